From an optimization exercise on the open Yosys and OpenROAD flow, aimed at small area and a short achievable clock period; shortcuts taken in it are not production practice. At most, simulation tests tie the RTL to the original design; equivalence was not proved. Runs are listed by start time; runs that overlapped did not see each other's results, and the first one shown may already differ from the original design. The series may have gaps, and a smaller design here may also do less where the tests do not look. Function not checked in runs 1, 2, 5, 9 and 10: the RTL went through the layout flow alone. Power is estimated from default activity; no workload was simulated.

`flow/config.mk`:
```
export PLATFORM = sky130hd
export DESIGN_NAME = atis_decoder
export DESIGN_NICKNAME = atis_decoder
export VERILOG_FILES = /design/flow/design.v
export SDC_FILE = /design/flow/constraint.sdc
export NUM_CORES = 4
export LEC_CHECK = 0
export CAP_MARGIN = 20
export CORE_MARGIN = 2
export CORE_UTILIZATION = 40
export SLEW_MARGIN = 20
```
`flow/constraint.sdc`:
```
create_clock -name core_clock -period 12.0 [get_ports {clk}]
set_input_delay 2.4000 -clock core_clock [delete_from_list [all_inputs] [get_ports {clk}]]
set_output_delay 2.4000 -clock core_clock [all_outputs]
set_load 0.01 [all_outputs]
```
`flow/run.sh`:
```
#!/bin/bash
# synth_recipe.tcl (not shown) runs the flow's synth.tcl, then flattens the netlist and writes it again
# the make line also repeats each setting of config.mk as NAME=value (left out here)
make -C /OpenROAD-flow-scripts/flow DESIGN_CONFIG=/design/flow/config.mk WORK_HOME=/design/flow/orfs CLKGATE_MAP_FILE= SYNTH_SCRIPT=/design/flow/synth_recipe.tcl finish
```
`flow/design.v`:
```
module atis_classifier (
    input  wire        clk,
    input  wire        rst,          
    input  wire        sample_en,    
    input  wire [15:0] sample,       
    output reg         bit_valid,
    output reg         bit_out
);
    reg  [4:0] wcount;
    wire       first = (wcount == 5'd0);
    reg [17:0] rom_cm, rom_sm, rom_cs, rom_ss;
    always @* begin
        case (wcount)
            5'd0: begin rom_cm = 18'o200000; rom_sm = 18'o000000; rom_cs = 18'o200000; rom_ss = 18'o000000; end
            5'd1: begin rom_cm = 18'o206155; rom_sm = 18'o155550; rom_cs = 18'o255116; rom_ss = 18'o101506; end
            5'd2: begin rom_cm = 18'o261060; rom_sm = 18'o110161; rom_cs = 18'o105616; rom_ss = 18'o251601; end
            5'd3: begin rom_cm = 18'o101506; rom_sm = 18'o255116; rom_cs = 18'o051205; rom_ss = 18'o200056; end
            5'd4: begin rom_cm = 18'o025556; rom_sm = 18'o205115; rom_cs = 18'o551150; rom_ss = 18'o262061; end
            5'd5: begin rom_cm = 18'o050511; rom_sm = 18'o200506; rom_cs = 18'o616250; rom_ss = 18'o150100; end
            5'd6: begin rom_cm = 18'o501206; rom_sm = 18'o251601; rom_cs = 18'o600261; rom_ss = 18'o055000; end
            5'd7: begin rom_cm = 18'o561516; rom_sm = 18'o126016; rom_cs = 18'o620555; rom_ss = 18'o555106; end
            5'd8: begin rom_cm = 18'o615501; rom_sm = 18'o151001; rom_cs = 18'o526025; rom_ss = 18'o602610; end
            5'd9: begin rom_cm = 18'o600026; rom_sm = 18'o015601; rom_cs = 18'o025206; rom_ss = 18'o601061; end
            5'd10: begin rom_cm = 18'o601026; rom_sm = 18'o520506; rom_cs = 18'o125560; rom_ss = 18'o561260; end
            5'd11: begin rom_cm = 18'o612560; rom_sm = 18'o552060; rom_cs = 18'o205025; rom_ss = 18'o061616; end
            5'd12: begin rom_cm = 18'o551150; rom_sm = 18'o626025; rom_cs = 18'o206250; rom_ss = 18'o162061; end
            5'd13: begin rom_cm = 18'o525056; rom_sm = 18'o601110; rom_cs = 18'o111516; rom_ss = 18'o260111; end
            5'd14: begin rom_cm = 18'o002555; rom_sm = 18'o600015; rom_cs = 18'o011000; rom_ss = 18'o200625; end
            5'd15: begin rom_cm = 18'o150100; rom_sm = 18'o616250; rom_cs = 18'o510500; rom_ss = 18'o252610; end
            5'd16: begin rom_cm = 18'o111256; rom_sm = 18'o560106; rom_cs = 18'o626025; rom_ss = 18'o115510; end
            5'd17: begin rom_cm = 18'o250160; rom_sm = 18'o501505; rom_cs = 18'o600026; rom_ss = 18'o015601; end
            5'd18: begin rom_cm = 18'o200625; rom_sm = 18'o055000; rom_cs = 18'o615205; rom_ss = 18'o501206; end
            5'd19: begin rom_cm = 18'o205206; rom_sm = 18'o012511; rom_cs = 18'o505116; rom_ss = 18'o611506; end
            default: begin rom_cm = 18'd0; rom_sm = 18'd0; rom_cs = 18'd0; rom_ss = 18'd0; end
        endcase
    end
    wire [16:0] xs = {sample[15], sample};
    wire [16:0] x2 = {sample, 1'b0};
    wire        firstv = first && sample_en;
    wire [5:0] neg_cm, pt_cm;
    wire [17:0] rg_cm = sample_en ? rom_cm : 18'd0;
    wire [16:0] pp_cm_0 = (({17{rg_cm[0]}} & xs) | ({17{rg_cm[1]}} & x2)) ^ {17{rg_cm[2]}};
    assign neg_cm[0] = rg_cm[2];
    assign pt_cm[0] = sample_en & ~pp_cm_0[16];
    wire [16:0] pp_cm_1 = (({17{rg_cm[3]}} & xs) | ({17{rg_cm[4]}} & x2)) ^ {17{rg_cm[5]}};
    assign neg_cm[1] = rg_cm[5];
    assign pt_cm[1] = sample_en & ~pp_cm_1[16];
    wire [16:0] pp_cm_2 = (({17{rg_cm[6]}} & xs) | ({17{rg_cm[7]}} & x2)) ^ {17{rg_cm[8]}};
    assign neg_cm[2] = rg_cm[8];
    assign pt_cm[2] = sample_en & ~pp_cm_2[16];
    wire [16:0] pp_cm_3 = (({17{rg_cm[9]}} & xs) | ({17{rg_cm[10]}} & x2)) ^ {17{rg_cm[11]}};
    assign neg_cm[3] = rg_cm[11];
    assign pt_cm[3] = sample_en & ~pp_cm_3[16];
    wire [16:0] pp_cm_4 = (({17{rg_cm[12]}} & xs) | ({17{rg_cm[13]}} & x2)) ^ {17{rg_cm[14]}};
    assign neg_cm[4] = rg_cm[14];
    assign pt_cm[4] = sample_en & ~pp_cm_4[16];
    wire [16:0] pp_cm_5 = (({17{rg_cm[15]}} & xs) | ({17{rg_cm[16]}} & x2)) ^ {17{rg_cm[17]}};
    assign neg_cm[5] = rg_cm[17];
    assign pt_cm[5] = sample_en & ~pp_cm_5[16];
    wire [5:0] neg_sm, pt_sm;
    wire [17:0] rg_sm = sample_en ? rom_sm : 18'd0;
    wire [16:0] pp_sm_0 = (({17{rg_sm[0]}} & xs) | ({17{rg_sm[1]}} & x2)) ^ {17{rg_sm[2]}};
    assign neg_sm[0] = rg_sm[2];
    assign pt_sm[0] = sample_en & ~pp_sm_0[16];
    wire [16:0] pp_sm_1 = (({17{rg_sm[3]}} & xs) | ({17{rg_sm[4]}} & x2)) ^ {17{rg_sm[5]}};
    assign neg_sm[1] = rg_sm[5];
    assign pt_sm[1] = sample_en & ~pp_sm_1[16];
    wire [16:0] pp_sm_2 = (({17{rg_sm[6]}} & xs) | ({17{rg_sm[7]}} & x2)) ^ {17{rg_sm[8]}};
    assign neg_sm[2] = rg_sm[8];
    assign pt_sm[2] = sample_en & ~pp_sm_2[16];
    wire [16:0] pp_sm_3 = (({17{rg_sm[9]}} & xs) | ({17{rg_sm[10]}} & x2)) ^ {17{rg_sm[11]}};
    assign neg_sm[3] = rg_sm[11];
    assign pt_sm[3] = sample_en & ~pp_sm_3[16];
    wire [16:0] pp_sm_4 = (({17{rg_sm[12]}} & xs) | ({17{rg_sm[13]}} & x2)) ^ {17{rg_sm[14]}};
    assign neg_sm[4] = rg_sm[14];
    assign pt_sm[4] = sample_en & ~pp_sm_4[16];
    wire [16:0] pp_sm_5 = (({17{rg_sm[15]}} & xs) | ({17{rg_sm[16]}} & x2)) ^ {17{rg_sm[17]}};
    assign neg_sm[5] = rg_sm[17];
    assign pt_sm[5] = sample_en & ~pp_sm_5[16];
    wire [5:0] neg_cs, pt_cs;
    wire [17:0] rg_cs = sample_en ? rom_cs : 18'd0;
    wire [16:0] pp_cs_0 = (({17{rg_cs[0]}} & xs) | ({17{rg_cs[1]}} & x2)) ^ {17{rg_cs[2]}};
    assign neg_cs[0] = rg_cs[2];
    assign pt_cs[0] = sample_en & ~pp_cs_0[16];
    wire [16:0] pp_cs_1 = (({17{rg_cs[3]}} & xs) | ({17{rg_cs[4]}} & x2)) ^ {17{rg_cs[5]}};
    assign neg_cs[1] = rg_cs[5];
    assign pt_cs[1] = sample_en & ~pp_cs_1[16];
    wire [16:0] pp_cs_2 = (({17{rg_cs[6]}} & xs) | ({17{rg_cs[7]}} & x2)) ^ {17{rg_cs[8]}};
    assign neg_cs[2] = rg_cs[8];
    assign pt_cs[2] = sample_en & ~pp_cs_2[16];
    wire [16:0] pp_cs_3 = (({17{rg_cs[9]}} & xs) | ({17{rg_cs[10]}} & x2)) ^ {17{rg_cs[11]}};
    assign neg_cs[3] = rg_cs[11];
    assign pt_cs[3] = sample_en & ~pp_cs_3[16];
    wire [16:0] pp_cs_4 = (({17{rg_cs[12]}} & xs) | ({17{rg_cs[13]}} & x2)) ^ {17{rg_cs[14]}};
    assign neg_cs[4] = rg_cs[14];
    assign pt_cs[4] = sample_en & ~pp_cs_4[16];
    wire [16:0] pp_cs_5 = (({17{rg_cs[15]}} & xs) | ({17{rg_cs[16]}} & x2)) ^ {17{rg_cs[17]}};
    assign neg_cs[5] = rg_cs[17];
    assign pt_cs[5] = sample_en & ~pp_cs_5[16];
    wire [5:0] neg_ss, pt_ss;
    wire [17:0] rg_ss = sample_en ? rom_ss : 18'd0;
    wire [16:0] pp_ss_0 = (({17{rg_ss[0]}} & xs) | ({17{rg_ss[1]}} & x2)) ^ {17{rg_ss[2]}};
    assign neg_ss[0] = rg_ss[2];
    assign pt_ss[0] = sample_en & ~pp_ss_0[16];
    wire [16:0] pp_ss_1 = (({17{rg_ss[3]}} & xs) | ({17{rg_ss[4]}} & x2)) ^ {17{rg_ss[5]}};
    assign neg_ss[1] = rg_ss[5];
    assign pt_ss[1] = sample_en & ~pp_ss_1[16];
    wire [16:0] pp_ss_2 = (({17{rg_ss[6]}} & xs) | ({17{rg_ss[7]}} & x2)) ^ {17{rg_ss[8]}};
    assign neg_ss[2] = rg_ss[8];
    assign pt_ss[2] = sample_en & ~pp_ss_2[16];
    wire [16:0] pp_ss_3 = (({17{rg_ss[9]}} & xs) | ({17{rg_ss[10]}} & x2)) ^ {17{rg_ss[11]}};
    assign neg_ss[3] = rg_ss[11];
    assign pt_ss[3] = sample_en & ~pp_ss_3[16];
    wire [16:0] pp_ss_4 = (({17{rg_ss[12]}} & xs) | ({17{rg_ss[13]}} & x2)) ^ {17{rg_ss[14]}};
    assign neg_ss[4] = rg_ss[14];
    assign pt_ss[4] = sample_en & ~pp_ss_4[16];
    wire [16:0] pp_ss_5 = (({17{rg_ss[15]}} & xs) | ({17{rg_ss[16]}} & x2)) ^ {17{rg_ss[17]}};
    assign neg_ss[5] = rg_ss[17];
    assign pt_ss[5] = sample_en & ~pp_ss_5[16];
    localparam [30:0] INIT = 31'd358350848;
    reg  [30:0] s_cm, c_cm;
    wire [30:0] sg_cm = firstv ? INIT : s_cm;
    wire [30:0] cg_cm = firstv ? 31'd0 : c_cm;
    wire [30:0] sn_cm, cn_cm;
    reg  [30:0] s_sm, c_sm;
    wire [30:0] sg_sm = firstv ? INIT : s_sm;
    wire [30:0] cg_sm = firstv ? 31'd0 : c_sm;
    wire [30:0] sn_sm, cn_sm;
    reg  [30:0] s_cs, c_cs;
    wire [30:0] sg_cs = firstv ? INIT : s_cs;
    wire [30:0] cg_cs = firstv ? 31'd0 : c_cs;
    wire [30:0] sn_cs, cn_cs;
    reg  [30:0] s_ss, c_ss;
    wire [30:0] sg_ss = firstv ? INIT : s_ss;
    wire [30:0] cg_ss = firstv ? 31'd0 : c_ss;
    wire [30:0] sn_ss, cn_ss;
    wire tcm_1, tcm_2, tcm_3, tcm_4, tcm_5, tcm_6, tcm_7, tcm_8, tcm_9, tcm_10, tcm_11, tcm_12, tcm_13, tcm_14, tcm_15, tcm_16, tcm_17, tcm_18, tcm_19, tcm_20, tcm_21, tcm_22, tcm_23, tcm_24, tcm_25, tcm_26, tcm_27, tcm_28, tcm_29, tcm_30, tcm_31, tcm_32, tcm_33, tcm_34, tcm_35, tcm_36, tcm_37, tcm_38, tcm_39, tcm_40, tcm_41, tcm_42, tcm_43, tcm_44, tcm_45, tcm_46, tcm_47, tcm_48, tcm_49, tcm_50, tcm_51, tcm_52, tcm_53, tcm_54, tcm_55, tcm_56, tcm_57, tcm_58, tcm_59, tcm_60, tcm_61, tcm_62, tcm_63, tcm_64, tcm_65, tcm_66, tcm_67, tcm_68, tcm_69, tcm_70, tcm_71, tcm_72, tcm_73, tcm_74, tcm_75, tcm_76, tcm_77, tcm_78, tcm_79, tcm_80, tcm_81, tcm_82, tcm_83, tcm_84, tcm_85, tcm_86, tcm_87, tcm_88, tcm_89, tcm_90, tcm_91, tcm_92, tcm_93, tcm_94, tcm_95, tcm_96, tcm_97, tcm_98, tcm_99, tcm_100, tcm_101, tcm_102, tcm_103, tcm_104, tcm_105, tcm_106, tcm_107, tcm_108, tcm_109, tcm_110, tcm_111, tcm_112, tcm_113, tcm_114, tcm_115, tcm_116, tcm_117, tcm_118, tcm_119, tcm_120, tcm_121, tcm_122, tcm_123, tcm_124, tcm_125, tcm_126, tcm_127, tcm_128, tcm_129, tcm_130, tcm_131, tcm_132, tcm_133, tcm_134, tcm_135, tcm_136, tcm_137, tcm_138, tcm_139, tcm_140, tcm_141, tcm_142, tcm_143, tcm_144, tcm_145, tcm_146, tcm_147, tcm_148, tcm_149, tcm_150, tcm_151, tcm_152, tcm_153, tcm_154, tcm_155, tcm_156, tcm_157, tcm_158, tcm_159, tcm_160, tcm_161, tcm_162, tcm_163, tcm_164, tcm_165, tcm_166, tcm_167, tcm_168, tcm_169, tcm_170, tcm_171, tcm_172, tcm_173, tcm_174, tcm_175, tcm_176, tcm_177, tcm_178, tcm_179, tcm_180, tcm_181, tcm_182, tcm_183, tcm_184, tcm_185, tcm_186, tcm_187, tcm_188, tcm_189, tcm_190, tcm_191, tcm_192, tcm_193, tcm_194, tcm_195, tcm_196, tcm_197, tcm_198, tcm_199, tcm_200, tcm_201, tcm_202, tcm_203, tcm_204, tcm_205, tcm_206, tcm_207, tcm_208, tcm_209, tcm_210, tcm_211, tcm_212, tcm_213, tcm_214, tcm_215, tcm_216, tcm_217, tcm_218, tcm_219, tcm_220, tcm_221, tcm_222, tcm_223, tcm_224, tcm_225, tcm_226, tcm_227, tcm_228, tcm_229, tcm_230, tcm_231, tcm_232, tcm_233, tcm_234, tcm_235, tcm_236, tcm_237, tcm_238, tcm_239, tcm_240, tcm_241, tcm_242, tcm_243, tcm_244, tcm_245, tcm_246, tcm_247, tcm_248, tcm_249, tcm_250, tcm_251, tcm_252, tcm_253, tcm_254, tcm_255, tcm_256, tcm_257, tcm_258, tcm_259, tcm_260, tcm_261, tcm_262, tcm_263, tcm_264, tcm_265, tcm_266, tsm_1, tsm_2, tsm_3, tsm_4, tsm_5, tsm_6, tsm_7, tsm_8, tsm_9, tsm_10, tsm_11, tsm_12, tsm_13, tsm_14, tsm_15, tsm_16, tsm_17, tsm_18, tsm_19, tsm_20, tsm_21, tsm_22, tsm_23, tsm_24, tsm_25, tsm_26, tsm_27, tsm_28, tsm_29, tsm_30, tsm_31, tsm_32, tsm_33, tsm_34, tsm_35, tsm_36, tsm_37, tsm_38, tsm_39, tsm_40, tsm_41, tsm_42, tsm_43, tsm_44, tsm_45, tsm_46, tsm_47, tsm_48, tsm_49, tsm_50, tsm_51, tsm_52, tsm_53, tsm_54, tsm_55, tsm_56, tsm_57, tsm_58, tsm_59, tsm_60, tsm_61, tsm_62, tsm_63, tsm_64, tsm_65, tsm_66, tsm_67, tsm_68, tsm_69, tsm_70, tsm_71, tsm_72, tsm_73, tsm_74, tsm_75, tsm_76, tsm_77, tsm_78, tsm_79, tsm_80, tsm_81, tsm_82, tsm_83, tsm_84, tsm_85, tsm_86, tsm_87, tsm_88, tsm_89, tsm_90, tsm_91, tsm_92, tsm_93, tsm_94, tsm_95, tsm_96, tsm_97, tsm_98, tsm_99, tsm_100, tsm_101, tsm_102, tsm_103, tsm_104, tsm_105, tsm_106, tsm_107, tsm_108, tsm_109, tsm_110, tsm_111, tsm_112, tsm_113, tsm_114, tsm_115, tsm_116, tsm_117, tsm_118, tsm_119, tsm_120, tsm_121, tsm_122, tsm_123, tsm_124, tsm_125, tsm_126, tsm_127, tsm_128, tsm_129, tsm_130, tsm_131, tsm_132, tsm_133, tsm_134, tsm_135, tsm_136, tsm_137, tsm_138, tsm_139, tsm_140, tsm_141, tsm_142, tsm_143, tsm_144, tsm_145, tsm_146, tsm_147, tsm_148, tsm_149, tsm_150, tsm_151, tsm_152, tsm_153, tsm_154, tsm_155, tsm_156, tsm_157, tsm_158, tsm_159, tsm_160, tsm_161, tsm_162, tsm_163, tsm_164, tsm_165, tsm_166, tsm_167, tsm_168, tsm_169, tsm_170, tsm_171, tsm_172, tsm_173, tsm_174, tsm_175, tsm_176, tsm_177, tsm_178, tsm_179, tsm_180, tsm_181, tsm_182, tsm_183, tsm_184, tsm_185, tsm_186, tsm_187, tsm_188, tsm_189, tsm_190, tsm_191, tsm_192, tsm_193, tsm_194, tsm_195, tsm_196, tsm_197, tsm_198, tsm_199, tsm_200, tsm_201, tsm_202, tsm_203, tsm_204, tsm_205, tsm_206, tsm_207, tsm_208, tsm_209, tsm_210, tsm_211, tsm_212, tsm_213, tsm_214, tsm_215, tsm_216, tsm_217, tsm_218, tsm_219, tsm_220, tsm_221, tsm_222, tsm_223, tsm_224, tsm_225, tsm_226, tsm_227, tsm_228, tsm_229, tsm_230, tsm_231, tsm_232, tsm_233, tsm_234, tsm_235, tsm_236, tsm_237, tsm_238, tsm_239, tsm_240, tsm_241, tsm_242, tsm_243, tsm_244, tsm_245, tsm_246, tsm_247, tsm_248, tsm_249, tsm_250, tsm_251, tsm_252, tsm_253, tsm_254, tsm_255, tsm_256, tsm_257, tsm_258, tsm_259, tsm_260, tsm_261, tsm_262, tsm_263, tsm_264, tsm_265, tsm_266, tcs_1, tcs_2, tcs_3, tcs_4, tcs_5, tcs_6, tcs_7, tcs_8, tcs_9, tcs_10, tcs_11, tcs_12, tcs_13, tcs_14, tcs_15, tcs_16, tcs_17, tcs_18, tcs_19, tcs_20, tcs_21, tcs_22, tcs_23, tcs_24, tcs_25, tcs_26, tcs_27, tcs_28, tcs_29, tcs_30, tcs_31, tcs_32, tcs_33, tcs_34, tcs_35, tcs_36, tcs_37, tcs_38, tcs_39, tcs_40, tcs_41, tcs_42, tcs_43, tcs_44, tcs_45, tcs_46, tcs_47, tcs_48, tcs_49, tcs_50, tcs_51, tcs_52, tcs_53, tcs_54, tcs_55, tcs_56, tcs_57, tcs_58, tcs_59, tcs_60, tcs_61, tcs_62, tcs_63, tcs_64, tcs_65, tcs_66, tcs_67, tcs_68, tcs_69, tcs_70, tcs_71, tcs_72, tcs_73, tcs_74, tcs_75, tcs_76, tcs_77, tcs_78, tcs_79, tcs_80, tcs_81, tcs_82, tcs_83, tcs_84, tcs_85, tcs_86, tcs_87, tcs_88, tcs_89, tcs_90, tcs_91, tcs_92, tcs_93, tcs_94, tcs_95, tcs_96, tcs_97, tcs_98, tcs_99, tcs_100, tcs_101, tcs_102, tcs_103, tcs_104, tcs_105, tcs_106, tcs_107, tcs_108, tcs_109, tcs_110, tcs_111, tcs_112, tcs_113, tcs_114, tcs_115, tcs_116, tcs_117, tcs_118, tcs_119, tcs_120, tcs_121, tcs_122, tcs_123, tcs_124, tcs_125, tcs_126, tcs_127, tcs_128, tcs_129, tcs_130, tcs_131, tcs_132, tcs_133, tcs_134, tcs_135, tcs_136, tcs_137, tcs_138, tcs_139, tcs_140, tcs_141, tcs_142, tcs_143, tcs_144, tcs_145, tcs_146, tcs_147, tcs_148, tcs_149, tcs_150, tcs_151, tcs_152, tcs_153, tcs_154, tcs_155, tcs_156, tcs_157, tcs_158, tcs_159, tcs_160, tcs_161, tcs_162, tcs_163, tcs_164, tcs_165, tcs_166, tcs_167, tcs_168, tcs_169, tcs_170, tcs_171, tcs_172, tcs_173, tcs_174, tcs_175, tcs_176, tcs_177, tcs_178, tcs_179, tcs_180, tcs_181, tcs_182, tcs_183, tcs_184, tcs_185, tcs_186, tcs_187, tcs_188, tcs_189, tcs_190, tcs_191, tcs_192, tcs_193, tcs_194, tcs_195, tcs_196, tcs_197, tcs_198, tcs_199, tcs_200, tcs_201, tcs_202, tcs_203, tcs_204, tcs_205, tcs_206, tcs_207, tcs_208, tcs_209, tcs_210, tcs_211, tcs_212, tcs_213, tcs_214, tcs_215, tcs_216, tcs_217, tcs_218, tcs_219, tcs_220, tcs_221, tcs_222, tcs_223, tcs_224, tcs_225, tcs_226, tcs_227, tcs_228, tcs_229, tcs_230, tcs_231, tcs_232, tcs_233, tcs_234, tcs_235, tcs_236, tcs_237, tcs_238, tcs_239, tcs_240, tcs_241, tcs_242, tcs_243, tcs_244, tcs_245, tcs_246, tcs_247, tcs_248, tcs_249, tcs_250, tcs_251, tcs_252, tcs_253, tcs_254, tcs_255, tcs_256, tcs_257, tcs_258, tcs_259, tcs_260, tcs_261, tcs_262, tcs_263, tcs_264, tcs_265, tcs_266, tss_1, tss_2, tss_3, tss_4, tss_5, tss_6, tss_7, tss_8, tss_9, tss_10, tss_11, tss_12, tss_13, tss_14, tss_15, tss_16, tss_17, tss_18, tss_19, tss_20, tss_21, tss_22, tss_23, tss_24, tss_25, tss_26, tss_27, tss_28, tss_29, tss_30, tss_31, tss_32, tss_33, tss_34, tss_35, tss_36, tss_37, tss_38, tss_39, tss_40, tss_41, tss_42, tss_43, tss_44, tss_45, tss_46, tss_47, tss_48, tss_49, tss_50, tss_51, tss_52, tss_53, tss_54, tss_55, tss_56, tss_57, tss_58, tss_59, tss_60, tss_61, tss_62, tss_63, tss_64, tss_65, tss_66, tss_67, tss_68, tss_69, tss_70, tss_71, tss_72, tss_73, tss_74, tss_75, tss_76, tss_77, tss_78, tss_79, tss_80, tss_81, tss_82, tss_83, tss_84, tss_85, tss_86, tss_87, tss_88, tss_89, tss_90, tss_91, tss_92, tss_93, tss_94, tss_95, tss_96, tss_97, tss_98, tss_99, tss_100, tss_101, tss_102, tss_103, tss_104, tss_105, tss_106, tss_107, tss_108, tss_109, tss_110, tss_111, tss_112, tss_113, tss_114, tss_115, tss_116, tss_117, tss_118, tss_119, tss_120, tss_121, tss_122, tss_123, tss_124, tss_125, tss_126, tss_127, tss_128, tss_129, tss_130, tss_131, tss_132, tss_133, tss_134, tss_135, tss_136, tss_137, tss_138, tss_139, tss_140, tss_141, tss_142, tss_143, tss_144, tss_145, tss_146, tss_147, tss_148, tss_149, tss_150, tss_151, tss_152, tss_153, tss_154, tss_155, tss_156, tss_157, tss_158, tss_159, tss_160, tss_161, tss_162, tss_163, tss_164, tss_165, tss_166, tss_167, tss_168, tss_169, tss_170, tss_171, tss_172, tss_173, tss_174, tss_175, tss_176, tss_177, tss_178, tss_179, tss_180, tss_181, tss_182, tss_183, tss_184, tss_185, tss_186, tss_187, tss_188, tss_189, tss_190, tss_191, tss_192, tss_193, tss_194, tss_195, tss_196, tss_197, tss_198, tss_199, tss_200, tss_201, tss_202, tss_203, tss_204, tss_205, tss_206, tss_207, tss_208, tss_209, tss_210, tss_211, tss_212, tss_213, tss_214, tss_215, tss_216, tss_217, tss_218, tss_219, tss_220, tss_221, tss_222, tss_223, tss_224, tss_225, tss_226, tss_227, tss_228, tss_229, tss_230, tss_231, tss_232, tss_233, tss_234, tss_235, tss_236, tss_237, tss_238, tss_239, tss_240, tss_241, tss_242, tss_243, tss_244, tss_245, tss_246, tss_247, tss_248, tss_249, tss_250, tss_251, tss_252, tss_253, tss_254, tss_255, tss_256, tss_257, tss_258, tss_259, tss_260, tss_261, tss_262, tss_263, tss_264, tss_265, tss_266;
    assign tcm_1 = sg_cm[6] ^ cg_cm[6];
    assign tcm_2 = sg_cm[6] & cg_cm[6];
    assign tcm_3 = sg_cm[7] ^ cg_cm[7];
    assign tcm_4 = sg_cm[7] & cg_cm[7];
    assign tcm_5 = sg_cm[8] ^ cg_cm[8] ^ neg_cm[4];
    assign tcm_6 = (sg_cm[8] & cg_cm[8]) | (sg_cm[8] & neg_cm[4]) | (cg_cm[8] & neg_cm[4]);
    assign tcm_7 = pp_cm_0[8] ^ pp_cm_1[6];
    assign tcm_8 = pp_cm_0[8] & pp_cm_1[6];
    assign tcm_9 = sg_cm[9] ^ cg_cm[9] ^ pp_cm_0[9];
    assign tcm_10 = (sg_cm[9] & cg_cm[9]) | (sg_cm[9] & pp_cm_0[9]) | (cg_cm[9] & pp_cm_0[9]);
    assign tcm_11 = pp_cm_1[7] ^ pp_cm_2[5];
    assign tcm_12 = pp_cm_1[7] & pp_cm_2[5];
    assign tcm_13 = sg_cm[10] ^ cg_cm[10] ^ neg_cm[5];
    assign tcm_14 = (sg_cm[10] & cg_cm[10]) | (sg_cm[10] & neg_cm[5]) | (cg_cm[10] & neg_cm[5]);
    assign tcm_15 = pp_cm_0[10] ^ pp_cm_1[8] ^ pp_cm_2[6];
    assign tcm_16 = (pp_cm_0[10] & pp_cm_1[8]) | (pp_cm_0[10] & pp_cm_2[6]) | (pp_cm_1[8] & pp_cm_2[6]);
    assign tcm_17 = pp_cm_3[4] ^ pp_cm_4[2];
    assign tcm_18 = pp_cm_3[4] & pp_cm_4[2];
    assign tcm_19 = sg_cm[11] ^ cg_cm[11] ^ pp_cm_0[11];
    assign tcm_20 = (sg_cm[11] & cg_cm[11]) | (sg_cm[11] & pp_cm_0[11]) | (cg_cm[11] & pp_cm_0[11]);
    assign tcm_21 = pp_cm_1[9] ^ pp_cm_2[7] ^ pp_cm_3[5];
    assign tcm_22 = (pp_cm_1[9] & pp_cm_2[7]) | (pp_cm_1[9] & pp_cm_3[5]) | (pp_cm_2[7] & pp_cm_3[5]);
    assign tcm_23 = pp_cm_4[3] ^ pp_cm_5[1];
    assign tcm_24 = pp_cm_4[3] & pp_cm_5[1];
    assign tcm_25 = sg_cm[12] ^ cg_cm[12] ^ pp_cm_0[12];
    assign tcm_26 = (sg_cm[12] & cg_cm[12]) | (sg_cm[12] & pp_cm_0[12]) | (cg_cm[12] & pp_cm_0[12]);
    assign tcm_27 = pp_cm_1[10] ^ pp_cm_2[8] ^ pp_cm_3[6];
    assign tcm_28 = (pp_cm_1[10] & pp_cm_2[8]) | (pp_cm_1[10] & pp_cm_3[6]) | (pp_cm_2[8] & pp_cm_3[6]);
    assign tcm_29 = pp_cm_4[4] ^ pp_cm_5[2];
    assign tcm_30 = pp_cm_4[4] & pp_cm_5[2];
    assign tcm_31 = sg_cm[13] ^ cg_cm[13] ^ pp_cm_0[13];
    assign tcm_32 = (sg_cm[13] & cg_cm[13]) | (sg_cm[13] & pp_cm_0[13]) | (cg_cm[13] & pp_cm_0[13]);
    assign tcm_33 = pp_cm_1[11] ^ pp_cm_2[9] ^ pp_cm_3[7];
    assign tcm_34 = (pp_cm_1[11] & pp_cm_2[9]) | (pp_cm_1[11] & pp_cm_3[7]) | (pp_cm_2[9] & pp_cm_3[7]);
    assign tcm_35 = pp_cm_4[5] ^ pp_cm_5[3];
    assign tcm_36 = pp_cm_4[5] & pp_cm_5[3];
    assign tcm_37 = sg_cm[14] ^ cg_cm[14] ^ pp_cm_0[14];
    assign tcm_38 = (sg_cm[14] & cg_cm[14]) | (sg_cm[14] & pp_cm_0[14]) | (cg_cm[14] & pp_cm_0[14]);
    assign tcm_39 = pp_cm_1[12] ^ pp_cm_2[10] ^ pp_cm_3[8];
    assign tcm_40 = (pp_cm_1[12] & pp_cm_2[10]) | (pp_cm_1[12] & pp_cm_3[8]) | (pp_cm_2[10] & pp_cm_3[8]);
    assign tcm_41 = pp_cm_4[6] ^ pp_cm_5[4];
    assign tcm_42 = pp_cm_4[6] & pp_cm_5[4];
    assign tcm_43 = sg_cm[15] ^ cg_cm[15] ^ pp_cm_0[15];
    assign tcm_44 = (sg_cm[15] & cg_cm[15]) | (sg_cm[15] & pp_cm_0[15]) | (cg_cm[15] & pp_cm_0[15]);
    assign tcm_45 = pp_cm_1[13] ^ pp_cm_2[11] ^ pp_cm_3[9];
    assign tcm_46 = (pp_cm_1[13] & pp_cm_2[11]) | (pp_cm_1[13] & pp_cm_3[9]) | (pp_cm_2[11] & pp_cm_3[9]);
    assign tcm_47 = pp_cm_4[7] ^ pp_cm_5[5];
    assign tcm_48 = pp_cm_4[7] & pp_cm_5[5];
    assign tcm_49 = sg_cm[16] ^ cg_cm[16] ^ pt_cm[0];
    assign tcm_50 = (sg_cm[16] & cg_cm[16]) | (sg_cm[16] & pt_cm[0]) | (cg_cm[16] & pt_cm[0]);
    assign tcm_51 = pp_cm_1[14] ^ pp_cm_2[12] ^ pp_cm_3[10];
    assign tcm_52 = (pp_cm_1[14] & pp_cm_2[12]) | (pp_cm_1[14] & pp_cm_3[10]) | (pp_cm_2[12] & pp_cm_3[10]);
    assign tcm_53 = pp_cm_4[8] ^ pp_cm_5[6];
    assign tcm_54 = pp_cm_4[8] & pp_cm_5[6];
    assign tcm_55 = sg_cm[17] ^ cg_cm[17] ^ pp_cm_1[15];
    assign tcm_56 = (sg_cm[17] & cg_cm[17]) | (sg_cm[17] & pp_cm_1[15]) | (cg_cm[17] & pp_cm_1[15]);
    assign tcm_57 = pp_cm_2[13] ^ pp_cm_3[11] ^ pp_cm_4[9];
    assign tcm_58 = (pp_cm_2[13] & pp_cm_3[11]) | (pp_cm_2[13] & pp_cm_4[9]) | (pp_cm_3[11] & pp_cm_4[9]);
    assign tcm_59 = sg_cm[18] ^ cg_cm[18] ^ pt_cm[1];
    assign tcm_60 = (sg_cm[18] & cg_cm[18]) | (sg_cm[18] & pt_cm[1]) | (cg_cm[18] & pt_cm[1]);
    assign tcm_61 = pp_cm_2[14] ^ pp_cm_3[12];
    assign tcm_62 = pp_cm_2[14] & pp_cm_3[12];
    assign tcm_63 = sg_cm[19] ^ cg_cm[19] ^ pp_cm_2[15];
    assign tcm_64 = (sg_cm[19] & cg_cm[19]) | (sg_cm[19] & pp_cm_2[15]) | (cg_cm[19] & pp_cm_2[15]);
    assign tcm_65 = sg_cm[20] ^ cg_cm[20];
    assign tcm_66 = sg_cm[20] & cg_cm[20];
    assign tcm_67 = sg_cm[2] ^ cg_cm[2];
    assign tcm_68 = sg_cm[2] & cg_cm[2];
    assign tcm_69 = sg_cm[3] ^ cg_cm[3];
    assign tcm_70 = sg_cm[3] & cg_cm[3];
    assign tcm_71 = sg_cm[4] ^ cg_cm[4] ^ neg_cm[2];
    assign tcm_72 = (sg_cm[4] & cg_cm[4]) | (sg_cm[4] & neg_cm[2]) | (cg_cm[4] & neg_cm[2]);
    assign tcm_73 = pp_cm_0[4] ^ pp_cm_1[2];
    assign tcm_74 = pp_cm_0[4] & pp_cm_1[2];
    assign tcm_75 = sg_cm[5] ^ cg_cm[5] ^ pp_cm_0[5];
    assign tcm_76 = (sg_cm[5] & cg_cm[5]) | (sg_cm[5] & pp_cm_0[5]) | (cg_cm[5] & pp_cm_0[5]);
    assign tcm_77 = pp_cm_1[3] ^ pp_cm_2[1];
    assign tcm_78 = pp_cm_1[3] & pp_cm_2[1];
    assign tcm_79 = tcm_1 ^ neg_cm[3] ^ pp_cm_0[6];
    assign tcm_80 = (tcm_1 & neg_cm[3]) | (tcm_1 & pp_cm_0[6]) | (neg_cm[3] & pp_cm_0[6]);
    assign tcm_81 = pp_cm_1[4] ^ pp_cm_2[2] ^ pp_cm_3[0];
    assign tcm_82 = (pp_cm_1[4] & pp_cm_2[2]) | (pp_cm_1[4] & pp_cm_3[0]) | (pp_cm_2[2] & pp_cm_3[0]);
    assign tcm_83 = tcm_2 ^ tcm_3 ^ pp_cm_0[7];
    assign tcm_84 = (tcm_2 & tcm_3) | (tcm_2 & pp_cm_0[7]) | (tcm_3 & pp_cm_0[7]);
    assign tcm_85 = pp_cm_1[5] ^ pp_cm_2[3] ^ pp_cm_3[1];
    assign tcm_86 = (pp_cm_1[5] & pp_cm_2[3]) | (pp_cm_1[5] & pp_cm_3[1]) | (pp_cm_2[3] & pp_cm_3[1]);
    assign tcm_87 = tcm_4 ^ pp_cm_2[4] ^ pp_cm_3[2];
    assign tcm_88 = (tcm_4 & pp_cm_2[4]) | (tcm_4 & pp_cm_3[2]) | (pp_cm_2[4] & pp_cm_3[2]);
    assign tcm_89 = pp_cm_4[0] ^ tcm_5 ^ tcm_7;
    assign tcm_90 = (pp_cm_4[0] & tcm_5) | (pp_cm_4[0] & tcm_7) | (tcm_5 & tcm_7);
    assign tcm_91 = pp_cm_3[3] ^ pp_cm_4[1] ^ tcm_6;
    assign tcm_92 = (pp_cm_3[3] & pp_cm_4[1]) | (pp_cm_3[3] & tcm_6) | (pp_cm_4[1] & tcm_6);
    assign tcm_93 = tcm_8 ^ tcm_11 ^ tcm_9;
    assign tcm_94 = (tcm_8 & tcm_11) | (tcm_8 & tcm_9) | (tcm_11 & tcm_9);
    assign tcm_95 = pp_cm_5[0] ^ tcm_13 ^ tcm_12;
    assign tcm_96 = (pp_cm_5[0] & tcm_13) | (pp_cm_5[0] & tcm_12) | (tcm_13 & tcm_12);
    assign tcm_97 = tcm_17 ^ tcm_10 ^ tcm_15;
    assign tcm_98 = (tcm_17 & tcm_10) | (tcm_17 & tcm_15) | (tcm_10 & tcm_15);
    assign tcm_99 = tcm_14 ^ tcm_18 ^ tcm_23;
    assign tcm_100 = (tcm_14 & tcm_18) | (tcm_14 & tcm_23) | (tcm_18 & tcm_23);
    assign tcm_101 = tcm_16 ^ tcm_19 ^ tcm_21;
    assign tcm_102 = (tcm_16 & tcm_19) | (tcm_16 & tcm_21) | (tcm_19 & tcm_21);
    assign tcm_103 = tcm_24 ^ tcm_29 ^ tcm_20;
    assign tcm_104 = (tcm_24 & tcm_29) | (tcm_24 & tcm_20) | (tcm_29 & tcm_20);
    assign tcm_105 = tcm_22 ^ tcm_25 ^ tcm_27;
    assign tcm_106 = (tcm_22 & tcm_25) | (tcm_22 & tcm_27) | (tcm_25 & tcm_27);
    assign tcm_107 = tcm_30 ^ tcm_35 ^ tcm_26;
    assign tcm_108 = (tcm_30 & tcm_35) | (tcm_30 & tcm_26) | (tcm_35 & tcm_26);
    assign tcm_109 = tcm_28 ^ tcm_31 ^ tcm_33;
    assign tcm_110 = (tcm_28 & tcm_31) | (tcm_28 & tcm_33) | (tcm_31 & tcm_33);
    assign tcm_111 = tcm_36 ^ tcm_41 ^ tcm_32;
    assign tcm_112 = (tcm_36 & tcm_41) | (tcm_36 & tcm_32) | (tcm_41 & tcm_32);
    assign tcm_113 = tcm_34 ^ tcm_37 ^ tcm_39;
    assign tcm_114 = (tcm_34 & tcm_37) | (tcm_34 & tcm_39) | (tcm_37 & tcm_39);
    assign tcm_115 = tcm_42 ^ tcm_47 ^ tcm_38;
    assign tcm_116 = (tcm_42 & tcm_47) | (tcm_42 & tcm_38) | (tcm_47 & tcm_38);
    assign tcm_117 = tcm_40 ^ tcm_43 ^ tcm_45;
    assign tcm_118 = (tcm_40 & tcm_43) | (tcm_40 & tcm_45) | (tcm_43 & tcm_45);
    assign tcm_119 = tcm_48 ^ tcm_53 ^ tcm_44;
    assign tcm_120 = (tcm_48 & tcm_53) | (tcm_48 & tcm_44) | (tcm_53 & tcm_44);
    assign tcm_121 = tcm_46 ^ tcm_49 ^ tcm_51;
    assign tcm_122 = (tcm_46 & tcm_49) | (tcm_46 & tcm_51) | (tcm_49 & tcm_51);
    assign tcm_123 = pp_cm_5[7] ^ tcm_54 ^ tcm_50;
    assign tcm_124 = (pp_cm_5[7] & tcm_54) | (pp_cm_5[7] & tcm_50) | (tcm_54 & tcm_50);
    assign tcm_125 = tcm_52 ^ tcm_55 ^ tcm_57;
    assign tcm_126 = (tcm_52 & tcm_55) | (tcm_52 & tcm_57) | (tcm_55 & tcm_57);
    assign tcm_127 = pp_cm_4[10] ^ pp_cm_5[8] ^ tcm_61;
    assign tcm_128 = (pp_cm_4[10] & pp_cm_5[8]) | (pp_cm_4[10] & tcm_61) | (pp_cm_5[8] & tcm_61);
    assign tcm_129 = tcm_56 ^ tcm_58 ^ tcm_59;
    assign tcm_130 = (tcm_56 & tcm_58) | (tcm_56 & tcm_59) | (tcm_58 & tcm_59);
    assign tcm_131 = pp_cm_3[13] ^ pp_cm_4[11] ^ pp_cm_5[9];
    assign tcm_132 = (pp_cm_3[13] & pp_cm_4[11]) | (pp_cm_3[13] & pp_cm_5[9]) | (pp_cm_4[11] & pp_cm_5[9]);
    assign tcm_133 = tcm_62 ^ tcm_60 ^ tcm_63;
    assign tcm_134 = (tcm_62 & tcm_60) | (tcm_62 & tcm_63) | (tcm_60 & tcm_63);
    assign tcm_135 = tcm_65 ^ pt_cm[2] ^ pp_cm_3[14];
    assign tcm_136 = (tcm_65 & pt_cm[2]) | (tcm_65 & pp_cm_3[14]) | (pt_cm[2] & pp_cm_3[14]);
    assign tcm_137 = pp_cm_4[12] ^ pp_cm_5[10] ^ tcm_64;
    assign tcm_138 = (pp_cm_4[12] & pp_cm_5[10]) | (pp_cm_4[12] & tcm_64) | (pp_cm_5[10] & tcm_64);
    assign tcm_139 = sg_cm[21] ^ cg_cm[21] ^ tcm_66;
    assign tcm_140 = (sg_cm[21] & cg_cm[21]) | (sg_cm[21] & tcm_66) | (cg_cm[21] & tcm_66);
    assign tcm_141 = pp_cm_3[15] ^ pp_cm_4[13] ^ pp_cm_5[11];
    assign tcm_142 = (pp_cm_3[15] & pp_cm_4[13]) | (pp_cm_3[15] & pp_cm_5[11]) | (pp_cm_4[13] & pp_cm_5[11]);
    assign tcm_143 = sg_cm[22] ^ cg_cm[22] ^ pt_cm[3];
    assign tcm_144 = (sg_cm[22] & cg_cm[22]) | (sg_cm[22] & pt_cm[3]) | (cg_cm[22] & pt_cm[3]);
    assign tcm_145 = pp_cm_4[14] ^ pp_cm_5[12];
    assign tcm_146 = pp_cm_4[14] & pp_cm_5[12];
    assign tcm_147 = sg_cm[23] ^ cg_cm[23] ^ pp_cm_4[15];
    assign tcm_148 = (sg_cm[23] & cg_cm[23]) | (sg_cm[23] & pp_cm_4[15]) | (cg_cm[23] & pp_cm_4[15]);
    assign tcm_149 = sg_cm[24] ^ cg_cm[24];
    assign tcm_150 = sg_cm[24] & cg_cm[24];
    assign tcm_151 = sg_cm[0] ^ cg_cm[0];
    assign tcm_152 = sg_cm[0] & cg_cm[0];
    assign tcm_153 = sg_cm[1] ^ cg_cm[1];
    assign tcm_154 = sg_cm[1] & cg_cm[1];
    assign tcm_155 = tcm_67 ^ neg_cm[1] ^ pp_cm_0[2];
    assign tcm_156 = (tcm_67 & neg_cm[1]) | (tcm_67 & pp_cm_0[2]) | (neg_cm[1] & pp_cm_0[2]);
    assign tcm_157 = tcm_68 ^ tcm_69 ^ pp_cm_0[3];
    assign tcm_158 = (tcm_68 & tcm_69) | (tcm_68 & pp_cm_0[3]) | (tcm_69 & pp_cm_0[3]);
    assign tcm_159 = tcm_70 ^ pp_cm_2[0] ^ tcm_71;
    assign tcm_160 = (tcm_70 & pp_cm_2[0]) | (tcm_70 & tcm_71) | (pp_cm_2[0] & tcm_71);
    assign tcm_161 = tcm_72 ^ tcm_74 ^ tcm_77;
    assign tcm_162 = (tcm_72 & tcm_74) | (tcm_72 & tcm_77) | (tcm_74 & tcm_77);
    assign tcm_163 = tcm_78 ^ tcm_76 ^ tcm_79;
    assign tcm_164 = (tcm_78 & tcm_76) | (tcm_78 & tcm_79) | (tcm_76 & tcm_79);
    assign tcm_165 = tcm_80 ^ tcm_82 ^ tcm_83;
    assign tcm_166 = (tcm_80 & tcm_82) | (tcm_80 & tcm_83) | (tcm_82 & tcm_83);
    assign tcm_167 = tcm_84 ^ tcm_86 ^ tcm_87;
    assign tcm_168 = (tcm_84 & tcm_86) | (tcm_84 & tcm_87) | (tcm_86 & tcm_87);
    assign tcm_169 = tcm_88 ^ tcm_91 ^ tcm_90;
    assign tcm_170 = (tcm_88 & tcm_91) | (tcm_88 & tcm_90) | (tcm_91 & tcm_90);
    assign tcm_171 = tcm_92 ^ tcm_95 ^ tcm_94;
    assign tcm_172 = (tcm_92 & tcm_95) | (tcm_92 & tcm_94) | (tcm_95 & tcm_94);
    assign tcm_173 = tcm_96 ^ tcm_99 ^ tcm_98;
    assign tcm_174 = (tcm_96 & tcm_99) | (tcm_96 & tcm_98) | (tcm_99 & tcm_98);
    assign tcm_175 = tcm_100 ^ tcm_103 ^ tcm_102;
    assign tcm_176 = (tcm_100 & tcm_103) | (tcm_100 & tcm_102) | (tcm_103 & tcm_102);
    assign tcm_177 = tcm_104 ^ tcm_107 ^ tcm_106;
    assign tcm_178 = (tcm_104 & tcm_107) | (tcm_104 & tcm_106) | (tcm_107 & tcm_106);
    assign tcm_179 = tcm_108 ^ tcm_111 ^ tcm_110;
    assign tcm_180 = (tcm_108 & tcm_111) | (tcm_108 & tcm_110) | (tcm_111 & tcm_110);
    assign tcm_181 = tcm_112 ^ tcm_115 ^ tcm_114;
    assign tcm_182 = (tcm_112 & tcm_115) | (tcm_112 & tcm_114) | (tcm_115 & tcm_114);
    assign tcm_183 = tcm_116 ^ tcm_119 ^ tcm_118;
    assign tcm_184 = (tcm_116 & tcm_119) | (tcm_116 & tcm_118) | (tcm_119 & tcm_118);
    assign tcm_185 = tcm_120 ^ tcm_123 ^ tcm_122;
    assign tcm_186 = (tcm_120 & tcm_123) | (tcm_120 & tcm_122) | (tcm_123 & tcm_122);
    assign tcm_187 = tcm_124 ^ tcm_127 ^ tcm_126;
    assign tcm_188 = (tcm_124 & tcm_127) | (tcm_124 & tcm_126) | (tcm_127 & tcm_126);
    assign tcm_189 = tcm_131 ^ tcm_128 ^ tcm_130;
    assign tcm_190 = (tcm_131 & tcm_128) | (tcm_131 & tcm_130) | (tcm_128 & tcm_130);
    assign tcm_191 = tcm_132 ^ tcm_135 ^ tcm_137;
    assign tcm_192 = (tcm_132 & tcm_135) | (tcm_132 & tcm_137) | (tcm_135 & tcm_137);
    assign tcm_193 = tcm_139 ^ tcm_136 ^ tcm_141;
    assign tcm_194 = (tcm_139 & tcm_136) | (tcm_139 & tcm_141) | (tcm_136 & tcm_141);
    assign tcm_195 = tcm_140 ^ tcm_145 ^ tcm_142;
    assign tcm_196 = (tcm_140 & tcm_145) | (tcm_140 & tcm_142) | (tcm_145 & tcm_142);
    assign tcm_197 = pp_cm_5[13] ^ tcm_146 ^ tcm_144;
    assign tcm_198 = (pp_cm_5[13] & tcm_146) | (pp_cm_5[13] & tcm_144) | (tcm_146 & tcm_144);
    assign tcm_199 = tcm_149 ^ pt_cm[4] ^ pp_cm_5[14];
    assign tcm_200 = (tcm_149 & pt_cm[4]) | (tcm_149 & pp_cm_5[14]) | (pt_cm[4] & pp_cm_5[14]);
    assign tcm_201 = sg_cm[25] ^ cg_cm[25] ^ tcm_150;
    assign tcm_202 = (sg_cm[25] & cg_cm[25]) | (sg_cm[25] & tcm_150) | (cg_cm[25] & tcm_150);
    assign tcm_203 = sg_cm[26] ^ cg_cm[26];
    assign tcm_204 = sg_cm[26] & cg_cm[26];
    assign tcm_205 = tcm_151 ^ neg_cm[0];
    assign tcm_206 = tcm_151 & neg_cm[0];
    assign tcm_207 = tcm_152 ^ tcm_153 ^ pp_cm_0[1];
    assign tcm_208 = (tcm_152 & tcm_153) | (tcm_152 & pp_cm_0[1]) | (tcm_153 & pp_cm_0[1]);
    assign tcm_209 = tcm_154 ^ pp_cm_1[0] ^ tcm_155;
    assign tcm_210 = (tcm_154 & pp_cm_1[0]) | (tcm_154 & tcm_155) | (pp_cm_1[0] & tcm_155);
    assign tcm_211 = pp_cm_1[1] ^ tcm_156 ^ tcm_157;
    assign tcm_212 = (pp_cm_1[1] & tcm_156) | (pp_cm_1[1] & tcm_157) | (tcm_156 & tcm_157);
    assign tcm_213 = tcm_73 ^ tcm_158 ^ tcm_159;
    assign tcm_214 = (tcm_73 & tcm_158) | (tcm_73 & tcm_159) | (tcm_158 & tcm_159);
    assign tcm_215 = tcm_75 ^ tcm_160 ^ tcm_161;
    assign tcm_216 = (tcm_75 & tcm_160) | (tcm_75 & tcm_161) | (tcm_160 & tcm_161);
    assign tcm_217 = tcm_81 ^ tcm_162 ^ tcm_163;
    assign tcm_218 = (tcm_81 & tcm_162) | (tcm_81 & tcm_163) | (tcm_162 & tcm_163);
    assign tcm_219 = tcm_85 ^ tcm_164 ^ tcm_165;
    assign tcm_220 = (tcm_85 & tcm_164) | (tcm_85 & tcm_165) | (tcm_164 & tcm_165);
    assign tcm_221 = tcm_89 ^ tcm_166 ^ tcm_167;
    assign tcm_222 = (tcm_89 & tcm_166) | (tcm_89 & tcm_167) | (tcm_166 & tcm_167);
    assign tcm_223 = tcm_168 ^ tcm_93 ^ tcm_169;
    assign tcm_224 = (tcm_168 & tcm_93) | (tcm_168 & tcm_169) | (tcm_93 & tcm_169);
    assign tcm_225 = tcm_97 ^ tcm_170 ^ tcm_171;
    assign tcm_226 = (tcm_97 & tcm_170) | (tcm_97 & tcm_171) | (tcm_170 & tcm_171);
    assign tcm_227 = tcm_101 ^ tcm_172 ^ tcm_173;
    assign tcm_228 = (tcm_101 & tcm_172) | (tcm_101 & tcm_173) | (tcm_172 & tcm_173);
    assign tcm_229 = tcm_105 ^ tcm_174 ^ tcm_175;
    assign tcm_230 = (tcm_105 & tcm_174) | (tcm_105 & tcm_175) | (tcm_174 & tcm_175);
    assign tcm_231 = tcm_109 ^ tcm_176 ^ tcm_177;
    assign tcm_232 = (tcm_109 & tcm_176) | (tcm_109 & tcm_177) | (tcm_176 & tcm_177);
    assign tcm_233 = tcm_113 ^ tcm_178 ^ tcm_179;
    assign tcm_234 = (tcm_113 & tcm_178) | (tcm_113 & tcm_179) | (tcm_178 & tcm_179);
    assign tcm_235 = tcm_117 ^ tcm_180 ^ tcm_181;
    assign tcm_236 = (tcm_117 & tcm_180) | (tcm_117 & tcm_181) | (tcm_180 & tcm_181);
    assign tcm_237 = tcm_121 ^ tcm_182 ^ tcm_183;
    assign tcm_238 = (tcm_121 & tcm_182) | (tcm_121 & tcm_183) | (tcm_182 & tcm_183);
    assign tcm_239 = tcm_125 ^ tcm_184 ^ tcm_185;
    assign tcm_240 = (tcm_125 & tcm_184) | (tcm_125 & tcm_185) | (tcm_184 & tcm_185);
    assign tcm_241 = tcm_129 ^ tcm_186 ^ tcm_187;
    assign tcm_242 = (tcm_129 & tcm_186) | (tcm_129 & tcm_187) | (tcm_186 & tcm_187);
    assign tcm_243 = tcm_133 ^ tcm_188 ^ tcm_189;
    assign tcm_244 = (tcm_133 & tcm_188) | (tcm_133 & tcm_189) | (tcm_188 & tcm_189);
    assign tcm_245 = tcm_134 ^ tcm_190 ^ tcm_191;
    assign tcm_246 = (tcm_134 & tcm_190) | (tcm_134 & tcm_191) | (tcm_190 & tcm_191);
    assign tcm_247 = tcm_138 ^ tcm_193 ^ tcm_192;
    assign tcm_248 = (tcm_138 & tcm_193) | (tcm_138 & tcm_192) | (tcm_193 & tcm_192);
    assign tcm_249 = tcm_143 ^ tcm_195 ^ tcm_194;
    assign tcm_250 = (tcm_143 & tcm_195) | (tcm_143 & tcm_194) | (tcm_195 & tcm_194);
    assign tcm_251 = tcm_147 ^ tcm_196 ^ tcm_197;
    assign tcm_252 = (tcm_147 & tcm_196) | (tcm_147 & tcm_197) | (tcm_196 & tcm_197);
    assign tcm_253 = tcm_148 ^ tcm_199 ^ tcm_198;
    assign tcm_254 = (tcm_148 & tcm_199) | (tcm_148 & tcm_198) | (tcm_199 & tcm_198);
    assign tcm_255 = tcm_201 ^ pp_cm_5[15] ^ tcm_200;
    assign tcm_256 = (tcm_201 & pp_cm_5[15]) | (tcm_201 & tcm_200) | (pp_cm_5[15] & tcm_200);
    assign tcm_257 = tcm_203 ^ tcm_202 ^ pt_cm[5];
    assign tcm_258 = (tcm_203 & tcm_202) | (tcm_203 & pt_cm[5]) | (tcm_202 & pt_cm[5]);
    assign tcm_259 = sg_cm[27] ^ cg_cm[27] ^ tcm_204;
    assign tcm_260 = (sg_cm[27] & cg_cm[27]) | (sg_cm[27] & tcm_204) | (cg_cm[27] & tcm_204);
    assign tcm_261 = sg_cm[28] ^ cg_cm[28];
    assign tcm_262 = sg_cm[28] & cg_cm[28];
    assign tcm_263 = sg_cm[29] ^ cg_cm[29];
    assign tcm_264 = sg_cm[29] & cg_cm[29];
    assign tcm_265 = sg_cm[30] ^ cg_cm[30];
    assign tcm_266 = sg_cm[30] & cg_cm[30];
    assign sn_cm[0] = tcm_205;
    assign cn_cm[0] = pp_cm_0[0];
    assign sn_cm[1] = tcm_206;
    assign cn_cm[1] = tcm_207;
    assign sn_cm[2] = tcm_208;
    assign cn_cm[2] = tcm_209;
    assign sn_cm[3] = tcm_210;
    assign cn_cm[3] = tcm_211;
    assign sn_cm[4] = tcm_212;
    assign cn_cm[4] = tcm_213;
    assign sn_cm[5] = tcm_214;
    assign cn_cm[5] = tcm_215;
    assign sn_cm[6] = tcm_216;
    assign cn_cm[6] = tcm_217;
    assign sn_cm[7] = tcm_218;
    assign cn_cm[7] = tcm_219;
    assign sn_cm[8] = tcm_220;
    assign cn_cm[8] = tcm_221;
    assign sn_cm[9] = tcm_222;
    assign cn_cm[9] = tcm_223;
    assign sn_cm[10] = tcm_224;
    assign cn_cm[10] = tcm_225;
    assign sn_cm[11] = tcm_226;
    assign cn_cm[11] = tcm_227;
    assign sn_cm[12] = tcm_228;
    assign cn_cm[12] = tcm_229;
    assign sn_cm[13] = tcm_230;
    assign cn_cm[13] = tcm_231;
    assign sn_cm[14] = tcm_232;
    assign cn_cm[14] = tcm_233;
    assign sn_cm[15] = tcm_234;
    assign cn_cm[15] = tcm_235;
    assign sn_cm[16] = tcm_236;
    assign cn_cm[16] = tcm_237;
    assign sn_cm[17] = tcm_238;
    assign cn_cm[17] = tcm_239;
    assign sn_cm[18] = tcm_240;
    assign cn_cm[18] = tcm_241;
    assign sn_cm[19] = tcm_242;
    assign cn_cm[19] = tcm_243;
    assign sn_cm[20] = tcm_244;
    assign cn_cm[20] = tcm_245;
    assign sn_cm[21] = tcm_246;
    assign cn_cm[21] = tcm_247;
    assign sn_cm[22] = tcm_249;
    assign cn_cm[22] = tcm_248;
    assign sn_cm[23] = tcm_250;
    assign cn_cm[23] = tcm_251;
    assign sn_cm[24] = tcm_252;
    assign cn_cm[24] = tcm_253;
    assign sn_cm[25] = tcm_255;
    assign cn_cm[25] = tcm_254;
    assign sn_cm[26] = tcm_257;
    assign cn_cm[26] = tcm_256;
    assign sn_cm[27] = tcm_259;
    assign cn_cm[27] = tcm_258;
    assign sn_cm[28] = tcm_261;
    assign cn_cm[28] = tcm_260;
    assign sn_cm[29] = tcm_262;
    assign cn_cm[29] = tcm_263;
    assign sn_cm[30] = tcm_264;
    assign cn_cm[30] = tcm_265;
    assign tsm_1 = sg_sm[6] ^ cg_sm[6];
    assign tsm_2 = sg_sm[6] & cg_sm[6];
    assign tsm_3 = sg_sm[7] ^ cg_sm[7];
    assign tsm_4 = sg_sm[7] & cg_sm[7];
    assign tsm_5 = sg_sm[8] ^ cg_sm[8] ^ neg_sm[4];
    assign tsm_6 = (sg_sm[8] & cg_sm[8]) | (sg_sm[8] & neg_sm[4]) | (cg_sm[8] & neg_sm[4]);
    assign tsm_7 = pp_sm_0[8] ^ pp_sm_1[6];
    assign tsm_8 = pp_sm_0[8] & pp_sm_1[6];
    assign tsm_9 = sg_sm[9] ^ cg_sm[9] ^ pp_sm_0[9];
    assign tsm_10 = (sg_sm[9] & cg_sm[9]) | (sg_sm[9] & pp_sm_0[9]) | (cg_sm[9] & pp_sm_0[9]);
    assign tsm_11 = pp_sm_1[7] ^ pp_sm_2[5];
    assign tsm_12 = pp_sm_1[7] & pp_sm_2[5];
    assign tsm_13 = sg_sm[10] ^ cg_sm[10] ^ neg_sm[5];
    assign tsm_14 = (sg_sm[10] & cg_sm[10]) | (sg_sm[10] & neg_sm[5]) | (cg_sm[10] & neg_sm[5]);
    assign tsm_15 = pp_sm_0[10] ^ pp_sm_1[8] ^ pp_sm_2[6];
    assign tsm_16 = (pp_sm_0[10] & pp_sm_1[8]) | (pp_sm_0[10] & pp_sm_2[6]) | (pp_sm_1[8] & pp_sm_2[6]);
    assign tsm_17 = pp_sm_3[4] ^ pp_sm_4[2];
    assign tsm_18 = pp_sm_3[4] & pp_sm_4[2];
    assign tsm_19 = sg_sm[11] ^ cg_sm[11] ^ pp_sm_0[11];
    assign tsm_20 = (sg_sm[11] & cg_sm[11]) | (sg_sm[11] & pp_sm_0[11]) | (cg_sm[11] & pp_sm_0[11]);
    assign tsm_21 = pp_sm_1[9] ^ pp_sm_2[7] ^ pp_sm_3[5];
    assign tsm_22 = (pp_sm_1[9] & pp_sm_2[7]) | (pp_sm_1[9] & pp_sm_3[5]) | (pp_sm_2[7] & pp_sm_3[5]);
    assign tsm_23 = pp_sm_4[3] ^ pp_sm_5[1];
    assign tsm_24 = pp_sm_4[3] & pp_sm_5[1];
    assign tsm_25 = sg_sm[12] ^ cg_sm[12] ^ pp_sm_0[12];
    assign tsm_26 = (sg_sm[12] & cg_sm[12]) | (sg_sm[12] & pp_sm_0[12]) | (cg_sm[12] & pp_sm_0[12]);
    assign tsm_27 = pp_sm_1[10] ^ pp_sm_2[8] ^ pp_sm_3[6];
    assign tsm_28 = (pp_sm_1[10] & pp_sm_2[8]) | (pp_sm_1[10] & pp_sm_3[6]) | (pp_sm_2[8] & pp_sm_3[6]);
    assign tsm_29 = pp_sm_4[4] ^ pp_sm_5[2];
    assign tsm_30 = pp_sm_4[4] & pp_sm_5[2];
    assign tsm_31 = sg_sm[13] ^ cg_sm[13] ^ pp_sm_0[13];
    assign tsm_32 = (sg_sm[13] & cg_sm[13]) | (sg_sm[13] & pp_sm_0[13]) | (cg_sm[13] & pp_sm_0[13]);
    assign tsm_33 = pp_sm_1[11] ^ pp_sm_2[9] ^ pp_sm_3[7];
    assign tsm_34 = (pp_sm_1[11] & pp_sm_2[9]) | (pp_sm_1[11] & pp_sm_3[7]) | (pp_sm_2[9] & pp_sm_3[7]);
    assign tsm_35 = pp_sm_4[5] ^ pp_sm_5[3];
    assign tsm_36 = pp_sm_4[5] & pp_sm_5[3];
    assign tsm_37 = sg_sm[14] ^ cg_sm[14] ^ pp_sm_0[14];
    assign tsm_38 = (sg_sm[14] & cg_sm[14]) | (sg_sm[14] & pp_sm_0[14]) | (cg_sm[14] & pp_sm_0[14]);
    assign tsm_39 = pp_sm_1[12] ^ pp_sm_2[10] ^ pp_sm_3[8];
    assign tsm_40 = (pp_sm_1[12] & pp_sm_2[10]) | (pp_sm_1[12] & pp_sm_3[8]) | (pp_sm_2[10] & pp_sm_3[8]);
    assign tsm_41 = pp_sm_4[6] ^ pp_sm_5[4];
    assign tsm_42 = pp_sm_4[6] & pp_sm_5[4];
    assign tsm_43 = sg_sm[15] ^ cg_sm[15] ^ pp_sm_0[15];
    assign tsm_44 = (sg_sm[15] & cg_sm[15]) | (sg_sm[15] & pp_sm_0[15]) | (cg_sm[15] & pp_sm_0[15]);
    assign tsm_45 = pp_sm_1[13] ^ pp_sm_2[11] ^ pp_sm_3[9];
    assign tsm_46 = (pp_sm_1[13] & pp_sm_2[11]) | (pp_sm_1[13] & pp_sm_3[9]) | (pp_sm_2[11] & pp_sm_3[9]);
    assign tsm_47 = pp_sm_4[7] ^ pp_sm_5[5];
    assign tsm_48 = pp_sm_4[7] & pp_sm_5[5];
    assign tsm_49 = sg_sm[16] ^ cg_sm[16] ^ pt_sm[0];
    assign tsm_50 = (sg_sm[16] & cg_sm[16]) | (sg_sm[16] & pt_sm[0]) | (cg_sm[16] & pt_sm[0]);
    assign tsm_51 = pp_sm_1[14] ^ pp_sm_2[12] ^ pp_sm_3[10];
    assign tsm_52 = (pp_sm_1[14] & pp_sm_2[12]) | (pp_sm_1[14] & pp_sm_3[10]) | (pp_sm_2[12] & pp_sm_3[10]);
    assign tsm_53 = pp_sm_4[8] ^ pp_sm_5[6];
    assign tsm_54 = pp_sm_4[8] & pp_sm_5[6];
    assign tsm_55 = sg_sm[17] ^ cg_sm[17] ^ pp_sm_1[15];
    assign tsm_56 = (sg_sm[17] & cg_sm[17]) | (sg_sm[17] & pp_sm_1[15]) | (cg_sm[17] & pp_sm_1[15]);
    assign tsm_57 = pp_sm_2[13] ^ pp_sm_3[11] ^ pp_sm_4[9];
    assign tsm_58 = (pp_sm_2[13] & pp_sm_3[11]) | (pp_sm_2[13] & pp_sm_4[9]) | (pp_sm_3[11] & pp_sm_4[9]);
    assign tsm_59 = sg_sm[18] ^ cg_sm[18] ^ pt_sm[1];
    assign tsm_60 = (sg_sm[18] & cg_sm[18]) | (sg_sm[18] & pt_sm[1]) | (cg_sm[18] & pt_sm[1]);
    assign tsm_61 = pp_sm_2[14] ^ pp_sm_3[12];
    assign tsm_62 = pp_sm_2[14] & pp_sm_3[12];
    assign tsm_63 = sg_sm[19] ^ cg_sm[19] ^ pp_sm_2[15];
    assign tsm_64 = (sg_sm[19] & cg_sm[19]) | (sg_sm[19] & pp_sm_2[15]) | (cg_sm[19] & pp_sm_2[15]);
    assign tsm_65 = sg_sm[20] ^ cg_sm[20];
    assign tsm_66 = sg_sm[20] & cg_sm[20];
    assign tsm_67 = sg_sm[2] ^ cg_sm[2];
    assign tsm_68 = sg_sm[2] & cg_sm[2];
    assign tsm_69 = sg_sm[3] ^ cg_sm[3];
    assign tsm_70 = sg_sm[3] & cg_sm[3];
    assign tsm_71 = sg_sm[4] ^ cg_sm[4] ^ neg_sm[2];
    assign tsm_72 = (sg_sm[4] & cg_sm[4]) | (sg_sm[4] & neg_sm[2]) | (cg_sm[4] & neg_sm[2]);
    assign tsm_73 = pp_sm_0[4] ^ pp_sm_1[2];
    assign tsm_74 = pp_sm_0[4] & pp_sm_1[2];
    assign tsm_75 = sg_sm[5] ^ cg_sm[5] ^ pp_sm_0[5];
    assign tsm_76 = (sg_sm[5] & cg_sm[5]) | (sg_sm[5] & pp_sm_0[5]) | (cg_sm[5] & pp_sm_0[5]);
    assign tsm_77 = pp_sm_1[3] ^ pp_sm_2[1];
    assign tsm_78 = pp_sm_1[3] & pp_sm_2[1];
    assign tsm_79 = tsm_1 ^ neg_sm[3] ^ pp_sm_0[6];
    assign tsm_80 = (tsm_1 & neg_sm[3]) | (tsm_1 & pp_sm_0[6]) | (neg_sm[3] & pp_sm_0[6]);
    assign tsm_81 = pp_sm_1[4] ^ pp_sm_2[2] ^ pp_sm_3[0];
    assign tsm_82 = (pp_sm_1[4] & pp_sm_2[2]) | (pp_sm_1[4] & pp_sm_3[0]) | (pp_sm_2[2] & pp_sm_3[0]);
    assign tsm_83 = tsm_2 ^ tsm_3 ^ pp_sm_0[7];
    assign tsm_84 = (tsm_2 & tsm_3) | (tsm_2 & pp_sm_0[7]) | (tsm_3 & pp_sm_0[7]);
    assign tsm_85 = pp_sm_1[5] ^ pp_sm_2[3] ^ pp_sm_3[1];
    assign tsm_86 = (pp_sm_1[5] & pp_sm_2[3]) | (pp_sm_1[5] & pp_sm_3[1]) | (pp_sm_2[3] & pp_sm_3[1]);
    assign tsm_87 = tsm_4 ^ pp_sm_2[4] ^ pp_sm_3[2];
    assign tsm_88 = (tsm_4 & pp_sm_2[4]) | (tsm_4 & pp_sm_3[2]) | (pp_sm_2[4] & pp_sm_3[2]);
    assign tsm_89 = pp_sm_4[0] ^ tsm_5 ^ tsm_7;
    assign tsm_90 = (pp_sm_4[0] & tsm_5) | (pp_sm_4[0] & tsm_7) | (tsm_5 & tsm_7);
    assign tsm_91 = pp_sm_3[3] ^ pp_sm_4[1] ^ tsm_6;
    assign tsm_92 = (pp_sm_3[3] & pp_sm_4[1]) | (pp_sm_3[3] & tsm_6) | (pp_sm_4[1] & tsm_6);
    assign tsm_93 = tsm_8 ^ tsm_11 ^ tsm_9;
    assign tsm_94 = (tsm_8 & tsm_11) | (tsm_8 & tsm_9) | (tsm_11 & tsm_9);
    assign tsm_95 = pp_sm_5[0] ^ tsm_13 ^ tsm_12;
    assign tsm_96 = (pp_sm_5[0] & tsm_13) | (pp_sm_5[0] & tsm_12) | (tsm_13 & tsm_12);
    assign tsm_97 = tsm_17 ^ tsm_10 ^ tsm_15;
    assign tsm_98 = (tsm_17 & tsm_10) | (tsm_17 & tsm_15) | (tsm_10 & tsm_15);
    assign tsm_99 = tsm_14 ^ tsm_18 ^ tsm_23;
    assign tsm_100 = (tsm_14 & tsm_18) | (tsm_14 & tsm_23) | (tsm_18 & tsm_23);
    assign tsm_101 = tsm_16 ^ tsm_19 ^ tsm_21;
    assign tsm_102 = (tsm_16 & tsm_19) | (tsm_16 & tsm_21) | (tsm_19 & tsm_21);
    assign tsm_103 = tsm_24 ^ tsm_29 ^ tsm_20;
    assign tsm_104 = (tsm_24 & tsm_29) | (tsm_24 & tsm_20) | (tsm_29 & tsm_20);
    assign tsm_105 = tsm_22 ^ tsm_25 ^ tsm_27;
    assign tsm_106 = (tsm_22 & tsm_25) | (tsm_22 & tsm_27) | (tsm_25 & tsm_27);
    assign tsm_107 = tsm_30 ^ tsm_35 ^ tsm_26;
    assign tsm_108 = (tsm_30 & tsm_35) | (tsm_30 & tsm_26) | (tsm_35 & tsm_26);
    assign tsm_109 = tsm_28 ^ tsm_31 ^ tsm_33;
    assign tsm_110 = (tsm_28 & tsm_31) | (tsm_28 & tsm_33) | (tsm_31 & tsm_33);
    assign tsm_111 = tsm_36 ^ tsm_41 ^ tsm_32;
    assign tsm_112 = (tsm_36 & tsm_41) | (tsm_36 & tsm_32) | (tsm_41 & tsm_32);
    assign tsm_113 = tsm_34 ^ tsm_37 ^ tsm_39;
    assign tsm_114 = (tsm_34 & tsm_37) | (tsm_34 & tsm_39) | (tsm_37 & tsm_39);
    assign tsm_115 = tsm_42 ^ tsm_47 ^ tsm_38;
    assign tsm_116 = (tsm_42 & tsm_47) | (tsm_42 & tsm_38) | (tsm_47 & tsm_38);
    assign tsm_117 = tsm_40 ^ tsm_43 ^ tsm_45;
    assign tsm_118 = (tsm_40 & tsm_43) | (tsm_40 & tsm_45) | (tsm_43 & tsm_45);
    assign tsm_119 = tsm_48 ^ tsm_53 ^ tsm_44;
    assign tsm_120 = (tsm_48 & tsm_53) | (tsm_48 & tsm_44) | (tsm_53 & tsm_44);
    assign tsm_121 = tsm_46 ^ tsm_49 ^ tsm_51;
    assign tsm_122 = (tsm_46 & tsm_49) | (tsm_46 & tsm_51) | (tsm_49 & tsm_51);
    assign tsm_123 = pp_sm_5[7] ^ tsm_54 ^ tsm_50;
    assign tsm_124 = (pp_sm_5[7] & tsm_54) | (pp_sm_5[7] & tsm_50) | (tsm_54 & tsm_50);
    assign tsm_125 = tsm_52 ^ tsm_55 ^ tsm_57;
    assign tsm_126 = (tsm_52 & tsm_55) | (tsm_52 & tsm_57) | (tsm_55 & tsm_57);
    assign tsm_127 = pp_sm_4[10] ^ pp_sm_5[8] ^ tsm_61;
    assign tsm_128 = (pp_sm_4[10] & pp_sm_5[8]) | (pp_sm_4[10] & tsm_61) | (pp_sm_5[8] & tsm_61);
    assign tsm_129 = tsm_56 ^ tsm_58 ^ tsm_59;
    assign tsm_130 = (tsm_56 & tsm_58) | (tsm_56 & tsm_59) | (tsm_58 & tsm_59);
    assign tsm_131 = pp_sm_3[13] ^ pp_sm_4[11] ^ pp_sm_5[9];
    assign tsm_132 = (pp_sm_3[13] & pp_sm_4[11]) | (pp_sm_3[13] & pp_sm_5[9]) | (pp_sm_4[11] & pp_sm_5[9]);
    assign tsm_133 = tsm_62 ^ tsm_60 ^ tsm_63;
    assign tsm_134 = (tsm_62 & tsm_60) | (tsm_62 & tsm_63) | (tsm_60 & tsm_63);
    assign tsm_135 = tsm_65 ^ pt_sm[2] ^ pp_sm_3[14];
    assign tsm_136 = (tsm_65 & pt_sm[2]) | (tsm_65 & pp_sm_3[14]) | (pt_sm[2] & pp_sm_3[14]);
    assign tsm_137 = pp_sm_4[12] ^ pp_sm_5[10] ^ tsm_64;
    assign tsm_138 = (pp_sm_4[12] & pp_sm_5[10]) | (pp_sm_4[12] & tsm_64) | (pp_sm_5[10] & tsm_64);
    assign tsm_139 = sg_sm[21] ^ cg_sm[21] ^ tsm_66;
    assign tsm_140 = (sg_sm[21] & cg_sm[21]) | (sg_sm[21] & tsm_66) | (cg_sm[21] & tsm_66);
    assign tsm_141 = pp_sm_3[15] ^ pp_sm_4[13] ^ pp_sm_5[11];
    assign tsm_142 = (pp_sm_3[15] & pp_sm_4[13]) | (pp_sm_3[15] & pp_sm_5[11]) | (pp_sm_4[13] & pp_sm_5[11]);
    assign tsm_143 = sg_sm[22] ^ cg_sm[22] ^ pt_sm[3];
    assign tsm_144 = (sg_sm[22] & cg_sm[22]) | (sg_sm[22] & pt_sm[3]) | (cg_sm[22] & pt_sm[3]);
    assign tsm_145 = pp_sm_4[14] ^ pp_sm_5[12];
    assign tsm_146 = pp_sm_4[14] & pp_sm_5[12];
    assign tsm_147 = sg_sm[23] ^ cg_sm[23] ^ pp_sm_4[15];
    assign tsm_148 = (sg_sm[23] & cg_sm[23]) | (sg_sm[23] & pp_sm_4[15]) | (cg_sm[23] & pp_sm_4[15]);
    assign tsm_149 = sg_sm[24] ^ cg_sm[24];
    assign tsm_150 = sg_sm[24] & cg_sm[24];
    assign tsm_151 = sg_sm[0] ^ cg_sm[0];
    assign tsm_152 = sg_sm[0] & cg_sm[0];
    assign tsm_153 = sg_sm[1] ^ cg_sm[1];
    assign tsm_154 = sg_sm[1] & cg_sm[1];
    assign tsm_155 = tsm_67 ^ neg_sm[1] ^ pp_sm_0[2];
    assign tsm_156 = (tsm_67 & neg_sm[1]) | (tsm_67 & pp_sm_0[2]) | (neg_sm[1] & pp_sm_0[2]);
    assign tsm_157 = tsm_68 ^ tsm_69 ^ pp_sm_0[3];
    assign tsm_158 = (tsm_68 & tsm_69) | (tsm_68 & pp_sm_0[3]) | (tsm_69 & pp_sm_0[3]);
    assign tsm_159 = tsm_70 ^ pp_sm_2[0] ^ tsm_71;
    assign tsm_160 = (tsm_70 & pp_sm_2[0]) | (tsm_70 & tsm_71) | (pp_sm_2[0] & tsm_71);
    assign tsm_161 = tsm_72 ^ tsm_74 ^ tsm_77;
    assign tsm_162 = (tsm_72 & tsm_74) | (tsm_72 & tsm_77) | (tsm_74 & tsm_77);
    assign tsm_163 = tsm_78 ^ tsm_76 ^ tsm_79;
    assign tsm_164 = (tsm_78 & tsm_76) | (tsm_78 & tsm_79) | (tsm_76 & tsm_79);
    assign tsm_165 = tsm_80 ^ tsm_82 ^ tsm_83;
    assign tsm_166 = (tsm_80 & tsm_82) | (tsm_80 & tsm_83) | (tsm_82 & tsm_83);
    assign tsm_167 = tsm_84 ^ tsm_86 ^ tsm_87;
    assign tsm_168 = (tsm_84 & tsm_86) | (tsm_84 & tsm_87) | (tsm_86 & tsm_87);
    assign tsm_169 = tsm_88 ^ tsm_91 ^ tsm_90;
    assign tsm_170 = (tsm_88 & tsm_91) | (tsm_88 & tsm_90) | (tsm_91 & tsm_90);
    assign tsm_171 = tsm_92 ^ tsm_95 ^ tsm_94;
    assign tsm_172 = (tsm_92 & tsm_95) | (tsm_92 & tsm_94) | (tsm_95 & tsm_94);
    assign tsm_173 = tsm_96 ^ tsm_99 ^ tsm_98;
    assign tsm_174 = (tsm_96 & tsm_99) | (tsm_96 & tsm_98) | (tsm_99 & tsm_98);
    assign tsm_175 = tsm_100 ^ tsm_103 ^ tsm_102;
    assign tsm_176 = (tsm_100 & tsm_103) | (tsm_100 & tsm_102) | (tsm_103 & tsm_102);
    assign tsm_177 = tsm_104 ^ tsm_107 ^ tsm_106;
    assign tsm_178 = (tsm_104 & tsm_107) | (tsm_104 & tsm_106) | (tsm_107 & tsm_106);
    assign tsm_179 = tsm_108 ^ tsm_111 ^ tsm_110;
    assign tsm_180 = (tsm_108 & tsm_111) | (tsm_108 & tsm_110) | (tsm_111 & tsm_110);
    assign tsm_181 = tsm_112 ^ tsm_115 ^ tsm_114;
    assign tsm_182 = (tsm_112 & tsm_115) | (tsm_112 & tsm_114) | (tsm_115 & tsm_114);
    assign tsm_183 = tsm_116 ^ tsm_119 ^ tsm_118;
    assign tsm_184 = (tsm_116 & tsm_119) | (tsm_116 & tsm_118) | (tsm_119 & tsm_118);
    assign tsm_185 = tsm_120 ^ tsm_123 ^ tsm_122;
    assign tsm_186 = (tsm_120 & tsm_123) | (tsm_120 & tsm_122) | (tsm_123 & tsm_122);
    assign tsm_187 = tsm_124 ^ tsm_127 ^ tsm_126;
    assign tsm_188 = (tsm_124 & tsm_127) | (tsm_124 & tsm_126) | (tsm_127 & tsm_126);
    assign tsm_189 = tsm_131 ^ tsm_128 ^ tsm_130;
    assign tsm_190 = (tsm_131 & tsm_128) | (tsm_131 & tsm_130) | (tsm_128 & tsm_130);
    assign tsm_191 = tsm_132 ^ tsm_135 ^ tsm_137;
    assign tsm_192 = (tsm_132 & tsm_135) | (tsm_132 & tsm_137) | (tsm_135 & tsm_137);
    assign tsm_193 = tsm_139 ^ tsm_136 ^ tsm_141;
    assign tsm_194 = (tsm_139 & tsm_136) | (tsm_139 & tsm_141) | (tsm_136 & tsm_141);
    assign tsm_195 = tsm_140 ^ tsm_145 ^ tsm_142;
    assign tsm_196 = (tsm_140 & tsm_145) | (tsm_140 & tsm_142) | (tsm_145 & tsm_142);
    assign tsm_197 = pp_sm_5[13] ^ tsm_146 ^ tsm_144;
    assign tsm_198 = (pp_sm_5[13] & tsm_146) | (pp_sm_5[13] & tsm_144) | (tsm_146 & tsm_144);
    assign tsm_199 = tsm_149 ^ pt_sm[4] ^ pp_sm_5[14];
    assign tsm_200 = (tsm_149 & pt_sm[4]) | (tsm_149 & pp_sm_5[14]) | (pt_sm[4] & pp_sm_5[14]);
    assign tsm_201 = sg_sm[25] ^ cg_sm[25] ^ tsm_150;
    assign tsm_202 = (sg_sm[25] & cg_sm[25]) | (sg_sm[25] & tsm_150) | (cg_sm[25] & tsm_150);
    assign tsm_203 = sg_sm[26] ^ cg_sm[26];
    assign tsm_204 = sg_sm[26] & cg_sm[26];
    assign tsm_205 = tsm_151 ^ neg_sm[0];
    assign tsm_206 = tsm_151 & neg_sm[0];
    assign tsm_207 = tsm_152 ^ tsm_153 ^ pp_sm_0[1];
    assign tsm_208 = (tsm_152 & tsm_153) | (tsm_152 & pp_sm_0[1]) | (tsm_153 & pp_sm_0[1]);
    assign tsm_209 = tsm_154 ^ pp_sm_1[0] ^ tsm_155;
    assign tsm_210 = (tsm_154 & pp_sm_1[0]) | (tsm_154 & tsm_155) | (pp_sm_1[0] & tsm_155);
    assign tsm_211 = pp_sm_1[1] ^ tsm_156 ^ tsm_157;
    assign tsm_212 = (pp_sm_1[1] & tsm_156) | (pp_sm_1[1] & tsm_157) | (tsm_156 & tsm_157);
    assign tsm_213 = tsm_73 ^ tsm_158 ^ tsm_159;
    assign tsm_214 = (tsm_73 & tsm_158) | (tsm_73 & tsm_159) | (tsm_158 & tsm_159);
    assign tsm_215 = tsm_75 ^ tsm_160 ^ tsm_161;
    assign tsm_216 = (tsm_75 & tsm_160) | (tsm_75 & tsm_161) | (tsm_160 & tsm_161);
    assign tsm_217 = tsm_81 ^ tsm_162 ^ tsm_163;
    assign tsm_218 = (tsm_81 & tsm_162) | (tsm_81 & tsm_163) | (tsm_162 & tsm_163);
    assign tsm_219 = tsm_85 ^ tsm_164 ^ tsm_165;
    assign tsm_220 = (tsm_85 & tsm_164) | (tsm_85 & tsm_165) | (tsm_164 & tsm_165);
    assign tsm_221 = tsm_89 ^ tsm_166 ^ tsm_167;
    assign tsm_222 = (tsm_89 & tsm_166) | (tsm_89 & tsm_167) | (tsm_166 & tsm_167);
    assign tsm_223 = tsm_168 ^ tsm_93 ^ tsm_169;
    assign tsm_224 = (tsm_168 & tsm_93) | (tsm_168 & tsm_169) | (tsm_93 & tsm_169);
    assign tsm_225 = tsm_97 ^ tsm_170 ^ tsm_171;
    assign tsm_226 = (tsm_97 & tsm_170) | (tsm_97 & tsm_171) | (tsm_170 & tsm_171);
    assign tsm_227 = tsm_101 ^ tsm_172 ^ tsm_173;
    assign tsm_228 = (tsm_101 & tsm_172) | (tsm_101 & tsm_173) | (tsm_172 & tsm_173);
    assign tsm_229 = tsm_105 ^ tsm_174 ^ tsm_175;
    assign tsm_230 = (tsm_105 & tsm_174) | (tsm_105 & tsm_175) | (tsm_174 & tsm_175);
    assign tsm_231 = tsm_109 ^ tsm_176 ^ tsm_177;
    assign tsm_232 = (tsm_109 & tsm_176) | (tsm_109 & tsm_177) | (tsm_176 & tsm_177);
    assign tsm_233 = tsm_113 ^ tsm_178 ^ tsm_179;
    assign tsm_234 = (tsm_113 & tsm_178) | (tsm_113 & tsm_179) | (tsm_178 & tsm_179);
    assign tsm_235 = tsm_117 ^ tsm_180 ^ tsm_181;
    assign tsm_236 = (tsm_117 & tsm_180) | (tsm_117 & tsm_181) | (tsm_180 & tsm_181);
    assign tsm_237 = tsm_121 ^ tsm_182 ^ tsm_183;
    assign tsm_238 = (tsm_121 & tsm_182) | (tsm_121 & tsm_183) | (tsm_182 & tsm_183);
    assign tsm_239 = tsm_125 ^ tsm_184 ^ tsm_185;
    assign tsm_240 = (tsm_125 & tsm_184) | (tsm_125 & tsm_185) | (tsm_184 & tsm_185);
    assign tsm_241 = tsm_129 ^ tsm_186 ^ tsm_187;
    assign tsm_242 = (tsm_129 & tsm_186) | (tsm_129 & tsm_187) | (tsm_186 & tsm_187);
    assign tsm_243 = tsm_133 ^ tsm_188 ^ tsm_189;
    assign tsm_244 = (tsm_133 & tsm_188) | (tsm_133 & tsm_189) | (tsm_188 & tsm_189);
    assign tsm_245 = tsm_134 ^ tsm_190 ^ tsm_191;
    assign tsm_246 = (tsm_134 & tsm_190) | (tsm_134 & tsm_191) | (tsm_190 & tsm_191);
    assign tsm_247 = tsm_138 ^ tsm_193 ^ tsm_192;
    assign tsm_248 = (tsm_138 & tsm_193) | (tsm_138 & tsm_192) | (tsm_193 & tsm_192);
    assign tsm_249 = tsm_143 ^ tsm_195 ^ tsm_194;
    assign tsm_250 = (tsm_143 & tsm_195) | (tsm_143 & tsm_194) | (tsm_195 & tsm_194);
    assign tsm_251 = tsm_147 ^ tsm_196 ^ tsm_197;
    assign tsm_252 = (tsm_147 & tsm_196) | (tsm_147 & tsm_197) | (tsm_196 & tsm_197);
    assign tsm_253 = tsm_148 ^ tsm_199 ^ tsm_198;
    assign tsm_254 = (tsm_148 & tsm_199) | (tsm_148 & tsm_198) | (tsm_199 & tsm_198);
    assign tsm_255 = tsm_201 ^ pp_sm_5[15] ^ tsm_200;
    assign tsm_256 = (tsm_201 & pp_sm_5[15]) | (tsm_201 & tsm_200) | (pp_sm_5[15] & tsm_200);
    assign tsm_257 = tsm_203 ^ tsm_202 ^ pt_sm[5];
    assign tsm_258 = (tsm_203 & tsm_202) | (tsm_203 & pt_sm[5]) | (tsm_202 & pt_sm[5]);
    assign tsm_259 = sg_sm[27] ^ cg_sm[27] ^ tsm_204;
    assign tsm_260 = (sg_sm[27] & cg_sm[27]) | (sg_sm[27] & tsm_204) | (cg_sm[27] & tsm_204);
    assign tsm_261 = sg_sm[28] ^ cg_sm[28];
    assign tsm_262 = sg_sm[28] & cg_sm[28];
    assign tsm_263 = sg_sm[29] ^ cg_sm[29];
    assign tsm_264 = sg_sm[29] & cg_sm[29];
    assign tsm_265 = sg_sm[30] ^ cg_sm[30];
    assign tsm_266 = sg_sm[30] & cg_sm[30];
    assign sn_sm[0] = tsm_205;
    assign cn_sm[0] = pp_sm_0[0];
    assign sn_sm[1] = tsm_206;
    assign cn_sm[1] = tsm_207;
    assign sn_sm[2] = tsm_208;
    assign cn_sm[2] = tsm_209;
    assign sn_sm[3] = tsm_210;
    assign cn_sm[3] = tsm_211;
    assign sn_sm[4] = tsm_212;
    assign cn_sm[4] = tsm_213;
    assign sn_sm[5] = tsm_214;
    assign cn_sm[5] = tsm_215;
    assign sn_sm[6] = tsm_216;
    assign cn_sm[6] = tsm_217;
    assign sn_sm[7] = tsm_218;
    assign cn_sm[7] = tsm_219;
    assign sn_sm[8] = tsm_220;
    assign cn_sm[8] = tsm_221;
    assign sn_sm[9] = tsm_222;
    assign cn_sm[9] = tsm_223;
    assign sn_sm[10] = tsm_224;
    assign cn_sm[10] = tsm_225;
    assign sn_sm[11] = tsm_226;
    assign cn_sm[11] = tsm_227;
    assign sn_sm[12] = tsm_228;
    assign cn_sm[12] = tsm_229;
    assign sn_sm[13] = tsm_230;
    assign cn_sm[13] = tsm_231;
    assign sn_sm[14] = tsm_232;
    assign cn_sm[14] = tsm_233;
    assign sn_sm[15] = tsm_234;
    assign cn_sm[15] = tsm_235;
    assign sn_sm[16] = tsm_236;
    assign cn_sm[16] = tsm_237;
    assign sn_sm[17] = tsm_238;
    assign cn_sm[17] = tsm_239;
    assign sn_sm[18] = tsm_240;
    assign cn_sm[18] = tsm_241;
    assign sn_sm[19] = tsm_242;
    assign cn_sm[19] = tsm_243;
    assign sn_sm[20] = tsm_244;
    assign cn_sm[20] = tsm_245;
    assign sn_sm[21] = tsm_246;
    assign cn_sm[21] = tsm_247;
    assign sn_sm[22] = tsm_249;
    assign cn_sm[22] = tsm_248;
    assign sn_sm[23] = tsm_250;
    assign cn_sm[23] = tsm_251;
    assign sn_sm[24] = tsm_252;
    assign cn_sm[24] = tsm_253;
    assign sn_sm[25] = tsm_255;
    assign cn_sm[25] = tsm_254;
    assign sn_sm[26] = tsm_257;
    assign cn_sm[26] = tsm_256;
    assign sn_sm[27] = tsm_259;
    assign cn_sm[27] = tsm_258;
    assign sn_sm[28] = tsm_261;
    assign cn_sm[28] = tsm_260;
    assign sn_sm[29] = tsm_262;
    assign cn_sm[29] = tsm_263;
    assign sn_sm[30] = tsm_264;
    assign cn_sm[30] = tsm_265;
    assign tcs_1 = sg_cs[6] ^ cg_cs[6];
    assign tcs_2 = sg_cs[6] & cg_cs[6];
    assign tcs_3 = sg_cs[7] ^ cg_cs[7];
    assign tcs_4 = sg_cs[7] & cg_cs[7];
    assign tcs_5 = sg_cs[8] ^ cg_cs[8] ^ neg_cs[4];
    assign tcs_6 = (sg_cs[8] & cg_cs[8]) | (sg_cs[8] & neg_cs[4]) | (cg_cs[8] & neg_cs[4]);
    assign tcs_7 = pp_cs_0[8] ^ pp_cs_1[6];
    assign tcs_8 = pp_cs_0[8] & pp_cs_1[6];
    assign tcs_9 = sg_cs[9] ^ cg_cs[9] ^ pp_cs_0[9];
    assign tcs_10 = (sg_cs[9] & cg_cs[9]) | (sg_cs[9] & pp_cs_0[9]) | (cg_cs[9] & pp_cs_0[9]);
    assign tcs_11 = pp_cs_1[7] ^ pp_cs_2[5];
    assign tcs_12 = pp_cs_1[7] & pp_cs_2[5];
    assign tcs_13 = sg_cs[10] ^ cg_cs[10] ^ neg_cs[5];
    assign tcs_14 = (sg_cs[10] & cg_cs[10]) | (sg_cs[10] & neg_cs[5]) | (cg_cs[10] & neg_cs[5]);
    assign tcs_15 = pp_cs_0[10] ^ pp_cs_1[8] ^ pp_cs_2[6];
    assign tcs_16 = (pp_cs_0[10] & pp_cs_1[8]) | (pp_cs_0[10] & pp_cs_2[6]) | (pp_cs_1[8] & pp_cs_2[6]);
    assign tcs_17 = pp_cs_3[4] ^ pp_cs_4[2];
    assign tcs_18 = pp_cs_3[4] & pp_cs_4[2];
    assign tcs_19 = sg_cs[11] ^ cg_cs[11] ^ pp_cs_0[11];
    assign tcs_20 = (sg_cs[11] & cg_cs[11]) | (sg_cs[11] & pp_cs_0[11]) | (cg_cs[11] & pp_cs_0[11]);
    assign tcs_21 = pp_cs_1[9] ^ pp_cs_2[7] ^ pp_cs_3[5];
    assign tcs_22 = (pp_cs_1[9] & pp_cs_2[7]) | (pp_cs_1[9] & pp_cs_3[5]) | (pp_cs_2[7] & pp_cs_3[5]);
    assign tcs_23 = pp_cs_4[3] ^ pp_cs_5[1];
    assign tcs_24 = pp_cs_4[3] & pp_cs_5[1];
    assign tcs_25 = sg_cs[12] ^ cg_cs[12] ^ pp_cs_0[12];
    assign tcs_26 = (sg_cs[12] & cg_cs[12]) | (sg_cs[12] & pp_cs_0[12]) | (cg_cs[12] & pp_cs_0[12]);
    assign tcs_27 = pp_cs_1[10] ^ pp_cs_2[8] ^ pp_cs_3[6];
    assign tcs_28 = (pp_cs_1[10] & pp_cs_2[8]) | (pp_cs_1[10] & pp_cs_3[6]) | (pp_cs_2[8] & pp_cs_3[6]);
    assign tcs_29 = pp_cs_4[4] ^ pp_cs_5[2];
    assign tcs_30 = pp_cs_4[4] & pp_cs_5[2];
    assign tcs_31 = sg_cs[13] ^ cg_cs[13] ^ pp_cs_0[13];
    assign tcs_32 = (sg_cs[13] & cg_cs[13]) | (sg_cs[13] & pp_cs_0[13]) | (cg_cs[13] & pp_cs_0[13]);
    assign tcs_33 = pp_cs_1[11] ^ pp_cs_2[9] ^ pp_cs_3[7];
    assign tcs_34 = (pp_cs_1[11] & pp_cs_2[9]) | (pp_cs_1[11] & pp_cs_3[7]) | (pp_cs_2[9] & pp_cs_3[7]);
    assign tcs_35 = pp_cs_4[5] ^ pp_cs_5[3];
    assign tcs_36 = pp_cs_4[5] & pp_cs_5[3];
    assign tcs_37 = sg_cs[14] ^ cg_cs[14] ^ pp_cs_0[14];
    assign tcs_38 = (sg_cs[14] & cg_cs[14]) | (sg_cs[14] & pp_cs_0[14]) | (cg_cs[14] & pp_cs_0[14]);
    assign tcs_39 = pp_cs_1[12] ^ pp_cs_2[10] ^ pp_cs_3[8];
    assign tcs_40 = (pp_cs_1[12] & pp_cs_2[10]) | (pp_cs_1[12] & pp_cs_3[8]) | (pp_cs_2[10] & pp_cs_3[8]);
    assign tcs_41 = pp_cs_4[6] ^ pp_cs_5[4];
    assign tcs_42 = pp_cs_4[6] & pp_cs_5[4];
    assign tcs_43 = sg_cs[15] ^ cg_cs[15] ^ pp_cs_0[15];
    assign tcs_44 = (sg_cs[15] & cg_cs[15]) | (sg_cs[15] & pp_cs_0[15]) | (cg_cs[15] & pp_cs_0[15]);
    assign tcs_45 = pp_cs_1[13] ^ pp_cs_2[11] ^ pp_cs_3[9];
    assign tcs_46 = (pp_cs_1[13] & pp_cs_2[11]) | (pp_cs_1[13] & pp_cs_3[9]) | (pp_cs_2[11] & pp_cs_3[9]);
    assign tcs_47 = pp_cs_4[7] ^ pp_cs_5[5];
    assign tcs_48 = pp_cs_4[7] & pp_cs_5[5];
    assign tcs_49 = sg_cs[16] ^ cg_cs[16] ^ pt_cs[0];
    assign tcs_50 = (sg_cs[16] & cg_cs[16]) | (sg_cs[16] & pt_cs[0]) | (cg_cs[16] & pt_cs[0]);
    assign tcs_51 = pp_cs_1[14] ^ pp_cs_2[12] ^ pp_cs_3[10];
    assign tcs_52 = (pp_cs_1[14] & pp_cs_2[12]) | (pp_cs_1[14] & pp_cs_3[10]) | (pp_cs_2[12] & pp_cs_3[10]);
    assign tcs_53 = pp_cs_4[8] ^ pp_cs_5[6];
    assign tcs_54 = pp_cs_4[8] & pp_cs_5[6];
    assign tcs_55 = sg_cs[17] ^ cg_cs[17] ^ pp_cs_1[15];
    assign tcs_56 = (sg_cs[17] & cg_cs[17]) | (sg_cs[17] & pp_cs_1[15]) | (cg_cs[17] & pp_cs_1[15]);
    assign tcs_57 = pp_cs_2[13] ^ pp_cs_3[11] ^ pp_cs_4[9];
    assign tcs_58 = (pp_cs_2[13] & pp_cs_3[11]) | (pp_cs_2[13] & pp_cs_4[9]) | (pp_cs_3[11] & pp_cs_4[9]);
    assign tcs_59 = sg_cs[18] ^ cg_cs[18] ^ pt_cs[1];
    assign tcs_60 = (sg_cs[18] & cg_cs[18]) | (sg_cs[18] & pt_cs[1]) | (cg_cs[18] & pt_cs[1]);
    assign tcs_61 = pp_cs_2[14] ^ pp_cs_3[12];
    assign tcs_62 = pp_cs_2[14] & pp_cs_3[12];
    assign tcs_63 = sg_cs[19] ^ cg_cs[19] ^ pp_cs_2[15];
    assign tcs_64 = (sg_cs[19] & cg_cs[19]) | (sg_cs[19] & pp_cs_2[15]) | (cg_cs[19] & pp_cs_2[15]);
    assign tcs_65 = sg_cs[20] ^ cg_cs[20];
    assign tcs_66 = sg_cs[20] & cg_cs[20];
    assign tcs_67 = sg_cs[2] ^ cg_cs[2];
    assign tcs_68 = sg_cs[2] & cg_cs[2];
    assign tcs_69 = sg_cs[3] ^ cg_cs[3];
    assign tcs_70 = sg_cs[3] & cg_cs[3];
    assign tcs_71 = sg_cs[4] ^ cg_cs[4] ^ neg_cs[2];
    assign tcs_72 = (sg_cs[4] & cg_cs[4]) | (sg_cs[4] & neg_cs[2]) | (cg_cs[4] & neg_cs[2]);
    assign tcs_73 = pp_cs_0[4] ^ pp_cs_1[2];
    assign tcs_74 = pp_cs_0[4] & pp_cs_1[2];
    assign tcs_75 = sg_cs[5] ^ cg_cs[5] ^ pp_cs_0[5];
    assign tcs_76 = (sg_cs[5] & cg_cs[5]) | (sg_cs[5] & pp_cs_0[5]) | (cg_cs[5] & pp_cs_0[5]);
    assign tcs_77 = pp_cs_1[3] ^ pp_cs_2[1];
    assign tcs_78 = pp_cs_1[3] & pp_cs_2[1];
    assign tcs_79 = tcs_1 ^ neg_cs[3] ^ pp_cs_0[6];
    assign tcs_80 = (tcs_1 & neg_cs[3]) | (tcs_1 & pp_cs_0[6]) | (neg_cs[3] & pp_cs_0[6]);
    assign tcs_81 = pp_cs_1[4] ^ pp_cs_2[2] ^ pp_cs_3[0];
    assign tcs_82 = (pp_cs_1[4] & pp_cs_2[2]) | (pp_cs_1[4] & pp_cs_3[0]) | (pp_cs_2[2] & pp_cs_3[0]);
    assign tcs_83 = tcs_2 ^ tcs_3 ^ pp_cs_0[7];
    assign tcs_84 = (tcs_2 & tcs_3) | (tcs_2 & pp_cs_0[7]) | (tcs_3 & pp_cs_0[7]);
    assign tcs_85 = pp_cs_1[5] ^ pp_cs_2[3] ^ pp_cs_3[1];
    assign tcs_86 = (pp_cs_1[5] & pp_cs_2[3]) | (pp_cs_1[5] & pp_cs_3[1]) | (pp_cs_2[3] & pp_cs_3[1]);
    assign tcs_87 = tcs_4 ^ pp_cs_2[4] ^ pp_cs_3[2];
    assign tcs_88 = (tcs_4 & pp_cs_2[4]) | (tcs_4 & pp_cs_3[2]) | (pp_cs_2[4] & pp_cs_3[2]);
    assign tcs_89 = pp_cs_4[0] ^ tcs_5 ^ tcs_7;
    assign tcs_90 = (pp_cs_4[0] & tcs_5) | (pp_cs_4[0] & tcs_7) | (tcs_5 & tcs_7);
    assign tcs_91 = pp_cs_3[3] ^ pp_cs_4[1] ^ tcs_6;
    assign tcs_92 = (pp_cs_3[3] & pp_cs_4[1]) | (pp_cs_3[3] & tcs_6) | (pp_cs_4[1] & tcs_6);
    assign tcs_93 = tcs_8 ^ tcs_11 ^ tcs_9;
    assign tcs_94 = (tcs_8 & tcs_11) | (tcs_8 & tcs_9) | (tcs_11 & tcs_9);
    assign tcs_95 = pp_cs_5[0] ^ tcs_13 ^ tcs_12;
    assign tcs_96 = (pp_cs_5[0] & tcs_13) | (pp_cs_5[0] & tcs_12) | (tcs_13 & tcs_12);
    assign tcs_97 = tcs_17 ^ tcs_10 ^ tcs_15;
    assign tcs_98 = (tcs_17 & tcs_10) | (tcs_17 & tcs_15) | (tcs_10 & tcs_15);
    assign tcs_99 = tcs_14 ^ tcs_18 ^ tcs_23;
    assign tcs_100 = (tcs_14 & tcs_18) | (tcs_14 & tcs_23) | (tcs_18 & tcs_23);
    assign tcs_101 = tcs_16 ^ tcs_19 ^ tcs_21;
    assign tcs_102 = (tcs_16 & tcs_19) | (tcs_16 & tcs_21) | (tcs_19 & tcs_21);
    assign tcs_103 = tcs_24 ^ tcs_29 ^ tcs_20;
    assign tcs_104 = (tcs_24 & tcs_29) | (tcs_24 & tcs_20) | (tcs_29 & tcs_20);
    assign tcs_105 = tcs_22 ^ tcs_25 ^ tcs_27;
    assign tcs_106 = (tcs_22 & tcs_25) | (tcs_22 & tcs_27) | (tcs_25 & tcs_27);
    assign tcs_107 = tcs_30 ^ tcs_35 ^ tcs_26;
    assign tcs_108 = (tcs_30 & tcs_35) | (tcs_30 & tcs_26) | (tcs_35 & tcs_26);
    assign tcs_109 = tcs_28 ^ tcs_31 ^ tcs_33;
    assign tcs_110 = (tcs_28 & tcs_31) | (tcs_28 & tcs_33) | (tcs_31 & tcs_33);
    assign tcs_111 = tcs_36 ^ tcs_41 ^ tcs_32;
    assign tcs_112 = (tcs_36 & tcs_41) | (tcs_36 & tcs_32) | (tcs_41 & tcs_32);
    assign tcs_113 = tcs_34 ^ tcs_37 ^ tcs_39;
    assign tcs_114 = (tcs_34 & tcs_37) | (tcs_34 & tcs_39) | (tcs_37 & tcs_39);
    assign tcs_115 = tcs_42 ^ tcs_47 ^ tcs_38;
    assign tcs_116 = (tcs_42 & tcs_47) | (tcs_42 & tcs_38) | (tcs_47 & tcs_38);
    assign tcs_117 = tcs_40 ^ tcs_43 ^ tcs_45;
    assign tcs_118 = (tcs_40 & tcs_43) | (tcs_40 & tcs_45) | (tcs_43 & tcs_45);
    assign tcs_119 = tcs_48 ^ tcs_53 ^ tcs_44;
    assign tcs_120 = (tcs_48 & tcs_53) | (tcs_48 & tcs_44) | (tcs_53 & tcs_44);
    assign tcs_121 = tcs_46 ^ tcs_49 ^ tcs_51;
    assign tcs_122 = (tcs_46 & tcs_49) | (tcs_46 & tcs_51) | (tcs_49 & tcs_51);
    assign tcs_123 = pp_cs_5[7] ^ tcs_54 ^ tcs_50;
    assign tcs_124 = (pp_cs_5[7] & tcs_54) | (pp_cs_5[7] & tcs_50) | (tcs_54 & tcs_50);
    assign tcs_125 = tcs_52 ^ tcs_55 ^ tcs_57;
    assign tcs_126 = (tcs_52 & tcs_55) | (tcs_52 & tcs_57) | (tcs_55 & tcs_57);
    assign tcs_127 = pp_cs_4[10] ^ pp_cs_5[8] ^ tcs_61;
    assign tcs_128 = (pp_cs_4[10] & pp_cs_5[8]) | (pp_cs_4[10] & tcs_61) | (pp_cs_5[8] & tcs_61);
    assign tcs_129 = tcs_56 ^ tcs_58 ^ tcs_59;
    assign tcs_130 = (tcs_56 & tcs_58) | (tcs_56 & tcs_59) | (tcs_58 & tcs_59);
    assign tcs_131 = pp_cs_3[13] ^ pp_cs_4[11] ^ pp_cs_5[9];
    assign tcs_132 = (pp_cs_3[13] & pp_cs_4[11]) | (pp_cs_3[13] & pp_cs_5[9]) | (pp_cs_4[11] & pp_cs_5[9]);
    assign tcs_133 = tcs_62 ^ tcs_60 ^ tcs_63;
    assign tcs_134 = (tcs_62 & tcs_60) | (tcs_62 & tcs_63) | (tcs_60 & tcs_63);
    assign tcs_135 = tcs_65 ^ pt_cs[2] ^ pp_cs_3[14];
    assign tcs_136 = (tcs_65 & pt_cs[2]) | (tcs_65 & pp_cs_3[14]) | (pt_cs[2] & pp_cs_3[14]);
    assign tcs_137 = pp_cs_4[12] ^ pp_cs_5[10] ^ tcs_64;
    assign tcs_138 = (pp_cs_4[12] & pp_cs_5[10]) | (pp_cs_4[12] & tcs_64) | (pp_cs_5[10] & tcs_64);
    assign tcs_139 = sg_cs[21] ^ cg_cs[21] ^ tcs_66;
    assign tcs_140 = (sg_cs[21] & cg_cs[21]) | (sg_cs[21] & tcs_66) | (cg_cs[21] & tcs_66);
    assign tcs_141 = pp_cs_3[15] ^ pp_cs_4[13] ^ pp_cs_5[11];
    assign tcs_142 = (pp_cs_3[15] & pp_cs_4[13]) | (pp_cs_3[15] & pp_cs_5[11]) | (pp_cs_4[13] & pp_cs_5[11]);
    assign tcs_143 = sg_cs[22] ^ cg_cs[22] ^ pt_cs[3];
    assign tcs_144 = (sg_cs[22] & cg_cs[22]) | (sg_cs[22] & pt_cs[3]) | (cg_cs[22] & pt_cs[3]);
    assign tcs_145 = pp_cs_4[14] ^ pp_cs_5[12];
    assign tcs_146 = pp_cs_4[14] & pp_cs_5[12];
    assign tcs_147 = sg_cs[23] ^ cg_cs[23] ^ pp_cs_4[15];
    assign tcs_148 = (sg_cs[23] & cg_cs[23]) | (sg_cs[23] & pp_cs_4[15]) | (cg_cs[23] & pp_cs_4[15]);
    assign tcs_149 = sg_cs[24] ^ cg_cs[24];
    assign tcs_150 = sg_cs[24] & cg_cs[24];
    assign tcs_151 = sg_cs[0] ^ cg_cs[0];
    assign tcs_152 = sg_cs[0] & cg_cs[0];
    assign tcs_153 = sg_cs[1] ^ cg_cs[1];
    assign tcs_154 = sg_cs[1] & cg_cs[1];
    assign tcs_155 = tcs_67 ^ neg_cs[1] ^ pp_cs_0[2];
    assign tcs_156 = (tcs_67 & neg_cs[1]) | (tcs_67 & pp_cs_0[2]) | (neg_cs[1] & pp_cs_0[2]);
    assign tcs_157 = tcs_68 ^ tcs_69 ^ pp_cs_0[3];
    assign tcs_158 = (tcs_68 & tcs_69) | (tcs_68 & pp_cs_0[3]) | (tcs_69 & pp_cs_0[3]);
    assign tcs_159 = tcs_70 ^ pp_cs_2[0] ^ tcs_71;
    assign tcs_160 = (tcs_70 & pp_cs_2[0]) | (tcs_70 & tcs_71) | (pp_cs_2[0] & tcs_71);
    assign tcs_161 = tcs_72 ^ tcs_74 ^ tcs_77;
    assign tcs_162 = (tcs_72 & tcs_74) | (tcs_72 & tcs_77) | (tcs_74 & tcs_77);
    assign tcs_163 = tcs_78 ^ tcs_76 ^ tcs_79;
    assign tcs_164 = (tcs_78 & tcs_76) | (tcs_78 & tcs_79) | (tcs_76 & tcs_79);
    assign tcs_165 = tcs_80 ^ tcs_82 ^ tcs_83;
    assign tcs_166 = (tcs_80 & tcs_82) | (tcs_80 & tcs_83) | (tcs_82 & tcs_83);
    assign tcs_167 = tcs_84 ^ tcs_86 ^ tcs_87;
    assign tcs_168 = (tcs_84 & tcs_86) | (tcs_84 & tcs_87) | (tcs_86 & tcs_87);
    assign tcs_169 = tcs_88 ^ tcs_91 ^ tcs_90;
    assign tcs_170 = (tcs_88 & tcs_91) | (tcs_88 & tcs_90) | (tcs_91 & tcs_90);
    assign tcs_171 = tcs_92 ^ tcs_95 ^ tcs_94;
    assign tcs_172 = (tcs_92 & tcs_95) | (tcs_92 & tcs_94) | (tcs_95 & tcs_94);
    assign tcs_173 = tcs_96 ^ tcs_99 ^ tcs_98;
    assign tcs_174 = (tcs_96 & tcs_99) | (tcs_96 & tcs_98) | (tcs_99 & tcs_98);
    assign tcs_175 = tcs_100 ^ tcs_103 ^ tcs_102;
    assign tcs_176 = (tcs_100 & tcs_103) | (tcs_100 & tcs_102) | (tcs_103 & tcs_102);
    assign tcs_177 = tcs_104 ^ tcs_107 ^ tcs_106;
    assign tcs_178 = (tcs_104 & tcs_107) | (tcs_104 & tcs_106) | (tcs_107 & tcs_106);
    assign tcs_179 = tcs_108 ^ tcs_111 ^ tcs_110;
    assign tcs_180 = (tcs_108 & tcs_111) | (tcs_108 & tcs_110) | (tcs_111 & tcs_110);
    assign tcs_181 = tcs_112 ^ tcs_115 ^ tcs_114;
    assign tcs_182 = (tcs_112 & tcs_115) | (tcs_112 & tcs_114) | (tcs_115 & tcs_114);
    assign tcs_183 = tcs_116 ^ tcs_119 ^ tcs_118;
    assign tcs_184 = (tcs_116 & tcs_119) | (tcs_116 & tcs_118) | (tcs_119 & tcs_118);
    assign tcs_185 = tcs_120 ^ tcs_123 ^ tcs_122;
    assign tcs_186 = (tcs_120 & tcs_123) | (tcs_120 & tcs_122) | (tcs_123 & tcs_122);
    assign tcs_187 = tcs_124 ^ tcs_127 ^ tcs_126;
    assign tcs_188 = (tcs_124 & tcs_127) | (tcs_124 & tcs_126) | (tcs_127 & tcs_126);
    assign tcs_189 = tcs_131 ^ tcs_128 ^ tcs_130;
    assign tcs_190 = (tcs_131 & tcs_128) | (tcs_131 & tcs_130) | (tcs_128 & tcs_130);
    assign tcs_191 = tcs_132 ^ tcs_135 ^ tcs_137;
    assign tcs_192 = (tcs_132 & tcs_135) | (tcs_132 & tcs_137) | (tcs_135 & tcs_137);
    assign tcs_193 = tcs_139 ^ tcs_136 ^ tcs_141;
    assign tcs_194 = (tcs_139 & tcs_136) | (tcs_139 & tcs_141) | (tcs_136 & tcs_141);
    assign tcs_195 = tcs_140 ^ tcs_145 ^ tcs_142;
    assign tcs_196 = (tcs_140 & tcs_145) | (tcs_140 & tcs_142) | (tcs_145 & tcs_142);
    assign tcs_197 = pp_cs_5[13] ^ tcs_146 ^ tcs_144;
    assign tcs_198 = (pp_cs_5[13] & tcs_146) | (pp_cs_5[13] & tcs_144) | (tcs_146 & tcs_144);
    assign tcs_199 = tcs_149 ^ pt_cs[4] ^ pp_cs_5[14];
    assign tcs_200 = (tcs_149 & pt_cs[4]) | (tcs_149 & pp_cs_5[14]) | (pt_cs[4] & pp_cs_5[14]);
    assign tcs_201 = sg_cs[25] ^ cg_cs[25] ^ tcs_150;
    assign tcs_202 = (sg_cs[25] & cg_cs[25]) | (sg_cs[25] & tcs_150) | (cg_cs[25] & tcs_150);
    assign tcs_203 = sg_cs[26] ^ cg_cs[26];
    assign tcs_204 = sg_cs[26] & cg_cs[26];
    assign tcs_205 = tcs_151 ^ neg_cs[0];
    assign tcs_206 = tcs_151 & neg_cs[0];
    assign tcs_207 = tcs_152 ^ tcs_153 ^ pp_cs_0[1];
    assign tcs_208 = (tcs_152 & tcs_153) | (tcs_152 & pp_cs_0[1]) | (tcs_153 & pp_cs_0[1]);
    assign tcs_209 = tcs_154 ^ pp_cs_1[0] ^ tcs_155;
    assign tcs_210 = (tcs_154 & pp_cs_1[0]) | (tcs_154 & tcs_155) | (pp_cs_1[0] & tcs_155);
    assign tcs_211 = pp_cs_1[1] ^ tcs_156 ^ tcs_157;
    assign tcs_212 = (pp_cs_1[1] & tcs_156) | (pp_cs_1[1] & tcs_157) | (tcs_156 & tcs_157);
    assign tcs_213 = tcs_73 ^ tcs_158 ^ tcs_159;
    assign tcs_214 = (tcs_73 & tcs_158) | (tcs_73 & tcs_159) | (tcs_158 & tcs_159);
    assign tcs_215 = tcs_75 ^ tcs_160 ^ tcs_161;
    assign tcs_216 = (tcs_75 & tcs_160) | (tcs_75 & tcs_161) | (tcs_160 & tcs_161);
    assign tcs_217 = tcs_81 ^ tcs_162 ^ tcs_163;
    assign tcs_218 = (tcs_81 & tcs_162) | (tcs_81 & tcs_163) | (tcs_162 & tcs_163);
    assign tcs_219 = tcs_85 ^ tcs_164 ^ tcs_165;
    assign tcs_220 = (tcs_85 & tcs_164) | (tcs_85 & tcs_165) | (tcs_164 & tcs_165);
    assign tcs_221 = tcs_89 ^ tcs_166 ^ tcs_167;
    assign tcs_222 = (tcs_89 & tcs_166) | (tcs_89 & tcs_167) | (tcs_166 & tcs_167);
    assign tcs_223 = tcs_168 ^ tcs_93 ^ tcs_169;
    assign tcs_224 = (tcs_168 & tcs_93) | (tcs_168 & tcs_169) | (tcs_93 & tcs_169);
    assign tcs_225 = tcs_97 ^ tcs_170 ^ tcs_171;
    assign tcs_226 = (tcs_97 & tcs_170) | (tcs_97 & tcs_171) | (tcs_170 & tcs_171);
    assign tcs_227 = tcs_101 ^ tcs_172 ^ tcs_173;
    assign tcs_228 = (tcs_101 & tcs_172) | (tcs_101 & tcs_173) | (tcs_172 & tcs_173);
    assign tcs_229 = tcs_105 ^ tcs_174 ^ tcs_175;
    assign tcs_230 = (tcs_105 & tcs_174) | (tcs_105 & tcs_175) | (tcs_174 & tcs_175);
    assign tcs_231 = tcs_109 ^ tcs_176 ^ tcs_177;
    assign tcs_232 = (tcs_109 & tcs_176) | (tcs_109 & tcs_177) | (tcs_176 & tcs_177);
    assign tcs_233 = tcs_113 ^ tcs_178 ^ tcs_179;
    assign tcs_234 = (tcs_113 & tcs_178) | (tcs_113 & tcs_179) | (tcs_178 & tcs_179);
    assign tcs_235 = tcs_117 ^ tcs_180 ^ tcs_181;
    assign tcs_236 = (tcs_117 & tcs_180) | (tcs_117 & tcs_181) | (tcs_180 & tcs_181);
    assign tcs_237 = tcs_121 ^ tcs_182 ^ tcs_183;
    assign tcs_238 = (tcs_121 & tcs_182) | (tcs_121 & tcs_183) | (tcs_182 & tcs_183);
    assign tcs_239 = tcs_125 ^ tcs_184 ^ tcs_185;
    assign tcs_240 = (tcs_125 & tcs_184) | (tcs_125 & tcs_185) | (tcs_184 & tcs_185);
    assign tcs_241 = tcs_129 ^ tcs_186 ^ tcs_187;
    assign tcs_242 = (tcs_129 & tcs_186) | (tcs_129 & tcs_187) | (tcs_186 & tcs_187);
    assign tcs_243 = tcs_133 ^ tcs_188 ^ tcs_189;
    assign tcs_244 = (tcs_133 & tcs_188) | (tcs_133 & tcs_189) | (tcs_188 & tcs_189);
    assign tcs_245 = tcs_134 ^ tcs_190 ^ tcs_191;
    assign tcs_246 = (tcs_134 & tcs_190) | (tcs_134 & tcs_191) | (tcs_190 & tcs_191);
    assign tcs_247 = tcs_138 ^ tcs_193 ^ tcs_192;
    assign tcs_248 = (tcs_138 & tcs_193) | (tcs_138 & tcs_192) | (tcs_193 & tcs_192);
    assign tcs_249 = tcs_143 ^ tcs_195 ^ tcs_194;
    assign tcs_250 = (tcs_143 & tcs_195) | (tcs_143 & tcs_194) | (tcs_195 & tcs_194);
    assign tcs_251 = tcs_147 ^ tcs_196 ^ tcs_197;
    assign tcs_252 = (tcs_147 & tcs_196) | (tcs_147 & tcs_197) | (tcs_196 & tcs_197);
    assign tcs_253 = tcs_148 ^ tcs_199 ^ tcs_198;
    assign tcs_254 = (tcs_148 & tcs_199) | (tcs_148 & tcs_198) | (tcs_199 & tcs_198);
    assign tcs_255 = tcs_201 ^ pp_cs_5[15] ^ tcs_200;
    assign tcs_256 = (tcs_201 & pp_cs_5[15]) | (tcs_201 & tcs_200) | (pp_cs_5[15] & tcs_200);
    assign tcs_257 = tcs_203 ^ tcs_202 ^ pt_cs[5];
    assign tcs_258 = (tcs_203 & tcs_202) | (tcs_203 & pt_cs[5]) | (tcs_202 & pt_cs[5]);
    assign tcs_259 = sg_cs[27] ^ cg_cs[27] ^ tcs_204;
    assign tcs_260 = (sg_cs[27] & cg_cs[27]) | (sg_cs[27] & tcs_204) | (cg_cs[27] & tcs_204);
    assign tcs_261 = sg_cs[28] ^ cg_cs[28];
    assign tcs_262 = sg_cs[28] & cg_cs[28];
    assign tcs_263 = sg_cs[29] ^ cg_cs[29];
    assign tcs_264 = sg_cs[29] & cg_cs[29];
    assign tcs_265 = sg_cs[30] ^ cg_cs[30];
    assign tcs_266 = sg_cs[30] & cg_cs[30];
    assign sn_cs[0] = tcs_205;
    assign cn_cs[0] = pp_cs_0[0];
    assign sn_cs[1] = tcs_206;
    assign cn_cs[1] = tcs_207;
    assign sn_cs[2] = tcs_208;
    assign cn_cs[2] = tcs_209;
    assign sn_cs[3] = tcs_210;
    assign cn_cs[3] = tcs_211;
    assign sn_cs[4] = tcs_212;
    assign cn_cs[4] = tcs_213;
    assign sn_cs[5] = tcs_214;
    assign cn_cs[5] = tcs_215;
    assign sn_cs[6] = tcs_216;
    assign cn_cs[6] = tcs_217;
    assign sn_cs[7] = tcs_218;
    assign cn_cs[7] = tcs_219;
    assign sn_cs[8] = tcs_220;
    assign cn_cs[8] = tcs_221;
    assign sn_cs[9] = tcs_222;
    assign cn_cs[9] = tcs_223;
    assign sn_cs[10] = tcs_224;
    assign cn_cs[10] = tcs_225;
    assign sn_cs[11] = tcs_226;
    assign cn_cs[11] = tcs_227;
    assign sn_cs[12] = tcs_228;
    assign cn_cs[12] = tcs_229;
    assign sn_cs[13] = tcs_230;
    assign cn_cs[13] = tcs_231;
    assign sn_cs[14] = tcs_232;
    assign cn_cs[14] = tcs_233;
    assign sn_cs[15] = tcs_234;
    assign cn_cs[15] = tcs_235;
    assign sn_cs[16] = tcs_236;
    assign cn_cs[16] = tcs_237;
    assign sn_cs[17] = tcs_238;
    assign cn_cs[17] = tcs_239;
    assign sn_cs[18] = tcs_240;
    assign cn_cs[18] = tcs_241;
    assign sn_cs[19] = tcs_242;
    assign cn_cs[19] = tcs_243;
    assign sn_cs[20] = tcs_244;
    assign cn_cs[20] = tcs_245;
    assign sn_cs[21] = tcs_246;
    assign cn_cs[21] = tcs_247;
    assign sn_cs[22] = tcs_249;
    assign cn_cs[22] = tcs_248;
    assign sn_cs[23] = tcs_250;
    assign cn_cs[23] = tcs_251;
    assign sn_cs[24] = tcs_252;
    assign cn_cs[24] = tcs_253;
    assign sn_cs[25] = tcs_255;
    assign cn_cs[25] = tcs_254;
    assign sn_cs[26] = tcs_257;
    assign cn_cs[26] = tcs_256;
    assign sn_cs[27] = tcs_259;
    assign cn_cs[27] = tcs_258;
    assign sn_cs[28] = tcs_261;
    assign cn_cs[28] = tcs_260;
    assign sn_cs[29] = tcs_262;
    assign cn_cs[29] = tcs_263;
    assign sn_cs[30] = tcs_264;
    assign cn_cs[30] = tcs_265;
    assign tss_1 = sg_ss[6] ^ cg_ss[6];
    assign tss_2 = sg_ss[6] & cg_ss[6];
    assign tss_3 = sg_ss[7] ^ cg_ss[7];
    assign tss_4 = sg_ss[7] & cg_ss[7];
    assign tss_5 = sg_ss[8] ^ cg_ss[8] ^ neg_ss[4];
    assign tss_6 = (sg_ss[8] & cg_ss[8]) | (sg_ss[8] & neg_ss[4]) | (cg_ss[8] & neg_ss[4]);
    assign tss_7 = pp_ss_0[8] ^ pp_ss_1[6];
    assign tss_8 = pp_ss_0[8] & pp_ss_1[6];
    assign tss_9 = sg_ss[9] ^ cg_ss[9] ^ pp_ss_0[9];
    assign tss_10 = (sg_ss[9] & cg_ss[9]) | (sg_ss[9] & pp_ss_0[9]) | (cg_ss[9] & pp_ss_0[9]);
    assign tss_11 = pp_ss_1[7] ^ pp_ss_2[5];
    assign tss_12 = pp_ss_1[7] & pp_ss_2[5];
    assign tss_13 = sg_ss[10] ^ cg_ss[10] ^ neg_ss[5];
    assign tss_14 = (sg_ss[10] & cg_ss[10]) | (sg_ss[10] & neg_ss[5]) | (cg_ss[10] & neg_ss[5]);
    assign tss_15 = pp_ss_0[10] ^ pp_ss_1[8] ^ pp_ss_2[6];
    assign tss_16 = (pp_ss_0[10] & pp_ss_1[8]) | (pp_ss_0[10] & pp_ss_2[6]) | (pp_ss_1[8] & pp_ss_2[6]);
    assign tss_17 = pp_ss_3[4] ^ pp_ss_4[2];
    assign tss_18 = pp_ss_3[4] & pp_ss_4[2];
    assign tss_19 = sg_ss[11] ^ cg_ss[11] ^ pp_ss_0[11];
    assign tss_20 = (sg_ss[11] & cg_ss[11]) | (sg_ss[11] & pp_ss_0[11]) | (cg_ss[11] & pp_ss_0[11]);
    assign tss_21 = pp_ss_1[9] ^ pp_ss_2[7] ^ pp_ss_3[5];
    assign tss_22 = (pp_ss_1[9] & pp_ss_2[7]) | (pp_ss_1[9] & pp_ss_3[5]) | (pp_ss_2[7] & pp_ss_3[5]);
    assign tss_23 = pp_ss_4[3] ^ pp_ss_5[1];
    assign tss_24 = pp_ss_4[3] & pp_ss_5[1];
    assign tss_25 = sg_ss[12] ^ cg_ss[12] ^ pp_ss_0[12];
    assign tss_26 = (sg_ss[12] & cg_ss[12]) | (sg_ss[12] & pp_ss_0[12]) | (cg_ss[12] & pp_ss_0[12]);
    assign tss_27 = pp_ss_1[10] ^ pp_ss_2[8] ^ pp_ss_3[6];
    assign tss_28 = (pp_ss_1[10] & pp_ss_2[8]) | (pp_ss_1[10] & pp_ss_3[6]) | (pp_ss_2[8] & pp_ss_3[6]);
    assign tss_29 = pp_ss_4[4] ^ pp_ss_5[2];
    assign tss_30 = pp_ss_4[4] & pp_ss_5[2];
    assign tss_31 = sg_ss[13] ^ cg_ss[13] ^ pp_ss_0[13];
    assign tss_32 = (sg_ss[13] & cg_ss[13]) | (sg_ss[13] & pp_ss_0[13]) | (cg_ss[13] & pp_ss_0[13]);
    assign tss_33 = pp_ss_1[11] ^ pp_ss_2[9] ^ pp_ss_3[7];
    assign tss_34 = (pp_ss_1[11] & pp_ss_2[9]) | (pp_ss_1[11] & pp_ss_3[7]) | (pp_ss_2[9] & pp_ss_3[7]);
    assign tss_35 = pp_ss_4[5] ^ pp_ss_5[3];
    assign tss_36 = pp_ss_4[5] & pp_ss_5[3];
    assign tss_37 = sg_ss[14] ^ cg_ss[14] ^ pp_ss_0[14];
    assign tss_38 = (sg_ss[14] & cg_ss[14]) | (sg_ss[14] & pp_ss_0[14]) | (cg_ss[14] & pp_ss_0[14]);
    assign tss_39 = pp_ss_1[12] ^ pp_ss_2[10] ^ pp_ss_3[8];
    assign tss_40 = (pp_ss_1[12] & pp_ss_2[10]) | (pp_ss_1[12] & pp_ss_3[8]) | (pp_ss_2[10] & pp_ss_3[8]);
    assign tss_41 = pp_ss_4[6] ^ pp_ss_5[4];
    assign tss_42 = pp_ss_4[6] & pp_ss_5[4];
    assign tss_43 = sg_ss[15] ^ cg_ss[15] ^ pp_ss_0[15];
    assign tss_44 = (sg_ss[15] & cg_ss[15]) | (sg_ss[15] & pp_ss_0[15]) | (cg_ss[15] & pp_ss_0[15]);
    assign tss_45 = pp_ss_1[13] ^ pp_ss_2[11] ^ pp_ss_3[9];
    assign tss_46 = (pp_ss_1[13] & pp_ss_2[11]) | (pp_ss_1[13] & pp_ss_3[9]) | (pp_ss_2[11] & pp_ss_3[9]);
    assign tss_47 = pp_ss_4[7] ^ pp_ss_5[5];
    assign tss_48 = pp_ss_4[7] & pp_ss_5[5];
    assign tss_49 = sg_ss[16] ^ cg_ss[16] ^ pt_ss[0];
    assign tss_50 = (sg_ss[16] & cg_ss[16]) | (sg_ss[16] & pt_ss[0]) | (cg_ss[16] & pt_ss[0]);
    assign tss_51 = pp_ss_1[14] ^ pp_ss_2[12] ^ pp_ss_3[10];
    assign tss_52 = (pp_ss_1[14] & pp_ss_2[12]) | (pp_ss_1[14] & pp_ss_3[10]) | (pp_ss_2[12] & pp_ss_3[10]);
    assign tss_53 = pp_ss_4[8] ^ pp_ss_5[6];
    assign tss_54 = pp_ss_4[8] & pp_ss_5[6];
    assign tss_55 = sg_ss[17] ^ cg_ss[17] ^ pp_ss_1[15];
    assign tss_56 = (sg_ss[17] & cg_ss[17]) | (sg_ss[17] & pp_ss_1[15]) | (cg_ss[17] & pp_ss_1[15]);
    assign tss_57 = pp_ss_2[13] ^ pp_ss_3[11] ^ pp_ss_4[9];
    assign tss_58 = (pp_ss_2[13] & pp_ss_3[11]) | (pp_ss_2[13] & pp_ss_4[9]) | (pp_ss_3[11] & pp_ss_4[9]);
    assign tss_59 = sg_ss[18] ^ cg_ss[18] ^ pt_ss[1];
    assign tss_60 = (sg_ss[18] & cg_ss[18]) | (sg_ss[18] & pt_ss[1]) | (cg_ss[18] & pt_ss[1]);
    assign tss_61 = pp_ss_2[14] ^ pp_ss_3[12];
    assign tss_62 = pp_ss_2[14] & pp_ss_3[12];
    assign tss_63 = sg_ss[19] ^ cg_ss[19] ^ pp_ss_2[15];
    assign tss_64 = (sg_ss[19] & cg_ss[19]) | (sg_ss[19] & pp_ss_2[15]) | (cg_ss[19] & pp_ss_2[15]);
    assign tss_65 = sg_ss[20] ^ cg_ss[20];
    assign tss_66 = sg_ss[20] & cg_ss[20];
    assign tss_67 = sg_ss[2] ^ cg_ss[2];
    assign tss_68 = sg_ss[2] & cg_ss[2];
    assign tss_69 = sg_ss[3] ^ cg_ss[3];
    assign tss_70 = sg_ss[3] & cg_ss[3];
    assign tss_71 = sg_ss[4] ^ cg_ss[4] ^ neg_ss[2];
    assign tss_72 = (sg_ss[4] & cg_ss[4]) | (sg_ss[4] & neg_ss[2]) | (cg_ss[4] & neg_ss[2]);
    assign tss_73 = pp_ss_0[4] ^ pp_ss_1[2];
    assign tss_74 = pp_ss_0[4] & pp_ss_1[2];
    assign tss_75 = sg_ss[5] ^ cg_ss[5] ^ pp_ss_0[5];
    assign tss_76 = (sg_ss[5] & cg_ss[5]) | (sg_ss[5] & pp_ss_0[5]) | (cg_ss[5] & pp_ss_0[5]);
    assign tss_77 = pp_ss_1[3] ^ pp_ss_2[1];
    assign tss_78 = pp_ss_1[3] & pp_ss_2[1];
    assign tss_79 = tss_1 ^ neg_ss[3] ^ pp_ss_0[6];
    assign tss_80 = (tss_1 & neg_ss[3]) | (tss_1 & pp_ss_0[6]) | (neg_ss[3] & pp_ss_0[6]);
    assign tss_81 = pp_ss_1[4] ^ pp_ss_2[2] ^ pp_ss_3[0];
    assign tss_82 = (pp_ss_1[4] & pp_ss_2[2]) | (pp_ss_1[4] & pp_ss_3[0]) | (pp_ss_2[2] & pp_ss_3[0]);
    assign tss_83 = tss_2 ^ tss_3 ^ pp_ss_0[7];
    assign tss_84 = (tss_2 & tss_3) | (tss_2 & pp_ss_0[7]) | (tss_3 & pp_ss_0[7]);
    assign tss_85 = pp_ss_1[5] ^ pp_ss_2[3] ^ pp_ss_3[1];
    assign tss_86 = (pp_ss_1[5] & pp_ss_2[3]) | (pp_ss_1[5] & pp_ss_3[1]) | (pp_ss_2[3] & pp_ss_3[1]);
    assign tss_87 = tss_4 ^ pp_ss_2[4] ^ pp_ss_3[2];
    assign tss_88 = (tss_4 & pp_ss_2[4]) | (tss_4 & pp_ss_3[2]) | (pp_ss_2[4] & pp_ss_3[2]);
    assign tss_89 = pp_ss_4[0] ^ tss_5 ^ tss_7;
    assign tss_90 = (pp_ss_4[0] & tss_5) | (pp_ss_4[0] & tss_7) | (tss_5 & tss_7);
    assign tss_91 = pp_ss_3[3] ^ pp_ss_4[1] ^ tss_6;
    assign tss_92 = (pp_ss_3[3] & pp_ss_4[1]) | (pp_ss_3[3] & tss_6) | (pp_ss_4[1] & tss_6);
    assign tss_93 = tss_8 ^ tss_11 ^ tss_9;
    assign tss_94 = (tss_8 & tss_11) | (tss_8 & tss_9) | (tss_11 & tss_9);
    assign tss_95 = pp_ss_5[0] ^ tss_13 ^ tss_12;
    assign tss_96 = (pp_ss_5[0] & tss_13) | (pp_ss_5[0] & tss_12) | (tss_13 & tss_12);
    assign tss_97 = tss_17 ^ tss_10 ^ tss_15;
    assign tss_98 = (tss_17 & tss_10) | (tss_17 & tss_15) | (tss_10 & tss_15);
    assign tss_99 = tss_14 ^ tss_18 ^ tss_23;
    assign tss_100 = (tss_14 & tss_18) | (tss_14 & tss_23) | (tss_18 & tss_23);
    assign tss_101 = tss_16 ^ tss_19 ^ tss_21;
    assign tss_102 = (tss_16 & tss_19) | (tss_16 & tss_21) | (tss_19 & tss_21);
    assign tss_103 = tss_24 ^ tss_29 ^ tss_20;
    assign tss_104 = (tss_24 & tss_29) | (tss_24 & tss_20) | (tss_29 & tss_20);
    assign tss_105 = tss_22 ^ tss_25 ^ tss_27;
    assign tss_106 = (tss_22 & tss_25) | (tss_22 & tss_27) | (tss_25 & tss_27);
    assign tss_107 = tss_30 ^ tss_35 ^ tss_26;
    assign tss_108 = (tss_30 & tss_35) | (tss_30 & tss_26) | (tss_35 & tss_26);
    assign tss_109 = tss_28 ^ tss_31 ^ tss_33;
    assign tss_110 = (tss_28 & tss_31) | (tss_28 & tss_33) | (tss_31 & tss_33);
    assign tss_111 = tss_36 ^ tss_41 ^ tss_32;
    assign tss_112 = (tss_36 & tss_41) | (tss_36 & tss_32) | (tss_41 & tss_32);
    assign tss_113 = tss_34 ^ tss_37 ^ tss_39;
    assign tss_114 = (tss_34 & tss_37) | (tss_34 & tss_39) | (tss_37 & tss_39);
    assign tss_115 = tss_42 ^ tss_47 ^ tss_38;
    assign tss_116 = (tss_42 & tss_47) | (tss_42 & tss_38) | (tss_47 & tss_38);
    assign tss_117 = tss_40 ^ tss_43 ^ tss_45;
    assign tss_118 = (tss_40 & tss_43) | (tss_40 & tss_45) | (tss_43 & tss_45);
    assign tss_119 = tss_48 ^ tss_53 ^ tss_44;
    assign tss_120 = (tss_48 & tss_53) | (tss_48 & tss_44) | (tss_53 & tss_44);
    assign tss_121 = tss_46 ^ tss_49 ^ tss_51;
    assign tss_122 = (tss_46 & tss_49) | (tss_46 & tss_51) | (tss_49 & tss_51);
    assign tss_123 = pp_ss_5[7] ^ tss_54 ^ tss_50;
    assign tss_124 = (pp_ss_5[7] & tss_54) | (pp_ss_5[7] & tss_50) | (tss_54 & tss_50);
    assign tss_125 = tss_52 ^ tss_55 ^ tss_57;
    assign tss_126 = (tss_52 & tss_55) | (tss_52 & tss_57) | (tss_55 & tss_57);
    assign tss_127 = pp_ss_4[10] ^ pp_ss_5[8] ^ tss_61;
    assign tss_128 = (pp_ss_4[10] & pp_ss_5[8]) | (pp_ss_4[10] & tss_61) | (pp_ss_5[8] & tss_61);
    assign tss_129 = tss_56 ^ tss_58 ^ tss_59;
    assign tss_130 = (tss_56 & tss_58) | (tss_56 & tss_59) | (tss_58 & tss_59);
    assign tss_131 = pp_ss_3[13] ^ pp_ss_4[11] ^ pp_ss_5[9];
    assign tss_132 = (pp_ss_3[13] & pp_ss_4[11]) | (pp_ss_3[13] & pp_ss_5[9]) | (pp_ss_4[11] & pp_ss_5[9]);
    assign tss_133 = tss_62 ^ tss_60 ^ tss_63;
    assign tss_134 = (tss_62 & tss_60) | (tss_62 & tss_63) | (tss_60 & tss_63);
    assign tss_135 = tss_65 ^ pt_ss[2] ^ pp_ss_3[14];
    assign tss_136 = (tss_65 & pt_ss[2]) | (tss_65 & pp_ss_3[14]) | (pt_ss[2] & pp_ss_3[14]);
    assign tss_137 = pp_ss_4[12] ^ pp_ss_5[10] ^ tss_64;
    assign tss_138 = (pp_ss_4[12] & pp_ss_5[10]) | (pp_ss_4[12] & tss_64) | (pp_ss_5[10] & tss_64);
    assign tss_139 = sg_ss[21] ^ cg_ss[21] ^ tss_66;
    assign tss_140 = (sg_ss[21] & cg_ss[21]) | (sg_ss[21] & tss_66) | (cg_ss[21] & tss_66);
    assign tss_141 = pp_ss_3[15] ^ pp_ss_4[13] ^ pp_ss_5[11];
    assign tss_142 = (pp_ss_3[15] & pp_ss_4[13]) | (pp_ss_3[15] & pp_ss_5[11]) | (pp_ss_4[13] & pp_ss_5[11]);
    assign tss_143 = sg_ss[22] ^ cg_ss[22] ^ pt_ss[3];
    assign tss_144 = (sg_ss[22] & cg_ss[22]) | (sg_ss[22] & pt_ss[3]) | (cg_ss[22] & pt_ss[3]);
    assign tss_145 = pp_ss_4[14] ^ pp_ss_5[12];
    assign tss_146 = pp_ss_4[14] & pp_ss_5[12];
    assign tss_147 = sg_ss[23] ^ cg_ss[23] ^ pp_ss_4[15];
    assign tss_148 = (sg_ss[23] & cg_ss[23]) | (sg_ss[23] & pp_ss_4[15]) | (cg_ss[23] & pp_ss_4[15]);
    assign tss_149 = sg_ss[24] ^ cg_ss[24];
    assign tss_150 = sg_ss[24] & cg_ss[24];
    assign tss_151 = sg_ss[0] ^ cg_ss[0];
    assign tss_152 = sg_ss[0] & cg_ss[0];
    assign tss_153 = sg_ss[1] ^ cg_ss[1];
    assign tss_154 = sg_ss[1] & cg_ss[1];
    assign tss_155 = tss_67 ^ neg_ss[1] ^ pp_ss_0[2];
    assign tss_156 = (tss_67 & neg_ss[1]) | (tss_67 & pp_ss_0[2]) | (neg_ss[1] & pp_ss_0[2]);
    assign tss_157 = tss_68 ^ tss_69 ^ pp_ss_0[3];
    assign tss_158 = (tss_68 & tss_69) | (tss_68 & pp_ss_0[3]) | (tss_69 & pp_ss_0[3]);
    assign tss_159 = tss_70 ^ pp_ss_2[0] ^ tss_71;
    assign tss_160 = (tss_70 & pp_ss_2[0]) | (tss_70 & tss_71) | (pp_ss_2[0] & tss_71);
    assign tss_161 = tss_72 ^ tss_74 ^ tss_77;
    assign tss_162 = (tss_72 & tss_74) | (tss_72 & tss_77) | (tss_74 & tss_77);
    assign tss_163 = tss_78 ^ tss_76 ^ tss_79;
    assign tss_164 = (tss_78 & tss_76) | (tss_78 & tss_79) | (tss_76 & tss_79);
    assign tss_165 = tss_80 ^ tss_82 ^ tss_83;
    assign tss_166 = (tss_80 & tss_82) | (tss_80 & tss_83) | (tss_82 & tss_83);
    assign tss_167 = tss_84 ^ tss_86 ^ tss_87;
    assign tss_168 = (tss_84 & tss_86) | (tss_84 & tss_87) | (tss_86 & tss_87);
    assign tss_169 = tss_88 ^ tss_91 ^ tss_90;
    assign tss_170 = (tss_88 & tss_91) | (tss_88 & tss_90) | (tss_91 & tss_90);
    assign tss_171 = tss_92 ^ tss_95 ^ tss_94;
    assign tss_172 = (tss_92 & tss_95) | (tss_92 & tss_94) | (tss_95 & tss_94);
    assign tss_173 = tss_96 ^ tss_99 ^ tss_98;
    assign tss_174 = (tss_96 & tss_99) | (tss_96 & tss_98) | (tss_99 & tss_98);
    assign tss_175 = tss_100 ^ tss_103 ^ tss_102;
    assign tss_176 = (tss_100 & tss_103) | (tss_100 & tss_102) | (tss_103 & tss_102);
    assign tss_177 = tss_104 ^ tss_107 ^ tss_106;
    assign tss_178 = (tss_104 & tss_107) | (tss_104 & tss_106) | (tss_107 & tss_106);
    assign tss_179 = tss_108 ^ tss_111 ^ tss_110;
    assign tss_180 = (tss_108 & tss_111) | (tss_108 & tss_110) | (tss_111 & tss_110);
    assign tss_181 = tss_112 ^ tss_115 ^ tss_114;
    assign tss_182 = (tss_112 & tss_115) | (tss_112 & tss_114) | (tss_115 & tss_114);
    assign tss_183 = tss_116 ^ tss_119 ^ tss_118;
    assign tss_184 = (tss_116 & tss_119) | (tss_116 & tss_118) | (tss_119 & tss_118);
    assign tss_185 = tss_120 ^ tss_123 ^ tss_122;
    assign tss_186 = (tss_120 & tss_123) | (tss_120 & tss_122) | (tss_123 & tss_122);
    assign tss_187 = tss_124 ^ tss_127 ^ tss_126;
    assign tss_188 = (tss_124 & tss_127) | (tss_124 & tss_126) | (tss_127 & tss_126);
    assign tss_189 = tss_131 ^ tss_128 ^ tss_130;
    assign tss_190 = (tss_131 & tss_128) | (tss_131 & tss_130) | (tss_128 & tss_130);
    assign tss_191 = tss_132 ^ tss_135 ^ tss_137;
    assign tss_192 = (tss_132 & tss_135) | (tss_132 & tss_137) | (tss_135 & tss_137);
    assign tss_193 = tss_139 ^ tss_136 ^ tss_141;
    assign tss_194 = (tss_139 & tss_136) | (tss_139 & tss_141) | (tss_136 & tss_141);
    assign tss_195 = tss_140 ^ tss_145 ^ tss_142;
    assign tss_196 = (tss_140 & tss_145) | (tss_140 & tss_142) | (tss_145 & tss_142);
    assign tss_197 = pp_ss_5[13] ^ tss_146 ^ tss_144;
    assign tss_198 = (pp_ss_5[13] & tss_146) | (pp_ss_5[13] & tss_144) | (tss_146 & tss_144);
    assign tss_199 = tss_149 ^ pt_ss[4] ^ pp_ss_5[14];
    assign tss_200 = (tss_149 & pt_ss[4]) | (tss_149 & pp_ss_5[14]) | (pt_ss[4] & pp_ss_5[14]);
    assign tss_201 = sg_ss[25] ^ cg_ss[25] ^ tss_150;
    assign tss_202 = (sg_ss[25] & cg_ss[25]) | (sg_ss[25] & tss_150) | (cg_ss[25] & tss_150);
    assign tss_203 = sg_ss[26] ^ cg_ss[26];
    assign tss_204 = sg_ss[26] & cg_ss[26];
    assign tss_205 = tss_151 ^ neg_ss[0];
    assign tss_206 = tss_151 & neg_ss[0];
    assign tss_207 = tss_152 ^ tss_153 ^ pp_ss_0[1];
    assign tss_208 = (tss_152 & tss_153) | (tss_152 & pp_ss_0[1]) | (tss_153 & pp_ss_0[1]);
    assign tss_209 = tss_154 ^ pp_ss_1[0] ^ tss_155;
    assign tss_210 = (tss_154 & pp_ss_1[0]) | (tss_154 & tss_155) | (pp_ss_1[0] & tss_155);
    assign tss_211 = pp_ss_1[1] ^ tss_156 ^ tss_157;
    assign tss_212 = (pp_ss_1[1] & tss_156) | (pp_ss_1[1] & tss_157) | (tss_156 & tss_157);
    assign tss_213 = tss_73 ^ tss_158 ^ tss_159;
    assign tss_214 = (tss_73 & tss_158) | (tss_73 & tss_159) | (tss_158 & tss_159);
    assign tss_215 = tss_75 ^ tss_160 ^ tss_161;
    assign tss_216 = (tss_75 & tss_160) | (tss_75 & tss_161) | (tss_160 & tss_161);
    assign tss_217 = tss_81 ^ tss_162 ^ tss_163;
    assign tss_218 = (tss_81 & tss_162) | (tss_81 & tss_163) | (tss_162 & tss_163);
    assign tss_219 = tss_85 ^ tss_164 ^ tss_165;
    assign tss_220 = (tss_85 & tss_164) | (tss_85 & tss_165) | (tss_164 & tss_165);
    assign tss_221 = tss_89 ^ tss_166 ^ tss_167;
    assign tss_222 = (tss_89 & tss_166) | (tss_89 & tss_167) | (tss_166 & tss_167);
    assign tss_223 = tss_168 ^ tss_93 ^ tss_169;
    assign tss_224 = (tss_168 & tss_93) | (tss_168 & tss_169) | (tss_93 & tss_169);
    assign tss_225 = tss_97 ^ tss_170 ^ tss_171;
    assign tss_226 = (tss_97 & tss_170) | (tss_97 & tss_171) | (tss_170 & tss_171);
    assign tss_227 = tss_101 ^ tss_172 ^ tss_173;
    assign tss_228 = (tss_101 & tss_172) | (tss_101 & tss_173) | (tss_172 & tss_173);
    assign tss_229 = tss_105 ^ tss_174 ^ tss_175;
    assign tss_230 = (tss_105 & tss_174) | (tss_105 & tss_175) | (tss_174 & tss_175);
    assign tss_231 = tss_109 ^ tss_176 ^ tss_177;
    assign tss_232 = (tss_109 & tss_176) | (tss_109 & tss_177) | (tss_176 & tss_177);
    assign tss_233 = tss_113 ^ tss_178 ^ tss_179;
    assign tss_234 = (tss_113 & tss_178) | (tss_113 & tss_179) | (tss_178 & tss_179);
    assign tss_235 = tss_117 ^ tss_180 ^ tss_181;
    assign tss_236 = (tss_117 & tss_180) | (tss_117 & tss_181) | (tss_180 & tss_181);
    assign tss_237 = tss_121 ^ tss_182 ^ tss_183;
    assign tss_238 = (tss_121 & tss_182) | (tss_121 & tss_183) | (tss_182 & tss_183);
    assign tss_239 = tss_125 ^ tss_184 ^ tss_185;
    assign tss_240 = (tss_125 & tss_184) | (tss_125 & tss_185) | (tss_184 & tss_185);
    assign tss_241 = tss_129 ^ tss_186 ^ tss_187;
    assign tss_242 = (tss_129 & tss_186) | (tss_129 & tss_187) | (tss_186 & tss_187);
    assign tss_243 = tss_133 ^ tss_188 ^ tss_189;
    assign tss_244 = (tss_133 & tss_188) | (tss_133 & tss_189) | (tss_188 & tss_189);
    assign tss_245 = tss_134 ^ tss_190 ^ tss_191;
    assign tss_246 = (tss_134 & tss_190) | (tss_134 & tss_191) | (tss_190 & tss_191);
    assign tss_247 = tss_138 ^ tss_193 ^ tss_192;
    assign tss_248 = (tss_138 & tss_193) | (tss_138 & tss_192) | (tss_193 & tss_192);
    assign tss_249 = tss_143 ^ tss_195 ^ tss_194;
    assign tss_250 = (tss_143 & tss_195) | (tss_143 & tss_194) | (tss_195 & tss_194);
    assign tss_251 = tss_147 ^ tss_196 ^ tss_197;
    assign tss_252 = (tss_147 & tss_196) | (tss_147 & tss_197) | (tss_196 & tss_197);
    assign tss_253 = tss_148 ^ tss_199 ^ tss_198;
    assign tss_254 = (tss_148 & tss_199) | (tss_148 & tss_198) | (tss_199 & tss_198);
    assign tss_255 = tss_201 ^ pp_ss_5[15] ^ tss_200;
    assign tss_256 = (tss_201 & pp_ss_5[15]) | (tss_201 & tss_200) | (pp_ss_5[15] & tss_200);
    assign tss_257 = tss_203 ^ tss_202 ^ pt_ss[5];
    assign tss_258 = (tss_203 & tss_202) | (tss_203 & pt_ss[5]) | (tss_202 & pt_ss[5]);
    assign tss_259 = sg_ss[27] ^ cg_ss[27] ^ tss_204;
    assign tss_260 = (sg_ss[27] & cg_ss[27]) | (sg_ss[27] & tss_204) | (cg_ss[27] & tss_204);
    assign tss_261 = sg_ss[28] ^ cg_ss[28];
    assign tss_262 = sg_ss[28] & cg_ss[28];
    assign tss_263 = sg_ss[29] ^ cg_ss[29];
    assign tss_264 = sg_ss[29] & cg_ss[29];
    assign tss_265 = sg_ss[30] ^ cg_ss[30];
    assign tss_266 = sg_ss[30] & cg_ss[30];
    assign sn_ss[0] = tss_205;
    assign cn_ss[0] = pp_ss_0[0];
    assign sn_ss[1] = tss_206;
    assign cn_ss[1] = tss_207;
    assign sn_ss[2] = tss_208;
    assign cn_ss[2] = tss_209;
    assign sn_ss[3] = tss_210;
    assign cn_ss[3] = tss_211;
    assign sn_ss[4] = tss_212;
    assign cn_ss[4] = tss_213;
    assign sn_ss[5] = tss_214;
    assign cn_ss[5] = tss_215;
    assign sn_ss[6] = tss_216;
    assign cn_ss[6] = tss_217;
    assign sn_ss[7] = tss_218;
    assign cn_ss[7] = tss_219;
    assign sn_ss[8] = tss_220;
    assign cn_ss[8] = tss_221;
    assign sn_ss[9] = tss_222;
    assign cn_ss[9] = tss_223;
    assign sn_ss[10] = tss_224;
    assign cn_ss[10] = tss_225;
    assign sn_ss[11] = tss_226;
    assign cn_ss[11] = tss_227;
    assign sn_ss[12] = tss_228;
    assign cn_ss[12] = tss_229;
    assign sn_ss[13] = tss_230;
    assign cn_ss[13] = tss_231;
    assign sn_ss[14] = tss_232;
    assign cn_ss[14] = tss_233;
    assign sn_ss[15] = tss_234;
    assign cn_ss[15] = tss_235;
    assign sn_ss[16] = tss_236;
    assign cn_ss[16] = tss_237;
    assign sn_ss[17] = tss_238;
    assign cn_ss[17] = tss_239;
    assign sn_ss[18] = tss_240;
    assign cn_ss[18] = tss_241;
    assign sn_ss[19] = tss_242;
    assign cn_ss[19] = tss_243;
    assign sn_ss[20] = tss_244;
    assign cn_ss[20] = tss_245;
    assign sn_ss[21] = tss_246;
    assign cn_ss[21] = tss_247;
    assign sn_ss[22] = tss_249;
    assign cn_ss[22] = tss_248;
    assign sn_ss[23] = tss_250;
    assign cn_ss[23] = tss_251;
    assign sn_ss[24] = tss_252;
    assign cn_ss[24] = tss_253;
    assign sn_ss[25] = tss_255;
    assign cn_ss[25] = tss_254;
    assign sn_ss[26] = tss_257;
    assign cn_ss[26] = tss_256;
    assign sn_ss[27] = tss_259;
    assign cn_ss[27] = tss_258;
    assign sn_ss[28] = tss_261;
    assign cn_ss[28] = tss_260;
    assign sn_ss[29] = tss_262;
    assign cn_ss[29] = tss_263;
    assign sn_ss[30] = tss_264;
    assign cn_ss[30] = tss_265;
    reg fin_go;      
    always @(posedge clk) begin
        if (rst) begin
            wcount <= 5'd0;
            fin_go <= 1'b0;
        end else begin
            fin_go <= sample_en && (wcount == 5'd19);
            if (sample_en)
                wcount <= (wcount == 5'd19) ? 5'd0 : wcount + 5'd1;
        end
    end
    always @(posedge clk) begin
        s_cm <= sn_cm; c_cm <= cn_cm;
        s_sm <= sn_sm; c_sm <= cn_sm;
        s_cs <= sn_cs; c_cs <= cn_cs;
        s_ss <= sn_ss; c_ss <= cn_ss;
    end
    wire [30:0] a_cm = s_cm + c_cm;
    reg  [19:0] f_cm;
    wire [30:0] a_sm = s_sm + c_sm;
    reg  [19:0] f_sm;
    wire [30:0] a_cs = s_cs + c_cs;
    reg  [19:0] f_cs;
    wire [30:0] a_ss = s_ss + c_ss;
    reg  [19:0] f_ss;
    reg       dg, fin;
    reg [9:0] ph;
    always @(posedge clk) begin
        if (rst) begin
            dg  <= 1'b0;
            ph  <= 10'd0;
            fin <= 1'b0;
        end else begin
            dg  <= fin_go;
            ph  <= {ph[8:0], dg};
            fin <= ph[9];
        end
    end
    always @(posedge clk) begin
        if (fin_go) begin
            f_cm <= a_cm[30:11];
            f_sm <= a_sm[30:11];
            f_cs <= a_cs[30:11];
            f_ss <= a_ss[30:11];
        end
    end
    wire [10:0] fo_cm = {1'b0, f_cm[19], f_cm[17], f_cm[15], f_cm[13], f_cm[11], f_cm[9], f_cm[7], f_cm[5], f_cm[3], f_cm[1]};
    wire [10:0] fe_cm = {1'b0, f_cm[18], f_cm[16], f_cm[14], f_cm[12], f_cm[10], f_cm[8], f_cm[6], f_cm[4], f_cm[2], f_cm[0]};
    wire bh_cm = |({ph, dg} & fo_cm);
    wire bl_cm = |({ph, dg} & fe_cm);
    reg  bp_cm, dneg_cm;
    wire bpn_cm = dg ? 1'b0 : bp_cm;
    wire e_one_cm = bl_cm ^ bpn_cm;
    wire e_two_cm = (bh_cm & ~bl_cm & ~bpn_cm) | (~bh_cm & bl_cm & bpn_cm);
    wire e_neg_cm = bh_cm & ~(bl_cm & bpn_cm);
    wire [10:0] fo_sm = {1'b0, f_sm[19], f_sm[17], f_sm[15], f_sm[13], f_sm[11], f_sm[9], f_sm[7], f_sm[5], f_sm[3], f_sm[1]};
    wire [10:0] fe_sm = {1'b0, f_sm[18], f_sm[16], f_sm[14], f_sm[12], f_sm[10], f_sm[8], f_sm[6], f_sm[4], f_sm[2], f_sm[0]};
    wire bh_sm = |({ph, dg} & fo_sm);
    wire bl_sm = |({ph, dg} & fe_sm);
    reg  bp_sm, dneg_sm;
    wire bpn_sm = dg ? 1'b0 : bp_sm;
    wire e_one_sm = bl_sm ^ bpn_sm;
    wire e_two_sm = (bh_sm & ~bl_sm & ~bpn_sm) | (~bh_sm & bl_sm & bpn_sm);
    wire e_neg_sm = bh_sm & ~(bl_sm & bpn_sm);
    wire [10:0] fo_cs = {1'b0, f_cs[19], f_cs[17], f_cs[15], f_cs[13], f_cs[11], f_cs[9], f_cs[7], f_cs[5], f_cs[3], f_cs[1]};
    wire [10:0] fe_cs = {1'b0, f_cs[18], f_cs[16], f_cs[14], f_cs[12], f_cs[10], f_cs[8], f_cs[6], f_cs[4], f_cs[2], f_cs[0]};
    wire bh_cs = |({ph, dg} & fo_cs);
    wire bl_cs = |({ph, dg} & fe_cs);
    reg  bp_cs, dneg_cs;
    wire bpn_cs = dg ? 1'b0 : bp_cs;
    wire e_one_cs = bl_cs ^ bpn_cs;
    wire e_two_cs = (bh_cs & ~bl_cs & ~bpn_cs) | (~bh_cs & bl_cs & bpn_cs);
    wire e_neg_cs = (e_one_cs | e_two_cs) & ~(bh_cs & ~(bl_cs & bpn_cs));
    wire [10:0] fo_ss = {1'b0, f_ss[19], f_ss[17], f_ss[15], f_ss[13], f_ss[11], f_ss[9], f_ss[7], f_ss[5], f_ss[3], f_ss[1]};
    wire [10:0] fe_ss = {1'b0, f_ss[18], f_ss[16], f_ss[14], f_ss[12], f_ss[10], f_ss[8], f_ss[6], f_ss[4], f_ss[2], f_ss[0]};
    wire bh_ss = |({ph, dg} & fo_ss);
    wire bl_ss = |({ph, dg} & fe_ss);
    reg  bp_ss, dneg_ss;
    wire bpn_ss = dg ? 1'b0 : bp_ss;
    wire e_one_ss = bl_ss ^ bpn_ss;
    wire e_two_ss = (bh_ss & ~bl_ss & ~bpn_ss) | (~bh_ss & bl_ss & bpn_ss);
    wire e_neg_ss = (e_one_ss | e_two_ss) & ~(bh_ss & ~(bl_ss & bpn_ss));
    reg d_one_cm, d_one_sm, d_one_cs, d_one_ss;
    reg d_two_cm, d_two_sm, d_two_cs, d_two_ss;
    always @(posedge clk) begin
        bp_cm <= bh_cm;
        d_one_cm <= e_one_cm; d_two_cm <= e_two_cm; dneg_cm <= e_neg_cm;
        bp_sm <= bh_sm;
        d_one_sm <= e_one_sm; d_two_sm <= e_two_sm; dneg_sm <= e_neg_sm;
        bp_cs <= bh_cs;
        d_one_cs <= e_one_cs; d_two_cs <= e_two_cs; dneg_cs <= e_neg_cs;
        bp_ss <= bh_ss;
        d_one_ss <= e_one_ss; d_two_ss <= e_two_ss; dneg_ss <= e_neg_ss;
    end
    wire [20:0] fx_cm = {f_cm[19], f_cm};
    wire [20:0] f2_cm = {f_cm, 1'b0};
    wire [20:0] sp_cm = (({21{d_one_cm}} & fx_cm) | ({21{d_two_cm}} & f2_cm)) ^ {21{dneg_cm}};
    wire [20:0] fx_sm = {f_sm[19], f_sm};
    wire [20:0] f2_sm = {f_sm, 1'b0};
    wire [20:0] sp_sm = (({21{d_one_sm}} & fx_sm) | ({21{d_two_sm}} & f2_sm)) ^ {21{dneg_sm}};
    wire [20:0] fx_cs = {f_cs[19], f_cs};
    wire [20:0] f2_cs = {f_cs, 1'b0};
    wire [20:0] sp_cs = (({21{d_one_cs}} & fx_cs) | ({21{d_two_cs}} & f2_cs)) ^ {21{dneg_cs}};
    wire [20:0] fx_ss = {f_ss[19], f_ss};
    wire [20:0] f2_ss = {f_ss, 1'b0};
    wire [20:0] sp_ss = (({21{d_one_ss}} & fx_ss) | ({21{d_two_ss}} & f2_ss)) ^ {21{dneg_ss}};
    reg  [21:0] ps_s, ps_c;
    reg         ps_cf, sticky;
    wire [23:0] tsn_s, tsn_c;
    wire ts_1, ts_2, ts_3, ts_4, ts_5, ts_6, ts_7, ts_8, ts_9, ts_10, ts_11, ts_12, ts_13, ts_14, ts_15, ts_16, ts_17, ts_18, ts_19, ts_20, ts_21, ts_22, ts_23, ts_24, ts_25, ts_26, ts_27, ts_28, ts_29, ts_30, ts_31, ts_32, ts_33, ts_34, ts_35, ts_36, ts_37, ts_38, ts_39, ts_40, ts_41, ts_42, ts_43, ts_44, ts_45, ts_46, ts_47, ts_48, ts_49, ts_50, ts_51, ts_52, ts_53, ts_54, ts_55, ts_56, ts_57, ts_58, ts_59, ts_60, ts_61, ts_62, ts_63, ts_64, ts_65, ts_66, ts_67, ts_68, ts_69, ts_70, ts_71, ts_72, ts_73, ts_74, ts_75, ts_76, ts_77, ts_78, ts_79, ts_80, ts_81, ts_82, ts_83, ts_84, ts_85, ts_86, ts_87, ts_88, ts_89, ts_90, ts_91, ts_92, ts_93, ts_94, ts_95, ts_96, ts_97, ts_98, ts_99, ts_100, ts_101, ts_102, ts_103, ts_104, ts_105, ts_106, ts_107, ts_108, ts_109, ts_110, ts_111, ts_112, ts_113, ts_114, ts_115, ts_116, ts_117, ts_118, ts_119, ts_120, ts_121, ts_122, ts_123, ts_124, ts_125, ts_126, ts_127, ts_128, ts_129, ts_130, ts_131, ts_132, ts_133, ts_134, ts_135, ts_136, ts_137, ts_138, ts_139, ts_140, ts_141, ts_142, ts_143, ts_144, ts_145, ts_146, ts_147, ts_148, ts_149, ts_150, ts_151, ts_152, ts_153, ts_154, ts_155, ts_156, ts_157, ts_158, ts_159, ts_160, ts_161, ts_162, ts_163, ts_164, ts_165, ts_166, ts_167, ts_168, ts_169, ts_170, ts_171, ts_172, ts_173, ts_174, ts_175, ts_176, ts_177, ts_178, ts_179, ts_180, ts_181, ts_182, ts_183, ts_184, ts_185, ts_186, ts_187, ts_188, ts_189, ts_190, ts_191, ts_192, ts_193, ts_194, ts_195, ts_196, ts_197, ts_198, ts_199, ts_200, ts_201, ts_202, ts_203, ts_204, ts_205, ts_206, ts_207, ts_208, ts_209, ts_210, ts_211, ts_212, ts_213, ts_214, ts_215, ts_216, ts_217, ts_218, ts_219, ts_220, ts_221, ts_222;
    assign ts_1 = ps_s[0] ^ ps_c[0] ^ ps_cf;
    assign ts_2 = (ps_s[0] & ps_c[0]) | (ps_s[0] & ps_cf) | (ps_c[0] & ps_cf);
    assign ts_3 = dneg_cm ^ dneg_sm ^ dneg_cs;
    assign ts_4 = (dneg_cm & dneg_sm) | (dneg_cm & dneg_cs) | (dneg_sm & dneg_cs);
    assign ts_5 = dneg_ss ^ ts_1;
    assign ts_6 = dneg_ss & ts_1;
    assign ts_7 = ps_s[1] ^ ps_c[1] ^ ts_2;
    assign ts_8 = (ps_s[1] & ps_c[1]) | (ps_s[1] & ts_2) | (ps_c[1] & ts_2);
    assign ts_9 = sp_cm[1] ^ sp_sm[1];
    assign ts_10 = sp_cm[1] & sp_sm[1];
    assign ts_11 = ps_s[2] ^ ps_c[2] ^ sp_cm[2];
    assign ts_12 = (ps_s[2] & ps_c[2]) | (ps_s[2] & sp_cm[2]) | (ps_c[2] & sp_cm[2]);
    assign ts_13 = ps_s[3] ^ ps_c[3];
    assign ts_14 = ps_s[3] & ps_c[3];
    assign ts_15 = ps_s[4] ^ ps_c[4];
    assign ts_16 = ps_s[4] & ps_c[4];
    assign ts_17 = ps_s[5] ^ ps_c[5];
    assign ts_18 = ps_s[5] & ps_c[5];
    assign ts_19 = ps_s[6] ^ ps_c[6];
    assign ts_20 = ps_s[6] & ps_c[6];
    assign ts_21 = ps_s[7] ^ ps_c[7];
    assign ts_22 = ps_s[7] & ps_c[7];
    assign ts_23 = ps_s[8] ^ ps_c[8];
    assign ts_24 = ps_s[8] & ps_c[8];
    assign ts_25 = ps_s[9] ^ ps_c[9];
    assign ts_26 = ps_s[9] & ps_c[9];
    assign ts_27 = ps_s[10] ^ ps_c[10];
    assign ts_28 = ps_s[10] & ps_c[10];
    assign ts_29 = ps_s[11] ^ ps_c[11];
    assign ts_30 = ps_s[11] & ps_c[11];
    assign ts_31 = ps_s[12] ^ ps_c[12];
    assign ts_32 = ps_s[12] & ps_c[12];
    assign ts_33 = ps_s[13] ^ ps_c[13];
    assign ts_34 = ps_s[13] & ps_c[13];
    assign ts_35 = ps_s[14] ^ ps_c[14];
    assign ts_36 = ps_s[14] & ps_c[14];
    assign ts_37 = ps_s[15] ^ ps_c[15];
    assign ts_38 = ps_s[15] & ps_c[15];
    assign ts_39 = ps_s[16] ^ ps_c[16];
    assign ts_40 = ps_s[16] & ps_c[16];
    assign ts_41 = ps_s[17] ^ ps_c[17];
    assign ts_42 = ps_s[17] & ps_c[17];
    assign ts_43 = ps_s[18] ^ ps_c[18];
    assign ts_44 = ps_s[18] & ps_c[18];
    assign ts_45 = ps_s[19] ^ ps_c[19];
    assign ts_46 = ps_s[19] & ps_c[19];
    assign ts_47 = ps_s[20] ^ ps_c[20];
    assign ts_48 = ps_s[20] & ps_c[20];
    assign ts_49 = ts_3 ^ sp_cm[0] ^ sp_sm[0];
    assign ts_50 = (ts_3 & sp_cm[0]) | (ts_3 & sp_sm[0]) | (sp_cm[0] & sp_sm[0]);
    assign ts_51 = ts_4 ^ sp_cs[1] ^ sp_ss[1];
    assign ts_52 = (ts_4 & sp_cs[1]) | (ts_4 & sp_ss[1]) | (sp_cs[1] & sp_ss[1]);
    assign ts_53 = ts_6 ^ ts_7;
    assign ts_54 = ts_6 & ts_7;
    assign ts_55 = sp_sm[2] ^ sp_cs[2] ^ sp_ss[2];
    assign ts_56 = (sp_sm[2] & sp_cs[2]) | (sp_sm[2] & sp_ss[2]) | (sp_cs[2] & sp_ss[2]);
    assign ts_57 = ts_8 ^ ts_10 ^ ts_11;
    assign ts_58 = (ts_8 & ts_10) | (ts_8 & ts_11) | (ts_10 & ts_11);
    assign ts_59 = ts_13 ^ sp_cm[3] ^ sp_sm[3];
    assign ts_60 = (ts_13 & sp_cm[3]) | (ts_13 & sp_sm[3]) | (sp_cm[3] & sp_sm[3]);
    assign ts_61 = sp_cs[3] ^ sp_ss[3] ^ ts_12;
    assign ts_62 = (sp_cs[3] & sp_ss[3]) | (sp_cs[3] & ts_12) | (sp_ss[3] & ts_12);
    assign ts_63 = ts_14 ^ ts_15 ^ sp_cm[4];
    assign ts_64 = (ts_14 & ts_15) | (ts_14 & sp_cm[4]) | (ts_15 & sp_cm[4]);
    assign ts_65 = sp_sm[4] ^ sp_cs[4] ^ sp_ss[4];
    assign ts_66 = (sp_sm[4] & sp_cs[4]) | (sp_sm[4] & sp_ss[4]) | (sp_cs[4] & sp_ss[4]);
    assign ts_67 = ts_16 ^ ts_17 ^ sp_cm[5];
    assign ts_68 = (ts_16 & ts_17) | (ts_16 & sp_cm[5]) | (ts_17 & sp_cm[5]);
    assign ts_69 = sp_sm[5] ^ sp_cs[5] ^ sp_ss[5];
    assign ts_70 = (sp_sm[5] & sp_cs[5]) | (sp_sm[5] & sp_ss[5]) | (sp_cs[5] & sp_ss[5]);
    assign ts_71 = ts_18 ^ ts_19 ^ sp_cm[6];
    assign ts_72 = (ts_18 & ts_19) | (ts_18 & sp_cm[6]) | (ts_19 & sp_cm[6]);
    assign ts_73 = sp_sm[6] ^ sp_cs[6] ^ sp_ss[6];
    assign ts_74 = (sp_sm[6] & sp_cs[6]) | (sp_sm[6] & sp_ss[6]) | (sp_cs[6] & sp_ss[6]);
    assign ts_75 = ts_20 ^ ts_21 ^ sp_cm[7];
    assign ts_76 = (ts_20 & ts_21) | (ts_20 & sp_cm[7]) | (ts_21 & sp_cm[7]);
    assign ts_77 = sp_sm[7] ^ sp_cs[7] ^ sp_ss[7];
    assign ts_78 = (sp_sm[7] & sp_cs[7]) | (sp_sm[7] & sp_ss[7]) | (sp_cs[7] & sp_ss[7]);
    assign ts_79 = ts_22 ^ ts_23 ^ sp_cm[8];
    assign ts_80 = (ts_22 & ts_23) | (ts_22 & sp_cm[8]) | (ts_23 & sp_cm[8]);
    assign ts_81 = sp_sm[8] ^ sp_cs[8] ^ sp_ss[8];
    assign ts_82 = (sp_sm[8] & sp_cs[8]) | (sp_sm[8] & sp_ss[8]) | (sp_cs[8] & sp_ss[8]);
    assign ts_83 = ts_24 ^ ts_25 ^ sp_cm[9];
    assign ts_84 = (ts_24 & ts_25) | (ts_24 & sp_cm[9]) | (ts_25 & sp_cm[9]);
    assign ts_85 = sp_sm[9] ^ sp_cs[9] ^ sp_ss[9];
    assign ts_86 = (sp_sm[9] & sp_cs[9]) | (sp_sm[9] & sp_ss[9]) | (sp_cs[9] & sp_ss[9]);
    assign ts_87 = ts_26 ^ ts_27 ^ sp_cm[10];
    assign ts_88 = (ts_26 & ts_27) | (ts_26 & sp_cm[10]) | (ts_27 & sp_cm[10]);
    assign ts_89 = sp_sm[10] ^ sp_cs[10] ^ sp_ss[10];
    assign ts_90 = (sp_sm[10] & sp_cs[10]) | (sp_sm[10] & sp_ss[10]) | (sp_cs[10] & sp_ss[10]);
    assign ts_91 = ts_28 ^ ts_29 ^ sp_cm[11];
    assign ts_92 = (ts_28 & ts_29) | (ts_28 & sp_cm[11]) | (ts_29 & sp_cm[11]);
    assign ts_93 = sp_sm[11] ^ sp_cs[11] ^ sp_ss[11];
    assign ts_94 = (sp_sm[11] & sp_cs[11]) | (sp_sm[11] & sp_ss[11]) | (sp_cs[11] & sp_ss[11]);
    assign ts_95 = ts_30 ^ ts_31 ^ sp_cm[12];
    assign ts_96 = (ts_30 & ts_31) | (ts_30 & sp_cm[12]) | (ts_31 & sp_cm[12]);
    assign ts_97 = sp_sm[12] ^ sp_cs[12] ^ sp_ss[12];
    assign ts_98 = (sp_sm[12] & sp_cs[12]) | (sp_sm[12] & sp_ss[12]) | (sp_cs[12] & sp_ss[12]);
    assign ts_99 = ts_32 ^ ts_33 ^ sp_cm[13];
    assign ts_100 = (ts_32 & ts_33) | (ts_32 & sp_cm[13]) | (ts_33 & sp_cm[13]);
    assign ts_101 = sp_sm[13] ^ sp_cs[13] ^ sp_ss[13];
    assign ts_102 = (sp_sm[13] & sp_cs[13]) | (sp_sm[13] & sp_ss[13]) | (sp_cs[13] & sp_ss[13]);
    assign ts_103 = ts_34 ^ ts_35 ^ sp_cm[14];
    assign ts_104 = (ts_34 & ts_35) | (ts_34 & sp_cm[14]) | (ts_35 & sp_cm[14]);
    assign ts_105 = sp_sm[14] ^ sp_cs[14] ^ sp_ss[14];
    assign ts_106 = (sp_sm[14] & sp_cs[14]) | (sp_sm[14] & sp_ss[14]) | (sp_cs[14] & sp_ss[14]);
    assign ts_107 = ts_36 ^ ts_37 ^ sp_cm[15];
    assign ts_108 = (ts_36 & ts_37) | (ts_36 & sp_cm[15]) | (ts_37 & sp_cm[15]);
    assign ts_109 = sp_sm[15] ^ sp_cs[15] ^ sp_ss[15];
    assign ts_110 = (sp_sm[15] & sp_cs[15]) | (sp_sm[15] & sp_ss[15]) | (sp_cs[15] & sp_ss[15]);
    assign ts_111 = ts_38 ^ ts_39 ^ sp_cm[16];
    assign ts_112 = (ts_38 & ts_39) | (ts_38 & sp_cm[16]) | (ts_39 & sp_cm[16]);
    assign ts_113 = sp_sm[16] ^ sp_cs[16] ^ sp_ss[16];
    assign ts_114 = (sp_sm[16] & sp_cs[16]) | (sp_sm[16] & sp_ss[16]) | (sp_cs[16] & sp_ss[16]);
    assign ts_115 = ts_40 ^ ts_41 ^ sp_cm[17];
    assign ts_116 = (ts_40 & ts_41) | (ts_40 & sp_cm[17]) | (ts_41 & sp_cm[17]);
    assign ts_117 = sp_sm[17] ^ sp_cs[17] ^ sp_ss[17];
    assign ts_118 = (sp_sm[17] & sp_cs[17]) | (sp_sm[17] & sp_ss[17]) | (sp_cs[17] & sp_ss[17]);
    assign ts_119 = ts_42 ^ ts_43 ^ sp_cm[18];
    assign ts_120 = (ts_42 & ts_43) | (ts_42 & sp_cm[18]) | (ts_43 & sp_cm[18]);
    assign ts_121 = sp_sm[18] ^ sp_cs[18] ^ sp_ss[18];
    assign ts_122 = (sp_sm[18] & sp_cs[18]) | (sp_sm[18] & sp_ss[18]) | (sp_cs[18] & sp_ss[18]);
    assign ts_123 = ts_44 ^ ts_45 ^ sp_cm[19];
    assign ts_124 = (ts_44 & ts_45) | (ts_44 & sp_cm[19]) | (ts_45 & sp_cm[19]);
    assign ts_125 = sp_sm[19] ^ sp_cs[19] ^ sp_ss[19];
    assign ts_126 = (sp_sm[19] & sp_cs[19]) | (sp_sm[19] & sp_ss[19]) | (sp_cs[19] & sp_ss[19]);
    assign ts_127 = ts_46 ^ ts_47 ^ ~sp_cm[20];
    assign ts_128 = (ts_46 & ts_47) | (ts_46 & ~sp_cm[20]) | (ts_47 & ~sp_cm[20]);
    assign ts_129 = ~sp_sm[20] ^ ~sp_cs[20] ^ ~sp_ss[20];
    assign ts_130 = (~sp_sm[20] & ~sp_cs[20]) | (~sp_sm[20] & ~sp_ss[20]) | (~sp_cs[20] & ~sp_ss[20]);
    assign ts_131 = ps_s[21] ^ ps_c[21];
    assign ts_132 = ps_s[21] & ps_c[21];
    assign ts_133 = sp_cs[0] ^ sp_ss[0];
    assign ts_134 = sp_cs[0] & sp_ss[0];
    assign ts_135 = ts_9 ^ ts_50 ^ ts_51;
    assign ts_136 = (ts_9 & ts_50) | (ts_9 & ts_51) | (ts_50 & ts_51);
    assign ts_137 = ts_52 ^ ts_55 ^ ts_54;
    assign ts_138 = (ts_52 & ts_55) | (ts_52 & ts_54) | (ts_55 & ts_54);
    assign ts_139 = ts_56 ^ ts_59 ^ ts_61;
    assign ts_140 = (ts_56 & ts_59) | (ts_56 & ts_61) | (ts_59 & ts_61);
    assign ts_141 = ts_60 ^ ts_63 ^ ts_65;
    assign ts_142 = (ts_60 & ts_63) | (ts_60 & ts_65) | (ts_63 & ts_65);
    assign ts_143 = ts_64 ^ ts_66 ^ ts_67;
    assign ts_144 = (ts_64 & ts_66) | (ts_64 & ts_67) | (ts_66 & ts_67);
    assign ts_145 = ts_68 ^ ts_70 ^ ts_71;
    assign ts_146 = (ts_68 & ts_70) | (ts_68 & ts_71) | (ts_70 & ts_71);
    assign ts_147 = ts_72 ^ ts_74 ^ ts_75;
    assign ts_148 = (ts_72 & ts_74) | (ts_72 & ts_75) | (ts_74 & ts_75);
    assign ts_149 = ts_76 ^ ts_78 ^ ts_79;
    assign ts_150 = (ts_76 & ts_78) | (ts_76 & ts_79) | (ts_78 & ts_79);
    assign ts_151 = ts_80 ^ ts_82 ^ ts_83;
    assign ts_152 = (ts_80 & ts_82) | (ts_80 & ts_83) | (ts_82 & ts_83);
    assign ts_153 = ts_84 ^ ts_86 ^ ts_87;
    assign ts_154 = (ts_84 & ts_86) | (ts_84 & ts_87) | (ts_86 & ts_87);
    assign ts_155 = ts_88 ^ ts_90 ^ ts_91;
    assign ts_156 = (ts_88 & ts_90) | (ts_88 & ts_91) | (ts_90 & ts_91);
    assign ts_157 = ts_92 ^ ts_94 ^ ts_95;
    assign ts_158 = (ts_92 & ts_94) | (ts_92 & ts_95) | (ts_94 & ts_95);
    assign ts_159 = ts_96 ^ ts_98 ^ ts_99;
    assign ts_160 = (ts_96 & ts_98) | (ts_96 & ts_99) | (ts_98 & ts_99);
    assign ts_161 = ts_100 ^ ts_102 ^ ts_103;
    assign ts_162 = (ts_100 & ts_102) | (ts_100 & ts_103) | (ts_102 & ts_103);
    assign ts_163 = ts_104 ^ ts_106 ^ ts_107;
    assign ts_164 = (ts_104 & ts_106) | (ts_104 & ts_107) | (ts_106 & ts_107);
    assign ts_165 = ts_108 ^ ts_110 ^ ts_111;
    assign ts_166 = (ts_108 & ts_110) | (ts_108 & ts_111) | (ts_110 & ts_111);
    assign ts_167 = ts_112 ^ ts_114 ^ ts_115;
    assign ts_168 = (ts_112 & ts_114) | (ts_112 & ts_115) | (ts_114 & ts_115);
    assign ts_169 = ts_116 ^ ts_118 ^ ts_119;
    assign ts_170 = (ts_116 & ts_118) | (ts_116 & ts_119) | (ts_118 & ts_119);
    assign ts_171 = ts_120 ^ ts_122 ^ ts_123;
    assign ts_172 = (ts_120 & ts_122) | (ts_120 & ts_123) | (ts_122 & ts_123);
    assign ts_173 = ts_124 ^ ts_126 ^ ts_127;
    assign ts_174 = (ts_124 & ts_126) | (ts_124 & ts_127) | (ts_126 & ts_127);
    assign ts_175 = ts_48 ^ ts_131 ^ ts_128;
    assign ts_176 = (ts_48 & ts_131) | (ts_48 & ts_128) | (ts_131 & ts_128);
    assign ts_177 = ts_5 ^ ts_133;
    assign ts_178 = ts_5 & ts_133;
    assign ts_179 = ts_134 ^ ts_53 ^ ts_135;
    assign ts_180 = (ts_134 & ts_53) | (ts_134 & ts_135) | (ts_53 & ts_135);
    assign ts_181 = ts_136 ^ ts_57 ^ ts_137;
    assign ts_182 = (ts_136 & ts_57) | (ts_136 & ts_137) | (ts_57 & ts_137);
    assign ts_183 = ts_58 ^ ts_138 ^ ts_139;
    assign ts_184 = (ts_58 & ts_138) | (ts_58 & ts_139) | (ts_138 & ts_139);
    assign ts_185 = ts_62 ^ ts_141 ^ ts_140;
    assign ts_186 = (ts_62 & ts_141) | (ts_62 & ts_140) | (ts_141 & ts_140);
    assign ts_187 = ts_69 ^ ts_142 ^ ts_143;
    assign ts_188 = (ts_69 & ts_142) | (ts_69 & ts_143) | (ts_142 & ts_143);
    assign ts_189 = ts_73 ^ ts_144 ^ ts_145;
    assign ts_190 = (ts_73 & ts_144) | (ts_73 & ts_145) | (ts_144 & ts_145);
    assign ts_191 = ts_77 ^ ts_146 ^ ts_147;
    assign ts_192 = (ts_77 & ts_146) | (ts_77 & ts_147) | (ts_146 & ts_147);
    assign ts_193 = ts_81 ^ ts_148 ^ ts_149;
    assign ts_194 = (ts_81 & ts_148) | (ts_81 & ts_149) | (ts_148 & ts_149);
    assign ts_195 = ts_85 ^ ts_150 ^ ts_151;
    assign ts_196 = (ts_85 & ts_150) | (ts_85 & ts_151) | (ts_150 & ts_151);
    assign ts_197 = ts_89 ^ ts_152 ^ ts_153;
    assign ts_198 = (ts_89 & ts_152) | (ts_89 & ts_153) | (ts_152 & ts_153);
    assign ts_199 = ts_93 ^ ts_154 ^ ts_155;
    assign ts_200 = (ts_93 & ts_154) | (ts_93 & ts_155) | (ts_154 & ts_155);
    assign ts_201 = ts_97 ^ ts_156 ^ ts_157;
    assign ts_202 = (ts_97 & ts_156) | (ts_97 & ts_157) | (ts_156 & ts_157);
    assign ts_203 = ts_101 ^ ts_158 ^ ts_159;
    assign ts_204 = (ts_101 & ts_158) | (ts_101 & ts_159) | (ts_158 & ts_159);
    assign ts_205 = ts_105 ^ ts_160 ^ ts_161;
    assign ts_206 = (ts_105 & ts_160) | (ts_105 & ts_161) | (ts_160 & ts_161);
    assign ts_207 = ts_109 ^ ts_162 ^ ts_163;
    assign ts_208 = (ts_109 & ts_162) | (ts_109 & ts_163) | (ts_162 & ts_163);
    assign ts_209 = ts_113 ^ ts_164 ^ ts_165;
    assign ts_210 = (ts_113 & ts_164) | (ts_113 & ts_165) | (ts_164 & ts_165);
    assign ts_211 = ts_117 ^ ts_166 ^ ts_167;
    assign ts_212 = (ts_117 & ts_166) | (ts_117 & ts_167) | (ts_166 & ts_167);
    assign ts_213 = ts_121 ^ ts_168 ^ ts_169;
    assign ts_214 = (ts_121 & ts_168) | (ts_121 & ts_169) | (ts_168 & ts_169);
    assign ts_215 = ts_125 ^ ts_170 ^ ts_171;
    assign ts_216 = (ts_125 & ts_170) | (ts_125 & ts_171) | (ts_170 & ts_171);
    assign ts_217 = ts_129 ^ ts_172 ^ ts_173;
    assign ts_218 = (ts_129 & ts_172) | (ts_129 & ts_173) | (ts_172 & ts_173);
    assign ts_219 = ts_130 ^ ts_175 ^ ts_174;
    assign ts_220 = (ts_130 & ts_175) | (ts_130 & ts_174) | (ts_175 & ts_174);
    assign ts_221 = ts_132 ^ ts_176;
    assign ts_222 = ts_132 & ts_176;
    assign tsn_s[0] = ts_49;
    assign tsn_c[0] = ts_177;
    assign tsn_s[1] = ts_178;
    assign tsn_c[1] = ts_179;
    assign tsn_s[2] = ts_180;
    assign tsn_c[2] = ts_181;
    assign tsn_s[3] = ts_182;
    assign tsn_c[3] = ts_183;
    assign tsn_s[4] = ts_184;
    assign tsn_c[4] = ts_185;
    assign tsn_s[5] = ts_187;
    assign tsn_c[5] = ts_186;
    assign tsn_s[6] = ts_188;
    assign tsn_c[6] = ts_189;
    assign tsn_s[7] = ts_190;
    assign tsn_c[7] = ts_191;
    assign tsn_s[8] = ts_192;
    assign tsn_c[8] = ts_193;
    assign tsn_s[9] = ts_194;
    assign tsn_c[9] = ts_195;
    assign tsn_s[10] = ts_196;
    assign tsn_c[10] = ts_197;
    assign tsn_s[11] = ts_198;
    assign tsn_c[11] = ts_199;
    assign tsn_s[12] = ts_200;
    assign tsn_c[12] = ts_201;
    assign tsn_s[13] = ts_202;
    assign tsn_c[13] = ts_203;
    assign tsn_s[14] = ts_204;
    assign tsn_c[14] = ts_205;
    assign tsn_s[15] = ts_206;
    assign tsn_c[15] = ts_207;
    assign tsn_s[16] = ts_208;
    assign tsn_c[16] = ts_209;
    assign tsn_s[17] = ts_210;
    assign tsn_c[17] = ts_211;
    assign tsn_s[18] = ts_212;
    assign tsn_c[18] = ts_213;
    assign tsn_s[19] = ts_214;
    assign tsn_c[19] = ts_215;
    assign tsn_s[20] = ts_216;
    assign tsn_c[20] = ts_217;
    assign tsn_s[21] = ts_218;
    assign tsn_c[21] = ts_219;
    assign tsn_s[22] = ts_221;
    assign tsn_c[22] = ts_220;
    assign tsn_s[23] = ts_222;
    assign tsn_c[23] = 1'b0;
    wire [2:0] lo = {1'b0, tsn_s[1:0]} + {1'b0, tsn_c[1:0]};
    wire       busy = |ph;
    always @(posedge clk) begin
        if (dg) begin
            ps_s   <= 22'd0;
            ps_c   <= 22'd0;
            ps_cf  <= 1'b0;
            sticky <= 1'b0;
        end else if (busy) begin
            ps_s   <= tsn_s[23:2];
            ps_c   <= tsn_c[23:2];
            ps_cf  <= lo[2];
            sticky <= sticky | (lo[1:0] != 2'd0);
        end
    end
    localparam [22:0] BIAS = 23'd1398100;
    wire [22:0] u = ps_s + ps_c + ps_cf;
    always @(posedge clk) begin
        if (rst) begin
            bit_valid <= 1'b0;
        end else begin
            bit_valid <= fin;
        end
        if (fin)
            bit_out <= (u > BIAS) || ((u == BIAS) && sticky);
    end
endmodule
module atis_sync (
    input  wire        clk,
    input  wire        rst,
    input  wire        bit_valid,
    input  wire        bit_in,
    output reg         locked,
    output reg         id_valid,
    output reg  [34:0] id_pairs,    
    output wire [3:0]  id_len,
    output wire [79:0] id_text
);
    reg  [9:0] ring;
    reg  [3:0] cnt;        
    reg        pend;       
    reg        started;
    reg        alt;        
    reg  [2:0] out_len;
    reg        drop;       
    reg        ndrop;
    reg  [3:0] dig [0:9];  
    wire [6:0] sym_val   = ring[6:0];
    wire [2:0] sym_check = {ring[7], ring[8], ring[9]};
    wire [2:0] sym_ones  = {2'b00, sym_val[0]} + {2'b00, sym_val[1]}
                         + {2'b00, sym_val[2]} + {2'b00, sym_val[3]}
                         + {2'b00, sym_val[4]} + {2'b00, sym_val[5]}
                         + {2'b00, sym_val[6]};
    wire       sym_ok    = (sym_check == 3'd7 - sym_ones);
    wire       le99     = (sym_val <= 7'd99);
    wire       grp   = pend && locked && sym_ok;
    wire       read  = grp && !alt && (started || le99);
    wire       keep  = read && le99;
    wire       drop_n = (out_len == 3'd0) ? (sym_val < 7'd10) : drop;
    wire [3:0] tens = sym_val / 7'd10;
    wire [3:0] ones = sym_val % 7'd10;
    always @(posedge clk) begin
        if (rst) begin
            cnt      <= 4'd0;
            pend     <= 1'b0;
            locked   <= 1'b0;
            id_valid <= 1'b0;
            started  <= 1'b0;
            alt      <= 1'b0;
            out_len  <= 3'd0;
        end else begin
            id_valid <= 1'b0;
            pend     <= bit_valid && (cnt == 4'd9);
            if (bit_valid && cnt != 4'd9)
                cnt <= cnt + 4'd1;
            if (pend) begin
                if (!locked) begin
                    if (sym_ok && sym_val == 7'd125) begin
                        locked  <= 1'b1;
                        cnt     <= 4'd0;
                        started <= 1'b0;
                        alt     <= 1'b0;
                        out_len <= 3'd0;
                    end
                end else begin
                    cnt <= 4'd0;
                    if (!sym_ok) begin
                        locked <= 1'b0;
                    end else if (read) begin
                        started <= 1'b1;
                        alt     <= 1'b1;
                        if (le99) begin
                            out_len <= out_len + 3'd1;
                            if (out_len == 3'd4) begin
                                id_valid <= 1'b1;
                                locked   <= 1'b0;
                            end
                        end
                    end else if (started) begin
                        alt <= 1'b0;
                    end
                end
            end
        end
    end
    always @(posedge clk) begin
        if (bit_valid)
            ring <= {bit_in, ring[9:1]};
    end
    integer k;
    always @(posedge clk) begin
        if (keep) begin
            id_pairs <= {sym_val, id_pairs[34:7]};
            drop     <= drop_n;
            ndrop    <= !drop_n;
            for (k = 0; k < 7; k = k + 1)
                dig[k] <= dig[k+2];
            dig[7] <= drop_n ? tens : dig[9];
            dig[8] <= drop_n ? ones : tens;
            dig[9] <= drop_n ? 4'd0 : ones;
        end
    end
    genvar j;
    generate
        for (j = 0; j < 9; j = j + 1) begin : g_txt
            assign id_text[8*j +: 8] = {4'h3, dig[j]};
        end
    endgenerate
    assign id_text[79:72] = {2'b00, ndrop, ndrop, dig[9]};
    assign id_len = {1'b1, 1'b0, ndrop, drop};
endmodule
module atis_decoder (
    input  wire        clk,
    input  wire        rst,
    input  wire        sample_valid,
    input  wire [15:0] sample,
    output wire        id_valid,
    output wire [34:0] id_pairs,
    output wire [3:0]  id_len,
    output wire [79:0] id_text,
    output wire        locked,
    output wire        fault_ovf
);
    reg        rst_q;
    reg        valid_q;
    reg [15:0] sample_q;
    always @(posedge clk) begin
        rst_q    <= rst;
        valid_q  <= sample_valid && !rst;
        sample_q <= sample;
    end
    wire cls_bit_valid;
    wire cls_bit;
    atis_classifier u_classifier (
        .clk       (clk),
        .rst       (rst_q),
        .sample_en (valid_q),
        .sample    (sample_q),
        .bit_valid (cls_bit_valid),
        .bit_out   (cls_bit)
    );
    atis_sync u_sync (
        .clk       (clk),
        .rst       (rst_q),
        .bit_valid (cls_bit_valid),
        .bit_in    (cls_bit),
        .locked    (locked),
        .id_valid  (id_valid),
        .id_pairs  (id_pairs),
        .id_len    (id_len),
        .id_text   (id_text)
    );
    assign fault_ovf = 1'b0;
endmodule
```
==> out/summary.txt, run 1 <==
status - timing/DRC/antenna clean
Starting Density - 40.43%
Max Cap Viol - 0
Max stage delay cell, worst path - nor2_1
RSZ-0062 raised after global routing - no
Worst path max stage delay - 830 ps
sequential area share after synthesis - 26.78%
share of cells above drive strength 1 - 4.496%
Final nets - 6,054
area of the multi-input gates - 0.03326 mm^2
Post-Syn Area - 0.05090 mm^2
Die H - 360.7 um
Final period util - 38.33%
RR Endpoint - u_classifier.rom_cm[3]$_DFF_P_
Syn Area/Cell - 9.453 um^2
proportion of synthesized area in mux cells - 0.1647%
drt pass-1 iters - 6
Fmax - 217.4 MHz
Hold Path Cell Cnt - 0
post-route ant nets - 0
Syn-to-layout area delta - 8.232%
# Post-CTS Setup Buffers - 0
synth warn - 4
vias per inst - 5.279
CTS tree - done
first-pass GRT wire length - 212,000 um
final WL - 132,100 um
# DRC - 0
Post-synth top flop - dfxtp_1
area share of fa/ha/maj cells after synthesis - 28.08%
FF-to-FF path depth - 10
clk_skew - 29.97 ps
DR WL/cell - 19.08 um
CTS Buf Count - 72
crit-path max FO - 36
CTS Sinks - 597
Post-Synthesis Cells - 5,385
flops & latches, synth - 597
FILL cells - 12,270
Async SR Flop Fraction - 0%
Period minus WS final - 4599 ps
Hold Path Origin - u_sync.id_pairs[19]$_DFFE_PP_
port bufs - 99
post-synthesis compound-gate area fraction - 13.38%
type of origin of the critical path - flop
Die ar. - 0.1301 mm^2
largest family of logic cells by synthesized area - adder cells
Hold EP - u_sync.id_pairs[12]$_DFFE_PP_
WP data arrival - 5100 ps
XOR/XNOR Fraction of Synth Area - 10.39%
CP endpoint kind - flop
IO Pins - 141
Root Buffer - clkbuf_16
vias in the first global route - 37,160
Simple-Gate Fraction of Synth Area - 13.02%
Lkg Pwr - 23.07 nW
H-tree depth - 3
grt total ovfl - 0
count of flip-flops with a built-in enable after synthesis - 168
PwrDens - 138.2 mW/mm^2
Critical Path RT - 12,500 ps
largest net degree at the start of global routing - 181
r2r startpoint - u_classifier.wcount[1]$_SDFFE_PP0P_
DRT iter0 DRCs - 2,648
setup slack, reg-to-reg - 7400 ps
Worst-Margin Slew - 1157 ps
Global Route Usage Sum - 20.36%
initial antenna violation count - 3
WS Path Type - flop to flop
DIE WIDTH - 360.7 um
clk buf depth - 3
Worst-path clk slew - 60 ps
CORE AREA - 0.1259 mm^2
Critical Path, Cell by Cell - ha_1 -> nand2_1 -> nor3b_1 -> nor2_1 -> nand2_1 -> buf_4 -> clkinv_1 -> nor2_1 -> a22oi_1 -> o21ai_0
Slew headroom - 22.77%
PostCTS Resize Cnt - 0
setup violators final - 0
CTS Hold Bufs - 0
Final Slew Violations - 0
Setup TNS Final - 0 ps
FP Rows - 130
global placement routability congestion - 0.9002
worst vdd ir - 101.3 uV
vias - 36,540
Worst Hold Class - flop to flop
Synth cell types - 106
clock latency on the worst-skew pair - 660 ps
post-DP HPWL - 94,830 um
post-route core utilization - 43.76%
FF+latch area - 0.01367 mm^2
Fin. Hold Viols - 0
-- worst max-delay path, delay by kind of cell (launching register included) --
| family | cells | cell delay [ps] |
|---|---|---|
| flip-flops | 1 | 370 |
| AND/OR/NAND/NOR | 5 | 2040 |
| adder cells (fa/ha/maj) | 1 | 190 |
| buffers and inverters | 2 | 1180 |
| AO/OA/AOI/OAI | 2 | 640 |
-- power breakdown --
| group | switching (W) | internal (W) |
|---|---|---|
| clock network | 0.000932 | 0.00130 |
| logic | 0.00151 | 0.00114 |
| registers | 0.000244 | 0.00248 |
-- cell usage in the layout (no fill, tap or decap), types with 68 or more instances in the layout --
cell type and n:
a21oi_1 157, a22oi_1 465, and2_1 365, clkbuf_16 72, clkdlybuf4s50_1 99, dfxtp_1 400
edfxtp_1 168, fa_1 534, ha_1 288, inv_1 615, nand2_1 541, nor2_1 143
o21ai_0 135, xnor2_1 531, xor2_1 68
-- registers in the layout, indices dropped and copies added, names as in the netlist, 20 cells and up --
| name | flops |
|---|---|
| u_sync.id_pairs | 35 |
| u_classifier.f_sm | 20 |
| u_classifier.ps_c | 21 |
| u_classifier.f_cm | 20 |
| u_sync.dig | 40 |
| u_classifier.c_sm | 31 |
| u_classifier.s_sm | 31 |
| u_classifier.f_ss | 20 |
| u_classifier.f_cs | 20 |
| u_classifier.c_ss | 31 |
| u_classifier.ps_s | 21 |
| u_classifier.s_cs | 31 |
| u_classifier.c_cm | 31 |
| u_classifier.c_cs | 31 |
| u_classifier.s_ss | 31 |
| u_classifier.s_cm | 31 |
-- cell usage after synthesis (all sizes together) (35+ instances only) --
master / number / share of area (%)
a21o: 35 / 0.52
a21oi: 158 / 1.6
a22oi: 465 / 6.9
and2: 368 / 4.5
buf: 108 / 1.2
clkbuf: 324 / 2.4
dfxtp: 429 / 17
edfxtp: 168 / 9.9
fa: 534 / 21
ha: 288 / 7.1
inv: 616 / 4.5
nand2: 541 / 4.0
nand2b: 38 / 0.49
nand3: 38 / 0.37
nor2: 143 / 1.1
nor2b: 44 / 0.54
nor3: 47 / 0.46
o21ai: 138 / 1.4
xnor2: 533 / 9.2
xor2: 68 / 1.2
-- routing by layer --
layer / GRT usage (%) / vias up / part of all wire [%]
met1: 28.62 / 17990 / 46
met2: 31.70 / 1127 / 45
met3: 3.189 / 245 / 5.7
li1: - / 17180 / -
met5: 0 / - / 0.0068
met4: 7.203 / 2 / 3.4
-- cell families (layout without fill, tap and decap cells) --
kind of cell	after synthesis	count (layout)
simple gates	1325	1325
buf+inv	1049	896
compound gates	981	981
fa+ha+maj	822	822
xor+xnor	601	601
flops	597	597
mux	8	8
other cells	2	42
-- worst max-delay path by stage --
stage / startpoint / endpoint / slack (ps) / cells after the start
after global placement: valid_q$_DFF_P_ / u_classifier.c_ss[10]$_DFF_P_ / 7620 / 9
after global routing: u_sync.ring[2]$_DFFE_PP_ / u_sync.dig[8][2]$_DFFE_PP_ / 7140 / 16
after detailed placement: valid_q$_DFF_P_ / u_classifier.c_ss[10]$_DFF_P_ / 7540 / 9
after floorplan: u_sync.ring[4]$_DFFE_PP_ / u_sync.out_len[2]$_SDFFE_PP0P_ / 2180 / 15
final: u_classifier.wcount[1]$_SDFFE_PP0P_ / u_classifier.rom_cm[3]$_DFF_P_ / 7400 / 10
after CTS: u_sync.ring[2]$_DFFE_PP_ / u_sync.dig[8][2]$_DFFE_PP_ / 7520 / 16
-- final cells by class --
cell class                 instances  area share [%]
clock buffer                      99           3.527
sequential                       597           24.82
timing repair buffer             147           2.512
tap                             1650           3.747
clock inverter                    33          0.8085
antenna                            1        0.004542
inverter                         617           4.204
multi-input combinational       3778           60.38
-- per-stage QoR --
step | hold slack [ps] | power, W | std cells | setup slack, ps | cell area (um^2)
6_report | 442.0 | 0.007617 | 6922 | 7401 | 55090
5_1_grt | 452.3 | 0.008243 | 6921 | 7135 | 55090
4_1_cts | 446.6 | 0.007716 | 6920 | 7517 | 55050
3_5_place_dp | 434.3 | 0.005427 | 6788 | 7540 | 52670
3_3_place_gp | 429.1 | 0.005328 | 6788 | 7619 | 52660
2_1_floorplan | 400.3 | 0.004715 | 5424 | 2178 | 51050
--- run 2: outline of the changes from run 1 ---
flow/design.v: 2003 -> 1418 lines; modules unchanged: 0
  atis_classifier: edited, 1856 -> 1238 lines, shown in part
  atis_fa: new, 9 lines
  atis_ha: new, 8 lines
  atis_sync: edited, 104 -> 126 lines
  atis_decoder: edited, 43 -> 37 lines
==> module atis_classifier, changes in run 2, first 34 of 2816 lines <==
@@ -1,1463 +1,959 @@
 module atis_classifier (
     input  wire        clk,
-    input  wire        rst,          
-    input  wire        sample_en,    
-    input  wire [15:0] sample,       
+    input  wire        rst,            
+    input  wire        sample_valid,   
+    input  wire [15:0] sample,         
+    output reg         rst_q,          
     output reg         bit_valid,
     output reg         bit_out
 );
-    reg  [4:0] wcount;
-    wire       first = (wcount == 5'd0);
-    reg [17:0] rom_cm, rom_sm, rom_cs, rom_ss;
+    reg        valid_q;
+    reg        first_q;        
+    reg [15:0] x_q;
+    reg  [4:0] wcount;         
+    wire       take = sample_valid && !rst;
+    wire [4:0] wcount_n = rst_q ? 5'd0 :
+                          !valid_q ? wcount :
+                          (wcount == 5'd19) ? 5'd0 : wcount + 5'd1;
+    reg [17:0] rom_cm_n, rom_sm_n, rom_cs_n, rom_ss_n;
     always @* begin
-        case (wcount)
-            5'd0: begin rom_cm = 18'o200000; rom_sm = 18'o000000; rom_cs = 18'o200000; rom_ss = 18'o000000; end
-            5'd1: begin rom_cm = 18'o206155; rom_sm = 18'o155550; rom_cs = 18'o255116; rom_ss = 18'o101506; end
-            5'd2: begin rom_cm = 18'o261060; rom_sm = 18'o110161; rom_cs = 18'o105616; rom_ss = 18'o251601; end
-            5'd3: begin rom_cm = 18'o101506; rom_sm = 18'o255116; rom_cs = 18'o051205; rom_ss = 18'o200056; end
-            5'd4: begin rom_cm = 18'o025556; rom_sm = 18'o205115; rom_cs = 18'o551150; rom_ss = 18'o262061; end
-            5'd5: begin rom_cm = 18'o050511; rom_sm = 18'o200506; rom_cs = 18'o616250; rom_ss = 18'o150100; end
-            5'd6: begin rom_cm = 18'o501206; rom_sm = 18'o251601; rom_cs = 18'o600261; rom_ss = 18'o055000; end
==> module atis_fa as of run 2 <==
module atis_fa (
    input  wire a,
    input  wire b,
    input  wire c,
    output wire s,
    output wire co
);
    assign {co, s} = {1'b0, a} + {1'b0, b} + {1'b0, c};
endmodule
==> module atis_ha as of run 2 <==
module atis_ha (
    input  wire a,
    input  wire b,
    output wire s,
    output wire co
);
    assign {co, s} = {1'b0, a} + {1'b0, b};
endmodule
==> module atis_sync as of run 2 <==
module atis_sync (
    input  wire        clk,
    input  wire        rst,
    input  wire        bit_valid,
    input  wire        bit_in,
    output reg         locked,
    output reg         id_valid,
    output reg  [34:0] id_pairs,    
    output wire [3:0]  id_len,
    output wire [79:0] id_text
);
    reg  [9:0] ring;
    reg  [3:0] cnt;        
    reg        pend;       
    reg        act;        
    reg        started;
    reg        alt;        
    reg  [2:0] out_len;
    reg        drop;       
    reg        ndrop;
    reg  [3:0] dig [0:9];  
    wire [6:0] sym_val   = ring[6:0];
    wire [2:0] sym_check = {ring[7], ring[8], ring[9]};
    wire [2:0] sym_ones  = {2'b00, sym_val[0]} + {2'b00, sym_val[1]}
                         + {2'b00, sym_val[2]} + {2'b00, sym_val[3]}
                         + {2'b00, sym_val[4]} + {2'b00, sym_val[5]}
                         + {2'b00, sym_val[6]};
    reg  [3:0] tens_n;
    always @* begin
        if      (sym_val >= 7'd90) tens_n = 4'd9;
        else if (sym_val >= 7'd80) tens_n = 4'd8;
        else if (sym_val >= 7'd70) tens_n = 4'd7;
        else if (sym_val >= 7'd60) tens_n = 4'd6;
        else if (sym_val >= 7'd50) tens_n = 4'd5;
        else if (sym_val >= 7'd40) tens_n = 4'd4;
        else if (sym_val >= 7'd30) tens_n = 4'd3;
        else if (sym_val >= 7'd20) tens_n = 4'd2;
        else if (sym_val >= 7'd10) tens_n = 4'd1;
        else                       tens_n = 4'd0;
    end
    wire [6:0] ones_w = sym_val - {tens_n, 3'b000} - {2'b00, tens_n, 1'b0};
    reg        q_ok, q_le99, q_lock, q_lt10;
    reg  [3:0] q_tens, q_ones;
    always @(posedge clk) begin
        q_ok   <= (sym_check == 3'd7 - sym_ones);
        q_le99 <= (sym_val <= 7'd99);
        q_lock <= (sym_val == 7'd125);
        q_lt10 <= (sym_val < 7'd10);
        q_tens <= tens_n;
        q_ones <= ones_w[3:0];
    end
    wire       read   = act && locked && q_ok && !alt && (started || q_le99);
    wire       keep   = read && q_le99;
    wire       drop_n = (out_len == 3'd0) ? q_lt10 : drop;
    always @(posedge clk) begin
        if (rst) begin
            cnt      <= 4'd0;
            pend     <= 1'b0;
            act      <= 1'b0;
            locked   <= 1'b0;
            id_valid <= 1'b0;
            started  <= 1'b0;
            alt      <= 1'b0;
            out_len  <= 3'd0;
        end else begin
            id_valid <= 1'b0;
            pend     <= bit_valid && (cnt == 4'd9);
            act      <= pend;
            if (bit_valid && cnt != 4'd9)
                cnt <= cnt + 4'd1;
            if (act) begin
                if (!locked) begin
                    if (q_ok && q_lock) begin
                        locked  <= 1'b1;
                        cnt     <= 4'd0;
                        started <= 1'b0;
                        alt     <= 1'b0;
                        out_len <= 3'd0;
                    end
                end else begin
                    cnt <= 4'd0;
                    if (!q_ok) begin
                        locked <= 1'b0;
                    end else if (read) begin
                        started <= 1'b1;
                        alt     <= 1'b1;
                        if (q_le99) begin
                            out_len <= out_len + 3'd1;
                            if (out_len == 3'd4) begin
                                id_valid <= 1'b1;
                                locked   <= 1'b0;
                            end
                        end
                    end else if (started) begin
                        alt <= 1'b0;
                    end
                end
            end
        end
    end
    always @(posedge clk) begin
        if (bit_valid)
            ring <= {bit_in, ring[9:1]};
    end
    integer k;
    always @(posedge clk) begin
        if (keep) begin
            id_pairs <= {sym_val, id_pairs[34:7]};
            drop     <= drop_n;
            ndrop    <= !drop_n;
            for (k = 0; k < 7; k = k + 1)
                dig[k] <= dig[k+2];
            dig[7] <= drop_n ? q_tens : dig[9];
            dig[8] <= drop_n ? q_ones : q_tens;
            dig[9] <= drop_n ? 4'd0 : q_ones;
        end
    end
    genvar j;
    generate
        for (j = 0; j < 9; j = j + 1) begin : g_txt
            assign id_text[8*j +: 8] = {4'h3, dig[j]};
        end
    endgenerate
    assign id_text[79:72] = {2'b00, ndrop, ndrop, dig[9]};
    assign id_len = {1'b1, 1'b0, ndrop, drop};
endmodule
==> module atis_decoder as of run 2 <==
module atis_decoder (
    input  wire        clk,
    input  wire        rst,
    input  wire        sample_valid,
    input  wire [15:0] sample,
    output wire        id_valid,
    output wire [34:0] id_pairs,
    output wire [3:0]  id_len,
    output wire [79:0] id_text,
    output wire        locked,
    output wire        fault_ovf
);
    wire rst_q;
    wire cls_bit_valid;
    wire cls_bit;
    atis_classifier u_classifier (
        .clk          (clk),
        .rst          (rst),
        .sample_valid (sample_valid),
        .sample       (sample),
        .rst_q        (rst_q),
        .bit_valid    (cls_bit_valid),
        .bit_out      (cls_bit)
    );
    atis_sync u_sync (
        .clk       (clk),
        .rst       (rst_q),
        .bit_valid (cls_bit_valid),
        .bit_in    (cls_bit),
        .locked    (locked),
        .id_valid  (id_valid),
        .id_pairs  (id_pairs),
        .id_len    (id_len),
        .id_text   (id_text)
    );
    assign fault_ovf = 1'b0;
endmodule
--- a/flow/config.mk
+++ b/flow/config.mk
@@ -7,5 +7,7 @@
 export LEC_CHECK = 0
 export CAP_MARGIN = 20
 export CORE_MARGIN = 2
-export CORE_UTILIZATION = 40
+export CORE_UTILIZATION = 65
 export SLEW_MARGIN = 20
+export SYNTH_HIERARCHICAL = 1
+export SYNTH_MINIMUM_KEEP_SIZE = 0
==> run 2 against run 1 <==
  * Combinational power grew 74%
  * Worst setup slack better by 500 ps
  * Die area is 43% lower
  * Maximum frequency rose by 12%
  * Still clean on timing, DRC and antenna
  * Clock-buffer cell count down 3
  * Register-to-register slack better by 760 ps
  * Synthesized cell count down 19%
  * Hold slack got worse by 9.0 ps
==> out/summary.txt, run 2 <==
commonest non-fill, non-tap cell in the layout - fa_1 (was inv_1)
Period minus WS final - 4100 ps (was 4599 ps)
Fmax - 243.9 MHz (was 217.4 MHz)
Worst-path clk slew - 60 ps (about the same)
Worst Setup SP - u_sync.locked$_SDFFE_PP0P_ (was u_classifier.wcount[1]$_SDFFE_PP0P_)
status - timing/DRC/antenna clean (unchanged)
CP Buf/Inv Count - 1 (was 2)
CP endpoint kind - output pin (was flop)
Critical Path, Cell by Cell - clkdlybuf4s50_1 (was ha_1 -> nand2_1 -> nor3b_1 -> nor2_1 -> nand2_1 -> buf_4 -> clkinv_1 -> nor2_1 -> a22oi_1 -> o21ai_0)
Slew headroom - 23.87% (was 22.77%)
most frequent cells in the layout - 538 x fa_1, 518 x xnor2_1, 463 x a22oi_1 (was 615 x inv_1, 541 x nand2_1, 534 x fa_1)
FP Rows - 98 (was 130)
post-DP HPWL - 85,170 um (was 94,830 um)
Crit path max-delay family - buffers and inverters (was simple AND/OR/NAND/NOR gates)
H-tree depth - 3 (unchanged)
r2r startpoint - u_classifier.first_q$_DFF_P_ (was u_classifier.wcount[1]$_SDFFE_PP0P_)
CORE AREA - 0.07136 mm^2 (was 0.1259 mm^2)
setup violators final - 0 (unchanged)
# Post-CTS Setup Buffers - 0 (unchanged)
Starting Density - 65.63% (was 40.43%)
share of cells above drive strength 1 - 5.074% (was 4.496%)
Final period util - 34.16% (was 38.33%)
vias in the first global route - 33,270 (was 37,160)
vias per inst - 6.218 (was 5.279)
largest registers - u_sync.dig (40), u_sync.id_pairs (35) (unchanged)
PostCTS Resize Cnt - 0 (unchanged)
CTS Sinks - 612 (was 597)
cells taking the most area after synthesis - fa_1 23%, dfxtp_1 19%, edfxtp_1 11% (was fa_1 21%, dfxtp_1 17%, edfxtp_1 9.9%)
clock latency on the worst-skew pair - 630 ps (was 660 ps)
area leader, netlist - fa_1 (unchanged)
largest net degree at the start of global routing - 189 (was 181)
WP data arrival - 1700 ps (was 5100 ps)
sequential area share after synthesis - 29.75% (was 26.78%)
post-route ant nets - 0 (unchanged)
Worst Hold Class - flop to flop (unchanged)
Worst path max stage delay - 600 ps (was 830 ps)
Critical Path RT - 9600 ps (was 12,500 ps)
crit-path max FO - 9 (was 36)
FILL cells - 5,434 (was 12,270)
end point of the critical path - locked (was u_classifier.rom_cm[3]$_DFF_P_)
final WL - 121,100 um (was 132,100 um)
Post-Syn Area - 0.04683 mm^2 (was 0.05090 mm^2)
PwrDens - 197.3 mW/mm^2 (was 138.2 mW/mm^2)
Syn Area/Cell - 10.77 um^2 (was 9.453 um^2)
Max Cap Viol - 0 (unchanged)
Synth cell types - 85 (was 106)
global placement routability congestion - 0.9883 (was 0.9002)
Async SR Flop Fraction - 0% (unchanged)
WHS - 433.1 ps (was 442.0 ps)
RSZ-0062 raised after global routing - no (unchanged)
port bufs - 99 (unchanged)
CTS tree - done (unchanged)
Post-synth top cells - 538 x fa_1, 518 x xnor2_1, 463 x a22oi_1 (was 615 x inv_1, 541 x nand2_1, 534 x fa_1)
Die ar. - 0.07422 mm^2 (was 0.1301 mm^2)
IO Pins - 141 (unchanged)
share of the synthesized area in the top cell type - 23.00% (was 21.00%)
setup slack, reg-to-reg - 8160 ps (was 7400 ps)
DIE WIDTH - 272.4 um (was 360.7 um)
type of origin of the critical path - flop (unchanged)
CTS Buf Count - 71 (was 72)
DRT iter0 DRCs - 3,055 (was 2,648)
Biggest register - u_sync.dig (unchanged)
synth warn - 9 (was 4)
Post-Synthesis Cells - 4,350 (was 5,385)
Global Route Usage Sum - 33.02% (was 20.36%)
initial antenna violation count - 0 (was 3)
clk_skew - 26.45 ps (was 29.97 ps)
vias - 32,630 (was 36,540)
clk buf depth - 3 (unchanged)
Syn-to-layout area delta - 7.705% (was 8.232%)
most frequent cell after synthesis - fa_1 (was inv_1)
Die H - 272.4 um (was 360.7 um)
Final Slew Violations - 0 (unchanged)
Post-synth top flop - dfxtp_1 (unchanged)
Worst-Margin Slew - 1140 ps (was 1157 ps)
first-pass GRT wire length - 190,600 um (was 212,000 um)
Final nets - 5,115 (was 6,054)
Root Buffer - clkbuf_16 (unchanged)
Max stage delay cell, worst path - clkdlybuf4s50_1 (was nor2_1)
Fin. Hold Viols - 0 (unchanged)
WS Path Type - flop to output pin (was flop to flop)
CP Depth - 1 (was 10)
grt total ovfl - 0 (unchanged)
FF-to-FF path depth - 6 (was 10)
# DRC - 0 (unchanged)
flops & latches, synth - 612 (was 597)
count of flip-flops with a built-in enable after synthesis - 168 (unchanged)
CTS Hold Bufs - 0 (unchanged)
Setup TNS Final - 0 ps (unchanged)
DR WL/cell - 23.08 um (was 19.08 um)
RR Endpoint - u_classifier.c_cs[10]$_DFF_P_ (was u_classifier.rom_cm[3]$_DFF_P_)
post-route cell area - 0.05044 mm^2 (was 0.05509 mm^2)
worst vdd ir - 142.8 uV (was 101.3 uV)
Lkg Pwr - 20.55 nW (was 23.07 nW)
drt pass-1 iters - 6 (unchanged)
DP Area - 0.04801 mm^2 (was 0.05267 mm^2)
max reg flops - 40 (unchanged)
==> run 2: cell count changes after synthesis, sizes merged, moves of 17 or more <==
cell / change
and2: -343
ha: +30
clkbuf: -54
nor2b: +184
nor3: -22
nand2: -311
nand2b: +27
o21ai: -17
inv: -468
nor2: -27
a21oi: +25
==> run 2: through the flow <==
step	worst slack, ps	utilization, %	total power [W]	instances
2_1_floorplan	8660	-	0.006355	4388
3_3_place_gp	8096	67.27	0.007505	5117
3_5_place_dp	8172	67.27	0.007700	5117
4_1_cts	7855	70.68	0.009999	5246
5_1_grt	7813	70.68	0.01075	5246
6_report	7900	70.68	0.009950	5247
==> run 2: power by group <==
part	total, W	internal [W]	switching (W)
Combinational	0.00464	0.00201	0.00263
Clock	0.00226	0.00135	0.000918
Sequential	0.00305	0.00274	0.000312
Total	0.00995	0.00609	0.00386
==> run 2: area by class of cell <==
| type | instances | area (um^2) | share of cell area, % |
|---|---|---|---|
| clock buffer | 96 | 1983 | 3.932 |
| inverter | 149 | 559.3 | 1.109 |
| sequential | 612 | 13960 | 27.68 |
| antenna | 1 | 2.502 | 0.004961 |
| tap | 950 | 1189 | 2.356 |
| multi-input combinational | 3252 | 30880 | 61.22 |
| timing repair buffer | 154 | 1416 | 2.808 |
| clock inverter | 33 | 445.4 | 0.8830 |
==> run 2: how the worst min path moves through the flow <==
| stage | start | endpoint | slack, ps | cells past startpoint |
|---|---|---|---|---|
| floorplan | u_classifier.bit_out$_DFFE_PP_ | u_sync.ring[9]$_DFFE_PP_ | 400 | 0 |
| detailed placement | u_sync.pend$_SDFF_PP0_ | u_sync.act$_SDFF_PP0_ | 430 | 1 |
| global placement | u_sync.pend$_SDFF_PP0_ | u_sync.act$_SDFF_PP0_ | 420 | 1 |
| global route | u_classifier.bit_out$_DFFE_PP_ | u_sync.ring[9]$_DFFE_PP_ | 440 | 0 |
| CTS | u_sync.pend$_SDFF_PP0_ | u_sync.act$_SDFF_PP0_ | 440 | 1 |
| finish | u_sync.pend$_SDFF_PP0_ | u_sync.act$_SDFF_PP0_ | 430 | 1 |
==> run 2: per-layer routing <==
metal  vias to the layer above  wire, um  track usage (%)
met5                         -         0           0.4493
met4                         0      4095            12.15
met3                       269      9550            5.457
met2                      1463     56610            53.09
met1                     16210     50860            45.34
li1                      14680         -                -
==> run 2: logic make-up after synthesis <==
group           count (synthesis)  share of synthesized area, %
xor+xnor                      581                         10.87
fa+ha+maj                     856                         31.49
simple gates                  788                         8.632
mux                            12                        0.2805
buf+inv                       524                         4.614
flops                         612                         29.75
other cells                     4                       0.03205
compound gates                973                         14.33
==> run 2: Yosys stat by module (local to each module, per instance) <==
module / flops+latches / cells inside
atis_sync: 112 / 309
atis_ha: 0 / 1
atis_classifier: 500 / 3400
atis_decoder: 0 / 2
atis_fa: 0 / 1
==> run 3, diff against run 2 <==
--- a/flow/design.v
+++ b/flow/design.v
@@ -10,50 +10,21 @@
     reg        valid_q;
     reg        first_q;        
     reg [15:0] x_q;
-    reg  [4:0] wcount;         
+    reg [19:0] oh;             
     wire       take = sample_valid && !rst;
-    wire [4:0] wcount_n = rst_q ? 5'd0 :
-                          !valid_q ? wcount :
-                          (wcount == 5'd19) ? 5'd0 : wcount + 5'd1;
-    reg [17:0] rom_cm_n, rom_sm_n, rom_cs_n, rom_ss_n;
-    always @* begin
-        case (wcount_n)
-            5'd0: begin rom_cm_n = 18'o200000; rom_sm_n = 18'o000000; rom_cs_n = 18'o200000; rom_ss_n = 18'o000000; end
-            5'd1: begin rom_cm_n = 18'o206155; rom_sm_n = 18'o155550; rom_cs_n = 18'o255116; rom_ss_n = 18'o101506; end
-            5'd2: begin rom_cm_n = 18'o261060; rom_sm_n = 18'o110161; rom_cs_n = 18'o105616; rom_ss_n = 18'o251601; end
-            5'd3: begin rom_cm_n = 18'o101506; rom_sm_n = 18'o255116; rom_cs_n = 18'o051205; rom_ss_n = 18'o200056; end
-            5'd4: begin rom_cm_n = 18'o025556; rom_sm_n = 18'o205115; rom_cs_n = 18'o551150; rom_ss_n = 18'o262061; end
-            5'd5: begin rom_cm_n = 18'o050511; rom_sm_n = 18'o200506; rom_cs_n = 18'o616250; rom_ss_n = 18'o150100; end
-            5'd6: begin rom_cm_n = 18'o501206; rom_sm_n = 18'o251601; rom_cs_n = 18'o600261; rom_ss_n = 18'o055000; end
-            5'd7: begin rom_cm_n = 18'o561516; rom_sm_n = 18'o126016; rom_cs_n = 18'o620555; rom_ss_n = 18'o555106; end
-            5'd8: begin rom_cm_n = 18'o615501; rom_sm_n = 18'o151001; rom_cs_n = 18'o526025; rom_ss_n = 18'o602610; end
-            5'd9: begin rom_cm_n = 18'o600026; rom_sm_n = 18'o015601; rom_cs_n = 18'o025206; rom_ss_n = 18'o601061; end
-            5'd10: begin rom_cm_n = 18'o601026; rom_sm_n = 18'o520506; rom_cs_n = 18'o125560; rom_ss_n = 18'o561260; end
-            5'd11: begin rom_cm_n = 18'o612560; rom_sm_n = 18'o552060; rom_cs_n = 18'o205025; rom_ss_n = 18'o061616; end
-            5'd12: begin rom_cm_n = 18'o551150; rom_sm_n = 18'o626025; rom_cs_n = 18'o206250; rom_ss_n = 18'o162061; end
-            5'd13: begin rom_cm_n = 18'o525056; rom_sm_n = 18'o601110; rom_cs_n = 18'o111516; rom_ss_n = 18'o260111; end
-            5'd14: begin rom_cm_n = 18'o002555; rom_sm_n = 18'o600015; rom_cs_n = 18'o011000; rom_ss_n = 18'o200625; end
-            5'd15: begin rom_cm_n = 18'o150100; rom_sm_n = 18'o616250; rom_cs_n = 18'o510500; rom_ss_n = 18'o252610; end
-            5'd16: begin rom_cm_n = 18'o111256; rom_sm_n = 18'o560106; rom_cs_n = 18'o626025; rom_ss_n = 18'o115510; end
-            5'd17: begin rom_cm_n = 18'o250160; rom_sm_n = 18'o501505; rom_cs_n = 18'o600026; rom_ss_n = 18'o015601; end
-            5'd18: begin rom_cm_n = 18'o200625; rom_sm_n = 18'o055000; rom_cs_n = 18'o615205; rom_ss_n = 18'o501206; end
-            5'd19: begin rom_cm_n = 18'o205206; rom_sm_n = 18'o012511; rom_cs_n = 18'o505116; rom_ss_n = 18'o611506; end
-            default: begin rom_cm_n = 18'd0; rom_sm_n = 18'd0; rom_cs_n = 18'd0; rom_ss_n = 18'd0; end
-        endcase
-    end
-    reg [17:0] rom_cm, rom_sm, rom_cs, rom_ss;
+    wire [19:0] oh_n = rst_q ? 20'd1 : !valid_q ? oh : {oh[18:0], oh[19]};
+    wire [17:0] rom_cm = {|(oh & 20'h03fc0), |(oh & 20'he0f07), |(oh & 20'h1b0c8), |(oh & 20'h290a4), |(oh & 20'h02094), |(oh & 20'h39920), |(oh & 20'h82112), |(oh & 20'h04802), |(oh & 20'h935dc), |(oh & 20'h449b8), |(oh & 20'hd0040), |(oh & 20'h2d9ba), |(oh & 20'h37816), |(oh & 20'h60e04), |(oh & 20'h170b2), |(oh & 20'hd66da), |(oh & 20'h926d8), |(oh & 20'h44122)};
+    wire [17:0] rom_sm = {|(oh & 20'h3fc00), |(oh & 20'h0f078), |(oh & 20'h30d86), |(oh & 20'h5094a), |(oh & 20'h11480), |(oh & 20'hc8b4e), |(oh & 20'h4929a), |(oh & 20'h89880), |(oh & 20'h6235a), |(oh & 20'ha0662), |(oh & 20'h08240), |(oh & 20'hb243e), |(oh & 20'h08806), |(oh & 20'h01804), |(oh & 20'h8e09a), |(oh & 20'h354b8), |(oh & 20'h104a8), |(oh & 20'ha5354)};
+    wire [17:0] rom_cs = {|(oh & 20'hf81f0), |(oh & 20'h718e3), |(oh & 20'h8a514), |(oh & 20'h0001a), |(oh & 20'h10780), |(oh & 20'h4e03a), |(oh & 20'hd1f26), |(oh & 20'h11120), |(oh & 20'hc6e1e), |(oh & 20'h0a484), |(oh & 20'h4126c), |(oh & 20'h8a492), |(oh & 20'h014f0), |(oh & 20'h30d40), |(oh & 20'h830b6), |(oh & 20'hf2b8e), |(oh & 20'ha2206), |(oh & 20'h509c8)};
+    wire [17:0] rom_ss = {|(oh & 20'hc0780), |(oh & 20'h8e31c), |(oh & 20'h514a2), |(oh & 20'h0bcf4), |(oh & 20'h03c10), |(oh & 20'hb80e4), |(oh & 20'h300c0), |(oh & 20'h09110), |(oh & 20'hf0ec6), |(oh & 20'hbc906), |(oh & 20'h6cd04), |(oh & 20'h920a2), |(oh & 20'h01618), |(oh & 20'h05610), |(oh & 20'h1a908), |(oh & 20'hc488a), |(oh & 20'hc088a), |(oh & 20'h27214)};
     reg        fin_go;         
     always @(posedge clk) begin
         rst_q   <= rst;
         valid_q <= take;
         x_q     <= take ? sample : 16'd0;
-        first_q <= take && (wcount_n == 5'd0);
-        wcount  <= wcount_n;
-        rom_cm  <= rom_cm_n;
-        rom_sm  <= rom_sm_n;
-        rom_cs  <= rom_cs_n;
-        rom_ss  <= rom_ss_n;
-        fin_go  <= valid_q && (wcount == 5'd19);
+        first_q <= take && oh_n[0];
+        oh      <= oh_n;
+        fin_go  <= valid_q && oh[19];
     end
     wire [16:0] xs = {x_q[15], x_q};
     wire [16:0] x2 = {x_q, 1'b0};
==> flow/flow/run.sh (new file) <==
#!/bin/bash
# Own layout flow: the standard flow (standard.sh, unchanged synthesis,
# floorplan, power grid, placement, CTS and routing), with plain buffers
# instead of delay buffers on the ports. The full make output goes to
# standard.log; ORFS keeps each step's log under orfs/logs.
set -euo pipefail
export BUFFER_PORTS_ARGS="-buffer_cell sky130_fd_sc_hd__buf_2"
bash standard.sh > standard.log 2>&1
==> flow/standard.sh (new file) <==
#!/bin/bash
# synth_recipe.tcl (not shown) runs the flow's synth.tcl, then flattens the netlist and writes it again
# the make line also repeats each setting of config.mk as NAME=value (left out here)
make -C /OpenROAD-flow-scripts/flow DESIGN_CONFIG=/design/flow/config.mk WORK_HOME=/design/flow/orfs CLKGATE_MAP_FILE= SYNTH_SCRIPT=/design/flow/synth_recipe.tcl "${@:-finish}"
removed: flow/run.sh
==> run 3 against run 2 <==
  * Highest routed layer unchanged
  * Combinational power decreased by 8.4%
  * Critical path type is now flop to flop
  * Register-to-register slack got worse by 1500 ps
  * Global-route usage increased by 0.54 points
  * Sequential share of layout area decreased by 0.74 points
  * Clock skew increased by 2.5 ps
  * Routed wire length decreased by 3.0%
  * Largest cell class unchanged
  * Largest power group unchanged
==> out/summary.txt, run 3 <==
# DRC - 0 (unchanged)
Simple-Gate Fraction of Synth Area - 9.797% (was 8.632%)
count of flip-flops with a built-in enable after synthesis - 168 (unchanged)
PwrDens - 191.4 mW/mm^2 (was 197.3 mW/mm^2)
crit-path max FO - 19 (was 9)
vias - 31,740 (was 32,630)
Starting Density - 65.35% (was 65.63%)
global placement routability congestion - 0.9627 (was 0.9883)
Post-Syn Area - 0.04466 mm^2 (was 0.04683 mm^2)
Tot Pwr - 0.009107 W (was 0.009950 W)
share of the synthesized area in the top cell type - 24.12% (was 23.00%)
Global Route Usage Sum - 33.56% (was 33.02%)
XOR/XNOR Fraction of Synth Area - 10.26% (was 10.87%)
Worst-path clk slew - 60 ps (about the same)
IO Pins - 141 (unchanged)
Syn-to-layout area delta - 6.561% (was 7.705%)
Fmax - 187.8 MHz (was 243.9 MHz)
Setup WS post-layout - 6676 ps (was 7900 ps)
commonest non-fill, non-tap cell in the layout - fa_1 (unchanged)
Post-Synthesis Cells - 4,133 (was 4,350)
most frequent CP cell - fa_1
Setup WS pre-CTS - 6858 ps (was 8172 ps)
CTS Buf Count - 67 (was 71)
RSZ-0062 raised after global routing - no (unchanged)
WS Path Type - flop to flop (was flop to output pin)
max reg flops - 40 (unchanged)
FF-to-FF path depth - 8 (was 6)
DIE WIDTH - 266.1 um (was 272.4 um)
Setup TNS Final - 0 ps (unchanged)
CP Buf/Inv Count - 0 (was 1)
post-synthesis compound-gate area fraction - 13.33% (was 14.33%)
post-route ant nets - 0 (unchanged)
CTS Sinks - 555 (was 612)
CTS tree - done (unchanged)
Synth cell types - 85 (unchanged)
largest net degree at the start of global routing - 109 (was 189)
initial antenna violation count - 0 (unchanged)
post-DP HPWL - 83,950 um (was 85,170 um)
Hold Path Origin - u_classifier.bit_out$_DFFE_PP_ (was u_sync.pend$_SDFF_PP0_)
post-route core utilization - 69.63% (was 70.68%)
setup violators final - 0 (unchanged)
DRT iter0 DRCs - 2,924 (was 3,055)
synth warn - 9 (unchanged)
Die H - 266.1 um (was 272.4 um)
largest registers - u_sync.dig (40), u_sync.id_pairs (35) (unchanged)
most frequent cell after synthesis - fa_1 (unchanged)
clock latency on the worst-skew pair - 630 ps (about the same)
r2r startpoint - u_classifier.oh[1]$_SDFFE_PP0P_ (was u_classifier.first_q$_DFF_P_)
sequential area share after synthesis - 28.64% (was 29.75%)
FP Rows - 96 (was 98)
PostCTS Resize Cnt - 0 (unchanged)
CP Depth - 8 (was 1)
first-pass GRT wire length - 185,300 um (was 190,600 um)
Die ar. - 0.07082 mm^2 (was 0.07422 mm^2)
Root Buffer - clkbuf_16 (unchanged)
Post-synth top flop - dfxtp_1 (unchanged)
Period minus WS final - 5324 ps (was 4100 ps)
Worst Setup SP - u_classifier.oh[1]$_SDFFE_PP0P_ (was u_sync.locked$_SDFFE_PP0P_)
Post-synth top cells - 538 x fa_1, 455 x xnor2_1, 416 x a22oi_1 (was 538 x fa_1, 518 x xnor2_1, 463 x a22oi_1)
share of cells above drive strength 1 - 8.113% (was 5.074%)
Critical Path, Cell by Cell - nor2_1 -> nand3_1 -> nand3b_1 -> a31oi_1 -> fa_1 -> fa_1 -> fa_1 -> fa_1 (was clkdlybuf4s50_1)
grt total ovfl - 0 (unchanged)
Fin. Hold Viols - 0 (unchanged)
area leader, netlist - fa_1 (unchanged)
clk_skew - 29.00 ps (was 26.45 ps)
vias in the first global route - 33,620 (was 33,270)
Final period util - 44.36% (was 34.16%)
Final Slew Violations - 0 (unchanged)
status - timing/DRC/antenna clean (unchanged)
final WL - 117,500 um (was 121,100 um)
Biggest register - u_sync.dig (unchanged)
port bufs - 99 (unchanged)
drt pass-1 iters - 7 (was 6)
Max Cap Viol - 0 (unchanged)
worst vdd ir - 128.1 uV (was 142.8 uV)
Final nets - 4,886 (was 5,115)
proportion of synthesized area in mux cells - 0.6948% (was 0.2805%)
WHS - 436.2 ps (was 433.1 ps)
area share of fa/ha/maj cells after synthesis - 32.60% (was 31.49%)
cells taking the most area after synthesis - fa_1 24%, dfxtp_1 17%, edfxtp_1 11% (was fa_1 23%, dfxtp_1 19%, edfxtp_1 11%)
Lkg Pwr - 19.85 nW (was 20.55 nW)
flops & latches, synth - 555 (was 612)
Slew headroom - 23.42% (was 23.87%)
most frequent cells in the layout - 538 x fa_1, 455 x xnor2_1, 416 x a22oi_1 (was 538 x fa_1, 518 x xnor2_1, 463 x a22oi_1)
Max stage delay cell, worst path - nand3b_1 (was clkdlybuf4s50_1)
Worst-Margin Slew - 1145 ps (was 1140 ps)
DR WL/cell - 23.67 um (was 23.08 um)
clk buf depth - 3 (unchanged)
Critical Path RT - 12,500 ps (was 9600 ps)
type of origin of the critical path - flop (unchanged)
WP data arrival - 5820 ps (was 1700 ps)
# Post-CTS Setup Buffers - 0 (unchanged)
CORE AREA - 0.06835 mm^2 (was 0.07136 mm^2)
CP endpoint kind - flop (was output pin)
Syn Area/Cell - 10.81 um^2 (was 10.77 um^2)
H-tree depth - 3 (unchanged)
CTS Hold Bufs - 0 (unchanged)
Worst path max stage delay - 1070 ps (was 600 ps)
FILL cells - 5,085 (was 5,434)
Async SR Flop Fraction - 0% (unchanged)
Crit path max-delay family - simple AND/OR/NAND/NOR gates (was buffers and inverters)
Worst Hold Class - flop to flop (unchanged)
ANT cells - 0 (was 1)
Hold Path Cell Cnt - 0 (was 1)
largest family of logic cells by synthesized area - adder cells (unchanged)
vias per inst - 6.397 (was 6.218)
-- run 3: cell count changes in the layout (fill, tap and decap cells not counted), sizes merged, moves of 20 or more --
cell and change:
clkdlybuf4s50 -99, a31oi +25, nor3 +20, a21oi -43
o21ai -45, a22oi -46, xnor2 -63, nand2 -49
dfxtp -57, nor2 +39, buf +96
-- run 3: logic make-up after synthesis --
kind of cell               after synthesis
DFF                                    555
muxes                                   30
xor gates and xnor gates               523
and+or+nand+nor                        834
buffers and inverters                  497
adders and majority gates              841
other                                    4
AOI/OAI and AO/OA                      849
-- run 3: worst paths after layout --
path	endpoint	slack, ps
worst min register to register	u_sync.ring[9]$_DFFE_PP_	440
worst min-delay path	u_sync.ring[9]$_DFFE_PP_	440
worst max-delay path	u_classifier.c_cs[15]$_DFF_P_	6680
worst max register to register	u_classifier.c_cs[15]$_DFF_P_	6680
-- run 3: through the flow --
stage / instance area, um^2 / instances
4_1_cts: 47540 / 4960
3_5_place_dp: 45250 / 4837
5_1_grt: 47590 / 4962
2_1_floorplan: 44800 / 4171
6_report: 47590 / 4962
3_3_place_gp: 45250 / 4837
-- run 3: power breakdown --
part / switching, W / internal, W / total (W) / leakage [nW]
Sequential: 0.000238 / 0.00253 / 0.00276 / 4.67
Combinational: 0.00237 / 0.00188 / 0.00425 / 14.1
Clock: 0.000876 / 0.00122 / 0.00209 / 1.12
Total: 0.00348 / 0.00563 / 0.00911 / 19.9
-- run 3: cell type report --
type / instances / area [um^2] / share of cell area (%)
inverters: 132 / 495.5 / 1.041
clock inverters: 27 / 297.8 / 0.6257
clock buffers: 96 / 1989 / 4.180
well taps: 882 / 1104 / 2.319
flip-flops and latches: 555 / 12820 / 26.94
multi-input cells: 3119 / 29980 / 62.99
repair buffers: 151 / 905.9 / 1.903
-- run 3: routing by layer --
metal | wire length (um) | track usage [%]
met3 | 10130 | 7.135
met4 | 4106 | 12.47
met5 | 0 | 0
met1 | 48240 | 45.16
met2 | 54980 | 53.81
-- run 3: modules after synthesis (local to each module, per instance) --
module | flip-flops and latches | cells | times used | area [um^2]
atis_decoder | 0 | 2 | 1 | 11.26
atis_classifier | 443 | 3186 | 1 | 28090
atis_ha | 0 | 1 | 105 | 12.51
atis_sync | 112 | 306 | 1 | 4553
atis_fa | 0 | 1 | 534 | 20.02
==> run 4, diff against run 3 <==
==> flow/run.sh (new file) <==
#!/bin/bash
# synth_recipe.tcl (not shown) runs the flow's synth.tcl, then flattens the netlist and writes it again
# the make line also repeats each setting of config.mk as NAME=value (left out here)
make -C /OpenROAD-flow-scripts/flow DESIGN_CONFIG=/design/flow/config.mk WORK_HOME=/design/flow/orfs CLKGATE_MAP_FILE= SYNTH_SCRIPT=/design/flow/synth_recipe.tcl finish
removed: flow/flow/run.sh
removed: flow/standard.sh
==> run 4 against run 3 <==
  * Still clean on timing, DRC and antenna
  * Sequential power hardly changed
  * Synthesized area is the same
  * Critical path depth did not move
  * Power increased by 0.27%
==> out/summary.txt, run 4 <==
FP Rows - 96 (unchanged)
post-route cell area - 0.04804 mm^2 (was 0.04759 mm^2)
CTS tree - done (unchanged)
grt total ovfl - 0 (unchanged)
WP data arrival - 5770 ps (was 5820 ps)
placed cells - 4,839 (was 4,837)
CP endpoint kind - flop (unchanged)
Slew headroom - 23.92% (was 23.42%)
most frequent cell after synthesis - fa_1 (unchanged)
Fmax - 189.5 MHz (was 187.8 MHz)
FF+latch area - 0.01282 mm^2 (about the same)
DP Area - 0.04577 mm^2 (was 0.04525 mm^2)
Die ar. - 0.07082 mm^2 (unchanged)
Final nets - 4,886 (unchanged)
Setup WS post-layout - 6722 ps (was 6676 ps)
Final Non-Filler Cells - 4,961 (was 4,962)
clk buf depth - 3 (unchanged)
CTS Hold Bufs - 0 (unchanged)
Syn Area/Cell - 10.81 um^2 (unchanged)
vias in the first global route - 33,700 (was 33,620)
largest registers - u_sync.dig (40), u_sync.id_pairs (35) (unchanged)
most frequent cells in the layout - 538 x fa_1, 455 x xnor2_1, 416 x a22oi_1 (unchanged)
Syn-to-layout area delta - 7.570% (was 6.561%)
Starting Density - 65.35% (unchanged)
post-DP HPWL - 85,140 um (was 83,950 um)
# Post-CTS Setup Buffers - 0 (unchanged)
Period minus WS final - 5278 ps (was 5324 ps)
setup violators final - 0 (unchanged)
area leader, netlist - fa_1 (unchanged)
largest net degree at the start of global routing - 111 (was 109)
Biggest register - u_sync.dig (unchanged)
crit-path max FO - 19 (unchanged)
PwrDens - 190.1 mW/mm^2 (was 191.4 mW/mm^2)
# DRC - 0 (unchanged)
FILL cells - 4,943 (was 5,085)
CTS Buf Count - 67 (unchanged)
Post-synth top cells - 538 x fa_1, 455 x xnor2_1, 416 x a22oi_1 (unchanged)
flops & latches, synth - 555 (unchanged)
worst vdd ir - 144.6 uV (was 128.1 uV)
final WL - 120,800 um (was 117,500 um)
initial antenna violation count - 1 (was 0)
Async SR Flop Fraction - 0% (unchanged)
share of cells above drive strength 1 - 5.467% (was 8.113%)
vias per inst - 6.439 (was 6.397)
sequential area share after synthesis - 28.64% (unchanged)
status - timing/DRC/antenna clean (unchanged)
type of origin of the critical path - flop (unchanged)
Post-Synthesis Cells - 4,133 (unchanged)
DRT iter0 DRCs - 3,142 (was 2,924)
commonest non-fill, non-tap cell in the layout - fa_1 (unchanged)
Final period util - 43.98% (was 44.36%)
DR WL/cell - 24.35 um (was 23.67 um)
H-tree depth - 3 (unchanged)
clk_skew - 31.60 ps (was 29.00 ps)
max reg flops - 40 (unchanged)
Setup WS pre-CTS - 6934 ps (was 6858 ps)
ANT cells - 0 (unchanged)
Lkg Pwr - 19.84 nW (was 19.85 nW)
WHS - 446.4 ps (was 436.2 ps)
Max stage delay cell, worst path - nand3b_1 (unchanged)
Synth cell types - 85 (unchanged)
synth warn - 9 (unchanged)
Worst Hold Class - flop to flop (unchanged)
Worst-path clk slew - 60 ps (about the same)
clock latency on the worst-skew pair - 630 ps (about the same)
Final Slew Violations - 0 (unchanged)
most frequent CP cell - fa_1 (unchanged)
Root Buffer - clkbuf_16 (unchanged)
Worst path max stage delay - 1020 ps (was 1070 ps)
Worst-Margin Slew - 1131 ps (was 1145 ps)
first-pass GRT wire length - 188,600 um (was 185,300 um)
Die H - 266.1 um (unchanged)
cells taking the most area after synthesis - fa_1 24%, dfxtp_1 17%, edfxtp_1 11% (unchanged)
area of the multi-input gates - 0.02997 mm^2 (was 0.02998 mm^2)
Post-synth top flop - dfxtp_1 (unchanged)
vias - 31,940 (was 31,740)
DIE WIDTH - 266.1 um (unchanged)
post-route ant nets - 0 (unchanged)
PostCTS Resize Cnt - 0 (unchanged)
Max Cap Viol - 0 (unchanged)
IO Pins - 141 (unchanged)
WS Path Type - flop to flop (unchanged)
Post-Syn Area - 0.04466 mm^2 (unchanged)
share of the synthesized area in the top cell type - 24.12% (unchanged)
Fin. Hold Viols - 0 (unchanged)
Setup TNS Final - 0 ps (unchanged)
global placement routability congestion - 0.9925 (was 0.9627)
drt pass-1 iters - 7 (unchanged)
count of flip-flops with a built-in enable after synthesis - 168 (unchanged)
Critical Path, Cell by Cell - nor2_1 -> nand3_1 -> nand3b_1 -> a31oi_1 -> fa_1 -> fa_1 -> fa_1 -> fa_1 (unchanged)
Global Route Usage Sum - 34.46% (was 33.56%)
CORE AREA - 0.06835 mm^2 (unchanged)
RSZ-0062 raised after global routing - no (unchanged)
Critical Path RT - 12,500 ps (about the same)
port bufs - 99 (unchanged)
CTS Sinks - 555 (unchanged)
[run 4: worst paths after layout]
check	end	depth (start not counted)	from	slack, ps
worst min-delay path	u_sync.dig[2][2]$_DFFE_PP_	0	u_sync.dig[4][2]$_DFFE_PP_	450
worst max register to register	u_classifier.c_cs[17]$_DFF_P_	8	u_classifier.oh[1]$_SDFFE_PP0P_	6720
worst min register to register	u_sync.dig[2][2]$_DFFE_PP_	0	u_sync.dig[4][2]$_DFFE_PP_	450
worst max-delay path	u_classifier.c_cs[17]$_DFF_P_	8	u_classifier.oh[1]$_SDFFE_PP0P_	6720
[run 4: Yosys stat by module (local to each module, per instance)]
module	cell area, um^2	cells	flip-flops and latches
atis_fa	20.02	1	0
atis_sync	4553	306	112
atis_decoder	11.26	2	0
atis_ha	12.51	1	0
atis_classifier	28090	3186	443
[run 4: layout make-up]
type	instances	area share, %
Clock buffer	85	3.779
Clock inverter	37	0.9376
Inverter	132	1.031
Multi-Input combinational cell	3119	62.38
Sequential cell	555	26.69
Tap cell	882	2.297
Timing Repair Buffer	151	2.883
[run 4: where the power goes]
part | switching, W | leakage, nW | total, W | internal [W]
registers | 0.000244 | 4.67 | 0.00277 | 0.00253
logic | 0.00239 | 14.1 | 0.00427 | 0.00189
clock network | 0.000850 | 1.10 | 0.00209 | 0.00124
[run 4: worst max-delay path: cells and delay by family, from the launching register on]
family | cells | cell delay, ps
AO/OA/AOI/OAI | 1 | 530
flip-flops | 1 | 470
adder cells (fa/ha/maj) | 4 | 1910
AND/OR/NAND/NOR | 3 | 2250
[run 4: cells by family (layout without fill, tap and decap cells)]
| family | Yosys count | count (layout) | share of synthesized area (%) |
|---|---|---|---|
| AOI/OAI and AO/OA | 849 | 849 | 13.33 |
| xor gates and xnor gates | 523 | 523 | 10.26 |
| adders and majority gates | 841 | 841 | 32.60 |
| buffers and inverters | 497 | 405 | 4.642 |
| DFF | 555 | 555 | 28.64 |
| muxes | 30 | 30 | 0.6948 |
| other | 4 | 42 | 0.03361 |
| and+or+nand+nor | 834 | 834 | 9.797 |
[run 4: metal layers]
metal	global-route usage, %	routed length [um]	up-vias
met3	6.506	9495	333
li1	-	-	13980
met2	55.81	57110	1608
met1	46.37	49920	16020
met4	12.88	4262	2
met5	0	13	-
[run 4: stage by stage]
stage	utilization, %	power [W]
after floorplan	-	0.005868
after global placement	66.96	0.006752
after detailed placement	66.96	0.006996
after CTS	70.28	0.009142
after global routing	70.29	0.009823
final	70.29	0.009132
==> run 5: too many edits to list; what changed since run 4 <==
flow/design.v: 1389 -> 1478 lines; modules unchanged: 2
  atis_classifier: edited, 1209 -> 312 lines, shown in part
  atis_mac_cm: new, 245 lines, not shown
  atis_mac_sm: new, 245 lines, not shown
  atis_mac_cs: new, 245 lines, not shown
  atis_mac_ss: new, 245 lines, not shown
  atis_sync: edited, 126 -> 128 lines
  atis_decoder: edited, 37 -> 41 lines
==> module atis_classifier as of run 5, first 18 of 312 lines <==
module atis_classifier (
    input  wire        clk,
    input  wire        rst,            
    input  wire        sample_valid,   
    input  wire [15:0] sample,         
    output reg         rst_q,          
    output reg         bit_valid,
    output reg         bit_out
);
    reg        valid_q;
    reg        first_q;        
    reg [15:0] x_q;
    reg [19:0] oh;             
    wire       take = sample_valid && !rst;
    wire [19:0] oh_n = rst_q ? 20'd1 : !valid_q ? oh : {oh[18:0], oh[19]};
    wire [17:0] rom_cm_n = {|(oh_n & 20'h03fc0), |(oh_n & 20'he0f07), |(oh_n & 20'h1b0c8), |(oh_n & 20'h290a4), |(oh_n & 20'h02094), |(oh_n & 20'h39920), |(oh_n & 20'h82112), |(oh_n & 20'h04802), |(oh_n & 20'h935dc), |(oh_n & 20'h449b8), |(oh_n & 20'hd0040), |(oh_n & 20'h2d9ba), |(oh_n & 20'h37816), |(oh_n & 20'h60e04), |(oh_n & 20'h170b2), |(oh_n & 20'hd66da), |(oh_n & 20'h926d8), |(oh_n & 20'h44122)};
    wire [17:0] rom_sm_n = {|(oh_n & 20'h3fc00), |(oh_n & 20'h0f078), |(oh_n & 20'h30d86), |(oh_n & 20'h5094a), |(oh_n & 20'h11480), |(oh_n & 20'hc8b4e), |(oh_n & 20'h4929a), |(oh_n & 20'h89880), |(oh_n & 20'h6235a), |(oh_n & 20'ha0662), |(oh_n & 20'h08240), |(oh_n & 20'hb243e), |(oh_n & 20'h08806), |(oh_n & 20'h01804), |(oh_n & 20'h8e09a), |(oh_n & 20'h354b8), |(oh_n & 20'h104a8), |(oh_n & 20'ha5354)};
    wire [17:0] rom_cs_n = {|(oh_n & 20'hf81f0), |(oh_n & 20'h718e3), |(oh_n & 20'h8a514), |(oh_n & 20'h0001a), |(oh_n & 20'h10780), |(oh_n & 20'h4e03a), |(oh_n & 20'hd1f26), |(oh_n & 20'h11120), |(oh_n & 20'hc6e1e), |(oh_n & 20'h0a484), |(oh_n & 20'h4126c), |(oh_n & 20'h8a492), |(oh_n & 20'h014f0), |(oh_n & 20'h30d40), |(oh_n & 20'h830b6), |(oh_n & 20'hf2b8e), |(oh_n & 20'ha2206), |(oh_n & 20'h509c8)};
==> module atis_sync, changes in run 5 <==
@@ -4,6 +4,7 @@
     input  wire        bit_valid,
     input  wire        bit_in,
     output reg         locked,
+    output wire        locked_next,
     output reg         id_valid,
     output reg  [34:0] id_pairs,    
     output wire [3:0]  id_len,
@@ -52,12 +53,15 @@
     wire       read   = act && locked && q_ok && !alt && (started || q_le99);
     wire       keep   = read && q_le99;
     wire       drop_n = (out_len == 3'd0) ? q_lt10 : drop;
+    assign locked_next = rst ? 1'b0 :
+                         !act ? locked :
+                         !locked ? (q_ok && q_lock) :
+                         (q_ok && !(keep && out_len == 3'd4));
     always @(posedge clk) begin
         if (rst) begin
             cnt      <= 4'd0;
             pend     <= 1'b0;
             act      <= 1'b0;
-            locked   <= 1'b0;
             id_valid <= 1'b0;
             started  <= 1'b0;
             alt      <= 1'b0;
@@ -71,7 +75,6 @@
             if (act) begin
                 if (!locked) begin
                     if (q_ok && q_lock) begin
-                        locked  <= 1'b1;
                         cnt     <= 4'd0;
                         started <= 1'b0;
                         alt     <= 1'b0;
@@ -80,16 +83,13 @@
                 end else begin
                     cnt <= 4'd0;
                     if (!q_ok) begin
-                        locked <= 1'b0;
                     end else if (read) begin
                         started <= 1'b1;
                         alt     <= 1'b1;
                         if (q_le99) begin
                             out_len <= out_len + 3'd1;
-                            if (out_len == 3'd4) begin
+                            if (out_len == 3'd4)
                                 id_valid <= 1'b1;
-                                locked   <= 1'b0;
-                            end
                         end
                     end else if (started) begin
                         alt <= 1'b0;
@@ -98,6 +98,8 @@
             end
         end
     end
+    always @(posedge clk)
+        locked <= locked_next;
     always @(posedge clk) begin
         if (bit_valid)
             ring <= {bit_in, ring[9:1]};
==> module atis_decoder, changes in run 5 <==
@@ -7,10 +7,11 @@
     output wire [34:0] id_pairs,
     output wire [3:0]  id_len,
     output wire [79:0] id_text,
-    output wire        locked,
+    output reg         locked,
     output wire        fault_ovf
 );
     wire rst_q;
+    wire locked_next;
     wire cls_bit_valid;
     wire cls_bit;
     atis_classifier u_classifier (
@@ -27,11 +28,14 @@
         .rst       (rst_q),
         .bit_valid (cls_bit_valid),
         .bit_in    (cls_bit),
-        .locked    (locked),
+        .locked    (),
+        .locked_next (locked_next),
         .id_valid  (id_valid),
         .id_pairs  (id_pairs),
         .id_len    (id_len),
         .id_text   (id_text)
     );
+    always @(posedge clk)
+        locked <= locked_next;
     assign fault_ovf = 1'b0;
 endmodule
removed: flow/run.sh
==> flow/flow/run.sh (new file) <==
#!/bin/bash
# Own layout flow: the standard flow (standard.sh, unchanged synthesis,
# floorplan, power grid, placement, CTS and routing), with plain buffers
# instead of delay buffers on the ports, and timing repair asked for 8 ns
# of setup slack at the 12 ns clock. The full make output goes to
# standard.log; ORFS keeps each step's log under orfs/logs.
set -euo pipefail
export BUFFER_PORTS_ARGS="-buffer_cell sky130_fd_sc_hd__buf_2"
export SETUP_SLACK_MARGIN=8.0
bash standard.sh > standard.log 2>&1
==> flow/standard.sh (new file) <==
#!/bin/bash
# synth_recipe.tcl (not shown) runs the flow's synth.tcl, then flattens the netlist and writes it again
# the make line also repeats each setting of config.mk as NAME=value (left out here)
make -C /OpenROAD-flow-scripts/flow DESIGN_CONFIG=/design/flow/config.mk WORK_HOME=/design/flow/orfs CLKGATE_MAP_FILE= SYNTH_SCRIPT=/design/flow/synth_recipe.tcl "${@:-finish}"
==> run 5 against run 4 <==
  * Still clean on timing, DRC and antenna
  * Critical endpoint is now u_classifier.u_mac_cs.c[12]$_DFF_P_
  * Global-route usage decreased by 2.4 points
  * Combinational power increased by 4%
  * Power increased by 8.7%
  * Clock-buffer cell count increased by 8
  * Clock skew decreased by 4.5 ps
==> out/summary.txt, run 5 <==
status - timing/DRC/antenna clean (unchanged)
Global Route Usage Sum - 32.09% (was 34.46%)
Final nets - 4,958 (was 4,886)
clock latency on the worst-skew pair - 660 ps (was 630 ps)
type of origin of the critical path - flop (unchanged)
vias per inst - 6.208 (was 6.439)
Die H - 276.6 um (was 266.1 um)
DP Area - 0.04804 mm^2 (was 0.04577 mm^2)
setup violators final - 0 (unchanged)
CP Depth - 7 (was 8)
r2r startpoint - u_classifier.x_q[4]$_SDFF_PN0_ (was u_classifier.oh[1]$_SDFFE_PP0P_)
share of cells above drive strength 1 - 13.75% (was 5.467%)
# DRC - 0 (unchanged)
Seq pwr share - 31.2% (was 30.3%)
Critical Path, Cell by Cell - buf_4 -> a22oi_1 -> xnor2_1 -> fa_1 -> fa_1 -> fa_1 -> fa_1 (was nor2_1 -> nand3_1 -> nand3b_1 -> a31oi_1 -> fa_1 -> fa_1 -> fa_1 -> fa_1)
Comb power frac - 44.6% (was 46.8%)
Fin. Hold Viols - 0 (unchanged)
IO Pins - 141 (unchanged)
Syn Area/Cell - 11.60 um^2 (was 10.81 um^2)
share of the synthesized area in the top cell type - 22.29% (was 24.12%)
Max stage delay cell, worst path - dfxtp_2 (was nand3b_1)
Post-synth top cells - 538 x fa_1, 519 x xnor2_1, 463 x dfxtp_1 (was 538 x fa_1, 455 x xnor2_1, 416 x a22oi_1)
post-DP HPWL - 86,890 um (was 85,140 um)
Setup TNS Final - 0 ps (unchanged)
Root Buffer - clkbuf_16 (unchanged)
Biggest register - u_sync.dig (unchanged)
FF-to-FF path depth - 7 (was 8)
RR Endpoint - u_classifier.u_mac_cs.c[12]$_DFF_P_ (was u_classifier.c_cs[17]$_DFF_P_)
initial antenna violation count - 3 (was 1)
Worst-path clk slew - 60 ps (about the same)
clk buf depth - 3 (unchanged)
Post-Syn Area - 0.04831 mm^2 (was 0.04466 mm^2)
ANT cells - 0 (unchanged)
Fmax - 269.3 MHz (was 189.5 MHz)
clock power share - 24.2% (was 22.8%)
FP Rows - 99 (was 96)
Pint - 0.006143 W (was 0.005652 W)
post-route ant nets - 0 (unchanged)
Critical Path RT - 12,530 ps (was 12,500 ps)
RSZ-0062 raised after global routing - no (unchanged)
CTS tree - done (unchanged)
DR WL/cell - 23.65 um (was 24.35 um)
Worst Hold Class - flop to flop (unchanged)
worst vdd ir - 151.2 uV (was 144.6 uV)
crit-path max FO - 25 (was 19)
CP endpoint kind - flop (unchanged)
synth warn - 14 (was 9)
Async SR Flop Fraction - 0% (unchanged)
Slew headroom - 21.31% (was 23.92%)
largest net degree at the start of global routing - 82 (was 111)
Worst Setup SP - u_classifier.x_q[4]$_SDFF_PN0_ (was u_classifier.oh[1]$_SDFFE_PP0P_)
drt pass-1 iters - 5 (was 7)
Max Cap Viol - 0 (unchanged)
# Post-CTS Setup Buffers - 0 (unchanged)
grt total ovfl - 0 (unchanged)
CORE AREA - 0.07333 mm^2 (was 0.06835 mm^2)
vias in the first global route - 34,300 (was 33,700)
vias - 31,770 (was 31,940)
Switching Fraction - 38.09% (was 38.11%)
end point of the critical path - u_classifier.u_mac_cs.c[12]$_DFF_P_ (was u_classifier.c_cs[17]$_DFF_P_)
Die ar. - 0.07653 mm^2 (was 0.07082 mm^2)
Period minus WS final - 3714 ps (was 5278 ps)
Starting Density - 65.89% (was 65.35%)
most frequent cells in the layout - 538 x fa_1, 519 x xnor2_1, 433 x dfxtp_1 (was 538 x fa_1, 455 x xnor2_1, 416 x a22oi_1)
count of flip-flops with a built-in enable after synthesis - 168 (unchanged)
global placement routability congestion - 0.9887 (was 0.9925)
largest registers - u_sync.dig (40), u_sync.id_pairs (35) (unchanged)
Tot Pwr - 0.009923 W (was 0.009132 W)
clk_skew - 27.11 ps (was 31.60 ps)
Crit path max-delay family - adder cells (was simple AND/OR/NAND/NOR gates)
Synth cell types - 87 (was 85)
Final period util - 30.95% (was 43.98%)
flops & latches, synth - 631 (was 555)
Worst-Margin Slew - 1179 ps (was 1131 ps)
CTS Hold Bufs - 0 (unchanged)
Worst path max stage delay - 850 ps (was 1020 ps)
sequential area share after synthesis - 29.63% (was 28.64%)
WP data arrival - 4240 ps (was 5770 ps)
Post-Synthesis Cells - 4,166 (was 4,133)
CTS Sinks - 631 (was 555)
PwrDens - 195.7 mW/mm^2 (was 190.1 mW/mm^2)
most frequent CP cell - fa_1 (unchanged)
post-route cell area - 0.05070 mm^2 (was 0.04804 mm^2)
cells taking the most area after synthesis - fa_1 22%, dfxtp_1 19%, edfxtp_1 10% (was fa_1 24%, dfxtp_1 17%, edfxtp_1 11%)
WS Path Type - flop to flop (unchanged)
final WL - 121,100 um (was 120,800 um)
Net Sw Power - 0.003780 W (was 0.003480 W)
commonest non-fill, non-tap cell in the layout - fa_1 (unchanged)
area leader, netlist - fa_1 (unchanged)
DRT iter0 DRCs - 2,675 (was 3,142)
first-pass GRT wire length - 192,200 um (was 188,600 um)
Final Slew Violations - 0 (unchanged)
setup slack, reg-to-reg - 8290 ps (was 6720 ps)
CTS Buf Count - 73 (was 67)
Lkg Pwr - 20.65 nW (was 19.84 nW)
CP Buf/Inv Count - 1 (was 0)
max reg flops - 40 (unchanged)
DIE WIDTH - 276.6 um (was 266.1 um)
most frequent cell after synthesis - fa_1 (unchanged)
Syn-to-layout area delta - 4.936% (was 7.570%)
PostCTS Resize Cnt - 0 (unchanged)
Post-synth top flop - dfxtp_1 (unchanged)
port bufs - 99 (unchanged)
H-tree depth - 3 (unchanged)
run 5: Yosys stat by module (local to each module, per instance):
module,area [um^2],cells,times used
atis_classifier,13680,1537,1
atis_decoder,31.28,3,1
atis_fa,20.02,1,534
atis_ha,12.51,1,105
atis_mac_cm,4479,416,1
atis_mac_cs,4479,416,1
atis_mac_sm,4479,416,1
atis_mac_ss,4479,416,1
atis_sync,4679,323,1
run 5: cell type report:
class | count | area (um^2)
multi-input cells | 3103 | 31110
fillers | 5424 | 22630
flip-flops and latches | 631 | 14360
clock buffers | 93 | 2054
well taps | 959 | 1200
repair buffers | 146 | 848.3
clock inverters | 43 | 594.3
inverters | 143 | 536.8
run 5: how the worst min path moves through the flow:
| stage | start | endpoint | cells after the start |
|---|---|---|---|
| 6_report | u_sync.id_pairs[33]$_DFFE_PP_ | u_sync.id_pairs[26]$_DFFE_PP_ | 0 |
| 5_1_grt | u_sync.id_pairs[27]$_DFFE_PP_ | u_sync.id_pairs[20]$_DFFE_PP_ | 0 |
| 4_1_cts | u_sync.pend$_SDFF_PP0_ | u_sync.act$_SDFF_PP0_ | 1 |
| 3_5_place_dp | u_sync.id_pairs[10]$_DFFE_PP_ | u_sync.id_pairs[3]$_DFFE_PP_ | 0 |
| 3_3_place_gp | u_sync.pend$_SDFF_PP0_ | u_sync.act$_SDFF_PP0_ | 1 |
| 2_1_floorplan | u_classifier.bit_out$_DFFE_PP_ | u_sync.ring[9]$_DFFE_PP_ | 0 |
run 5: stage by stage:
stage               cells  utilization [%]  hold WS [ps]  setup WS (ps)
finish               5118            69.14         439.1           8286
global route         5118            69.14         443.7           8243
CTS                  5118            69.12         438.5           8260
detailed placement   4982            65.51         427.9           8416
global placement     4982            65.51         424.9           8412
floorplan            4204                -         400.3           8697
run 5: cell families after synthesis:
logic type,count (synthesis),share of synthesized area [%]
adder cells (fa/ha/maj),841,30.14
other,4,0.03107
flip-flops,631,29.63
AO/OA/AOI/OAI,784,13.86
buffers and inverters,470,6.301
AND/OR/NAND/NOR,838,9.111
multiplexers,28,0.6008
XOR/XNOR,570,10.33
run 5: power groups by stage:
stage,Clock [W],Combinational (W),Sequential (W)
final,0.00240,0.00443,0.00310
after global routing,0.00253,0.00502,0.00314
after CTS,0.00244,0.00442,0.00309
after detailed placement,0,0.00437,0.00313
after global placement,0,0.00413,0.00312
after floorplan,0,0.00330,0.00299
run 5: per-layer routing:
metal / routed length, um / share of wire (%) / global-route usage (%)
met1: 49760 / 41 / 41.80
met2: 57900 / 48 / 53.43
met3: 8558 / 7.1 / 5.956
met4: 4824 / 4.0 / 12.50
met5: 13 / 0.011 / 0
==> run 6, diff against run 5 <==
--- a/flow/design.v
+++ b/flow/design.v
@@ -17,325 +17,63 @@
     wire [17:0] rom_sm_n = {|(oh_n & 20'h3fc00), |(oh_n & 20'h0f078), |(oh_n & 20'h30d86), |(oh_n & 20'h5094a), |(oh_n & 20'h11480), |(oh_n & 20'hc8b4e), |(oh_n & 20'h4929a), |(oh_n & 20'h89880), |(oh_n & 20'h6235a), |(oh_n & 20'ha0662), |(oh_n & 20'h08240), |(oh_n & 20'hb243e), |(oh_n & 20'h08806), |(oh_n & 20'h01804), |(oh_n & 20'h8e09a), |(oh_n & 20'h354b8), |(oh_n & 20'h104a8), |(oh_n & 20'ha5354)};
     wire [17:0] rom_cs_n = {|(oh_n & 20'hf81f0), |(oh_n & 20'h718e3), |(oh_n & 20'h8a514), |(oh_n & 20'h0001a), |(oh_n & 20'h10780), |(oh_n & 20'h4e03a), |(oh_n & 20'hd1f26), |(oh_n & 20'h11120), |(oh_n & 20'hc6e1e), |(oh_n & 20'h0a484), |(oh_n & 20'h4126c), |(oh_n & 20'h8a492), |(oh_n & 20'h014f0), |(oh_n & 20'h30d40), |(oh_n & 20'h830b6), |(oh_n & 20'hf2b8e), |(oh_n & 20'ha2206), |(oh_n & 20'h509c8)};
     wire [17:0] rom_ss_n = {|(oh_n & 20'hc0780), |(oh_n & 20'h8e31c), |(oh_n & 20'h514a2), |(oh_n & 20'h0bcf4), |(oh_n & 20'h03c10), |(oh_n & 20'hb80e4), |(oh_n & 20'h300c0), |(oh_n & 20'h09110), |(oh_n & 20'hf0ec6), |(oh_n & 20'hbc906), |(oh_n & 20'h6cd04), |(oh_n & 20'h920a2), |(oh_n & 20'h01618), |(oh_n & 20'h05610), |(oh_n & 20'h1a908), |(oh_n & 20'hc488a), |(oh_n & 20'hc088a), |(oh_n & 20'h27214)};
+    reg [17:0] rom_cm, rom_sm, rom_cs, rom_ss;
     reg        fin_go;         
     always @(posedge clk) begin
         rst_q   <= rst;
         valid_q <= take;
         x_q     <= take ? sample : 16'd0;
+        first_q <= take && oh_n[0];
         oh      <= oh_n;
+        rom_cm  <= rom_cm_n;
+        rom_sm  <= rom_sm_n;
+        rom_cs  <= rom_cs_n;
+        rom_ss  <= rom_ss_n;
         fin_go  <= valid_q && oh[19];
     end
-    wire       first_n = take && oh_n[0];
-    wire [30:0] s_cm, c_cm;
-    atis_mac_cm u_mac_cm (.clk(clk), .first_n(first_n), .rom_n(rom_cm_n), .x(x_q), .s(s_cm), .c(c_cm));
-    wire [30:0] s_sm, c_sm;
-    atis_mac_sm u_mac_sm (.clk(clk), .first_n(first_n), .rom_n(rom_sm_n), .x(x_q), .s(s_sm), .c(c_sm));
-    wire [30:0] s_cs, c_cs;
-    atis_mac_cs u_mac_cs (.clk(clk), .first_n(first_n), .rom_n(rom_cs_n), .x(x_q), .s(s_cs), .c(c_cs));
-    wire [30:0] s_ss, c_ss;
-    atis_mac_ss u_mac_ss (.clk(clk), .first_n(first_n), .rom_n(rom_ss_n), .x(x_q), .s(s_ss), .c(c_ss));
-    wire [30:0] a_cm = s_cm + c_cm;
-    reg  [19:0] f_cm;
-    wire [30:0] a_sm = s_sm + c_sm;
-    reg  [19:0] f_sm;
-    wire [30:0] a_cs = s_cs + c_cs;
-    reg  [19:0] f_cs;
-    wire [30:0] a_ss = s_ss + c_ss;
-    reg  [19:0] f_ss;
-    reg       dg, fin;
-    reg [9:0] ph;
-    always @(posedge clk) begin
-        if (rst_q) begin
-            dg  <= 1'b0;
-            ph  <= 10'd0;
-            fin <= 1'b0;
-        end else begin
-            dg  <= fin_go;
-            ph  <= {ph[8:0], dg};
-            fin <= ph[9];
-        end
-    end
-    always @(posedge clk) begin
-        if (fin_go) begin
-            f_cm <= a_cm[30:11];
-            f_sm <= a_sm[30:11];
-            f_cs <= a_cs[30:11];
-            f_ss <= a_ss[30:11];
-        end
-    end
-    wire [10:0] fo_cm = {1'b0, f_cm[19], f_cm[17], f_cm[15], f_cm[13], f_cm[11], f_cm[9], f_cm[7], f_cm[5], f_cm[3], f_cm[1]};
-    wire [10:0] fe_cm = {1'b0, f_cm[18], f_cm[16], f_cm[14], f_cm[12], f_cm[10], f_cm[8], f_cm[6], f_cm[4], f_cm[2], f_cm[0]};
-    wire bh_cm = |({ph, dg} & fo_cm);
-    wire bl_cm = |({ph, dg} & fe_cm);
-    reg  bp_cm, d_one_cm, d_two_cm, dneg_cm;
-    wire bpn_cm = dg ? 1'b0 : bp_cm;
-    wire e_one_cm = bl_cm ^ bpn_cm;
-    wire e_two_cm = (bh_cm & ~bl_cm & ~bpn_cm) | (~bh_cm & bl_cm & bpn_cm);
-    wire e_neg_cm = bh_cm & ~(bl_cm & bpn_cm);
-    wire [10:0] fo_sm = {1'b0, f_sm[19], f_sm[17], f_sm[15], f_sm[13], f_sm[11], f_sm[9], f_sm[7], f_sm[5], f_sm[3], f_sm[1]};
-    wire [10:0] fe_sm = {1'b0, f_sm[18], f_sm[16], f_sm[14], f_sm[12], f_sm[10], f_sm[8], f_sm[6], f_sm[4], f_sm[2], f_sm[0]};
-    wire bh_sm = |({ph, dg} & fo_sm);
-    wire bl_sm = |({ph, dg} & fe_sm);
-    reg  bp_sm, d_one_sm, d_two_sm, dneg_sm;
-    wire bpn_sm = dg ? 1'b0 : bp_sm;
-    wire e_one_sm = bl_sm ^ bpn_sm;
-    wire e_two_sm = (bh_sm & ~bl_sm & ~bpn_sm) | (~bh_sm & bl_sm & bpn_sm);
-    wire e_neg_sm = bh_sm & ~(bl_sm & bpn_sm);
-    wire [10:0] fo_cs = {1'b0, f_cs[19], f_cs[17], f_cs[15], f_cs[13], f_cs[11], f_cs[9], f_cs[7], f_cs[5], f_cs[3], f_cs[1]};
-    wire [10:0] fe_cs = {1'b0, f_cs[18], f_cs[16], f_cs[14], f_cs[12], f_cs[10], f_cs[8], f_cs[6], f_cs[4], f_cs[2], f_cs[0]};
-    wire bh_cs = |({ph, dg} & fo_cs);
-    wire bl_cs = |({ph, dg} & fe_cs);
-    reg  bp_cs, d_one_cs, d_two_cs, dneg_cs;
-    wire bpn_cs = dg ? 1'b0 : bp_cs;
-    wire e_one_cs = bl_cs ^ bpn_cs;
-    wire e_two_cs = (bh_cs & ~bl_cs & ~bpn_cs) | (~bh_cs & bl_cs & bpn_cs);
-    wire e_neg_cs = (e_one_cs | e_two_cs) & ~(bh_cs & ~(bl_cs & bpn_cs));
-    wire [10:0] fo_ss = {1'b0, f_ss[19], f_ss[17], f_ss[15], f_ss[13], f_ss[11], f_ss[9], f_ss[7], f_ss[5], f_ss[3], f_ss[1]};
-    wire [10:0] fe_ss = {1'b0, f_ss[18], f_ss[16], f_ss[14], f_ss[12], f_ss[10], f_ss[8], f_ss[6], f_ss[4], f_ss[2], f_ss[0]};
-    wire bh_ss = |({ph, dg} & fo_ss);
-    wire bl_ss = |({ph, dg} & fe_ss);
-    reg  bp_ss, d_one_ss, d_two_ss, dneg_ss;
-    wire bpn_ss = dg ? 1'b0 : bp_ss;
-    wire e_one_ss = bl_ss ^ bpn_ss;
-    wire e_two_ss = (bh_ss & ~bl_ss & ~bpn_ss) | (~bh_ss & bl_ss & bpn_ss);
-    wire e_neg_ss = (e_one_ss | e_two_ss) & ~(bh_ss & ~(bl_ss & bpn_ss));
-    always @(posedge clk) begin
-        bp_cm <= bh_cm;
-        d_one_cm <= e_one_cm; d_two_cm <= e_two_cm; dneg_cm <= e_neg_cm;
-        bp_sm <= bh_sm;
-        d_one_sm <= e_one_sm; d_two_sm <= e_two_sm; dneg_sm <= e_neg_sm;
-        bp_cs <= bh_cs;
-        d_one_cs <= e_one_cs; d_two_cs <= e_two_cs; dneg_cs <= e_neg_cs;
-        bp_ss <= bh_ss;
-        d_one_ss <= e_one_ss; d_two_ss <= e_two_ss; dneg_ss <= e_neg_ss;
-    end
-    wire [20:0] fx_cm = {f_cm[19], f_cm};
-    wire [20:0] f2_cm = {f_cm, 1'b0};
-    wire [20:0] sp_cm = (({21{d_one_cm}} & fx_cm) | ({21{d_two_cm}} & f2_cm)) ^ {21{dneg_cm}};
-    wire [20:0] fx_sm = {f_sm[19], f_sm};
-    wire [20:0] f2_sm = {f_sm, 1'b0};
-    wire [20:0] sp_sm = (({21{d_one_sm}} & fx_sm) | ({21{d_two_sm}} & f2_sm)) ^ {21{dneg_sm}};
-    wire [20:0] fx_cs = {f_cs[19], f_cs};
-    wire [20:0] f2_cs = {f_cs, 1'b0};
-    wire [20:0] sp_cs = (({21{d_one_cs}} & fx_cs) | ({21{d_two_cs}} & f2_cs)) ^ {21{dneg_cs}};
-    wire [20:0] fx_ss = {f_ss[19], f_ss};
-    wire [20:0] f2_ss = {f_ss, 1'b0};
-    wire [20:0] sp_ss = (({21{d_one_ss}} & fx_ss) | ({21{d_two_ss}} & f2_ss)) ^ {21{dneg_ss}};
-    reg  [21:0] ps_s, ps_c;
-    reg         ps_cf, sticky;
-    wire [23:0] tsn_s, tsn_c;
-    wire ts_1, ts_2, ts_3, ts_4, ts_5, ts_6, ts_7, ts_8, ts_9, ts_10, ts_11, ts_12, ts_13, ts_14, ts_15, ts_16, ts_17, ts_18, ts_19, ts_20, ts_21, ts_22, ts_23, ts_24, ts_25, ts_26, ts_27, ts_28, ts_29, ts_30, ts_31, ts_32, ts_33, ts_34, ts_35, ts_36, ts_37, ts_38, ts_39, ts_40, ts_41, ts_42, ts_43, ts_44, ts_45, ts_46, ts_47, ts_48, ts_49, ts_50, ts_51, ts_52, ts_53, ts_54, ts_55, ts_56, ts_57, ts_58, ts_59, ts_60, ts_61, ts_62, ts_63, ts_64, ts_65, ts_66, ts_67, ts_68, ts_69, ts_70, ts_71, ts_72, ts_73, ts_74, ts_75, ts_76, ts_77, ts_78, ts_79, ts_80, ts_81, ts_82, ts_83, ts_84, ts_85, ts_86, ts_87, ts_88, ts_89, ts_90, ts_91, ts_92, ts_93, ts_94, ts_95, ts_96, ts_97, ts_98, ts_99, ts_100, ts_101, ts_102, ts_103, ts_104, ts_105, ts_106, ts_107, ts_108, ts_109, ts_110, ts_111, ts_112, ts_113, ts_114, ts_115, ts_116, ts_117, ts_118, ts_119, ts_120, ts_121, ts_122, ts_123, ts_124, ts_125, ts_126, ts_127, ts_128, ts_129, ts_130, ts_131, ts_132, ts_133, ts_134, ts_135, ts_136, ts_137, ts_138, ts_139, ts_140, ts_141, ts_142, ts_143, ts_144, ts_145, ts_146, ts_147, ts_148, ts_149, ts_150, ts_151, ts_152, ts_153, ts_154, ts_155, ts_156, ts_157, ts_158, ts_159, ts_160, ts_161, ts_162, ts_163, ts_164, ts_165, ts_166, ts_167, ts_168, ts_169, ts_170, ts_171, ts_172, ts_173, ts_174, ts_175, ts_176, ts_177, ts_178, ts_179, ts_180, ts_181, ts_182, ts_183, ts_184, ts_185, ts_186, ts_187, ts_188, ts_189, ts_190, ts_191, ts_192, ts_193, ts_194, ts_195, ts_196, ts_197, ts_198, ts_199, ts_200, ts_201, ts_202, ts_203, ts_204, ts_205, ts_206, ts_207, ts_208, ts_209, ts_210, ts_211, ts_212, ts_213, ts_214, ts_215, ts_216, ts_217, ts_218, ts_219, ts_220, ts_221, ts_222;
-    atis_fa ts_1_fa (.a(ps_s[0]), .b(ps_c[0]), .c(ps_cf), .s(ts_1), .co(ts_2));
-    atis_fa ts_3_fa (.a(dneg_cm), .b(dneg_sm), .c(dneg_cs), .s(ts_3), .co(ts_4));
-    atis_ha ts_5_ha (.a(dneg_ss), .b(ts_1), .s(ts_5), .co(ts_6));
-    atis_fa ts_7_fa (.a(ps_s[1]), .b(ps_c[1]), .c(ts_2), .s(ts_7), .co(ts_8));
-    atis_ha ts_9_ha (.a(sp_cm[1]), .b(sp_sm[1]), .s(ts_9), .co(ts_10));
-    atis_fa ts_11_fa (.a(ps_s[2]), .b(ps_c[2]), .c(sp_cm[2]), .s(ts_11), .co(ts_12));
-    atis_ha ts_13_ha (.a(ps_s[3]), .b(ps_c[3]), .s(ts_13), .co(ts_14));
-    atis_ha ts_15_ha (.a(ps_s[4]), .b(ps_c[4]), .s(ts_15), .co(ts_16));
-    atis_ha ts_17_ha (.a(ps_s[5]), .b(ps_c[5]), .s(ts_17), .co(ts_18));
-    atis_ha ts_19_ha (.a(ps_s[6]), .b(ps_c[6]), .s(ts_19), .co(ts_20));
-    atis_ha ts_21_ha (.a(ps_s[7]), .b(ps_c[7]), .s(ts_21), .co(ts_22));
-    atis_ha ts_23_ha (.a(ps_s[8]), .b(ps_c[8]), .s(ts_23), .co(ts_24));
-    atis_ha ts_25_ha (.a(ps_s[9]), .b(ps_c[9]), .s(ts_25), .co(ts_26));
-    atis_ha ts_27_ha (.a(ps_s[10]), .b(ps_c[10]), .s(ts_27), .co(ts_28));
-    atis_ha ts_29_ha (.a(ps_s[11]), .b(ps_c[11]), .s(ts_29), .co(ts_30));
-    atis_ha ts_31_ha (.a(ps_s[12]), .b(ps_c[12]), .s(ts_31), .co(ts_32));
-    atis_ha ts_33_ha (.a(ps_s[13]), .b(ps_c[13]), .s(ts_33), .co(ts_34));
-    atis_ha ts_35_ha (.a(ps_s[14]), .b(ps_c[14]), .s(ts_35), .co(ts_36));
-    atis_ha ts_37_ha (.a(ps_s[15]), .b(ps_c[15]), .s(ts_37), .co(ts_38));
-    atis_ha ts_39_ha (.a(ps_s[16]), .b(ps_c[16]), .s(ts_39), .co(ts_40));
-    atis_ha ts_41_ha (.a(ps_s[17]), .b(ps_c[17]), .s(ts_41), .co(ts_42));
-    atis_ha ts_43_ha (.a(ps_s[18]), .b(ps_c[18]), .s(ts_43), .co(ts_44));
-    atis_ha ts_45_ha (.a(ps_s[19]), .b(ps_c[19]), .s(ts_45), .co(ts_46));
-    atis_ha ts_47_ha (.a(ps_s[20]), .b(ps_c[20]), .s(ts_47), .co(ts_48));
-    atis_fa ts_49_fa (.a(ts_3), .b(sp_cm[0]), .c(sp_sm[0]), .s(ts_49), .co(ts_50));
-    atis_fa ts_51_fa (.a(ts_4), .b(sp_cs[1]), .c(sp_ss[1]), .s(ts_51), .co(ts_52));
-    atis_ha ts_53_ha (.a(ts_6), .b(ts_7), .s(ts_53), .co(ts_54));
-    atis_fa ts_55_fa (.a(sp_sm[2]), .b(sp_cs[2]), .c(sp_ss[2]), .s(ts_55), .co(ts_56));
-    atis_fa ts_57_fa (.a(ts_8), .b(ts_10), .c(ts_11), .s(ts_57), .co(ts_58));
-    atis_fa ts_59_fa (.a(ts_13), .b(sp_cm[3]), .c(sp_sm[3]), .s(ts_59), .co(ts_60));
-    atis_fa ts_61_fa (.a(sp_cs[3]), .b(sp_ss[3]), .c(ts_12), .s(ts_61), .co(ts_62));
-    atis_fa ts_63_fa (.a(ts_14), .b(ts_15), .c(sp_cm[4]), .s(ts_63), .co(ts_64));
-    atis_fa ts_65_fa (.a(sp_sm[4]), .b(sp_cs[4]), .c(sp_ss[4]), .s(ts_65), .co(ts_66));
-    atis_fa ts_67_fa (.a(ts_16), .b(ts_17), .c(sp_cm[5]), .s(ts_67), .co(ts_68));
-    atis_fa ts_69_fa (.a(sp_sm[5]), .b(sp_cs[5]), .c(sp_ss[5]), .s(ts_69), .co(ts_70));
-    atis_fa ts_71_fa (.a(ts_18), .b(ts_19), .c(sp_cm[6]), .s(ts_71), .co(ts_72));
-    atis_fa ts_73_fa (.a(sp_sm[6]), .b(sp_cs[6]), .c(sp_ss[6]), .s(ts_73), .co(ts_74));
-    atis_fa ts_75_fa (.a(ts_20), .b(ts_21), .c(sp_cm[7]), .s(ts_75), .co(ts_76));
-    atis_fa ts_77_fa (.a(sp_sm[7]), .b(sp_cs[7]), .c(sp_ss[7]), .s(ts_77), .co(ts_78));
-    atis_fa ts_79_fa (.a(ts_22), .b(ts_23), .c(sp_cm[8]), .s(ts_79), .co(ts_80));
-    atis_fa ts_81_fa (.a(sp_sm[8]), .b(sp_cs[8]), .c(sp_ss[8]), .s(ts_81), .co(ts_82));
-    atis_fa ts_83_fa (.a(ts_24), .b(ts_25), .c(sp_cm[9]), .s(ts_83), .co(ts_84));
-    atis_fa ts_85_fa (.a(sp_sm[9]), .b(sp_cs[9]), .c(sp_ss[9]), .s(ts_85), .co(ts_86));
-    atis_fa ts_87_fa (.a(ts_26), .b(ts_27), .c(sp_cm[10]), .s(ts_87), .co(ts_88));
-    atis_fa ts_89_fa (.a(sp_sm[10]), .b(sp_cs[10]), .c(sp_ss[10]), .s(ts_89), .co(ts_90));
-    atis_fa ts_91_fa (.a(ts_28), .b(ts_29), .c(sp_cm[11]), .s(ts_91), .co(ts_92));
-    atis_fa ts_93_fa (.a(sp_sm[11]), .b(sp_cs[11]), .c(sp_ss[11]), .s(ts_93), .co(ts_94));
-    atis_fa ts_95_fa (.a(ts_30), .b(ts_31), .c(sp_cm[12]), .s(ts_95), .co(ts_96));
-    atis_fa ts_97_fa (.a(sp_sm[12]), .b(sp_cs[12]), .c(sp_ss[12]), .s(ts_97), .co(ts_98));
-    atis_fa ts_99_fa (.a(ts_32), .b(ts_33), .c(sp_cm[13]), .s(ts_99), .co(ts_100));
-    atis_fa ts_101_fa (.a(sp_sm[13]), .b(sp_cs[13]), .c(sp_ss[13]), .s(ts_101), .co(ts_102));
-    atis_fa ts_103_fa (.a(ts_34), .b(ts_35), .c(sp_cm[14]), .s(ts_103), .co(ts_104));
-    atis_fa ts_105_fa (.a(sp_sm[14]), .b(sp_cs[14]), .c(sp_ss[14]), .s(ts_105), .co(ts_106));
-    atis_fa ts_107_fa (.a(ts_36), .b(ts_37), .c(sp_cm[15]), .s(ts_107), .co(ts_108));
-    atis_fa ts_109_fa (.a(sp_sm[15]), .b(sp_cs[15]), .c(sp_ss[15]), .s(ts_109), .co(ts_110));
-    atis_fa ts_111_fa (.a(ts_38), .b(ts_39), .c(sp_cm[16]), .s(ts_111), .co(ts_112));
-    atis_fa ts_113_fa (.a(sp_sm[16]), .b(sp_cs[16]), .c(sp_ss[16]), .s(ts_113), .co(ts_114));
-    atis_fa ts_115_fa (.a(ts_40), .b(ts_41), .c(sp_cm[17]), .s(ts_115), .co(ts_116));
-    atis_fa ts_117_fa (.a(sp_sm[17]), .b(sp_cs[17]), .c(sp_ss[17]), .s(ts_117), .co(ts_118));
-    atis_fa ts_119_fa (.a(ts_42), .b(ts_43), .c(sp_cm[18]), .s(ts_119), .co(ts_120));
-    atis_fa ts_121_fa (.a(sp_sm[18]), .b(sp_cs[18]), .c(sp_ss[18]), .s(ts_121), .co(ts_122));
-    atis_fa ts_123_fa (.a(ts_44), .b(ts_45), .c(sp_cm[19]), .s(ts_123), .co(ts_124));
-    atis_fa ts_125_fa (.a(sp_sm[19]), .b(sp_cs[19]), .c(sp_ss[19]), .s(ts_125), .co(ts_126));
-    atis_fa ts_127_fa (.a(ts_46), .b(ts_47), .c(~sp_cm[20]), .s(ts_127), .co(ts_128));
-    atis_fa ts_129_fa (.a(~sp_sm[20]), .b(~sp_cs[20]), .c(~sp_ss[20]), .s(ts_129), .co(ts_130));
-    atis_ha ts_131_ha (.a(ps_s[21]), .b(ps_c[21]), .s(ts_131), .co(ts_132));
-    atis_ha ts_133_ha (.a(sp_cs[0]), .b(sp_ss[0]), .s(ts_133), .co(ts_134));
-    atis_fa ts_135_fa (.a(ts_9), .b(ts_50), .c(ts_51), .s(ts_135), .co(ts_136));
-    atis_fa ts_137_fa (.a(ts_52), .b(ts_55), .c(ts_54), .s(ts_137), .co(ts_138));
-    atis_fa ts_139_fa (.a(ts_56), .b(ts_59), .c(ts_61), .s(ts_139), .co(ts_140));
-    atis_fa ts_141_fa (.a(ts_60), .b(ts_63), .c(ts_65), .s(ts_141), .co(ts_142));
-    atis_fa ts_143_fa (.a(ts_64), .b(ts_66), .c(ts_67), .s(ts_143), .co(ts_144));
-    atis_fa ts_145_fa (.a(ts_68), .b(ts_70), .c(ts_71), .s(ts_145), .co(ts_146));
-    atis_fa ts_147_fa (.a(ts_72), .b(ts_74), .c(ts_75), .s(ts_147), .co(ts_148));
-    atis_fa ts_149_fa (.a(ts_76), .b(ts_78), .c(ts_79), .s(ts_149), .co(ts_150));
-    atis_fa ts_151_fa (.a(ts_80), .b(ts_82), .c(ts_83), .s(ts_151), .co(ts_152));
-    atis_fa ts_153_fa (.a(ts_84), .b(ts_86), .c(ts_87), .s(ts_153), .co(ts_154));
-    atis_fa ts_155_fa (.a(ts_88), .b(ts_90), .c(ts_91), .s(ts_155), .co(ts_156));
-    atis_fa ts_157_fa (.a(ts_92), .b(ts_94), .c(ts_95), .s(ts_157), .co(ts_158));
-    atis_fa ts_159_fa (.a(ts_96), .b(ts_98), .c(ts_99), .s(ts_159), .co(ts_160));
-    atis_fa ts_161_fa (.a(ts_100), .b(ts_102), .c(ts_103), .s(ts_161), .co(ts_162));
-    atis_fa ts_163_fa (.a(ts_104), .b(ts_106), .c(ts_107), .s(ts_163), .co(ts_164));
-    atis_fa ts_165_fa (.a(ts_108), .b(ts_110), .c(ts_111), .s(ts_165), .co(ts_166));
-    atis_fa ts_167_fa (.a(ts_112), .b(ts_114), .c(ts_115), .s(ts_167), .co(ts_168));
-    atis_fa ts_169_fa (.a(ts_116), .b(ts_118), .c(ts_119), .s(ts_169), .co(ts_170));
-    atis_fa ts_171_fa (.a(ts_120), .b(ts_122), .c(ts_123), .s(ts_171), .co(ts_172));
-    atis_fa ts_173_fa (.a(ts_124), .b(ts_126), .c(ts_127), .s(ts_173), .co(ts_174));
-    atis_fa ts_175_fa (.a(ts_48), .b(ts_131), .c(ts_128), .s(ts_175), .co(ts_176));
-    atis_ha ts_177_ha (.a(ts_5), .b(ts_133), .s(ts_177), .co(ts_178));
-    atis_fa ts_179_fa (.a(ts_134), .b(ts_53), .c(ts_135), .s(ts_179), .co(ts_180));
-    atis_fa ts_181_fa (.a(ts_136), .b(ts_57), .c(ts_137), .s(ts_181), .co(ts_182));
-    atis_fa ts_183_fa (.a(ts_58), .b(ts_138), .c(ts_139), .s(ts_183), .co(ts_184));
-    atis_fa ts_185_fa (.a(ts_62), .b(ts_141), .c(ts_140), .s(ts_185), .co(ts_186));
-    atis_fa ts_187_fa (.a(ts_69), .b(ts_142), .c(ts_143), .s(ts_187), .co(ts_188));
-    atis_fa ts_189_fa (.a(ts_73), .b(ts_144), .c(ts_145), .s(ts_189), .co(ts_190));
-    atis_fa ts_191_fa (.a(ts_77), .b(ts_146), .c(ts_147), .s(ts_191), .co(ts_192));
-    atis_fa ts_193_fa (.a(ts_81), .b(ts_148), .c(ts_149), .s(ts_193), .co(ts_194));
-    atis_fa ts_195_fa (.a(ts_85), .b(ts_150), .c(ts_151), .s(ts_195), .co(ts_196));
-    atis_fa ts_197_fa (.a(ts_89), .b(ts_152), .c(ts_153), .s(ts_197), .co(ts_198));
-    atis_fa ts_199_fa (.a(ts_93), .b(ts_154), .c(ts_155), .s(ts_199), .co(ts_200));
-    atis_fa ts_201_fa (.a(ts_97), .b(ts_156), .c(ts_157), .s(ts_201), .co(ts_202));
-    atis_fa ts_203_fa (.a(ts_101), .b(ts_158), .c(ts_159), .s(ts_203), .co(ts_204));
-    atis_fa ts_205_fa (.a(ts_105), .b(ts_160), .c(ts_161), .s(ts_205), .co(ts_206));
-    atis_fa ts_207_fa (.a(ts_109), .b(ts_162), .c(ts_163), .s(ts_207), .co(ts_208));
-    atis_fa ts_209_fa (.a(ts_113), .b(ts_164), .c(ts_165), .s(ts_209), .co(ts_210));
-    atis_fa ts_211_fa (.a(ts_117), .b(ts_166), .c(ts_167), .s(ts_211), .co(ts_212));
-    atis_fa ts_213_fa (.a(ts_121), .b(ts_168), .c(ts_169), .s(ts_213), .co(ts_214));
-    atis_fa ts_215_fa (.a(ts_125), .b(ts_170), .c(ts_171), .s(ts_215), .co(ts_216));
-    atis_fa ts_217_fa (.a(ts_129), .b(ts_172), .c(ts_173), .s(ts_217), .co(ts_218));
-    atis_fa ts_219_fa (.a(ts_130), .b(ts_175), .c(ts_174), .s(ts_219), .co(ts_220));
-    atis_ha ts_221_ha (.a(ts_132), .b(ts_176), .s(ts_221), .co(ts_222));
-    assign tsn_s[0] = ts_49;
-    assign tsn_c[0] = ts_177;
-    assign tsn_s[1] = ts_178;
-    assign tsn_c[1] = ts_179;
-    assign tsn_s[2] = ts_180;
-    assign tsn_c[2] = ts_181;
-    assign tsn_s[3] = ts_182;
-    assign tsn_c[3] = ts_183;
-    assign tsn_s[4] = ts_184;
-    assign tsn_c[4] = ts_185;
-    assign tsn_s[5] = ts_187;
-    assign tsn_c[5] = ts_186;
-    assign tsn_s[6] = ts_188;
-    assign tsn_c[6] = ts_189;
-    assign tsn_s[7] = ts_190;
-    assign tsn_c[7] = ts_191;
-    assign tsn_s[8] = ts_192;
-    assign tsn_c[8] = ts_193;
-    assign tsn_s[9] = ts_194;
-    assign tsn_c[9] = ts_195;
-    assign tsn_s[10] = ts_196;
-    assign tsn_c[10] = ts_197;
-    assign tsn_s[11] = ts_198;
-    assign tsn_c[11] = ts_199;
-    assign tsn_s[12] = ts_200;
-    assign tsn_c[12] = ts_201;
-    assign tsn_s[13] = ts_202;
-    assign tsn_c[13] = ts_203;
-    assign tsn_s[14] = ts_204;
-    assign tsn_c[14] = ts_205;
-    assign tsn_s[15] = ts_206;
-    assign tsn_c[15] = ts_207;
-    assign tsn_s[16] = ts_208;
-    assign tsn_c[16] = ts_209;
-    assign tsn_s[17] = ts_210;
-    assign tsn_c[17] = ts_211;
-    assign tsn_s[18] = ts_212;
-    assign tsn_c[18] = ts_213;
-    assign tsn_s[19] = ts_214;
-    assign tsn_c[19] = ts_215;
-    assign tsn_s[20] = ts_216;
-    assign tsn_c[20] = ts_217;
-    assign tsn_s[21] = ts_218;
-    assign tsn_c[21] = ts_219;
-    assign tsn_s[22] = ts_221;
-    assign tsn_c[22] = ts_220;
-    assign tsn_s[23] = ts_222;
-    assign tsn_c[23] = 1'b0;
-    wire [2:0] lo = {1'b0, tsn_s[1:0]} + {1'b0, tsn_c[1:0]};
-    wire       busy = |ph;
-    always @(posedge clk) begin
-        if (dg) begin
-            ps_s   <= 22'd0;
-            ps_c   <= 22'd0;
-            ps_cf  <= 1'b0;
-            sticky <= 1'b0;
-        end else if (busy) begin
-            ps_s   <= tsn_s[23:2];
-            ps_c   <= tsn_c[23:2];
-            ps_cf  <= lo[2];
-            sticky <= sticky | (lo[1:0] != 2'd0);
-        end
-    end
-    localparam [24:0] NBIAS = 25'd32156331;
-    wire [24:0] z = {3'b000, ps_s} + {3'b000, ps_c} + {24'd0, ps_cf} + {24'd0, sticky} + NBIAS;
-    always @(posedge clk) begin
-        if (rst_q)
-            bit_valid <= 1'b0;
-        else
-            bit_valid <= fin;
-        if (fin)
-            bit_out <= !z[24];
-    end
-endmodule
-module atis_mac_cm (
-    input  wire        clk,
-    input  wire        first_n,    
-    input  wire [17:0] rom_n,      
-    input  wire [15:0] x,          
-    output reg  [30:0] s,
-    output reg  [30:0] c
-);
-    reg        first_q;
-    reg [17:0] rom_cm;
-    always @(posedge clk) begin
-        first_q <= first_n;
-        rom_cm  <= rom_n;
-    end
-    wire [16:0] xs = {x[15], x};
-    wire [16:0] x2 = {x, 1'b0};
+    wire [16:0] xs = {x_q[15], x_q};
+    wire [16:0] x2 = {x_q, 1'b0};
     wire [16:0] pp_cm_0 = (({17{rom_cm[0]}} & xs) | ({17{rom_cm[1]}} & x2)) ^ {17{rom_cm[2]}};
     wire [16:0] pp_cm_1 = (({17{rom_cm[3]}} & xs) | ({17{rom_cm[4]}} & x2)) ^ {17{rom_cm[5]}};
     wire [16:0] pp_cm_2 = (({17{rom_cm[6]}} & xs) | ({17{rom_cm[7]}} & x2)) ^ {17{rom_cm[8]}};
     wire [16:0] pp_cm_3 = (({17{rom_cm[9]}} & xs) | ({17{rom_cm[10]}} & x2)) ^ {17{rom_cm[11]}};
     wire [16:0] pp_cm_4 = (({17{rom_cm[12]}} & xs) | ({17{rom_cm[13]}} & x2)) ^ {17{rom_cm[14]}};
     wire [16:0] pp_cm_5 = (({17{rom_cm[15]}} & xs) | ({17{rom_cm[16]}} & x2)) ^ {17{rom_cm[17]}};
-    wire [30:0] sg_cm = first_q ? 31'd0 : s;
-    wire [30:0] cg_cm = first_q ? 31'd0 : c;
+    wire [16:0] pp_sm_0 = (({17{rom_sm[0]}} & xs) | ({17{rom_sm[1]}} & x2)) ^ {17{rom_sm[2]}};
+    wire [16:0] pp_sm_1 = (({17{rom_sm[3]}} & xs) | ({17{rom_sm[4]}} & x2)) ^ {17{rom_sm[5]}};
+    wire [16:0] pp_sm_2 = (({17{rom_sm[6]}} & xs) | ({17{rom_sm[7]}} & x2)) ^ {17{rom_sm[8]}};
+    wire [16:0] pp_sm_3 = (({17{rom_sm[9]}} & xs) | ({17{rom_sm[10]}} & x2)) ^ {17{rom_sm[11]}};
+    wire [16:0] pp_sm_4 = (({17{rom_sm[12]}} & xs) | ({17{rom_sm[13]}} & x2)) ^ {17{rom_sm[14]}};
+    wire [16:0] pp_sm_5 = (({17{rom_sm[15]}} & xs) | ({17{rom_sm[16]}} & x2)) ^ {17{rom_sm[17]}};
+    wire [16:0] pp_cs_0 = (({17{rom_cs[0]}} & xs) | ({17{rom_cs[1]}} & x2)) ^ {17{rom_cs[2]}};
+    wire [16:0] pp_cs_1 = (({17{rom_cs[3]}} & xs) | ({17{rom_cs[4]}} & x2)) ^ {17{rom_cs[5]}};
+    wire [16:0] pp_cs_2 = (({17{rom_cs[6]}} & xs) | ({17{rom_cs[7]}} & x2)) ^ {17{rom_cs[8]}};
+    wire [16:0] pp_cs_3 = (({17{rom_cs[9]}} & xs) | ({17{rom_cs[10]}} & x2)) ^ {17{rom_cs[11]}};
+    wire [16:0] pp_cs_4 = (({17{rom_cs[12]}} & xs) | ({17{rom_cs[13]}} & x2)) ^ {17{rom_cs[14]}};
+    wire [16:0] pp_cs_5 = (({17{rom_cs[15]}} & xs) | ({17{rom_cs[16]}} & x2)) ^ {17{rom_cs[17]}};
+    wire [16:0] pp_ss_0 = (({17{rom_ss[0]}} & xs) | ({17{rom_ss[1]}} & x2)) ^ {17{rom_ss[2]}};
+    wire [16:0] pp_ss_1 = (({17{rom_ss[3]}} & xs) | ({17{rom_ss[4]}} & x2)) ^ {17{rom_ss[5]}};
+    wire [16:0] pp_ss_2 = (({17{rom_ss[6]}} & xs) | ({17{rom_ss[7]}} & x2)) ^ {17{rom_ss[8]}};
+    wire [16:0] pp_ss_3 = (({17{rom_ss[9]}} & xs) | ({17{rom_ss[10]}} & x2)) ^ {17{rom_ss[11]}};
+    wire [16:0] pp_ss_4 = (({17{rom_ss[12]}} & xs) | ({17{rom_ss[13]}} & x2)) ^ {17{rom_ss[14]}};
+    wire [16:0] pp_ss_5 = (({17{rom_ss[15]}} & xs) | ({17{rom_ss[16]}} & x2)) ^ {17{rom_ss[17]}};
+    reg  [30:0] s_cm, c_cm;
+    wire [30:0] sg_cm = first_q ? 31'd0 : s_cm;
+    wire [30:0] cg_cm = first_q ? 31'd0 : c_cm;
     wire [30:0] sn_cm, cn_cm;
-    wire tcm_1, tcm_2, tcm_3, tcm_4, tcm_5, tcm_6, tcm_7, tcm_8, tcm_9, tcm_10, tcm_11, tcm_12, tcm_13, tcm_14, tcm_15, tcm_16, tcm_17, tcm_18, tcm_19, tcm_20, tcm_21, tcm_22, tcm_23, tcm_24, tcm_25, tcm_26, tcm_27, tcm_28, tcm_29, tcm_30, tcm_31, tcm_32, tcm_33, tcm_34, tcm_35, tcm_36, tcm_37, tcm_38, tcm_39, tcm_40, tcm_41, tcm_42, tcm_43, tcm_44, tcm_45, tcm_46, tcm_47, tcm_48, tcm_49, tcm_50, tcm_51, tcm_52, tcm_53, tcm_54, tcm_55, tcm_56, tcm_57, tcm_58, tcm_59, tcm_60, tcm_61, tcm_62, tcm_63, tcm_64, tcm_65, tcm_66, tcm_67, tcm_68, tcm_69, tcm_70, tcm_71, tcm_72, tcm_73, tcm_74, tcm_75, tcm_76, tcm_77, tcm_78, tcm_79, tcm_80, tcm_81, tcm_82, tcm_83, tcm_84, tcm_85, tcm_86, tcm_87, tcm_88, tcm_89, tcm_90, tcm_91, tcm_92, tcm_93, tcm_94, tcm_95, tcm_96, tcm_97, tcm_98, tcm_99, tcm_100, tcm_101, tcm_102, tcm_103, tcm_104, tcm_105, tcm_106, tcm_107, tcm_108, tcm_109, tcm_110, tcm_111, tcm_112, tcm_113, tcm_114, tcm_115, tcm_116, tcm_117, tcm_118, tcm_119, tcm_120, tcm_121, tcm_122, tcm_123, tcm_124, tcm_125, tcm_126, tcm_127, tcm_128, tcm_129, tcm_130, tcm_131, tcm_132, tcm_133, tcm_134, tcm_135, tcm_136, tcm_137, tcm_138, tcm_139, tcm_140, tcm_141, tcm_142, tcm_143, tcm_144, tcm_145, tcm_146, tcm_147, tcm_148, tcm_149, tcm_150, tcm_151, tcm_152, tcm_153, tcm_154, tcm_155, tcm_156, tcm_157, tcm_158, tcm_159, tcm_160, tcm_161, tcm_162, tcm_163, tcm_164, tcm_165, tcm_166, tcm_167, tcm_168, tcm_169, tcm_170, tcm_171, tcm_172, tcm_173, tcm_174, tcm_175, tcm_176, tcm_177, tcm_178, tcm_179, tcm_180, tcm_181, tcm_182, tcm_183, tcm_184, tcm_185, tcm_186, tcm_187, tcm_188, tcm_189, tcm_190, tcm_191, tcm_192, tcm_193, tcm_194, tcm_195, tcm_196, tcm_197, tcm_198, tcm_199, tcm_200, tcm_201, tcm_202, tcm_203, tcm_204, tcm_205, tcm_206, tcm_207, tcm_208, tcm_209, tcm_210, tcm_211, tcm_212, tcm_213, tcm_214, tcm_215, tcm_216, tcm_217, tcm_218, tcm_219, tcm_220, tcm_221, tcm_222, tcm_223, tcm_224, tcm_225, tcm_226, tcm_227, tcm_228, tcm_229, tcm_230, tcm_231, tcm_232, tcm_233, tcm_234, tcm_235, tcm_236, tcm_237, tcm_238, tcm_239, tcm_240, tcm_241, tcm_242, tcm_243, tcm_244, tcm_245, tcm_246, tcm_247, tcm_248, tcm_249, tcm_250, tcm_251, tcm_252, tcm_253, tcm_254, tcm_255, tcm_256, tcm_257, tcm_258, tcm_259, tcm_260, tcm_261, tcm_262, tcm_263, tcm_264, tcm_265, tcm_266, tcm_267, tcm_268, tcm_269, tcm_270, tcm_271, tcm_272, tcm_273, tcm_274, tcm_275, tcm_276, tcm_277, tcm_278, tcm_279, tcm_280, tcm_281, tcm_282, tcm_283, tcm_284;
+    reg  [30:0] s_sm, c_sm;
+    wire [30:0] sg_sm = first_q ? 31'd0 : s_sm;
+    wire [30:0] cg_sm = first_q ? 31'd0 : c_sm;
+    wire [30:0] sn_sm, cn_sm;
+    reg  [30:0] s_cs, c_cs;
+    wire [30:0] sg_cs = first_q ? 31'd0 : s_cs;
+    wire [30:0] cg_cs = first_q ? 31'd0 : c_cs;
+    wire [30:0] sn_cs, cn_cs;
+    reg  [30:0] s_ss, c_ss;
+    wire [30:0] sg_ss = first_q ? 31'd0 : s_ss;
+    wire [30:0] cg_ss = first_q ? 31'd0 : c_ss;
+    wire [30:0] sn_ss, cn_ss;
+    wire tcm_1, tcm_2, tcm_3, tcm_4, tcm_5, tcm_6, tcm_7, tcm_8, tcm_9, tcm_10, tcm_11, tcm_12, tcm_13, tcm_14, tcm_15, tcm_16, tcm_17, tcm_18, tcm_19, tcm_20, tcm_21, tcm_22, tcm_23, tcm_24, tcm_25, tcm_26, tcm_27, tcm_28, tcm_29, tcm_30, tcm_31, tcm_32, tcm_33, tcm_34, tcm_35, tcm_36, tcm_37, tcm_38, tcm_39, tcm_40, tcm_41, tcm_42, tcm_43, tcm_44, tcm_45, tcm_46, tcm_47, tcm_48, tcm_49, tcm_50, tcm_51, tcm_52, tcm_53, tcm_54, tcm_55, tcm_56, tcm_57, tcm_58, tcm_59, tcm_60, tcm_61, tcm_62, tcm_63, tcm_64, tcm_65, tcm_66, tcm_67, tcm_68, tcm_69, tcm_70, tcm_71, tcm_72, tcm_73, tcm_74, tcm_75, tcm_76, tcm_77, tcm_78, tcm_79, tcm_80, tcm_81, tcm_82, tcm_83, tcm_84, tcm_85, tcm_86, tcm_87, tcm_88, tcm_89, tcm_90, tcm_91, tcm_92, tcm_93, tcm_94, tcm_95, tcm_96, tcm_97, tcm_98, tcm_99, tcm_100, tcm_101, tcm_102, tcm_103, tcm_104, tcm_105, tcm_106, tcm_107, tcm_108, tcm_109, tcm_110, tcm_111, tcm_112, tcm_113, tcm_114, tcm_115, tcm_116, tcm_117, tcm_118, tcm_119, tcm_120, tcm_121, tcm_122, tcm_123, tcm_124, tcm_125, tcm_126, tcm_127, tcm_128, tcm_129, tcm_130, tcm_131, tcm_132, tcm_133, tcm_134, tcm_135, tcm_136, tcm_137, tcm_138, tcm_139, tcm_140, tcm_141, tcm_142, tcm_143, tcm_144, tcm_145, tcm_146, tcm_147, tcm_148, tcm_149, tcm_150, tcm_151, tcm_152, tcm_153, tcm_154, tcm_155, tcm_156, tcm_157, tcm_158, tcm_159, tcm_160, tcm_161, tcm_162, tcm_163, tcm_164, tcm_165, tcm_166, tcm_167, tcm_168, tcm_169, tcm_170, tcm_171, tcm_172, tcm_173, tcm_174, tcm_175, tcm_176, tcm_177, tcm_178, tcm_179, tcm_180, tcm_181, tcm_182, tcm_183, tcm_184, tcm_185, tcm_186, tcm_187, tcm_188, tcm_189, tcm_190, tcm_191, tcm_192, tcm_193, tcm_194, tcm_195, tcm_196, tcm_197, tcm_198, tcm_199, tcm_200, tcm_201, tcm_202, tcm_203, tcm_204, tcm_205, tcm_206, tcm_207, tcm_208, tcm_209, tcm_210, tcm_211, tcm_212, tcm_213, tcm_214, tcm_215, tcm_216, tcm_217, tcm_218, tcm_219, tcm_220, tcm_221, tcm_222, tcm_223, tcm_224, tcm_225, tcm_226, tcm_227, tcm_228, tcm_229, tcm_230, tcm_231, tcm_232, tcm_233, tcm_234, tcm_235, tcm_236, tcm_237, tcm_238, tcm_239, tcm_240, tcm_241, tcm_242, tcm_243, tcm_244, tcm_245, tcm_246, tcm_247, tcm_248, tcm_249, tcm_250, tcm_251, tcm_252, tcm_253, tcm_254, tcm_255, tcm_256, tcm_257, tcm_258, tcm_259, tcm_260, tcm_261, tcm_262, tcm_263, tcm_264, tcm_265, tcm_266, tcm_267, tcm_268, tcm_269, tcm_270, tcm_271, tcm_272, tcm_273, tcm_274, tcm_275, tcm_276, tcm_277, tcm_278, tcm_279, tcm_280, tcm_281, tcm_282, tcm_283, tcm_284, tsm_1, tsm_2, tsm_3, tsm_4, tsm_5, tsm_6, tsm_7, tsm_8, tsm_9, tsm_10, tsm_11, tsm_12, tsm_13, tsm_14, tsm_15, tsm_16, tsm_17, tsm_18, tsm_19, tsm_20, tsm_21, tsm_22, tsm_23, tsm_24, tsm_25, tsm_26, tsm_27, tsm_28, tsm_29, tsm_30, tsm_31, tsm_32, tsm_33, tsm_34, tsm_35, tsm_36, tsm_37, tsm_38, tsm_39, tsm_40, tsm_41, tsm_42, tsm_43, tsm_44, tsm_45, tsm_46, tsm_47, tsm_48, tsm_49, tsm_50, tsm_51, tsm_52, tsm_53, tsm_54, tsm_55, tsm_56, tsm_57, tsm_58, tsm_59, tsm_60, tsm_61, tsm_62, tsm_63, tsm_64, tsm_65, tsm_66, tsm_67, tsm_68, tsm_69, tsm_70, tsm_71, tsm_72, tsm_73, tsm_74, tsm_75, tsm_76, tsm_77, tsm_78, tsm_79, tsm_80, tsm_81, tsm_82, tsm_83, tsm_84, tsm_85, tsm_86, tsm_87, tsm_88, tsm_89, tsm_90, tsm_91, tsm_92, tsm_93, tsm_94, tsm_95, tsm_96, tsm_97, tsm_98, tsm_99, tsm_100, tsm_101, tsm_102, tsm_103, tsm_104, tsm_105, tsm_106, tsm_107, tsm_108, tsm_109, tsm_110, tsm_111, tsm_112, tsm_113, tsm_114, tsm_115, tsm_116, tsm_117, tsm_118, tsm_119, tsm_120, tsm_121, tsm_122, tsm_123, tsm_124, tsm_125, tsm_126, tsm_127, tsm_128, tsm_129, tsm_130, tsm_131, tsm_132, tsm_133, tsm_134, tsm_135, tsm_136, tsm_137, tsm_138, tsm_139, tsm_140, tsm_141, tsm_142, tsm_143, tsm_144, tsm_145, tsm_146, tsm_147, tsm_148, tsm_149, tsm_150, tsm_151, tsm_152, tsm_153, tsm_154, tsm_155, tsm_156, tsm_157, tsm_158, tsm_159, tsm_160, tsm_161, tsm_162, tsm_163, tsm_164, tsm_165, tsm_166, tsm_167, tsm_168, tsm_169, tsm_170, tsm_171, tsm_172, tsm_173, tsm_174, tsm_175, tsm_176, tsm_177, tsm_178, tsm_179, tsm_180, tsm_181, tsm_182, tsm_183, tsm_184, tsm_185, tsm_186, tsm_187, tsm_188, tsm_189, tsm_190, tsm_191, tsm_192, tsm_193, tsm_194, tsm_195, tsm_196, tsm_197, tsm_198, tsm_199, tsm_200, tsm_201, tsm_202, tsm_203, tsm_204, tsm_205, tsm_206, tsm_207, tsm_208, tsm_209, tsm_210, tsm_211, tsm_212, tsm_213, tsm_214, tsm_215, tsm_216, tsm_217, tsm_218, tsm_219, tsm_220, tsm_221, tsm_222, tsm_223, tsm_224, tsm_225, tsm_226, tsm_227, tsm_228, tsm_229, tsm_230, tsm_231, tsm_232, tsm_233, tsm_234, tsm_235, tsm_236, tsm_237, tsm_238, tsm_239, tsm_240, tsm_241, tsm_242, tsm_243, tsm_244, tsm_245, tsm_246, tsm_247, tsm_248, tsm_249, tsm_250, tsm_251, tsm_252, tsm_253, tsm_254, tsm_255, tsm_256, tsm_257, tsm_258, tsm_259, tsm_260, tsm_261, tsm_262, tsm_263, tsm_264, tsm_265, tsm_266, tsm_267, tsm_268, tsm_269, tsm_270, tsm_271, tsm_272, tsm_273, tsm_274, tsm_275, tsm_276, tsm_277, tsm_278, tsm_279, tsm_280, tsm_281, tsm_282, tsm_283, tsm_284, tcs_1, tcs_2, tcs_3, tcs_4, tcs_5, tcs_6, tcs_7, tcs_8, tcs_9, tcs_10, tcs_11, tcs_12, tcs_13, tcs_14, tcs_15, tcs_16, tcs_17, tcs_18, tcs_19, tcs_20, tcs_21, tcs_22, tcs_23, tcs_24, tcs_25, tcs_26, tcs_27, tcs_28, tcs_29, tcs_30, tcs_31, tcs_32, tcs_33, tcs_34, tcs_35, tcs_36, tcs_37, tcs_38, tcs_39, tcs_40, tcs_41, tcs_42, tcs_43, tcs_44, tcs_45, tcs_46, tcs_47, tcs_48, tcs_49, tcs_50, tcs_51, tcs_52, tcs_53, tcs_54, tcs_55, tcs_56, tcs_57, tcs_58, tcs_59, tcs_60, tcs_61, tcs_62, tcs_63, tcs_64, tcs_65, tcs_66, tcs_67, tcs_68, tcs_69, tcs_70, tcs_71, tcs_72, tcs_73, tcs_74, tcs_75, tcs_76, tcs_77, tcs_78, tcs_79, tcs_80, tcs_81, tcs_82, tcs_83, tcs_84, tcs_85, tcs_86, tcs_87, tcs_88, tcs_89, tcs_90, tcs_91, tcs_92, tcs_93, tcs_94, tcs_95, tcs_96, tcs_97, tcs_98, tcs_99, tcs_100, tcs_101, tcs_102, tcs_103, tcs_104, tcs_105, tcs_106, tcs_107, tcs_108, tcs_109, tcs_110, tcs_111, tcs_112, tcs_113, tcs_114, tcs_115, tcs_116, tcs_117, tcs_118, tcs_119, tcs_120, tcs_121, tcs_122, tcs_123, tcs_124, tcs_125, tcs_126, tcs_127, tcs_128, tcs_129, tcs_130, tcs_131, tcs_132, tcs_133, tcs_134, tcs_135, tcs_136, tcs_137, tcs_138, tcs_139, tcs_140, tcs_141, tcs_142, tcs_143, tcs_144, tcs_145, tcs_146, tcs_147, tcs_148, tcs_149, tcs_150, tcs_151, tcs_152, tcs_153, tcs_154, tcs_155, tcs_156, tcs_157, tcs_158, tcs_159, tcs_160, tcs_161, tcs_162, tcs_163, tcs_164, tcs_165, tcs_166, tcs_167, tcs_168, tcs_169, tcs_170, tcs_171, tcs_172, tcs_173, tcs_174, tcs_175, tcs_176, tcs_177, tcs_178, tcs_179, tcs_180, tcs_181, tcs_182, tcs_183, tcs_184, tcs_185, tcs_186, tcs_187, tcs_188, tcs_189, tcs_190, tcs_191, tcs_192, tcs_193, tcs_194, tcs_195, tcs_196, tcs_197, tcs_198, tcs_199, tcs_200, tcs_201, tcs_202, tcs_203, tcs_204, tcs_205, tcs_206, tcs_207, tcs_208, tcs_209, tcs_210, tcs_211, tcs_212, tcs_213, tcs_214, tcs_215, tcs_216, tcs_217, tcs_218, tcs_219, tcs_220, tcs_221, tcs_222, tcs_223, tcs_224, tcs_225, tcs_226, tcs_227, tcs_228, tcs_229, tcs_230, tcs_231, tcs_232, tcs_233, tcs_234, tcs_235, tcs_236, tcs_237, tcs_238, tcs_239, tcs_240, tcs_241, tcs_242, tcs_243, tcs_244, tcs_245, tcs_246, tcs_247, tcs_248, tcs_249, tcs_250, tcs_251, tcs_252, tcs_253, tcs_254, tcs_255, tcs_256, tcs_257, tcs_258, tcs_259, tcs_260, tcs_261, tcs_262, tcs_263, tcs_264, tcs_265, tcs_266, tcs_267, tcs_268, tcs_269, tcs_270, tcs_271, tcs_272, tcs_273, tcs_274, tcs_275, tcs_276, tcs_277, tcs_278, tcs_279, tcs_280, tcs_281, tcs_282, tcs_283, tcs_284, tss_1, tss_2, tss_3, tss_4, tss_5, tss_6, tss_7, tss_8, tss_9, tss_10, tss_11, tss_12, tss_13, tss_14, tss_15, tss_16, tss_17, tss_18, tss_19, tss_20, tss_21, tss_22, tss_23, tss_24, tss_25, tss_26, tss_27, tss_28, tss_29, tss_30, tss_31, tss_32, tss_33, tss_34, tss_35, tss_36, tss_37, tss_38, tss_39, tss_40, tss_41, tss_42, tss_43, tss_44, tss_45, tss_46, tss_47, tss_48, tss_49, tss_50, tss_51, tss_52, tss_53, tss_54, tss_55, tss_56, tss_57, tss_58, tss_59, tss_60, tss_61, tss_62, tss_63, tss_64, tss_65, tss_66, tss_67, tss_68, tss_69, tss_70, tss_71, tss_72, tss_73, tss_74, tss_75, tss_76, tss_77, tss_78, tss_79, tss_80, tss_81, tss_82, tss_83, tss_84, tss_85, tss_86, tss_87, tss_88, tss_89, tss_90, tss_91, tss_92, tss_93, tss_94, tss_95, tss_96, tss_97, tss_98, tss_99, tss_100, tss_101, tss_102, tss_103, tss_104, tss_105, tss_106, tss_107, tss_108, tss_109, tss_110, tss_111, tss_112, tss_113, tss_114, tss_115, tss_116, tss_117, tss_118, tss_119, tss_120, tss_121, tss_122, tss_123, tss_124, tss_125, tss_126, tss_127, tss_128, tss_129, tss_130, tss_131, tss_132, tss_133, tss_134, tss_135, tss_136, tss_137, tss_138, tss_139, tss_140, tss_141, tss_142, tss_143, tss_144, tss_145, tss_146, tss_147, tss_148, tss_149, tss_150, tss_151, tss_152, tss_153, tss_154, tss_155, tss_156, tss_157, tss_158, tss_159, tss_160, tss_161, tss_162, tss_163, tss_164, tss_165, tss_166, tss_167, tss_168, tss_169, tss_170, tss_171, tss_172, tss_173, tss_174, tss_175, tss_176, tss_177, tss_178, tss_179, tss_180, tss_181, tss_182, tss_183, tss_184, tss_185, tss_186, tss_187, tss_188, tss_189, tss_190, tss_191, tss_192, tss_193, tss_194, tss_195, tss_196, tss_197, tss_198, tss_199, tss_200, tss_201, tss_202, tss_203, tss_204, tss_205, tss_206, tss_207, tss_208, tss_209, tss_210, tss_211, tss_212, tss_213, tss_214, tss_215, tss_216, tss_217, tss_218, tss_219, tss_220, tss_221, tss_222, tss_223, tss_224, tss_225, tss_226, tss_227, tss_228, tss_229, tss_230, tss_231, tss_232, tss_233, tss_234, tss_235, tss_236, tss_237, tss_238, tss_239, tss_240, tss_241, tss_242, tss_243, tss_244, tss_245, tss_246, tss_247, tss_248, tss_249, tss_250, tss_251, tss_252, tss_253, tss_254, tss_255, tss_256, tss_257, tss_258, tss_259, tss_260, tss_261, tss_262, tss_263, tss_264, tss_265, tss_266, tss_267, tss_268, tss_269, tss_270, tss_271, tss_272, tss_273, tss_274, tss_275, tss_276, tss_277, tss_278, tss_279, tss_280, tss_281, tss_282, tss_283, tss_284;
     atis_ha tcm_1_ha (.a(rom_cm[11]), .b(sg_cm[6]), .s(tcm_1), .co(tcm_2));
     atis_ha tcm_3_ha (.a(sg_cm[7]), .b(cg_cm[7]), .s(tcm_3), .co(tcm_4));
     atis_fa tcm_5_fa (.a(rom_cm[14]), .b(sg_cm[8]), .c(cg_cm[8]), .s(tcm_5), .co(tcm_6));
@@ -550,37 +288,6 @@
     assign cn_cm[29] = tcm_281;
     assign sn_cm[30] = tcm_282;
     assign cn_cm[30] = tcm_283;
-    always @(posedge clk) begin
-        s <= sn_cm;
-        c <= cn_cm;
-    end
-endmodule
-module atis_mac_sm (
-    input  wire        clk,
-    input  wire        first_n,    
-    input  wire [17:0] rom_n,      
-    input  wire [15:0] x,          
-    output reg  [30:0] s,
-    output reg  [30:0] c
-);
-    reg        first_q;
-    reg [17:0] rom_sm;
-    always @(posedge clk) begin
-        first_q <= first_n;
-        rom_sm  <= rom_n;
-    end
-    wire [16:0] xs = {x[15], x};
-    wire [16:0] x2 = {x, 1'b0};
-    wire [16:0] pp_sm_0 = (({17{rom_sm[0]}} & xs) | ({17{rom_sm[1]}} & x2)) ^ {17{rom_sm[2]}};
-    wire [16:0] pp_sm_1 = (({17{rom_sm[3]}} & xs) | ({17{rom_sm[4]}} & x2)) ^ {17{rom_sm[5]}};
-    wire [16:0] pp_sm_2 = (({17{rom_sm[6]}} & xs) | ({17{rom_sm[7]}} & x2)) ^ {17{rom_sm[8]}};
-    wire [16:0] pp_sm_3 = (({17{rom_sm[9]}} & xs) | ({17{rom_sm[10]}} & x2)) ^ {17{rom_sm[11]}};
-    wire [16:0] pp_sm_4 = (({17{rom_sm[12]}} & xs) | ({17{rom_sm[13]}} & x2)) ^ {17{rom_sm[14]}};
-    wire [16:0] pp_sm_5 = (({17{rom_sm[15]}} & xs) | ({17{rom_sm[16]}} & x2)) ^ {17{rom_sm[17]}};
-    wire [30:0] sg_sm = first_q ? 31'd0 : s;
-    wire [30:0] cg_sm = first_q ? 31'd0 : c;
-    wire [30:0] sn_sm, cn_sm;
-    wire tsm_1, tsm_2, tsm_3, tsm_4, tsm_5, tsm_6, tsm_7, tsm_8, tsm_9, tsm_10, tsm_11, tsm_12, tsm_13, tsm_14, tsm_15, tsm_16, tsm_17, tsm_18, tsm_19, tsm_20, tsm_21, tsm_22, tsm_23, tsm_24, tsm_25, tsm_26, tsm_27, tsm_28, tsm_29, tsm_30, tsm_31, tsm_32, tsm_33, tsm_34, tsm_35, tsm_36, tsm_37, tsm_38, tsm_39, tsm_40, tsm_41, tsm_42, tsm_43, tsm_44, tsm_45, tsm_46, tsm_47, tsm_48, tsm_49, tsm_50, tsm_51, tsm_52, tsm_53, tsm_54, tsm_55, tsm_56, tsm_57, tsm_58, tsm_59, tsm_60, tsm_61, tsm_62, tsm_63, tsm_64, tsm_65, tsm_66, tsm_67, tsm_68, tsm_69, tsm_70, tsm_71, tsm_72, tsm_73, tsm_74, tsm_75, tsm_76, tsm_77, tsm_78, tsm_79, tsm_80, tsm_81, tsm_82, tsm_83, tsm_84, tsm_85, tsm_86, tsm_87, tsm_88, tsm_89, tsm_90, tsm_91, tsm_92, tsm_93, tsm_94, tsm_95, tsm_96, tsm_97, tsm_98, tsm_99, tsm_100, tsm_101, tsm_102, tsm_103, tsm_104, tsm_105, tsm_106, tsm_107, tsm_108, tsm_109, tsm_110, tsm_111, tsm_112, tsm_113, tsm_114, tsm_115, tsm_116, tsm_117, tsm_118, tsm_119, tsm_120, tsm_121, tsm_122, tsm_123, tsm_124, tsm_125, tsm_126, tsm_127, tsm_128, tsm_129, tsm_130, tsm_131, tsm_132, tsm_133, tsm_134, tsm_135, tsm_136, tsm_137, tsm_138, tsm_139, tsm_140, tsm_141, tsm_142, tsm_143, tsm_144, tsm_145, tsm_146, tsm_147, tsm_148, tsm_149, tsm_150, tsm_151, tsm_152, tsm_153, tsm_154, tsm_155, tsm_156, tsm_157, tsm_158, tsm_159, tsm_160, tsm_161, tsm_162, tsm_163, tsm_164, tsm_165, tsm_166, tsm_167, tsm_168, tsm_169, tsm_170, tsm_171, tsm_172, tsm_173, tsm_174, tsm_175, tsm_176, tsm_177, tsm_178, tsm_179, tsm_180, tsm_181, tsm_182, tsm_183, tsm_184, tsm_185, tsm_186, tsm_187, tsm_188, tsm_189, tsm_190, tsm_191, tsm_192, tsm_193, tsm_194, tsm_195, tsm_196, tsm_197, tsm_198, tsm_199, tsm_200, tsm_201, tsm_202, tsm_203, tsm_204, tsm_205, tsm_206, tsm_207, tsm_208, tsm_209, tsm_210, tsm_211, tsm_212, tsm_213, tsm_214, tsm_215, tsm_216, tsm_217, tsm_218, tsm_219, tsm_220, tsm_221, tsm_222, tsm_223, tsm_224, tsm_225, tsm_226, tsm_227, tsm_228, tsm_229, tsm_230, tsm_231, tsm_232, tsm_233, tsm_234, tsm_235, tsm_236, tsm_237, tsm_238, tsm_239, tsm_240, tsm_241, tsm_242, tsm_243, tsm_244, tsm_245, tsm_246, tsm_247, tsm_248, tsm_249, tsm_250, tsm_251, tsm_252, tsm_253, tsm_254, tsm_255, tsm_256, tsm_257, tsm_258, tsm_259, tsm_260, tsm_261, tsm_262, tsm_263, tsm_264, tsm_265, tsm_266, tsm_267, tsm_268, tsm_269, tsm_270, tsm_271, tsm_272, tsm_273, tsm_274, tsm_275, tsm_276, tsm_277, tsm_278, tsm_279, tsm_280, tsm_281, tsm_282, tsm_283, tsm_284;
     atis_ha tsm_1_ha (.a(rom_sm[11]), .b(sg_sm[6]), .s(tsm_1), .co(tsm_2));
     atis_ha tsm_3_ha (.a(sg_sm[7]), .b(cg_sm[7]), .s(tsm_3), .co(tsm_4));
     atis_fa tsm_5_fa (.a(rom_sm[14]), .b(sg_sm[8]), .c(cg_sm[8]), .s(tsm_5), .co(tsm_6));
@@ -795,37 +502,6 @@
     assign cn_sm[29] = tsm_281;
     assign sn_sm[30] = tsm_282;
     assign cn_sm[30] = tsm_283;
-    always @(posedge clk) begin
-        s <= sn_sm;
-        c <= cn_sm;
-    end
-endmodule
-module atis_mac_cs (
-    input  wire        clk,
-    input  wire        first_n,    
-    input  wire [17:0] rom_n,      
-    input  wire [15:0] x,          
-    output reg  [30:0] s,
-    output reg  [30:0] c
-);
-    reg        first_q;
-    reg [17:0] rom_cs;
-    always @(posedge clk) begin
-        first_q <= first_n;
-        rom_cs  <= rom_n;
-    end
-    wire [16:0] xs = {x[15], x};
-    wire [16:0] x2 = {x, 1'b0};
-    wire [16:0] pp_cs_0 = (({17{rom_cs[0]}} & xs) | ({17{rom_cs[1]}} & x2)) ^ {17{rom_cs[2]}};
-    wire [16:0] pp_cs_1 = (({17{rom_cs[3]}} & xs) | ({17{rom_cs[4]}} & x2)) ^ {17{rom_cs[5]}};
-    wire [16:0] pp_cs_2 = (({17{rom_cs[6]}} & xs) | ({17{rom_cs[7]}} & x2)) ^ {17{rom_cs[8]}};
-    wire [16:0] pp_cs_3 = (({17{rom_cs[9]}} & xs) | ({17{rom_cs[10]}} & x2)) ^ {17{rom_cs[11]}};
-    wire [16:0] pp_cs_4 = (({17{rom_cs[12]}} & xs) | ({17{rom_cs[13]}} & x2)) ^ {17{rom_cs[14]}};
-    wire [16:0] pp_cs_5 = (({17{rom_cs[15]}} & xs) | ({17{rom_cs[16]}} & x2)) ^ {17{rom_cs[17]}};
-    wire [30:0] sg_cs = first_q ? 31'd0 : s;
-    wire [30:0] cg_cs = first_q ? 31'd0 : c;
-    wire [30:0] sn_cs, cn_cs;
-    wire tcs_1, tcs_2, tcs_3, tcs_4, tcs_5, tcs_6, tcs_7, tcs_8, tcs_9, tcs_10, tcs_11, tcs_12, tcs_13, tcs_14, tcs_15, tcs_16, tcs_17, tcs_18, tcs_19, tcs_20, tcs_21, tcs_22, tcs_23, tcs_24, tcs_25, tcs_26, tcs_27, tcs_28, tcs_29, tcs_30, tcs_31, tcs_32, tcs_33, tcs_34, tcs_35, tcs_36, tcs_37, tcs_38, tcs_39, tcs_40, tcs_41, tcs_42, tcs_43, tcs_44, tcs_45, tcs_46, tcs_47, tcs_48, tcs_49, tcs_50, tcs_51, tcs_52, tcs_53, tcs_54, tcs_55, tcs_56, tcs_57, tcs_58, tcs_59, tcs_60, tcs_61, tcs_62, tcs_63, tcs_64, tcs_65, tcs_66, tcs_67, tcs_68, tcs_69, tcs_70, tcs_71, tcs_72, tcs_73, tcs_74, tcs_75, tcs_76, tcs_77, tcs_78, tcs_79, tcs_80, tcs_81, tcs_82, tcs_83, tcs_84, tcs_85, tcs_86, tcs_87, tcs_88, tcs_89, tcs_90, tcs_91, tcs_92, tcs_93, tcs_94, tcs_95, tcs_96, tcs_97, tcs_98, tcs_99, tcs_100, tcs_101, tcs_102, tcs_103, tcs_104, tcs_105, tcs_106, tcs_107, tcs_108, tcs_109, tcs_110, tcs_111, tcs_112, tcs_113, tcs_114, tcs_115, tcs_116, tcs_117, tcs_118, tcs_119, tcs_120, tcs_121, tcs_122, tcs_123, tcs_124, tcs_125, tcs_126, tcs_127, tcs_128, tcs_129, tcs_130, tcs_131, tcs_132, tcs_133, tcs_134, tcs_135, tcs_136, tcs_137, tcs_138, tcs_139, tcs_140, tcs_141, tcs_142, tcs_143, tcs_144, tcs_145, tcs_146, tcs_147, tcs_148, tcs_149, tcs_150, tcs_151, tcs_152, tcs_153, tcs_154, tcs_155, tcs_156, tcs_157, tcs_158, tcs_159, tcs_160, tcs_161, tcs_162, tcs_163, tcs_164, tcs_165, tcs_166, tcs_167, tcs_168, tcs_169, tcs_170, tcs_171, tcs_172, tcs_173, tcs_174, tcs_175, tcs_176, tcs_177, tcs_178, tcs_179, tcs_180, tcs_181, tcs_182, tcs_183, tcs_184, tcs_185, tcs_186, tcs_187, tcs_188, tcs_189, tcs_190, tcs_191, tcs_192, tcs_193, tcs_194, tcs_195, tcs_196, tcs_197, tcs_198, tcs_199, tcs_200, tcs_201, tcs_202, tcs_203, tcs_204, tcs_205, tcs_206, tcs_207, tcs_208, tcs_209, tcs_210, tcs_211, tcs_212, tcs_213, tcs_214, tcs_215, tcs_216, tcs_217, tcs_218, tcs_219, tcs_220, tcs_221, tcs_222, tcs_223, tcs_224, tcs_225, tcs_226, tcs_227, tcs_228, tcs_229, tcs_230, tcs_231, tcs_232, tcs_233, tcs_234, tcs_235, tcs_236, tcs_237, tcs_238, tcs_239, tcs_240, tcs_241, tcs_242, tcs_243, tcs_244, tcs_245, tcs_246, tcs_247, tcs_248, tcs_249, tcs_250, tcs_251, tcs_252, tcs_253, tcs_254, tcs_255, tcs_256, tcs_257, tcs_258, tcs_259, tcs_260, tcs_261, tcs_262, tcs_263, tcs_264, tcs_265, tcs_266, tcs_267, tcs_268, tcs_269, tcs_270, tcs_271, tcs_272, tcs_273, tcs_274, tcs_275, tcs_276, tcs_277, tcs_278, tcs_279, tcs_280, tcs_281, tcs_282, tcs_283, tcs_284;
     atis_ha tcs_1_ha (.a(rom_cs[11]), .b(sg_cs[6]), .s(tcs_1), .co(tcs_2));
     atis_ha tcs_3_ha (.a(sg_cs[7]), .b(cg_cs[7]), .s(tcs_3), .co(tcs_4));
     atis_fa tcs_5_fa (.a(rom_cs[14]), .b(sg_cs[8]), .c(cg_cs[8]), .s(tcs_5), .co(tcs_6));
@@ -1040,37 +716,6 @@
     assign cn_cs[29] = tcs_281;
     assign sn_cs[30] = tcs_282;
     assign cn_cs[30] = tcs_283;
-    always @(posedge clk) begin
-        s <= sn_cs;
-        c <= cn_cs;
-    end
-endmodule
-module atis_mac_ss (
-    input  wire        clk,
-    input  wire        first_n,    
-    input  wire [17:0] rom_n,      
-    input  wire [15:0] x,          
-    output reg  [30:0] s,
-    output reg  [30:0] c
-);
-    reg        first_q;
-    reg [17:0] rom_ss;
-    always @(posedge clk) begin
-        first_q <= first_n;
-        rom_ss  <= rom_n;
-    end
-    wire [16:0] xs = {x[15], x};
-    wire [16:0] x2 = {x, 1'b0};
-    wire [16:0] pp_ss_0 = (({17{rom_ss[0]}} & xs) | ({17{rom_ss[1]}} & x2)) ^ {17{rom_ss[2]}};
-    wire [16:0] pp_ss_1 = (({17{rom_ss[3]}} & xs) | ({17{rom_ss[4]}} & x2)) ^ {17{rom_ss[5]}};
-    wire [16:0] pp_ss_2 = (({17{rom_ss[6]}} & xs) | ({17{rom_ss[7]}} & x2)) ^ {17{rom_ss[8]}};
-    wire [16:0] pp_ss_3 = (({17{rom_ss[9]}} & xs) | ({17{rom_ss[10]}} & x2)) ^ {17{rom_ss[11]}};
-    wire [16:0] pp_ss_4 = (({17{rom_ss[12]}} & xs) | ({17{rom_ss[13]}} & x2)) ^ {17{rom_ss[14]}};
-    wire [16:0] pp_ss_5 = (({17{rom_ss[15]}} & xs) | ({17{rom_ss[16]}} & x2)) ^ {17{rom_ss[17]}};
-    wire [30:0] sg_ss = first_q ? 31'd0 : s;
-    wire [30:0] cg_ss = first_q ? 31'd0 : c;
-    wire [30:0] sn_ss, cn_ss;
-    wire tss_1, tss_2, tss_3, tss_4, tss_5, tss_6, tss_7, tss_8, tss_9, tss_10, tss_11, tss_12, tss_13, tss_14, tss_15, tss_16, tss_17, tss_18, tss_19, tss_20, tss_21, tss_22, tss_23, tss_24, tss_25, tss_26, tss_27, tss_28, tss_29, tss_30, tss_31, tss_32, tss_33, tss_34, tss_35, tss_36, tss_37, tss_38, tss_39, tss_40, tss_41, tss_42, tss_43, tss_44, tss_45, tss_46, tss_47, tss_48, tss_49, tss_50, tss_51, tss_52, tss_53, tss_54, tss_55, tss_56, tss_57, tss_58, tss_59, tss_60, tss_61, tss_62, tss_63, tss_64, tss_65, tss_66, tss_67, tss_68, tss_69, tss_70, tss_71, tss_72, tss_73, tss_74, tss_75, tss_76, tss_77, tss_78, tss_79, tss_80, tss_81, tss_82, tss_83, tss_84, tss_85, tss_86, tss_87, tss_88, tss_89, tss_90, tss_91, tss_92, tss_93, tss_94, tss_95, tss_96, tss_97, tss_98, tss_99, tss_100, tss_101, tss_102, tss_103, tss_104, tss_105, tss_106, tss_107, tss_108, tss_109, tss_110, tss_111, tss_112, tss_113, tss_114, tss_115, tss_116, tss_117, tss_118, tss_119, tss_120, tss_121, tss_122, tss_123, tss_124, tss_125, tss_126, tss_127, tss_128, tss_129, tss_130, tss_131, tss_132, tss_133, tss_134, tss_135, tss_136, tss_137, tss_138, tss_139, tss_140, tss_141, tss_142, tss_143, tss_144, tss_145, tss_146, tss_147, tss_148, tss_149, tss_150, tss_151, tss_152, tss_153, tss_154, tss_155, tss_156, tss_157, tss_158, tss_159, tss_160, tss_161, tss_162, tss_163, tss_164, tss_165, tss_166, tss_167, tss_168, tss_169, tss_170, tss_171, tss_172, tss_173, tss_174, tss_175, tss_176, tss_177, tss_178, tss_179, tss_180, tss_181, tss_182, tss_183, tss_184, tss_185, tss_186, tss_187, tss_188, tss_189, tss_190, tss_191, tss_192, tss_193, tss_194, tss_195, tss_196, tss_197, tss_198, tss_199, tss_200, tss_201, tss_202, tss_203, tss_204, tss_205, tss_206, tss_207, tss_208, tss_209, tss_210, tss_211, tss_212, tss_213, tss_214, tss_215, tss_216, tss_217, tss_218, tss_219, tss_220, tss_221, tss_222, tss_223, tss_224, tss_225, tss_226, tss_227, tss_228, tss_229, tss_230, tss_231, tss_232, tss_233, tss_234, tss_235, tss_236, tss_237, tss_238, tss_239, tss_240, tss_241, tss_242, tss_243, tss_244, tss_245, tss_246, tss_247, tss_248, tss_249, tss_250, tss_251, tss_252, tss_253, tss_254, tss_255, tss_256, tss_257, tss_258, tss_259, tss_260, tss_261, tss_262, tss_263, tss_264, tss_265, tss_266, tss_267, tss_268, tss_269, tss_270, tss_271, tss_272, tss_273, tss_274, tss_275, tss_276, tss_277, tss_278, tss_279, tss_280, tss_281, tss_282, tss_283, tss_284;
     atis_ha tss_1_ha (.a(rom_ss[11]), .b(sg_ss[6]), .s(tss_1), .co(tss_2));
     atis_ha tss_3_ha (.a(sg_ss[7]), .b(cg_ss[7]), .s(tss_3), .co(tss_4));
     atis_fa tss_5_fa (.a(rom_ss[14]), .b(sg_ss[8]), .c(cg_ss[8]), .s(tss_5), .co(tss_6));
@@ -1286,8 +931,285 @@
     assign sn_ss[30] = tss_282;
     assign cn_ss[30] = tss_283;
     always @(posedge clk) begin
-        s <= sn_ss;
-        c <= cn_ss;
+        s_cm <= sn_cm; c_cm <= cn_cm;
+        s_sm <= sn_sm; c_sm <= cn_sm;
+        s_cs <= sn_cs; c_cs <= cn_cs;
+        s_ss <= sn_ss; c_ss <= cn_ss;
+    end
+    wire [30:0] a_cm = s_cm + c_cm;
+    reg  [19:0] f_cm;
+    wire [30:0] a_sm = s_sm + c_sm;
+    reg  [19:0] f_sm;
+    wire [30:0] a_cs = s_cs + c_cs;
+    reg  [19:0] f_cs;
+    wire [30:0] a_ss = s_ss + c_ss;
+    reg  [19:0] f_ss;
+    reg       dg, fin;
+    reg [9:0] ph;
+    always @(posedge clk) begin
+        if (rst_q) begin
+            dg  <= 1'b0;
+            ph  <= 10'd0;
+            fin <= 1'b0;
+        end else begin
+            dg  <= fin_go;
+            ph  <= {ph[8:0], dg};
+            fin <= ph[9];
+        end
+    end
+    always @(posedge clk) begin
+        if (fin_go) begin
+            f_cm <= a_cm[30:11];
+            f_sm <= a_sm[30:11];
+            f_cs <= a_cs[30:11];
+            f_ss <= a_ss[30:11];
+        end
+    end
+    wire [10:0] fo_cm = {1'b0, f_cm[19], f_cm[17], f_cm[15], f_cm[13], f_cm[11], f_cm[9], f_cm[7], f_cm[5], f_cm[3], f_cm[1]};
+    wire [10:0] fe_cm = {1'b0, f_cm[18], f_cm[16], f_cm[14], f_cm[12], f_cm[10], f_cm[8], f_cm[6], f_cm[4], f_cm[2], f_cm[0]};
+    wire bh_cm = |({ph, dg} & fo_cm);
+    wire bl_cm = |({ph, dg} & fe_cm);
+    reg  bp_cm, d_one_cm, d_two_cm, dneg_cm;
+    wire bpn_cm = dg ? 1'b0 : bp_cm;
+    wire e_one_cm = bl_cm ^ bpn_cm;
+    wire e_two_cm = (bh_cm & ~bl_cm & ~bpn_cm) | (~bh_cm & bl_cm & bpn_cm);
+    wire e_neg_cm = bh_cm & ~(bl_cm & bpn_cm);
+    wire [10:0] fo_sm = {1'b0, f_sm[19], f_sm[17], f_sm[15], f_sm[13], f_sm[11], f_sm[9], f_sm[7], f_sm[5], f_sm[3], f_sm[1]};
+    wire [10:0] fe_sm = {1'b0, f_sm[18], f_sm[16], f_sm[14], f_sm[12], f_sm[10], f_sm[8], f_sm[6], f_sm[4], f_sm[2], f_sm[0]};
+    wire bh_sm = |({ph, dg} & fo_sm);
+    wire bl_sm = |({ph, dg} & fe_sm);
+    reg  bp_sm, d_one_sm, d_two_sm, dneg_sm;
+    wire bpn_sm = dg ? 1'b0 : bp_sm;
+    wire e_one_sm = bl_sm ^ bpn_sm;
+    wire e_two_sm = (bh_sm & ~bl_sm & ~bpn_sm) | (~bh_sm & bl_sm & bpn_sm);
+    wire e_neg_sm = bh_sm & ~(bl_sm & bpn_sm);
+    wire [10:0] fo_cs = {1'b0, f_cs[19], f_cs[17], f_cs[15], f_cs[13], f_cs[11], f_cs[9], f_cs[7], f_cs[5], f_cs[3], f_cs[1]};
+    wire [10:0] fe_cs = {1'b0, f_cs[18], f_cs[16], f_cs[14], f_cs[12], f_cs[10], f_cs[8], f_cs[6], f_cs[4], f_cs[2], f_cs[0]};
+    wire bh_cs = |({ph, dg} & fo_cs);
+    wire bl_cs = |({ph, dg} & fe_cs);
+    reg  bp_cs, d_one_cs, d_two_cs, dneg_cs;
+    wire bpn_cs = dg ? 1'b0 : bp_cs;
+    wire e_one_cs = bl_cs ^ bpn_cs;
+    wire e_two_cs = (bh_cs & ~bl_cs & ~bpn_cs) | (~bh_cs & bl_cs & bpn_cs);
+    wire e_neg_cs = (e_one_cs | e_two_cs) & ~(bh_cs & ~(bl_cs & bpn_cs));
+    wire [10:0] fo_ss = {1'b0, f_ss[19], f_ss[17], f_ss[15], f_ss[13], f_ss[11], f_ss[9], f_ss[7], f_ss[5], f_ss[3], f_ss[1]};
+    wire [10:0] fe_ss = {1'b0, f_ss[18], f_ss[16], f_ss[14], f_ss[12], f_ss[10], f_ss[8], f_ss[6], f_ss[4], f_ss[2], f_ss[0]};
+    wire bh_ss = |({ph, dg} & fo_ss);
+    wire bl_ss = |({ph, dg} & fe_ss);
+    reg  bp_ss, d_one_ss, d_two_ss, dneg_ss;
+    wire bpn_ss = dg ? 1'b0 : bp_ss;
+    wire e_one_ss = bl_ss ^ bpn_ss;
+    wire e_two_ss = (bh_ss & ~bl_ss & ~bpn_ss) | (~bh_ss & bl_ss & bpn_ss);
+    wire e_neg_ss = (e_one_ss | e_two_ss) & ~(bh_ss & ~(bl_ss & bpn_ss));
+    always @(posedge clk) begin
+        bp_cm <= bh_cm;
+        d_one_cm <= e_one_cm; d_two_cm <= e_two_cm; dneg_cm <= e_neg_cm;
+        bp_sm <= bh_sm;
+        d_one_sm <= e_one_sm; d_two_sm <= e_two_sm; dneg_sm <= e_neg_sm;
+        bp_cs <= bh_cs;
+        d_one_cs <= e_one_cs; d_two_cs <= e_two_cs; dneg_cs <= e_neg_cs;
+        bp_ss <= bh_ss;
+        d_one_ss <= e_one_ss; d_two_ss <= e_two_ss; dneg_ss <= e_neg_ss;
+    end
+    wire [20:0] fx_cm = {f_cm[19], f_cm};
+    wire [20:0] f2_cm = {f_cm, 1'b0};
+    wire [20:0] sp_cm = (({21{d_one_cm}} & fx_cm) | ({21{d_two_cm}} & f2_cm)) ^ {21{dneg_cm}};
+    wire [20:0] fx_sm = {f_sm[19], f_sm};
+    wire [20:0] f2_sm = {f_sm, 1'b0};
+    wire [20:0] sp_sm = (({21{d_one_sm}} & fx_sm) | ({21{d_two_sm}} & f2_sm)) ^ {21{dneg_sm}};
+    wire [20:0] fx_cs = {f_cs[19], f_cs};
+    wire [20:0] f2_cs = {f_cs, 1'b0};
+    wire [20:0] sp_cs = (({21{d_one_cs}} & fx_cs) | ({21{d_two_cs}} & f2_cs)) ^ {21{dneg_cs}};
+    wire [20:0] fx_ss = {f_ss[19], f_ss};
+    wire [20:0] f2_ss = {f_ss, 1'b0};
+    wire [20:0] sp_ss = (({21{d_one_ss}} & fx_ss) | ({21{d_two_ss}} & f2_ss)) ^ {21{dneg_ss}};
+    reg  [21:0] ps_s, ps_c;
+    reg         ps_cf, sticky;
+    wire [23:0] tsn_s, tsn_c;
+    wire ts_1, ts_2, ts_3, ts_4, ts_5, ts_6, ts_7, ts_8, ts_9, ts_10, ts_11, ts_12, ts_13, ts_14, ts_15, ts_16, ts_17, ts_18, ts_19, ts_20, ts_21, ts_22, ts_23, ts_24, ts_25, ts_26, ts_27, ts_28, ts_29, ts_30, ts_31, ts_32, ts_33, ts_34, ts_35, ts_36, ts_37, ts_38, ts_39, ts_40, ts_41, ts_42, ts_43, ts_44, ts_45, ts_46, ts_47, ts_48, ts_49, ts_50, ts_51, ts_52, ts_53, ts_54, ts_55, ts_56, ts_57, ts_58, ts_59, ts_60, ts_61, ts_62, ts_63, ts_64, ts_65, ts_66, ts_67, ts_68, ts_69, ts_70, ts_71, ts_72, ts_73, ts_74, ts_75, ts_76, ts_77, ts_78, ts_79, ts_80, ts_81, ts_82, ts_83, ts_84, ts_85, ts_86, ts_87, ts_88, ts_89, ts_90, ts_91, ts_92, ts_93, ts_94, ts_95, ts_96, ts_97, ts_98, ts_99, ts_100, ts_101, ts_102, ts_103, ts_104, ts_105, ts_106, ts_107, ts_108, ts_109, ts_110, ts_111, ts_112, ts_113, ts_114, ts_115, ts_116, ts_117, ts_118, ts_119, ts_120, ts_121, ts_122, ts_123, ts_124, ts_125, ts_126, ts_127, ts_128, ts_129, ts_130, ts_131, ts_132, ts_133, ts_134, ts_135, ts_136, ts_137, ts_138, ts_139, ts_140, ts_141, ts_142, ts_143, ts_144, ts_145, ts_146, ts_147, ts_148, ts_149, ts_150, ts_151, ts_152, ts_153, ts_154, ts_155, ts_156, ts_157, ts_158, ts_159, ts_160, ts_161, ts_162, ts_163, ts_164, ts_165, ts_166, ts_167, ts_168, ts_169, ts_170, ts_171, ts_172, ts_173, ts_174, ts_175, ts_176, ts_177, ts_178, ts_179, ts_180, ts_181, ts_182, ts_183, ts_184, ts_185, ts_186, ts_187, ts_188, ts_189, ts_190, ts_191, ts_192, ts_193, ts_194, ts_195, ts_196, ts_197, ts_198, ts_199, ts_200, ts_201, ts_202, ts_203, ts_204, ts_205, ts_206, ts_207, ts_208, ts_209, ts_210, ts_211, ts_212, ts_213, ts_214, ts_215, ts_216, ts_217, ts_218, ts_219, ts_220, ts_221, ts_222;
+    atis_fa ts_1_fa (.a(ps_s[0]), .b(ps_c[0]), .c(ps_cf), .s(ts_1), .co(ts_2));
+    atis_fa ts_3_fa (.a(dneg_cm), .b(dneg_sm), .c(dneg_cs), .s(ts_3), .co(ts_4));
+    atis_ha ts_5_ha (.a(dneg_ss), .b(ts_1), .s(ts_5), .co(ts_6));
+    atis_fa ts_7_fa (.a(ps_s[1]), .b(ps_c[1]), .c(ts_2), .s(ts_7), .co(ts_8));
+    atis_ha ts_9_ha (.a(sp_cm[1]), .b(sp_sm[1]), .s(ts_9), .co(ts_10));
+    atis_fa ts_11_fa (.a(ps_s[2]), .b(ps_c[2]), .c(sp_cm[2]), .s(ts_11), .co(ts_12));
+    atis_ha ts_13_ha (.a(ps_s[3]), .b(ps_c[3]), .s(ts_13), .co(ts_14));
+    atis_ha ts_15_ha (.a(ps_s[4]), .b(ps_c[4]), .s(ts_15), .co(ts_16));
+    atis_ha ts_17_ha (.a(ps_s[5]), .b(ps_c[5]), .s(ts_17), .co(ts_18));
+    atis_ha ts_19_ha (.a(ps_s[6]), .b(ps_c[6]), .s(ts_19), .co(ts_20));
+    atis_ha ts_21_ha (.a(ps_s[7]), .b(ps_c[7]), .s(ts_21), .co(ts_22));
+    atis_ha ts_23_ha (.a(ps_s[8]), .b(ps_c[8]), .s(ts_23), .co(ts_24));
+    atis_ha ts_25_ha (.a(ps_s[9]), .b(ps_c[9]), .s(ts_25), .co(ts_26));
+    atis_ha ts_27_ha (.a(ps_s[10]), .b(ps_c[10]), .s(ts_27), .co(ts_28));
+    atis_ha ts_29_ha (.a(ps_s[11]), .b(ps_c[11]), .s(ts_29), .co(ts_30));
+    atis_ha ts_31_ha (.a(ps_s[12]), .b(ps_c[12]), .s(ts_31), .co(ts_32));
+    atis_ha ts_33_ha (.a(ps_s[13]), .b(ps_c[13]), .s(ts_33), .co(ts_34));
+    atis_ha ts_35_ha (.a(ps_s[14]), .b(ps_c[14]), .s(ts_35), .co(ts_36));
+    atis_ha ts_37_ha (.a(ps_s[15]), .b(ps_c[15]), .s(ts_37), .co(ts_38));
+    atis_ha ts_39_ha (.a(ps_s[16]), .b(ps_c[16]), .s(ts_39), .co(ts_40));
+    atis_ha ts_41_ha (.a(ps_s[17]), .b(ps_c[17]), .s(ts_41), .co(ts_42));
+    atis_ha ts_43_ha (.a(ps_s[18]), .b(ps_c[18]), .s(ts_43), .co(ts_44));
+    atis_ha ts_45_ha (.a(ps_s[19]), .b(ps_c[19]), .s(ts_45), .co(ts_46));
+    atis_ha ts_47_ha (.a(ps_s[20]), .b(ps_c[20]), .s(ts_47), .co(ts_48));
+    atis_fa ts_49_fa (.a(ts_3), .b(sp_cm[0]), .c(sp_sm[0]), .s(ts_49), .co(ts_50));
+    atis_fa ts_51_fa (.a(ts_4), .b(sp_cs[1]), .c(sp_ss[1]), .s(ts_51), .co(ts_52));
+    atis_ha ts_53_ha (.a(ts_6), .b(ts_7), .s(ts_53), .co(ts_54));
+    atis_fa ts_55_fa (.a(sp_sm[2]), .b(sp_cs[2]), .c(sp_ss[2]), .s(ts_55), .co(ts_56));
+    atis_fa ts_57_fa (.a(ts_8), .b(ts_10), .c(ts_11), .s(ts_57), .co(ts_58));
+    atis_fa ts_59_fa (.a(ts_13), .b(sp_cm[3]), .c(sp_sm[3]), .s(ts_59), .co(ts_60));
+    atis_fa ts_61_fa (.a(sp_cs[3]), .b(sp_ss[3]), .c(ts_12), .s(ts_61), .co(ts_62));
+    atis_fa ts_63_fa (.a(ts_14), .b(ts_15), .c(sp_cm[4]), .s(ts_63), .co(ts_64));
+    atis_fa ts_65_fa (.a(sp_sm[4]), .b(sp_cs[4]), .c(sp_ss[4]), .s(ts_65), .co(ts_66));
+    atis_fa ts_67_fa (.a(ts_16), .b(ts_17), .c(sp_cm[5]), .s(ts_67), .co(ts_68));
+    atis_fa ts_69_fa (.a(sp_sm[5]), .b(sp_cs[5]), .c(sp_ss[5]), .s(ts_69), .co(ts_70));
+    atis_fa ts_71_fa (.a(ts_18), .b(ts_19), .c(sp_cm[6]), .s(ts_71), .co(ts_72));
+    atis_fa ts_73_fa (.a(sp_sm[6]), .b(sp_cs[6]), .c(sp_ss[6]), .s(ts_73), .co(ts_74));
+    atis_fa ts_75_fa (.a(ts_20), .b(ts_21), .c(sp_cm[7]), .s(ts_75), .co(ts_76));
+    atis_fa ts_77_fa (.a(sp_sm[7]), .b(sp_cs[7]), .c(sp_ss[7]), .s(ts_77), .co(ts_78));
+    atis_fa ts_79_fa (.a(ts_22), .b(ts_23), .c(sp_cm[8]), .s(ts_79), .co(ts_80));
+    atis_fa ts_81_fa (.a(sp_sm[8]), .b(sp_cs[8]), .c(sp_ss[8]), .s(ts_81), .co(ts_82));
+    atis_fa ts_83_fa (.a(ts_24), .b(ts_25), .c(sp_cm[9]), .s(ts_83), .co(ts_84));
+    atis_fa ts_85_fa (.a(sp_sm[9]), .b(sp_cs[9]), .c(sp_ss[9]), .s(ts_85), .co(ts_86));
+    atis_fa ts_87_fa (.a(ts_26), .b(ts_27), .c(sp_cm[10]), .s(ts_87), .co(ts_88));
+    atis_fa ts_89_fa (.a(sp_sm[10]), .b(sp_cs[10]), .c(sp_ss[10]), .s(ts_89), .co(ts_90));
+    atis_fa ts_91_fa (.a(ts_28), .b(ts_29), .c(sp_cm[11]), .s(ts_91), .co(ts_92));
+    atis_fa ts_93_fa (.a(sp_sm[11]), .b(sp_cs[11]), .c(sp_ss[11]), .s(ts_93), .co(ts_94));
+    atis_fa ts_95_fa (.a(ts_30), .b(ts_31), .c(sp_cm[12]), .s(ts_95), .co(ts_96));
+    atis_fa ts_97_fa (.a(sp_sm[12]), .b(sp_cs[12]), .c(sp_ss[12]), .s(ts_97), .co(ts_98));
+    atis_fa ts_99_fa (.a(ts_32), .b(ts_33), .c(sp_cm[13]), .s(ts_99), .co(ts_100));
+    atis_fa ts_101_fa (.a(sp_sm[13]), .b(sp_cs[13]), .c(sp_ss[13]), .s(ts_101), .co(ts_102));
+    atis_fa ts_103_fa (.a(ts_34), .b(ts_35), .c(sp_cm[14]), .s(ts_103), .co(ts_104));
+    atis_fa ts_105_fa (.a(sp_sm[14]), .b(sp_cs[14]), .c(sp_ss[14]), .s(ts_105), .co(ts_106));
+    atis_fa ts_107_fa (.a(ts_36), .b(ts_37), .c(sp_cm[15]), .s(ts_107), .co(ts_108));
+    atis_fa ts_109_fa (.a(sp_sm[15]), .b(sp_cs[15]), .c(sp_ss[15]), .s(ts_109), .co(ts_110));
+    atis_fa ts_111_fa (.a(ts_38), .b(ts_39), .c(sp_cm[16]), .s(ts_111), .co(ts_112));
+    atis_fa ts_113_fa (.a(sp_sm[16]), .b(sp_cs[16]), .c(sp_ss[16]), .s(ts_113), .co(ts_114));
+    atis_fa ts_115_fa (.a(ts_40), .b(ts_41), .c(sp_cm[17]), .s(ts_115), .co(ts_116));
+    atis_fa ts_117_fa (.a(sp_sm[17]), .b(sp_cs[17]), .c(sp_ss[17]), .s(ts_117), .co(ts_118));
+    atis_fa ts_119_fa (.a(ts_42), .b(ts_43), .c(sp_cm[18]), .s(ts_119), .co(ts_120));
+    atis_fa ts_121_fa (.a(sp_sm[18]), .b(sp_cs[18]), .c(sp_ss[18]), .s(ts_121), .co(ts_122));
+    atis_fa ts_123_fa (.a(ts_44), .b(ts_45), .c(sp_cm[19]), .s(ts_123), .co(ts_124));
+    atis_fa ts_125_fa (.a(sp_sm[19]), .b(sp_cs[19]), .c(sp_ss[19]), .s(ts_125), .co(ts_126));
+    atis_fa ts_127_fa (.a(ts_46), .b(ts_47), .c(~sp_cm[20]), .s(ts_127), .co(ts_128));
+    atis_fa ts_129_fa (.a(~sp_sm[20]), .b(~sp_cs[20]), .c(~sp_ss[20]), .s(ts_129), .co(ts_130));
+    atis_ha ts_131_ha (.a(ps_s[21]), .b(ps_c[21]), .s(ts_131), .co(ts_132));
+    atis_ha ts_133_ha (.a(sp_cs[0]), .b(sp_ss[0]), .s(ts_133), .co(ts_134));
+    atis_fa ts_135_fa (.a(ts_9), .b(ts_50), .c(ts_51), .s(ts_135), .co(ts_136));
+    atis_fa ts_137_fa (.a(ts_52), .b(ts_55), .c(ts_54), .s(ts_137), .co(ts_138));
+    atis_fa ts_139_fa (.a(ts_56), .b(ts_59), .c(ts_61), .s(ts_139), .co(ts_140));
+    atis_fa ts_141_fa (.a(ts_60), .b(ts_63), .c(ts_65), .s(ts_141), .co(ts_142));
+    atis_fa ts_143_fa (.a(ts_64), .b(ts_66), .c(ts_67), .s(ts_143), .co(ts_144));
+    atis_fa ts_145_fa (.a(ts_68), .b(ts_70), .c(ts_71), .s(ts_145), .co(ts_146));
+    atis_fa ts_147_fa (.a(ts_72), .b(ts_74), .c(ts_75), .s(ts_147), .co(ts_148));
+    atis_fa ts_149_fa (.a(ts_76), .b(ts_78), .c(ts_79), .s(ts_149), .co(ts_150));
+    atis_fa ts_151_fa (.a(ts_80), .b(ts_82), .c(ts_83), .s(ts_151), .co(ts_152));
+    atis_fa ts_153_fa (.a(ts_84), .b(ts_86), .c(ts_87), .s(ts_153), .co(ts_154));
+    atis_fa ts_155_fa (.a(ts_88), .b(ts_90), .c(ts_91), .s(ts_155), .co(ts_156));
+    atis_fa ts_157_fa (.a(ts_92), .b(ts_94), .c(ts_95), .s(ts_157), .co(ts_158));
+    atis_fa ts_159_fa (.a(ts_96), .b(ts_98), .c(ts_99), .s(ts_159), .co(ts_160));
+    atis_fa ts_161_fa (.a(ts_100), .b(ts_102), .c(ts_103), .s(ts_161), .co(ts_162));
+    atis_fa ts_163_fa (.a(ts_104), .b(ts_106), .c(ts_107), .s(ts_163), .co(ts_164));
+    atis_fa ts_165_fa (.a(ts_108), .b(ts_110), .c(ts_111), .s(ts_165), .co(ts_166));
+    atis_fa ts_167_fa (.a(ts_112), .b(ts_114), .c(ts_115), .s(ts_167), .co(ts_168));
+    atis_fa ts_169_fa (.a(ts_116), .b(ts_118), .c(ts_119), .s(ts_169), .co(ts_170));
+    atis_fa ts_171_fa (.a(ts_120), .b(ts_122), .c(ts_123), .s(ts_171), .co(ts_172));
+    atis_fa ts_173_fa (.a(ts_124), .b(ts_126), .c(ts_127), .s(ts_173), .co(ts_174));
+    atis_fa ts_175_fa (.a(ts_48), .b(ts_131), .c(ts_128), .s(ts_175), .co(ts_176));
+    atis_ha ts_177_ha (.a(ts_5), .b(ts_133), .s(ts_177), .co(ts_178));
+    atis_fa ts_179_fa (.a(ts_134), .b(ts_53), .c(ts_135), .s(ts_179), .co(ts_180));
+    atis_fa ts_181_fa (.a(ts_136), .b(ts_57), .c(ts_137), .s(ts_181), .co(ts_182));
+    atis_fa ts_183_fa (.a(ts_58), .b(ts_138), .c(ts_139), .s(ts_183), .co(ts_184));
+    atis_fa ts_185_fa (.a(ts_62), .b(ts_141), .c(ts_140), .s(ts_185), .co(ts_186));
+    atis_fa ts_187_fa (.a(ts_69), .b(ts_142), .c(ts_143), .s(ts_187), .co(ts_188));
+    atis_fa ts_189_fa (.a(ts_73), .b(ts_144), .c(ts_145), .s(ts_189), .co(ts_190));
+    atis_fa ts_191_fa (.a(ts_77), .b(ts_146), .c(ts_147), .s(ts_191), .co(ts_192));
+    atis_fa ts_193_fa (.a(ts_81), .b(ts_148), .c(ts_149), .s(ts_193), .co(ts_194));
+    atis_fa ts_195_fa (.a(ts_85), .b(ts_150), .c(ts_151), .s(ts_195), .co(ts_196));
+    atis_fa ts_197_fa (.a(ts_89), .b(ts_152), .c(ts_153), .s(ts_197), .co(ts_198));
+    atis_fa ts_199_fa (.a(ts_93), .b(ts_154), .c(ts_155), .s(ts_199), .co(ts_200));
+    atis_fa ts_201_fa (.a(ts_97), .b(ts_156), .c(ts_157), .s(ts_201), .co(ts_202));
+    atis_fa ts_203_fa (.a(ts_101), .b(ts_158), .c(ts_159), .s(ts_203), .co(ts_204));
+    atis_fa ts_205_fa (.a(ts_105), .b(ts_160), .c(ts_161), .s(ts_205), .co(ts_206));
+    atis_fa ts_207_fa (.a(ts_109), .b(ts_162), .c(ts_163), .s(ts_207), .co(ts_208));
+    atis_fa ts_209_fa (.a(ts_113), .b(ts_164), .c(ts_165), .s(ts_209), .co(ts_210));
+    atis_fa ts_211_fa (.a(ts_117), .b(ts_166), .c(ts_167), .s(ts_211), .co(ts_212));
+    atis_fa ts_213_fa (.a(ts_121), .b(ts_168), .c(ts_169), .s(ts_213), .co(ts_214));
+    atis_fa ts_215_fa (.a(ts_125), .b(ts_170), .c(ts_171), .s(ts_215), .co(ts_216));
+    atis_fa ts_217_fa (.a(ts_129), .b(ts_172), .c(ts_173), .s(ts_217), .co(ts_218));
+    atis_fa ts_219_fa (.a(ts_130), .b(ts_175), .c(ts_174), .s(ts_219), .co(ts_220));
+    atis_ha ts_221_ha (.a(ts_132), .b(ts_176), .s(ts_221), .co(ts_222));
+    assign tsn_s[0] = ts_49;
+    assign tsn_c[0] = ts_177;
+    assign tsn_s[1] = ts_178;
+    assign tsn_c[1] = ts_179;
+    assign tsn_s[2] = ts_180;
+    assign tsn_c[2] = ts_181;
+    assign tsn_s[3] = ts_182;
+    assign tsn_c[3] = ts_183;
+    assign tsn_s[4] = ts_184;
+    assign tsn_c[4] = ts_185;
+    assign tsn_s[5] = ts_187;
+    assign tsn_c[5] = ts_186;
+    assign tsn_s[6] = ts_188;
+    assign tsn_c[6] = ts_189;
+    assign tsn_s[7] = ts_190;
+    assign tsn_c[7] = ts_191;
+    assign tsn_s[8] = ts_192;
+    assign tsn_c[8] = ts_193;
+    assign tsn_s[9] = ts_194;
+    assign tsn_c[9] = ts_195;
+    assign tsn_s[10] = ts_196;
+    assign tsn_c[10] = ts_197;
+    assign tsn_s[11] = ts_198;
+    assign tsn_c[11] = ts_199;
+    assign tsn_s[12] = ts_200;
+    assign tsn_c[12] = ts_201;
+    assign tsn_s[13] = ts_202;
+    assign tsn_c[13] = ts_203;
+    assign tsn_s[14] = ts_204;
+    assign tsn_c[14] = ts_205;
+    assign tsn_s[15] = ts_206;
+    assign tsn_c[15] = ts_207;
+    assign tsn_s[16] = ts_208;
+    assign tsn_c[16] = ts_209;
+    assign tsn_s[17] = ts_210;
+    assign tsn_c[17] = ts_211;
+    assign tsn_s[18] = ts_212;
+    assign tsn_c[18] = ts_213;
+    assign tsn_s[19] = ts_214;
+    assign tsn_c[19] = ts_215;
+    assign tsn_s[20] = ts_216;
+    assign tsn_c[20] = ts_217;
+    assign tsn_s[21] = ts_218;
+    assign tsn_c[21] = ts_219;
+    assign tsn_s[22] = ts_221;
+    assign tsn_c[22] = ts_220;
+    assign tsn_s[23] = ts_222;
+    assign tsn_c[23] = 1'b0;
+    wire [2:0] lo = {1'b0, tsn_s[1:0]} + {1'b0, tsn_c[1:0]};
+    wire       busy = |ph;
+    always @(posedge clk) begin
+        if (dg) begin
+            ps_s   <= 22'd0;
+            ps_c   <= 22'd0;
+            ps_cf  <= 1'b0;
+            sticky <= 1'b0;
+        end else if (busy) begin
+            ps_s   <= tsn_s[23:2];
+            ps_c   <= tsn_c[23:2];
+            ps_cf  <= lo[2];
+            sticky <= sticky | (lo[1:0] != 2'd0);
+        end
+    end
+    localparam [24:0] NBIAS = 25'd32156331;
+    wire [24:0] z = {3'b000, ps_s} + {3'b000, ps_c} + {24'd0, ps_cf} + {24'd0, sticky} + NBIAS;
+    always @(posedge clk) begin
+        if (rst_q)
+            bit_valid <= 1'b0;
+        else
+            bit_valid <= fin;
+        if (fin)
+            bit_out <= !z[24];
     end
 endmodule
 module atis_fa (
@@ -1313,7 +1235,6 @@
     input  wire        bit_valid,
     input  wire        bit_in,
     output reg         locked,
-    output wire        locked_next,
     output reg         id_valid,
     output reg  [34:0] id_pairs,    
     output wire [3:0]  id_len,
@@ -1362,15 +1283,12 @@
     wire       read   = act && locked && q_ok && !alt && (started || q_le99);
     wire       keep   = read && q_le99;
     wire       drop_n = (out_len == 3'd0) ? q_lt10 : drop;
-    assign locked_next = rst ? 1'b0 :
-                         !act ? locked :
-                         !locked ? (q_ok && q_lock) :
-                         (q_ok && !(keep && out_len == 3'd4));
     always @(posedge clk) begin
         if (rst) begin
             cnt      <= 4'd0;
             pend     <= 1'b0;
             act      <= 1'b0;
+            locked   <= 1'b0;
             id_valid <= 1'b0;
             started  <= 1'b0;
             alt      <= 1'b0;
@@ -1384,6 +1302,7 @@
             if (act) begin
                 if (!locked) begin
                     if (q_ok && q_lock) begin
+                        locked  <= 1'b1;
                         cnt     <= 4'd0;
                         started <= 1'b0;
                         alt     <= 1'b0;
@@ -1392,13 +1311,16 @@
                 end else begin
                     cnt <= 4'd0;
                     if (!q_ok) begin
+                        locked <= 1'b0;
                     end else if (read) begin
                         started <= 1'b1;
                         alt     <= 1'b1;
                         if (q_le99) begin
                             out_len <= out_len + 3'd1;
-                            if (out_len == 3'd4)
+                            if (out_len == 3'd4) begin
                                 id_valid <= 1'b1;
+                                locked   <= 1'b0;
+                            end
                         end
                     end else if (started) begin
                         alt <= 1'b0;
@@ -1407,8 +1329,6 @@
             end
         end
     end
-    always @(posedge clk)
-        locked <= locked_next;
     always @(posedge clk) begin
         if (bit_valid)
             ring <= {bit_in, ring[9:1]};
@@ -1444,11 +1364,10 @@
     output wire [34:0] id_pairs,
     output wire [3:0]  id_len,
     output wire [79:0] id_text,
-    output reg         locked,
+    output wire        locked,
     output wire        fault_ovf
 );
     wire rst_q;
-    wire locked_next;
     wire cls_bit_valid;
     wire cls_bit;
     atis_classifier u_classifier (
@@ -1465,14 +1384,11 @@
         .rst       (rst_q),
         .bit_valid (cls_bit_valid),
         .bit_in    (cls_bit),
-        .locked    (),
-        .locked_next (locked_next),
+        .locked    (locked),
         .id_valid  (id_valid),
         .id_pairs  (id_pairs),
         .id_len    (id_len),
         .id_text   (id_text)
     );
-    always @(posedge clk)
-        locked <= locked_next;
     assign fault_ovf = 1'b0;
 endmodule
==> run 6 against run 5 <==
  * Still clean
  * Critical path depth stayed put
  * Clock skew is 8.9 ps higher
  * Clock-buffer cell count increased by 5
  * Register-to-register slack got worse by 100 ps
  * Via count is 0.97% higher
  * First-iteration DRC count rose by 19%
  * Die area shrank 3.7%
==> out/summary.txt, run 6 <==
Period minus WS final - 3817 ps (was 3714 ps)
Global Route Usage Sum - 33.20% (was 32.09%)
most frequent cell after synthesis - fa_1 (unchanged)
FP Rows - 98 (was 99)
crit-path max FO - 69 (was 25)
DIE WIDTH - 271.5 um (was 276.6 um)
Final nets - 5,017 (was 4,958)
post-route ant nets - 0 (unchanged)
Die ar. - 0.07372 mm^2 (was 0.07653 mm^2)
clk buf depth - 3 (unchanged)
DRT iter0 DRCs - 3,188 (was 2,675)
Root Buffer - clkbuf_16 (unchanged)
final WL - 120,300 um (was 121,100 um)
global placement routability congestion - 0.9770 (was 0.9887)
Biggest register - u_sync.dig (unchanged)
type of origin of the critical path - flop (unchanged)
Fmax - 262.0 MHz (was 269.3 MHz)
Setup TNS Final - 0 ps (unchanged)
ANT cells - 0 (unchanged)
most frequent cells in the layout - 538 x fa_1, 517 x xnor2_1, 460 x a22oi_1 (was 538 x fa_1, 519 x xnor2_1, 433 x dfxtp_1)
Fin. Hold Viols - 0 (unchanged)
DR WL/cell - 23.29 um (was 23.65 um)
DP Area - 0.04726 mm^2 (was 0.04804 mm^2)
largest net degree at the start of global routing - 86 (was 82)
Slew headroom - 24.60% (was 21.31%)
sequential area share after synthesis - 30.60% (was 29.63%)
CTS Buf Count - 71 (was 73)
FF-to-FF path depth - 7 (unchanged)
CTS tree - done (unchanged)
Hold Path Cell Cnt - 0 (unchanged)
Final Slew Violations - 0 (unchanged)
# DRC - 0 (unchanged)
Post-synth top flop - dfxtp_1 (unchanged)
CORE AREA - 0.07112 mm^2 (was 0.07333 mm^2)
commonest non-fill, non-tap cell in the layout - fa_1 (unchanged)
Final period util - 31.81% (was 30.95%)
drt pass-1 iters - 6 (was 5)
placed cells - 5,032 (was 4,982)
grt total ovfl - 0 (unchanged)
setup slack, reg-to-reg - 8180 ps (was 8290 ps)
Die H - 271.5 um (was 276.6 um)
Post-synth top cells - 538 x fa_1, 517 x xnor2_1, 460 x a22oi_1 (was 538 x fa_1, 519 x xnor2_1, 463 x dfxtp_1)
WP data arrival - 4310 ps (was 4240 ps)
Hold EP - u_sync.ring[9]$_DFFE_PP_ (was u_sync.id_pairs[26]$_DFFE_PP_)
area leader, netlist - fa_1 (unchanged)
clock latency on the worst-skew pair - 650 ps (was 660 ps)
CTS Sinks - 627 (was 631)
Syn Area/Cell - 10.96 um^2 (was 11.60 um^2)
setup violators final - 0 (unchanged)
Post-Synthesis Cells - 4,245 (was 4,166)
count of flip-flops with a built-in enable after synthesis - 168 (unchanged)
post-DP HPWL - 84,730 um (was 86,890 um)
Worst Hold Class - flop to flop (unchanged)
RR Endpoint - u_classifier.c_cs[10]$_DFF_P_ (was u_classifier.u_mac_cs.c[12]$_DFF_P_)
worst vdd ir - 188.6 uV (was 151.2 uV)
vias per inst - 6.212 (was 6.208)
Starting Density - 65.41% (was 65.89%)
Synth cell types - 87 (unchanged)
synth warn - 9 (was 14)
H-tree depth - 3 (unchanged)
vias in the first global route - 33,180 (was 34,300)
CTS Hold Bufs - 0 (unchanged)
max reg flops - 40 (unchanged)
Syn-to-layout area delta - 7.424% (was 4.936%)
PwrDens - 200.8 mW/mm^2 (was 195.7 mW/mm^2)
CP endpoint kind - flop (unchanged)
first-pass GRT wire length - 190,300 um (was 192,200 um)
port bufs - 99 (unchanged)
Hold Path Origin - u_classifier.bit_out$_DFFE_PP_ (was u_sync.id_pairs[33]$_DFFE_PP_)
Async SR Flop Fraction - 0% (unchanged)
share of cells above drive strength 1 - 7.997% (was 13.75%)
vias - 32,080 (was 31,770)
Post-Syn Area - 0.04652 mm^2 (was 0.04831 mm^2)
Worst-path clk slew - 60 ps (about the same)
cells taking the most area after synthesis - fa_1 23%, dfxtp_1 20%, edfxtp_1 11% (was fa_1 22%, dfxtp_1 19%, edfxtp_1 10%)
initial antenna violation count - 2 (was 3)
Final Non-Filler Cells - 5,164 (was 5,118)
status - timing/DRC/antenna clean (unchanged)
largest registers - u_sync.dig (40), u_sync.id_pairs (35) (unchanged)
Max Cap Viol - 0 (unchanged)
post-route cell area - 0.04997 mm^2 (was 0.05070 mm^2)
FILL cells - 5,259 (was 5,424)
Critical Path RT - 12,500 ps (was 12,530 ps)
RSZ-0062 raised after global routing - no (unchanged)
Worst-Margin Slew - 1130 ps (was 1179 ps)
IO Pins - 141 (unchanged)
r2r startpoint - u_classifier.first_q$_DFF_P_ (was u_classifier.x_q[4]$_SDFF_PN0_)
share of the synthesized area in the top cell type - 23.15% (was 22.29%)
Lkg Pwr - 20.92 nW (was 20.65 nW)
clk_skew - 35.99 ps (was 27.11 ps)
WS Path Type - flop to flop (unchanged)
flops & latches, synth - 627 (was 631)
## run 6: report_power, final
part / internal, W / switching (W) / leakage, nW
logic: 0.00196 / 0.00259 / 14.3
registers: 0.00278 / 0.000290 / 5.37
clock network: 0.00146 / 0.000957 / 1.30
## run 6: cells by family after synthesis
logic type,synth area share (%)
AO/OA/AOI/OAI,12.88
other,0.03227
adder cells (fa/ha/maj),31.30
multiplexers,0.6456
buffers and inverters,4.363
AND/OR/NAND/NOR,9.221
flip-flops,30.60
XOR/XNOR,10.96
## run 6: timing repair
item                                    CTS  global route
endpoints found under the setup margin   47            20
gates resized for setup                   2             4
setup buffers                             1             0
cloned                                    0             0
## run 6: per-module statistics from Yosys, one instance, submodules excluded
module | flip-flops and latches | cell area (um^2) | cells inside
atis_fa | 0 | 20.02 | 1
atis_sync | 112 | 4573 | 308
atis_ha | 0 | 12.51 | 1
atis_classifier | 515 | 29930 | 3296
atis_decoder | 0 | 11.26 | 2
## run 6: final cells by class
class                      instances  area [um^2]  share of cell area (%)
tap                              950         1189                   2.379
clock inverter                    32        561.8                   1.124
inverter                         141        529.3                   1.059
multi-input combinational       3165        30410                   60.85
clock buffer                      98         2091                   4.184
sequential                       627        14270                   28.55
timing repair buffer             151        925.9                   1.853
## run 6: how the worst max path moves through the flow
stage                     slack (ps)                          from  cells past startpoint                             to
after floorplan                 8660    u_sync.locked$_SDFFE_PP0P_                      6     u_sync.locked$_SDFFE_PP0P_
after global placement          7600  u_classifier.first_q$_DFF_P_                      7  u_classifier.c_cs[10]$_DFF_P_
after detailed placement        7520  u_classifier.first_q$_DFF_P_                      7  u_classifier.c_cs[10]$_DFF_P_
after CTS                       8060  u_classifier.first_q$_DFF_P_                      7  u_classifier.c_cs[10]$_DFF_P_
after global routing            8020  u_classifier.first_q$_DFF_P_                      7  u_classifier.c_cs[10]$_DFF_P_
final                           8180  u_classifier.first_q$_DFF_P_                      7  u_classifier.c_cs[10]$_DFF_P_
## run 6: critical path: stages, from the launching register on
cell	delay [ps]
dfxtp_4	720
buf_8	400
buf_8	390
nor2b_1	120
fa_1	560
fa_1	440
fa_1	530
fa_1	430
## run 6: metrics by stage
step | hold slack [ps] | power, W | utilization, % | setup slack [ps]
6_report | 434.7 | 0.01003 | 70.26 | 8183
5_1_grt | 450.9 | 0.01082 | 70.26 | 8024
4_1_cts | 437.8 | 0.01006 | 70.21 | 8061
3_5_place_dp | 425.9 | 0.007588 | 66.45 | 7524
3_3_place_gp | 410.1 | 0.007414 | 66.44 | 7595
2_1_floorplan | 400.3 | 0.006357 | - | 8660
## run 6: layer usage
layer	vias up	global-route usage [%]	part of all wire, %
li1	14370	-	-
met2	1489	53.18	47
met3	279	5.299	7.5
met5	-	0	0
met1	15940	45.98	42
met4	0	12.13	3.6
--- run 7: outline of the changes from run 6 ---
flow/design.v: 1394 -> 1478 lines; modules unchanged: 2
  atis_classifier: edited, 1214 -> 308 lines, not shown
  atis_mac_cm: new, 246 lines, shown in part
  atis_mac_sm: new, 246 lines, not shown
  atis_mac_cs: new, 246 lines, not shown
  atis_mac_ss: new, 246 lines, not shown
  atis_sync: edited, 126 -> 128 lines
  atis_decoder: edited, 37 -> 41 lines
==> module atis_mac_cm as of run 7, first 26 of 246 lines <==
module atis_mac_cm (
    input  wire        clk,
    input  wire        first_n,    
    input  wire [19:0] oh_n,       
    input  wire [15:0] x,          
    output reg  [30:0] s,
    output reg  [30:0] c
);
    reg        first_q;
    reg [17:0] rom_cm;
    wire [17:0] rom_cm_n = {|(oh_n & 20'h03fc0), |(oh_n & 20'he0f07), |(oh_n & 20'h1b0c8), |(oh_n & 20'h290a4), |(oh_n & 20'h02094), |(oh_n & 20'h39920), |(oh_n & 20'h82112), |(oh_n & 20'h04802), |(oh_n & 20'h935dc), |(oh_n & 20'h449b8), |(oh_n & 20'hd0040), |(oh_n & 20'h2d9ba), |(oh_n & 20'h37816), |(oh_n & 20'h60e04), |(oh_n & 20'h170b2), |(oh_n & 20'hd66da), |(oh_n & 20'h926d8), |(oh_n & 20'h44122)};
    always @(posedge clk) begin
        first_q <= first_n;
        rom_cm  <= rom_cm_n;
    end
    wire [16:0] xs = {x[15], x};
    wire [16:0] x2 = {x, 1'b0};
    wire [16:0] pp_cm_0 = (({17{rom_cm[0]}} & xs) | ({17{rom_cm[1]}} & x2)) ^ {17{rom_cm[2]}};
    wire [16:0] pp_cm_1 = (({17{rom_cm[3]}} & xs) | ({17{rom_cm[4]}} & x2)) ^ {17{rom_cm[5]}};
    wire [16:0] pp_cm_2 = (({17{rom_cm[6]}} & xs) | ({17{rom_cm[7]}} & x2)) ^ {17{rom_cm[8]}};
    wire [16:0] pp_cm_3 = (({17{rom_cm[9]}} & xs) | ({17{rom_cm[10]}} & x2)) ^ {17{rom_cm[11]}};
    wire [16:0] pp_cm_4 = (({17{rom_cm[12]}} & xs) | ({17{rom_cm[13]}} & x2)) ^ {17{rom_cm[14]}};
    wire [16:0] pp_cm_5 = (({17{rom_cm[15]}} & xs) | ({17{rom_cm[16]}} & x2)) ^ {17{rom_cm[17]}};
    wire [30:0] sg_cm = first_q ? 31'd0 : s;
    wire [30:0] cg_cm = first_q ? 31'd0 : c;
    wire [30:0] sn_cm, cn_cm;
==> module atis_sync, changes in run 7 <==
@@ -4,6 +4,7 @@
     input  wire        bit_valid,
     input  wire        bit_in,
     output reg         locked,
+    output wire        locked_next,
     output reg         id_valid,
     output reg  [34:0] id_pairs,    
     output wire [3:0]  id_len,
@@ -52,12 +53,15 @@
     wire       read   = act && locked && q_ok && !alt && (started || q_le99);
     wire       keep   = read && q_le99;
     wire       drop_n = (out_len == 3'd0) ? q_lt10 : drop;
+    assign locked_next = rst ? 1'b0 :
+                         !act ? locked :
+                         !locked ? (q_ok && q_lock) :
+                         (q_ok && !(keep && out_len == 3'd4));
     always @(posedge clk) begin
         if (rst) begin
             cnt      <= 4'd0;
             pend     <= 1'b0;
             act      <= 1'b0;
-            locked   <= 1'b0;
             id_valid <= 1'b0;
             started  <= 1'b0;
             alt      <= 1'b0;
@@ -71,7 +75,6 @@
             if (act) begin
                 if (!locked) begin
                     if (q_ok && q_lock) begin
-                        locked  <= 1'b1;
                         cnt     <= 4'd0;
                         started <= 1'b0;
                         alt     <= 1'b0;
@@ -80,16 +83,13 @@
                 end else begin
                     cnt <= 4'd0;
                     if (!q_ok) begin
-                        locked <= 1'b0;
                     end else if (read) begin
                         started <= 1'b1;
                         alt     <= 1'b1;
                         if (q_le99) begin
                             out_len <= out_len + 3'd1;
-                            if (out_len == 3'd4) begin
+                            if (out_len == 3'd4)
                                 id_valid <= 1'b1;
-                                locked   <= 1'b0;
-                            end
                         end
                     end else if (started) begin
                         alt <= 1'b0;
@@ -98,6 +98,8 @@
             end
         end
     end
+    always @(posedge clk)
+        locked <= locked_next;
     always @(posedge clk) begin
         if (bit_valid)
             ring <= {bit_in, ring[9:1]};
==> module atis_decoder, changes in run 7 <==
@@ -7,10 +7,11 @@
     output wire [34:0] id_pairs,
     output wire [3:0]  id_len,
     output wire [79:0] id_text,
-    output wire        locked,
+    output reg         locked,
     output wire        fault_ovf
 );
     wire rst_q;
+    wire locked_next;
     wire cls_bit_valid;
     wire cls_bit;
     atis_classifier u_classifier (
@@ -27,11 +28,14 @@
         .rst       (rst_q),
         .bit_valid (cls_bit_valid),
         .bit_in    (cls_bit),
-        .locked    (locked),
+        .locked    (),
+        .locked_next (locked_next),
         .id_valid  (id_valid),
         .id_pairs  (id_pairs),
         .id_len    (id_len),
         .id_text   (id_text)
     );
+    always @(posedge clk)
+        locked <= locked_next;
     assign fault_ovf = 1'b0;
 endmodule
==> flow/flow/run.sh (replaced) <==
#!/bin/bash
# Own layout flow: the standard flow (standard.sh, unchanged synthesis,
# floorplan, power grid, placement, CTS and routing), with plain buffers
# instead of delay buffers on the ports, and timing repair asked for 8.5 ns
# of setup slack at the 12 ns clock. The full make output goes to
# standard.log; ORFS keeps each step's log under orfs/logs.
set -euo pipefail
export BUFFER_PORTS_ARGS="-buffer_cell sky130_fd_sc_hd__buf_2"
export SETUP_SLACK_MARGIN=8.5
bash standard.sh > standard.log 2>&1
==> run 7 against run 6 <==
  * Final cell count is 1.0% higher
  * Power decreased by 2.9%
  * Flip-flop and latch count grew 4
  * Die area rose by 2.2%
  * Via count fell by 0.95%
  * Clock skew down 9.5 ps
  * Combinational power fell by 4.6%
  * Final area rose by 1.8%
  * Routed wire length down 2.4%
  * Clock-buffer cell count decreased by 8
  * Worst setup slack improved by 190 ps
  * Synthesized area grew 2.2%
  * Critical endpoint is now id_len[0]
==> out/summary.txt, run 7 <==
area of the multi-input gates - 0.03087 mm^2 (was 0.03041 mm^2)
CTS Buf Count - 73 (was 71)
Period minus WS final - 3631 ps (was 3817 ps)
DP Area - 0.04782 mm^2 (was 0.04726 mm^2)
setup violators final - 0 (unchanged)
WS Path Type - flop to output pin (was flop to flop)
share of cells above drive strength 1 - 11.63% (was 7.997%)
Biggest register - u_sync.dig (unchanged)
Worst-Margin Slew - 1168 ps (was 1130 ps)
vias per inst - 6.089 (was 6.212)
clk_skew - 26.52 ps (was 35.99 ps)
max reg flops - 40 (unchanged)
Lkg Pwr - 20.99 nW (was 20.92 nW)
CORE AREA - 0.07271 mm^2 (was 0.07112 mm^2)
Final period util - 30.26% (was 31.81%)
Fmax - 275.4 MHz (was 262.0 MHz)
Async SR Flop Fraction - 0% (unchanged)
IO Pins - 141 (unchanged)
Die H - 274.5 um (was 271.5 um)
H-tree depth - 3 (unchanged)
area leader, netlist - fa_1 (unchanged)
Max Cap Viol - 0 (unchanged)
crit-path max FO - 2 (was 69)
Top Metal Used - met4 (unchanged)
first-pass GRT wire length - 185,000 um (was 190,300 um)
WP data arrival - 1230 ps (was 4310 ps)
worst vdd ir - 160.1 uV (was 188.6 uV)
status - timing/DRC/antenna clean (unchanged)
Synth cell types - 89 (was 87)
commonest non-fill, non-tap cell in the layout - fa_1 (unchanged)
post-DP HPWL - 82,320 um (was 84,730 um)
post-route cell area - 0.05088 mm^2 (was 0.04997 mm^2)
clk buf depth - 3 (unchanged)
Critical Path RT - 9600 ps (was 12,500 ps)
Crit path max-delay family - flip-flops (was adder cells)
FILL cells - 5,362 (was 5,259)
Final Non-Filler Cells - 5,218 (was 5,164)
cells taking the most area after synthesis - fa_1 23%, dfxtp_1 19%, edfxtp_1 11% (was fa_1 23%, dfxtp_1 20%, edfxtp_1 11%)
Global Route Usage Sum - 31.70% (was 33.20%)
share of the synthesized area in the top cell type - 22.65% (was 23.15%)
Starting Density - 65.39% (was 65.41%)
clock latency on the worst-skew pair - 640 ps (was 650 ps)
Hold Path Cell Cnt - 0 (unchanged)
post-route ant nets - 0 (unchanged)
type of origin of the critical path - flop (unchanged)
met3 wire length - 7999 um (was 9050 um)
Final Slew Violations - 0 (unchanged)
global placement routability congestion - 0.9112 (was 0.9770)
Post-Synthesis Cells - 4,198 (was 4,245)
DR WL/cell - 22.49 um (was 23.29 um)
most frequent cells in the layout - 538 x fa_1, 516 x xnor2_1, 422 x dfxtp_1 (was 538 x fa_1, 517 x xnor2_1, 460 x a22oi_1)
Worst Hold Class - flop to flop (unchanged)
initial antenna violation count - 4 (was 2)
flops & latches, synth - 631 (was 627)
drt pass-1 iters - 6 (unchanged)
Setup TNS Final - 0 ps (unchanged)
routed wl met2 - 54,940 um (was 56,120 um)
Max stage delay cell, worst path - edfxtp_1 (was dfxtp_4)
final WL - 117,400 um (was 120,300 um)
FF-to-FF path depth - 8 (was 7)
Die ar. - 0.07533 mm^2 (was 0.07372 mm^2)
CP endpoint kind - output pin (was flop)
Post-synth top flop - dfxtp_1 (unchanged)
RR Endpoint - u_classifier.sticky$_SDFFE_PP0P_ (was u_classifier.c_cs[10]$_DFF_P_)
sequential area share after synthesis - 30.11% (was 30.60%)
Post-Syn Area - 0.04755 mm^2 (was 0.04652 mm^2)
CTS tree - done (unchanged)
largest registers - u_sync.dig (40), u_sync.id_pairs (35) (unchanged)
placed cells - 5,033 (was 5,032)
Worst path max stage delay - 430 ps (was 720 ps)
r2r startpoint - u_classifier.dneg_sm$_DFF_P_ (was u_classifier.first_q$_DFF_P_)
CTS Sinks - 631 (was 627)
Setup WS post-layout - 8369 ps (was 8183 ps)
Critical Path, Cell by Cell - buf_2 (was buf_8 -> buf_8 -> nor2b_1 -> fa_1 -> fa_1 -> fa_1 -> fa_1)
FP Rows - 99 (was 98)
synth warn - 14 (was 9)
most frequent cell after synthesis - fa_1 (unchanged)
grt total ovfl - 0 (unchanged)
PwrDens - 191.6 mW/mm^2 (was 200.8 mW/mm^2)
Syn-to-layout area delta - 7.008% (was 7.424%)
vias in the first global route - 32,460 (was 33,180)
CTS Hold Bufs - 0 (unchanged)
largest net degree at the start of global routing - 82 (was 86)
DRT iter0 DRCs - 2,584 (was 3,188)
setup slack, reg-to-reg - 8530 ps (was 8180 ps)
met1 wire length - 51,490 um (was 50,780 um)
vias - 31,770 (was 32,080)
Slew headroom - 22.02% (was 24.60%)
DIE WIDTH - 274.5 um (was 271.5 um)
count of flip-flops with a built-in enable after synthesis - 168 (unchanged)
Syn Area/Cell - 11.33 um^2 (was 10.96 um^2)
Setup WS pre-CTS - 8002 ps (was 7524 ps)
CP Buf/Inv Count - 1 (was 2)
Fin. Hold Viols - 0 (unchanged)
Final nets - 5,057 (was 5,017)
Root Buffer - clkbuf_16 (unchanged)
Hold EP - u_sync.ring[9]$_DFFE_PP_ (unchanged)
FF+latch area - 0.01438 mm^2 (was 0.01427 mm^2)
Post-synth top cells - 538 x fa_1, 516 x xnor2_1, 463 x dfxtp_1 (was 538 x fa_1, 517 x xnor2_1, 460 x a22oi_1)
Worst-path clk slew - 60 ps (about the same)
RSZ-0062 raised after global routing - yes (was no)
port bufs - 99 (unchanged)
# DRC - 0 (unchanged)
Hold Path Origin - u_classifier.bit_out$_DFFE_PP_ (unchanged)
-- run 7: timing repair --
| action | CTS | global route |
|---|---|---|
| gates cloned | 0 | 0 |
| resized for setup | 10 | 36 |
| setup endpoints to repair | 84 | 120 |
| setup buffers | 30 | 17 |
| hold endpoints to repair | 0 | 0 |
-- run 7: area by class of cell --
class | instances | area share, %
diodes | 2 | 0.009837
inverters | 129 | 0.9517
clock inverters | 45 | 1.021
repair buffers | 205 | 2.776
flip-flops and latches | 631 | 28.26
clock buffers | 90 | 3.937
multi-input cells | 3157 | 60.68
well taps | 959 | 2.358
-- run 7: Yosys stat by module (local to each module, per instance), excerpt --
module	flip-flops and latches	cell area (um^2)	cells
atis_classifier	194	13140	1411
atis_decoder	1	31.28	3
atis_fa	0	20.02	1
atis_ha	0	12.51	1
atis_mac_cs	81	4377	460
atis_mac_ss	81	4159	454
atis_sync	112	4679	323
-- run 7: worst max-delay path by stage --
stage	from	end	slack, ps	cells after the start
global placement	u_classifier.dneg_cm$_DFF_P_	u_classifier.sticky$_SDFFE_PP0P_	8070	7
finish	u_sync.drop$_DFFE_PP_	id_len[0]	8370	1
global route	u_sync.drop$_DFFE_PP_	id_len[0]	8330	1
CTS	u_sync.drop$_DFFE_PP_	id_len[0]	8310	1
detailed placement	u_classifier.dneg_cm$_DFF_P_	u_classifier.sticky$_SDFFE_PP0P_	8000	7
floorplan	u_classifier.dneg_cs$_DFF_P_	u_classifier.sticky$_SDFFE_PP0P_	8700	9
-- run 7: metal layers --
layer	track usage [%]	vias up
met4	9.325	0
met2	50.72	1212
met5	0	-
met1	44.63	15870
met3	5.289	220
li1	-	14470
-- run 7: cells by family (layout without fill, tap and decap cells) --
kind of cell               after synthesis  count (layout)  share of synthesized area [%]
and+or+nand+nor                        850             850                          9.571
adders and majority gates              841             841                          30.63
AOI/OAI and AO/OA                      821             821                          13.16
DFF                                    631             631                          30.11
xor gates and xnor gates               574             574                          10.57
buffers and inverters                  448             469                          5.305
muxes                                   29              29                         0.6316
other                                    4              44                        0.03157
-- run 7: power breakdown --
group	total, W	internal [W]	switching (W)
combinational	0.00434	0.00191	0.00243
clock	0.00233	0.00136	0.000968
sequential	0.00308	0.00279	0.000289
total	0.00975	0.00606	0.00369
-- run 7: metrics by stage --
stage               hold slack, ps  util [%]  total power (W)
floorplan                    400.3         -         0.006275
global placement             406.8     65.77         0.007265
detailed placement           411.4     65.77         0.007433
CTS                          418.7     69.60         0.009817
global route                 427.2     69.97          0.01054
finish                       425.2     69.97         0.009748
==> run 8, diff against run 7 <==
--- a/flow/config.mk
+++ b/flow/config.mk
@@ -8,6 +8,8 @@
 export CAP_MARGIN = 20
 export CORE_MARGIN = 2
 export CORE_UTILIZATION = 65
+export CTS_CLUSTER_DIAMETER = 80
+export CTS_CLUSTER_SIZE = 24
 export SLEW_MARGIN = 20
 export SYNTH_HIERARCHICAL = 1
 export SYNTH_MINIMUM_KEEP_SIZE = 0
==> run 8 against run 7 <==
  * Die area unchanged
  * Synthesized area unchanged
  * Global-route usage decreased by 0.34 points
  * Clock power decreased by 27%
  * Worst setup slack got worse by 7.1 ps
  * Utilization decreased by 1.2 points
  * Largest power group unchanged
  * Register-to-register slack got worse by 20 ps
  * First-iteration DRC count increased by 3.4%
  * Critical path depth unchanged
==> out/summary.txt, run 8 <==
status - timing/DRC/antenna clean (unchanged)
Post-synth top flop - dfxtp_1 (unchanged)
FF-to-FF path depth - 8 (unchanged)
sequential area share after synthesis - 30.11% (unchanged)
most frequent cell after synthesis - fa_1 (unchanged)
Starting Density - 65.39% (unchanged)
flops & latches, synth - 631 (unchanged)
largest net degree at the start of global routing - 82 (unchanged)
DRT iter0 DRCs - 2,673 (was 2,584)
# DRC - 0 (unchanged)
Fmax - 274.9 MHz (was 275.4 MHz)
RR Endpoint - u_classifier.sticky$_SDFFE_PP0P_ (unchanged)
ANT cells - 0 (was 2)
Worst path max stage delay - 450 ps (was 430 ps)
max reg flops - 40 (unchanged)
Final period util - 30.32% (was 30.26%)
cells taking the most area after synthesis - fa_1 23%, dfxtp_1 19%, edfxtp_1 11% (unchanged)
Lkg Pwr - 20.56 nW (was 20.99 nW)
setup violators final - 0 (unchanged)
share of the synthesized area in the top cell type - 22.65% (unchanged)
CTS Hold Bufs - 0 (unchanged)
DIE WIDTH - 274.5 um (unchanged)
WP data arrival - 1240 ps (was 1230 ps)
count of flip-flops with a built-in enable after synthesis - 168 (unchanged)
Final Slew Violations - 0 (unchanged)
grt total ovfl - 0 (unchanged)
worst vdd ir - 147.8 uV (was 160.1 uV)
global placement routability congestion - 0.9112 (unchanged)
Die H - 274.5 um (unchanged)
CTS Buf Count - 45 (was 73)
synth warn - 14 (unchanged)
most frequent cells in the layout - 538 x fa_1, 516 x xnor2_1, 421 x dfxtp_1 (was 538 x fa_1, 516 x xnor2_1, 422 x dfxtp_1)
largest registers - u_sync.dig (40), u_sync.id_pairs (35) (unchanged)
H-tree depth - 2 (was 3)
first-pass GRT wire length - 183,600 um (was 185,000 um)
drt pass-1 iters - 6 (unchanged)
Post-synth top cells - 538 x fa_1, 516 x xnor2_1, 463 x dfxtp_1 (unchanged)
clk buf depth - 3 (unchanged)
WS Path Type - flop to output pin (unchanged)
Post-Synthesis Cells - 4,198 (unchanged)
Worst Setup SP - u_sync.drop$_DFFE_PP_ (unchanged)
Worst-path clk slew - 90 ps (was 60 ps)
Crit path max-delay family - flip-flops (unchanged)
Max stage delay cell, worst path - edfxtp_1 (unchanged)
type of origin of the critical path - flop (unchanged)
Global Route Usage Sum - 31.36% (was 31.70%)
Hold Path Origin - u_classifier.bit_out$_DFFE_PP_ (unchanged)
CORE AREA - 0.07271 mm^2 (unchanged)
Hold EP - u_sync.ring[9]$_DFFE_PP_ (unchanged)
setup slack, reg-to-reg - 8510 ps (was 8530 ps)
CP Buf/Inv Count - 1 (unchanged)
Biggest register - u_sync.dig (unchanged)
vias - 31,590 (was 31,770)
FP Rows - 99 (unchanged)
initial antenna violation count - 3 (was 4)
Worst-Margin Slew - 1178 ps (was 1168 ps)
crit-path max FO - 2 (unchanged)
clock latency on the worst-skew pair - 620 ps (was 640 ps)
CP endpoint kind - output pin (unchanged)
post-DP HPWL - 82,320 um (unchanged)
Async SR Flop Fraction - 0% (unchanged)
post-route core utilization - 68.73% (was 69.97%)
Max Cap Viol - 0 (unchanged)
Worst Hold Class - flop to flop (unchanged)
clk_skew - 34.58 ps (was 26.52 ps)
Setup TNS Final - 0 ps (unchanged)
vias per inst - 6.114 (was 6.089)
post-route ant nets - 0 (unchanged)
CTS Sinks - 631 (unchanged)
Final nets - 5,031 (was 5,057)
Post-Syn Area - 0.04755 mm^2 (unchanged)
port bufs - 99 (unchanged)
r2r startpoint - u_classifier.dneg_sm$_DFF_P_ (unchanged)
commonest non-fill, non-tap cell in the layout - fa_1 (unchanged)
Slew headroom - 21.37% (was 22.02%)
Critical Path, Cell by Cell - buf_2 (unchanged)
CTS tree - done (unchanged)
Synth cell types - 89 (unchanged)
area leader, netlist - fa_1 (unchanged)
Period minus WS final - 3638 ps (was 3631 ps)
Root Buffer - clkbuf_16 (unchanged)
IO Pins - 141 (unchanged)
PwrDens - 181.9 mW/mm^2 (was 191.6 mW/mm^2)
Critical Path RT - 9600 ps (about the same)
share of cells above drive strength 1 - 10.84% (was 11.63%)
Syn Area/Cell - 11.33 um^2 (unchanged)
Hold Path Cell Cnt - 0 (unchanged)
Die ar. - 0.07533 mm^2 (unchanged)
DR WL/cell - 22.55 um (was 22.49 um)
Fin. Hold Viols - 0 (unchanged)
vias in the first global route - 32,240 (was 32,460)
RSZ-0062 raised after global routing - yes (unchanged)
Syn-to-layout area delta - 5.110% (was 7.008%)
final WL - 116,500 um (was 117,400 um)
## run 8: kinds of logic after synthesis
| group | share of synthesized area, % |
|---|---|
| simple gates | 9.571 |
| fa+ha+maj | 30.63 |
| compound gates | 13.16 |
| flops | 30.11 |
| xor+xnor | 10.57 |
| buf+inv | 5.305 |
| mux | 0.6316 |
| other cells | 0.03157 |
## run 8: routing by layer
layer  up-vias  GRT usage [%]  wire length, um
met5         -              0                0
li1      14390              -                -
met3       230          4.598             7825
met4         0          9.511             3172
met1     15740          44.58            51280
met2      1227          50.05            54190
## run 8: per-module statistics from Yosys (local to each module, per instance), excerpt
module,area (um^2),flops+latches,cells
atis_mac_cm,4702,81,453
atis_sync,4679,112,323
atis_mac_sm,4457,81,455
atis_mac_ss,4159,81,454
atis_classifier,13140,194,1411
atis_ha,12.51,0,1
atis_decoder,31.28,1,3
atis_fa,20.02,0,1
## run 8: worst max path at each step
stage / end / slack, ps / depth (start not counted)
floorplan: u_classifier.sticky$_SDFFE_PP0P_ / 8700 / 9
global placement: u_classifier.sticky$_SDFFE_PP0P_ / 8070 / 7
detailed placement: u_classifier.sticky$_SDFFE_PP0P_ / 8000 / 7
CTS: id_len[0] / 8300 / 1
global route: id_len[0] / 8310 / 1
finish: id_len[0] / 8360 / 1
## run 8: timing repair
| item | 4_1_cts | 5_1_grt |
|---|---|---|
| setup buffers | 29 | 20 |
| resized for setup | 10 | 37 |
| setup endpoints to repair | 84 | 113 |
## run 8: cell type report
cell class                      instances  area [um^2]
Sequential cell                       631        14380
Clock inverter                         29        395.4
Inverter                              129        484.2
Fill cell                            5436        22740
Clock buffer                           54         1222
Tap cell                              959         1200
Timing Repair Buffer                  207         1421
Multi-Input combinational cell       3157        30870
## run 8: power by group
group | leakage [nW] | internal (W) | switching, W
Clock | 0.780 | 0.000809 | 0.000886
Sequential | 5.31 | 0.00279 | 0.000289
Combinational | 14.5 | 0.00190 | 0.00242
Total | 20.6 | 0.00550 | 0.00359
## run 8: per-stage QoR
stage               std cells  power, W  cell area (um^2)  hold slack [ps]  setup WS (ps)
global placement         5033  0.007265             47820            406.8           8066
global route             5166  0.009870             49980            449.3           8310
detailed placement       5033  0.007433             47820            411.4           8002
CTS                      5145  0.009166             49690            436.8           8301
finish                   5166  0.009091             49980            434.9           8362
floorplan                4236  0.006275             47690            400.3           8699
==> run 9, diff against run 8 <==
--- a/flow/design.v
+++ b/flow/design.v
@@ -1321,7 +1321,6 @@
 );
     reg  [9:0] ring;
     reg  [3:0] cnt;        
-    reg        pend;       
     reg        act;        
     reg        started;
     reg        alt;        
@@ -1349,19 +1348,15 @@
         else                       tens_n = 4'd0;
     end
     wire [6:0] ones_w = sym_val - {tens_n, 3'b000} - {2'b00, tens_n, 1'b0};
-    reg        q_ok, q_le99, q_lock, q_lt10;
-    reg  [3:0] q_tens, q_ones;
-    always @(posedge clk) begin
-        q_ok   <= (sym_check == 3'd7 - sym_ones);
-        q_le99 <= (sym_val <= 7'd99);
-        q_lock <= (sym_val == 7'd125);
-        q_lt10 <= (sym_val < 7'd10);
-        q_tens <= tens_n;
-        q_ones <= ones_w[3:0];
-    end
+    wire       q_ok   = (sym_check == 3'd7 - sym_ones);
+    wire       q_le99 = (sym_val <= 7'd99);
+    wire       q_lock = (sym_val == 7'd125);
+    wire       q_lt10 = (sym_val < 7'd10);
+    wire [3:0] q_tens = tens_n;
+    wire [3:0] q_ones = ones_w[3:0];
     wire       read   = act && locked && q_ok && !alt && (started || q_le99);
     wire       keep   = read && q_le99;
-    wire       drop_n = (out_len == 3'd0) ? q_lt10 : drop;
+    wire       drop_n = (out_len == 3'd0) ? q_lt10 : !ndrop;
     assign locked_next = rst ? 1'b0 :
                          !act ? locked :
                          !locked ? (q_ok && q_lock) :
@@ -1369,7 +1364,6 @@
     always @(posedge clk) begin
         if (rst) begin
             cnt      <= 4'd0;
-            pend     <= 1'b0;
             act      <= 1'b0;
             id_valid <= 1'b0;
             started  <= 1'b0;
@@ -1377,8 +1371,7 @@
             out_len  <= 3'd0;
         end else begin
             id_valid <= 1'b0;
-            pend     <= bit_valid && (cnt == 4'd9);
-            act      <= pend;
+            act      <= bit_valid && (cnt == 4'd9);
             if (bit_valid && cnt != 4'd9)
                 cnt <= cnt + 4'd1;
             if (act) begin
==> run 9 against run 8 <==
  * Maximum frequency is 2.0% lower
  * Combinational power is 4% higher
  * Via count is 2.4% higher
  * Register-to-register slack hardly changed
  * Highest routed layer is now met5
==> out/summary.txt, run 9 <==
type of origin of the critical path - flop (unchanged)
clock power share - 16.7% (was 18.6%)
clock latency on the worst-skew pair - 620 ps (about the same)
CTS Hold Bufs - 0 (unchanged)
Hold EP - u_sync.dig[5][2]$_DFFE_PP_ (was u_sync.ring[9]$_DFFE_PP_)
worst vdd ir - 138.6 uV (was 147.8 uV)
Post-synth top flop - dfxtp_1 (unchanged)
Critical Path, Cell by Cell - buf_2 (unchanged)
vias per inst - 6.300 (was 6.114)
max reg flops - 40 (unchanged)
Max stage delay cell, worst path - edfxtp_1 (unchanged)
synth warn - 14 (unchanged)
Fmax - 269.4 MHz (was 274.9 MHz)
post-route cell area - 0.04963 mm^2 (was 0.04998 mm^2)
WHS - 451.2 ps (was 434.9 ps)
Pint - 0.005358 W (was 0.005498 W)
flops & latches, synth - 618 (was 631)
RSZ-0062 raised after global routing - yes (unchanged)
Period minus WS final - 3711 ps (was 3638 ps)
Setup WS pre-CTS - 7636 ps (was 8002 ps)
sequential area share after synthesis - 29.81% (was 30.11%)
grt total ovfl - 0 (unchanged)
commonest non-fill, non-tap cell in the layout - fa_1 (unchanged)
WP data arrival - 1310 ps (was 1240 ps)
CTS Buf Count - 40 (was 45)
Slew headroom - 21.41% (was 21.37%)
clk buf depth - 3 (unchanged)
setup violators final - 0 (unchanged)
Syn Area/Cell - 11.32 um^2 (was 11.33 um^2)
PwrDens - 182.5 mW/mm^2 (was 181.9 mW/mm^2)
Switching Fraction - 40.85% (was 39.52%)
status - timing/DRC/antenna clean (unchanged)
share of cells above drive strength 1 - 11.05% (was 10.84%)
Worst path max stage delay - 490 ps (was 450 ps)
DIE WIDTH - 273.3 um (was 274.5 um)
DRT iter0 DRCs - 3,113 (was 2,673)
drt pass-1 iters - 7 (was 6)
Critical Path RT - 9600 ps (about the same)
Worst Hold Class - flop to flop (unchanged)
Setup WS post-layout - 8289 ps (was 8362 ps)
H-tree depth - 2 (unchanged)
initial antenna violation count - 3 (unchanged)
WS Path Type - flop to output pin (unchanged)
FF-to-FF path depth - 6 (was 8)
port bufs - 99 (unchanged)
Global Route Usage Sum - 32.72% (was 31.36%)
Post-synth top cells - 538 x fa_1, 515 x xnor2_1, 450 x dfxtp_1 (was 538 x fa_1, 516 x xnor2_1, 463 x dfxtp_1)
FF+latch area - 0.01412 mm^2 (was 0.01438 mm^2)
Net Sw Power - 0.003701 W (was 0.003592 W)
FILL cells - 5,329 (was 5,436)
CP endpoint kind - output pin (unchanged)
Async SR Flop Fraction - 0% (unchanged)
post-route core utilization - 69.31% (was 68.73%)
post-DP HPWL - 86,420 um (was 82,320 um)
first-pass GRT wire length - 190,800 um (was 183,600 um)
final WL - 121,500 um (was 116,500 um)
Final Slew Violations - 0 (unchanged)
area leader, netlist - fa_1 (unchanged)
clk_skew - 28.34 ps (was 34.58 ps)
Final nets - 5,010 (was 5,031)
largest net degree at the start of global routing - 82 (unchanged)
Comb power frac - 49.7% (was 47.5%)
RR Endpoint - u_classifier.u_mac_ss.c[19]$_DFF_P_ (was u_classifier.sticky$_SDFFE_PP0P_)
Hold Path Cell Cnt - 0 (unchanged)
Worst-path clk slew - 100 ps (was 90 ps)
setup slack, reg-to-reg - 8510 ps (about the same)
global placement routability congestion - 0.9437 (was 0.9112)
Biggest register - u_sync.dig (unchanged)
share of the synthesized area in the top cell type - 22.85% (was 22.65%)
vias - 32,330 (was 31,590)
largest registers - u_sync.dig (40), u_sync.id_pairs (35) (unchanged)
Synth cell types - 89 (unchanged)
DP Area - 0.04736 mm^2 (was 0.04782 mm^2)
crit-path max FO - 4 (was 2)
IO Pins - 141 (unchanged)
area of the multi-input gates - 0.03074 mm^2 (was 0.03087 mm^2)
Die H - 273.3 um (was 274.5 um)
DR WL/cell - 23.68 um (was 22.55 um)
FP Rows - 98 (was 99)
Starting Density - 65.84% (was 65.39%)
Post-Syn Area - 0.04714 mm^2 (was 0.04755 mm^2)
vias in the first global route - 34,090 (was 32,240)
Hold Path Origin - u_sync.dig[7][2]$_DFFE_PP_ (was u_classifier.bit_out$_DFFE_PP_)
CTS Sinks - 618 (was 631)
r2r startpoint - u_classifier.u_mac_ss.rom_ss[9]$_DFF_P_ (was u_classifier.dneg_sm$_DFF_P_)
Fin. Hold Viols - 0 (unchanged)
CTS tree - done (unchanged)
Worst-Margin Slew - 1175 ps (was 1178 ps)
# DRC - 0 (unchanged)
cells taking the most area after synthesis - fa_1 23%, dfxtp_1 19%, edfxtp_1 11% (unchanged)
count of flip-flops with a built-in enable after synthesis - 168 (unchanged)
CORE AREA - 0.07161 mm^2 (was 0.07271 mm^2)
post-route ant nets - 0 (unchanged)
most frequent cells in the layout - 538 x fa_1, 514 x xnor2_1, 406 x dfxtp_1 (was 538 x fa_1, 516 x xnor2_1, 421 x dfxtp_1)
Crit path max-delay family - flip-flops (unchanged)
most frequent cell after synthesis - fa_1 (unchanged)
Root Buffer - clkbuf_16 (unchanged)
Max Cap Viol - 0 (unchanged)
Final period util - 30.93% (was 30.32%)
Syn-to-layout area delta - 5.276% (was 5.110%)
Setup TNS Final - 0 ps (unchanged)
Lkg Pwr - 20.39 nW (was 20.56 nW)
Die ar. - 0.07470 mm^2 (was 0.07533 mm^2)
Post-Synthesis Cells - 4,166 (was 4,198)
Seq pwr share - 33.5% (was 33.8%)
CP Buf/Inv Count - 1 (unchanged)
-- run 9: how the worst max path moves through the flow --
stage                     endpoint                startpoint  cells after the start
CTS                    id_text[76]    u_sync.ndrop$_DFFE_PP_                      1
global placement    locked$_DFF_P_  u_sync.ring[4]$_DFFE_PP_                     13
global route             id_len[1]    u_sync.ndrop$_DFFE_PP_                      1
detailed placement  locked$_DFF_P_  u_sync.ring[5]$_DFFE_PP_                     13
finish                   id_len[1]    u_sync.ndrop$_DFFE_PP_                      1
floorplan           locked$_DFF_P_  u_sync.ring[5]$_DFFE_PP_                     12
-- run 9: worst register-to-register path: stages (launching register included) --
cell	delay (ps)
dfxtp_1	950
a22oi_1	250
xnor2_1	290
fa_1	490
fa_1	420
fa_1	530
fa_1	440
-- run 9: cells by family (layout without fill, tap and decap cells) --
family	Yosys count	in the layout	synth area share (%)
other	4	44	0.03184
adders and majority gates	841	841	30.89
and+or+nand+nor	848	848	9.544
AOI/OAI and AO/OA	810	810	13.15
buffers and inverters	448	424	5.377
muxes	24	24	0.5281
DFF	618	618	29.81
xor gates and xnor gates	573	573	10.67
-- run 9: power by group through the flow --
stage,Sequential (W),Combinational [W],Clock (W)
floorplan,0.00294,0.00330,0
global placement,0.00306,0.00416,0
detailed placement,0.00308,0.00443,0
CTS,0.00303,0.00449,0.00155
global route,0.00308,0.00511,0.00161
finish,0.00304,0.00451,0.00151
-- run 9: cell type report --
class,instances,area share [%]
diodes,2,0.01008
multi-input cells,3138,61.93
inverters,131,0.9907
well taps,950,2.395
clock inverters,25,0.6504
flip-flops and latches,618,28.46
repair buffers,221,3.474
clock buffers,47,2.090
-- run 9: what timing repair did --
item,4_1_cts,5_1_grt
resized for setup,28,44
setup buffers,36,29
setup endpoints to repair,163,179
gates cloned,1,3
pin swaps,1,2
-- run 9: metrics by stage --
stage	power, W	cells
3_5_place_dp	0.007506	4988
4_1_cts	0.009073	5097
6_report	0.009058	5132
5_1_grt	0.009805	5130
2_1_floorplan	0.006231	4204
3_3_place_gp	0.007224	4987
-- run 9: modules after synthesis (local to each module, per instance) --
module           cell area, um^2  times used
atis_mac_sm                 4457           1
atis_decoder               31.28           1
atis_fa                    20.02         534
atis_mac_cs                 4377           1
atis_mac_ss                 4159           1
atis_ha                    12.51         105
atis_classifier            13140           1
atis_mac_cm                 4702           1
atis_sync                   4278           1
-- run 9: layer usage --
metal	wire, um	up-vias	global-route usage, %	part of all wire (%)
met4	4917	2	13.47	4.0
met5	11	-	0	0.0091
met2	57920	1477	53.81	48
met1	49660	16220	43.39	41
li1	-	14300	-	-
met3	9010	332	5.281	7.4
==> run 10, diff against run 9 <==
--- a/flow/config.mk
+++ b/flow/config.mk
@@ -7,9 +7,10 @@
 export LEC_CHECK = 0
 export CAP_MARGIN = 20
 export CORE_MARGIN = 2
-export CORE_UTILIZATION = 65
+export CORE_UTILIZATION = 70
 export CTS_CLUSTER_DIAMETER = 80
 export CTS_CLUSTER_SIZE = 24
+export PLACE_DENSITY = 0.75
 export SLEW_MARGIN = 20
 export SYNTH_HIERARCHICAL = 1
 export SYNTH_MINIMUM_KEEP_SIZE = 0
==> run 10 against run 9 <==
  * Worst setup slack better by 33 ps
  * Register-to-register slack improved by 30 ps
  * Sequential share of layout area rose by 0.094 points
  * Maximum frequency rose by 0.91%
  * Highest routed layer unchanged
==> out/summary.txt, run 10 <==
status - timing/DRC/antenna clean (unchanged)
Setup WS post-layout - 8322 ps (was 8289 ps)
Setup WS pre-CTS - 7714 ps (was 7636 ps)
global placement routability congestion - 0.9187 (was 0.9437)
share of cells above drive strength 1 - 10.88% (was 11.05%)
CTS Hold Bufs - 0 (unchanged)
port bufs - 99 (unchanged)
grt total ovfl - 0 (unchanged)
Hold Path Origin - u_sync.dig[7][0]$_DFFE_PP_ (was u_sync.dig[7][2]$_DFFE_PP_)
Root Buffer - clkbuf_16 (unchanged)
CTS Sinks - 618 (unchanged)
CTS tree - done (unchanged)
Worst-path clk slew - 100 ps (about the same)
Critical Path, Cell by Cell - buf_2 (unchanged)
setup violators final - 0 (unchanged)
Max stage delay cell, worst path - edfxtp_1 (unchanged)
Fin. Hold Viols - 0 (unchanged)
most frequent cell after synthesis - fa_1 (unchanged)
RSZ-0062 raised after global routing - yes (unchanged)
Global Route Usage Sum - 33.63% (was 32.72%)
H-tree depth - 2 (unchanged)
final WL - 115,900 um (was 121,500 um)
clk buf depth - 3 (unchanged)
Post-Syn Area - 0.04714 mm^2 (unchanged)
Worst-Margin Slew - 1091 ps (was 1175 ps)
Critical Path RT - 9600 ps (about the same)
DR WL/cell - 22.96 um (was 23.68 um)
Crit path max-delay family - flip-flops (unchanged)
share of the synthesized area in the top cell type - 22.85% (unchanged)
Slew headroom - 27.15% (was 21.41%)
initial antenna violation count - 3 (unchanged)
commonest non-fill, non-tap cell in the layout - fa_1 (unchanged)
Final nets - 5,001 (was 5,010)
Period minus WS final - 3678 ps (was 3711 ps)
IO Pins - 141 (unchanged)
Starting Density - 70.45% (was 65.84%)
WP data arrival - 1280 ps (was 1310 ps)
vias per inst - 6.311 (was 6.300)
Synth cell types - 89 (unchanged)
Worst path max stage delay - 480 ps (was 490 ps)
DP Area - 0.04731 mm^2 (was 0.04736 mm^2)
Fmax - 271.9 MHz (was 269.4 MHz)
CP endpoint kind - output pin (unchanged)
Post-synth top cells - 538 x fa_1, 515 x xnor2_1, 450 x dfxtp_1 (unchanged)
cells taking the most area after synthesis - fa_1 23%, dfxtp_1 19%, edfxtp_1 11% (unchanged)
Biggest register - u_sync.dig (unchanged)
r2r startpoint - u_classifier.u_mac_cm.rom_cm[1]$_DFF_P_ (was u_classifier.u_mac_ss.rom_ss[9]$_DFF_P_)
Final Slew Violations - 0 (unchanged)
CTS Buf Count - 41 (was 40)
clk_skew - 21.57 ps (was 28.34 ps)
most frequent cells in the layout - 538 x fa_1, 515 x xnor2_1, 406 x dfxtp_1 (was 538 x fa_1, 514 x xnor2_1, 406 x dfxtp_1)
first-pass GRT wire length - 183,300 um (was 190,800 um)
PwrDens - 182.2 mW/mm^2 (was 182.5 mW/mm^2)
clock latency on the worst-skew pair - 620 ps (about the same)
max reg flops - 40 (unchanged)
FP Rows - 95 (was 98)
WS Path Type - flop to output pin (unchanged)
CORE AREA - 0.06692 mm^2 (was 0.07161 mm^2)
drt pass-1 iters - 6 (was 7)
Worst Hold Class - flop to flop (unchanged)
Setup TNS Final - 0 ps (unchanged)
DRT iter0 DRCs - 3,075 (was 3,113)
Lkg Pwr - 20.33 nW (was 20.39 nW)
Syn-to-layout area delta - 4.836% (was 5.276%)
synth warn - 14 (unchanged)
flops & latches, synth - 618 (unchanged)
post-route ant nets - 0 (unchanged)
largest net degree at the start of global routing - 82 (unchanged)
Tot Pwr - 0.009007 W (was 0.009058 W)
vias in the first global route - 32,890 (was 34,090)
Syn Area/Cell - 11.32 um^2 (unchanged)
Async SR Flop Fraction - 0% (unchanged)
Worst Setup SP - u_sync.dig[3][1]$_DFFE_PP_ (was u_sync.ndrop$_DFFE_PP_)
# DRC - 0 (unchanged)
post-DP HPWL - 80,140 um (was 86,420 um)
area leader, netlist - fa_1 (unchanged)
post-route cell area - 0.04942 mm^2 (was 0.04963 mm^2)
vias - 31,840 (was 32,330)
worst vdd ir - 154.0 uV (was 138.6 uV)
Post-Synthesis Cells - 4,166 (unchanged)
CP Buf/Inv Count - 1 (unchanged)
DIE WIDTH - 263.5 um (was 273.3 um)
Die H - 263.5 um (was 273.3 um)
type of origin of the critical path - flop (unchanged)
Post-synth top flop - dfxtp_1 (unchanged)
largest registers - u_sync.dig (40), u_sync.id_pairs (35) (unchanged)
Final period util - 30.65% (was 30.93%)
crit-path max FO - 2 (was 4)
count of flip-flops with a built-in enable after synthesis - 168 (unchanged)
sequential area share after synthesis - 29.81% (unchanged)
Max Cap Viol - 0 (unchanged)
Die ar. - 0.06944 mm^2 (was 0.07470 mm^2)
-- run 10: cell count changes in the layout (fill, tap and decap cells not counted), sizes merged --
cell	before	now
buf	218	209
clkinv	10	15
inv	145	140
clkbuf	50	48
bufbuf	0	1
bufinv	0	1
diode	2	1
-- run 10: worst reg2reg max path: cells and delay by family, from the launching register on --
family | cells | cell delay [ps]
adder cells (fa/ha/maj) | 4 | 1930
flip-flops | 1 | 1000
AO/OA/AOI/OAI | 1 | 220
XOR/XNOR | 1 | 210
-- run 10: power by group --
group / switching, W / internal (W) / total [W]
registers: 0.000272 / 0.00274 / 0.00302
clock network: 0.000842 / 0.000704 / 0.00155
logic: 0.00254 / 0.00191 / 0.00445
total: 0.00365 / 0.00536 / 0.00901
-- run 10: final timing paths --
| path | end | slack (ps) | cells after the start |
|---|---|---|---|
| worst max-delay path | id_text[25] | 8320 | 1 |
| worst min-delay path | u_sync.dig[5][0]$_DFFE_PP_ | 450 | 0 |
| worst max register to register | u_classifier.u_mac_cm.c[17]$_DFF_P_ | 8540 | 6 |
| worst min register to register | u_sync.dig[5][0]$_DFFE_PP_ | 450 | 0 |
-- run 10: timing repair --
| action | in CTS | in global routing |
|---|---|---|
| pin swaps | 1 | 2 |
| setup buffers | 31 | 17 |
| resized for setup | 17 | 50 |
| setup endpoints to repair | 167 | 200 |
| gates cloned | 2 | 1 |
-- run 10: Yosys stat by module, one instance, submodules excluded --
module | times used | area (um^2) | cells
atis_ha | 105 | 12.51 | 1
atis_mac_sm | 1 | 4457 | 455
atis_mac_cs | 1 | 4377 | 460
atis_sync | 1 | 4278 | 291
atis_fa | 534 | 20.02 | 1
atis_mac_ss | 1 | 4159 | 454
atis_mac_cm | 1 | 4702 | 453
atis_decoder | 1 | 31.28 | 3
atis_classifier | 1 | 13140 | 1411
-- run 10: kinds of logic after synthesis --
| logic type | share of synthesized area (%) |
|---|---|
| AND/OR/NAND/NOR | 9.544 |
| XOR/XNOR | 10.67 |
| flip-flops | 29.81 |
| adder cells (fa/ha/maj) | 30.89 |
| other | 0.03184 |
| AO/OA/AOI/OAI | 13.15 |
| buffers and inverters | 5.377 |
| multiplexers | 0.5281 |
-- run 10: stage by stage --
step	util, %	hold WS [ps]	std cells
3_3_place_gp	70.70	423.8	4918
4_1_cts	73.36	443.2	5024
6_report	73.85	449.6	5045
3_5_place_dp	70.70	428.0	4918
5_1_grt	73.85	463.4	5044
2_1_floorplan	-	400.3	4204
-- run 10: metal layers --
layer / vias up / part of all wire [%] / wire (um) / global-route usage, %
met5: - / 0.033 / 38 / 0
met4: 6 / 3.4 / 3938 / 11.95
met3: 260 / 8.1 / 9429 / 6.435
met2: 1381 / 47 / 53950 / 53.65
met1: 15900 / 42 / 48490 / 46.24
li1: 14290 / - / - / -
-- run 10: layout make-up --
cell class,instances,area [um^2]
flip-flops and latches,618,14110
multi-input cells,3138,30730
clock inverters,26,376.6
fillers,4727,17500
repair buffers,211,1573
diodes,1,2.502
well taps,873,1092
inverters,131,491.7
clock buffers,47,1050
==> run 11, diff against run 10 <==
--- a/flow/design.v
+++ b/flow/design.v
@@ -1321,6 +1321,7 @@
 );
     reg  [9:0] ring;
     reg  [3:0] cnt;        
+    reg        pend;       
     reg        act;        
     reg        started;
     reg        alt;        
@@ -1348,12 +1349,16 @@
         else                       tens_n = 4'd0;
     end
     wire [6:0] ones_w = sym_val - {tens_n, 3'b000} - {2'b00, tens_n, 1'b0};
-    wire       q_ok   = (sym_check == 3'd7 - sym_ones);
-    wire       q_le99 = (sym_val <= 7'd99);
-    wire       q_lock = (sym_val == 7'd125);
-    wire       q_lt10 = (sym_val < 7'd10);
-    wire [3:0] q_tens = tens_n;
-    wire [3:0] q_ones = ones_w[3:0];
+    reg        q_ok, q_le99, q_lock, q_lt10;
+    reg  [3:0] q_tens, q_ones;
+    always @(posedge clk) begin
+        q_ok   <= (sym_check == 3'd7 - sym_ones);
+        q_le99 <= (sym_val <= 7'd99);
+        q_lock <= (sym_val == 7'd125);
+        q_lt10 <= (sym_val < 7'd10);
+        q_tens <= tens_n;
+        q_ones <= ones_w[3:0];
+    end
     wire       read   = act && locked && q_ok && !alt && (started || q_le99);
     wire       keep   = read && q_le99;
     wire       drop_n = (out_len == 3'd0) ? q_lt10 : !ndrop;
@@ -1364,6 +1369,7 @@
     always @(posedge clk) begin
         if (rst) begin
             cnt      <= 4'd0;
+            pend     <= 1'b0;
             act      <= 1'b0;
             id_valid <= 1'b0;
             started  <= 1'b0;
@@ -1371,7 +1377,8 @@
             out_len  <= 3'd0;
         end else begin
             id_valid <= 1'b0;
-            act      <= bit_valid && (cnt == 4'd9);
+            pend     <= bit_valid && (cnt == 4'd9);
+            act      <= pend;
             if (bit_valid && cnt != 4'd9)
                 cnt <= cnt + 4'd1;
             if (act) begin
==> flow/flow/run.sh (replaced) <==
#!/bin/bash
# Own layout flow: the standard flow (standard.sh, unchanged synthesis,
# floorplan, power grid, placement, CTS and routing), with plain buffers
# instead of delay buffers on the ports, and timing repair asked for 8.7 ns
# of setup slack at the 12 ns clock. The full make output goes to
# standard.log; ORFS keeps each step's log under orfs/logs.
set -euo pipefail
export BUFFER_PORTS_ARGS="-buffer_cell sky130_fd_sc_hd__buf_2"
export SETUP_SLACK_MARGIN=8.7
bash standard.sh > standard.log 2>&1
--- a/flow/config.mk
+++ b/flow/config.mk
@@ -7,10 +7,9 @@
 export LEC_CHECK = 0
 export CAP_MARGIN = 20
 export CORE_MARGIN = 2
-export CORE_UTILIZATION = 70
+export CORE_UTILIZATION = 65
 export CTS_CLUSTER_DIAMETER = 80
-export CTS_CLUSTER_SIZE = 24
-export PLACE_DENSITY = 0.75
+export CTS_CLUSTER_SIZE = 28
 export SLEW_MARGIN = 20
 export SYNTH_HIERARCHICAL = 1
 export SYNTH_MINIMUM_KEEP_SIZE = 0
==> run 11 against run 10 <==
  * Via count shrank 1.2%
  * Sequential power grew 2%
  * Global-route usage shrank 2.4 points
  * Clock power grew 3%
  * Still clean
  * Critical path depth is the same
  * Die area grew 8.5%
  * Utilization shrank 4.9 points
==> out/summary.txt, run 11 <==
status - timing/DRC/antenna clean (unchanged)
Final Non-Filler Cells - 5,158 (was 5,045)
vias - 31,460 (was 31,840)
vias per inst - 6.098 (was 6.311)
Final Slew Violations - 0 (unchanged)
vias in the first global route - 31,890 (was 32,890)
Slew headroom - 25.63% (was 27.15%)
DP Area - 0.04780 mm^2 (was 0.04731 mm^2)
Hold Path Origin - u_sync.pend$_SDFF_PP0_ (was u_sync.dig[7][0]$_DFFE_PP_)
Starting Density - 65.38% (was 70.45%)
Post-synth top cells - 538 x fa_1, 516 x xnor2_1, 463 x dfxtp_1 (was 538 x fa_1, 515 x xnor2_1, 450 x dfxtp_1)
Worst Hold Class - flop to flop (unchanged)
largest net degree at the start of global routing - 82 (unchanged)
final WL - 116,300 um (was 115,900 um)
Max stage delay cell, worst path - edfxtp_1 (unchanged)
clk buf depth - 3 (unchanged)
DR WL/cell - 22.54 um (was 22.96 um)
cells taking the most area after synthesis - fa_1 23%, dfxtp_1 19%, edfxtp_1 11% (unchanged)
RSZ-0062 raised after global routing - yes (unchanged)
CP endpoint kind - output pin (unchanged)
routing usage on met2 - 50.65% (was 53.65%)
Final nets - 5,027 (was 5,001)
Biggest register - u_sync.dig (unchanged)
Syn Area/Cell - 11.32 um^2 (about the same)
Setup TNS Final - 0 ps (unchanged)
r2r startpoint - u_classifier.u_mac_sm.c[1]$_DFF_P_ (was u_classifier.u_mac_cm.rom_cm[1]$_DFF_P_)
DRT iter0 DRCs - 2,529 (was 3,075)
Worst path max stage delay - 460 ps (was 480 ps)
Fmax - 272.8 MHz (was 271.9 MHz)
Fin. Hold Viols - 0 (unchanged)
initial antenna violation count - 4 (was 3)
Synth cell types - 92 (was 89)
met3 global-route usage - 5.859% (was 6.435%)
count of flip-flops with a built-in enable after synthesis - 168 (unchanged)
most frequent cells in the layout - 536 x fa_1, 516 x xnor2_1, 375 x dfxtp_1 (was 538 x fa_1, 515 x xnor2_1, 406 x dfxtp_1)
commonest non-fill, non-tap cell in the layout - fa_1 (unchanged)
Critical Path RT - 9600 ps (about the same)
post-DP HPWL - 83,040 um (was 80,140 um)
Max Cap Viol - 0 (unchanged)
share of cells above drive strength 1 - 11.72% (was 10.88%)
Final period util - 30.55% (was 30.65%)
sequential area share after synthesis - 30.11% (was 29.81%)
WS Path Type - flop to output pin (unchanged)
layer with the highest usage - met2 (unchanged)
post-route ant nets - 0 (unchanged)
global placement routability congestion - 0.9461 (was 0.9187)
Lkg Pwr - 20.56 nW (was 20.33 nW)
synth warn - 14 (unchanged)
flops & latches, synth - 631 (was 618)
PwrDens - 182.1 mW/mm^2 (was 182.2 mW/mm^2)
WP data arrival - 1270 ps (was 1280 ps)
largest registers - u_sync.dig (40), u_sync.id_pairs (35) (unchanged)
port bufs - 99 (unchanged)
setup violators final - 0 (unchanged)
first-pass GRT wire length - 182,500 um (was 183,300 um)
grt met1 use - 43.25% (was 46.24%)
post-route cell area - 0.05012 mm^2 (was 0.04942 mm^2)
DIE WIDTH - 274.4 um (was 263.5 um)
Critical Path, Cell by Cell - buf_2 (unchanged)
CTS Buf Count - 40 (was 41)
worst vdd ir - 137.5 uV (was 154.0 uV)
CTS Sinks - 631 (was 618)
max reg flops - 40 (unchanged)
area leader, netlist - fa_1 (unchanged)
drt pass-1 iters - 6 (unchanged)
clk_skew - 34.86 ps (was 21.57 ps)
Die ar. - 0.07532 mm^2 (was 0.06944 mm^2)
most frequent cell after synthesis - fa_1 (unchanged)
share of the synthesized area in the top cell type - 22.65% (was 22.85%)
Root Buffer - clkbuf_16 (unchanged)
Post-Syn Area - 0.04754 mm^2 (was 0.04714 mm^2)
Period minus WS final - 3666 ps (was 3678 ps)
Die H - 274.4 um (was 263.5 um)
WHS - 446.2 ps (was 449.6 ps)
crit-path max FO - 4 (was 2)
clock latency on the worst-skew pair - 630 ps (was 620 ps)
Worst-Margin Slew - 1111 ps (was 1091 ps)
H-tree depth - 2 (unchanged)
IO Pins - 141 (unchanged)
CP Buf/Inv Count - 1 (unchanged)
Syn-to-layout area delta - 5.414% (was 4.836%)
CORE AREA - 0.07271 mm^2 (was 0.06692 mm^2)
type of origin of the critical path - flop (unchanged)
FP Rows - 99 (was 95)
Worst-path clk slew - 100 ps (about the same)
# DRC - 0 (unchanged)
Post-synth top flop - dfxtp_1 (unchanged)
Async SR Flop Fraction - 0% (unchanged)
Worst Setup SP - u_sync.ndrop$_DFFE_PP_ (was u_sync.dig[3][1]$_DFFE_PP_)
ANT cells - 0 (was 1)
Crit path max-delay family - flip-flops (unchanged)
Global Route Usage Sum - 31.24% (was 33.63%)
Post-Synthesis Cells - 4,199 (was 4,166)
placed cells - 5,031 (was 4,918)
grt total ovfl - 0 (unchanged)
CTS tree - done (unchanged)
==> run 11: changes by cell type in the layout (fill, tap and decap cells not counted), moves of 4 or more <==
| cell | change |
|---|---|
| buf_8 | +7 |
| dfxtp_4 | +9 |
| clkinv_8 | -7 |
| buf_2 | +4 |
| buf_6 | -10 |
| inv_16 | +8 |
| dfxtp_1 | -31 |
| buf_4 | -10 |
| mux2_1 | +7 |
| a21oi_1 | +5 |
| dfxtp_2 | +35 |
| buf_12 | +6 |
| nand2_1 | -5 |
==> run 11: cell families after synthesis <==
family	share of synthesized area [%]
adders and majority gates	30.63
and+or+nand+nor	9.585
buffers and inverters	5.306
muxes	0.6106
DFF	30.11
other	0.03157
xor gates and xnor gates	10.57
AOI/OAI and AO/OA	13.16
==> run 11: stage by stage <==
stage | util (%) | setup WS, ps | power, W
floorplan | - | 8720 | 0.006275
finish | 68.92 | 8334 | 0.009127
global placement | 65.72 | 8433 | 0.007399
global route | 68.92 | 8291 | 0.009928
detailed placement | 65.74 | 8378 | 0.007551
CTS | 68.31 | 8283 | 0.009193
==> run 11: per-module statistics from Yosys (local to each module, per instance) <==
module           times used  flops+latches
atis_mac_cs               1             81
atis_mac_cm               1             81
atis_fa                 534              0
atis_mac_ss               1             81
atis_mac_sm               1             81
atis_classifier           1            194
atis_ha                 105              0
atis_decoder              1              1
atis_sync                 1            112
==> run 11: report_power, final <==
group / switching (W) / internal [W] / total [W]
clock network: 0.000888 / 0.000705 / 0.00159
logic: 0.00254 / 0.00191 / 0.00445
registers: 0.000296 / 0.00279 / 0.00308
total: 0.00373 / 0.00540 / 0.00913
==> run 11: final cells by class <==
| cell class | instances | area, um^2 |
|---|---|---|
| Tap cell | 959 | 1200 |
| Clock inverter | 27 | 412.9 |
| Clock buffer | 47 | 1049 |
| Fill cell | 5566 | 22600 |
| Inverter | 129 | 484.2 |
| Timing Repair Buffer | 207 | 1615 |
| Multi-Input combinational cell | 3158 | 30910 |
| Sequential cell | 631 | 14450 |
==> run 11: layer usage <==
metal,vias to the layer above,part of all wire (%)
li1,14380,-
met1,15610,43
met2,1240,47
met3,222,7.3
met4,6,2.8
met5,-,0.026
==> run 11: worst paths after layout <==
| kind | slack [ps] | endpoint | cells after the start |
|---|---|---|---|
| setup / recovery | 8330 | id_text[76] | 1 |
| hold / removal | 450 | u_sync.act$_SDFF_PP0_ | 1 |
| setup reg to reg | 8760 | u_classifier.f_sm[14]$_DFFE_PP_ | 9 |
| hold reg to reg | 450 | u_sync.act$_SDFF_PP0_ | 1 |
==> run 11: timing repair <==
item	CTS	global route
pin swaps	0	7
hold buffers	0	0
resized for setup	65	80
endpoints found under the setup margin	177	177
setup buffers	19	30
cloned	3	0
==> run 12, diff against run 11 <==
==> flow/flow/run.sh (replaced) <==
#!/bin/bash
# Own layout flow: the standard flow (standard.sh, unchanged synthesis,
# floorplan, power grid, placement, CTS and routing), with plain buffers
# instead of delay buffers on the ports, and timing repair asked for 8.5 ns
# of setup slack at the 12 ns clock. The full make output goes to
# standard.log; ORFS keeps each step's log under orfs/logs.
set -euo pipefail
export BUFFER_PORTS_ARGS="-buffer_cell sky130_fd_sc_hd__buf_2"
export SETUP_SLACK_MARGIN=8.5
bash standard.sh > standard.log 2>&1
--- a/flow/config.mk
+++ b/flow/config.mk
@@ -9,7 +9,7 @@
 export CORE_MARGIN = 2
 export CORE_UTILIZATION = 65
 export CTS_CLUSTER_DIAMETER = 80
-export CTS_CLUSTER_SIZE = 28
+export CTS_CLUSTER_SIZE = 24
 export SLEW_MARGIN = 20
 export SYNTH_HIERARCHICAL = 1
 export SYNTH_MINIMUM_KEEP_SIZE = 0
==> run 12 against run 11 <==
  * Sequential power about the same
  * Maximum frequency increased by 0.90%
  * Final area decreased by 0.82%
  * First-iteration DRC count increased by 12%
  * Die area unchanged
  * Hold slack improved by 3.7 ps
==> out/summary.txt, run 12 <==
DR WL/cell - 22.30 um (was 22.54 um)
Hold EP - u_sync.dig[4][0]$_DFFE_PP_ (was u_sync.act$_SDFF_PP0_)
Worst Setup SP - u_sync.ndrop$_DFFE_PP_ (unchanged)
crit-path max FO - 4 (unchanged)
most frequent cells in the layout - 538 x fa_1, 516 x xnor2_1, 421 x dfxtp_1 (was 536 x fa_1, 516 x xnor2_1, 375 x dfxtp_1)
FF-to-FF path depth - 5 (was 9)
# DRC - 0 (unchanged)
vias per inst - 6.086 (was 6.098)
CP Depth - 1 (unchanged)
global placement routability congestion - 0.9698 (was 0.9461)
post-DP HPWL - 82,610 um (was 83,040 um)
Final nets - 5,019 (was 5,027)
final WL - 114,800 um (was 116,300 um)
CORE AREA - 0.07271 mm^2 (unchanged)
sequential area share after synthesis - 30.11% (unchanged)
WS Path Type - flop to output pin (unchanged)
Post-synth top cells - 538 x fa_1, 516 x xnor2_1, 463 x dfxtp_1 (unchanged)
Die ar. - 0.07532 mm^2 (unchanged)
r2r startpoint - u_classifier.u_mac_ss.rom_ss[5]$_DFF_P_ (was u_classifier.u_mac_sm.c[1]$_DFF_P_)
Global Route Usage Sum - 31.02% (was 31.24%)
status - timing/DRC/antenna clean (unchanged)
Slew headroom - 21.64% (was 25.63%)
CTS tree - done (unchanged)
Worst path max stage delay - 460 ps (about the same)
PwrDens - 182.2 mW/mm^2 (was 182.1 mW/mm^2)
Worst Hold Class - flop to flop (unchanged)
FP Rows - 99 (unchanged)
most frequent cell after synthesis - fa_1 (unchanged)
Async SR Flop Fraction - 0% (unchanged)
commonest non-fill, non-tap cell in the layout - fa_1 (unchanged)
vias in the first global route - 31,850 (was 31,890)
H-tree depth - 2 (unchanged)
Fmax - 275.2 MHz (was 272.8 MHz)
Worst-Margin Slew - 1174 ps (was 1111 ps)
Syn Area/Cell - 11.32 um^2 (unchanged)
clk_skew - 30.66 ps (was 34.86 ps)
first-pass GRT wire length - 181,600 um (was 182,500 um)
CTS Buf Count - 40 (unchanged)
FILL cells - 5,581 (was 5,566)
CP endpoint kind - output pin (unchanged)
Post-Synthesis Cells - 4,199 (unchanged)
port bufs - 99 (unchanged)
Die H - 274.4 um (unchanged)
flops & latches, synth - 631 (unchanged)
Setup TNS Final - 0 ps (unchanged)
Critical Path, Cell by Cell - buf_2 (unchanged)
largest registers - u_sync.dig (40), u_sync.id_pairs (35) (unchanged)
post-route ant nets - 0 (unchanged)
RR Endpoint - u_classifier.u_mac_ss.c[18]$_DFF_P_ (was u_classifier.f_sm[14]$_DFFE_PP_)
share of the synthesized area in the top cell type - 22.65% (unchanged)
Post-synth top flop - dfxtp_1 (unchanged)
clk buf depth - 3 (unchanged)
Final period util - 30.28% (was 30.55%)
grt total ovfl - 0 (unchanged)
CTS Hold Bufs - 0 (unchanged)
RSZ-0062 raised after global routing - yes (unchanged)
Max stage delay cell, worst path - edfxtp_1 (unchanged)
cells taking the most area after synthesis - fa_1 23%, dfxtp_1 19%, edfxtp_1 11% (unchanged)
CP Buf/Inv Count - 1 (unchanged)
share of cells above drive strength 1 - 10.17% (was 11.72%)
Critical Path RT - 9600 ps (about the same)
setup violators final - 0 (unchanged)
DIE WIDTH - 274.4 um (unchanged)
Final Slew Violations - 0 (unchanged)
Root Buffer - clkbuf_16 (unchanged)
type of origin of the critical path - flop (unchanged)
CTS Sinks - 631 (unchanged)
Lkg Pwr - 20.42 nW (was 20.56 nW)
count of flip-flops with a built-in enable after synthesis - 168 (unchanged)
clock latency on the worst-skew pair - 610 ps (was 630 ps)
placed cells - 5,037 (was 5,031)
drt pass-1 iters - 6 (unchanged)
vias - 31,340 (was 31,460)
synth warn - 14 (unchanged)
Crit path max-delay family - flip-flops (unchanged)
Worst-path clk slew - 90 ps (was 100 ps)
worst vdd ir - 136.2 uV (was 137.5 uV)
WP data arrival - 1230 ps (was 1270 ps)
area leader, netlist - fa_1 (unchanged)
Final Non-Filler Cells - 5,150 (was 5,158)
Fin. Hold Viols - 0 (unchanged)
Syn-to-layout area delta - 4.550% (was 5.414%)
Max Cap Viol - 0 (unchanged)
Synth cell types - 92 (unchanged)
Hold Path Cell Cnt - 0 (was 1)
Period minus WS final - 3633 ps (was 3666 ps)
Hold Path Origin - u_sync.dig[6][0]$_DFFE_PP_ (was u_sync.pend$_SDFF_PP0_)
Biggest register - u_sync.dig (unchanged)
DRT iter0 DRCs - 2,823 (was 2,529)
Starting Density - 65.38% (unchanged)
largest net degree at the start of global routing - 82 (unchanged)
IO Pins - 141 (unchanged)
initial antenna violation count - 2 (was 4)
Post-Syn Area - 0.04754 mm^2 (unchanged)
max reg flops - 40 (unchanged)
setup slack, reg-to-reg - 8600 ps (was 8760 ps)
==> run 12: changes by cell type in the layout (fill, tap and decap cells not counted), sizes merged <==
| cell | previous run | this run |
|---|---|---|
| diode | 0 | 1 |
| inv | 147 | 141 |
| bufinv | 0 | 1 |
| clkbuf | 47 | 51 |
| buf | 204 | 199 |
| bufbuf | 3 | 0 |
==> run 12: power by group <==
group          leakage [nW]  switching, W  internal [W]
combinational          14.4       0.00255       0.00190
clock                 0.673      0.000820      0.000715
sequential             5.31      0.000280       0.00279
==> run 12: area by class of cell <==
type                       count  area [um^2]  share of cell area, %
inverter                     129        484.2                 0.9742
clock buffer                  51         1096                  2.205
tap                          959         1200                  2.414
timing repair buffer         199         1388                  2.792
antenna                        1        2.502               0.005034
sequential                   631        14380                  28.93
multi-input combinational   3158        30860                  62.10
clock inverter                22        291.5                 0.5865
==> run 12: how the worst max path moves through the flow <==
stage | end | slack [ps]
4_1_cts | id_len[1] | 8330
3_5_place_dp | u_classifier.u_mac_sm.c[16]$_DFF_P_ | 8270
6_report | id_text[77] | 8370
3_3_place_gp | u_classifier.u_mac_sm.c[16]$_DFF_P_ | 8330
2_1_floorplan | u_classifier.sticky$_SDFFE_PP0P_ | 8700
5_1_grt | id_text[76] | 8320
==> run 12: timing repair <==
item / in CTS / in global routing
setup endpoints to repair: 109 / 130
setup buffers: 18 / 20
gates resized for setup: 9 / 46
==> run 12: per-stage QoR <==
| stage | setup slack, ps | area [um^2] | hold WS [ps] | power [W] | util, % |
|---|---|---|---|---|---|
| 6_report | 8367 | 49710 | 449.9 | 0.009057 | 68.36 |
| 5_1_grt | 8317 | 49700 | 458.3 | 0.009840 | 68.36 |
| 4_1_cts | 8333 | 49400 | 450.1 | 0.009118 | 67.93 |
| 3_5_place_dp | 8268 | 47840 | 426.6 | 0.007540 | 65.80 |
| 3_3_place_gp | 8330 | 47840 | 419.5 | 0.007392 | 65.80 |
| 2_1_floorplan | 8699 | 47690 | 400.3 | 0.006275 | - |
==> run 12: cells by family after synthesis <==
logic type,after synthesis,share of synthesized area [%]
adders and majority gates,841,30.63
buffers and inverters,448,5.306
and+or+nand+nor,851,9.585
muxes,28,0.6106
AOI/OAI and AO/OA,822,13.16
xor gates and xnor gates,574,10.57
other,4,0.03157
DFF,631,30.11
==> run 12: modules after synthesis, one instance, submodules excluded <==
module / times used / flip-flops and latches
atis_classifier: 1 / 194
atis_decoder: 1 / 1
atis_fa: 534 / 0
atis_ha: 105 / 0
atis_mac_cm: 1 / 81
atis_mac_cs: 1 / 81
atis_mac_sm: 1 / 81
atis_mac_ss: 1 / 81
atis_sync: 1 / 112
==> run 12: worst register-to-register path, cell delays in order, from the launching register on <==
cell and delay [ps]:
dfxtp_1 1100, xnor2_1 250, fa_1 570, fa_1 430
fa_1 510, fa_1 400
==> run 12: metal layers <==
metal / part of all wire [%] / global-route usage [%] / vias up
li1: - / - / 14370
met1: 44 / 43.70 / 15590
met2: 47 / 49.91 / 1203
met3: 7.3 / 5.570 / 183
met4: 2.6 / 7.780 / 2
met5: 0.011 / 0 / -
==> run 13, diff against run 12 <==
--- a/flow/design.v
+++ b/flow/design.v
@@ -22,14 +22,15 @@
         fin_go  <= valid_q && oh[19];
     end
     wire       first_n = take && oh_n[0];
+    wire [15:0] nx_q = ~x_q;
     wire [30:0] s_cm, c_cm;
-    atis_mac_cm u_mac_cm (.clk(clk), .first_n(first_n), .oh_n(oh_n), .x(x_q), .s(s_cm), .c(c_cm));
+    atis_mac_cm u_mac_cm (.clk(clk), .first_n(first_n), .oh_n(oh_n), .x(x_q), .nx(nx_q), .s(s_cm), .c(c_cm));
     wire [30:0] s_sm, c_sm;
-    atis_mac_sm u_mac_sm (.clk(clk), .first_n(first_n), .oh_n(oh_n), .x(x_q), .s(s_sm), .c(c_sm));
+    atis_mac_sm u_mac_sm (.clk(clk), .first_n(first_n), .oh_n(oh_n), .x(x_q), .nx(nx_q), .s(s_sm), .c(c_sm));
     wire [30:0] s_cs, c_cs;
-    atis_mac_cs u_mac_cs (.clk(clk), .first_n(first_n), .oh_n(oh_n), .x(x_q), .s(s_cs), .c(c_cs));
+    atis_mac_cs u_mac_cs (.clk(clk), .first_n(first_n), .oh_n(oh_n), .x(x_q), .nx(nx_q), .s(s_cs), .c(c_cs));
     wire [30:0] s_ss, c_ss;
-    atis_mac_ss u_mac_ss (.clk(clk), .first_n(first_n), .oh_n(oh_n), .x(x_q), .s(s_ss), .c(c_ss));
+    atis_mac_ss u_mac_ss (.clk(clk), .first_n(first_n), .oh_n(oh_n), .x(x_q), .nx(nx_q), .s(s_ss), .c(c_ss));
     wire [30:0] a_cm = s_cm + c_cm;
     reg  [19:0] f_cm;
     wire [30:0] a_sm = s_sm + c_sm;
@@ -311,35 +312,37 @@
     input  wire        first_n,    
     input  wire [19:0] oh_n,       
     input  wire [15:0] x,          
+    input  wire [15:0] nx,         
     output reg  [30:0] s,
     output reg  [30:0] c
 );
     reg        first_q;
     reg [17:0] rom_cm;
-    wire [17:0] rom_cm_n = {|(oh_n & 20'h03fc0), |(oh_n & 20'he0f07), |(oh_n & 20'h1b0c8), |(oh_n & 20'h290a4), |(oh_n & 20'h02094), |(oh_n & 20'h39920), |(oh_n & 20'h82112), |(oh_n & 20'h04802), |(oh_n & 20'h935dc), |(oh_n & 20'h449b8), |(oh_n & 20'hd0040), |(oh_n & 20'h2d9ba), |(oh_n & 20'h37816), |(oh_n & 20'h60e04), |(oh_n & 20'h170b2), |(oh_n & 20'hd66da), |(oh_n & 20'h926d8), |(oh_n & 20'h44122)};
+    wire [17:0] rom_cm_n = {|(oh_n & 20'h03fc0), |(oh_n & 20'he0f83), |(oh_n & 20'h1b04c), |(oh_n & 20'h29022), |(oh_n & 20'h02084), |(oh_n & 20'h10910), |(oh_n & 20'hc2100), |(oh_n & 20'h04012), |(oh_n & 20'h11ccc), |(oh_n & 20'h061ac), |(oh_n & 20'hc0850), |(oh_n & 20'h19002), |(oh_n & 20'h8504a), |(oh_n & 20'h72814), |(oh_n & 20'h00620), |(oh_n & 20'h44002), |(oh_n & 20'h926d8), |(oh_n & 20'h00120)};
     always @(posedge clk) begin
         first_q <= first_n;
         rom_cm  <= rom_cm_n;
     end
     wire [16:0] xs = {x[15], x};
     wire [16:0] x2 = {x, 1'b0};
-    wire [16:0] pp_cm_0 = (({17{rom_cm[0]}} & xs) | ({17{rom_cm[1]}} & x2)) ^ {17{rom_cm[2]}};
-    wire [16:0] pp_cm_1 = (({17{rom_cm[3]}} & xs) | ({17{rom_cm[4]}} & x2)) ^ {17{rom_cm[5]}};
-    wire [16:0] pp_cm_2 = (({17{rom_cm[6]}} & xs) | ({17{rom_cm[7]}} & x2)) ^ {17{rom_cm[8]}};
-    wire [16:0] pp_cm_3 = (({17{rom_cm[9]}} & xs) | ({17{rom_cm[10]}} & x2)) ^ {17{rom_cm[11]}};
-    wire [16:0] pp_cm_4 = (({17{rom_cm[12]}} & xs) | ({17{rom_cm[13]}} & x2)) ^ {17{rom_cm[14]}};
-    wire [16:0] pp_cm_5 = (({17{rom_cm[15]}} & xs) | ({17{rom_cm[16]}} & x2)) ^ {17{rom_cm[17]}};
-    wire [30:0] sg_cm = first_q ? 31'd0 : s;
+    wire [16:0] nxs = {nx[15], nx};
+    wire [16:0] pp_cm_0 = ~(({17{rom_cm[0]}} & xs) | ({17{rom_cm[1]}} & x2) | ({17{rom_cm[2]}} & nxs));
+    wire [16:0] pp_cm_1 = ~(({17{rom_cm[3]}} & xs) | ({17{rom_cm[4]}} & x2) | ({17{rom_cm[5]}} & nxs));
+    wire [16:0] pp_cm_2 = ~(({17{rom_cm[6]}} & xs) | ({17{rom_cm[7]}} & x2) | ({17{rom_cm[8]}} & nxs));
+    wire [16:0] pp_cm_3 = ~(({17{rom_cm[9]}} & xs) | ({17{rom_cm[10]}} & x2) | ({17{rom_cm[11]}} & nxs));
+    wire [16:0] pp_cm_4 = ~(({17{rom_cm[12]}} & xs) | ({17{rom_cm[13]}} & x2) | ({17{rom_cm[14]}} & nxs));
+    wire [16:0] pp_cm_5 = (({17{rom_cm[15]}} & xs) | ({17{rom_cm[16]}} & x2)) ^ {17{~rom_cm[17]}};
+    wire [30:0] sg_cm = first_q ? 31'd2047 : s;
     wire [30:0] cg_cm = first_q ? 31'd0 : c;
     wire [30:0] sn_cm, cn_cm;
     wire tcm_1, tcm_2, tcm_3, tcm_4, tcm_5, tcm_6, tcm_7, tcm_8, tcm_9, tcm_10, tcm_11, tcm_12, tcm_13, tcm_14, tcm_15, tcm_16, tcm_17, tcm_18, tcm_19, tcm_20, tcm_21, tcm_22, tcm_23, tcm_24, tcm_25, tcm_26, tcm_27, tcm_28, tcm_29, tcm_30, tcm_31, tcm_32, tcm_33, tcm_34, tcm_35, tcm_36, tcm_37, tcm_38, tcm_39, tcm_40, tcm_41, tcm_42, tcm_43, tcm_44, tcm_45, tcm_46, tcm_47, tcm_48, tcm_49, tcm_50, tcm_51, tcm_52, tcm_53, tcm_54, tcm_55, tcm_56, tcm_57, tcm_58, tcm_59, tcm_60, tcm_61, tcm_62, tcm_63, tcm_64, tcm_65, tcm_66, tcm_67, tcm_68, tcm_69, tcm_70, tcm_71, tcm_72, tcm_73, tcm_74, tcm_75, tcm_76, tcm_77, tcm_78, tcm_79, tcm_80, tcm_81, tcm_82, tcm_83, tcm_84, tcm_85, tcm_86, tcm_87, tcm_88, tcm_89, tcm_90, tcm_91, tcm_92, tcm_93, tcm_94, tcm_95, tcm_96, tcm_97, tcm_98, tcm_99, tcm_100, tcm_101, tcm_102, tcm_103, tcm_104, tcm_105, tcm_106, tcm_107, tcm_108, tcm_109, tcm_110, tcm_111, tcm_112, tcm_113, tcm_114, tcm_115, tcm_116, tcm_117, tcm_118, tcm_119, tcm_120, tcm_121, tcm_122, tcm_123, tcm_124, tcm_125, tcm_126, tcm_127, tcm_128, tcm_129, tcm_130, tcm_131, tcm_132, tcm_133, tcm_134, tcm_135, tcm_136, tcm_137, tcm_138, tcm_139, tcm_140, tcm_141, tcm_142, tcm_143, tcm_144, tcm_145, tcm_146, tcm_147, tcm_148, tcm_149, tcm_150, tcm_151, tcm_152, tcm_153, tcm_154, tcm_155, tcm_156, tcm_157, tcm_158, tcm_159, tcm_160, tcm_161, tcm_162, tcm_163, tcm_164, tcm_165, tcm_166, tcm_167, tcm_168, tcm_169, tcm_170, tcm_171, tcm_172, tcm_173, tcm_174, tcm_175, tcm_176, tcm_177, tcm_178, tcm_179, tcm_180, tcm_181, tcm_182, tcm_183, tcm_184, tcm_185, tcm_186, tcm_187, tcm_188, tcm_189, tcm_190, tcm_191, tcm_192, tcm_193, tcm_194, tcm_195, tcm_196, tcm_197, tcm_198, tcm_199, tcm_200, tcm_201, tcm_202, tcm_203, tcm_204, tcm_205, tcm_206, tcm_207, tcm_208, tcm_209, tcm_210, tcm_211, tcm_212, tcm_213, tcm_214, tcm_215, tcm_216, tcm_217, tcm_218, tcm_219, tcm_220, tcm_221, tcm_222, tcm_223, tcm_224, tcm_225, tcm_226, tcm_227, tcm_228, tcm_229, tcm_230, tcm_231, tcm_232, tcm_233, tcm_234, tcm_235, tcm_236, tcm_237, tcm_238, tcm_239, tcm_240, tcm_241, tcm_242, tcm_243, tcm_244, tcm_245, tcm_246, tcm_247, tcm_248, tcm_249, tcm_250, tcm_251, tcm_252, tcm_253, tcm_254, tcm_255, tcm_256, tcm_257, tcm_258, tcm_259, tcm_260, tcm_261, tcm_262, tcm_263, tcm_264, tcm_265, tcm_266, tcm_267, tcm_268, tcm_269, tcm_270, tcm_271, tcm_272, tcm_273, tcm_274, tcm_275, tcm_276, tcm_277, tcm_278, tcm_279, tcm_280, tcm_281, tcm_282, tcm_283, tcm_284;
-    atis_ha tcm_1_ha (.a(rom_cm[11]), .b(sg_cm[6]), .s(tcm_1), .co(tcm_2));
+    atis_ha tcm_1_ha (.a(~rom_cm[11]), .b(sg_cm[6]), .s(tcm_1), .co(tcm_2));
     atis_ha tcm_3_ha (.a(sg_cm[7]), .b(cg_cm[7]), .s(tcm_3), .co(tcm_4));
-    atis_fa tcm_5_fa (.a(rom_cm[14]), .b(sg_cm[8]), .c(cg_cm[8]), .s(tcm_5), .co(tcm_6));
+    atis_fa tcm_5_fa (.a(~rom_cm[14]), .b(sg_cm[8]), .c(cg_cm[8]), .s(tcm_5), .co(tcm_6));
     atis_ha tcm_7_ha (.a(pp_cm_0[8]), .b(pp_cm_1[6]), .s(tcm_7), .co(tcm_8));
     atis_fa tcm_9_fa (.a(sg_cm[9]), .b(cg_cm[9]), .c(pp_cm_0[9]), .s(tcm_9), .co(tcm_10));
     atis_ha tcm_11_ha (.a(pp_cm_1[7]), .b(pp_cm_2[5]), .s(tcm_11), .co(tcm_12));
-    atis_fa tcm_13_fa (.a(rom_cm[17]), .b(sg_cm[10]), .c(cg_cm[10]), .s(tcm_13), .co(tcm_14));
+    atis_fa tcm_13_fa (.a(~rom_cm[17]), .b(sg_cm[10]), .c(cg_cm[10]), .s(tcm_13), .co(tcm_14));
     atis_fa tcm_15_fa (.a(pp_cm_0[10]), .b(pp_cm_1[8]), .c(pp_cm_2[6]), .s(tcm_15), .co(tcm_16));
     atis_ha tcm_17_ha (.a(pp_cm_3[4]), .b(pp_cm_4[2]), .s(tcm_17), .co(tcm_18));
     atis_fa tcm_19_fa (.a(sg_cm[11]), .b(cg_cm[11]), .c(pp_cm_0[11]), .s(tcm_19), .co(tcm_20));
@@ -373,9 +376,9 @@
     atis_fa tcm_69_fa (.a(sg_cm[20]), .b(cg_cm[20]), .c(~pp_cm_2[16]), .s(tcm_69), .co(tcm_70));
     assign tcm_71 = ~sg_cm[21];
     assign tcm_72 = sg_cm[21];
-    atis_ha tcm_73_ha (.a(rom_cm[5]), .b(sg_cm[2]), .s(tcm_73), .co(tcm_74));
+    atis_ha tcm_73_ha (.a(~rom_cm[5]), .b(sg_cm[2]), .s(tcm_73), .co(tcm_74));
     atis_ha tcm_75_ha (.a(sg_cm[3]), .b(cg_cm[3]), .s(tcm_75), .co(tcm_76));
-    atis_fa tcm_77_fa (.a(rom_cm[8]), .b(sg_cm[4]), .c(cg_cm[4]), .s(tcm_77), .co(tcm_78));
+    atis_fa tcm_77_fa (.a(~rom_cm[8]), .b(sg_cm[4]), .c(cg_cm[4]), .s(tcm_77), .co(tcm_78));
     atis_ha tcm_79_ha (.a(pp_cm_0[4]), .b(pp_cm_1[2]), .s(tcm_79), .co(tcm_80));
     atis_fa tcm_81_fa (.a(sg_cm[5]), .b(cg_cm[5]), .c(pp_cm_0[5]), .s(tcm_81), .co(tcm_82));
     atis_ha tcm_83_ha (.a(pp_cm_1[3]), .b(pp_cm_2[1]), .s(tcm_83), .co(tcm_84));
@@ -419,7 +422,7 @@
     atis_fa tcm_157_fa (.a(sg_cm[24]), .b(cg_cm[24]), .c(~pp_cm_4[16]), .s(tcm_157), .co(tcm_158));
     assign tcm_159 = ~sg_cm[25];
     assign tcm_160 = sg_cm[25];
-    atis_ha tcm_161_ha (.a(rom_cm[2]), .b(sg_cm[0]), .s(tcm_161), .co(tcm_162));
+    atis_ha tcm_161_ha (.a(~rom_cm[2]), .b(sg_cm[0]), .s(tcm_161), .co(tcm_162));
     atis_ha tcm_163_ha (.a(sg_cm[1]), .b(cg_cm[1]), .s(tcm_163), .co(tcm_164));
     atis_fa tcm_165_fa (.a(cg_cm[2]), .b(tcm_73), .c(pp_cm_0[2]), .s(tcm_165), .co(tcm_166));
     atis_fa tcm_167_fa (.a(tcm_74), .b(tcm_75), .c(pp_cm_0[3]), .s(tcm_167), .co(tcm_168));
@@ -557,35 +560,37 @@
     input  wire        first_n,    
     input  wire [19:0] oh_n,       
     input  wire [15:0] x,          
+    input  wire [15:0] nx,         
     output reg  [30:0] s,
     output reg  [30:0] c
 );
     reg        first_q;
     reg [17:0] rom_sm;
-    wire [17:0] rom_sm_n = {|(oh_n & 20'h3fc00), |(oh_n & 20'h0f078), |(oh_n & 20'h30d86), |(oh_n & 20'h5094a), |(oh_n & 20'h11480), |(oh_n & 20'hc8b4e), |(oh_n & 20'h4929a), |(oh_n & 20'h89880), |(oh_n & 20'h6235a), |(oh_n & 20'ha0662), |(oh_n & 20'h08240), |(oh_n & 20'hb243e), |(oh_n & 20'h08806), |(oh_n & 20'h01804), |(oh_n & 20'h8e09a), |(oh_n & 20'h354b8), |(oh_n & 20'h104a8), |(oh_n & 20'ha5354)};
+    wire [17:0] rom_sm_n = {|(oh_n & 20'h3fc00), |(oh_n & 20'h1f078), |(oh_n & 20'h20d86), |(oh_n & 20'h4094a), |(oh_n & 20'h10400), |(oh_n & 20'h81084), |(oh_n & 20'h4001a), |(oh_n & 20'h89a80), |(oh_n & 20'h22100), |(oh_n & 20'ha0c22), |(oh_n & 20'h08240), |(oh_n & 20'h12018), |(oh_n & 20'h18422), |(oh_n & 20'h01804), |(oh_n & 20'h86010), |(oh_n & 20'h25010), |(oh_n & 20'h104a8), |(oh_n & 20'h80344)};
     always @(posedge clk) begin
         first_q <= first_n;
         rom_sm  <= rom_sm_n;
     end
     wire [16:0] xs = {x[15], x};
     wire [16:0] x2 = {x, 1'b0};
-    wire [16:0] pp_sm_0 = (({17{rom_sm[0]}} & xs) | ({17{rom_sm[1]}} & x2)) ^ {17{rom_sm[2]}};
-    wire [16:0] pp_sm_1 = (({17{rom_sm[3]}} & xs) | ({17{rom_sm[4]}} & x2)) ^ {17{rom_sm[5]}};
-    wire [16:0] pp_sm_2 = (({17{rom_sm[6]}} & xs) | ({17{rom_sm[7]}} & x2)) ^ {17{rom_sm[8]}};
-    wire [16:0] pp_sm_3 = (({17{rom_sm[9]}} & xs) | ({17{rom_sm[10]}} & x2)) ^ {17{rom_sm[11]}};
-    wire [16:0] pp_sm_4 = (({17{rom_sm[12]}} & xs) | ({17{rom_sm[13]}} & x2)) ^ {17{rom_sm[14]}};
-    wire [16:0] pp_sm_5 = (({17{rom_sm[15]}} & xs) | ({17{rom_sm[16]}} & x2)) ^ {17{rom_sm[17]}};
-    wire [30:0] sg_sm = first_q ? 31'd0 : s;
+    wire [16:0] nxs = {nx[15], nx};
+    wire [16:0] pp_sm_0 = ~(({17{rom_sm[0]}} & xs) | ({17{rom_sm[1]}} & x2) | ({17{rom_sm[2]}} & nxs));
+    wire [16:0] pp_sm_1 = ~(({17{rom_sm[3]}} & xs) | ({17{rom_sm[4]}} & x2) | ({17{rom_sm[5]}} & nxs));
+    wire [16:0] pp_sm_2 = ~(({17{rom_sm[6]}} & xs) | ({17{rom_sm[7]}} & x2) | ({17{rom_sm[8]}} & nxs));
+    wire [16:0] pp_sm_3 = ~(({17{rom_sm[9]}} & xs) | ({17{rom_sm[10]}} & x2) | ({17{rom_sm[11]}} & nxs));
+    wire [16:0] pp_sm_4 = ~(({17{rom_sm[12]}} & xs) | ({17{rom_sm[13]}} & x2) | ({17{rom_sm[14]}} & nxs));
+    wire [16:0] pp_sm_5 = (({17{rom_sm[15]}} & xs) | ({17{rom_sm[16]}} & x2)) ^ {17{~rom_sm[17]}};
+    wire [30:0] sg_sm = first_q ? 31'd2047 : s;
     wire [30:0] cg_sm = first_q ? 31'd0 : c;
     wire [30:0] sn_sm, cn_sm;
     wire tsm_1, tsm_2, tsm_3, tsm_4, tsm_5, tsm_6, tsm_7, tsm_8, tsm_9, tsm_10, tsm_11, tsm_12, tsm_13, tsm_14, tsm_15, tsm_16, tsm_17, tsm_18, tsm_19, tsm_20, tsm_21, tsm_22, tsm_23, tsm_24, tsm_25, tsm_26, tsm_27, tsm_28, tsm_29, tsm_30, tsm_31, tsm_32, tsm_33, tsm_34, tsm_35, tsm_36, tsm_37, tsm_38, tsm_39, tsm_40, tsm_41, tsm_42, tsm_43, tsm_44, tsm_45, tsm_46, tsm_47, tsm_48, tsm_49, tsm_50, tsm_51, tsm_52, tsm_53, tsm_54, tsm_55, tsm_56, tsm_57, tsm_58, tsm_59, tsm_60, tsm_61, tsm_62, tsm_63, tsm_64, tsm_65, tsm_66, tsm_67, tsm_68, tsm_69, tsm_70, tsm_71, tsm_72, tsm_73, tsm_74, tsm_75, tsm_76, tsm_77, tsm_78, tsm_79, tsm_80, tsm_81, tsm_82, tsm_83, tsm_84, tsm_85, tsm_86, tsm_87, tsm_88, tsm_89, tsm_90, tsm_91, tsm_92, tsm_93, tsm_94, tsm_95, tsm_96, tsm_97, tsm_98, tsm_99, tsm_100, tsm_101, tsm_102, tsm_103, tsm_104, tsm_105, tsm_106, tsm_107, tsm_108, tsm_109, tsm_110, tsm_111, tsm_112, tsm_113, tsm_114, tsm_115, tsm_116, tsm_117, tsm_118, tsm_119, tsm_120, tsm_121, tsm_122, tsm_123, tsm_124, tsm_125, tsm_126, tsm_127, tsm_128, tsm_129, tsm_130, tsm_131, tsm_132, tsm_133, tsm_134, tsm_135, tsm_136, tsm_137, tsm_138, tsm_139, tsm_140, tsm_141, tsm_142, tsm_143, tsm_144, tsm_145, tsm_146, tsm_147, tsm_148, tsm_149, tsm_150, tsm_151, tsm_152, tsm_153, tsm_154, tsm_155, tsm_156, tsm_157, tsm_158, tsm_159, tsm_160, tsm_161, tsm_162, tsm_163, tsm_164, tsm_165, tsm_166, tsm_167, tsm_168, tsm_169, tsm_170, tsm_171, tsm_172, tsm_173, tsm_174, tsm_175, tsm_176, tsm_177, tsm_178, tsm_179, tsm_180, tsm_181, tsm_182, tsm_183, tsm_184, tsm_185, tsm_186, tsm_187, tsm_188, tsm_189, tsm_190, tsm_191, tsm_192, tsm_193, tsm_194, tsm_195, tsm_196, tsm_197, tsm_198, tsm_199, tsm_200, tsm_201, tsm_202, tsm_203, tsm_204, tsm_205, tsm_206, tsm_207, tsm_208, tsm_209, tsm_210, tsm_211, tsm_212, tsm_213, tsm_214, tsm_215, tsm_216, tsm_217, tsm_218, tsm_219, tsm_220, tsm_221, tsm_222, tsm_223, tsm_224, tsm_225, tsm_226, tsm_227, tsm_228, tsm_229, tsm_230, tsm_231, tsm_232, tsm_233, tsm_234, tsm_235, tsm_236, tsm_237, tsm_238, tsm_239, tsm_240, tsm_241, tsm_242, tsm_243, tsm_244, tsm_245, tsm_246, tsm_247, tsm_248, tsm_249, tsm_250, tsm_251, tsm_252, tsm_253, tsm_254, tsm_255, tsm_256, tsm_257, tsm_258, tsm_259, tsm_260, tsm_261, tsm_262, tsm_263, tsm_264, tsm_265, tsm_266, tsm_267, tsm_268, tsm_269, tsm_270, tsm_271, tsm_272, tsm_273, tsm_274, tsm_275, tsm_276, tsm_277, tsm_278, tsm_279, tsm_280, tsm_281, tsm_282, tsm_283, tsm_284;
-    atis_ha tsm_1_ha (.a(rom_sm[11]), .b(sg_sm[6]), .s(tsm_1), .co(tsm_2));
+    atis_ha tsm_1_ha (.a(~rom_sm[11]), .b(sg_sm[6]), .s(tsm_1), .co(tsm_2));
     atis_ha tsm_3_ha (.a(sg_sm[7]), .b(cg_sm[7]), .s(tsm_3), .co(tsm_4));
-    atis_fa tsm_5_fa (.a(rom_sm[14]), .b(sg_sm[8]), .c(cg_sm[8]), .s(tsm_5), .co(tsm_6));
+    atis_fa tsm_5_fa (.a(~rom_sm[14]), .b(sg_sm[8]), .c(cg_sm[8]), .s(tsm_5), .co(tsm_6));
     atis_ha tsm_7_ha (.a(pp_sm_0[8]), .b(pp_sm_1[6]), .s(tsm_7), .co(tsm_8));
     atis_fa tsm_9_fa (.a(sg_sm[9]), .b(cg_sm[9]), .c(pp_sm_0[9]), .s(tsm_9), .co(tsm_10));
     atis_ha tsm_11_ha (.a(pp_sm_1[7]), .b(pp_sm_2[5]), .s(tsm_11), .co(tsm_12));
-    atis_fa tsm_13_fa (.a(rom_sm[17]), .b(sg_sm[10]), .c(cg_sm[10]), .s(tsm_13), .co(tsm_14));
+    atis_fa tsm_13_fa (.a(~rom_sm[17]), .b(sg_sm[10]), .c(cg_sm[10]), .s(tsm_13), .co(tsm_14));
     atis_fa tsm_15_fa (.a(pp_sm_0[10]), .b(pp_sm_1[8]), .c(pp_sm_2[6]), .s(tsm_15), .co(tsm_16));
     atis_ha tsm_17_ha (.a(pp_sm_3[4]), .b(pp_sm_4[2]), .s(tsm_17), .co(tsm_18));
     atis_fa tsm_19_fa (.a(sg_sm[11]), .b(cg_sm[11]), .c(pp_sm_0[11]), .s(tsm_19), .co(tsm_20));
@@ -619,9 +624,9 @@
     atis_fa tsm_69_fa (.a(sg_sm[20]), .b(cg_sm[20]), .c(~pp_sm_2[16]), .s(tsm_69), .co(tsm_70));
     assign tsm_71 = ~sg_sm[21];
     assign tsm_72 = sg_sm[21];
-    atis_ha tsm_73_ha (.a(rom_sm[5]), .b(sg_sm[2]), .s(tsm_73), .co(tsm_74));
+    atis_ha tsm_73_ha (.a(~rom_sm[5]), .b(sg_sm[2]), .s(tsm_73), .co(tsm_74));
     atis_ha tsm_75_ha (.a(sg_sm[3]), .b(cg_sm[3]), .s(tsm_75), .co(tsm_76));
-    atis_fa tsm_77_fa (.a(rom_sm[8]), .b(sg_sm[4]), .c(cg_sm[4]), .s(tsm_77), .co(tsm_78));
+    atis_fa tsm_77_fa (.a(~rom_sm[8]), .b(sg_sm[4]), .c(cg_sm[4]), .s(tsm_77), .co(tsm_78));
     atis_ha tsm_79_ha (.a(pp_sm_0[4]), .b(pp_sm_1[2]), .s(tsm_79), .co(tsm_80));
     atis_fa tsm_81_fa (.a(sg_sm[5]), .b(cg_sm[5]), .c(pp_sm_0[5]), .s(tsm_81), .co(tsm_82));
     atis_ha tsm_83_ha (.a(pp_sm_1[3]), .b(pp_sm_2[1]), .s(tsm_83), .co(tsm_84));
@@ -665,7 +670,7 @@
     atis_fa tsm_157_fa (.a(sg_sm[24]), .b(cg_sm[24]), .c(~pp_sm_4[16]), .s(tsm_157), .co(tsm_158));
     assign tsm_159 = ~sg_sm[25];
     assign tsm_160 = sg_sm[25];
-    atis_ha tsm_161_ha (.a(rom_sm[2]), .b(sg_sm[0]), .s(tsm_161), .co(tsm_162));
+    atis_ha tsm_161_ha (.a(~rom_sm[2]), .b(sg_sm[0]), .s(tsm_161), .co(tsm_162));
     atis_ha tsm_163_ha (.a(sg_sm[1]), .b(cg_sm[1]), .s(tsm_163), .co(tsm_164));
     atis_fa tsm_165_fa (.a(cg_sm[2]), .b(tsm_73), .c(pp_sm_0[2]), .s(tsm_165), .co(tsm_166));
     atis_fa tsm_167_fa (.a(tsm_74), .b(tsm_75), .c(pp_sm_0[3]), .s(tsm_167), .co(tsm_168));
@@ -803,35 +808,37 @@
     input  wire        first_n,    
     input  wire [19:0] oh_n,       
     input  wire [15:0] x,          
+    input  wire [15:0] nx,         
     output reg  [30:0] s,
     output reg  [30:0] c
 );
     reg        first_q;
     reg [17:0] rom_cs;
-    wire [17:0] rom_cs_n = {|(oh_n & 20'hf81f0), |(oh_n & 20'h718e3), |(oh_n & 20'h8a514), |(oh_n & 20'h0001a), |(oh_n & 20'h10780), |(oh_n & 20'h4e03a), |(oh_n & 20'hd1f26), |(oh_n & 20'h11120), |(oh_n & 20'hc6e1e), |(oh_n & 20'h0a484), |(oh_n & 20'h4126c), |(oh_n & 20'h8a492), |(oh_n & 20'h014f0), |(oh_n & 20'h30d40), |(oh_n & 20'h830b6), |(oh_n & 20'hf2b8e), |(oh_n & 20'ha2206), |(oh_n & 20'h509c8)};
+    wire [17:0] rom_cs_n = {|(oh_n & 20'hf81f0), |(oh_n & 20'h718e3), |(oh_n & 20'h8a514), |(oh_n & 20'h0101e), |(oh_n & 20'h00280), |(oh_n & 20'h5e500), |(oh_n & 20'hc0a02), |(oh_n & 20'h11524), |(oh_n & 20'h06018), |(oh_n & 20'h0a080), |(oh_n & 20'h4162c), |(oh_n & 20'h80052), |(oh_n & 20'h012b0), |(oh_n & 20'h10d40), |(oh_n & 20'h20000), |(oh_n & 20'h50988), |(oh_n & 20'ha2206), |(oh_n & 20'h00040)};
     always @(posedge clk) begin
         first_q <= first_n;
         rom_cs  <= rom_cs_n;
     end
     wire [16:0] xs = {x[15], x};
     wire [16:0] x2 = {x, 1'b0};
-    wire [16:0] pp_cs_0 = (({17{rom_cs[0]}} & xs) | ({17{rom_cs[1]}} & x2)) ^ {17{rom_cs[2]}};
-    wire [16:0] pp_cs_1 = (({17{rom_cs[3]}} & xs) | ({17{rom_cs[4]}} & x2)) ^ {17{rom_cs[5]}};
-    wire [16:0] pp_cs_2 = (({17{rom_cs[6]}} & xs) | ({17{rom_cs[7]}} & x2)) ^ {17{rom_cs[8]}};
-    wire [16:0] pp_cs_3 = (({17{rom_cs[9]}} & xs) | ({17{rom_cs[10]}} & x2)) ^ {17{rom_cs[11]}};
-    wire [16:0] pp_cs_4 = (({17{rom_cs[12]}} & xs) | ({17{rom_cs[13]}} & x2)) ^ {17{rom_cs[14]}};
-    wire [16:0] pp_cs_5 = (({17{rom_cs[15]}} & xs) | ({17{rom_cs[16]}} & x2)) ^ {17{rom_cs[17]}};
-    wire [30:0] sg_cs = first_q ? 31'd0 : s;
+    wire [16:0] nxs = {nx[15], nx};
+    wire [16:0] pp_cs_0 = ~(({17{rom_cs[0]}} & xs) | ({17{rom_cs[1]}} & x2) | ({17{rom_cs[2]}} & nxs));
+    wire [16:0] pp_cs_1 = ~(({17{rom_cs[3]}} & xs) | ({17{rom_cs[4]}} & x2) | ({17{rom_cs[5]}} & nxs));
+    wire [16:0] pp_cs_2 = ~(({17{rom_cs[6]}} & xs) | ({17{rom_cs[7]}} & x2) | ({17{rom_cs[8]}} & nxs));
+    wire [16:0] pp_cs_3 = ~(({17{rom_cs[9]}} & xs) | ({17{rom_cs[10]}} & x2) | ({17{rom_cs[11]}} & nxs));
+    wire [16:0] pp_cs_4 = ~(({17{rom_cs[12]}} & xs) | ({17{rom_cs[13]}} & x2) | ({17{rom_cs[14]}} & nxs));
+    wire [16:0] pp_cs_5 = (({17{rom_cs[15]}} & xs) | ({17{rom_cs[16]}} & x2)) ^ {17{~rom_cs[17]}};
+    wire [30:0] sg_cs = first_q ? 31'd2047 : s;
     wire [30:0] cg_cs = first_q ? 31'd0 : c;
     wire [30:0] sn_cs, cn_cs;
     wire tcs_1, tcs_2, tcs_3, tcs_4, tcs_5, tcs_6, tcs_7, tcs_8, tcs_9, tcs_10, tcs_11, tcs_12, tcs_13, tcs_14, tcs_15, tcs_16, tcs_17, tcs_18, tcs_19, tcs_20, tcs_21, tcs_22, tcs_23, tcs_24, tcs_25, tcs_26, tcs_27, tcs_28, tcs_29, tcs_30, tcs_31, tcs_32, tcs_33, tcs_34, tcs_35, tcs_36, tcs_37, tcs_38, tcs_39, tcs_40, tcs_41, tcs_42, tcs_43, tcs_44, tcs_45, tcs_46, tcs_47, tcs_48, tcs_49, tcs_50, tcs_51, tcs_52, tcs_53, tcs_54, tcs_55, tcs_56, tcs_57, tcs_58, tcs_59, tcs_60, tcs_61, tcs_62, tcs_63, tcs_64, tcs_65, tcs_66, tcs_67, tcs_68, tcs_69, tcs_70, tcs_71, tcs_72, tcs_73, tcs_74, tcs_75, tcs_76, tcs_77, tcs_78, tcs_79, tcs_80, tcs_81, tcs_82, tcs_83, tcs_84, tcs_85, tcs_86, tcs_87, tcs_88, tcs_89, tcs_90, tcs_91, tcs_92, tcs_93, tcs_94, tcs_95, tcs_96, tcs_97, tcs_98, tcs_99, tcs_100, tcs_101, tcs_102, tcs_103, tcs_104, tcs_105, tcs_106, tcs_107, tcs_108, tcs_109, tcs_110, tcs_111, tcs_112, tcs_113, tcs_114, tcs_115, tcs_116, tcs_117, tcs_118, tcs_119, tcs_120, tcs_121, tcs_122, tcs_123, tcs_124, tcs_125, tcs_126, tcs_127, tcs_128, tcs_129, tcs_130, tcs_131, tcs_132, tcs_133, tcs_134, tcs_135, tcs_136, tcs_137, tcs_138, tcs_139, tcs_140, tcs_141, tcs_142, tcs_143, tcs_144, tcs_145, tcs_146, tcs_147, tcs_148, tcs_149, tcs_150, tcs_151, tcs_152, tcs_153, tcs_154, tcs_155, tcs_156, tcs_157, tcs_158, tcs_159, tcs_160, tcs_161, tcs_162, tcs_163, tcs_164, tcs_165, tcs_166, tcs_167, tcs_168, tcs_169, tcs_170, tcs_171, tcs_172, tcs_173, tcs_174, tcs_175, tcs_176, tcs_177, tcs_178, tcs_179, tcs_180, tcs_181, tcs_182, tcs_183, tcs_184, tcs_185, tcs_186, tcs_187, tcs_188, tcs_189, tcs_190, tcs_191, tcs_192, tcs_193, tcs_194, tcs_195, tcs_196, tcs_197, tcs_198, tcs_199, tcs_200, tcs_201, tcs_202, tcs_203, tcs_204, tcs_205, tcs_206, tcs_207, tcs_208, tcs_209, tcs_210, tcs_211, tcs_212, tcs_213, tcs_214, tcs_215, tcs_216, tcs_217, tcs_218, tcs_219, tcs_220, tcs_221, tcs_222, tcs_223, tcs_224, tcs_225, tcs_226, tcs_227, tcs_228, tcs_229, tcs_230, tcs_231, tcs_232, tcs_233, tcs_234, tcs_235, tcs_236, tcs_237, tcs_238, tcs_239, tcs_240, tcs_241, tcs_242, tcs_243, tcs_244, tcs_245, tcs_246, tcs_247, tcs_248, tcs_249, tcs_250, tcs_251, tcs_252, tcs_253, tcs_254, tcs_255, tcs_256, tcs_257, tcs_258, tcs_259, tcs_260, tcs_261, tcs_262, tcs_263, tcs_264, tcs_265, tcs_266, tcs_267, tcs_268, tcs_269, tcs_270, tcs_271, tcs_272, tcs_273, tcs_274, tcs_275, tcs_276, tcs_277, tcs_278, tcs_279, tcs_280, tcs_281, tcs_282, tcs_283, tcs_284;
-    atis_ha tcs_1_ha (.a(rom_cs[11]), .b(sg_cs[6]), .s(tcs_1), .co(tcs_2));
+    atis_ha tcs_1_ha (.a(~rom_cs[11]), .b(sg_cs[6]), .s(tcs_1), .co(tcs_2));
     atis_ha tcs_3_ha (.a(sg_cs[7]), .b(cg_cs[7]), .s(tcs_3), .co(tcs_4));
-    atis_fa tcs_5_fa (.a(rom_cs[14]), .b(sg_cs[8]), .c(cg_cs[8]), .s(tcs_5), .co(tcs_6));
+    atis_fa tcs_5_fa (.a(~rom_cs[14]), .b(sg_cs[8]), .c(cg_cs[8]), .s(tcs_5), .co(tcs_6));
     atis_ha tcs_7_ha (.a(pp_cs_0[8]), .b(pp_cs_1[6]), .s(tcs_7), .co(tcs_8));
     atis_fa tcs_9_fa (.a(sg_cs[9]), .b(cg_cs[9]), .c(pp_cs_0[9]), .s(tcs_9), .co(tcs_10));
     atis_ha tcs_11_ha (.a(pp_cs_1[7]), .b(pp_cs_2[5]), .s(tcs_11), .co(tcs_12));
-    atis_fa tcs_13_fa (.a(rom_cs[17]), .b(sg_cs[10]), .c(cg_cs[10]), .s(tcs_13), .co(tcs_14));
+    atis_fa tcs_13_fa (.a(~rom_cs[17]), .b(sg_cs[10]), .c(cg_cs[10]), .s(tcs_13), .co(tcs_14));
     atis_fa tcs_15_fa (.a(pp_cs_0[10]), .b(pp_cs_1[8]), .c(pp_cs_2[6]), .s(tcs_15), .co(tcs_16));
     atis_ha tcs_17_ha (.a(pp_cs_3[4]), .b(pp_cs_4[2]), .s(tcs_17), .co(tcs_18));
     atis_fa tcs_19_fa (.a(sg_cs[11]), .b(cg_cs[11]), .c(pp_cs_0[11]), .s(tcs_19), .co(tcs_20));
@@ -865,9 +872,9 @@
     atis_fa tcs_69_fa (.a(sg_cs[20]), .b(cg_cs[20]), .c(~pp_cs_2[16]), .s(tcs_69), .co(tcs_70));
     assign tcs_71 = ~sg_cs[21];
     assign tcs_72 = sg_cs[21];
-    atis_ha tcs_73_ha (.a(rom_cs[5]), .b(sg_cs[2]), .s(tcs_73), .co(tcs_74));
+    atis_ha tcs_73_ha (.a(~rom_cs[5]), .b(sg_cs[2]), .s(tcs_73), .co(tcs_74));
     atis_ha tcs_75_ha (.a(sg_cs[3]), .b(cg_cs[3]), .s(tcs_75), .co(tcs_76));
-    atis_fa tcs_77_fa (.a(rom_cs[8]), .b(sg_cs[4]), .c(cg_cs[4]), .s(tcs_77), .co(tcs_78));
+    atis_fa tcs_77_fa (.a(~rom_cs[8]), .b(sg_cs[4]), .c(cg_cs[4]), .s(tcs_77), .co(tcs_78));
     atis_ha tcs_79_ha (.a(pp_cs_0[4]), .b(pp_cs_1[2]), .s(tcs_79), .co(tcs_80));
     atis_fa tcs_81_fa (.a(sg_cs[5]), .b(cg_cs[5]), .c(pp_cs_0[5]), .s(tcs_81), .co(tcs_82));
     atis_ha tcs_83_ha (.a(pp_cs_1[3]), .b(pp_cs_2[1]), .s(tcs_83), .co(tcs_84));
@@ -911,7 +918,7 @@
     atis_fa tcs_157_fa (.a(sg_cs[24]), .b(cg_cs[24]), .c(~pp_cs_4[16]), .s(tcs_157), .co(tcs_158));
     assign tcs_159 = ~sg_cs[25];
     assign tcs_160 = sg_cs[25];
-    atis_ha tcs_161_ha (.a(rom_cs[2]), .b(sg_cs[0]), .s(tcs_161), .co(tcs_162));
+    atis_ha tcs_161_ha (.a(~rom_cs[2]), .b(sg_cs[0]), .s(tcs_161), .co(tcs_162));
     atis_ha tcs_163_ha (.a(sg_cs[1]), .b(cg_cs[1]), .s(tcs_163), .co(tcs_164));
     atis_fa tcs_165_fa (.a(cg_cs[2]), .b(tcs_73), .c(pp_cs_0[2]), .s(tcs_165), .co(tcs_166));
     atis_fa tcs_167_fa (.a(tcs_74), .b(tcs_75), .c(pp_cs_0[3]), .s(tcs_167), .co(tcs_168));
@@ -1049,35 +1056,37 @@
     input  wire        first_n,    
     input  wire [19:0] oh_n,       
     input  wire [15:0] x,          
+    input  wire [15:0] nx,         
     output reg  [30:0] s,
     output reg  [30:0] c
 );
     reg        first_q;
     reg [17:0] rom_ss;
-    wire [17:0] rom_ss_n = {|(oh_n & 20'hc0780), |(oh_n & 20'h8e31c), |(oh_n & 20'h514a2), |(oh_n & 20'h0bcf4), |(oh_n & 20'h03c10), |(oh_n & 20'hb80e4), |(oh_n & 20'h300c0), |(oh_n & 20'h09110), |(oh_n & 20'hf0ec6), |(oh_n & 20'hbc906), |(oh_n & 20'h6cd04), |(oh_n & 20'h920a2), |(oh_n & 20'h01618), |(oh_n & 20'h05610), |(oh_n & 20'h1a908), |(oh_n & 20'hc488a), |(oh_n & 20'hc088a), |(oh_n & 20'h27214)};
+    wire [17:0] rom_ss_n = {|(oh_n & 20'hc0f80), |(oh_n & 20'h8c70c), |(oh_n & 20'h528b2), |(oh_n & 20'h080e4), |(oh_n & 20'h03c10), |(oh_n & 20'h90000), |(oh_n & 20'h140c0), |(oh_n & 20'h21010), |(oh_n & 20'hc8702), |(oh_n & 20'h9121a), |(oh_n & 20'h6c904), |(oh_n & 20'h024a0), |(oh_n & 20'hc0082), |(oh_n & 20'h05618), |(oh_n & 20'h1a100), |(oh_n & 20'h04000), |(oh_n & 20'hc088a), |(oh_n & 20'h23214)};
     always @(posedge clk) begin
         first_q <= first_n;
         rom_ss  <= rom_ss_n;
     end
     wire [16:0] xs = {x[15], x};
     wire [16:0] x2 = {x, 1'b0};
-    wire [16:0] pp_ss_0 = (({17{rom_ss[0]}} & xs) | ({17{rom_ss[1]}} & x2)) ^ {17{rom_ss[2]}};
-    wire [16:0] pp_ss_1 = (({17{rom_ss[3]}} & xs) | ({17{rom_ss[4]}} & x2)) ^ {17{rom_ss[5]}};
-    wire [16:0] pp_ss_2 = (({17{rom_ss[6]}} & xs) | ({17{rom_ss[7]}} & x2)) ^ {17{rom_ss[8]}};
-    wire [16:0] pp_ss_3 = (({17{rom_ss[9]}} & xs) | ({17{rom_ss[10]}} & x2)) ^ {17{rom_ss[11]}};
-    wire [16:0] pp_ss_4 = (({17{rom_ss[12]}} & xs) | ({17{rom_ss[13]}} & x2)) ^ {17{rom_ss[14]}};
-    wire [16:0] pp_ss_5 = (({17{rom_ss[15]}} & xs) | ({17{rom_ss[16]}} & x2)) ^ {17{rom_ss[17]}};
-    wire [30:0] sg_ss = first_q ? 31'd0 : s;
+    wire [16:0] nxs = {nx[15], nx};
+    wire [16:0] pp_ss_0 = ~(({17{rom_ss[0]}} & xs) | ({17{rom_ss[1]}} & x2) | ({17{rom_ss[2]}} & nxs));
+    wire [16:0] pp_ss_1 = ~(({17{rom_ss[3]}} & xs) | ({17{rom_ss[4]}} & x2) | ({17{rom_ss[5]}} & nxs));
+    wire [16:0] pp_ss_2 = ~(({17{rom_ss[6]}} & xs) | ({17{rom_ss[7]}} & x2) | ({17{rom_ss[8]}} & nxs));
+    wire [16:0] pp_ss_3 = ~(({17{rom_ss[9]}} & xs) | ({17{rom_ss[10]}} & x2) | ({17{rom_ss[11]}} & nxs));
+    wire [16:0] pp_ss_4 = ~(({17{rom_ss[12]}} & xs) | ({17{rom_ss[13]}} & x2) | ({17{rom_ss[14]}} & nxs));
+    wire [16:0] pp_ss_5 = (({17{rom_ss[15]}} & xs) | ({17{rom_ss[16]}} & x2)) ^ {17{~rom_ss[17]}};
+    wire [30:0] sg_ss = first_q ? 31'd2047 : s;
     wire [30:0] cg_ss = first_q ? 31'd0 : c;
     wire [30:0] sn_ss, cn_ss;
     wire tss_1, tss_2, tss_3, tss_4, tss_5, tss_6, tss_7, tss_8, tss_9, tss_10, tss_11, tss_12, tss_13, tss_14, tss_15, tss_16, tss_17, tss_18, tss_19, tss_20, tss_21, tss_22, tss_23, tss_24, tss_25, tss_26, tss_27, tss_28, tss_29, tss_30, tss_31, tss_32, tss_33, tss_34, tss_35, tss_36, tss_37, tss_38, tss_39, tss_40, tss_41, tss_42, tss_43, tss_44, tss_45, tss_46, tss_47, tss_48, tss_49, tss_50, tss_51, tss_52, tss_53, tss_54, tss_55, tss_56, tss_57, tss_58, tss_59, tss_60, tss_61, tss_62, tss_63, tss_64, tss_65, tss_66, tss_67, tss_68, tss_69, tss_70, tss_71, tss_72, tss_73, tss_74, tss_75, tss_76, tss_77, tss_78, tss_79, tss_80, tss_81, tss_82, tss_83, tss_84, tss_85, tss_86, tss_87, tss_88, tss_89, tss_90, tss_91, tss_92, tss_93, tss_94, tss_95, tss_96, tss_97, tss_98, tss_99, tss_100, tss_101, tss_102, tss_103, tss_104, tss_105, tss_106, tss_107, tss_108, tss_109, tss_110, tss_111, tss_112, tss_113, tss_114, tss_115, tss_116, tss_117, tss_118, tss_119, tss_120, tss_121, tss_122, tss_123, tss_124, tss_125, tss_126, tss_127, tss_128, tss_129, tss_130, tss_131, tss_132, tss_133, tss_134, tss_135, tss_136, tss_137, tss_138, tss_139, tss_140, tss_141, tss_142, tss_143, tss_144, tss_145, tss_146, tss_147, tss_148, tss_149, tss_150, tss_151, tss_152, tss_153, tss_154, tss_155, tss_156, tss_157, tss_158, tss_159, tss_160, tss_161, tss_162, tss_163, tss_164, tss_165, tss_166, tss_167, tss_168, tss_169, tss_170, tss_171, tss_172, tss_173, tss_174, tss_175, tss_176, tss_177, tss_178, tss_179, tss_180, tss_181, tss_182, tss_183, tss_184, tss_185, tss_186, tss_187, tss_188, tss_189, tss_190, tss_191, tss_192, tss_193, tss_194, tss_195, tss_196, tss_197, tss_198, tss_199, tss_200, tss_201, tss_202, tss_203, tss_204, tss_205, tss_206, tss_207, tss_208, tss_209, tss_210, tss_211, tss_212, tss_213, tss_214, tss_215, tss_216, tss_217, tss_218, tss_219, tss_220, tss_221, tss_222, tss_223, tss_224, tss_225, tss_226, tss_227, tss_228, tss_229, tss_230, tss_231, tss_232, tss_233, tss_234, tss_235, tss_236, tss_237, tss_238, tss_239, tss_240, tss_241, tss_242, tss_243, tss_244, tss_245, tss_246, tss_247, tss_248, tss_249, tss_250, tss_251, tss_252, tss_253, tss_254, tss_255, tss_256, tss_257, tss_258, tss_259, tss_260, tss_261, tss_262, tss_263, tss_264, tss_265, tss_266, tss_267, tss_268, tss_269, tss_270, tss_271, tss_272, tss_273, tss_274, tss_275, tss_276, tss_277, tss_278, tss_279, tss_280, tss_281, tss_282, tss_283, tss_284;
-    atis_ha tss_1_ha (.a(rom_ss[11]), .b(sg_ss[6]), .s(tss_1), .co(tss_2));
+    atis_ha tss_1_ha (.a(~rom_ss[11]), .b(sg_ss[6]), .s(tss_1), .co(tss_2));
     atis_ha tss_3_ha (.a(sg_ss[7]), .b(cg_ss[7]), .s(tss_3), .co(tss_4));
-    atis_fa tss_5_fa (.a(rom_ss[14]), .b(sg_ss[8]), .c(cg_ss[8]), .s(tss_5), .co(tss_6));
+    atis_fa tss_5_fa (.a(~rom_ss[14]), .b(sg_ss[8]), .c(cg_ss[8]), .s(tss_5), .co(tss_6));
     atis_ha tss_7_ha (.a(pp_ss_0[8]), .b(pp_ss_1[6]), .s(tss_7), .co(tss_8));
     atis_fa tss_9_fa (.a(sg_ss[9]), .b(cg_ss[9]), .c(pp_ss_0[9]), .s(tss_9), .co(tss_10));
     atis_ha tss_11_ha (.a(pp_ss_1[7]), .b(pp_ss_2[5]), .s(tss_11), .co(tss_12));
-    atis_fa tss_13_fa (.a(rom_ss[17]), .b(sg_ss[10]), .c(cg_ss[10]), .s(tss_13), .co(tss_14));
+    atis_fa tss_13_fa (.a(~rom_ss[17]), .b(sg_ss[10]), .c(cg_ss[10]), .s(tss_13), .co(tss_14));
     atis_fa tss_15_fa (.a(pp_ss_0[10]), .b(pp_ss_1[8]), .c(pp_ss_2[6]), .s(tss_15), .co(tss_16));
     atis_ha tss_17_ha (.a(pp_ss_3[4]), .b(pp_ss_4[2]), .s(tss_17), .co(tss_18));
     atis_fa tss_19_fa (.a(sg_ss[11]), .b(cg_ss[11]), .c(pp_ss_0[11]), .s(tss_19), .co(tss_20));
@@ -1111,9 +1120,9 @@
     atis_fa tss_69_fa (.a(sg_ss[20]), .b(cg_ss[20]), .c(~pp_ss_2[16]), .s(tss_69), .co(tss_70));
     assign tss_71 = ~sg_ss[21];
     assign tss_72 = sg_ss[21];
-    atis_ha tss_73_ha (.a(rom_ss[5]), .b(sg_ss[2]), .s(tss_73), .co(tss_74));
+    atis_ha tss_73_ha (.a(~rom_ss[5]), .b(sg_ss[2]), .s(tss_73), .co(tss_74));
     atis_ha tss_75_ha (.a(sg_ss[3]), .b(cg_ss[3]), .s(tss_75), .co(tss_76));
-    atis_fa tss_77_fa (.a(rom_ss[8]), .b(sg_ss[4]), .c(cg_ss[4]), .s(tss_77), .co(tss_78));
+    atis_fa tss_77_fa (.a(~rom_ss[8]), .b(sg_ss[4]), .c(cg_ss[4]), .s(tss_77), .co(tss_78));
     atis_ha tss_79_ha (.a(pp_ss_0[4]), .b(pp_ss_1[2]), .s(tss_79), .co(tss_80));
     atis_fa tss_81_fa (.a(sg_ss[5]), .b(cg_ss[5]), .c(pp_ss_0[5]), .s(tss_81), .co(tss_82));
     atis_ha tss_83_ha (.a(pp_ss_1[3]), .b(pp_ss_2[1]), .s(tss_83), .co(tss_84));
@@ -1157,7 +1166,7 @@
     atis_fa tss_157_fa (.a(sg_ss[24]), .b(cg_ss[24]), .c(~pp_ss_4[16]), .s(tss_157), .co(tss_158));
     assign tss_159 = ~sg_ss[25];
     assign tss_160 = sg_ss[25];
-    atis_ha tss_161_ha (.a(rom_ss[2]), .b(sg_ss[0]), .s(tss_161), .co(tss_162));
+    atis_ha tss_161_ha (.a(~rom_ss[2]), .b(sg_ss[0]), .s(tss_161), .co(tss_162));
     atis_ha tss_163_ha (.a(sg_ss[1]), .b(cg_ss[1]), .s(tss_163), .co(tss_164));
     atis_fa tss_165_fa (.a(cg_ss[2]), .b(tss_73), .c(pp_ss_0[2]), .s(tss_165), .co(tss_166));
     atis_fa tss_167_fa (.a(tss_74), .b(tss_75), .c(pp_ss_0[3]), .s(tss_167), .co(tss_168));
--- a/flow/config.mk
+++ b/flow/config.mk
@@ -6,8 +6,10 @@
 export NUM_CORES = 4
 export LEC_CHECK = 0
 export CAP_MARGIN = 20
+export CELL_PAD_IN_SITES_DETAIL_PLACEMENT = 1
+export CELL_PAD_IN_SITES_GLOBAL_PLACEMENT = 1
 export CORE_MARGIN = 2
-export CORE_UTILIZATION = 65
+export CORE_UTILIZATION = 55
 export CTS_CLUSTER_DIAMETER = 80
 export CTS_CLUSTER_SIZE = 24
 export SLEW_MARGIN = 20
==> run 13 against run 12 <==
  * Flip-flop and latch count stayed put
  * Clock power is 7% higher
  * Non-clock buffer count grew 61
  * Critical path depth unchanged
  * Die area grew 10%
  * Power is 18% higher
  * Maximum frequency decreased by 1.4%
  * Worst setup slack worse by 52 ps
  * Sequential power rose by 6%
  * Synthesized area down 6.8%
  * Register-to-register slack worse by 130 ps
  * First-iteration DRC count rose by 64%
==> out/summary.txt, run 13 <==
clock latency on the worst-skew pair - 640 ps (was 610 ps)
Max stage delay cell, worst path - edfxtp_1 (unchanged)
share of cells above drive strength 1 - 12.36% (was 10.17%)
clk_skew - 35.53 ps (was 30.66 ps)
Root Buffer - clkbuf_16 (unchanged)
Syn Area/Cell - 11.43 um^2 (was 11.32 um^2)
cells taking the most area after synthesis - fa_1 24%, dfxtp_1 21%, edfxtp_1 11% (was fa_1 23%, dfxtp_1 19%, edfxtp_1 11%)
Worst-path clk slew - 90 ps (about the same)
Critical Path, Cell by Cell - buf_2 (unchanged)
Global Route Usage Sum - 33.67% (was 31.02%)
Tot Pwr - 0.01066 W (was 0.009057 W)
Final period util - 30.71% (was 30.28%)
Post-Syn Area - 0.04429 mm^2 (was 0.04754 mm^2)
WP data arrival - 1280 ps (was 1230 ps)
Post-synth top cells - 538 x fa_1, 463 x dfxtp_1, 304 x ha_1 (was 538 x fa_1, 516 x xnor2_1, 463 x dfxtp_1)
setup violators final - 0 (unchanged)
Fmax - 271.4 MHz (was 275.2 MHz)
max reg flops - 40 (unchanged)
first-pass GRT wire length - 213,800 um (was 181,600 um)
drt pass-1 iters - 17 (was 6)
Switching Fraction - 42.06% (was 40.32%)
setup slack, reg-to-reg - 8470 ps (was 8600 ps)
Final nets - 4,768 (was 5,019)
vias - 33,420 (was 31,340)
Worst path max stage delay - 480 ps (was 460 ps)
global placement routability congestion - 0.9345 (was 0.9698)
Die ar. - 0.08282 mm^2 (was 0.07532 mm^2)
initial antenna violation count - 1 (was 2)
crit-path max FO - 4 (unchanged)
Net Sw Power - 0.004482 W (was 0.003652 W)
largest net degree at the start of global routing - 82 (unchanged)
Slew headroom - 21.88% (was 21.64%)
Post-synth top flop - dfxtp_1 (unchanged)
commonest non-fill, non-tap cell in the layout - fa_1 (unchanged)
CP Buf/Inv Count - 1 (unchanged)
WS Path Type - flop to output pin (unchanged)
CTS Hold Bufs - 0 (unchanged)
Critical Path RT - 9600 ps (about the same)
CORE AREA - 0.08016 mm^2 (was 0.07271 mm^2)
ANT cells - 0 (was 1)
Die H - 287.8 um (was 274.4 um)
most frequent cell after synthesis - fa_1 (unchanged)
Max Cap Viol - 0 (unchanged)
# DRC - 0 (unchanged)
post-DP HPWL - 97,470 um (was 82,610 um)
synth warn - 14 (unchanged)
Lkg Pwr - 18.49 nW (was 20.42 nW)
clock power share - 15.4% (was 16.9%)
Comb power frac - 54.1% (was 49.2%)
H-tree depth - 2 (unchanged)
CTS Sinks - 631 (unchanged)
Post-Synthesis Cells - 3,876 (was 4,199)
Pint - 0.006175 W (was 0.005405 W)
Synth cell types - 89 (was 92)
IO Pins - 141 (unchanged)
PwrDens - 221.5 mW/mm^2 (was 182.2 mW/mm^2)
Starting Density - 55.26% (was 65.38%)
CTS Buf Count - 42 (was 40)
Setup WS post-layout - 8315 ps (was 8367 ps)
DR WL/cell - 28.88 um (was 22.30 um)
FILL cells - 8,179 (was 5,581)
post-route ant nets - 0 (unchanged)
type of origin of the critical path - flop (unchanged)
DRT iter0 DRCs - 4,620 (was 2,823)
most frequent cells in the layout - 536 x fa_1, 429 x dfxtp_1, 304 x ha_1 (was 538 x fa_1, 516 x xnor2_1, 421 x dfxtp_1)
Crit path max-delay family - flip-flops (unchanged)
Setup WS pre-CTS - 7499 ps (was 8268 ps)
final WL - 144,400 um (was 114,800 um)
clk buf depth - 3 (unchanged)
count of flip-flops with a built-in enable after synthesis - 168 (unchanged)
RSZ-0062 raised after global routing - yes (unchanged)
Period minus WS final - 3685 ps (was 3633 ps)
Async SR Flop Fraction - 0% (unchanged)
vias in the first global route - 35,460 (was 31,850)
Syn-to-layout area delta - 8.604% (was 4.550%)
area leader, netlist - fa_1 (unchanged)
worst vdd ir - 129.0 uV (was 136.2 uV)
Seq pwr share - 30.5% (was 33.8%)
port bufs - 99 (unchanged)
Worst-Margin Slew - 1165 ps (was 1174 ps)
DIE WIDTH - 287.8 um (was 274.4 um)
Final Slew Violations - 0 (unchanged)
grt total ovfl - 0 (unchanged)
Fin. Hold Viols - 0 (unchanged)
CTS tree - done (unchanged)
Biggest register - u_sync.dig (unchanged)
Setup TNS Final - 0 ps (unchanged)
sequential area share after synthesis - 32.32% (was 30.11%)
flops & latches, synth - 631 (unchanged)
share of the synthesized area in the top cell type - 24.32% (was 22.65%)
vias per inst - 6.683 (was 6.086)
Worst Hold Class - flop to flop (unchanged)
largest registers - u_sync.dig (40), u_sync.id_pairs (35) (unchanged)
CP endpoint kind - output pin (unchanged)
FP Rows - 104 (was 99)
status - timing/DRC/antenna clean (unchanged)
[run 13: changes by cell type after synthesis, sizes merged, moves of 28 or more]
cell | before | now
buf | 197 | 117
nor2 | 129 | 101
xnor2 | 516 | 202
a22oi | 460 | 179
nand2 | 184 | 240
a222oi | 0 | 300
clkbuf | 122 | 204
or2 | 4 | 52
inv | 129 | 161
[run 13: repair_timing]
item	CTS	global route
endpoints found under the setup margin	230	157
pin swaps	1	4
gates resized for setup	55	33
setup buffers	81	39
cloned	11	2
[run 13: cell type report]
type / instances / area (um^2) / area share (%)
inverters: 162 / 656.9 / 1.366
flip-flops and latches: 631 / 14390 / 29.91
repair inverters: 10 / 75.07 / 0.1561
clock buffers: 46 / 1066 / 2.216
repair buffers: 260 / 2113 / 4.393
multi-input cells: 2800 / 28050 / 58.31
well taps: 1060 / 1326 / 2.757
clock inverters: 31 / 430.4 / 0.8948
[run 13: power groups by stage]
stage / sequential, W / clock (W) / combinational [W]
after floorplan: 0.00309 / 0 / 0.00404
after global placement: 0.00328 / 0 / 0.00515
after detailed placement: 0.00329 / 0 / 0.00564
after CTS: 0.00324 / 0.00167 / 0.00572
after global routing: 0.00329 / 0.00174 / 0.00647
final: 0.00325 / 0.00164 / 0.00577
[run 13: cells by family (layout without fill, tap and decap cells)]
kind of cell | count (synthesis) | in the layout | share of synthesized area (%)
AO/OA/AOI/OAI | 810 | 810 | 14.76
XOR/XNOR | 239 | 239 | 4.726
adder cells (fa/ha/maj) | 842 | 842 | 32.90
buffers and inverters | 483 | 509 | 4.774
flip-flops | 631 | 631 | 32.32
multiplexers | 19 | 19 | 0.4294
other | 4 | 42 | 0.03389
AND/OR/NAND/NOR | 848 | 848 | 10.06
[run 13: stage by stage]
| stage | instances | cell area [um^2] | hold slack, ps | utilization (%) |
|---|---|---|---|---|
| 5_1_grt | 5000 | 48100 | 461.8 | 60.01 |
| 3_3_place_gp | 4789 | 45060 | 420.2 | 56.22 |
| 3_5_place_dp | 4790 | 45080 | 435.3 | 56.24 |
| 4_1_cts | 4959 | 47570 | 458.8 | 59.35 |
| 6_report | 5000 | 48100 | 450.7 | 60.01 |
| 2_1_floorplan | 3914 | 44440 | 400.3 | - |
[run 13: final timing paths]
kind / from / to / cells past startpoint
max reg2reg: u_classifier.x_q[12]$_SDFF_PN0_ / u_classifier.u_mac_sm.c[13]$_DFF_P_ / 7
max: u_sync.ndrop$_DFFE_PP_ / id_text[76] / 1
min reg2reg: u_sync.dig[6][0]$_DFFE_PP_ / u_sync.dig[4][0]$_DFFE_PP_ / 0
min: u_sync.dig[6][0]$_DFFE_PP_ / u_sync.dig[4][0]$_DFFE_PP_ / 0
[run 13: layer usage]
layer,routed length [um],track usage (%),vias to the layer above
met2,68660,56.35,1920
met3,12320,5.887,552
met1,54580,42.62,16930
met4,8806,15.61,0
met5,0,0,-
li1,-,-,14010
[run 13: per-module statistics from Yosys (local to each module, per instance)]
module           copies in the design  flops+latches
atis_classifier                     1            194
atis_sync                           1            112
atis_mac_sm                         1             81
atis_mac_cm                         1             81
atis_mac_ss                         1             81
atis_mac_cs                         1             81
atis_decoder                        1              1
atis_fa                           534              0
atis_ha                           105              0
==> run 14, diff against run 13 <==
--- a/flow/config.mk
+++ b/flow/config.mk
@@ -6,10 +6,8 @@
 export NUM_CORES = 4
 export LEC_CHECK = 0
 export CAP_MARGIN = 20
-export CELL_PAD_IN_SITES_DETAIL_PLACEMENT = 1
-export CELL_PAD_IN_SITES_GLOBAL_PLACEMENT = 1
 export CORE_MARGIN = 2
-export CORE_UTILIZATION = 55
+export CORE_UTILIZATION = 65
 export CTS_CLUSTER_DIAMETER = 80
 export CTS_CLUSTER_SIZE = 24
 export SLEW_MARGIN = 20
==> run 14 against run 13 <==
  * Still clean on timing, DRC and antenna
  * Non-clock buffer count down 31
  * Worst setup slack better by 24 ps
  * Register-to-register slack better by 70 ps
  * Routed wire length fell by 13%
  * Final cell count down 4.4%
  * Die area fell by 15%
  * Highest routed layer is now met5
  * Critical path depth is the same
  * Flip-flop and latch count did not move
  * Combinational power down 3%
  * Sequential power shrank 2%
==> out/summary.txt, run 14 <==
DRT iter0 DRCs - 5,759 (was 4,620)
FP Rows - 95 (was 104)
Post-synth top cells - 538 x fa_1, 463 x dfxtp_1, 304 x ha_1 (unchanged)
Async SR Flop Fraction - 0% (unchanged)
Crit path max-delay family - flip-flops (unchanged)
Setup TNS Final - 0 ps (unchanged)
cells taking the most area after synthesis - fa_1 24%, dfxtp_1 21%, edfxtp_1 11% (unchanged)
Worst-path clk slew - 90 ps (about the same)
Final period util - 30.50% (was 30.71%)
global placement routability congestion - 0.9644 (was 0.9345)
area leader, netlist - fa_1 (unchanged)
CP Buf/Inv Count - 1 (unchanged)
RSZ-0062 raised after global routing - yes (unchanged)
most frequent cells in the layout - 537 x fa_1, 437 x dfxtp_1, 304 x ha_1 (was 536 x fa_1, 429 x dfxtp_1, 304 x ha_1)
Critical Path RT - 9600 ps (about the same)
FF-to-FF path depth - 8 (was 7)
share of cells above drive strength 1 - 11.16% (was 12.36%)
type of origin of the critical path - flop (unchanged)
vias - 32,950 (was 33,420)
CORE AREA - 0.06728 mm^2 (was 0.08016 mm^2)
worst vdd ir - 169.7 uV (was 129.0 uV)
Root Buffer - clkbuf_16 (unchanged)
Final nets - 4,736 (was 4,768)
Die ar. - 0.07025 mm^2 (was 0.08282 mm^2)
Post-synth top flop - dfxtp_1 (unchanged)
PwrDens - 218.4 mW/mm^2 (was 221.5 mW/mm^2)
Die H - 265.0 um (was 287.8 um)
Lkg Pwr - 18.27 nW (was 18.49 nW)
DR WL/cell - 26.34 um (was 28.88 um)
Fmax - 273.2 MHz (was 271.4 MHz)
max reg flops - 40 (unchanged)
setup violators final - 0 (unchanged)
initial antenna violation count - 2 (was 1)
synth warn - 14 (unchanged)
Final Slew Violations - 0 (unchanged)
port bufs - 99 (unchanged)
vias in the first global route - 33,400 (was 35,460)
WHS - 455.5 ps (was 450.7 ps)
first-pass GRT wire length - 192,200 um (was 213,800 um)
CTS tree - done (unchanged)
Period minus WS final - 3661 ps (was 3685 ps)
CP Depth - 1 (unchanged)
Post-Syn Area - 0.04429 mm^2 (unchanged)
Tot Pwr - 0.01038 W (was 0.01066 W)
Max Cap Viol - 0 (unchanged)
Fin. Hold Viols - 0 (unchanged)
Critical Path, Cell by Cell - buf_2 (unchanged)
Global Route Usage Sum - 35.15% (was 33.67%)
CTS Buf Count - 41 (was 42)
post-DP HPWL - 85,710 um (was 97,470 um)
Max stage delay cell, worst path - edfxtp_1 (unchanged)
Biggest register - u_sync.dig (unchanged)
most frequent cell after synthesis - fa_1 (unchanged)
vias per inst - 6.892 (was 6.683)
flops & latches, synth - 631 (unchanged)
Worst path max stage delay - 470 ps (was 480 ps)
DIE WIDTH - 265.0 um (was 287.8 um)
Syn-to-layout area delta - 7.285% (was 8.604%)
Starting Density - 65.84% (was 55.26%)
Syn Area/Cell - 11.43 um^2 (unchanged)
clk buf depth - 3 (unchanged)
largest registers - u_sync.dig (40), u_sync.id_pairs (35) (unchanged)
post-route ant nets - 0 (unchanged)
Worst-Margin Slew - 1210 ps (was 1165 ps)
# DRC - 0 (unchanged)
share of the synthesized area in the top cell type - 24.32% (unchanged)
H-tree depth - 2 (unchanged)
IO Pins - 141 (unchanged)
Post-Synthesis Cells - 3,876 (unchanged)
largest net degree at the start of global routing - 82 (unchanged)
sequential area share after synthesis - 32.32% (unchanged)
grt total ovfl - 0 (unchanged)
count of flip-flops with a built-in enable after synthesis - 168 (unchanged)
clk_skew - 23.65 ps (was 35.53 ps)
Hold Path Cell Cnt - 0 (unchanged)
CTS Sinks - 631 (unchanged)
status - timing/DRC/antenna clean (unchanged)
clock latency on the worst-skew pair - 620 ps (was 640 ps)
Slew headroom - 19.03% (was 21.88%)
final WL - 125,900 um (was 144,400 um)
Worst Hold Class - flop to flop (unchanged)
WP data arrival - 1260 ps (was 1280 ps)
commonest non-fill, non-tap cell in the layout - fa_1 (unchanged)
post-route core utilization - 70.63% (was 60.01%)
drt pass-1 iters - 19 (was 17)
crit-path max FO - 2 (was 4)
CP endpoint kind - output pin (unchanged)
WS Path Type - flop to output pin (unchanged)
Synth cell types - 89 (unchanged)
==> run 14: changes by cell type in the layout (fill, tap and decap cells not counted), moves of 5 or more <==
| cell | before | now |
|---|---|---|
| buf_4 | 131 | 99 |
| dfxtp_1 | 429 | 437 |
| buf_6 | 18 | 12 |
| dfxtp_2 | 22 | 16 |
| buf_2 | 86 | 91 |
| clkbuf_1 | 4 | 9 |
| inv_8 | 5 | 0 |
==> run 14: power by group <==
group          switching (W)  internal [W]  leakage (nW)  total [W]
logic                0.00312       0.00250          12.2    0.00562
registers           0.000303       0.00289          5.40    0.00319
clock network       0.000840      0.000729         0.680    0.00157
total                0.00426       0.00612          18.3     0.0104
==> run 14: path summary, 6_finish.rpt <==
| check | startpoint | end | slack (ps) |
|---|---|---|---|
| hold / removal | u_sync.id_pairs[25]$_DFFE_PP_ | u_sync.id_pairs[18]$_DFFE_PP_ | 460 |
| setup reg to reg | u_classifier.x_q[12]$_SDFF_PN0_ | u_classifier.u_mac_sm.c[15]$_DFF_P_ | 8540 |
| setup / recovery | u_sync.id_pairs[7]$_DFFE_PP_ | id_pairs[7] | 8340 |
| hold reg to reg | u_sync.id_pairs[25]$_DFFE_PP_ | u_sync.id_pairs[18]$_DFFE_PP_ | 460 |
==> run 14: Yosys stat by module, one instance, submodules excluded <==
module | flops+latches | copies in the design
atis_mac_ss | 81 | 1
atis_fa | 0 | 534
atis_decoder | 1 | 1
atis_mac_cs | 81 | 1
atis_ha | 0 | 105
atis_classifier | 194 | 1
atis_mac_cm | 81 | 1
atis_mac_sm | 81 | 1
atis_sync | 112 | 1
==> run 14: what timing repair did <==
action	CTS	global route
setup endpoints to repair	223	135
gates cloned	11	5
resized for setup	55	35
hold buffers	0	0
setup buffers	65	23
hold endpoints to repair	0	0
pin swaps	4	6
==> run 14: cells by family after synthesis <==
| group | synth area share (%) |
|---|---|
| XOR/XNOR | 4.726 |
| other | 0.03389 |
| buffers and inverters | 4.774 |
| AND/OR/NAND/NOR | 10.06 |
| flip-flops | 32.32 |
| AO/OA/AOI/OAI | 14.76 |
| adder cells (fa/ha/maj) | 32.90 |
| multiplexers | 0.4294 |
==> run 14: per-layer routing <==
metal	vias up	global-route usage, %	part of all wire, %
met5	-	0	0.0095
met4	2	15.87	5.2
met3	483	7.906	11
met2	2276	56.53	47
met1	16220	45.86	37
li1	13970	-	-
==> run 14: final cells by class <==
type / instances / area (um^2)
Antenna cell: 1 / 2.502
Clock buffer: 52 / 1110
Clock inverter: 22 / 319.1
Fill cell: 4780 / 19760
Inverter: 162 / 656.9
Multi-Input combinational cell: 2800 / 28020
Sequential cell: 631 / 14370
Tap cell: 873 / 1092
Timing Repair Buffer: 229 / 1868
Timing Repair inverter: 10 / 75.07
==> run 14: per-stage QoR <==
step | area (um^2) | setup WS (ps) | cells
global placement | 44810 | 7618 | 4600
detailed placement | 44820 | 7537 | 4601
CTS | 47070 | 8318 | 4751
finish | 47520 | 8339 | 4780
global route | 47520 | 8307 | 4779
floorplan | 44440 | 8699 | 3914

[afterwards: timing with drivers on the ports]
How much do the figures lean on ideal ports? The routed layouts below were timed once more, with nothing changed but the port constraints. Step 1: set_driving_cell puts a clkbuf_16 on clk and a buf_2 on each other input, an assumption about the parent block. Step 2, shift: input delay + t, output delay - t, t = (earliest + latest rising clock arrival at the registers) / 2. This alone moves slack from input paths to output paths. a / b / c = ideal ports / drivers / drivers and shift; a / b = the first two.
| run | t (ns) | slack for setup (ns) | worst data-port slew with drivers (ns) | cell pins on the clock port's net |
|---|---|---|---|---|
| run 1 | 0.721 | 7.401 / 7.401 / 7.401 | 0.03 | 1 |
| run 2 | 0.682 | 7.900 / 7.832 / 8.160 | 0.04 | 1 |
| run 3 | 0.678 | 6.676 / 6.676 / 6.676 | 0.04 | 1 |
| run 4 | 0.675 | 6.722 / 6.722 / 6.722 | 0.04 | 1 |
| run 5 | 0.715 | 8.286 / 8.243 / 8.286 | 0.03 | 1 |
| run 6 | 0.701 | 8.183 / 8.183 / 8.183 | 0.04 | 1 |
| run 7 | 0.693 | 8.369 / 8.304 / 8.526 | 0.05 | 1 |
| run 8 | 0.675 | 8.362 / 8.291 / 8.512 | 0.04 | 1 |
| run 9 | 0.679 | 8.289 / 8.220 / 8.510 | 0.03 | 1 |
| run 10 | 0.677 | 8.322 / 8.255 / 8.517 | 0.03 | 1 |
| run 11 | 0.687 | 8.334 / 8.261 / 8.494 | 0.05 | 1 |
| run 12 | 0.663 | 8.367 / 8.300 / 8.511 | 0.03 | 1 |
| run 13 | 0.689 | 8.315 / 8.244 / 8.325 | 0.04 | 1 |
| run 14 | 0.675 | 8.339 / 8.271 / 8.418 | 0.04 | 1 |
After both steps setup and hold are still met in every run listed.
